Background: an optimization exercise with open tools, aiming at small area, a short achievable clock period and few clock cycles. Do not read the settings as production practice.
In this exercise RTL edits were held to simulation tests only and were not proved equivalent to the original.
Runs are listed by start time; runs that overlapped did not see each other's results, and the first one shown may already differ from the original design.
Some runs may be left out. An edit can pass the tests and still lose a function that they never use.

[design/flow/design.v]
module fcs_div32 (
    input             clk,
    input             rst,
    input             start,
    input      [31:0] num,
    input      [31:0] den,
    output reg        done,
    output reg [31:0] quo
);
    reg        busy;
    reg [5:0]  cnt;
    reg [31:0] rem;
    reg [31:0] n;
    reg [31:0] d;
    wire [32:0] trial = {rem, n[31]} - {1'b0, d};
    always @(posedge clk) begin
        if (rst) begin
            busy <= 1'b0;
            done <= 1'b0;
        end else begin
            done <= 1'b0;
            if (start) begin
                busy <= 1'b1;
                cnt  <= 6'd0;
                rem  <= 32'd0;
                n    <= num;
                d    <= den;
                quo  <= 32'd0;
            end else if (busy) begin
                if (!trial[32]) begin
                    rem <= trial[31:0];
                    quo <= {quo[30:0], 1'b1};
                end else begin
                    rem <= {rem[30:0], n[31]};
                    quo <= {quo[30:0], 1'b0};
                end
                n   <= {n[30:0], 1'b0};
                cnt <= cnt + 6'd1;
                if (cnt == 6'd31) begin
                    busy <= 1'b0;
                    done <= 1'b1;
                end
            end
        end
    end
endmodule
module fcs_isqrt32 (
    input             clk,
    input             rst,
    input             start,
    input      [31:0] q,
    output reg        done,
    output reg [15:0] root
);
    reg        busy;
    reg [4:0]  cnt;
    reg [31:0] x;
    reg [33:0] rem;
    wire [33:0] rem_sh = {rem[31:0], x[31:30]};
    wire [33:0] trial  = rem_sh - {16'd0, root, 2'b01};
    always @(posedge clk) begin
        if (rst) begin
            busy <= 1'b0;
            done <= 1'b0;
        end else begin
            done <= 1'b0;
            if (start) begin
                busy <= 1'b1;
                cnt  <= 5'd0;
                x    <= q;
                rem  <= 34'd0;
                root <= 16'd0;
            end else if (busy) begin
                if (!trial[33]) begin
                    rem  <= trial;
                    root <= {root[14:0], 1'b1};
                end else begin
                    rem  <= rem_sh;
                    root <= {root[14:0], 1'b0};
                end
                x   <= {x[29:0], 2'b00};
                cnt <= cnt + 5'd1;
                if (cnt == 5'd15) begin
                    busy <= 1'b0;
                    done <= 1'b1;
                end
            end
        end
    end
endmodule
module fcs_mul32 (
    input             clk,
    input             rst,
    input             start,
    input      [31:0] a,
    input      [31:0] b,
    output reg        done,
    output reg [63:0] prod
);
    reg        busy;
    reg [5:0]  cnt;
    reg [63:0] mcand;
    reg [31:0] mplier;
    always @(posedge clk) begin
        if (rst) begin
            busy <= 1'b0;
            done <= 1'b0;
        end else begin
            done <= 1'b0;
            if (start) begin
                busy   <= 1'b1;
                cnt    <= 6'd0;
                mcand  <= {32'd0, a};
                mplier <= b;
                prod   <= 64'd0;
            end else if (busy) begin
                if (mplier[0])
                    prod <= prod + mcand;
                mcand  <= {mcand[62:0], 1'b0};
                mplier <= {1'b0, mplier[31:1]};
                cnt    <= cnt + 6'd1;
                if (cnt == 6'd31) begin
                    busy <= 1'b0;
                    done <= 1'b1;
                end
            end
        end
    end
endmodule
module fcs_bin2bcd (
    input             clk,
    input             rst,
    input             start,
    input      [19:0] bin,
    output reg        done,
    output reg [23:0] bcd
);
    reg        busy;
    reg [4:0]  cnt;
    reg [19:0] sh;
    reg [23:0] adj;
    integer    k;
    always @(*) begin
        adj = bcd;
        for (k = 0; k < 6; k = k + 1)
            if (adj[4*k +: 4] >= 4'd5)
                adj[4*k +: 4] = adj[4*k +: 4] + 4'd3;
    end
    always @(posedge clk) begin
        if (rst) begin
            busy <= 1'b0;
            done <= 1'b0;
        end else begin
            done <= 1'b0;
            if (start) begin
                busy <= 1'b1;
                cnt  <= 5'd0;
                sh   <= bin;
                bcd  <= 24'd0;
            end else if (busy) begin
                bcd <= {adj[22:0], sh[19]};
                sh  <= {sh[18:0], 1'b0};
                cnt <= cnt + 5'd1;
                if (cnt == 5'd19) begin
                    busy <= 1'b0;
                    done <= 1'b1;
                end
            end
        end
    end
endmodule
module fcs_stats (
    input             clk,
    input             rst,
    input             req_valid,
    output            req_ready,
    input      [63:0] req_word,
    input             push_valid,
    input      [15:0] push_count,
    output reg        resp_valid,
    output reg [31:0] resp_res,
    output reg [55:0] resp_str,
    output reg [2:0]  resp_len,
    output reg [2:0]  resp_fault
);
    localparam CAP       = 8;
    localparam SHORT     = 4;
    localparam W_HIGH    = 4;
    localparam T_UP      = 100;
    localparam T_DOWN    = 80;
    localparam K         = 1;
    localparam K2        = 100;
    localparam EXC_MULT  = 20;
    localparam EXC_SCALE = 1;
    localparam DRIFT_C   = 7;
    localparam OP_RB_COPY      = 5'h0B;
    localparam OP_RB_SELECT    = 5'h0C;
    localparam OP_RB_STATS     = 5'h0D;
    localparam OP_RB_EXCURSION = 5'h0E;
    localparam OP_RB_DRIFT     = 5'h0F;
    localparam OP_RB_SHRINK    = 5'h10;
    localparam OP_SNAP_READ    = 5'h11;
    localparam OP_ISQRT        = 5'h12;
    localparam OP_FMT          = 5'h13;
    localparam F_NONE        = 3'd0;
    localparam F_ILLEGAL_OP  = 3'd1;
    localparam F_BAD_WINDOW  = 3'd5;
    localparam F_STATS_UNAV  = 3'd6;
    localparam F_FMT_RANGE   = 3'd7;
    localparam S_IDLE  = 4'd0;
    localparam S_TRAV  = 4'd1;
    localparam S_DIVL  = 4'd2;
    localparam S_SQRTT = 4'd3;
    localparam S_DIVT  = 4'd4;
    localparam S_WB    = 4'd5;
    localparam S_MUL   = 4'd6;
    localparam S_SQRT  = 4'd7;
    localparam S_FMT   = 4'd8;
    reg [3:0] state;
    assign req_ready = (state == S_IDLE);
    reg [15:0] rb [0:CAP-1];
    reg [2:0]  cursor;
    reg [3:0]  valid;
    wire [2:0] cursor_p = push_valid ? cursor + 3'd1 : cursor;
    wire [3:0] valid_p  = (push_valid && valid < CAP) ? valid + 4'd1 : valid;
    always @(posedge clk) begin
        if (push_valid)
            rb[cursor_p] <= push_count;
    end
    reg [2:0]  c_cursor;
    reg [3:0]  c_valid;
    reg        range_hi;
    reg        s_avail;
    reg [3:0]  s_window;
    reg [31:0] s_total, s_newer, s_older, s_short;
    reg [31:0] s_rlong, s_rshort, s_tol;
    reg        s_tolv;
    wire [4:0]  op  = req_word[63:59];
    wire [10:0] rsv = req_word[58:48];
    wire [7:0]  opc = req_word[47:40];
    wire [7:0]  opb = req_word[39:32];
    wire [31:0] opa = req_word[31:0];
    reg legal;
    always @(*) begin
        case (op)
            OP_RB_COPY, OP_RB_EXCURSION, OP_RB_DRIFT, OP_RB_SHRINK:
                legal = (rsv == 0) && (opc == 0) && (opb == 0) && (opa == 0);
            OP_RB_SELECT, OP_RB_STATS, OP_ISQRT:
                legal = (rsv == 0) && (opc == 0) && (opb == 0);
            OP_SNAP_READ:
                legal = (rsv == 0) && (opc == 0) && (opa == 0) && (opb <= 8'd12);
            OP_FMT:
                legal = (rsv == 0);
            default:
                legal = 1'b0;
        endcase
    end
    reg next_hi;
    always @(*) begin
        next_hi = range_hi;
        if (!range_hi && opa > T_UP)
            next_hi = 1'b1;
        else if (range_hi && opa < T_DOWN)
            next_hi = 1'b0;
    end
    wire [3:0] sel_base   = next_hi ? W_HIGH : CAP;
    wire [3:0] sel_window = (sel_base < c_valid) ? sel_base : c_valid;
    reg [31:0] snap_val;
    always @(*) begin
        case (opb[3:0])
            4'd0:    snap_val = {31'd0, s_avail};
            4'd1:    snap_val = {28'd0, s_window};
            4'd2:    snap_val = s_total;
            4'd3:    snap_val = s_newer;
            4'd4:    snap_val = s_older;
            4'd5:    snap_val = s_short;
            4'd6:    snap_val = s_rlong;
            4'd7:    snap_val = s_rshort;
            4'd8:    snap_val = s_tol;
            4'd9:    snap_val = {31'd0, s_tolv};
            4'd10:   snap_val = {31'd0, range_hi};
            4'd11:   snap_val = {29'd0, c_cursor};
            default: snap_val = {28'd0, c_valid};
        endcase
    end
    reg [31:0] pow10_d;
    always @(*) begin
        case (opc[2:0])
            3'd1:    pow10_d = 32'd10;
            3'd2:    pow10_d = 32'd100;
            3'd3:    pow10_d = 32'd1000;
            3'd4:    pow10_d = 32'd10000;
            3'd5:    pow10_d = 32'd100000;
            default: pow10_d = 32'd1000000;
        endcase
    end
    wire fmt_ok = (opc >= 8'd1) && (opc <= 8'd6) && (opb <= 8'd6) &&
                  (opb < opc) && (opa < pow10_d);
    reg         div_start;
    reg  [31:0] div_num, div_den;
    wire        div_done;
    wire [31:0] div_quo;
    fcs_div32 u_div (.clk(clk), .rst(rst), .start(div_start), .num(div_num),
                     .den(div_den), .done(div_done), .quo(div_quo));
    reg         sqrt_start;
    reg  [31:0] sqrt_q;
    wire        sqrt_done;
    wire [15:0] sqrt_root;
    fcs_isqrt32 u_sqrt (.clk(clk), .rst(rst), .start(sqrt_start), .q(sqrt_q),
                        .done(sqrt_done), .root(sqrt_root));
    reg         mul_start;
    reg  [31:0] mul_a;
    wire        mul_done;
    wire [63:0] mul_prod;
    fcs_mul32 u_mul (.clk(clk), .rst(rst), .start(mul_start), .a(mul_a), .b(mul_a),
                     .done(mul_done), .prod(mul_prod));
    reg         bcd_start;
    reg  [19:0] bcd_in;
    wire        bcd_done;
    wire [23:0] bcd_out;
    fcs_bin2bcd u_bcd (.clk(clk), .rst(rst), .start(bcd_start), .bin(bcd_in),
                       .done(bcd_done), .bcd(bcd_out));
    reg [3:0]  t_w;         
    reg [3:0]  t_i;         
    reg [31:0] t_total, t_newer, t_short, t_rlong, t_tol;
    reg [63:0] t_rhs;       
    reg [31:0] f_val;       
    reg [2:0]  f_pos, f_cnt;
    wire [2:0]  trav_idx   = c_cursor - t_i[2:0];
    wire [15:0] trav_e     = rb[trav_idx];
    wire [31:0] trav_total = t_total + {16'd0, trav_e};
    wire [31:0] exc_d   = (s_rlong > s_rshort) ? s_rlong - s_rshort : s_rshort - s_rlong;
    wire [31:0] drift_d = (s_newer > s_older) ? s_newer - s_older : s_older - s_newer;
    wire [63:0] exc_thr = ({32'd0, s_rlong} * EXC_SCALE) / SHORT;
    reg [55:0] fmt_str;
    reg [2:0]  fmt_len;
    reg [7:0]  fmt_ch;
    integer    j, idx;
    always @(*) begin
        fmt_str = 56'd0;
        fmt_ch  = 8'h00;
        idx = 0;
        for (j = 5; j >= 0; j = j - 1) begin
            if (j < f_cnt) begin
                if (j > f_pos && f_val < pow10(j))
                    fmt_ch = 8'h20;
                else
                    fmt_ch = 8'h30 + {4'd0, bcd_out[4*j +: 4]};
                fmt_str[55 - 8*idx -: 8] = fmt_ch;
                idx = idx + 1;
                if (j == {29'd0, f_pos} && f_pos != 0) begin
                    fmt_str[55 - 8*idx -: 8] = 8'h2E;
                    idx = idx + 1;
                end
            end
        end
        fmt_len = (f_pos != 0) ? f_cnt + 3'd1 : f_cnt;
    end
    function [31:0] pow10;
        input integer e;
        integer m;
        begin
            pow10 = 32'd1;
            for (m = 0; m < e; m = m + 1)
                pow10 = pow10 * 10;
        end
    endfunction
    task respond;
        input [31:0] res;
        input [2:0]  fault;
        begin
            resp_valid <= 1'b1;
            resp_res   <= res;
            resp_str   <= 56'd0;
            resp_len   <= 3'd0;
            resp_fault <= fault;
        end
    endtask
    always @(posedge clk) begin
        if (rst) begin
            state      <= S_IDLE;
            resp_valid <= 1'b0;
            resp_res   <= 32'd0;
            resp_str   <= 56'd0;
            resp_len   <= 3'd0;
            resp_fault <= 3'd0;
            cursor     <= 3'd7;
            valid      <= 4'd0;
            c_cursor   <= 3'd7;
            c_valid    <= 4'd0;
            range_hi   <= 1'b0;
            s_avail    <= 1'b0;
            s_window   <= 4'd0;
            s_total    <= 32'd0;
            s_newer    <= 32'd0;
            s_older    <= 32'd0;
            s_short    <= 32'd0;
            s_rlong    <= 32'd0;
            s_rshort   <= 32'd0;
            s_tol      <= 32'd0;
            s_tolv     <= 1'b0;
            div_start  <= 1'b0;
            sqrt_start <= 1'b0;
            mul_start  <= 1'b0;
            bcd_start  <= 1'b0;
        end else begin
            resp_valid <= 1'b0;
            div_start  <= 1'b0;
            sqrt_start <= 1'b0;
            mul_start  <= 1'b0;
            bcd_start  <= 1'b0;
            cursor <= cursor_p;
            valid  <= valid_p;
            case (state)
            S_IDLE: if (req_valid) begin
                if (!legal) begin
                    respond(32'd0, F_ILLEGAL_OP);
                end else begin
                    case (op)
                    OP_RB_COPY: begin
                        c_cursor <= cursor_p;
                        c_valid  <= valid_p;
                        respond(32'd0, F_NONE);
                    end
                    OP_RB_SELECT: begin
                        range_hi <= next_hi;
                        respond({28'd0, sel_window}, F_NONE);
                    end
                    OP_RB_STATS: begin
                        if (c_valid < SHORT) begin
                            s_avail  <= 1'b0;
                            s_window <= 4'd0;
                            s_total  <= 32'd0;
                            s_newer  <= 32'd0;
                            s_older  <= 32'd0;
                            s_short  <= 32'd0;
                            s_rlong  <= 32'd0;
                            s_rshort <= 32'd0;
                            s_tol    <= 32'd0;
                            s_tolv   <= 1'b0;
                            respond(32'd0, F_NONE);
                        end else if (opa < SHORT || opa > c_valid) begin
                            respond(32'd0, F_BAD_WINDOW);
                        end else begin
                            t_w     <= opa[3:0];
                            t_i     <= 4'd0;
                            t_total <= 32'd0;
                            t_newer <= 32'd0;
                            t_short <= 32'd0;
                            state   <= S_TRAV;
                        end
                    end
                    OP_RB_EXCURSION: begin
                        if (!s_avail) begin
                            respond(32'd0, F_STATS_UNAV);
                        end else begin
                            t_rhs     <= EXC_MULT * exc_thr;
                            mul_a     <= exc_d;
                            mul_start <= 1'b1;
                            state     <= S_MUL;
                        end
                    end
                    OP_RB_DRIFT: begin
                        if (!s_avail) begin
                            respond(32'd0, F_STATS_UNAV);
                        end else begin
                            t_rhs     <= DRIFT_C * ({32'd0, s_newer} + {32'd0, s_older});
                            mul_a     <= drift_d;
                            mul_start <= 1'b1;
                            state     <= S_MUL;
                        end
                    end
                    OP_RB_SHRINK: begin
                        valid <= (valid_p > SHORT) ? SHORT : valid_p;
                        respond(32'd0, F_NONE);
                    end
                    OP_SNAP_READ: begin
                        respond(snap_val, F_NONE);
                    end
                    OP_ISQRT: begin
                        sqrt_q     <= opa;
                        sqrt_start <= 1'b1;
                        state      <= S_SQRT;
                    end
                    default: begin   
                        if (!fmt_ok) begin
                            respond(32'd0, F_FMT_RANGE);
                        end else begin
                            f_val     <= opa;
                            f_pos     <= opb[2:0];
                            f_cnt     <= opc[2:0];
                            bcd_in    <= opa[19:0];
                            bcd_start <= 1'b1;
                            state     <= S_FMT;
                        end
                    end
                    endcase
                end
            end
            S_TRAV: begin
                t_total <= trav_total;
                if (t_i + 4'd1 == t_w / 2)
                    t_newer <= trav_total;
                if (t_i + 4'd1 == SHORT)
                    t_short <= trav_total;
                t_i <= t_i + 4'd1;
                if (t_i + 4'd1 == t_w) begin
                    div_num   <= K * trav_total;
                    div_den   <= {28'd0, t_w};
                    div_start <= 1'b1;
                    state     <= S_DIVL;
                end
            end
            S_DIVL: if (div_done) begin
                t_rlong <= div_quo;
                if (t_total == 32'd0) begin
                    t_tol <= 32'd0;
                    state <= S_WB;
                end else begin
                    sqrt_q     <= t_total;
                    sqrt_start <= 1'b1;
                    state      <= S_SQRTT;
                end
            end
            S_SQRTT: if (sqrt_done) begin
                div_num   <= K2;
                div_den   <= {16'd0, sqrt_root};
                div_start <= 1'b1;
                state     <= S_DIVT;
            end
            S_DIVT: if (div_done) begin
                t_tol <= div_quo;
                state <= S_WB;
            end
            S_WB: begin
                s_avail  <= 1'b1;
                s_window <= t_w;
                s_total  <= t_total;
                s_newer  <= t_newer;
                s_older  <= t_total - t_newer;
                s_short  <= t_short;
                s_rlong  <= t_rlong;
                s_rshort <= (K * t_short) / SHORT;
                s_tol    <= t_tol;
                s_tolv   <= (t_total != 32'd0);
                respond(32'd1, F_NONE);
                state    <= S_IDLE;
            end
            S_MUL: if (mul_done) begin
                respond({31'd0, (mul_prod > t_rhs)}, F_NONE);
                state <= S_IDLE;
            end
            S_SQRT: if (sqrt_done) begin
                respond({16'd0, sqrt_root}, F_NONE);
                state <= S_IDLE;
            end
            S_FMT: if (bcd_done) begin
                resp_valid <= 1'b1;
                resp_res   <= 32'd0;
                resp_str   <= fmt_str;
                resp_len   <= fmt_len;
                resp_fault <= F_NONE;
                state      <= S_IDLE;
            end
            default: state <= S_IDLE;
            endcase
        end
    end
endmodule
[design/flow/run.sh]
#!/bin/bash
# synth_recipe.tcl (not shown) runs the flow's synth.tcl, then flattens the netlist and writes it again
# the make line also repeats each setting of config.mk as NAME=value (left out here)
make -C /OpenROAD-flow-scripts/flow DESIGN_CONFIG=/design/flow/config.mk WORK_HOME=/design/flow/orfs CLKGATE_MAP_FILE= SYNTH_SCRIPT=/design/flow/synth_recipe.tcl finish
[design/flow/config.mk]
export PLATFORM = sky130hd
export DESIGN_NAME = fcs_stats
export DESIGN_NICKNAME = fcs_stats
export VERILOG_FILES = /design/flow/design.v
export SDC_FILE = /design/flow/constraint.sdc
export NUM_CORES = 4
export LEC_CHECK = 0
export CAP_MARGIN = 20
export CORE_MARGIN = 2
export CORE_UTILIZATION = 40
export PLACE_DENSITY = 0.6
export SLEW_MARGIN = 20
[design/flow/constraint.sdc]
create_clock -name core_clock -period 9.0 [get_ports {clk}]
set_input_delay 1.8000 -clock core_clock [delete_from_list [all_inputs] [get_ports {clk}]]
set_output_delay 1.8000 -clock core_clock [all_outputs]
set_load 0.01 [all_outputs]
==> results of run 1 <==
-- layer usage --
layer,up-vias,GRT usage
li1,27343,-
met1,28538,0.3199
met2,1897,0.3617
met3,385,0.02756
met4,2,0.09922
met5,-,0
-- cells in the mapped netlist (72+ instances only) --
master,n
a211oi_1,79
a21o_1,124
a21oi_1,507
a22oi_1,260
clkbuf_1,312
dfxtp_1,310
edfxtp_1,900
ha_1,499
inv_1,459
mux2_2,146
mux2i_1,80
nand2_1,414
nand2b_1,84
nand3_1,142
nand4_1,86
nor2_1,822
nor2b_1,161
nor3_1,160
nor4_1,72
o21ai_0,377
o21bai_1,84
xnor2_1,206
xor2_1,143
-- sequential cells by signal, indices dropped and copies added (netlist names), 36 cells and up --
register     count
rb             128
t_rhs           36
u_mul.mcand     64
resp_str        42
u_mul.prod      64
-- through the flow --
step                instance area (µm²)  cells  hold slack, ps
global route                      82770  10058           426.0
CTS                               82710  10053           419.6
global placement                  78090   9803           400.3
finish                            82770  10058           419.3
floorplan                         73790   7451           400.3
detailed placement                78090   9803           406.1
-- critical path, delay by kind of cell, from the launching register on --
kind                       cells  cell delay [ps]
AOI/OAI and AO/OA             13             3010
and+or+nand+nor                9             2190
adders and majority gates      4             1570
buffers and inverters          5              840
DFF                            1              560
-- final timing paths --
path | startpoint | end | slack (ps) | cells after the start
setup / recovery | f_pos[2]$_DFFE_PP_ | resp_str[32]$_SDFFE_PP0P_ | 720 | 31
hold / removal | div_den[6]$_SDFFCE_PN0P_ | u_div.d[6]$_DFFE_PP_ | 420 | 0
setup reg to reg | f_pos[2]$_DFFE_PP_ | resp_str[32]$_SDFFE_PP0P_ | 720 | 31
hold reg to reg | div_den[6]$_SDFFCE_PN0P_ | u_div.d[6]$_DFFE_PP_ | 420 | 0
-- area by class of cell --
class / instances / area, µm² / share of cell area
Timing Repair Buffer: 276 / 2527 / 0.03054
Inverter: 471 / 1768 / 0.02136
Clock buffer: 181 / 3726 / 0.04502
Multi-Input combinational cell: 5386 / 37520 / 0.4533
Tap cell: 2464 / 3083 / 0.03725
Clock inverter: 69 / 894.6 / 0.01081
Antenna cell: 1 / 2.502 / 0.00003023
Sequential cell: 1210 / 33240 / 0.4017
-- logic make-up (layout without fill, tap and decap cells) --
| family | Yosys count | in the layout | share of synthesized area |
|---|---|---|---|
| AND/OR/NAND/NOR | 2255 | 2255 | 0.1487 |
| AO/OA/AOI/OAI | 1951 | 1951 | 0.1728 |
| flip-flops | 1210 | 1210 | 0.4509 |
| buffers and inverters | 855 | 997 | 0.04473 |
| adder cells (fa/ha/maj) | 544 | 544 | 0.09680 |
| XOR/XNOR | 353 | 353 | 0.04270 |
| multiplexers | 259 | 259 | 0.04326 |
| other | 2 | 25 | 0.0001019 |
-- timing repair --
item / 4_1_cts / 5_1_grt
hold buffers: 0 / 0
setup buffers: 0 / 2
endpoints found under the setup margin: 0 / 15
resized for setup: 0 / 2
==> flow_summary.yaml, run 1 <==
route:
  dr_wl_met3_um: 12590
  drc: 0
  routed_wl_um: 222700
  routedWlPerCell_um: 22.14
  firstDrtPassIters: 8
  drtIter0Drc: 5887
  maxUsedRoutingLayer: "met5"
  wl_met1_um: 99520
  via_per_inst: 5.783
  antenna_left: 0
  vias: 58165
  wl_met2_um: 100300
synthesis:
  netlist-cell-type-count: 107
  syn-mean-instance-area_um2: 9.921
  syn_area_mm2: 0.07370
  synth-edff-count: 900
  synth_area_leaders: "edfxtp_1 (37%), ha_1 (8.5%), dfxtp_1 (8.4%)"
  yosysWarningCount: 5
  dominantRegCellSynth: "edfxtp_1"
  netlist_instances: 7429
  ys_ff_latch: 1210
  async_flop_share: 0
  synth_top_cell_by_area: "edfxtp_1"
  ys_seq_area_frac: 0.4509
  synth_top_cell_area_share: 0.3667
worst_setup_path:
  crit_path_start_kind: "flip-flop"
  criticalPathCategory: "reg2reg"
  required_ps: 9670
  worst_ep_arrival_time_ps: 8960
  cp_max_fo: 15
  slowest_delay_ps: 620
  cp-end-kind: "flip-flop"
  crit_slowest_cell: "nor4_4"
floorplan:
  ios: 180
  coreArea_mm2: 0.1831
  start_util: 0.4026
  die_h_um: 433.3
  core.rowCount: 157
  die_x_um: 433.3
  die-area_mm2: 0.1877
finish:
  fin_util: 0.4521
  nNetsFinal: 8109
  fill_cells: 17313
  layout-drive-gt1-share: 0.08205
  final_cell_mix: "edfxtp_1 (900), nor2_1 (809), a21oi_1 (505), ha_1 (497), inv_1 (459)"
  layout_commonest_cell: "edfxtp_1"
  syn_to_final_growth_pct: 12.30
global_route:
  grt_remaining_overflow: 0
  grt_usage: 0.2303
  grt_max_degree: 197
  grt_pass1_wl_um: 335500
  first_global_vias: 55788
  antenna_found_initial: 3
sta:
  finalSetupViolations: 0
  slew_headroom: 0.2352
  min_period_ps: 8285
  setup_slack_ps: 715.4
  tns_ps: 0
  fmax_mhz: 120.7
  slew_viol_final: 0
  worstMarginPinSlew_ps: 1140
  finClkSkew_ps: 50.81
  rsz0062_at_grt: "no"
  fin_crit_sh: 0.9205
  hold_violations: 0
status:
  status: "timing/DRC/antenna clean"
clock_network:
  root_buffer: "clkbuf_16"
  clk_latency_ps: 800
  cts-buffers-inserted: 137
  cts.reportedPaths.clkPinSlew_ps: 60
  cts_tree: "built"
  cts_htree_levels: 4
  clockBufferDepth: 3
  cts_num_sinks: 1210
placed_design:
  dp_slack_ps: 619.0
  io_buffers: 165
  globalplace.congestion: 0.9383
  post-dp-hpwl_um: 163200
min_path:
  hp-class: "reg2reg"
flow_run:
  cap_viol_max_count: 0
Testbench counts, summed over its fixed seeds: cycles 369,465.
Power of run 1 is not shown: the default activity estimate is doubtful for this run.
==> inputs of run 2 (changes only) <==
==> design/flow/design.v (replaced) <==
module fcs_stats (
    input             clk,
    input             rst,
    input             req_valid,
    output            req_ready,
    input      [63:0] req_word,
    input             push_valid,
    input      [15:0] push_count,
    output reg        resp_valid,
    output     [31:0] resp_res,
    output     [55:0] resp_str,
    output     [2:0]  resp_len,
    output     [2:0]  resp_fault
);
    localparam CAP = 8, SHORT = 4, W_HIGH = 4, T_UP = 100, T_DOWN = 80;
    localparam OP_RB_COPY      = 5'h0B;
    localparam OP_RB_SELECT    = 5'h0C;
    localparam OP_RB_STATS     = 5'h0D;
    localparam OP_RB_EXCURSION = 5'h0E;
    localparam OP_RB_DRIFT     = 5'h0F;
    localparam OP_RB_SHRINK    = 5'h10;
    localparam OP_SNAP_READ    = 5'h11;
    localparam OP_ISQRT        = 5'h12;
    localparam OP_FMT          = 5'h13;
    localparam F_NONE       = 3'd0;
    localparam F_ILLEGAL_OP = 3'd1;
    localparam F_BAD_WINDOW = 3'd5;
    localparam F_STATS_UNAV = 3'd6;
    localparam F_FMT_RANGE  = 3'd7;
    localparam SQ_RA = 4;
    localparam SQ_K  = 3;
    localparam SQ_N  = (16 - SQ_RA) / SQ_K;    
    reg [15:0] rb [0:CAP-1];
    reg [2:0]  cursor;
    reg [3:0]  valid;
    wire [2:0] cursor_p = push_valid ? cursor + 3'd1 : cursor;
    wire [3:0] valid_p  = (push_valid && !valid[3]) ? valid + 4'd1 : valid;
    always @(posedge clk) begin
        if (push_valid)
            rb[cursor_p] <= push_count;
    end
    reg [2:0]  c_cursor;
    reg [3:0]  c_valid;
    reg        range_hi;
    reg        s_avail;
    reg [3:0]  s_window;
    reg [18:0] s_total;
    reg [17:0] s_newer;
    reg [17:0] s_short;
    reg [15:0] s_rlong;
    reg        busy;           
    reg        st1;            
    reg        fl1, fl2;       
    reg        s_exc, s_drift;
    reg        dv_run;         
    reg [2:0]  dv_cnt;
    reg        sq_run;
    reg [1:0]  sq_cnt;
    reg [2:0]  fault_r;
    reg [3:0]  small_r;
    reg        t_snap, t_exc, t_drift, t_sqrt, t_fmt;
    reg [3:0]  snap_sel;
    reg [2:0]  f_p, f_d;
    reg [31:0] x;              
    reg [16:0] sq_rem;
    reg [15:0] sq_root;
    assign req_ready = !busy;
    wire accept = req_valid && !busy;
    wire [4:0]  op  = req_word[63:59];
    wire [10:0] rsv = req_word[58:48];
    wire [7:0]  opc = req_word[47:40];
    wire [7:0]  opb = req_word[39:32];
    wire [31:0] opa = req_word[31:0];
    reg legal;
    always @(*) begin
        case (op)
            OP_RB_COPY, OP_RB_EXCURSION, OP_RB_DRIFT, OP_RB_SHRINK:
                legal = (rsv == 0) && (opc == 0) && (opb == 0) && (opa == 0);
            OP_RB_SELECT, OP_RB_STATS, OP_ISQRT:
                legal = (rsv == 0) && (opc == 0) && (opb == 0);
            OP_SNAP_READ:
                legal = (rsv == 0) && (opc == 0) && (opa == 0) && (opb <= 8'd12);
            OP_FMT:
                legal = (rsv == 0);
            default:
                legal = 1'b0;
        endcase
    end
    reg next_hi;
    always @(*) begin
        next_hi = range_hi;
        if (!range_hi && opa > T_UP)
            next_hi = 1'b1;
        else if (range_hi && opa < T_DOWN)
            next_hi = 1'b0;
    end
    wire [3:0] sel_base   = next_hi ? W_HIGH : CAP;
    wire [3:0] sel_window = (sel_base < c_valid) ? sel_base : c_valid;
    wire       opa_small = (opa[31:4] == 28'd0);
    wire       win_bad   = !opa_small || (opa[3:0] < SHORT) || (opa[3:0] > c_valid);
    reg fmt_vok;
    always @(*) begin
        case (opc[2:0])
            3'd1:    fmt_vok = opa < 32'd10;
            3'd2:    fmt_vok = opa < 32'd100;
            3'd3:    fmt_vok = opa < 32'd1000;
            3'd4:    fmt_vok = opa < 32'd10000;
            3'd5:    fmt_vok = opa < 32'd100000;
            default: fmt_vok = opa < 32'd1000000;
        endcase
    end
    wire fmt_ok = (opc >= 8'd1) && (opc <= 8'd6) && (opb <= 8'd6) &&
                  (opb < opc) && fmt_vok;
    function [32:0] sq_row;    
        input [16:0] rem;
        input [15:0] root;
        input [1:0]  bits;
        reg   [18:0] rs;
        reg   [17:0] tr;
        reg   [19:0] df;
        begin
            rs = {rem, bits};
            tr = {root, 2'b01};
            df = {1'b0, rs} - {2'b0, tr};
            if (!df[19])
                sq_row = {df[16:0], root[14:0], 1'b1};
            else
                sq_row = {rs[16:0], root[14:0], 1'b0};
        end
    endfunction
    reg [16:0] ra_rem;  reg [15:0] ra_root;
    reg [16:0] it_rem;  reg [15:0] it_root;
    integer r;
    always @(*) begin
        ra_rem = 17'd0; ra_root = 16'd0;
        for (r = 0; r < SQ_RA; r = r + 1)
            {ra_rem, ra_root} = sq_row(ra_rem, ra_root, opa[31 - 2*r -: 2]);
        it_rem = sq_rem; it_root = sq_root;
        for (r = 0; r < SQ_K; r = r + 1)
            {it_rem, it_root} = sq_row(it_rem, it_root, x[31 - 2*r -: 2]);
    end
    reg [17:0] sum_short, sum_newer, sum_far;
    wire [18:0] sum_total = {1'b0, sum_short} + {1'b0, sum_far};
    reg [2:0]  age;
    reg [15:0] nv, fv;
    wire [2:0] half = s_window[3:1];
    integer j;
    always @(*) begin
        sum_short = 18'd0; sum_newer = 18'd0; sum_far = 18'd0;
        for (j = 0; j < 4; j = j + 1) begin
            age = c_cursor - j[2:0];
            nv  = age[2] ? rb[j + 4] : rb[j];
            fv  = age[2] ? rb[j] : rb[j + 4];
            sum_short = sum_short + nv;
            if ({1'b0, age[1:0]} < half)
                sum_newer = sum_newer + nv;
            if ({2'b0, age[1:0]} + 4'd4 < s_window)
                sum_far = sum_far + fv;
        end
    end
    function [3:0] div_st;    
        input [2:0] rm;
        input       b;
        input [2:0] w;
        reg   [3:0] t;
        begin
            t = {rm, b};
            if (t >= {1'b0, w})
                div_st = {1'b1, t[2:0] - w};
            else
                div_st = {1'b0, t[2:0]};
        end
    endfunction
    reg [2:0] dv_rm;
    reg [3:0] dv_q;
    integer   d;
    always @(*) begin
        dv_rm = sq_rem[2:0];
        for (d = 0; d < 4; d = d + 1)
            {dv_q[3 - d], dv_rm} = div_st(dv_rm, x[31 - d], s_window[2:0]);
    end
    wire [18:0] s_older  = s_total - {1'b0, s_newer};
    wire [15:0] s_rshort = s_short[17:2];
    wire        s_tolv   = (s_total != 19'd0);
    reg  [6:0]  s_tol;
    always @(*) begin
        if      (s_total == 19'd0)  s_tol = 7'd0;
        else if (s_total < 19'd4)    s_tol = 7'd100;
        else if (s_total < 19'd9)    s_tol = 7'd50;
        else if (s_total < 19'd16)   s_tol = 7'd33;
        else if (s_total < 19'd25)   s_tol = 7'd25;
        else if (s_total < 19'd36)   s_tol = 7'd20;
        else if (s_total < 19'd49)   s_tol = 7'd16;
        else if (s_total < 19'd64)   s_tol = 7'd14;
        else if (s_total < 19'd81)   s_tol = 7'd12;
        else if (s_total < 19'd100)  s_tol = 7'd11;
        else if (s_total < 19'd121)  s_tol = 7'd10;
        else if (s_total < 19'd144)  s_tol = 7'd9;
        else if (s_total < 19'd169)  s_tol = 7'd8;
        else if (s_total < 19'd225)  s_tol = 7'd7;
        else if (s_total < 19'd289)  s_tol = 7'd6;
        else if (s_total < 19'd441)  s_tol = 7'd5;
        else if (s_total < 19'd676)  s_tol = 7'd4;
        else if (s_total < 19'd1156) s_tol = 7'd3;
        else if (s_total < 19'd2601) s_tol = 7'd2;
        else if (s_total < 19'd10201) s_tol = 7'd1;
        else                          s_tol = 7'd0;
    end
    wire [16:0] exc_d1 = {1'b0, s_rlong} - {1'b0, s_rshort};
    wire [15:0] exc_d2 = s_rshort - s_rlong;
    wire [15:0] exc_d  = exc_d1[16] ? exc_d2 : exc_d1[15:0];
    wire [21:0] exc_r  = {s_rlong[15:2], 4'd0} + {2'd0, s_rlong[15:2], 2'd0};
    wire [19:0] dr_d1  = {1'b0, s_newer, 1'b0} - {1'b0, s_total};
    wire [18:0] dr_d2  = s_total - {s_newer, 1'b0};
    wire [18:0] dr_d   = dr_d1[19] ? dr_d2 : dr_d1[18:0];
    wire [21:0] dr_r   = {s_total, 3'd0} - {3'd0, s_total};
    wire        t_big  = fl1 ? (exc_d[15:10] != 0) : (dr_d[18:11] != 0);
    wire [10:0] t_sq   = fl1 ? {1'b0, exc_d[9:0]} : dr_d[10:0];
    wire [21:0] t_rhs  = fl1 ? exc_r : dr_r;
    wire [21:0] t_sqr  = t_sq * t_sq;
    wire        t_fire = t_big || (t_sqr > t_rhs);
    reg [31:0] snap_val;
    always @(*) begin
        case (snap_sel)
            4'd0:    snap_val = {31'd0, s_avail};
            4'd1:    snap_val = {28'd0, s_window};
            4'd2:    snap_val = {13'd0, s_total};
            4'd3:    snap_val = {14'd0, s_newer};
            4'd4:    snap_val = {13'd0, s_older};
            4'd5:    snap_val = {14'd0, s_short};
            4'd6:    snap_val = {16'd0, s_rlong};
            4'd7:    snap_val = {16'd0, s_rshort};
            4'd8:    snap_val = {25'd0, s_tol};
            4'd9:    snap_val = {31'd0, s_tolv};
            4'd10:   snap_val = {31'd0, range_hi};
            4'd11:   snap_val = {29'd0, c_cursor};
            default: snap_val = {28'd0, c_valid};
        endcase
    end
    function [3:0] add3;
        input [3:0] d;
        case (d)
            4'd5:    add3 = 4'd8;
            4'd6:    add3 = 4'd9;
            4'd7:    add3 = 4'd10;
            4'd8:    add3 = 4'd11;
            4'd9:    add3 = 4'd12;
            default: add3 = d;
        endcase
    endfunction
    function [23:0] bin2bcd;
        input [19:0] v;
        reg   [23:0] b;
        integer i, k;
        begin
            b = 24'd0;
            for (i = 19; i >= 0; i = i - 1) begin
                for (k = 0; k < 6; k = k + 1)
                    b[4*k +: 4] = add3(b[4*k +: 4]);
                b = {b[22:0], v[i]};
            end
            bin2bcd = b;
        end
    endfunction
    wire [23:0] bcd = x[23:0];
    reg  [5:0]  blank;       
    reg  [55:0] fmt_str;
    wire [2:0]  fmt_len = (f_p != 3'd0) ? f_d + 3'd1 : f_d;
    reg         zabove;
    reg  [2:0]  jsel;
    reg         after, isdot, inr;
    reg  [3:0]  nib;
    reg         bl;
    integer     jj, k;
    always @(*) begin
        zabove = 1'b1;
        for (jj = 5; jj >= 0; jj = jj - 1) begin
            zabove    = zabove && (bcd[4*jj +: 4] == 4'd0);
            blank[jj] = zabove && (jj > f_p);
        end
        for (k = 0; k < 7; k = k + 1) begin
            after = (f_p != 3'd0) && ({1'b0, f_p} + k > {1'b0, f_d});
            isdot = (f_p != 3'd0) && ({1'b0, f_p} + k == {1'b0, f_d});
            inr   = (k < fmt_len);
            jsel  = f_d - 3'd1 - k[2:0] + {2'b0, after};
            nib   = bcd[4*jsel +: 4];
            bl    = blank[jsel];
            fmt_str[55 - 8*k -: 8] = !inr ? 8'h00 : isdot ? 8'h2E : bl ? 8'h20 : {4'h3, nib};
        end
    end
    assign resp_fault = fault_r;
    assign resp_res   = t_snap  ? snap_val :
                        t_exc   ? {31'd0, s_exc} :
                        t_drift ? {31'd0, s_drift} :
                        t_sqrt  ? {16'd0, sq_root} :
                        {28'd0, small_r};
    assign resp_str   = t_fmt ? fmt_str : 56'd0;
    assign resp_len   = t_fmt ? fmt_len : 3'd0;
    always @(posedge clk) begin
        if (rst) begin
            resp_valid <= 1'b0;
            busy       <= 1'b0;
            st1        <= 1'b0;
            dv_run     <= 1'b0;
            fl1        <= 1'b0;
            fl2        <= 1'b0;
            sq_run     <= 1'b0;
            cursor     <= 3'd7;
            valid      <= 4'd0;
            c_cursor   <= 3'd7;
            c_valid    <= 4'd0;
            range_hi   <= 1'b0;
            s_avail    <= 1'b0;
            s_window   <= 4'd0;
            s_total    <= 19'd0;
            s_newer    <= 18'd0;
            s_short    <= 18'd0;
            s_rlong    <= 16'd0;
        end else begin
            resp_valid <= 1'b0;
            cursor <= cursor_p;
            valid  <= valid_p;
            st1 <= 1'b0;
            fl1 <= 1'b0;
            fl2 <= fl1;
            if (fl1)
                s_exc <= t_fire;
            if (fl2) begin
                s_drift    <= t_fire;
                busy       <= 1'b0;
                resp_valid <= 1'b1;
            end
            if (st1) begin
                s_short <= sum_short;
                s_newer <= sum_newer;
                s_total <= sum_total;
                if (s_window[3]) begin
                    s_rlong <= sum_total[18:3];
                    fl1     <= 1'b1;
                end else if (s_window[2:0] == 3'd4) begin
                    s_rlong <= sum_total[17:2];
                    fl1     <= 1'b1;
                end else begin
                    x      <= {1'b0, sum_total, 12'd0};
                    sq_rem <= 17'd0;
                    dv_cnt <= 3'd0;
                    dv_run <= 1'b1;
                end
            end
            if (dv_run) begin
                s_rlong <= {s_rlong[11:0], dv_q};
                sq_rem  <= {14'd0, dv_rm};
                x       <= {x[27:0], 4'd0};
                dv_cnt  <= dv_cnt + 3'd1;
                if (dv_cnt == 3'd4) begin
                    dv_run <= 1'b0;
                    fl1    <= 1'b1;
                end
            end
            if (sq_run) begin
                sq_rem  <= it_rem;
                sq_root <= it_root;
                x       <= {x[31 - 2*SQ_K:0], {(2*SQ_K){1'b0}}};
                sq_cnt  <= sq_cnt + 2'd1;
                if (sq_cnt == SQ_N - 1) begin
                    sq_run     <= 1'b0;
                    busy       <= 1'b0;
                    resp_valid <= 1'b1;
                end
            end
            if (accept) begin
                fault_r <= F_NONE;
                small_r <= 4'd0;
                t_snap  <= 1'b0;
                t_exc   <= 1'b0;
                t_drift <= 1'b0;
                t_sqrt  <= 1'b0;
                t_fmt   <= 1'b0;
                resp_valid <= 1'b1;
                if (!legal) begin
                    fault_r <= F_ILLEGAL_OP;
                end else begin
                    case (op)
                    OP_RB_COPY: begin
                        c_cursor <= cursor_p;
                        c_valid  <= valid_p;
                    end
                    OP_RB_SELECT: begin
                        range_hi <= next_hi;
                        small_r  <= sel_window;
                    end
                    OP_RB_STATS: begin
                        if (c_valid < SHORT) begin
                            s_avail  <= 1'b0;
                            s_window <= 4'd0;
                            s_total  <= 19'd0;
                            s_newer  <= 18'd0;
                            s_short  <= 18'd0;
                            s_rlong  <= 16'd0;
                        end else if (win_bad) begin
                            fault_r <= F_BAD_WINDOW;
                        end else begin
                            s_avail    <= 1'b1;
                            s_window   <= opa[3:0];
                            small_r    <= 4'd1;
                            st1        <= 1'b1;
                            busy       <= 1'b1;
                            resp_valid <= 1'b0;
                        end
                    end
                    OP_RB_EXCURSION: begin
                        if (!s_avail) fault_r <= F_STATS_UNAV;
                        else          t_exc   <= 1'b1;
                    end
                    OP_RB_DRIFT: begin
                        if (!s_avail) fault_r <= F_STATS_UNAV;
                        else          t_drift <= 1'b1;
                    end
                    OP_RB_SHRINK: begin
                        valid <= (valid_p > SHORT) ? SHORT : valid_p;
                    end
                    OP_SNAP_READ: begin
                        t_snap   <= 1'b1;
                        snap_sel <= opb[3:0];
                    end
                    OP_ISQRT: begin
                        t_sqrt     <= 1'b1;
                        sq_rem     <= ra_rem;
                        sq_root    <= ra_root;
                        x          <= {opa[31 - 2*SQ_RA:0], {(2*SQ_RA){1'b0}}};
                        sq_cnt     <= 2'd0;
                        sq_run     <= 1'b1;
                        busy       <= 1'b1;
                        resp_valid <= 1'b0;
                    end
                    default: begin   
                        if (!fmt_ok) begin
                            fault_r <= F_FMT_RANGE;
                        end else begin
                            t_fmt <= 1'b1;
                            x     <= {8'd0, bin2bcd(opa[19:0])};
                            f_p   <= opb[2:0];
                            f_d   <= opc[2:0];
                        end
                    end
                    endcase
                end
            end
        end
    end
endmodule
==> run 2 against run 1 <==
  * The layout now fails its checks (negative setup slack)
  * First-iteration DRC count is 28% lower
  * Sequential share of layout area is 25 points lower
  * Non-clock buffer count is 621 higher
  * Utilization is 3.8 points higher
  * Critical path depth is 13 higher
  * Maximum frequency is 12% lower
  * Clock-buffer cell count is 130 lower
  * Via count is 21% lower
  * Die area is 37% lower
  * Worst setup slack worse by 1100 ps
  * Critical path type unchanged
==> flow_summary.yaml, run 2 <==
floorplan:
  coreArea_mm2: 0.1142
  core.rowCount: 124
  start_util: 0.4024
  die_x_um: 342.9
  die_h_um: 342.9
  ios: 180
  die-area_mm2: 0.1176
clock_network:
  cts.reportedPaths.clkPinSlew_ps: 60
  cts-buffers-inserted: 43
  clockBufferDepth: 3
  root_buffer: "clkbuf_16"
  cts_htree_levels: 2
  cts_tree: "built"
  clk_latency_ps: 610
  cts_num_sinks: 320
route:
  via_per_inst: 5.735
  vias: 46094
  routedWlPerCell_um: 20.10
  antenna_left: 0
  firstDrtPassIters: 6
  drc: 0
  drtIter0Drc: 4221
  routed_wl_um: 161600
sta:
  setup_slack_ps: -428.2
  slew_viol_final: 0
  fin_crit_sh: 1.048
  worstMarginPinSlew_ps: 1244
  hold_violations: 0
  min_period_ps: 9428
  finalSetupViolations: 2
  slew_headroom: 0.1631
  rsz0062_at_grt: "yes"
  finClkSkew_ps: 37.81
  fmax_mhz: 106.1
finish:
  seqCellArea_mm2: 0.008646
  layout_commonest_cell: "buf_4"
  syn_to_final_growth_pct: 21.79
  multi_input_area_mm2: 0.03511
  fin_util: 0.4901
  final_area_mm2: 0.05596
  top_regs: "rb (128), x (32), s_total (19)"
  largest_register_ffs: 128
  layout-drive-gt1-share: 0.1826
  regMostFlops: "rb"
  fill_cells: 11204
  final_cell_mix: "buf_4 (736), nand2_1 (663), a21oi_1 (533), nor2_1 (462), ha_1 (446)"
  nNetsFinal: 7145
placed_design:
  place_area_mm2: 0.05363
  io_buffers: 152
  post-dp-hpwl_um: 131100
  globalplace.congestion: 0.9695
worst_setup_path:
  r2r_slack_ps: -430
  r2r_cells: 44
  cp_top_family: "compound AO/OA/AOI/OAI gates"
  crit_path_start_kind: "flip-flop"
  crit_buf_inv: 7
  cp_max_fo: 9
  slowest_delay_ps: 560
  criticalPathCategory: "reg2reg"
  worst_ep_arrival_time_ps: 9800
  cp-end-kind: "flip-flop"
  crit_slowest_cell: "fa_1"
  cpMostUsedCell: "a21o_1"
  worst-path-stages: 44
  required_ps: 9370
global_route:
  grt_usage: 0.2656
  first_global_vias: 43671
  grt_remaining_overflow: 0
  grt_pass1_wl_um: 249100
  grt_max_degree: 79
  antenna_found_initial: 10
synthesis:
  netlist-cell-type-count: 126
  synth-edff-count: 222
  synth_top_cell_by_area: "edfxtp_1"
  yosysWarningCount: 1
  synthTopCellsByCount: "nand2_1 (667), a21oi_1 (555), nor2_1 (474)"
  ys_ff_latch: 320
  netlist_instances: 5875
  dominantRegCellSynth: "edfxtp_1"
  syn-mean-instance-area_um2: 7.821
  syn_area_mm2: 0.04595
  synth.most_common_cell: "nand2_1"
  synth_area_leaders: "edfxtp_1 (15%), ha_1 (12%), a21oi_1 (6.0%)"
  ys_seq_area_frac: 0.1878
  async_flop_share: 0
  synth_top_cell_area_share: 0.1451
flow_run:
  cap_viol_max_count: 0
status:
  status: "complete, but fails checks"
  so_faults: "negative setup slack"
min_path:
  hp-class: "reg2reg"
  hold_depth: 2
-- run 2: changes by cell type after synthesis, sizes merged, moves of 66 or more --
cell / previous run / this run
edfxtp: 900 / 222
nor2: 822 / 476
nand2: 414 / 669
a22oi: 260 / 38
dfxtp: 310 / 98
nor2b: 161 / 66
xor2: 143 / 62
mux2i: 80 / 152
fa: 44 / 113
o21bai: 84 / 150
-- run 2: worst min-delay path, cell delays in order, from the launching register on --
cell and delay (ps):
dfxtp_1 310, inv_1 80, a211oi_1 70
-- run 2: area by class of cell --
| type | count | area share |
|---|---|---|
| antenna | 2 | 0.00008944 |
| clock buffer | 51 | 0.01994 |
| clock inverter | 27 | 0.006529 |
| inverter | 430 | 0.02896 |
| multi-input combinational | 4799 | 0.6275 |
| sequential | 320 | 0.1545 |
| tap | 1512 | 0.03381 |
| timing repair buffer | 897 | 0.1287 |
-- run 2: cell families after synthesis --
family	share of synthesized area
other	0.00008161
multiplexers	0.07290
AO/OA/AOI/OAI	0.2568
AND/OR/NAND/NOR	0.1836
buffers and inverters	0.06851
adder cells (fa/ha/maj)	0.1739
XOR/XNOR	0.05640
flip-flops	0.1878
-- run 2: worst paths after layout --
path | startpoint | to
setup / recovery | s_total[1]$_SDFF_PP0_ | s_exc$_DFFE_PP_
hold / removal | s_rlong[11]$_SDFF_PP0_ | s_rlong[15]$_SDFF_PP0_
setup reg to reg | s_total[1]$_SDFF_PP0_ | s_exc$_DFFE_PP_
hold reg to reg | s_rlong[11]$_SDFF_PP0_ | s_rlong[15]$_SDFF_PP0_
-- run 2: metal layers --
layer  vias up  wire length, µm  GRT usage
met4        14             3964    0.06250
met3       230            11040    0.03131
met1     21899            73430     0.3757
met2      1521            73040     0.4309
li1      22430                -          -
met5         -               80          0
-- run 2: metrics by stage --
stage / hold slack, ps / setup TNS (ps) / worst slack [ps] / std cells
floorplan: 457.0 / -969.6 / -484.8 / 5901
global placement: 473.4 / -6632 / -695.4 / 7929
detailed placement: 488.5 / -7792 / -857.6 / 7929
CTS: 498.7 / -827.2 / -413.6 / 8022
global route: 520.5 / -1818 / -877.1 / 8038
finish: 501.4 / -856.5 / -428.2 / 8038
-- run 2: what timing repair did --
item	CTS	global route
pin swaps	61	55
resized for setup	35	114
setup buffers	15	14
endpoints found under the setup margin	20	39
hold buffers	0	0
endpoints found under the hold margin	0	0
Testbench counts for the RTL of run 2, summed over its fixed seeds: cycles 26,671.
Power of run 2 is not shown: the default activity estimate is doubtful for this run.
==> inputs of run 3 (changes only) <==
--- a/design/flow/design.v
+++ b/design/flow/design.v
@@ -28,7 +28,8 @@
     localparam F_STATS_UNAV = 3'd6;
     localparam F_FMT_RANGE  = 3'd7;
-    localparam SQ_RA = 4;
+    localparam SQ_RA = 5;
     localparam SQ_K  = 3;
-    localparam SQ_N  = (16 - SQ_RA) / SQ_K;    
+    localparam SQ_N  = 3;
+    localparam SQ_F  = 16 - SQ_RA - SQ_K * SQ_N;
     reg [15:0] rb [0:CAP-1];
     reg [2:0]  cursor;
@@ -51,6 +52,5 @@
     reg        busy;           
     reg        st1;            
-    reg        fl1, fl2;       
-    reg        s_exc, s_drift;
+    reg        st2;            
     reg        dv_run;         
     reg [2:0]  dv_cnt;
@@ -99,4 +99,5 @@
     wire       opa_small = (opa[31:4] == 28'd0);
     wire       win_bad   = !opa_small || (opa[3:0] < SHORT) || (opa[3:0] > c_valid);
+    wire       win_fast  = (opa[3:0] == 4'd4) || (opa[3:0] == 4'd8);
     reg fmt_vok;
     always @(*) begin
@@ -131,4 +132,5 @@
     reg [16:0] ra_rem;  reg [15:0] ra_root;
     reg [16:0] it_rem;  reg [15:0] it_root;
+    reg [16:0] fi_rem;  reg [15:0] fi_root;
     integer r;
     always @(*) begin
@@ -139,24 +141,29 @@
         for (r = 0; r < SQ_K; r = r + 1)
             {it_rem, it_root} = sq_row(it_rem, it_root, x[31 - 2*r -: 2]);
-    end
-    reg [17:0] sum_short, sum_newer, sum_far;
-    wire [18:0] sum_total = {1'b0, sum_short} + {1'b0, sum_far};
+        fi_rem = sq_rem; fi_root = sq_root;
+        for (r = 0; r < SQ_F; r = r + 1)
+            {fi_rem, fi_root} = sq_row(fi_rem, fi_root, x[31 - 2*r -: 2]);
+    end
+    reg [15:0] nv [0:3];
+    reg [15:0] nm [0:3];
+    reg [15:0] fm [0:3];
     reg [2:0]  age;
-    reg [15:0] nv, fv;
     wire [2:0] half = s_window[3:1];
     integer j;
     always @(*) begin
-        sum_short = 18'd0; sum_newer = 18'd0; sum_far = 18'd0;
         for (j = 0; j < 4; j = j + 1) begin
-            age = c_cursor - j[2:0];
-            nv  = age[2] ? rb[j + 4] : rb[j];
-            fv  = age[2] ? rb[j] : rb[j + 4];
-            sum_short = sum_short + nv;
-            if ({1'b0, age[1:0]} < half)
-                sum_newer = sum_newer + nv;
-            if ({2'b0, age[1:0]} + 4'd4 < s_window)
-                sum_far = sum_far + fv;
+            age   = c_cursor - j[2:0];
+            nv[j] = age[2] ? rb[j + 4] : rb[j];
+            nm[j] = nv[j] & {16{({1'b0, age[1:0]} < half)}};
+            fm[j] = (age[2] ? rb[j] : rb[j + 4]) &
+                    {16{({2'b0, age[1:0]} + 4'd4 < s_window)}};
         end
     end
+    wire [17:0] sum_short, sum_newer;
+    wire [18:0] sum_total;
+    fcs_sum4 u_short (.x0(nv[0]), .x1(nv[1]), .x2(nv[2]), .x3(nv[3]), .s(sum_short));
+    fcs_sum4 u_newer (.x0(nm[0]), .x1(nm[1]), .x2(nm[2]), .x3(nm[3]), .s(sum_newer));
+    fcs_sum8 u_total (.x0(nv[0]), .x1(nv[1]), .x2(nv[2]), .x3(nv[3]),
+                      .x4(fm[0]), .x5(fm[1]), .x6(fm[2]), .x7(fm[3]), .s(sum_total));
     function [3:0] div_st;    
         input [2:0] rm;
@@ -207,17 +214,23 @@
         else                          s_tol = 7'd0;
     end
-    wire [16:0] exc_d1 = {1'b0, s_rlong} - {1'b0, s_rshort};
-    wire [15:0] exc_d2 = s_rshort - s_rlong;
-    wire [15:0] exc_d  = exc_d1[16] ? exc_d2 : exc_d1[15:0];
-    wire [21:0] exc_r  = {s_rlong[15:2], 4'd0} + {2'd0, s_rlong[15:2], 2'd0};
-    wire [19:0] dr_d1  = {1'b0, s_newer, 1'b0} - {1'b0, s_total};
-    wire [18:0] dr_d2  = s_total - {s_newer, 1'b0};
-    wire [18:0] dr_d   = dr_d1[19] ? dr_d2 : dr_d1[18:0];
-    wire [21:0] dr_r   = {s_total, 3'd0} - {3'd0, s_total};
-    wire        t_big  = fl1 ? (exc_d[15:10] != 0) : (dr_d[18:11] != 0);
-    wire [10:0] t_sq   = fl1 ? {1'b0, exc_d[9:0]} : dr_d[10:0];
-    wire [21:0] t_rhs  = fl1 ? exc_r : dr_r;
-    wire [21:0] t_sqr  = t_sq * t_sq;
-    wire        t_fire = t_big || (t_sqr > t_rhs);
+    wire [18:0] eA = {3'd0, s_rlong};
+    wire [18:0] eB = {3'd0, s_rshort};
+    wire [18:0] dA = {s_newer, 1'b0};
+    wire [18:0] dB = s_total;
+    wire [19:0] eD = {1'b0, eA} - {1'b0, eB};
+    wire [19:0] dD = {1'b0, dA} - {1'b0, dB};
+    wire [18:0] eX = eD[18:0] ^ {19{eD[19]}};
+    wire [18:0] dX = dD[18:0] ^ {19{dD[19]}};
+    wire [12:0] eQ = {(eX[18:11] != 8'd0) || (eD[19] && (eX[10:0] == 11'h7FF)), eD[19], eX[10:0]};
+    wire [12:0] dQ = {(dX[18:11] != 8'd0) || (dD[19] && (dX[10:0] == 11'h7FF)), dD[19], dX[10:0]};
+    reg  [12:0] s_de, s_dd;
+    wire [12:0] tQ  = t_exc ? s_de : s_dd;
+    wire        tBig = tQ[12];
+    wire [13:0] thr = s_rlong[15:2];
+    wire [23:0] tR1 = t_exc ? ~{6'd0, thr, 4'd0} : ~{2'd0, s_total, 3'd0};
+    wire [23:0] tR2 = t_exc ? ~{8'd0, thr, 2'd0} : {5'd0, s_total};
+    wire        tNeg;
+    fcs_tst u_tst (.e(tQ[10:0]), .s(tQ[11]), .r1(tR1), .r2(tR2), .c0(t_exc), .neg(tNeg));
+    wire        t_fire = tBig || !tNeg;
     reg [31:0] snap_val;
     always @(*) begin
@@ -239,6 +252,6 @@
     end
     function [3:0] add3;
-        input [3:0] d;
-        case (d)
+        input [3:0] dg;
+        case (dg)
             4'd5:    add3 = 4'd8;
             4'd6:    add3 = 4'd9;
@@ -246,5 +259,5 @@
             4'd8:    add3 = 4'd11;
             4'd9:    add3 = 4'd12;
-            default: add3 = d;
+            default: add3 = dg;
         endcase
     endfunction
@@ -291,7 +304,6 @@
     assign resp_fault = fault_r;
     assign resp_res   = t_snap  ? snap_val :
-                        t_exc   ? {31'd0, s_exc} :
-                        t_drift ? {31'd0, s_drift} :
-                        t_sqrt  ? {16'd0, sq_root} :
+                        (t_exc || t_drift) ? {31'd0, t_fire} :
+                        t_sqrt  ? {16'd0, fi_root} :
                         {28'd0, small_r};
     assign resp_str   = t_fmt ? fmt_str : 56'd0;
@@ -302,7 +314,6 @@
             busy       <= 1'b0;
             st1        <= 1'b0;
+            st2        <= 1'b0;
             dv_run     <= 1'b0;
-            fl1        <= 1'b0;
-            fl2        <= 1'b0;
             sq_run     <= 1'b0;
             cursor     <= 3'd7;
@@ -322,12 +333,8 @@
             valid  <= valid_p;
             st1 <= 1'b0;
-            fl1 <= 1'b0;
-            fl2 <= fl1;
-            if (fl1)
-                s_exc <= t_fire;
-            if (fl2) begin
-                s_drift    <= t_fire;
-                busy       <= 1'b0;
-                resp_valid <= 1'b1;
+            st2 <= 1'b0;
+            if (st2) begin
+                s_de <= eQ;
+                s_dd <= dQ;
             end
             if (st1) begin
@@ -335,10 +342,9 @@
                 s_newer <= sum_newer;
                 s_total <= sum_total;
-                if (s_window[3]) begin
-                    s_rlong <= sum_total[18:3];
-                    fl1     <= 1'b1;
-                end else if (s_window[2:0] == 3'd4) begin
-                    s_rlong <= sum_total[17:2];
-                    fl1     <= 1'b1;
+                if (s_window[3] || s_window[2:0] == 3'd4) begin
+                    s_rlong    <= s_window[3] ? sum_total[18:3] : sum_total[17:2];
+                    st2        <= 1'b1;
+                    busy       <= 1'b0;
+                    resp_valid <= 1'b1;
                 end else begin
                     x      <= {1'b0, sum_total, 12'd0};
@@ -354,6 +360,8 @@
                 dv_cnt  <= dv_cnt + 3'd1;
                 if (dv_cnt == 3'd4) begin
-                    dv_run <= 1'b0;
-                    fl1    <= 1'b1;
+                    dv_run     <= 1'b0;
+                    st2        <= 1'b1;
+                    busy       <= 1'b0;
+                    resp_valid <= 1'b1;
                 end
             end
@@ -401,7 +409,7 @@
                             fault_r <= F_BAD_WINDOW;
                         end else begin
-                            s_avail    <= 1'b1;
-                            s_window   <= opa[3:0];
-                            small_r    <= 4'd1;
+                            s_avail  <= 1'b1;
+                            s_window <= opa[3:0];
+                            small_r  <= 4'd1;
                             st1        <= 1'b1;
                             busy       <= 1'b1;
@@ -450,2 +458,478 @@
     end
 endmodule
+module fcs_sum4 (input [15:0] x0, x1, x2, x3, output [17:0] s);
+    wire t_1 = x0[0] ^ x1[0];
+    wire t_2 = x0[0] & x1[0];
+    wire t_3 = x0[1] ^ x1[1] ^ x2[1];
+    wire t_4 = (x0[1] & x1[1]) | (x0[1] & x2[1]) | (x1[1] & x2[1]);
+    wire t_5 = x0[2] ^ x1[2] ^ x2[2];
+    wire t_6 = (x0[2] & x1[2]) | (x0[2] & x2[2]) | (x1[2] & x2[2]);
+    wire t_7 = x0[3] ^ x1[3] ^ x2[3];
+    wire t_8 = (x0[3] & x1[3]) | (x0[3] & x2[3]) | (x1[3] & x2[3]);
+    wire t_9 = x0[4] ^ x1[4] ^ x2[4];
+    wire t_10 = (x0[4] & x1[4]) | (x0[4] & x2[4]) | (x1[4] & x2[4]);
+    wire t_11 = x0[5] ^ x1[5] ^ x2[5];
+    wire t_12 = (x0[5] & x1[5]) | (x0[5] & x2[5]) | (x1[5] & x2[5]);
+    wire t_13 = x0[6] ^ x1[6] ^ x2[6];
+    wire t_14 = (x0[6] & x1[6]) | (x0[6] & x2[6]) | (x1[6] & x2[6]);
+    wire t_15 = x0[7] ^ x1[7] ^ x2[7];
+    wire t_16 = (x0[7] & x1[7]) | (x0[7] & x2[7]) | (x1[7] & x2[7]);
+    wire t_17 = x0[8] ^ x1[8] ^ x2[8];
+    wire t_18 = (x0[8] & x1[8]) | (x0[8] & x2[8]) | (x1[8] & x2[8]);
+    wire t_19 = x0[9] ^ x1[9] ^ x2[9];
+    wire t_20 = (x0[9] & x1[9]) | (x0[9] & x2[9]) | (x1[9] & x2[9]);
+    wire t_21 = x0[10] ^ x1[10] ^ x2[10];
+    wire t_22 = (x0[10] & x1[10]) | (x0[10] & x2[10]) | (x1[10] & x2[10]);
+    wire t_23 = x0[11] ^ x1[11] ^ x2[11];
+    wire t_24 = (x0[11] & x1[11]) | (x0[11] & x2[11]) | (x1[11] & x2[11]);
+    wire t_25 = x0[12] ^ x1[12] ^ x2[12];
+    wire t_26 = (x0[12] & x1[12]) | (x0[12] & x2[12]) | (x1[12] & x2[12]);
+    wire t_27 = x0[13] ^ x1[13] ^ x2[13];
+    wire t_28 = (x0[13] & x1[13]) | (x0[13] & x2[13]) | (x1[13] & x2[13]);
+    wire t_29 = x0[14] ^ x1[14] ^ x2[14];
+    wire t_30 = (x0[14] & x1[14]) | (x0[14] & x2[14]) | (x1[14] & x2[14]);
+    wire t_31 = x0[15] ^ x1[15] ^ x2[15];
+    wire t_32 = (x0[15] & x1[15]) | (x0[15] & x2[15]) | (x1[15] & x2[15]);
+    wire t_33 = x2[0] ^ x3[0];
+    wire t_34 = x2[0] & x3[0];
+    wire t_35 = x3[1] ^ t_3 ^ t_2;
+    wire t_36 = (x3[1] & t_3) | (x3[1] & t_2) | (t_3 & t_2);
+    wire t_37 = x3[2] ^ t_5 ^ t_4;
+    wire t_38 = (x3[2] & t_5) | (x3[2] & t_4) | (t_5 & t_4);
+    wire t_39 = x3[3] ^ t_7 ^ t_6;
+    wire t_40 = (x3[3] & t_7) | (x3[3] & t_6) | (t_7 & t_6);
+    wire t_41 = x3[4] ^ t_9 ^ t_8;
+    wire t_42 = (x3[4] & t_9) | (x3[4] & t_8) | (t_9 & t_8);
+    wire t_43 = x3[5] ^ t_11 ^ t_10;
+    wire t_44 = (x3[5] & t_11) | (x3[5] & t_10) | (t_11 & t_10);
+    wire t_45 = x3[6] ^ t_13 ^ t_12;
+    wire t_46 = (x3[6] & t_13) | (x3[6] & t_12) | (t_13 & t_12);
+    wire t_47 = x3[7] ^ t_15 ^ t_14;
+    wire t_48 = (x3[7] & t_15) | (x3[7] & t_14) | (t_15 & t_14);
+    wire t_49 = x3[8] ^ t_17 ^ t_16;
+    wire t_50 = (x3[8] & t_17) | (x3[8] & t_16) | (t_17 & t_16);
+    wire t_51 = x3[9] ^ t_19 ^ t_18;
+    wire t_52 = (x3[9] & t_19) | (x3[9] & t_18) | (t_19 & t_18);
+    wire t_53 = x3[10] ^ t_21 ^ t_20;
+    wire t_54 = (x3[10] & t_21) | (x3[10] & t_20) | (t_21 & t_20);
+    wire t_55 = x3[11] ^ t_23 ^ t_22;
+    wire t_56 = (x3[11] & t_23) | (x3[11] & t_22) | (t_23 & t_22);
+    wire t_57 = x3[12] ^ t_25 ^ t_24;
+    wire t_58 = (x3[12] & t_25) | (x3[12] & t_24) | (t_25 & t_24);
+    wire t_59 = x3[13] ^ t_27 ^ t_26;
+    wire t_60 = (x3[13] & t_27) | (x3[13] & t_26) | (t_27 & t_26);
+    wire t_61 = x3[14] ^ t_29 ^ t_28;
+    wire t_62 = (x3[14] & t_29) | (x3[14] & t_28) | (t_29 & t_28);
+    wire t_63 = x3[15] ^ t_31 ^ t_30;
+    wire t_64 = (x3[15] & t_31) | (x3[15] & t_30) | (t_31 & t_30);
+    wire [17:0] ra = {1'b0, t_32, t_63, t_61, t_59, t_57, t_55, t_53, t_51, t_49, t_47, t_45, t_43, t_41, t_39, t_37, t_35, t_1};
+    wire [17:0] rb = {1'b0, t_64, t_62, t_60, t_58, t_56, t_54, t_52, t_50, t_48, t_46, t_44, t_42, t_40, t_38, t_36, t_34, t_33};
+    assign s = ra + rb;
+endmodule
+module fcs_sum8 (input [15:0] x0, x1, x2, x3, x4, x5, x6, x7, output [18:0] s);
+    wire t_1 = x0[0] ^ x1[0] ^ x2[0];
+    wire t_2 = (x0[0] & x1[0]) | (x0[0] & x2[0]) | (x1[0] & x2[0]);
+    wire t_3 = x0[1] ^ x1[1] ^ x2[1];
+    wire t_4 = (x0[1] & x1[1]) | (x0[1] & x2[1]) | (x1[1] & x2[1]);
+    wire t_5 = x3[1] ^ x4[1];
+    wire t_6 = x3[1] & x4[1];
+    wire t_7 = x0[2] ^ x1[2] ^ x2[2];
+    wire t_8 = (x0[2] & x1[2]) | (x0[2] & x2[2]) | (x1[2] & x2[2]);
+    wire t_9 = x3[2] ^ x4[2] ^ x5[2];
+    wire t_10 = (x3[2] & x4[2]) | (x3[2] & x5[2]) | (x4[2] & x5[2]);
+    wire t_11 = x0[3] ^ x1[3] ^ x2[3];
+    wire t_12 = (x0[3] & x1[3]) | (x0[3] & x2[3]) | (x1[3] & x2[3]);
+    wire t_13 = x3[3] ^ x4[3] ^ x5[3];
+    wire t_14 = (x3[3] & x4[3]) | (x3[3] & x5[3]) | (x4[3] & x5[3]);
+    wire t_15 = x0[4] ^ x1[4] ^ x2[4];
+    wire t_16 = (x0[4] & x1[4]) | (x0[4] & x2[4]) | (x1[4] & x2[4]);
+    wire t_17 = x3[4] ^ x4[4] ^ x5[4];
+    wire t_18 = (x3[4] & x4[4]) | (x3[4] & x5[4]) | (x4[4] & x5[4]);
+    wire t_19 = x0[5] ^ x1[5] ^ x2[5];
+    wire t_20 = (x0[5] & x1[5]) | (x0[5] & x2[5]) | (x1[5] & x2[5]);
+    wire t_21 = x3[5] ^ x4[5] ^ x5[5];
+    wire t_22 = (x3[5] & x4[5]) | (x3[5] & x5[5]) | (x4[5] & x5[5]);
+    wire t_23 = x0[6] ^ x1[6] ^ x2[6];
+    wire t_24 = (x0[6] & x1[6]) | (x0[6] & x2[6]) | (x1[6] & x2[6]);
+    wire t_25 = x3[6] ^ x4[6] ^ x5[6];
+    wire t_26 = (x3[6] & x4[6]) | (x3[6] & x5[6]) | (x4[6] & x5[6]);
+    wire t_27 = x0[7] ^ x1[7] ^ x2[7];
+    wire t_28 = (x0[7] & x1[7]) | (x0[7] & x2[7]) | (x1[7] & x2[7]);
+    wire t_29 = x3[7] ^ x4[7] ^ x5[7];
+    wire t_30 = (x3[7] & x4[7]) | (x3[7] & x5[7]) | (x4[7] & x5[7]);
+    wire t_31 = x0[8] ^ x1[8] ^ x2[8];
+    wire t_32 = (x0[8] & x1[8]) | (x0[8] & x2[8]) | (x1[8] & x2[8]);
+    wire t_33 = x3[8] ^ x4[8] ^ x5[8];
+    wire t_34 = (x3[8] & x4[8]) | (x3[8] & x5[8]) | (x4[8] & x5[8]);
+    wire t_35 = x0[9] ^ x1[9] ^ x2[9];
+    wire t_36 = (x0[9] & x1[9]) | (x0[9] & x2[9]) | (x1[9] & x2[9]);
+    wire t_37 = x3[9] ^ x4[9] ^ x5[9];
+    wire t_38 = (x3[9] & x4[9]) | (x3[9] & x5[9]) | (x4[9] & x5[9]);
+    wire t_39 = x0[10] ^ x1[10] ^ x2[10];
+    wire t_40 = (x0[10] & x1[10]) | (x0[10] & x2[10]) | (x1[10] & x2[10]);
+    wire t_41 = x3[10] ^ x4[10] ^ x5[10];
+    wire t_42 = (x3[10] & x4[10]) | (x3[10] & x5[10]) | (x4[10] & x5[10]);
+    wire t_43 = x0[11] ^ x1[11] ^ x2[11];
+    wire t_44 = (x0[11] & x1[11]) | (x0[11] & x2[11]) | (x1[11] & x2[11]);
+    wire t_45 = x3[11] ^ x4[11] ^ x5[11];
+    wire t_46 = (x3[11] & x4[11]) | (x3[11] & x5[11]) | (x4[11] & x5[11]);
+    wire t_47 = x0[12] ^ x1[12] ^ x2[12];
+    wire t_48 = (x0[12] & x1[12]) | (x0[12] & x2[12]) | (x1[12] & x2[12]);
+    wire t_49 = x3[12] ^ x4[12] ^ x5[12];
+    wire t_50 = (x3[12] & x4[12]) | (x3[12] & x5[12]) | (x4[12] & x5[12]);
+    wire t_51 = x0[13] ^ x1[13] ^ x2[13];
+    wire t_52 = (x0[13] & x1[13]) | (x0[13] & x2[13]) | (x1[13] & x2[13]);
+    wire t_53 = x3[13] ^ x4[13] ^ x5[13];
+    wire t_54 = (x3[13] & x4[13]) | (x3[13] & x5[13]) | (x4[13] & x5[13]);
+    wire t_55 = x0[14] ^ x1[14] ^ x2[14];
+    wire t_56 = (x0[14] & x1[14]) | (x0[14] & x2[14]) | (x1[14] & x2[14]);
+    wire t_57 = x3[14] ^ x4[14] ^ x5[14];
+    wire t_58 = (x3[14] & x4[14]) | (x3[14] & x5[14]) | (x4[14] & x5[14]);
+    wire t_59 = x0[15] ^ x1[15] ^ x2[15];
+    wire t_60 = (x0[15] & x1[15]) | (x0[15] & x2[15]) | (x1[15] & x2[15]);
+    wire t_61 = x3[15] ^ x4[15] ^ x5[15];
+    wire t_62 = (x3[15] & x4[15]) | (x3[15] & x5[15]) | (x4[15] & x5[15]);
+    wire t_63 = x3[0] ^ x4[0] ^ x5[0];
+    wire t_64 = (x3[0] & x4[0]) | (x3[0] & x5[0]) | (x4[0] & x5[0]);
+    wire t_65 = x5[1] ^ x6[1] ^ x7[1];
+    wire t_66 = (x5[1] & x6[1]) | (x5[1] & x7[1]) | (x6[1] & x7[1]);
+    wire t_67 = t_3 ^ t_5;
+    wire t_68 = t_3 & t_5;
+    wire t_69 = x6[2] ^ x7[2] ^ t_7;
+    wire t_70 = (x6[2] & x7[2]) | (x6[2] & t_7) | (x7[2] & t_7);
+    wire t_71 = t_9 ^ t_4 ^ t_6;
+    wire t_72 = (t_9 & t_4) | (t_9 & t_6) | (t_4 & t_6);
+    wire t_73 = x6[3] ^ x7[3] ^ t_11;
+    wire t_74 = (x6[3] & x7[3]) | (x6[3] & t_11) | (x7[3] & t_11);
+    wire t_75 = t_13 ^ t_8 ^ t_10;
+    wire t_76 = (t_13 & t_8) | (t_13 & t_10) | (t_8 & t_10);
+    wire t_77 = x6[4] ^ x7[4] ^ t_15;
+    wire t_78 = (x6[4] & x7[4]) | (x6[4] & t_15) | (x7[4] & t_15);
+    wire t_79 = t_17 ^ t_12 ^ t_14;
+    wire t_80 = (t_17 & t_12) | (t_17 & t_14) | (t_12 & t_14);
+    wire t_81 = x6[5] ^ x7[5] ^ t_19;
+    wire t_82 = (x6[5] & x7[5]) | (x6[5] & t_19) | (x7[5] & t_19);
+    wire t_83 = t_21 ^ t_16 ^ t_18;
+    wire t_84 = (t_21 & t_16) | (t_21 & t_18) | (t_16 & t_18);
+    wire t_85 = x6[6] ^ x7[6] ^ t_23;
+    wire t_86 = (x6[6] & x7[6]) | (x6[6] & t_23) | (x7[6] & t_23);
+    wire t_87 = t_25 ^ t_20 ^ t_22;
+    wire t_88 = (t_25 & t_20) | (t_25 & t_22) | (t_20 & t_22);
+    wire t_89 = x6[7] ^ x7[7] ^ t_27;
+    wire t_90 = (x6[7] & x7[7]) | (x6[7] & t_27) | (x7[7] & t_27);
+    wire t_91 = t_29 ^ t_24 ^ t_26;
+    wire t_92 = (t_29 & t_24) | (t_29 & t_26) | (t_24 & t_26);
+    wire t_93 = x6[8] ^ x7[8] ^ t_31;
+    wire t_94 = (x6[8] & x7[8]) | (x6[8] & t_31) | (x7[8] & t_31);
+    wire t_95 = t_33 ^ t_28 ^ t_30;
+    wire t_96 = (t_33 & t_28) | (t_33 & t_30) | (t_28 & t_30);
+    wire t_97 = x6[9] ^ x7[9] ^ t_35;
+    wire t_98 = (x6[9] & x7[9]) | (x6[9] & t_35) | (x7[9] & t_35);
+    wire t_99 = t_37 ^ t_32 ^ t_34;
+    wire t_100 = (t_37 & t_32) | (t_37 & t_34) | (t_32 & t_34);
+    wire t_101 = x6[10] ^ x7[10] ^ t_39;
+    wire t_102 = (x6[10] & x7[10]) | (x6[10] & t_39) | (x7[10] & t_39);
+    wire t_103 = t_41 ^ t_36 ^ t_38;
+    wire t_104 = (t_41 & t_36) | (t_41 & t_38) | (t_36 & t_38);
+    wire t_105 = x6[11] ^ x7[11] ^ t_43;
+    wire t_106 = (x6[11] & x7[11]) | (x6[11] & t_43) | (x7[11] & t_43);
+    wire t_107 = t_45 ^ t_40 ^ t_42;
+    wire t_108 = (t_45 & t_40) | (t_45 & t_42) | (t_40 & t_42);
+    wire t_109 = x6[12] ^ x7[12] ^ t_47;
+    wire t_110 = (x6[12] & x7[12]) | (x6[12] & t_47) | (x7[12] & t_47);
+    wire t_111 = t_49 ^ t_44 ^ t_46;
+    wire t_112 = (t_49 & t_44) | (t_49 & t_46) | (t_44 & t_46);
+    wire t_113 = x6[13] ^ x7[13] ^ t_51;
+    wire t_114 = (x6[13] & x7[13]) | (x6[13] & t_51) | (x7[13] & t_51);
+    wire t_115 = t_53 ^ t_48 ^ t_50;
+    wire t_116 = (t_53 & t_48) | (t_53 & t_50) | (t_48 & t_50);
+    wire t_117 = x6[14] ^ x7[14] ^ t_55;
+    wire t_118 = (x6[14] & x7[14]) | (x6[14] & t_55) | (x7[14] & t_55);
+    wire t_119 = t_57 ^ t_52 ^ t_54;
+    wire t_120 = (t_57 & t_52) | (t_57 & t_54) | (t_52 & t_54);
+    wire t_121 = x6[15] ^ x7[15] ^ t_59;
+    wire t_122 = (x6[15] & x7[15]) | (x6[15] & t_59) | (x7[15] & t_59);
+    wire t_123 = t_61 ^ t_56 ^ t_58;
+    wire t_124 = (t_61 & t_56) | (t_61 & t_58) | (t_56 & t_58);
+    wire t_125 = x6[0] ^ x7[0];
+    wire t_126 = x6[0] & x7[0];
+    wire t_127 = t_2 ^ t_65 ^ t_67;
+    wire t_128 = (t_2 & t_65) | (t_2 & t_67) | (t_65 & t_67);
+    wire t_129 = t_69 ^ t_71 ^ t_66;
+    wire t_130 = (t_69 & t_71) | (t_69 & t_66) | (t_71 & t_66);
+    wire t_131 = t_73 ^ t_75 ^ t_70;
+    wire t_132 = (t_73 & t_75) | (t_73 & t_70) | (t_75 & t_70);
+    wire t_133 = t_77 ^ t_79 ^ t_74;
+    wire t_134 = (t_77 & t_79) | (t_77 & t_74) | (t_79 & t_74);
+    wire t_135 = t_81 ^ t_83 ^ t_78;
+    wire t_136 = (t_81 & t_83) | (t_81 & t_78) | (t_83 & t_78);
+    wire t_137 = t_85 ^ t_87 ^ t_82;
+    wire t_138 = (t_85 & t_87) | (t_85 & t_82) | (t_87 & t_82);
+    wire t_139 = t_89 ^ t_91 ^ t_86;
+    wire t_140 = (t_89 & t_91) | (t_89 & t_86) | (t_91 & t_86);
+    wire t_141 = t_93 ^ t_95 ^ t_90;
+    wire t_142 = (t_93 & t_95) | (t_93 & t_90) | (t_95 & t_90);
+    wire t_143 = t_97 ^ t_99 ^ t_94;
+    wire t_144 = (t_97 & t_99) | (t_97 & t_94) | (t_99 & t_94);
+    wire t_145 = t_101 ^ t_103 ^ t_98;
+    wire t_146 = (t_101 & t_103) | (t_101 & t_98) | (t_103 & t_98);
+    wire t_147 = t_105 ^ t_107 ^ t_102;
+    wire t_148 = (t_105 & t_107) | (t_105 & t_102) | (t_107 & t_102);
+    wire t_149 = t_109 ^ t_111 ^ t_106;
+    wire t_150 = (t_109 & t_111) | (t_109 & t_106) | (t_111 & t_106);
+    wire t_151 = t_113 ^ t_115 ^ t_110;
+    wire t_152 = (t_113 & t_115) | (t_113 & t_110) | (t_115 & t_110);
+    wire t_153 = t_117 ^ t_119 ^ t_114;
+    wire t_154 = (t_117 & t_119) | (t_117 & t_114) | (t_119 & t_114);
+    wire t_155 = t_121 ^ t_123 ^ t_118;
+    wire t_156 = (t_121 & t_123) | (t_121 & t_118) | (t_123 & t_118);
+    wire t_157 = t_60 ^ t_62 ^ t_122;
+    wire t_158 = (t_60 & t_62) | (t_60 & t_122) | (t_62 & t_122);
+    wire t_159 = t_1 ^ t_63;
+    wire t_160 = t_1 & t_63;
+    wire t_161 = t_64 ^ t_127 ^ t_126;
+    wire t_162 = (t_64 & t_127) | (t_64 & t_126) | (t_127 & t_126);
+    wire t_163 = t_68 ^ t_129 ^ t_128;
+    wire t_164 = (t_68 & t_129) | (t_68 & t_128) | (t_129 & t_128);
+    wire t_165 = t_72 ^ t_131 ^ t_130;
+    wire t_166 = (t_72 & t_131) | (t_72 & t_130) | (t_131 & t_130);
+    wire t_167 = t_76 ^ t_133 ^ t_132;
+    wire t_168 = (t_76 & t_133) | (t_76 & t_132) | (t_133 & t_132);
+    wire t_169 = t_80 ^ t_135 ^ t_134;
+    wire t_170 = (t_80 & t_135) | (t_80 & t_134) | (t_135 & t_134);
+    wire t_171 = t_84 ^ t_137 ^ t_136;
+    wire t_172 = (t_84 & t_137) | (t_84 & t_136) | (t_137 & t_136);
+    wire t_173 = t_88 ^ t_139 ^ t_138;
+    wire t_174 = (t_88 & t_139) | (t_88 & t_138) | (t_139 & t_138);
+    wire t_175 = t_92 ^ t_141 ^ t_140;
+    wire t_176 = (t_92 & t_141) | (t_92 & t_140) | (t_141 & t_140);
+    wire t_177 = t_96 ^ t_143 ^ t_142;
+    wire t_178 = (t_96 & t_143) | (t_96 & t_142) | (t_143 & t_142);
+    wire t_179 = t_100 ^ t_145 ^ t_144;
+    wire t_180 = (t_100 & t_145) | (t_100 & t_144) | (t_145 & t_144);
+    wire t_181 = t_104 ^ t_147 ^ t_146;
+    wire t_182 = (t_104 & t_147) | (t_104 & t_146) | (t_147 & t_146);
+    wire t_183 = t_108 ^ t_149 ^ t_148;
+    wire t_184 = (t_108 & t_149) | (t_108 & t_148) | (t_149 & t_148);
+    wire t_185 = t_112 ^ t_151 ^ t_150;
+    wire t_186 = (t_112 & t_151) | (t_112 & t_150) | (t_151 & t_150);
+    wire t_187 = t_116 ^ t_153 ^ t_152;
+    wire t_188 = (t_116 & t_153) | (t_116 & t_152) | (t_153 & t_152);
+    wire t_189 = t_120 ^ t_155 ^ t_154;
+    wire t_190 = (t_120 & t_155) | (t_120 & t_154) | (t_155 & t_154);
+    wire t_191 = t_124 ^ t_157 ^ t_156;
+    wire t_192 = (t_124 & t_157) | (t_124 & t_156) | (t_157 & t_156);
+    wire [18:0] ra = {1'b0, t_158, t_191, t_189, t_187, t_185, t_183, t_181, t_179, t_177, t_175, t_173, t_171, t_169, t_167, t_165, t_163, t_161, t_125};
+    wire [18:0] rb = {1'b0, t_192, t_190, t_188, t_186, t_184, t_182, t_180, t_178, t_176, t_174, t_172, t_170, t_168, t_166, t_164, t_162, t_160, t_159};
+    assign s = ra + rb;
+endmodule
+module fcs_tst (input [10:0] e, input s, input [23:0] r1, input [23:0] r2, input c0, output neg);
+    wire t_1 = (e[0] & e[5]) ^ (e[1] & e[4]);
+    wire t_2 = (e[0] & e[5]) & (e[1] & e[4]);
+    wire t_3 = (e[0] & e[6]) ^ (e[1] & e[5]);
+    wire t_4 = (e[0] & e[6]) & (e[1] & e[5]);
+    wire t_5 = (e[0] & e[7]) ^ (e[1] & e[6]) ^ (e[2] & e[5]);
+    wire t_6 = ((e[0] & e[7]) & (e[1] & e[6])) | ((e[0] & e[7]) & (e[2] & e[5])) | ((e[1] & e[6]) & (e[2] & e[5]));
+    wire t_7 = (e[3] & e[4]) ^ e[4];
+    wire t_8 = (e[3] & e[4]) & e[4];
+    wire t_9 = (e[0] & e[8]) ^ (e[1] & e[7]) ^ (e[2] & e[6]);
+    wire t_10 = ((e[0] & e[8]) & (e[1] & e[7])) | ((e[0] & e[8]) & (e[2] & e[6])) | ((e[1] & e[7]) & (e[2] & e[6]));
+    wire t_11 = (e[3] & e[5]) ^ (s & e[8]);
+    wire t_12 = (e[3] & e[5]) & (s & e[8]);
+    wire t_13 = (e[0] & e[9]) ^ (e[1] & e[8]) ^ (e[2] & e[7]);
+    wire t_14 = ((e[0] & e[9]) & (e[1] & e[8])) | ((e[0] & e[9]) & (e[2] & e[7])) | ((e[1] & e[8]) & (e[2] & e[7]));
+    wire t_15 = (e[3] & e[6]) ^ (e[4] & e[5]) ^ e[5];
+    wire t_16 = ((e[3] & e[6]) & (e[4] & e[5])) | ((e[3] & e[6]) & e[5]) | ((e[4] & e[5]) & e[5]);
+    wire t_17 = (s & e[9]) ^ r1[10];
+    wire t_18 = (s & e[9]) & r1[10];
+    wire t_19 = (e[0] & e[10]) ^ (e[1] & e[9]) ^ (e[2] & e[8]);
+    wire t_20 = ((e[0] & e[10]) & (e[1] & e[9])) | ((e[0] & e[10]) & (e[2] & e[8])) | ((e[1] & e[9]) & (e[2] & e[8]));
+    wire t_21 = (e[3] & e[7]) ^ (e[4] & e[6]) ^ (s & e[10]);
+    wire t_22 = ((e[3] & e[7]) & (e[4] & e[6])) | ((e[3] & e[7]) & (s & e[10])) | ((e[4] & e[6]) & (s & e[10]));
+    wire t_23 = r1[11] ^ r2[11];
+    wire t_24 = r1[11] & r2[11];
+    wire t_25 = (e[1] & e[10]) ^ (e[2] & e[9]) ^ (e[3] & e[8]);
+    wire t_26 = ((e[1] & e[10]) & (e[2] & e[9])) | ((e[1] & e[10]) & (e[3] & e[8])) | ((e[2] & e[9]) & (e[3] & e[8]));
+    wire t_27 = (e[4] & e[7]) ^ (e[5] & e[6]) ^ e[6];
+    wire t_28 = ((e[4] & e[7]) & (e[5] & e[6])) | ((e[4] & e[7]) & e[6]) | ((e[5] & e[6]) & e[6]);
+    wire t_29 = r1[12] ^ r2[12];
+    wire t_30 = r1[12] & r2[12];
+    wire t_31 = (e[2] & e[10]) ^ (e[3] & e[9]) ^ (e[4] & e[8]);
+    wire t_32 = ((e[2] & e[10]) & (e[3] & e[9])) | ((e[2] & e[10]) & (e[4] & e[8])) | ((e[3] & e[9]) & (e[4] & e[8]));
+    wire t_33 = (e[5] & e[7]) ^ r1[13];
+    wire t_34 = (e[5] & e[7]) & r1[13];
+    wire t_35 = (e[3] & e[10]) ^ (e[4] & e[9]) ^ (e[5] & e[8]);
+    wire t_36 = ((e[3] & e[10]) & (e[4] & e[9])) | ((e[3] & e[10]) & (e[5] & e[8])) | ((e[4] & e[9]) & (e[5] & e[8]));
+    wire t_37 = (e[6] & e[7]) ^ e[7];
+    wire t_38 = (e[6] & e[7]) & e[7];
+    wire t_39 = (e[4] & e[10]) ^ (e[5] & e[9]);
+    wire t_40 = (e[4] & e[10]) & (e[5] & e[9]);
+    wire t_41 = (e[5] & e[10]) ^ (e[6] & e[9]);
+    wire t_42 = (e[5] & e[10]) & (e[6] & e[9]);
+    wire t_43 = e[0] ^ s;
+    wire t_44 = e[0] & s;
+    wire t_45 = (e[0] & e[1]) ^ e[1];
+    wire t_46 = (e[0] & e[1]) & e[1];
+    wire t_47 = (e[0] & e[2]) ^ (s & e[2]);
+    wire t_48 = (e[0] & e[2]) & (s & e[2]);
+    wire t_49 = (e[0] & e[3]) ^ (e[1] & e[2]) ^ e[2];
+    wire t_50 = ((e[0] & e[3]) & (e[1] & e[2])) | ((e[0] & e[3]) & e[2]) | ((e[1] & e[2]) & e[2]);
+    wire t_51 = (s & e[3]) ^ r1[4];
+    wire t_52 = (s & e[3]) & r1[4];
+    wire t_53 = (e[0] & e[4]) ^ (e[1] & e[3]) ^ (s & e[4]);
+    wire t_54 = ((e[0] & e[4]) & (e[1] & e[3])) | ((e[0] & e[4]) & (s & e[4])) | ((e[1] & e[3]) & (s & e[4]));
+    wire t_55 = r1[5] ^ r2[5];
+    wire t_56 = r1[5] & r2[5];
+    wire t_57 = (e[2] & e[3]) ^ e[3] ^ (s & e[5]);
+    wire t_58 = ((e[2] & e[3]) & e[3]) | ((e[2] & e[3]) & (s & e[5])) | (e[3] & (s & e[5]));
+    wire t_59 = r1[6] ^ r2[6] ^ t_1;
+    wire t_60 = (r1[6] & r2[6]) | (r1[6] & t_1) | (r2[6] & t_1);
+    wire t_61 = (e[2] & e[4]) ^ (s & e[6]) ^ r1[7];
+    wire t_62 = ((e[2] & e[4]) & (s & e[6])) | ((e[2] & e[4]) & r1[7]) | ((s & e[6]) & r1[7]);
+    wire t_63 = r2[7] ^ t_3 ^ t_2;
+    wire t_64 = (r2[7] & t_3) | (r2[7] & t_2) | (t_3 & t_2);
+    wire t_65 = (s & e[7]) ^ r1[8] ^ r2[8];
+    wire t_66 = ((s & e[7]) & r1[8]) | ((s & e[7]) & r2[8]) | (r1[8] & r2[8]);
+    wire t_67 = t_5 ^ t_7 ^ t_4;
+    wire t_68 = (t_5 & t_7) | (t_5 & t_4) | (t_7 & t_4);
+    wire t_69 = r1[9] ^ r2[9] ^ t_9;
+    wire t_70 = (r1[9] & r2[9]) | (r1[9] & t_9) | (r2[9] & t_9);
+    wire t_71 = t_11 ^ t_6 ^ t_8;
+    wire t_72 = (t_11 & t_6) | (t_11 & t_8) | (t_6 & t_8);
+    wire t_73 = r2[10] ^ t_13 ^ t_15;
+    wire t_74 = (r2[10] & t_13) | (r2[10] & t_15) | (t_13 & t_15);
+    wire t_75 = t_17 ^ t_10 ^ t_12;
+    wire t_76 = (t_17 & t_10) | (t_17 & t_12) | (t_10 & t_12);
+    wire t_77 = t_19 ^ t_21 ^ t_23;
+    wire t_78 = (t_19 & t_21) | (t_19 & t_23) | (t_21 & t_23);
+    wire t_79 = t_14 ^ t_16 ^ t_18;
+    wire t_80 = (t_14 & t_16) | (t_14 & t_18) | (t_16 & t_18);
+    wire t_81 = t_25 ^ t_27 ^ t_29;
+    wire t_82 = (t_25 & t_27) | (t_25 & t_29) | (t_27 & t_29);
+    wire t_83 = t_20 ^ t_22 ^ t_24;
+    wire t_84 = (t_20 & t_22) | (t_20 & t_24) | (t_22 & t_24);
+    wire t_85 = r2[13] ^ t_31 ^ t_33;
+    wire t_86 = (r2[13] & t_31) | (r2[13] & t_33) | (t_31 & t_33);
+    wire t_87 = t_26 ^ t_28 ^ t_30;
+    wire t_88 = (t_26 & t_28) | (t_26 & t_30) | (t_28 & t_30);
+    wire t_89 = r1[14] ^ r2[14] ^ t_35;
+    wire t_90 = (r1[14] & r2[14]) | (r1[14] & t_35) | (r2[14] & t_35);
+    wire t_91 = t_37 ^ t_32 ^ t_34;
+    wire t_92 = (t_37 & t_32) | (t_37 & t_34) | (t_32 & t_34);
+    wire t_93 = (e[6] & e[8]) ^ r1[15] ^ r2[15];
+    wire t_94 = ((e[6] & e[8]) & r1[15]) | ((e[6] & e[8]) & r2[15]) | (r1[15] & r2[15]);
+    wire t_95 = t_39 ^ t_36 ^ t_38;
+    wire t_96 = (t_39 & t_36) | (t_39 & t_38) | (t_36 & t_38);
+    wire t_97 = (e[7] & e[8]) ^ e[8] ^ r1[16];
+    wire t_98 = ((e[7] & e[8]) & e[8]) | ((e[7] & e[8]) & r1[16]) | (e[8] & r1[16]);
+    wire t_99 = r2[16] ^ t_41 ^ t_40;
+    wire t_100 = (r2[16] & t_41) | (r2[16] & t_40) | (t_41 & t_40);
+    wire t_101 = (e[6] & e[10]) ^ (e[7] & e[9]) ^ r1[17];
+    wire t_102 = ((e[6] & e[10]) & (e[7] & e[9])) | ((e[6] & e[10]) & r1[17]) | ((e[7] & e[9]) & r1[17]);
+    wire t_103 = r2[17] ^ t_42;
+    wire t_104 = r2[17] & t_42;
+    wire t_105 = (e[7] & e[10]) ^ (e[8] & e[9]) ^ e[9];
+    wire t_106 = ((e[7] & e[10]) & (e[8] & e[9])) | ((e[7] & e[10]) & e[9]) | ((e[8] & e[9]) & e[9]);
+    wire t_107 = r1[18] ^ r2[18];
+    wire t_108 = r1[18] & r2[18];
+    wire t_109 = (e[8] & e[10]) ^ r1[19];
+    wire t_110 = (e[8] & e[10]) & r1[19];
+    wire t_111 = (e[9] & e[10]) ^ e[10];
+    wire t_112 = (e[9] & e[10]) & e[10];
+    wire t_113 = r1[0] ^ r2[0];
+    wire t_114 = r1[0] & r2[0];
+    wire t_115 = (s & e[0]) ^ r1[1] ^ r2[1];
+    wire t_116 = ((s & e[0]) & r1[1]) | ((s & e[0]) & r2[1]) | (r1[1] & r2[1]);
+    wire t_117 = (s & e[1]) ^ r1[2] ^ r2[2];
+    wire t_118 = ((s & e[1]) & r1[2]) | ((s & e[1]) & r2[2]) | (r1[2] & r2[2]);
+    wire t_119 = r1[3] ^ r2[3] ^ t_47;
+    wire t_120 = (r1[3] & r2[3]) | (r1[3] & t_47) | (r2[3] & t_47);
+    wire t_121 = r2[4] ^ t_49 ^ t_51;
+    wire t_122 = (r2[4] & t_49) | (r2[4] & t_51) | (t_49 & t_51);
+    wire t_123 = t_53 ^ t_55 ^ t_50;
+    wire t_124 = (t_53 & t_55) | (t_53 & t_50) | (t_55 & t_50);
+    wire t_125 = t_57 ^ t_59 ^ t_54;
+    wire t_126 = (t_57 & t_59) | (t_57 & t_54) | (t_59 & t_54);
+    wire t_127 = t_61 ^ t_63 ^ t_58;
+    wire t_128 = (t_61 & t_63) | (t_61 & t_58) | (t_63 & t_58);
+    wire t_129 = t_65 ^ t_67 ^ t_62;
+    wire t_130 = (t_65 & t_67) | (t_65 & t_62) | (t_67 & t_62);
+    wire t_131 = t_69 ^ t_71 ^ t_66;
+    wire t_132 = (t_69 & t_71) | (t_69 & t_66) | (t_71 & t_66);
+    wire t_133 = t_73 ^ t_75 ^ t_70;
+    wire t_134 = (t_73 & t_75) | (t_73 & t_70) | (t_75 & t_70);
+    wire t_135 = t_77 ^ t_79 ^ t_74;
+    wire t_136 = (t_77 & t_79) | (t_77 & t_74) | (t_79 & t_74);
+    wire t_137 = t_81 ^ t_83 ^ t_78;
+    wire t_138 = (t_81 & t_83) | (t_81 & t_78) | (t_83 & t_78);
+    wire t_139 = t_85 ^ t_87 ^ t_82;
+    wire t_140 = (t_85 & t_87) | (t_85 & t_82) | (t_87 & t_82);
+    wire t_141 = t_89 ^ t_91 ^ t_86;
+    wire t_142 = (t_89 & t_91) | (t_89 & t_86) | (t_91 & t_86);
+    wire t_143 = t_93 ^ t_95 ^ t_90;
+    wire t_144 = (t_93 & t_95) | (t_93 & t_90) | (t_95 & t_90);
+    wire t_145 = t_97 ^ t_99 ^ t_94;
+    wire t_146 = (t_97 & t_99) | (t_97 & t_94) | (t_99 & t_94);
+    wire t_147 = t_101 ^ t_103 ^ t_98;
+    wire t_148 = (t_101 & t_103) | (t_101 & t_98) | (t_103 & t_98);
+    wire t_149 = t_105 ^ t_107 ^ t_102;
+    wire t_150 = (t_105 & t_107) | (t_105 & t_102) | (t_107 & t_102);
+    wire t_151 = r2[19] ^ t_109 ^ t_106;
+    wire t_152 = (r2[19] & t_109) | (r2[19] & t_106) | (t_109 & t_106);
+    wire t_153 = r1[20] ^ r2[20] ^ t_111;
+    wire t_154 = (r1[20] & r2[20]) | (r1[20] & t_111) | (r2[20] & t_111);
+    wire t_155 = r1[21] ^ r2[21];
+    wire t_156 = r1[21] & r2[21];
+    wire t_157 = c0 ^ t_43;
+    wire t_158 = c0 & t_43;
+    wire t_159 = t_44 ^ t_115 ^ t_114;
+    wire t_160 = (t_44 & t_115) | (t_44 & t_114) | (t_115 & t_114);
+    wire t_161 = t_45 ^ t_117 ^ t_116;
+    wire t_162 = (t_45 & t_117) | (t_45 & t_116) | (t_117 & t_116);
+    wire t_163 = t_46 ^ t_119 ^ t_118;
+    wire t_164 = (t_46 & t_119) | (t_46 & t_118) | (t_119 & t_118);
+    wire t_165 = t_48 ^ t_121 ^ t_120;
+    wire t_166 = (t_48 & t_121) | (t_48 & t_120) | (t_121 & t_120);
+    wire t_167 = t_52 ^ t_123 ^ t_122;
+    wire t_168 = (t_52 & t_123) | (t_52 & t_122) | (t_123 & t_122);
+    wire t_169 = t_56 ^ t_125 ^ t_124;
+    wire t_170 = (t_56 & t_125) | (t_56 & t_124) | (t_125 & t_124);
+    wire t_171 = t_60 ^ t_127 ^ t_126;
+    wire t_172 = (t_60 & t_127) | (t_60 & t_126) | (t_127 & t_126);
+    wire t_173 = t_64 ^ t_129 ^ t_128;
+    wire t_174 = (t_64 & t_129) | (t_64 & t_128) | (t_129 & t_128);
+    wire t_175 = t_68 ^ t_131 ^ t_130;
+    wire t_176 = (t_68 & t_131) | (t_68 & t_130) | (t_131 & t_130);
+    wire t_177 = t_72 ^ t_133 ^ t_132;
+    wire t_178 = (t_72 & t_133) | (t_72 & t_132) | (t_133 & t_132);
+    wire t_179 = t_76 ^ t_135 ^ t_134;
+    wire t_180 = (t_76 & t_135) | (t_76 & t_134) | (t_135 & t_134);
+    wire t_181 = t_80 ^ t_137 ^ t_136;
+    wire t_182 = (t_80 & t_137) | (t_80 & t_136) | (t_137 & t_136);
+    wire t_183 = t_84 ^ t_139 ^ t_138;
+    wire t_184 = (t_84 & t_139) | (t_84 & t_138) | (t_139 & t_138);
+    wire t_185 = t_88 ^ t_141 ^ t_140;
+    wire t_186 = (t_88 & t_141) | (t_88 & t_140) | (t_141 & t_140);
+    wire t_187 = t_92 ^ t_143 ^ t_142;
+    wire t_188 = (t_92 & t_143) | (t_92 & t_142) | (t_143 & t_142);
+    wire t_189 = t_96 ^ t_145 ^ t_144;
+    wire t_190 = (t_96 & t_145) | (t_96 & t_144) | (t_145 & t_144);
+    wire t_191 = t_100 ^ t_147 ^ t_146;
+    wire t_192 = (t_100 & t_147) | (t_100 & t_146) | (t_147 & t_146);
+    wire t_193 = t_104 ^ t_149 ^ t_148;
+    wire t_194 = (t_104 & t_149) | (t_104 & t_148) | (t_149 & t_148);
+    wire t_195 = t_108 ^ t_151 ^ t_150;
+    wire t_196 = (t_108 & t_151) | (t_108 & t_150) | (t_151 & t_150);
+    wire t_197 = t_110 ^ t_153 ^ t_152;
+    wire t_198 = (t_110 & t_153) | (t_110 & t_152) | (t_153 & t_152);
+    wire t_199 = t_112 ^ t_155 ^ t_154;
+    wire t_200 = (t_112 & t_155) | (t_112 & t_154) | (t_155 & t_154);
+    wire t_201 = r1[22] ^ r2[22] ^ t_156;
+    wire t_202 = (r1[22] & r2[22]) | (r1[22] & t_156) | (r2[22] & t_156);
+    wire t_203 = r1[23] ^ r2[23];
+    wire t_204 = r1[23] & r2[23];
+    wire [23:0] ra = {t_203, t_201, t_199, t_197, t_195, t_193, t_191, t_189, t_187, t_185, t_183, t_181, t_179, t_177, t_175, t_173, t_171, t_169, t_167, t_165, t_163, t_161, t_159, t_113};
+    wire [23:0] rb = {t_202, t_200, t_198, t_196, t_194, t_192, t_190, t_188, t_186, t_184, t_182, t_180, t_178, t_176, t_174, t_172, t_170, t_168, t_166, t_164, t_162, t_160, t_158, t_157};
+    wire [23:0] v = ra + rb;
+    assign neg = v[23];
+endmodule
==> run 3 against run 2 <==
  * The run now finishes clean
  * Wire length decreased by 9.4%
  * Synthesized area decreased by 6.6%
  * Non-clock buffer count decreased by 448
  * Design area decreased by 13%
  * Via count decreased by 13%
  * Clock-buffer cell count increased by 4
  * Utilization decreased by 3.1 points
  * Worst hold slack got worse by 18 ps
  * Register-to-register slack improved by 1100 ps
  * Critical path depth decreased by 17
  * Flip-flop and latch count increased by 23
  * Maximum frequency increased by 10%
  * Critical path type is now in2reg
  * Largest cell class unchanged
==> flow_summary.yaml, run 3 <==
sta:
  hold_violations: 0
  min_period_ps: 8572
  finClkSkew_ps: 44.26
  worstMarginPinSlew_ps: 1129
  finalSetupViolations: 0
  fin_crit_sh: 0.9524
  rsz0062_at_grt: "no"
  fmax_mhz: 116.7
  slew_headroom: 0.2472
  slew_viol_final: 0
min_path:
  hold_depth: 2
  hp-class: "reg2reg"
synthesis:
  synth_top_cell_area_share: 0.1721
  synth-edff-count: 246
  dominantRegCellSynth: "edfxtp_1"
  syn-mean-instance-area_um2: 8.239
  netlist_instances: 5211
  synth.most_common_cell: "nor2_1"
  synthTopCellsByCount: "nor2_1 (535), nand2_1 (502), a21oi_1 (432)"
  syn_area_mm2: 0.04293
  synth_area_leaders: "edfxtp_1 (17%), fa_1 (10%), ha_1 (8.8%)"
  ys_ff_latch: 343
  yosysWarningCount: 7
  synth_top_cell_by_area: "edfxtp_1"
  netlist-cell-type-count: 123
  ys_seq_area_frac: 0.2173
  async_flop_share: 0
finish:
  syn_to_final_growth_pct: 14.03
  regMostFlops: "rb"
  fin_util: 0.4586
  nNetsFinal: 6024
  layout-drive-gt1-share: 0.1077
  top_regs: "rb (128), x (32), s_total (19)"
  layout_commonest_cell: "nor2_1"
  largest_register_ffs: 128
  final_cell_mix: "nor2_1 (533), nand2_1 (502), inv_1 (429), a21oi_1 (429), ha_1 (301)"
worst_setup_path:
  cp-end-kind: "flip-flop"
  worst_ep_arrival_time_ps: 8890
  crit_end: "x[18]$_DFFE_PN_"
  cp_max_fo: 13
  worst-path-stages: 27
  criticalPathCategory: "in2reg"
  reg2reg_from: "sq_root[0]$_DFFE_PN_"
  cp_top_family: "compound AO/OA/AOI/OAI gates"
  slowest_delay_ps: 650
  crit_path_start_kind: "primary input"
  required_ps: 9320
  crit_buf_inv: 4
  crit_slowest_cell: "or4_1"
  r2r_cells: 35
  r2r_end: "sq_rem[5]$_DFFE_PN_"
  crit_start: "req_word[19]"
  r2r_slack_ps: 650
route:
  firstDrtPassIters: 9
  routedWlPerCell_um: 21.31
  routed_wl_um: 146300
  drc: 0
  antenna_left: 0
  vias: 40147
  via_per_inst: 5.848
  drtIter0Drc: 3558
placed_design:
  globalplace.congestion: 0.9807
  io_buffers: 152
  post-dp-hpwl_um: 115300
floorplan:
  core.rowCount: 120
  die_x_um: 331.6
  coreArea_mm2: 0.1068
  die_h_um: 331.6
  start_util: 0.4022
  ios: 180
  die-area_mm2: 0.1100
global_route:
  grt_remaining_overflow: 0
  grt_max_degree: 76
  first_global_vias: 38216
  antenna_found_initial: 10
  grt_usage: 0.2577
  grt_pass1_wl_um: 224900
clock_network:
  ctsHoldBuffers: 0
  root_buffer: "clkbuf_16"
  clk_latency_ps: 610
  cts_tree: "built"
  cts_num_sinks: 343
  cts-buffers-inserted: 44
  cts_htree_levels: 2
  cts.reportedPaths.clkPinSlew_ps: 60
  clockBufferDepth: 3
status:
  status: "timing/DRC/antenna clean"
flow_run:
  cap_viol_max_count: 0
[run 3: changes by cell type after synthesis, moves of 31 or more]
| cell | before | now |
|---|---|---|
| nand2_1 | 667 | 502 |
| clkbuf_1 | 250 | 219 |
| a21oi_1 | 555 | 432 |
| ha_1 | 457 | 301 |
| o21bai_1 | 148 | 59 |
| o21ai_0 | 370 | 301 |
| fa_1 | 113 | 215 |
| nand3_1 | 109 | 78 |
| mux2_2 | 103 | 64 |
| mux2i_1 | 152 | 209 |
| nor2_1 | 474 | 535 |
| xnor2_1 | 233 | 144 |
[run 3: per-stage QoR]
stage	instance area, µm²	worst slack, ps	hold WS, ps	setup TNS (ps)	cells
final	48960	428.0	483.1	0	6865
after global routing	48950	9.074	527.9	0	6864
after CTS	48820	49.95	482.6	0	6860
after detailed placement	47370	-83.27	477.7	-185.1	6778
after global placement	47360	-11.43	473.0	-11.43	6777
after floorplan	43030	369.0	448.4	0	5237
[run 3: layer usage]
layer,track usage,part of all wire,vias to the layer above
li1,-,-,19094
met1,0.3651,0.45,19282
met2,0.4038,0.44,1512
met3,0.03841,0.079,251
met4,0.07928,0.032,8
met5,0,0.00037,-
[run 3: worst register-to-register path: cells and delay by family (launching register included)]
kind | cells | cell delay [ps]
buf+inv | 4 | 620
mux | 1 | 300
fa+ha+maj | 3 | 950
compound gates | 24 | 5050
flops | 1 | 340
simple gates | 3 | 790
[run 3: worst min-delay path by stage]
stage               slack, ps             startpoint                     to
floorplan                 450   s_avail$_SDFFE_PP0P_   s_avail$_SDFFE_PP0P_
global placement          470  s_short[1]$_SDFF_PP0_  s_short[1]$_SDFF_PP0_
detailed placement        480  s_short[1]$_SDFF_PP0_  s_short[1]$_SDFF_PP0_
CTS                       480  s_short[1]$_SDFF_PP0_  s_short[1]$_SDFF_PP0_
global route              530        busy$_SDFF_PP0_        busy$_SDFF_PP0_
finish                    480  s_short[1]$_SDFF_PP0_  s_short[1]$_SDFF_PP0_
[run 3: kinds of logic (layout without fill, tap and decap cells)]
| group | Yosys count | in the layout | synth area share |
|---|---|---|---|
| other cells | 2 | 30 | 0.0001749 |
| xor+xnor | 209 | 209 | 0.04264 |
| fa+ha+maj | 524 | 524 | 0.1899 |
| compound gates | 1469 | 1469 | 0.2254 |
| buf+inv | 745 | 968 | 0.06991 |
| simple gates | 1615 | 1615 | 0.1731 |
| flops | 343 | 343 | 0.2173 |
| mux | 304 | 304 | 0.08157 |
[run 3: area by class of cell]
| cell class | count | area (µm²) |
|---|---|---|
| diodes | 2 | 5.005 |
| fillers | 10457 | 57800 |
| multi-input cells | 4149 | 30920 |
| flip-flops and latches | 343 | 9339 |
| well taps | 1403 | 1755 |
| clock inverters | 27 | 286.5 |
| repair buffers | 449 | 3860 |
| clock buffers | 55 | 1152 |
| inverters | 437 | 1642 |
[run 3: repair_timing]
action | in CTS | in global routing
pin swaps | 0 | 2
setup buffers | 0 | 2
setup endpoints to repair | 1 | 30
cloned | 0 | 1
gates resized for setup | 4 | 29
Testbench counts for the RTL of run 3, summed over its fixed seeds: cycles 21,887.
Power of run 3 is not shown: the default activity estimate is doubtful for this run.
==> inputs of run 4 (changes only) <==
--- a/design/flow/config.mk
+++ b/design/flow/config.mk
@@ -6,4 +6,5 @@
 export NUM_CORES = 4
 export LEC_CHECK = 0
+export ABC_AREA = 1
 export CAP_MARGIN = 20
 export CORE_MARGIN = 2
==> run 4 against run 3 <==
  * Synthesized area shrank 7.2%
  * Critical path depth is 5 lower
  * Maximum frequency down 0.43%
  * Wire length fell by 9.0%
  * Worst hold slack improved by 16 ps
  * Critical path type is now reg2out
  * Still clean
  * Die area fell by 7.2%
  * Flip-flop and latch count unchanged
==> flow_summary.yaml, run 4 <==
sta:
  min_period_ps: 8609
  tns_ps: 0
  whs_ps: 498.7
  fmax_mhz: 116.2
  finalSetupViolations: 0
  hold_violations: 0
  fin_crit_sh: 0.9566
  slew_viol_final: 0
  rsz0062_at_grt: "no"
  worstMarginPinSlew_ps: 1056
  finClkSkew_ps: 31.59
  slew_headroom: 0.2868
worst_setup_path:
  crit_chain: "clkinvlp_4 > or2_2 > o21ai_2 > inv_1 > nand2_1 > fa_1 > fa_1 > fa_1 > inv_1 > fa_1 > ha_1 > nand2_1 > nor2_1 > a211oi_1 > o21ai_0 > a221oi_1 > a21oi_1 > nor3_1 > o22ai_1 > nand2_1 > o21ai_0 > clkdlybuf4s50_1"
  r2r_end: "s_rlong[14]$_SDFF_PP0_"
  worst_ep_arrival_time_ps: 6810
  crit_slowest_cell: "clkdlybuf4s50_1"
  required_ps: 7200
  criticalPathCategory: "reg2out"
  crit_path_start_kind: "flip-flop"
  slowest_delay_ps: 580
  cpMostUsedCell: "fa_1"
  r2r_cells: 35
  reg2reg_from: "c_cursor[1]$_SDFFE_PP1P_"
  cp_max_fo: 21
  cp_top_family: "adder cells"
  r2r_slack_ps: 1310
  crit_buf_inv: 4
  cp-end-kind: "output port"
finish:
  regMostFlops: "rb"
  final_area_mm2: 0.04421
  fin_util: 0.4485
  final_cell_mix: "nand2_1 (958), inv_1 (899), nor2_1 (513), o21ai_0 (458), a21oi_1 (424)"
  layout-drive-gt1-share: 0.05530
  largest_register_ffs: 128
  diodes: 0
  layout_commonest_cell: "nand2_1"
  nNetsFinal: 6207
  top_regs: "rb (128), x (32), s_total (19)"
  syn_to_final_growth_pct: 11.00
synthesis:
  synth.most_common_cell: "nand2_1"
  syn_area_mm2: 0.03983
  synth_area_leaders: "edfxtp_1 (19%), fa_1 (11%), ha_1 (9.5%)"
  synth-edff-count: 246
  netlist_instances: 5514
  ys_ff_latch: 343
  synth_compound_area_frac: 0.2100
  synth_comb_area_leader: "compound AO/OA/AOI/OAI gates"
  synthAdderAreaFrac: 0.2026
  synth_top_cell_area_share: 0.1855
  async_flop_share: 0
  dominantRegCellSynth: "edfxtp_1"
  syn-mean-instance-area_um2: 7.223
  synth_xor_area_frac: 0.03299
  synth_top_cell_by_area: "edfxtp_1"
  synth_mux_area_frac: 0.0005027
  yosysWarningCount: 7
  netlist-cell-type-count: 79
  ys_seq_area_frac: 0.2342
  synthSimpleGateAreaFrac: 0.2096
  synthTopCellsByCount: "nand2_1 (958), inv_1 (901), nor2_1 (516)"
floorplan:
  coreArea_mm2: 0.09856
  ios: 180
  die-area_mm2: 0.1021
  die_x_um: 319.5
  start_util: 0.4041
  die_h_um: 319.5
  core.rowCount: 115
clock_network:
  clk_latency_ps: 610
  cts_num_sinks: 343
  root_buffer: "clkbuf_16"
  cts.reportedPaths.clkPinSlew_ps: 60
  cts-buffers-inserted: 43
  cts_htree_levels: 2
  ctsHoldBuffers: 0
  cts_tree: "built"
  clockBufferDepth: 3
global_route:
  grt_max_degree: 97
  first_global_vias: 35593
  grt_remaining_overflow: 0
  antenna_found_initial: 5
  grt_pass1_wl_um: 205800
  grt_usage: 0.2553
flow_run:
  cap_viol_max_count: 0
min_path:
  hold_depth: 2
  hold_end: "s_short[3]$_SDFF_PP0_"
  hp-class: "reg2reg"
  hp-start: "s_short[3]$_SDFF_PP0_"
status:
  status: "timing/DRC/antenna clean"
placed_design:
  post-dp-hpwl_um: 109000
  io_buffers: 152
  place_area_mm2: 0.04273
  globalplace.congestion: 0.9518
route:
  via_per_inst: 5.486
  antenna_left: 0
  drtIter0Drc: 3624
  routed_wl_um: 133100
  firstDrtPassIters: 8
  vias: 38010
  routedWlPerCell_um: 19.21
  drc: 0
## run 4: cell count changes in the layout (fill, tap and decap cells not counted), sizes merged, moves of 75 or more
cell	previous run	this run
a21o	89	14
buf	296	63
inv	433	937
mux2i	210	2
nand2	503	998
nand3	79	226
o21ai	324	502
xnor2	144	56
## run 4: kinds of logic (layout without fill, tap and decap cells)
group,count (synthesis),count (layout)
compound gates,1398,1398
xor+xnor,150,150
fa+ha+maj,516,516
buf+inv,1135,1237
flops,343,343
mux,2,2
other cells,2,28
simple gates,1968,1968
## run 4: timing repair
item                                    4_1_cts  5_1_grt
resized for setup                             0        8
setup buffers                                 0        0
endpoints found under the setup margin        0        1
## run 4: how the worst max path moves through the flow
| stage | from | cells after the start | end |
|---|---|---|---|
| after floorplan | s_window[1]$_SDFFE_PP0P_ | 39 | x[29]$_DFFE_PN_ |
| after global placement | t_exc$_SDFFCE_PN0P_ | 22 | resp_res[0] |
| after detailed placement | t_exc$_SDFFCE_PN0P_ | 22 | resp_res[0] |
| after CTS | t_exc$_SDFFCE_PN0P_ | 22 | resp_res[0] |
| after global routing | t_exc$_SDFFCE_PN0P_ | 20 | resp_res[0] |
| final | t_exc$_SDFFCE_PN0P_ | 22 | resp_res[0] |
## run 4: through the flow
stage	setup slack [ps]	cells
final	390.7	6929
after CTS	149.0	6929
after floorplan	2164	5540
after detailed placement	791.0	6849
after global placement	791.1	6849
after global routing	8.618	6929
## run 4: area by class of cell
| type | instances | area [µm²] |
|---|---|---|
| fillers | 10074 | 54350 |
| inverters | 942 | 3541 |
| flip-flops and latches | 343 | 9331 |
| clock buffers | 56 | 1177 |
| clock inverters | 24 | 275.3 |
| multi-input cells | 4062 | 26280 |
| repair buffers | 215 | 1998 |
| well taps | 1287 | 1610 |
## run 4: per-layer routing
metal / up-vias / share of wire / global-route usage
met5: - / 0.00017 / 0
met4: 4 / 0.025 / 0.06279
met3: 166 / 0.074 / 0.04053
met2: 1323 / 0.43 / 0.3925
met1: 17864 / 0.47 / 0.3728
li1: 18653 / - / -
## run 4: worst reg2reg max path, delay by kind of cell (launching register included)
family | cells | cell delay (ps)
flops | 1 | 410
buf+inv | 7 | 700
compound gates | 19 | 3020
fa+ha+maj | 7 | 2980
xor+xnor | 1 | 370
simple gates | 1 | 60
Power of run 4 is not shown: the default activity estimate is doubtful for this run.
==> inputs of run 5 (changes only) <==
--- a/design/flow/design.v
+++ b/design/flow/design.v
@@ -145,25 +145,32 @@
             {fi_rem, fi_root} = sq_row(fi_rem, fi_root, x[31 - 2*r -: 2]);
     end
+    reg  [3:0] st_sel, st_mn, st_mf;
+    reg  [3:0] a_sel, a_mn, a_mf;
+    reg  [2:0] age;
+    integer j;
+    always @(*) begin
+        for (j = 0; j < 4; j = j + 1) begin
+            age      = c_cursor - j[2:0];
+            a_sel[j] = age[2];
+            a_mn[j]  = {1'b0, age[1:0]} < opa[3:1];
+            a_mf[j]  = {2'b0, age[1:0]} + 4'd4 < opa[3:0];
+        end
+    end
     reg [15:0] nv [0:3];
     reg [15:0] nm [0:3];
     reg [15:0] fm [0:3];
-    reg [2:0]  age;
-    wire [2:0] half = s_window[3:1];
-    integer j;
     always @(*) begin
         for (j = 0; j < 4; j = j + 1) begin
-            age   = c_cursor - j[2:0];
-            nv[j] = age[2] ? rb[j + 4] : rb[j];
-            nm[j] = nv[j] & {16{({1'b0, age[1:0]} < half)}};
-            fm[j] = (age[2] ? rb[j] : rb[j + 4]) &
-                    {16{({2'b0, age[1:0]} + 4'd4 < s_window)}};
+            nv[j] = st_sel[j] ? rb[j + 4] : rb[j];
+            nm[j] = nv[j] & {16{st_mn[j]}};
+            fm[j] = (st_sel[j] ? rb[j] : rb[j + 4]) & {16{st_mf[j]}};
         end
     end
     wire [17:0] sum_short, sum_newer;
     wire [18:0] sum_total;
-    fcs_sum4 u_short (.x0(nv[0]), .x1(nv[1]), .x2(nv[2]), .x3(nv[3]), .s(sum_short));
-    fcs_sum4 u_newer (.x0(nm[0]), .x1(nm[1]), .x2(nm[2]), .x3(nm[3]), .s(sum_newer));
-    fcs_sum8 u_total (.x0(nv[0]), .x1(nv[1]), .x2(nv[2]), .x3(nv[3]),
-                      .x4(fm[0]), .x5(fm[1]), .x6(fm[2]), .x7(fm[3]), .s(sum_total));
+    fcs_sums u_sums (.n0(nv[0]), .n1(nv[1]), .n2(nv[2]), .n3(nv[3]),
+                     .f0(fm[0]), .f1(fm[1]), .f2(fm[2]), .f3(fm[3]),
+                     .m0(nm[0]), .m1(nm[1]), .m2(nm[2]), .m3(nm[3]),
+                     .short(sum_short), .total(sum_total), .newer(sum_newer));
     function [3:0] div_st;    
         input [2:0] rm;
@@ -413,4 +420,7 @@
                             small_r  <= 4'd1;
                             st1        <= 1'b1;
+                            st_sel     <= a_sel;
+                            st_mn      <= a_mn;
+                            st_mf      <= a_mf;
                             busy       <= 1'b1;
                             resp_valid <= 1'b0;
@@ -458,269 +468,273 @@
     end
 endmodule
-module fcs_sum4 (input [15:0] x0, x1, x2, x3, output [17:0] s);
-    wire t_1 = x0[0] ^ x1[0];
-    wire t_2 = x0[0] & x1[0];
-    wire t_3 = x0[1] ^ x1[1] ^ x2[1];
-    wire t_4 = (x0[1] & x1[1]) | (x0[1] & x2[1]) | (x1[1] & x2[1]);
-    wire t_5 = x0[2] ^ x1[2] ^ x2[2];
-    wire t_6 = (x0[2] & x1[2]) | (x0[2] & x2[2]) | (x1[2] & x2[2]);
-    wire t_7 = x0[3] ^ x1[3] ^ x2[3];
-    wire t_8 = (x0[3] & x1[3]) | (x0[3] & x2[3]) | (x1[3] & x2[3]);
-    wire t_9 = x0[4] ^ x1[4] ^ x2[4];
-    wire t_10 = (x0[4] & x1[4]) | (x0[4] & x2[4]) | (x1[4] & x2[4]);
-    wire t_11 = x0[5] ^ x1[5] ^ x2[5];
-    wire t_12 = (x0[5] & x1[5]) | (x0[5] & x2[5]) | (x1[5] & x2[5]);
-    wire t_13 = x0[6] ^ x1[6] ^ x2[6];
-    wire t_14 = (x0[6] & x1[6]) | (x0[6] & x2[6]) | (x1[6] & x2[6]);
-    wire t_15 = x0[7] ^ x1[7] ^ x2[7];
-    wire t_16 = (x0[7] & x1[7]) | (x0[7] & x2[7]) | (x1[7] & x2[7]);
-    wire t_17 = x0[8] ^ x1[8] ^ x2[8];
-    wire t_18 = (x0[8] & x1[8]) | (x0[8] & x2[8]) | (x1[8] & x2[8]);
-    wire t_19 = x0[9] ^ x1[9] ^ x2[9];
-    wire t_20 = (x0[9] & x1[9]) | (x0[9] & x2[9]) | (x1[9] & x2[9]);
-    wire t_21 = x0[10] ^ x1[10] ^ x2[10];
-    wire t_22 = (x0[10] & x1[10]) | (x0[10] & x2[10]) | (x1[10] & x2[10]);
-    wire t_23 = x0[11] ^ x1[11] ^ x2[11];
-    wire t_24 = (x0[11] & x1[11]) | (x0[11] & x2[11]) | (x1[11] & x2[11]);
-    wire t_25 = x0[12] ^ x1[12] ^ x2[12];
-    wire t_26 = (x0[12] & x1[12]) | (x0[12] & x2[12]) | (x1[12] & x2[12]);
-    wire t_27 = x0[13] ^ x1[13] ^ x2[13];
-    wire t_28 = (x0[13] & x1[13]) | (x0[13] & x2[13]) | (x1[13] & x2[13]);
-    wire t_29 = x0[14] ^ x1[14] ^ x2[14];
-    wire t_30 = (x0[14] & x1[14]) | (x0[14] & x2[14]) | (x1[14] & x2[14]);
-    wire t_31 = x0[15] ^ x1[15] ^ x2[15];
-    wire t_32 = (x0[15] & x1[15]) | (x0[15] & x2[15]) | (x1[15] & x2[15]);
-    wire t_33 = x2[0] ^ x3[0];
-    wire t_34 = x2[0] & x3[0];
-    wire t_35 = x3[1] ^ t_3 ^ t_2;
-    wire t_36 = (x3[1] & t_3) | (x3[1] & t_2) | (t_3 & t_2);
-    wire t_37 = x3[2] ^ t_5 ^ t_4;
-    wire t_38 = (x3[2] & t_5) | (x3[2] & t_4) | (t_5 & t_4);
-    wire t_39 = x3[3] ^ t_7 ^ t_6;
-    wire t_40 = (x3[3] & t_7) | (x3[3] & t_6) | (t_7 & t_6);
-    wire t_41 = x3[4] ^ t_9 ^ t_8;
-    wire t_42 = (x3[4] & t_9) | (x3[4] & t_8) | (t_9 & t_8);
-    wire t_43 = x3[5] ^ t_11 ^ t_10;
-    wire t_44 = (x3[5] & t_11) | (x3[5] & t_10) | (t_11 & t_10);
-    wire t_45 = x3[6] ^ t_13 ^ t_12;
-    wire t_46 = (x3[6] & t_13) | (x3[6] & t_12) | (t_13 & t_12);
-    wire t_47 = x3[7] ^ t_15 ^ t_14;
-    wire t_48 = (x3[7] & t_15) | (x3[7] & t_14) | (t_15 & t_14);
-    wire t_49 = x3[8] ^ t_17 ^ t_16;
-    wire t_50 = (x3[8] & t_17) | (x3[8] & t_16) | (t_17 & t_16);
-    wire t_51 = x3[9] ^ t_19 ^ t_18;
-    wire t_52 = (x3[9] & t_19) | (x3[9] & t_18) | (t_19 & t_18);
-    wire t_53 = x3[10] ^ t_21 ^ t_20;
-    wire t_54 = (x3[10] & t_21) | (x3[10] & t_20) | (t_21 & t_20);
-    wire t_55 = x3[11] ^ t_23 ^ t_22;
-    wire t_56 = (x3[11] & t_23) | (x3[11] & t_22) | (t_23 & t_22);
-    wire t_57 = x3[12] ^ t_25 ^ t_24;
-    wire t_58 = (x3[12] & t_25) | (x3[12] & t_24) | (t_25 & t_24);
-    wire t_59 = x3[13] ^ t_27 ^ t_26;
-    wire t_60 = (x3[13] & t_27) | (x3[13] & t_26) | (t_27 & t_26);
-    wire t_61 = x3[14] ^ t_29 ^ t_28;
-    wire t_62 = (x3[14] & t_29) | (x3[14] & t_28) | (t_29 & t_28);
-    wire t_63 = x3[15] ^ t_31 ^ t_30;
-    wire t_64 = (x3[15] & t_31) | (x3[15] & t_30) | (t_31 & t_30);
-    wire [17:0] ra = {1'b0, t_32, t_63, t_61, t_59, t_57, t_55, t_53, t_51, t_49, t_47, t_45, t_43, t_41, t_39, t_37, t_35, t_1};
-    wire [17:0] rb = {1'b0, t_64, t_62, t_60, t_58, t_56, t_54, t_52, t_50, t_48, t_46, t_44, t_42, t_40, t_38, t_36, t_34, t_33};
-    assign s = ra + rb;
-endmodule
-module fcs_sum8 (input [15:0] x0, x1, x2, x3, x4, x5, x6, x7, output [18:0] s);
-    wire t_1 = x0[0] ^ x1[0] ^ x2[0];
-    wire t_2 = (x0[0] & x1[0]) | (x0[0] & x2[0]) | (x1[0] & x2[0]);
-    wire t_3 = x0[1] ^ x1[1] ^ x2[1];
-    wire t_4 = (x0[1] & x1[1]) | (x0[1] & x2[1]) | (x1[1] & x2[1]);
-    wire t_5 = x3[1] ^ x4[1];
-    wire t_6 = x3[1] & x4[1];
-    wire t_7 = x0[2] ^ x1[2] ^ x2[2];
-    wire t_8 = (x0[2] & x1[2]) | (x0[2] & x2[2]) | (x1[2] & x2[2]);
-    wire t_9 = x3[2] ^ x4[2] ^ x5[2];
-    wire t_10 = (x3[2] & x4[2]) | (x3[2] & x5[2]) | (x4[2] & x5[2]);
-    wire t_11 = x0[3] ^ x1[3] ^ x2[3];
-    wire t_12 = (x0[3] & x1[3]) | (x0[3] & x2[3]) | (x1[3] & x2[3]);
-    wire t_13 = x3[3] ^ x4[3] ^ x5[3];
-    wire t_14 = (x3[3] & x4[3]) | (x3[3] & x5[3]) | (x4[3] & x5[3]);
-    wire t_15 = x0[4] ^ x1[4] ^ x2[4];
-    wire t_16 = (x0[4] & x1[4]) | (x0[4] & x2[4]) | (x1[4] & x2[4]);
-    wire t_17 = x3[4] ^ x4[4] ^ x5[4];
-    wire t_18 = (x3[4] & x4[4]) | (x3[4] & x5[4]) | (x4[4] & x5[4]);
-    wire t_19 = x0[5] ^ x1[5] ^ x2[5];
-    wire t_20 = (x0[5] & x1[5]) | (x0[5] & x2[5]) | (x1[5] & x2[5]);
-    wire t_21 = x3[5] ^ x4[5] ^ x5[5];
-    wire t_22 = (x3[5] & x4[5]) | (x3[5] & x5[5]) | (x4[5] & x5[5]);
-    wire t_23 = x0[6] ^ x1[6] ^ x2[6];
-    wire t_24 = (x0[6] & x1[6]) | (x0[6] & x2[6]) | (x1[6] & x2[6]);
-    wire t_25 = x3[6] ^ x4[6] ^ x5[6];
-    wire t_26 = (x3[6] & x4[6]) | (x3[6] & x5[6]) | (x4[6] & x5[6]);
-    wire t_27 = x0[7] ^ x1[7] ^ x2[7];
-    wire t_28 = (x0[7] & x1[7]) | (x0[7] & x2[7]) | (x1[7] & x2[7]);
-    wire t_29 = x3[7] ^ x4[7] ^ x5[7];
-    wire t_30 = (x3[7] & x4[7]) | (x3[7] & x5[7]) | (x4[7] & x5[7]);
-    wire t_31 = x0[8] ^ x1[8] ^ x2[8];
-    wire t_32 = (x0[8] & x1[8]) | (x0[8] & x2[8]) | (x1[8] & x2[8]);
-    wire t_33 = x3[8] ^ x4[8] ^ x5[8];
-    wire t_34 = (x3[8] & x4[8]) | (x3[8] & x5[8]) | (x4[8] & x5[8]);
-    wire t_35 = x0[9] ^ x1[9] ^ x2[9];
-    wire t_36 = (x0[9] & x1[9]) | (x0[9] & x2[9]) | (x1[9] & x2[9]);
-    wire t_37 = x3[9] ^ x4[9] ^ x5[9];
-    wire t_38 = (x3[9] & x4[9]) | (x3[9] & x5[9]) | (x4[9] & x5[9]);
-    wire t_39 = x0[10] ^ x1[10] ^ x2[10];
-    wire t_40 = (x0[10] & x1[10]) | (x0[10] & x2[10]) | (x1[10] & x2[10]);
-    wire t_41 = x3[10] ^ x4[10] ^ x5[10];
-    wire t_42 = (x3[10] & x4[10]) | (x3[10] & x5[10]) | (x4[10] & x5[10]);
-    wire t_43 = x0[11] ^ x1[11] ^ x2[11];
-    wire t_44 = (x0[11] & x1[11]) | (x0[11] & x2[11]) | (x1[11] & x2[11]);
-    wire t_45 = x3[11] ^ x4[11] ^ x5[11];
-    wire t_46 = (x3[11] & x4[11]) | (x3[11] & x5[11]) | (x4[11] & x5[11]);
-    wire t_47 = x0[12] ^ x1[12] ^ x2[12];
-    wire t_48 = (x0[12] & x1[12]) | (x0[12] & x2[12]) | (x1[12] & x2[12]);
-    wire t_49 = x3[12] ^ x4[12] ^ x5[12];
-    wire t_50 = (x3[12] & x4[12]) | (x3[12] & x5[12]) | (x4[12] & x5[12]);
-    wire t_51 = x0[13] ^ x1[13] ^ x2[13];
-    wire t_52 = (x0[13] & x1[13]) | (x0[13] & x2[13]) | (x1[13] & x2[13]);
-    wire t_53 = x3[13] ^ x4[13] ^ x5[13];
-    wire t_54 = (x3[13] & x4[13]) | (x3[13] & x5[13]) | (x4[13] & x5[13]);
-    wire t_55 = x0[14] ^ x1[14] ^ x2[14];
-    wire t_56 = (x0[14] & x1[14]) | (x0[14] & x2[14]) | (x1[14] & x2[14]);
-    wire t_57 = x3[14] ^ x4[14] ^ x5[14];
-    wire t_58 = (x3[14] & x4[14]) | (x3[14] & x5[14]) | (x4[14] & x5[14]);
-    wire t_59 = x0[15] ^ x1[15] ^ x2[15];
-    wire t_60 = (x0[15] & x1[15]) | (x0[15] & x2[15]) | (x1[15] & x2[15]);
-    wire t_61 = x3[15] ^ x4[15] ^ x5[15];
-    wire t_62 = (x3[15] & x4[15]) | (x3[15] & x5[15]) | (x4[15] & x5[15]);
-    wire t_63 = x3[0] ^ x4[0] ^ x5[0];
-    wire t_64 = (x3[0] & x4[0]) | (x3[0] & x5[0]) | (x4[0] & x5[0]);
-    wire t_65 = x5[1] ^ x6[1] ^ x7[1];
-    wire t_66 = (x5[1] & x6[1]) | (x5[1] & x7[1]) | (x6[1] & x7[1]);
-    wire t_67 = t_3 ^ t_5;
-    wire t_68 = t_3 & t_5;
-    wire t_69 = x6[2] ^ x7[2] ^ t_7;
-    wire t_70 = (x6[2] & x7[2]) | (x6[2] & t_7) | (x7[2] & t_7);
-    wire t_71 = t_9 ^ t_4 ^ t_6;
-    wire t_72 = (t_9 & t_4) | (t_9 & t_6) | (t_4 & t_6);
-    wire t_73 = x6[3] ^ x7[3] ^ t_11;
-    wire t_74 = (x6[3] & x7[3]) | (x6[3] & t_11) | (x7[3] & t_11);
-    wire t_75 = t_13 ^ t_8 ^ t_10;
-    wire t_76 = (t_13 & t_8) | (t_13 & t_10) | (t_8 & t_10);
-    wire t_77 = x6[4] ^ x7[4] ^ t_15;
-    wire t_78 = (x6[4] & x7[4]) | (x6[4] & t_15) | (x7[4] & t_15);
-    wire t_79 = t_17 ^ t_12 ^ t_14;
-    wire t_80 = (t_17 & t_12) | (t_17 & t_14) | (t_12 & t_14);
-    wire t_81 = x6[5] ^ x7[5] ^ t_19;
-    wire t_82 = (x6[5] & x7[5]) | (x6[5] & t_19) | (x7[5] & t_19);
-    wire t_83 = t_21 ^ t_16 ^ t_18;
-    wire t_84 = (t_21 & t_16) | (t_21 & t_18) | (t_16 & t_18);
-    wire t_85 = x6[6] ^ x7[6] ^ t_23;
-    wire t_86 = (x6[6] & x7[6]) | (x6[6] & t_23) | (x7[6] & t_23);
-    wire t_87 = t_25 ^ t_20 ^ t_22;
-    wire t_88 = (t_25 & t_20) | (t_25 & t_22) | (t_20 & t_22);
-    wire t_89 = x6[7] ^ x7[7] ^ t_27;
-    wire t_90 = (x6[7] & x7[7]) | (x6[7] & t_27) | (x7[7] & t_27);
-    wire t_91 = t_29 ^ t_24 ^ t_26;
-    wire t_92 = (t_29 & t_24) | (t_29 & t_26) | (t_24 & t_26);
-    wire t_93 = x6[8] ^ x7[8] ^ t_31;
-    wire t_94 = (x6[8] & x7[8]) | (x6[8] & t_31) | (x7[8] & t_31);
-    wire t_95 = t_33 ^ t_28 ^ t_30;
-    wire t_96 = (t_33 & t_28) | (t_33 & t_30) | (t_28 & t_30);
-    wire t_97 = x6[9] ^ x7[9] ^ t_35;
-    wire t_98 = (x6[9] & x7[9]) | (x6[9] & t_35) | (x7[9] & t_35);
-    wire t_99 = t_37 ^ t_32 ^ t_34;
-    wire t_100 = (t_37 & t_32) | (t_37 & t_34) | (t_32 & t_34);
-    wire t_101 = x6[10] ^ x7[10] ^ t_39;
-    wire t_102 = (x6[10] & x7[10]) | (x6[10] & t_39) | (x7[10] & t_39);
-    wire t_103 = t_41 ^ t_36 ^ t_38;
-    wire t_104 = (t_41 & t_36) | (t_41 & t_38) | (t_36 & t_38);
-    wire t_105 = x6[11] ^ x7[11] ^ t_43;
-    wire t_106 = (x6[11] & x7[11]) | (x6[11] & t_43) | (x7[11] & t_43);
-    wire t_107 = t_45 ^ t_40 ^ t_42;
-    wire t_108 = (t_45 & t_40) | (t_45 & t_42) | (t_40 & t_42);
-    wire t_109 = x6[12] ^ x7[12] ^ t_47;
-    wire t_110 = (x6[12] & x7[12]) | (x6[12] & t_47) | (x7[12] & t_47);
-    wire t_111 = t_49 ^ t_44 ^ t_46;
-    wire t_112 = (t_49 & t_44) | (t_49 & t_46) | (t_44 & t_46);
-    wire t_113 = x6[13] ^ x7[13] ^ t_51;
-    wire t_114 = (x6[13] & x7[13]) | (x6[13] & t_51) | (x7[13] & t_51);
-    wire t_115 = t_53 ^ t_48 ^ t_50;
-    wire t_116 = (t_53 & t_48) | (t_53 & t_50) | (t_48 & t_50);
-    wire t_117 = x6[14] ^ x7[14] ^ t_55;
-    wire t_118 = (x6[14] & x7[14]) | (x6[14] & t_55) | (x7[14] & t_55);
-    wire t_119 = t_57 ^ t_52 ^ t_54;
-    wire t_120 = (t_57 & t_52) | (t_57 & t_54) | (t_52 & t_54);
-    wire t_121 = x6[15] ^ x7[15] ^ t_59;
-    wire t_122 = (x6[15] & x7[15]) | (x6[15] & t_59) | (x7[15] & t_59);
-    wire t_123 = t_61 ^ t_56 ^ t_58;
-    wire t_124 = (t_61 & t_56) | (t_61 & t_58) | (t_56 & t_58);
-    wire t_125 = x6[0] ^ x7[0];
-    wire t_126 = x6[0] & x7[0];
-    wire t_127 = t_2 ^ t_65 ^ t_67;
-    wire t_128 = (t_2 & t_65) | (t_2 & t_67) | (t_65 & t_67);
-    wire t_129 = t_69 ^ t_71 ^ t_66;
-    wire t_130 = (t_69 & t_71) | (t_69 & t_66) | (t_71 & t_66);
-    wire t_131 = t_73 ^ t_75 ^ t_70;
-    wire t_132 = (t_73 & t_75) | (t_73 & t_70) | (t_75 & t_70);
-    wire t_133 = t_77 ^ t_79 ^ t_74;
-    wire t_134 = (t_77 & t_79) | (t_77 & t_74) | (t_79 & t_74);
-    wire t_135 = t_81 ^ t_83 ^ t_78;
-    wire t_136 = (t_81 & t_83) | (t_81 & t_78) | (t_83 & t_78);
-    wire t_137 = t_85 ^ t_87 ^ t_82;
-    wire t_138 = (t_85 & t_87) | (t_85 & t_82) | (t_87 & t_82);
-    wire t_139 = t_89 ^ t_91 ^ t_86;
-    wire t_140 = (t_89 & t_91) | (t_89 & t_86) | (t_91 & t_86);
-    wire t_141 = t_93 ^ t_95 ^ t_90;
-    wire t_142 = (t_93 & t_95) | (t_93 & t_90) | (t_95 & t_90);
-    wire t_143 = t_97 ^ t_99 ^ t_94;
-    wire t_144 = (t_97 & t_99) | (t_97 & t_94) | (t_99 & t_94);
-    wire t_145 = t_101 ^ t_103 ^ t_98;
-    wire t_146 = (t_101 & t_103) | (t_101 & t_98) | (t_103 & t_98);
-    wire t_147 = t_105 ^ t_107 ^ t_102;
-    wire t_148 = (t_105 & t_107) | (t_105 & t_102) | (t_107 & t_102);
-    wire t_149 = t_109 ^ t_111 ^ t_106;
-    wire t_150 = (t_109 & t_111) | (t_109 & t_106) | (t_111 & t_106);
-    wire t_151 = t_113 ^ t_115 ^ t_110;
-    wire t_152 = (t_113 & t_115) | (t_113 & t_110) | (t_115 & t_110);
-    wire t_153 = t_117 ^ t_119 ^ t_114;
-    wire t_154 = (t_117 & t_119) | (t_117 & t_114) | (t_119 & t_114);
-    wire t_155 = t_121 ^ t_123 ^ t_118;
-    wire t_156 = (t_121 & t_123) | (t_121 & t_118) | (t_123 & t_118);
-    wire t_157 = t_60 ^ t_62 ^ t_122;
-    wire t_158 = (t_60 & t_62) | (t_60 & t_122) | (t_62 & t_122);
-    wire t_159 = t_1 ^ t_63;
-    wire t_160 = t_1 & t_63;
-    wire t_161 = t_64 ^ t_127 ^ t_126;
-    wire t_162 = (t_64 & t_127) | (t_64 & t_126) | (t_127 & t_126);
-    wire t_163 = t_68 ^ t_129 ^ t_128;
-    wire t_164 = (t_68 & t_129) | (t_68 & t_128) | (t_129 & t_128);
-    wire t_165 = t_72 ^ t_131 ^ t_130;
-    wire t_166 = (t_72 & t_131) | (t_72 & t_130) | (t_131 & t_130);
-    wire t_167 = t_76 ^ t_133 ^ t_132;
-    wire t_168 = (t_76 & t_133) | (t_76 & t_132) | (t_133 & t_132);
-    wire t_169 = t_80 ^ t_135 ^ t_134;
-    wire t_170 = (t_80 & t_135) | (t_80 & t_134) | (t_135 & t_134);
-    wire t_171 = t_84 ^ t_137 ^ t_136;
-    wire t_172 = (t_84 & t_137) | (t_84 & t_136) | (t_137 & t_136);
-    wire t_173 = t_88 ^ t_139 ^ t_138;
-    wire t_174 = (t_88 & t_139) | (t_88 & t_138) | (t_139 & t_138);
-    wire t_175 = t_92 ^ t_141 ^ t_140;
-    wire t_176 = (t_92 & t_141) | (t_92 & t_140) | (t_141 & t_140);
-    wire t_177 = t_96 ^ t_143 ^ t_142;
-    wire t_178 = (t_96 & t_143) | (t_96 & t_142) | (t_143 & t_142);
-    wire t_179 = t_100 ^ t_145 ^ t_144;
-    wire t_180 = (t_100 & t_145) | (t_100 & t_144) | (t_145 & t_144);
-    wire t_181 = t_104 ^ t_147 ^ t_146;
-    wire t_182 = (t_104 & t_147) | (t_104 & t_146) | (t_147 & t_146);
-    wire t_183 = t_108 ^ t_149 ^ t_148;
-    wire t_184 = (t_108 & t_149) | (t_108 & t_148) | (t_149 & t_148);
-    wire t_185 = t_112 ^ t_151 ^ t_150;
-    wire t_186 = (t_112 & t_151) | (t_112 & t_150) | (t_151 & t_150);
-    wire t_187 = t_116 ^ t_153 ^ t_152;
-    wire t_188 = (t_116 & t_153) | (t_116 & t_152) | (t_153 & t_152);
-    wire t_189 = t_120 ^ t_155 ^ t_154;
-    wire t_190 = (t_120 & t_155) | (t_120 & t_154) | (t_155 & t_154);
-    wire t_191 = t_124 ^ t_157 ^ t_156;
-    wire t_192 = (t_124 & t_157) | (t_124 & t_156) | (t_157 & t_156);
-    wire [18:0] ra = {1'b0, t_158, t_191, t_189, t_187, t_185, t_183, t_181, t_179, t_177, t_175, t_173, t_171, t_169, t_167, t_165, t_163, t_161, t_125};
-    wire [18:0] rb = {1'b0, t_192, t_190, t_188, t_186, t_184, t_182, t_180, t_178, t_176, t_174, t_172, t_170, t_168, t_166, t_164, t_162, t_160, t_159};
-    assign s = ra + rb;
+module fcs_sums (input [15:0] n0, n1, n2, n3, f0, f1, f2, f3, m0, m1, m2, m3,
+                 output [17:0] short, output [18:0] total, output [17:0] newer);
+    wire t_1 = n0[0] ^ n1[0];
+    wire t_2 = n0[0] & n1[0];
+    wire t_3 = n0[1] ^ n1[1] ^ n2[1];
+    wire t_4 = (n0[1] & n1[1]) | (n0[1] & n2[1]) | (n1[1] & n2[1]);
+    wire t_5 = n0[2] ^ n1[2] ^ n2[2];
+    wire t_6 = (n0[2] & n1[2]) | (n0[2] & n2[2]) | (n1[2] & n2[2]);
+    wire t_7 = n0[3] ^ n1[3] ^ n2[3];
+    wire t_8 = (n0[3] & n1[3]) | (n0[3] & n2[3]) | (n1[3] & n2[3]);
+    wire t_9 = n0[4] ^ n1[4] ^ n2[4];
+    wire t_10 = (n0[4] & n1[4]) | (n0[4] & n2[4]) | (n1[4] & n2[4]);
+    wire t_11 = n0[5] ^ n1[5] ^ n2[5];
+    wire t_12 = (n0[5] & n1[5]) | (n0[5] & n2[5]) | (n1[5] & n2[5]);
+    wire t_13 = n0[6] ^ n1[6] ^ n2[6];
+    wire t_14 = (n0[6] & n1[6]) | (n0[6] & n2[6]) | (n1[6] & n2[6]);
+    wire t_15 = n0[7] ^ n1[7] ^ n2[7];
+    wire t_16 = (n0[7] & n1[7]) | (n0[7] & n2[7]) | (n1[7] & n2[7]);
+    wire t_17 = n0[8] ^ n1[8] ^ n2[8];
+    wire t_18 = (n0[8] & n1[8]) | (n0[8] & n2[8]) | (n1[8] & n2[8]);
+    wire t_19 = n0[9] ^ n1[9] ^ n2[9];
+    wire t_20 = (n0[9] & n1[9]) | (n0[9] & n2[9]) | (n1[9] & n2[9]);
+    wire t_21 = n0[10] ^ n1[10] ^ n2[10];
+    wire t_22 = (n0[10] & n1[10]) | (n0[10] & n2[10]) | (n1[10] & n2[10]);
+    wire t_23 = n0[11] ^ n1[11] ^ n2[11];
+    wire t_24 = (n0[11] & n1[11]) | (n0[11] & n2[11]) | (n1[11] & n2[11]);
+    wire t_25 = n0[12] ^ n1[12] ^ n2[12];
+    wire t_26 = (n0[12] & n1[12]) | (n0[12] & n2[12]) | (n1[12] & n2[12]);
+    wire t_27 = n0[13] ^ n1[13] ^ n2[13];
+    wire t_28 = (n0[13] & n1[13]) | (n0[13] & n2[13]) | (n1[13] & n2[13]);
+    wire t_29 = n0[14] ^ n1[14] ^ n2[14];
+    wire t_30 = (n0[14] & n1[14]) | (n0[14] & n2[14]) | (n1[14] & n2[14]);
+    wire t_31 = n0[15] ^ n1[15] ^ n2[15];
+    wire t_32 = (n0[15] & n1[15]) | (n0[15] & n2[15]) | (n1[15] & n2[15]);
+    wire t_33 = n2[0] ^ n3[0];
+    wire t_34 = n2[0] & n3[0];
+    wire t_35 = n3[1] ^ t_3 ^ t_2;
+    wire t_36 = (n3[1] & t_3) | (n3[1] & t_2) | (t_3 & t_2);
+    wire t_37 = n3[2] ^ t_5 ^ t_4;
+    wire t_38 = (n3[2] & t_5) | (n3[2] & t_4) | (t_5 & t_4);
+    wire t_39 = n3[3] ^ t_7 ^ t_6;
+    wire t_40 = (n3[3] & t_7) | (n3[3] & t_6) | (t_7 & t_6);
+    wire t_41 = n3[4] ^ t_9 ^ t_8;
+    wire t_42 = (n3[4] & t_9) | (n3[4] & t_8) | (t_9 & t_8);
+    wire t_43 = n3[5] ^ t_11 ^ t_10;
+    wire t_44 = (n3[5] & t_11) | (n3[5] & t_10) | (t_11 & t_10);
+    wire t_45 = n3[6] ^ t_13 ^ t_12;
+    wire t_46 = (n3[6] & t_13) | (n3[6] & t_12) | (t_13 & t_12);
+    wire t_47 = n3[7] ^ t_15 ^ t_14;
+    wire t_48 = (n3[7] & t_15) | (n3[7] & t_14) | (t_15 & t_14);
+    wire t_49 = n3[8] ^ t_17 ^ t_16;
+    wire t_50 = (n3[8] & t_17) | (n3[8] & t_16) | (t_17 & t_16);
+    wire t_51 = n3[9] ^ t_19 ^ t_18;
+    wire t_52 = (n3[9] & t_19) | (n3[9] & t_18) | (t_19 & t_18);
+    wire t_53 = n3[10] ^ t_21 ^ t_20;
+    wire t_54 = (n3[10] & t_21) | (n3[10] & t_20) | (t_21 & t_20);
+    wire t_55 = n3[11] ^ t_23 ^ t_22;
+    wire t_56 = (n3[11] & t_23) | (n3[11] & t_22) | (t_23 & t_22);
+    wire t_57 = n3[12] ^ t_25 ^ t_24;
+    wire t_58 = (n3[12] & t_25) | (n3[12] & t_24) | (t_25 & t_24);
+    wire t_59 = n3[13] ^ t_27 ^ t_26;
+    wire t_60 = (n3[13] & t_27) | (n3[13] & t_26) | (t_27 & t_26);
+    wire t_61 = n3[14] ^ t_29 ^ t_28;
+    wire t_62 = (n3[14] & t_29) | (n3[14] & t_28) | (t_29 & t_28);
+    wire t_63 = n3[15] ^ t_31 ^ t_30;
+    wire t_64 = (n3[15] & t_31) | (n3[15] & t_30) | (t_31 & t_30);
+    wire t_65 = t_1 ^ t_33 ^ f0[0];
+    wire t_66 = (t_1 & t_33) | (t_1 & f0[0]) | (t_33 & f0[0]);
+    wire t_67 = t_35 ^ t_34 ^ f0[1];
+    wire t_68 = (t_35 & t_34) | (t_35 & f0[1]) | (t_34 & f0[1]);
+    wire t_69 = f1[1] ^ f2[1];
+    wire t_70 = f1[1] & f2[1];
+    wire t_71 = t_37 ^ t_36 ^ f0[2];
+    wire t_72 = (t_37 & t_36) | (t_37 & f0[2]) | (t_36 & f0[2]);
+    wire t_73 = f1[2] ^ f2[2] ^ f3[2];
+    wire t_74 = (f1[2] & f2[2]) | (f1[2] & f3[2]) | (f2[2] & f3[2]);
+    wire t_75 = t_39 ^ t_38 ^ f0[3];
+    wire t_76 = (t_39 & t_38) | (t_39 & f0[3]) | (t_38 & f0[3]);
+    wire t_77 = f1[3] ^ f2[3] ^ f3[3];
+    wire t_78 = (f1[3] & f2[3]) | (f1[3] & f3[3]) | (f2[3] & f3[3]);
+    wire t_79 = t_41 ^ t_40 ^ f0[4];
+    wire t_80 = (t_41 & t_40) | (t_41 & f0[4]) | (t_40 & f0[4]);
+    wire t_81 = f1[4] ^ f2[4] ^ f3[4];
+    wire t_82 = (f1[4] & f2[4]) | (f1[4] & f3[4]) | (f2[4] & f3[4]);
+    wire t_83 = t_43 ^ t_42 ^ f0[5];
+    wire t_84 = (t_43 & t_42) | (t_43 & f0[5]) | (t_42 & f0[5]);
+    wire t_85 = f1[5] ^ f2[5] ^ f3[5];
+    wire t_86 = (f1[5] & f2[5]) | (f1[5] & f3[5]) | (f2[5] & f3[5]);
+    wire t_87 = t_45 ^ t_44 ^ f0[6];
+    wire t_88 = (t_45 & t_44) | (t_45 & f0[6]) | (t_44 & f0[6]);
+    wire t_89 = f1[6] ^ f2[6] ^ f3[6];
+    wire t_90 = (f1[6] & f2[6]) | (f1[6] & f3[6]) | (f2[6] & f3[6]);
+    wire t_91 = t_47 ^ t_46 ^ f0[7];
+    wire t_92 = (t_47 & t_46) | (t_47 & f0[7]) | (t_46 & f0[7]);
+    wire t_93 = f1[7] ^ f2[7] ^ f3[7];
+    wire t_94 = (f1[7] & f2[7]) | (f1[7] & f3[7]) | (f2[7] & f3[7]);
+    wire t_95 = t_49 ^ t_48 ^ f0[8];
+    wire t_96 = (t_49 & t_48) | (t_49 & f0[8]) | (t_48 & f0[8]);
+    wire t_97 = f1[8] ^ f2[8] ^ f3[8];
+    wire t_98 = (f1[8] & f2[8]) | (f1[8] & f3[8]) | (f2[8] & f3[8]);
+    wire t_99 = t_51 ^ t_50 ^ f0[9];
+    wire t_100 = (t_51 & t_50) | (t_51 & f0[9]) | (t_50 & f0[9]);
+    wire t_101 = f1[9] ^ f2[9] ^ f3[9];
+    wire t_102 = (f1[9] & f2[9]) | (f1[9] & f3[9]) | (f2[9] & f3[9]);
+    wire t_103 = t_53 ^ t_52 ^ f0[10];
+    wire t_104 = (t_53 & t_52) | (t_53 & f0[10]) | (t_52 & f0[10]);
+    wire t_105 = f1[10] ^ f2[10] ^ f3[10];
+    wire t_106 = (f1[10] & f2[10]) | (f1[10] & f3[10]) | (f2[10] & f3[10]);
+    wire t_107 = t_55 ^ t_54 ^ f0[11];
+    wire t_108 = (t_55 & t_54) | (t_55 & f0[11]) | (t_54 & f0[11]);
+    wire t_109 = f1[11] ^ f2[11] ^ f3[11];
+    wire t_110 = (f1[11] & f2[11]) | (f1[11] & f3[11]) | (f2[11] & f3[11]);
+    wire t_111 = t_57 ^ t_56 ^ f0[12];
+    wire t_112 = (t_57 & t_56) | (t_57 & f0[12]) | (t_56 & f0[12]);
+    wire t_113 = f1[12] ^ f2[12] ^ f3[12];
+    wire t_114 = (f1[12] & f2[12]) | (f1[12] & f3[12]) | (f2[12] & f3[12]);
+    wire t_115 = t_59 ^ t_58 ^ f0[13];
+    wire t_116 = (t_59 & t_58) | (t_59 & f0[13]) | (t_58 & f0[13]);
+    wire t_117 = f1[13] ^ f2[13] ^ f3[13];
+    wire t_118 = (f1[13] & f2[13]) | (f1[13] & f3[13]) | (f2[13] & f3[13]);
+    wire t_119 = t_61 ^ t_60 ^ f0[14];
+    wire t_120 = (t_61 & t_60) | (t_61 & f0[14]) | (t_60 & f0[14]);
+    wire t_121 = f1[14] ^ f2[14] ^ f3[14];
+    wire t_122 = (f1[14] & f2[14]) | (f1[14] & f3[14]) | (f2[14] & f3[14]);
+    wire t_123 = t_63 ^ t_62 ^ f0[15];
+    wire t_124 = (t_63 & t_62) | (t_63 & f0[15]) | (t_62 & f0[15]);
+    wire t_125 = f1[15] ^ f2[15] ^ f3[15];
+    wire t_126 = (f1[15] & f2[15]) | (f1[15] & f3[15]) | (f2[15] & f3[15]);
+    wire t_127 = f1[0] ^ f2[0];
+    wire t_128 = f1[0] & f2[0];
+    wire t_129 = f3[1] ^ t_67 ^ t_69;
+    wire t_130 = (f3[1] & t_67) | (f3[1] & t_69) | (t_67 & t_69);
+    wire t_131 = t_71 ^ t_73 ^ t_68;
+    wire t_132 = (t_71 & t_73) | (t_71 & t_68) | (t_73 & t_68);
+    wire t_133 = t_75 ^ t_77 ^ t_72;
+    wire t_134 = (t_75 & t_77) | (t_75 & t_72) | (t_77 & t_72);
+    wire t_135 = t_79 ^ t_81 ^ t_76;
+    wire t_136 = (t_79 & t_81) | (t_79 & t_76) | (t_81 & t_76);
+    wire t_137 = t_83 ^ t_85 ^ t_80;
+    wire t_138 = (t_83 & t_85) | (t_83 & t_80) | (t_85 & t_80);
+    wire t_139 = t_87 ^ t_89 ^ t_84;
+    wire t_140 = (t_87 & t_89) | (t_87 & t_84) | (t_89 & t_84);
+    wire t_141 = t_91 ^ t_93 ^ t_88;
+    wire t_142 = (t_91 & t_93) | (t_91 & t_88) | (t_93 & t_88);
+    wire t_143 = t_95 ^ t_97 ^ t_92;
+    wire t_144 = (t_95 & t_97) | (t_95 & t_92) | (t_97 & t_92);
+    wire t_145 = t_99 ^ t_101 ^ t_96;
+    wire t_146 = (t_99 & t_101) | (t_99 & t_96) | (t_101 & t_96);
+    wire t_147 = t_103 ^ t_105 ^ t_100;
+    wire t_148 = (t_103 & t_105) | (t_103 & t_100) | (t_105 & t_100);
+    wire t_149 = t_107 ^ t_109 ^ t_104;
+    wire t_150 = (t_107 & t_109) | (t_107 & t_104) | (t_109 & t_104);
+    wire t_151 = t_111 ^ t_113 ^ t_108;
+    wire t_152 = (t_111 & t_113) | (t_111 & t_108) | (t_113 & t_108);
+    wire t_153 = t_115 ^ t_117 ^ t_112;
+    wire t_154 = (t_115 & t_117) | (t_115 & t_112) | (t_117 & t_112);
+    wire t_155 = t_119 ^ t_121 ^ t_116;
+    wire t_156 = (t_119 & t_121) | (t_119 & t_116) | (t_121 & t_116);
+    wire t_157 = t_123 ^ t_125 ^ t_120;
+    wire t_158 = (t_123 & t_125) | (t_123 & t_120) | (t_125 & t_120);
+    wire t_159 = t_32 ^ t_64 ^ t_124;
+    wire t_160 = (t_32 & t_64) | (t_32 & t_124) | (t_64 & t_124);
+    wire t_161 = f3[0] ^ t_65;
+    wire t_162 = f3[0] & t_65;
+    wire t_163 = t_66 ^ t_129 ^ t_128;
+    wire t_164 = (t_66 & t_129) | (t_66 & t_128) | (t_129 & t_128);
+    wire t_165 = t_70 ^ t_131 ^ t_130;
+    wire t_166 = (t_70 & t_131) | (t_70 & t_130) | (t_131 & t_130);
+    wire t_167 = t_74 ^ t_133 ^ t_132;
+    wire t_168 = (t_74 & t_133) | (t_74 & t_132) | (t_133 & t_132);
+    wire t_169 = t_78 ^ t_135 ^ t_134;
+    wire t_170 = (t_78 & t_135) | (t_78 & t_134) | (t_135 & t_134);
+    wire t_171 = t_82 ^ t_137 ^ t_136;
+    wire t_172 = (t_82 & t_137) | (t_82 & t_136) | (t_137 & t_136);
+    wire t_173 = t_86 ^ t_139 ^ t_138;
+    wire t_174 = (t_86 & t_139) | (t_86 & t_138) | (t_139 & t_138);
+    wire t_175 = t_90 ^ t_141 ^ t_140;
+    wire t_176 = (t_90 & t_141) | (t_90 & t_140) | (t_141 & t_140);
+    wire t_177 = t_94 ^ t_143 ^ t_142;
+    wire t_178 = (t_94 & t_143) | (t_94 & t_142) | (t_143 & t_142);
+    wire t_179 = t_98 ^ t_145 ^ t_144;
+    wire t_180 = (t_98 & t_145) | (t_98 & t_144) | (t_145 & t_144);
+    wire t_181 = t_102 ^ t_147 ^ t_146;
+    wire t_182 = (t_102 & t_147) | (t_102 & t_146) | (t_147 & t_146);
+    wire t_183 = t_106 ^ t_149 ^ t_148;
+    wire t_184 = (t_106 & t_149) | (t_106 & t_148) | (t_149 & t_148);
+    wire t_185 = t_110 ^ t_151 ^ t_150;
+    wire t_186 = (t_110 & t_151) | (t_110 & t_150) | (t_151 & t_150);
+    wire t_187 = t_114 ^ t_153 ^ t_152;
+    wire t_188 = (t_114 & t_153) | (t_114 & t_152) | (t_153 & t_152);
+    wire t_189 = t_118 ^ t_155 ^ t_154;
+    wire t_190 = (t_118 & t_155) | (t_118 & t_154) | (t_155 & t_154);
+    wire t_191 = t_122 ^ t_157 ^ t_156;
+    wire t_192 = (t_122 & t_157) | (t_122 & t_156) | (t_157 & t_156);
+    wire t_193 = t_126 ^ t_159 ^ t_158;
+    wire t_194 = (t_126 & t_159) | (t_126 & t_158) | (t_159 & t_158);
+    wire t_195 = m0[0] ^ m1[0];
+    wire t_196 = m0[0] & m1[0];
+    wire t_197 = m0[1] ^ m1[1] ^ m2[1];
+    wire t_198 = (m0[1] & m1[1]) | (m0[1] & m2[1]) | (m1[1] & m2[1]);
+    wire t_199 = m0[2] ^ m1[2] ^ m2[2];
+    wire t_200 = (m0[2] & m1[2]) | (m0[2] & m2[2]) | (m1[2] & m2[2]);
+    wire t_201 = m0[3] ^ m1[3] ^ m2[3];
+    wire t_202 = (m0[3] & m1[3]) | (m0[3] & m2[3]) | (m1[3] & m2[3]);
+    wire t_203 = m0[4] ^ m1[4] ^ m2[4];
+    wire t_204 = (m0[4] & m1[4]) | (m0[4] & m2[4]) | (m1[4] & m2[4]);
+    wire t_205 = m0[5] ^ m1[5] ^ m2[5];
+    wire t_206 = (m0[5] & m1[5]) | (m0[5] & m2[5]) | (m1[5] & m2[5]);
+    wire t_207 = m0[6] ^ m1[6] ^ m2[6];
+    wire t_208 = (m0[6] & m1[6]) | (m0[6] & m2[6]) | (m1[6] & m2[6]);
+    wire t_209 = m0[7] ^ m1[7] ^ m2[7];
+    wire t_210 = (m0[7] & m1[7]) | (m0[7] & m2[7]) | (m1[7] & m2[7]);
+    wire t_211 = m0[8] ^ m1[8] ^ m2[8];
+    wire t_212 = (m0[8] & m1[8]) | (m0[8] & m2[8]) | (m1[8] & m2[8]);
+    wire t_213 = m0[9] ^ m1[9] ^ m2[9];
+    wire t_214 = (m0[9] & m1[9]) | (m0[9] & m2[9]) | (m1[9] & m2[9]);
+    wire t_215 = m0[10] ^ m1[10] ^ m2[10];
+    wire t_216 = (m0[10] & m1[10]) | (m0[10] & m2[10]) | (m1[10] & m2[10]);
+    wire t_217 = m0[11] ^ m1[11] ^ m2[11];
+    wire t_218 = (m0[11] & m1[11]) | (m0[11] & m2[11]) | (m1[11] & m2[11]);
+    wire t_219 = m0[12] ^ m1[12] ^ m2[12];
+    wire t_220 = (m0[12] & m1[12]) | (m0[12] & m2[12]) | (m1[12] & m2[12]);
+    wire t_221 = m0[13] ^ m1[13] ^ m2[13];
+    wire t_222 = (m0[13] & m1[13]) | (m0[13] & m2[13]) | (m1[13] & m2[13]);
+    wire t_223 = m0[14] ^ m1[14] ^ m2[14];
+    wire t_224 = (m0[14] & m1[14]) | (m0[14] & m2[14]) | (m1[14] & m2[14]);
+    wire t_225 = m0[15] ^ m1[15] ^ m2[15];
+    wire t_226 = (m0[15] & m1[15]) | (m0[15] & m2[15]) | (m1[15] & m2[15]);
+    wire t_227 = m2[0] ^ m3[0];
+    wire t_228 = m2[0] & m3[0];
+    wire t_229 = m3[1] ^ t_197 ^ t_196;
+    wire t_230 = (m3[1] & t_197) | (m3[1] & t_196) | (t_197 & t_196);
+    wire t_231 = m3[2] ^ t_199 ^ t_198;
+    wire t_232 = (m3[2] & t_199) | (m3[2] & t_198) | (t_199 & t_198);
+    wire t_233 = m3[3] ^ t_201 ^ t_200;
+    wire t_234 = (m3[3] & t_201) | (m3[3] & t_200) | (t_201 & t_200);
+    wire t_235 = m3[4] ^ t_203 ^ t_202;
+    wire t_236 = (m3[4] & t_203) | (m3[4] & t_202) | (t_203 & t_202);
+    wire t_237 = m3[5] ^ t_205 ^ t_204;
+    wire t_238 = (m3[5] & t_205) | (m3[5] & t_204) | (t_205 & t_204);
+    wire t_239 = m3[6] ^ t_207 ^ t_206;
+    wire t_240 = (m3[6] & t_207) | (m3[6] & t_206) | (t_207 & t_206);
+    wire t_241 = m3[7] ^ t_209 ^ t_208;
+    wire t_242 = (m3[7] & t_209) | (m3[7] & t_208) | (t_209 & t_208);
+    wire t_243 = m3[8] ^ t_211 ^ t_210;
+    wire t_244 = (m3[8] & t_211) | (m3[8] & t_210) | (t_211 & t_210);
+    wire t_245 = m3[9] ^ t_213 ^ t_212;
+    wire t_246 = (m3[9] & t_213) | (m3[9] & t_212) | (t_213 & t_212);
+    wire t_247 = m3[10] ^ t_215 ^ t_214;
+    wire t_248 = (m3[10] & t_215) | (m3[10] & t_214) | (t_215 & t_214);
+    wire t_249 = m3[11] ^ t_217 ^ t_216;
+    wire t_250 = (m3[11] & t_217) | (m3[11] & t_216) | (t_217 & t_216);
+    wire t_251 = m3[12] ^ t_219 ^ t_218;
+    wire t_252 = (m3[12] & t_219) | (m3[12] & t_218) | (t_219 & t_218);
+    wire t_253 = m3[13] ^ t_221 ^ t_220;
+    wire t_254 = (m3[13] & t_221) | (m3[13] & t_220) | (t_221 & t_220);
+    wire t_255 = m3[14] ^ t_223 ^ t_222;
+    wire t_256 = (m3[14] & t_223) | (m3[14] & t_222) | (t_223 & t_222);
+    wire t_257 = m3[15] ^ t_225 ^ t_224;
+    wire t_258 = (m3[15] & t_225) | (m3[15] & t_224) | (t_225 & t_224);
+    wire [17:0] sa = {1'b0, t_32, t_63, t_61, t_59, t_57, t_55, t_53, t_51, t_49, t_47, t_45, t_43, t_41, t_39, t_37, t_35, t_1};
+    wire [17:0] sb = {1'b0, t_64, t_62, t_60, t_58, t_56, t_54, t_52, t_50, t_48, t_46, t_44, t_42, t_40, t_38, t_36, t_34, t_33};
+    wire [18:0] ta = {1'b0, t_160, t_193, t_191, t_189, t_187, t_185, t_183, t_181, t_179, t_177, t_175, t_173, t_171, t_169, t_167, t_165, t_163, t_127};
+    wire [18:0] tb = {1'b0, t_194, t_192, t_190, t_188, t_186, t_184, t_182, t_180, t_178, t_176, t_174, t_172, t_170, t_168, t_166, t_164, t_162, t_161};
+    wire [17:0] na = {1'b0, t_226, t_257, t_255, t_253, t_251, t_249, t_247, t_245, t_243, t_241, t_239, t_237, t_235, t_233, t_231, t_229, t_195};
+    wire [17:0] nb = {1'b0, t_258, t_256, t_254, t_252, t_250, t_248, t_246, t_244, t_242, t_240, t_238, t_236, t_234, t_232, t_230, t_228, t_227};
+    assign short = sa + sb;
+    assign total = ta + tb;
+    assign newer = na + nb;
 endmodule
 module fcs_tst (input [10:0] e, input s, input [23:0] r1, input [23:0] r2, input c0, output neg);
--- a/design/flow/config.mk
+++ b/design/flow/config.mk
@@ -9,5 +9,6 @@
 export CAP_MARGIN = 20
 export CORE_MARGIN = 2
-export CORE_UTILIZATION = 40
-export PLACE_DENSITY = 0.6
+export CORE_UTILIZATION = 55
+export PLACE_DENSITY = 0.7
+export SETUP_SLACK_MARGIN = 1.5
 export SLEW_MARGIN = 20
==> run 5 against run 4 <==
  * Worst hold slack worse by 22 ps
  * Flip-flop and latch count is 12 higher
  * Utilization is 18 points higher
  * Synthesized cell count is 0.25% higher
  * Clock skew is 21 ps higher
  * Critical path depth is 10 higher
  * Via count is 3.2% higher
  * Synthesized area is 0.67% higher
  * Cell count is 3.9% lower
  * Global-route usage is 9.3 points higher
  * First-iteration DRC count is 27% higher
  * Largest cell class unchanged
  * Highest routed layer unchanged
==> flow_summary.yaml, run 5 <==
status:
  status: "timing/DRC/antenna clean"
synthesis:
  synthTopCellsByCount: "nand2_1 (944), inv_1 (829), nor2_1 (618)"
  synthAdderAreaFrac: 0.1935
  syn_area_mm2: 0.04009
  yosysWarningCount: 7
  ys_seq_area_frac: 0.2417
  syn-mean-instance-area_um2: 7.253
  synth_top_cell_area_share: 0.1932
  ys_ff_latch: 355
  synth-edff-count: 258
  synth.most_common_cell: "nand2_1"
  synth_area_leaders: "edfxtp_1 (19%), fa_1 (10%), ha_1 (9.4%)"
  synth_compound_area_frac: 0.2063
  dominantRegCellSynth: "edfxtp_1"
  netlist_instances: 5528
  synth_top_cell_by_area: "edfxtp_1"
  synth_mux_area_frac: 0.003246
  netlist-cell-type-count: 80
  synth_xor_area_frac: 0.03517
  synthSimpleGateAreaFrac: 0.2156
  synth_comb_area_leader: "simple AND/OR/NAND/NOR gates"
  async_flop_share: 0
route:
  firstDrtPassIters: 7
  via_per_inst: 5.889
  routed_wl_um: 134800
  drtIter0Drc: 4589
  routedWlPerCell_um: 20.25
  antenna_left: 0
  drc: 0
  vias: 39217
finish:
  nNetsFinal: 6253
  regMostFlops: "rb"
  layout-drive-gt1-share: 0.08764
  final_area_mm2: 0.04507
  final_cell_mix: "nand2_1 (937), inv_1 (812), nor2_1 (611), a21oi_1 (454), o21ai_0 (407)"
  top_regs: "rb (128), x (32), s_total (19)"
  syn_to_final_growth_pct: 12.42
  layout_commonest_cell: "nand2_1"
  largest_register_ffs: 128
sta:
  fmax_mhz: 135.2
  slew_viol_final: 0
  rsz0062_at_grt: "yes"
  hold_violations: 0
  slew_headroom: 0.2690
  min_period_ps: 7399
  finClkSkew_ps: 52.83
  finalSetupViolations: 0
  tns_ps: 0
  fin_crit_sh: 0.8221
  worstMarginPinSlew_ps: 1089
worst_setup_path:
  cp-end-kind: "flip-flop"
  worst_ep_arrival_time_ps: 7650
  criticalPathCategory: "reg2reg"
  slowest_delay_ps: 540
  cp_max_fo: 4
  crit_slowest_cell: "fa_1"
  crit_path_start_kind: "flip-flop"
  required_ps: 9250
clock_network:
  cts_tree: "built"
  ctsHoldBuffers: 0
  cts-buffers-inserted: 44
  cts_num_sinks: 355
  clk_latency_ps: 640
  clockBufferDepth: 3
  root_buffer: "clkbuf_16"
  cts.reportedPaths.clkPinSlew_ps: 70
  cts_htree_levels: 2
floorplan:
  ios: 180
  coreArea_mm2: 0.07185
  die_h_um: 274.0
  core.rowCount: 98
  die-area_mm2: 0.07507
  die_x_um: 274.0
  start_util: 0.5580
global_route:
  first_global_vias: 35885
  grt_remaining_overflow: 0
  antenna_found_initial: 6
  grt_usage: 0.3485
  grt_max_degree: 89
  grt_pass1_wl_um: 203700
flow_run:
  cap_viol_max_count: 0
placed_design:
  globalplace.congestion: 0.9910
  post-dp-hpwl_um: 105700
  place_area_mm2: 0.04243
  io_buffers: 152
min_path:
  hp-class: "reg2reg"
[run 5: cell types whose count changed after synthesis, sizes merged, moves of 12 or more]
| cell | before | now |
|---|---|---|
| o21ai | 502 | 485 |
| o211ai | 94 | 40 |
| nor2 | 535 | 629 |
| fa | 215 | 200 |
| nand3 | 226 | 206 |
| nand4 | 67 | 50 |
| edfxtp | 246 | 258 |
| inv | 931 | 876 |
| a21oi | 437 | 484 |
[run 5: cell type report]
class,count,area (µm²)
flip-flops and latches,355,9692
clock buffers,55,1245
diodes,4,10.01
well taps,950,1189
inverters,888,3347
fillers,6518,26780
repair buffers,259,2445
clock inverters,27,321.6
repair inverters,2,12.51
multi-input cells,4119,26810
[run 5: worst paths after layout]
| path | start | to | slack (ps) | cells after the start |
|---|---|---|---|---|
| setup reg to reg | st_sel[0]$_DFFE_PP_ | x[26]$_DFFE_PN_ | 1600 | 32 |
| setup / recovery | st_sel[0]$_DFFE_PP_ | x[26]$_DFFE_PN_ | 1600 | 32 |
| hold / removal | s_short[0]$_SDFF_PP0_ | s_short[0]$_SDFF_PP0_ | 480 | 2 |
| hold reg to reg | s_short[0]$_SDFF_PP0_ | s_short[0]$_SDFF_PP0_ | 480 | 2 |
[run 5: stage by stage]
stage / worst slack [ps] / instances / hold slack (ps) / util
6_report: 1601 / 6659 / 476.9 / 0.6273
5_1_grt: 1404 / 6656 / 505.9 / 0.6272
3_3_place_gp: 822.2 / 6512 / 465.7 / 0.5903
3_5_place_dp: 815.5 / 6513 / 466.3 / 0.5905
4_1_cts: 1471 / 6615 / 475.0 / 0.6163
2_1_floorplan: 2258 / 5554 / 406.4 / -
[run 5: critical path: cells and delay by family (launching register included)]
family,cells,cell delay (ps)
adders and majority gates,6,2860
AOI/OAI and AO/OA,13,2310
buffers and inverters,8,850
DFF,1,450
and+or+nand+nor,4,420
xor gates and xnor gates,1,110
[run 5: repair_timing]
action	in CTS	in global routing
hold endpoints to repair	0	0
gates cloned	2	3
gates resized for setup	40	118
pin swaps	4	63
endpoints found under the setup margin	9	55
setup buffers	18	37
[run 5: logic make-up after synthesis]
logic type	after synthesis
buffers and inverters	1080
XOR/XNOR	161
multiplexers	13
AND/OR/NAND/NOR	2024
other	2
AO/OA/AOI/OAI	1393
adder cells (fa/ha/maj)	500
flip-flops	355
[run 5: layer usage]
layer	GRT usage	vias to the layer above	routed length, µm
met3	0.06025	295	13280
li1	-	18823	-
met1	0.4910	18191	57290
met2	0.5409	1904	58950
met4	0.1190	4	5297
met5	0	-	27
Testbench counts for the RTL of run 5, summed over its fixed seeds: cycles 21,887.
Power of run 5 is not shown: the default activity estimate is doubtful for this run.
==> inputs of run 6 (changes only) <==
--- a/design/flow/design.v
+++ b/design/flow/design.v
@@ -28,7 +28,7 @@
     localparam F_STATS_UNAV = 3'd6;
     localparam F_FMT_RANGE  = 3'd7;
-    localparam SQ_RA = 5;
-    localparam SQ_K  = 3;
-    localparam SQ_N  = 3;
+    localparam SQ_RA = 6;
+    localparam SQ_K  = 4;
+    localparam SQ_N  = 2;
     localparam SQ_F  = 16 - SQ_RA - SQ_K * SQ_N;
     reg [15:0] rb [0:CAP-1];
--- a/design/flow/config.mk
+++ b/design/flow/config.mk
@@ -9,6 +9,5 @@
 export CAP_MARGIN = 20
 export CORE_MARGIN = 2
-export CORE_UTILIZATION = 55
-export PLACE_DENSITY = 0.7
-export SETUP_SLACK_MARGIN = 1.5
+export CORE_UTILIZATION = 40
+export PLACE_DENSITY = 0.6
 export SLEW_MARGIN = 20
==> run 6 against run 5 <==
  * Die area increased by 41%
  * Non-clock buffer count increased by 16
  * Worst setup slack got worse by 1200 ps
  * Flip-flop and latch count unchanged
  * Synthesized cell count increased by 4.9%
  * Clock skew decreased by 13 ps
  * Highest routed layer unchanged
  * Via count increased by 4.5%
  * Synthesized area increased by 2.9%
  * Register-to-register slack got worse by 940 ps
==> flow_summary.yaml, run 6 <==
floorplan:
  core.rowCount: 117
  start_util: 0.4043
  die-area_mm2: 0.1057
  die_h_um: 325.2
  ios: 180
  coreArea_mm2: 0.1020
  die_x_um: 325.2
finish:
  top_regs: "rb (128), x (32), s_total (19)"
  layout-drive-gt1-share: 0.06483
  syn_to_final_growth_pct: 12.44
  regMostFlops: "rb"
  layout_commonest_cell: "nand2_1"
  final_area_mm2: 0.04639
  nNetsFinal: 6567
  largest_register_ffs: 128
  fill_cells: 10432
  final_cell_mix: "nand2_1 (1097), inv_1 (865), nor2_1 (579), a21oi_1 (492), o21ai_0 (442)"
clock_network:
  cts_htree_levels: 2
  cts-buffers-inserted: 45
  cts_tree: "built"
  cts_num_sinks: 355
  cts.reportedPaths.clkPinSlew_ps: 60
  clockBufferDepth: 3
  clk_latency_ps: 640
  root_buffer: "clkbuf_16"
worst_setup_path:
  required_ps: 7200
  cp-end-kind: "output port"
  crit_path_start_kind: "flip-flop"
  worst_ep_arrival_time_ps: 6850
  cp_max_fo: 23
  criticalPathCategory: "reg2out"
route:
  routedWlPerCell_um: 19.99
  routed_wl_um: 147300
  antenna_left: 0
  via_per_inst: 5.561
  drtIter0Drc: 3998
  vias: 40981
  drc: 0
  firstDrtPassIters: 9
placed_design:
  io_buffers: 152
  globalplace.congestion: 1.005
  place_area_mm2: 0.04469
  post-dp-hpwl_um: 116200
synthesis:
  async_flop_share: 0
  syn_area_mm2: 0.04126
  netlist_instances: 5801
  synth_area_leaders: "edfxtp_1 (19%), nand2_1 (10%), fa_1 (9.7%)"
  yosysWarningCount: 7
  syn-mean-instance-area_um2: 7.112
  netlist-cell-type-count: 78
  ys_seq_area_frac: 0.2349
  synth.most_common_cell: "nand2_1"
  synth_top_cell_by_area: "edfxtp_1"
  synth-edff-count: 258
  synth_top_cell_area_share: 0.1878
  ys_ff_latch: 355
  dominantRegCellSynth: "edfxtp_1"
  synthTopCellsByCount: "nand2_1 (1099), inv_1 (869), nor2_1 (581)"
sta:
  finalSetupViolations: 0
  slew_headroom: 0.2492
  min_period_ps: 8647
  finClkSkew_ps: 39.43
  worstMarginPinSlew_ps: 1122
  slew_viol_final: 0
  fin_crit_sh: 0.9607
  fmax_mhz: 115.7
  hold_violations: 0
global_route:
  top_usage_layer: "met2"
  grt_usage: 0.2716
  grt_pass1_wl_um: 225900
  first_global_vias: 38499
  met1_usage: 0.3803
  grt_remaining_overflow: 0
  grtUsageMet2: 0.4279
  grt_max_degree: 89
  grt_use_met3: 0.03762
  antenna_found_initial: 7
flow_run:
  cap_viol_max_count: 0
min_path:
  hp-class: "reg2reg"
status:
  status: "timing/DRC/antenna clean"
==> run 6: repair_timing <==
action                                  CTS  global route
hold endpoints to repair                  0             0
endpoints found under the setup margin    0            19
hold buffers                              0             0
resized for setup                         0            30
setup buffers                             0             3
==> run 6: layout make-up <==
class,instances,area (µm²),share of cell area
inverters,934,3515,0.07577
well taps,1368,1712,0.03690
repair inverters,1,7.507,0.0001618
clock buffers,58,1226,0.02643
diodes,1,2.502,0.00005395
multi-input cells,4351,27400,0.5908
flip-flops and latches,355,9692,0.2089
clock inverters,26,367.9,0.007930
repair buffers,275,2461,0.05306
==> run 6: routing by layer <==
metal | up-vias | wire (µm)
met1 | 19273 | 64680
met4 | 6 | 5379
met2 | 1746 | 64790
met5 | - | 41
met3 | 266 | 12430
li1 | 19690 | -
==> run 6: cell families (layout without fill, tap and decap cells) <==
family | count (synthesis) | in the layout | share of synthesized area
and+or+nand+nor | 2209 | 2209 | 0.2257
adders and majority gates | 520 | 520 | 0.1941
muxes | 14 | 14 | 0.003397
DFF | 355 | 355 | 0.2349
other | 2 | 29 | 0.0001820
xor gates and xnor gates | 177 | 177 | 0.03758
AOI/OAI and AO/OA | 1403 | 1403 | 0.1992
buffers and inverters | 1121 | 1294 | 0.1050
==> run 6: worst paths after layout <==
check	startpoint	endpoint	slack, ps	cells after the start
hold reg to reg	s_short[0]$_SDFF_PP0_	s_short[0]$_SDFF_PP0_	460	2
setup reg to reg	sq_rem[6]$_DFFE_PN_	sq_rem[14]$_DFFE_PN_	660	47
setup / recovery	t_exc$_SDFFCE_PN0P_	resp_res[0]	350	22
hold / removal	s_short[0]$_SDFF_PP0_	s_short[0]$_SDFF_PP0_	460	2
==> run 6: critical path: stages, from the launching register on <==
cell             delay [ps]
edfxtp_1                410
clkinvlp_4              330
or2_2                   390
o21ai_0                  80
buf_4                   220
nor2_1                   90
fa_1                    520
fa_1                    550
inv_1                    50
fa_1                    490
inv_1                    50
fa_1                    450
ha_1                    310
a21oi_1                 170
nor2_1                   60
a211oi_1                190
o221a_2                 230
a21oi_1                 120
o21ai_0                 340
o21ai_0                 160
nand2_1                  80
o21ai_0                 320
clkdlybuf4s50_1         600
==> run 6: per-stage QoR <==
step	setup TNS (ps)	cells	utilization	hold WS [ps]	worst slack, ps
after floorplan	0	5827	-	406.4	815.0
after global placement	0	7280	0.4380	451.8	156.9
after detailed placement	0	7280	0.4380	456.8	41.25
after CTS	0	7364	0.4536	465.3	22.95
after global routing	-8.510	7369	0.4546	485.0	-6.652
final	0	7369	0.4546	464.6	353.4
Testbench counts for the RTL of run 6, summed over its fixed seeds: cycles 20,287.
Power of run 6 is not shown: the default activity estimate is doubtful for this run.
==> inputs of run 7 (changes only) <==
--- a/design/flow/design.v
+++ b/design/flow/design.v
@@ -41,4 +41,5 @@
             rb[cursor_p] <= push_count;
     end
+    reg [7:0]  nxt_oh;
     reg [2:0]  c_cursor;
     reg [3:0]  c_valid;
@@ -145,9 +146,11 @@
             {fi_rem, fi_root} = sq_row(fi_rem, fi_root, x[31 - 2*r -: 2]);
     end
-    reg  [3:0] st_sel, st_mn, st_mf;
-    reg  [3:0] a_sel, a_mn, a_mf;
-    reg  [2:0] age;
+    reg  [15:0] rbn [0:CAP-1];
+    reg  [3:0]  a_sel, a_mn, a_mf;
+    reg  [2:0]  age;
     integer j;
     always @(*) begin
+        for (j = 0; j < CAP; j = j + 1)
+            rbn[j] = (push_valid && nxt_oh[j]) ? push_count : rb[j];
         for (j = 0; j < 4; j = j + 1) begin
             age      = c_cursor - j[2:0];
@@ -162,7 +165,7 @@
     always @(*) begin
         for (j = 0; j < 4; j = j + 1) begin
-            nv[j] = st_sel[j] ? rb[j + 4] : rb[j];
-            nm[j] = nv[j] & {16{st_mn[j]}};
-            fm[j] = (st_sel[j] ? rb[j] : rb[j + 4]) & {16{st_mf[j]}};
+            nv[j] = a_sel[j] ? rbn[j + 4] : rbn[j];
+            nm[j] = nv[j] & {16{a_mn[j]}};
+            fm[j] = (a_sel[j] ? rbn[j] : rbn[j + 4]) & {16{a_mf[j]}};
         end
     end
@@ -325,4 +328,5 @@
             sq_run     <= 1'b0;
             cursor     <= 3'd7;
+            nxt_oh     <= 8'd1;
             valid      <= 4'd0;
             c_cursor   <= 3'd7;
@@ -338,4 +342,5 @@
             resp_valid <= 1'b0;
             cursor <= cursor_p;
+            nxt_oh <= push_valid ? {nxt_oh[6:0], nxt_oh[7]} : nxt_oh;
             valid  <= valid_p;
             st1 <= 1'b0;
@@ -346,14 +351,9 @@
             end
             if (st1) begin
-                s_short <= sum_short;
-                s_newer <= sum_newer;
-                s_total <= sum_total;
                 if (s_window[3] || s_window[2:0] == 3'd4) begin
-                    s_rlong    <= s_window[3] ? sum_total[18:3] : sum_total[17:2];
-                    st2        <= 1'b1;
-                    busy       <= 1'b0;
-                    resp_valid <= 1'b1;
+                    s_de <= eQ;
+                    s_dd <= dQ;
                 end else begin
-                    x      <= {1'b0, sum_total, 12'd0};
+                    x      <= {1'b0, s_total, 12'd0};
                     sq_rem <= 17'd0;
                     dv_cnt <= 3'd0;
@@ -419,10 +419,13 @@
                             s_window <= opa[3:0];
                             small_r  <= 4'd1;
+                            s_short    <= sum_short;
+                            s_newer    <= sum_newer;
+                            s_total    <= sum_total;
+                            s_rlong    <= opa[3] ? sum_total[18:3] : sum_total[17:2];
                             st1        <= 1'b1;
-                            st_sel     <= a_sel;
-                            st_mn      <= a_mn;
-                            st_mf      <= a_mf;
-                            busy       <= 1'b1;
-                            resp_valid <= 1'b0;
+                            if (!win_fast) begin
+                                busy       <= 1'b1;
+                                resp_valid <= 1'b0;
+                            end
                         end
                     end
@@ -534,207 +537,555 @@
     wire t_63 = n3[15] ^ t_31 ^ t_30;
     wire t_64 = (n3[15] & t_31) | (n3[15] & t_30) | (t_31 & t_30);
-    wire t_65 = t_1 ^ t_33 ^ f0[0];
-    wire t_66 = (t_1 & t_33) | (t_1 & f0[0]) | (t_33 & f0[0]);
-    wire t_67 = t_35 ^ t_34 ^ f0[1];
-    wire t_68 = (t_35 & t_34) | (t_35 & f0[1]) | (t_34 & f0[1]);
-    wire t_69 = f1[1] ^ f2[1];
-    wire t_70 = f1[1] & f2[1];
-    wire t_71 = t_37 ^ t_36 ^ f0[2];
-    wire t_72 = (t_37 & t_36) | (t_37 & f0[2]) | (t_36 & f0[2]);
-    wire t_73 = f1[2] ^ f2[2] ^ f3[2];
-    wire t_74 = (f1[2] & f2[2]) | (f1[2] & f3[2]) | (f2[2] & f3[2]);
-    wire t_75 = t_39 ^ t_38 ^ f0[3];
-    wire t_76 = (t_39 & t_38) | (t_39 & f0[3]) | (t_38 & f0[3]);
-    wire t_77 = f1[3] ^ f2[3] ^ f3[3];
-    wire t_78 = (f1[3] & f2[3]) | (f1[3] & f3[3]) | (f2[3] & f3[3]);
-    wire t_79 = t_41 ^ t_40 ^ f0[4];
-    wire t_80 = (t_41 & t_40) | (t_41 & f0[4]) | (t_40 & f0[4]);
-    wire t_81 = f1[4] ^ f2[4] ^ f3[4];
-    wire t_82 = (f1[4] & f2[4]) | (f1[4] & f3[4]) | (f2[4] & f3[4]);
-    wire t_83 = t_43 ^ t_42 ^ f0[5];
-    wire t_84 = (t_43 & t_42) | (t_43 & f0[5]) | (t_42 & f0[5]);
-    wire t_85 = f1[5] ^ f2[5] ^ f3[5];
-    wire t_86 = (f1[5] & f2[5]) | (f1[5] & f3[5]) | (f2[5] & f3[5]);
-    wire t_87 = t_45 ^ t_44 ^ f0[6];
-    wire t_88 = (t_45 & t_44) | (t_45 & f0[6]) | (t_44 & f0[6]);
-    wire t_89 = f1[6] ^ f2[6] ^ f3[6];
-    wire t_90 = (f1[6] & f2[6]) | (f1[6] & f3[6]) | (f2[6] & f3[6]);
-    wire t_91 = t_47 ^ t_46 ^ f0[7];
-    wire t_92 = (t_47 & t_46) | (t_47 & f0[7]) | (t_46 & f0[7]);
-    wire t_93 = f1[7] ^ f2[7] ^ f3[7];
-    wire t_94 = (f1[7] & f2[7]) | (f1[7] & f3[7]) | (f2[7] & f3[7]);
-    wire t_95 = t_49 ^ t_48 ^ f0[8];
-    wire t_96 = (t_49 & t_48) | (t_49 & f0[8]) | (t_48 & f0[8]);
-    wire t_97 = f1[8] ^ f2[8] ^ f3[8];
-    wire t_98 = (f1[8] & f2[8]) | (f1[8] & f3[8]) | (f2[8] & f3[8]);
-    wire t_99 = t_51 ^ t_50 ^ f0[9];
-    wire t_100 = (t_51 & t_50) | (t_51 & f0[9]) | (t_50 & f0[9]);
-    wire t_101 = f1[9] ^ f2[9] ^ f3[9];
-    wire t_102 = (f1[9] & f2[9]) | (f1[9] & f3[9]) | (f2[9] & f3[9]);
-    wire t_103 = t_53 ^ t_52 ^ f0[10];
-    wire t_104 = (t_53 & t_52) | (t_53 & f0[10]) | (t_52 & f0[10]);
-    wire t_105 = f1[10] ^ f2[10] ^ f3[10];
-    wire t_106 = (f1[10] & f2[10]) | (f1[10] & f3[10]) | (f2[10] & f3[10]);
-    wire t_107 = t_55 ^ t_54 ^ f0[11];
-    wire t_108 = (t_55 & t_54) | (t_55 & f0[11]) | (t_54 & f0[11]);
-    wire t_109 = f1[11] ^ f2[11] ^ f3[11];
-    wire t_110 = (f1[11] & f2[11]) | (f1[11] & f3[11]) | (f2[11] & f3[11]);
-    wire t_111 = t_57 ^ t_56 ^ f0[12];
-    wire t_112 = (t_57 & t_56) | (t_57 & f0[12]) | (t_56 & f0[12]);
-    wire t_113 = f1[12] ^ f2[12] ^ f3[12];
-    wire t_114 = (f1[12] & f2[12]) | (f1[12] & f3[12]) | (f2[12] & f3[12]);
-    wire t_115 = t_59 ^ t_58 ^ f0[13];
-    wire t_116 = (t_59 & t_58) | (t_59 & f0[13]) | (t_58 & f0[13]);
-    wire t_117 = f1[13] ^ f2[13] ^ f3[13];
-    wire t_118 = (f1[13] & f2[13]) | (f1[13] & f3[13]) | (f2[13] & f3[13]);
-    wire t_119 = t_61 ^ t_60 ^ f0[14];
-    wire t_120 = (t_61 & t_60) | (t_61 & f0[14]) | (t_60 & f0[14]);
-    wire t_121 = f1[14] ^ f2[14] ^ f3[14];
-    wire t_122 = (f1[14] & f2[14]) | (f1[14] & f3[14]) | (f2[14] & f3[14]);
-    wire t_123 = t_63 ^ t_62 ^ f0[15];
-    wire t_124 = (t_63 & t_62) | (t_63 & f0[15]) | (t_62 & f0[15]);
-    wire t_125 = f1[15] ^ f2[15] ^ f3[15];
-    wire t_126 = (f1[15] & f2[15]) | (f1[15] & f3[15]) | (f2[15] & f3[15]);
-    wire t_127 = f1[0] ^ f2[0];
-    wire t_128 = f1[0] & f2[0];
-    wire t_129 = f3[1] ^ t_67 ^ t_69;
-    wire t_130 = (f3[1] & t_67) | (f3[1] & t_69) | (t_67 & t_69);
-    wire t_131 = t_71 ^ t_73 ^ t_68;
-    wire t_132 = (t_71 & t_73) | (t_71 & t_68) | (t_73 & t_68);
-    wire t_133 = t_75 ^ t_77 ^ t_72;
-    wire t_134 = (t_75 & t_77) | (t_75 & t_72) | (t_77 & t_72);
-    wire t_135 = t_79 ^ t_81 ^ t_76;
-    wire t_136 = (t_79 & t_81) | (t_79 & t_76) | (t_81 & t_76);
-    wire t_137 = t_83 ^ t_85 ^ t_80;
-    wire t_138 = (t_83 & t_85) | (t_83 & t_80) | (t_85 & t_80);
-    wire t_139 = t_87 ^ t_89 ^ t_84;
-    wire t_140 = (t_87 & t_89) | (t_87 & t_84) | (t_89 & t_84);
-    wire t_141 = t_91 ^ t_93 ^ t_88;
-    wire t_142 = (t_91 & t_93) | (t_91 & t_88) | (t_93 & t_88);
-    wire t_143 = t_95 ^ t_97 ^ t_92;
-    wire t_144 = (t_95 & t_97) | (t_95 & t_92) | (t_97 & t_92);
-    wire t_145 = t_99 ^ t_101 ^ t_96;
-    wire t_146 = (t_99 & t_101) | (t_99 & t_96) | (t_101 & t_96);
-    wire t_147 = t_103 ^ t_105 ^ t_100;
-    wire t_148 = (t_103 & t_105) | (t_103 & t_100) | (t_105 & t_100);
-    wire t_149 = t_107 ^ t_109 ^ t_104;
-    wire t_150 = (t_107 & t_109) | (t_107 & t_104) | (t_109 & t_104);
-    wire t_151 = t_111 ^ t_113 ^ t_108;
-    wire t_152 = (t_111 & t_113) | (t_111 & t_108) | (t_113 & t_108);
-    wire t_153 = t_115 ^ t_117 ^ t_112;
-    wire t_154 = (t_115 & t_117) | (t_115 & t_112) | (t_117 & t_112);
-    wire t_155 = t_119 ^ t_121 ^ t_116;
-    wire t_156 = (t_119 & t_121) | (t_119 & t_116) | (t_121 & t_116);
-    wire t_157 = t_123 ^ t_125 ^ t_120;
-    wire t_158 = (t_123 & t_125) | (t_123 & t_120) | (t_125 & t_120);
-    wire t_159 = t_32 ^ t_64 ^ t_124;
-    wire t_160 = (t_32 & t_64) | (t_32 & t_124) | (t_64 & t_124);
-    wire t_161 = f3[0] ^ t_65;
-    wire t_162 = f3[0] & t_65;
-    wire t_163 = t_66 ^ t_129 ^ t_128;
-    wire t_164 = (t_66 & t_129) | (t_66 & t_128) | (t_129 & t_128);
-    wire t_165 = t_70 ^ t_131 ^ t_130;
-    wire t_166 = (t_70 & t_131) | (t_70 & t_130) | (t_131 & t_130);
-    wire t_167 = t_74 ^ t_133 ^ t_132;
-    wire t_168 = (t_74 & t_133) | (t_74 & t_132) | (t_133 & t_132);
-    wire t_169 = t_78 ^ t_135 ^ t_134;
-    wire t_170 = (t_78 & t_135) | (t_78 & t_134) | (t_135 & t_134);
-    wire t_171 = t_82 ^ t_137 ^ t_136;
-    wire t_172 = (t_82 & t_137) | (t_82 & t_136) | (t_137 & t_136);
-    wire t_173 = t_86 ^ t_139 ^ t_138;
-    wire t_174 = (t_86 & t_139) | (t_86 & t_138) | (t_139 & t_138);
-    wire t_175 = t_90 ^ t_141 ^ t_140;
-    wire t_176 = (t_90 & t_141) | (t_90 & t_140) | (t_141 & t_140);
-    wire t_177 = t_94 ^ t_143 ^ t_142;
-    wire t_178 = (t_94 & t_143) | (t_94 & t_142) | (t_143 & t_142);
-    wire t_179 = t_98 ^ t_145 ^ t_144;
-    wire t_180 = (t_98 & t_145) | (t_98 & t_144) | (t_145 & t_144);
-    wire t_181 = t_102 ^ t_147 ^ t_146;
-    wire t_182 = (t_102 & t_147) | (t_102 & t_146) | (t_147 & t_146);
-    wire t_183 = t_106 ^ t_149 ^ t_148;
-    wire t_184 = (t_106 & t_149) | (t_106 & t_148) | (t_149 & t_148);
-    wire t_185 = t_110 ^ t_151 ^ t_150;
-    wire t_186 = (t_110 & t_151) | (t_110 & t_150) | (t_151 & t_150);
-    wire t_187 = t_114 ^ t_153 ^ t_152;
-    wire t_188 = (t_114 & t_153) | (t_114 & t_152) | (t_153 & t_152);
-    wire t_189 = t_118 ^ t_155 ^ t_154;
-    wire t_190 = (t_118 & t_155) | (t_118 & t_154) | (t_155 & t_154);
-    wire t_191 = t_122 ^ t_157 ^ t_156;
-    wire t_192 = (t_122 & t_157) | (t_122 & t_156) | (t_157 & t_156);
-    wire t_193 = t_126 ^ t_159 ^ t_158;
-    wire t_194 = (t_126 & t_159) | (t_126 & t_158) | (t_159 & t_158);
-    wire t_195 = m0[0] ^ m1[0];
-    wire t_196 = m0[0] & m1[0];
-    wire t_197 = m0[1] ^ m1[1] ^ m2[1];
-    wire t_198 = (m0[1] & m1[1]) | (m0[1] & m2[1]) | (m1[1] & m2[1]);
-    wire t_199 = m0[2] ^ m1[2] ^ m2[2];
-    wire t_200 = (m0[2] & m1[2]) | (m0[2] & m2[2]) | (m1[2] & m2[2]);
-    wire t_201 = m0[3] ^ m1[3] ^ m2[3];
-    wire t_202 = (m0[3] & m1[3]) | (m0[3] & m2[3]) | (m1[3] & m2[3]);
-    wire t_203 = m0[4] ^ m1[4] ^ m2[4];
-    wire t_204 = (m0[4] & m1[4]) | (m0[4] & m2[4]) | (m1[4] & m2[4]);
-    wire t_205 = m0[5] ^ m1[5] ^ m2[5];
-    wire t_206 = (m0[5] & m1[5]) | (m0[5] & m2[5]) | (m1[5] & m2[5]);
-    wire t_207 = m0[6] ^ m1[6] ^ m2[6];
-    wire t_208 = (m0[6] & m1[6]) | (m0[6] & m2[6]) | (m1[6] & m2[6]);
-    wire t_209 = m0[7] ^ m1[7] ^ m2[7];
-    wire t_210 = (m0[7] & m1[7]) | (m0[7] & m2[7]) | (m1[7] & m2[7]);
-    wire t_211 = m0[8] ^ m1[8] ^ m2[8];
-    wire t_212 = (m0[8] & m1[8]) | (m0[8] & m2[8]) | (m1[8] & m2[8]);
-    wire t_213 = m0[9] ^ m1[9] ^ m2[9];
-    wire t_214 = (m0[9] & m1[9]) | (m0[9] & m2[9]) | (m1[9] & m2[9]);
-    wire t_215 = m0[10] ^ m1[10] ^ m2[10];
-    wire t_216 = (m0[10] & m1[10]) | (m0[10] & m2[10]) | (m1[10] & m2[10]);
-    wire t_217 = m0[11] ^ m1[11] ^ m2[11];
-    wire t_218 = (m0[11] & m1[11]) | (m0[11] & m2[11]) | (m1[11] & m2[11]);
-    wire t_219 = m0[12] ^ m1[12] ^ m2[12];
-    wire t_220 = (m0[12] & m1[12]) | (m0[12] & m2[12]) | (m1[12] & m2[12]);
-    wire t_221 = m0[13] ^ m1[13] ^ m2[13];
-    wire t_222 = (m0[13] & m1[13]) | (m0[13] & m2[13]) | (m1[13] & m2[13]);
-    wire t_223 = m0[14] ^ m1[14] ^ m2[14];
-    wire t_224 = (m0[14] & m1[14]) | (m0[14] & m2[14]) | (m1[14] & m2[14]);
-    wire t_225 = m0[15] ^ m1[15] ^ m2[15];
-    wire t_226 = (m0[15] & m1[15]) | (m0[15] & m2[15]) | (m1[15] & m2[15]);
-    wire t_227 = m2[0] ^ m3[0];
-    wire t_228 = m2[0] & m3[0];
-    wire t_229 = m3[1] ^ t_197 ^ t_196;
-    wire t_230 = (m3[1] & t_197) | (m3[1] & t_196) | (t_197 & t_196);
-    wire t_231 = m3[2] ^ t_199 ^ t_198;
-    wire t_232 = (m3[2] & t_199) | (m3[2] & t_198) | (t_199 & t_198);
-    wire t_233 = m3[3] ^ t_201 ^ t_200;
-    wire t_234 = (m3[3] & t_201) | (m3[3] & t_200) | (t_201 & t_200);
-    wire t_235 = m3[4] ^ t_203 ^ t_202;
-    wire t_236 = (m3[4] & t_203) | (m3[4] & t_202) | (t_203 & t_202);
-    wire t_237 = m3[5] ^ t_205 ^ t_204;
-    wire t_238 = (m3[5] & t_205) | (m3[5] & t_204) | (t_205 & t_204);
-    wire t_239 = m3[6] ^ t_207 ^ t_206;
-    wire t_240 = (m3[6] & t_207) | (m3[6] & t_206) | (t_207 & t_206);
-    wire t_241 = m3[7] ^ t_209 ^ t_208;
-    wire t_242 = (m3[7] & t_209) | (m3[7] & t_208) | (t_209 & t_208);
-    wire t_243 = m3[8] ^ t_211 ^ t_210;
-    wire t_244 = (m3[8] & t_211) | (m3[8] & t_210) | (t_211 & t_210);
-    wire t_245 = m3[9] ^ t_213 ^ t_212;
-    wire t_246 = (m3[9] & t_213) | (m3[9] & t_212) | (t_213 & t_212);
-    wire t_247 = m3[10] ^ t_215 ^ t_214;
-    wire t_248 = (m3[10] & t_215) | (m3[10] & t_214) | (t_215 & t_214);
-    wire t_249 = m3[11] ^ t_217 ^ t_216;
-    wire t_250 = (m3[11] & t_217) | (m3[11] & t_216) | (t_217 & t_216);
-    wire t_251 = m3[12] ^ t_219 ^ t_218;
-    wire t_252 = (m3[12] & t_219) | (m3[12] & t_218) | (t_219 & t_218);
-    wire t_253 = m3[13] ^ t_221 ^ t_220;
-    wire t_254 = (m3[13] & t_221) | (m3[13] & t_220) | (t_221 & t_220);
-    wire t_255 = m3[14] ^ t_223 ^ t_222;
-    wire t_256 = (m3[14] & t_223) | (m3[14] & t_222) | (t_223 & t_222);
-    wire t_257 = m3[15] ^ t_225 ^ t_224;
-    wire t_258 = (m3[15] & t_225) | (m3[15] & t_224) | (t_225 & t_224);
+    wire t_65 = n0[0] ^ f0[0] ^ n1[0];
+    wire t_66 = (n0[0] & f0[0]) | (n0[0] & n1[0]) | (f0[0] & n1[0]);
+    wire t_67 = n0[1] ^ f0[1] ^ n1[1];
+    wire t_68 = (n0[1] & f0[1]) | (n0[1] & n1[1]) | (f0[1] & n1[1]);
+    wire t_69 = f1[1] ^ n2[1];
+    wire t_70 = f1[1] & n2[1];
+    wire t_71 = n0[2] ^ f0[2] ^ n1[2];
+    wire t_72 = (n0[2] & f0[2]) | (n0[2] & n1[2]) | (f0[2] & n1[2]);
+    wire t_73 = f1[2] ^ n2[2] ^ f2[2];
+    wire t_74 = (f1[2] & n2[2]) | (f1[2] & f2[2]) | (n2[2] & f2[2]);
+    wire t_75 = n0[3] ^ f0[3] ^ n1[3];
+    wire t_76 = (n0[3] & f0[3]) | (n0[3] & n1[3]) | (f0[3] & n1[3]);
+    wire t_77 = f1[3] ^ n2[3] ^ f2[3];
+    wire t_78 = (f1[3] & n2[3]) | (f1[3] & f2[3]) | (n2[3] & f2[3]);
+    wire t_79 = n0[4] ^ f0[4] ^ n1[4];
+    wire t_80 = (n0[4] & f0[4]) | (n0[4] & n1[4]) | (f0[4] & n1[4]);
+    wire t_81 = f1[4] ^ n2[4] ^ f2[4];
+    wire t_82 = (f1[4] & n2[4]) | (f1[4] & f2[4]) | (n2[4] & f2[4]);
+    wire t_83 = n0[5] ^ f0[5] ^ n1[5];
+    wire t_84 = (n0[5] & f0[5]) | (n0[5] & n1[5]) | (f0[5] & n1[5]);
+    wire t_85 = f1[5] ^ n2[5] ^ f2[5];
+    wire t_86 = (f1[5] & n2[5]) | (f1[5] & f2[5]) | (n2[5] & f2[5]);
+    wire t_87 = n0[6] ^ f0[6] ^ n1[6];
+    wire t_88 = (n0[6] & f0[6]) | (n0[6] & n1[6]) | (f0[6] & n1[6]);
+    wire t_89 = f1[6] ^ n2[6] ^ f2[6];
+    wire t_90 = (f1[6] & n2[6]) | (f1[6] & f2[6]) | (n2[6] & f2[6]);
+    wire t_91 = n0[7] ^ f0[7] ^ n1[7];
+    wire t_92 = (n0[7] & f0[7]) | (n0[7] & n1[7]) | (f0[7] & n1[7]);
+    wire t_93 = f1[7] ^ n2[7] ^ f2[7];
+    wire t_94 = (f1[7] & n2[7]) | (f1[7] & f2[7]) | (n2[7] & f2[7]);
+    wire t_95 = n0[8] ^ f0[8] ^ n1[8];
+    wire t_96 = (n0[8] & f0[8]) | (n0[8] & n1[8]) | (f0[8] & n1[8]);
+    wire t_97 = f1[8] ^ n2[8] ^ f2[8];
+    wire t_98 = (f1[8] & n2[8]) | (f1[8] & f2[8]) | (n2[8] & f2[8]);
+    wire t_99 = n0[9] ^ f0[9] ^ n1[9];
+    wire t_100 = (n0[9] & f0[9]) | (n0[9] & n1[9]) | (f0[9] & n1[9]);
+    wire t_101 = f1[9] ^ n2[9] ^ f2[9];
+    wire t_102 = (f1[9] & n2[9]) | (f1[9] & f2[9]) | (n2[9] & f2[9]);
+    wire t_103 = n0[10] ^ f0[10] ^ n1[10];
+    wire t_104 = (n0[10] & f0[10]) | (n0[10] & n1[10]) | (f0[10] & n1[10]);
+    wire t_105 = f1[10] ^ n2[10] ^ f2[10];
+    wire t_106 = (f1[10] & n2[10]) | (f1[10] & f2[10]) | (n2[10] & f2[10]);
+    wire t_107 = n0[11] ^ f0[11] ^ n1[11];
+    wire t_108 = (n0[11] & f0[11]) | (n0[11] & n1[11]) | (f0[11] & n1[11]);
+    wire t_109 = f1[11] ^ n2[11] ^ f2[11];
+    wire t_110 = (f1[11] & n2[11]) | (f1[11] & f2[11]) | (n2[11] & f2[11]);
+    wire t_111 = n0[12] ^ f0[12] ^ n1[12];
+    wire t_112 = (n0[12] & f0[12]) | (n0[12] & n1[12]) | (f0[12] & n1[12]);
+    wire t_113 = f1[12] ^ n2[12] ^ f2[12];
+    wire t_114 = (f1[12] & n2[12]) | (f1[12] & f2[12]) | (n2[12] & f2[12]);
+    wire t_115 = n0[13] ^ f0[13] ^ n1[13];
+    wire t_116 = (n0[13] & f0[13]) | (n0[13] & n1[13]) | (f0[13] & n1[13]);
+    wire t_117 = f1[13] ^ n2[13] ^ f2[13];
+    wire t_118 = (f1[13] & n2[13]) | (f1[13] & f2[13]) | (n2[13] & f2[13]);
+    wire t_119 = n0[14] ^ f0[14] ^ n1[14];
+    wire t_120 = (n0[14] & f0[14]) | (n0[14] & n1[14]) | (f0[14] & n1[14]);
+    wire t_121 = f1[14] ^ n2[14] ^ f2[14];
+    wire t_122 = (f1[14] & n2[14]) | (f1[14] & f2[14]) | (n2[14] & f2[14]);
+    wire t_123 = n0[15] ^ f0[15] ^ n1[15];
+    wire t_124 = (n0[15] & f0[15]) | (n0[15] & n1[15]) | (f0[15] & n1[15]);
+    wire t_125 = f1[15] ^ n2[15] ^ f2[15];
+    wire t_126 = (f1[15] & n2[15]) | (f1[15] & f2[15]) | (n2[15] & f2[15]);
+    wire t_127 = f1[0] ^ n2[0] ^ f2[0];
+    wire t_128 = (f1[0] & n2[0]) | (f1[0] & f2[0]) | (n2[0] & f2[0]);
+    wire t_129 = f2[1] ^ n3[1] ^ f3[1];
+    wire t_130 = (f2[1] & n3[1]) | (f2[1] & f3[1]) | (n3[1] & f3[1]);
+    wire t_131 = t_67 ^ t_69;
+    wire t_132 = t_67 & t_69;
+    wire t_133 = n3[2] ^ f3[2] ^ t_71;
+    wire t_134 = (n3[2] & f3[2]) | (n3[2] & t_71) | (f3[2] & t_71);
+    wire t_135 = t_73 ^ t_68 ^ t_70;
+    wire t_136 = (t_73 & t_68) | (t_73 & t_70) | (t_68 & t_70);
+    wire t_137 = n3[3] ^ f3[3] ^ t_75;
+    wire t_138 = (n3[3] & f3[3]) | (n3[3] & t_75) | (f3[3] & t_75);
+    wire t_139 = t_77 ^ t_72 ^ t_74;
+    wire t_140 = (t_77 & t_72) | (t_77 & t_74) | (t_72 & t_74);
+    wire t_141 = n3[4] ^ f3[4] ^ t_79;
+    wire t_142 = (n3[4] & f3[4]) | (n3[4] & t_79) | (f3[4] & t_79);
+    wire t_143 = t_81 ^ t_76 ^ t_78;
+    wire t_144 = (t_81 & t_76) | (t_81 & t_78) | (t_76 & t_78);
+    wire t_145 = n3[5] ^ f3[5] ^ t_83;
+    wire t_146 = (n3[5] & f3[5]) | (n3[5] & t_83) | (f3[5] & t_83);
+    wire t_147 = t_85 ^ t_80 ^ t_82;
+    wire t_148 = (t_85 & t_80) | (t_85 & t_82) | (t_80 & t_82);
+    wire t_149 = n3[6] ^ f3[6] ^ t_87;
+    wire t_150 = (n3[6] & f3[6]) | (n3[6] & t_87) | (f3[6] & t_87);
+    wire t_151 = t_89 ^ t_84 ^ t_86;
+    wire t_152 = (t_89 & t_84) | (t_89 & t_86) | (t_84 & t_86);
+    wire t_153 = n3[7] ^ f3[7] ^ t_91;
+    wire t_154 = (n3[7] & f3[7]) | (n3[7] & t_91) | (f3[7] & t_91);
+    wire t_155 = t_93 ^ t_88 ^ t_90;
+    wire t_156 = (t_93 & t_88) | (t_93 & t_90) | (t_88 & t_90);
+    wire t_157 = n3[8] ^ f3[8] ^ t_95;
+    wire t_158 = (n3[8] & f3[8]) | (n3[8] & t_95) | (f3[8] & t_95);
+    wire t_159 = t_97 ^ t_92 ^ t_94;
+    wire t_160 = (t_97 & t_92) | (t_97 & t_94) | (t_92 & t_94);
+    wire t_161 = n3[9] ^ f3[9] ^ t_99;
+    wire t_162 = (n3[9] & f3[9]) | (n3[9] & t_99) | (f3[9] & t_99);
+    wire t_163 = t_101 ^ t_96 ^ t_98;
+    wire t_164 = (t_101 & t_96) | (t_101 & t_98) | (t_96 & t_98);
+    wire t_165 = n3[10] ^ f3[10] ^ t_103;
+    wire t_166 = (n3[10] & f3[10]) | (n3[10] & t_103) | (f3[10] & t_103);
+    wire t_167 = t_105 ^ t_100 ^ t_102;
+    wire t_168 = (t_105 & t_100) | (t_105 & t_102) | (t_100 & t_102);
+    wire t_169 = n3[11] ^ f3[11] ^ t_107;
+    wire t_170 = (n3[11] & f3[11]) | (n3[11] & t_107) | (f3[11] & t_107);
+    wire t_171 = t_109 ^ t_104 ^ t_106;
+    wire t_172 = (t_109 & t_104) | (t_109 & t_106) | (t_104 & t_106);
+    wire t_173 = n3[12] ^ f3[12] ^ t_111;
+    wire t_174 = (n3[12] & f3[12]) | (n3[12] & t_111) | (f3[12] & t_111);
+    wire t_175 = t_113 ^ t_108 ^ t_110;
+    wire t_176 = (t_113 & t_108) | (t_113 & t_110) | (t_108 & t_110);
+    wire t_177 = n3[13] ^ f3[13] ^ t_115;
+    wire t_178 = (n3[13] & f3[13]) | (n3[13] & t_115) | (f3[13] & t_115);
+    wire t_179 = t_117 ^ t_112 ^ t_114;
+    wire t_180 = (t_117 & t_112) | (t_117 & t_114) | (t_112 & t_114);
+    wire t_181 = n3[14] ^ f3[14] ^ t_119;
+    wire t_182 = (n3[14] & f3[14]) | (n3[14] & t_119) | (f3[14] & t_119);
+    wire t_183 = t_121 ^ t_116 ^ t_118;
+    wire t_184 = (t_121 & t_116) | (t_121 & t_118) | (t_116 & t_118);
+    wire t_185 = n3[15] ^ f3[15] ^ t_123;
+    wire t_186 = (n3[15] & f3[15]) | (n3[15] & t_123) | (f3[15] & t_123);
+    wire t_187 = t_125 ^ t_120 ^ t_122;
+    wire t_188 = (t_125 & t_120) | (t_125 & t_122) | (t_120 & t_122);
+    wire t_189 = n3[0] ^ f3[0];
+    wire t_190 = n3[0] & f3[0];
+    wire t_191 = t_66 ^ t_129 ^ t_131;
+    wire t_192 = (t_66 & t_129) | (t_66 & t_131) | (t_129 & t_131);
+    wire t_193 = t_133 ^ t_135 ^ t_130;
+    wire t_194 = (t_133 & t_135) | (t_133 & t_130) | (t_135 & t_130);
+    wire t_195 = t_137 ^ t_139 ^ t_134;
+    wire t_196 = (t_137 & t_139) | (t_137 & t_134) | (t_139 & t_134);
+    wire t_197 = t_141 ^ t_143 ^ t_138;
+    wire t_198 = (t_141 & t_143) | (t_141 & t_138) | (t_143 & t_138);
+    wire t_199 = t_145 ^ t_147 ^ t_142;
+    wire t_200 = (t_145 & t_147) | (t_145 & t_142) | (t_147 & t_142);
+    wire t_201 = t_149 ^ t_151 ^ t_146;
+    wire t_202 = (t_149 & t_151) | (t_149 & t_146) | (t_151 & t_146);
+    wire t_203 = t_153 ^ t_155 ^ t_150;
+    wire t_204 = (t_153 & t_155) | (t_153 & t_150) | (t_155 & t_150);
+    wire t_205 = t_157 ^ t_159 ^ t_154;
+    wire t_206 = (t_157 & t_159) | (t_157 & t_154) | (t_159 & t_154);
+    wire t_207 = t_161 ^ t_163 ^ t_158;
+    wire t_208 = (t_161 & t_163) | (t_161 & t_158) | (t_163 & t_158);
+    wire t_209 = t_165 ^ t_167 ^ t_162;
+    wire t_210 = (t_165 & t_167) | (t_165 & t_162) | (t_167 & t_162);
+    wire t_211 = t_169 ^ t_171 ^ t_166;
+    wire t_212 = (t_169 & t_171) | (t_169 & t_166) | (t_171 & t_166);
+    wire t_213 = t_173 ^ t_175 ^ t_170;
+    wire t_214 = (t_173 & t_175) | (t_173 & t_170) | (t_175 & t_170);
+    wire t_215 = t_177 ^ t_179 ^ t_174;
+    wire t_216 = (t_177 & t_179) | (t_177 & t_174) | (t_179 & t_174);
+    wire t_217 = t_181 ^ t_183 ^ t_178;
+    wire t_218 = (t_181 & t_183) | (t_181 & t_178) | (t_183 & t_178);
+    wire t_219 = t_185 ^ t_187 ^ t_182;
+    wire t_220 = (t_185 & t_187) | (t_185 & t_182) | (t_187 & t_182);
+    wire t_221 = t_124 ^ t_126 ^ t_186;
+    wire t_222 = (t_124 & t_126) | (t_124 & t_186) | (t_126 & t_186);
+    wire t_223 = t_65 ^ t_127;
+    wire t_224 = t_65 & t_127;
+    wire t_225 = t_128 ^ t_191 ^ t_190;
+    wire t_226 = (t_128 & t_191) | (t_128 & t_190) | (t_191 & t_190);
+    wire t_227 = t_132 ^ t_193 ^ t_192;
+    wire t_228 = (t_132 & t_193) | (t_132 & t_192) | (t_193 & t_192);
+    wire t_229 = t_136 ^ t_195 ^ t_194;
+    wire t_230 = (t_136 & t_195) | (t_136 & t_194) | (t_195 & t_194);
+    wire t_231 = t_140 ^ t_197 ^ t_196;
+    wire t_232 = (t_140 & t_197) | (t_140 & t_196) | (t_197 & t_196);
+    wire t_233 = t_144 ^ t_199 ^ t_198;
+    wire t_234 = (t_144 & t_199) | (t_144 & t_198) | (t_199 & t_198);
+    wire t_235 = t_148 ^ t_201 ^ t_200;
+    wire t_236 = (t_148 & t_201) | (t_148 & t_200) | (t_201 & t_200);
+    wire t_237 = t_152 ^ t_203 ^ t_202;
+    wire t_238 = (t_152 & t_203) | (t_152 & t_202) | (t_203 & t_202);
+    wire t_239 = t_156 ^ t_205 ^ t_204;
+    wire t_240 = (t_156 & t_205) | (t_156 & t_204) | (t_205 & t_204);
+    wire t_241 = t_160 ^ t_207 ^ t_206;
+    wire t_242 = (t_160 & t_207) | (t_160 & t_206) | (t_207 & t_206);
+    wire t_243 = t_164 ^ t_209 ^ t_208;
+    wire t_244 = (t_164 & t_209) | (t_164 & t_208) | (t_209 & t_208);
+    wire t_245 = t_168 ^ t_211 ^ t_210;
+    wire t_246 = (t_168 & t_211) | (t_168 & t_210) | (t_211 & t_210);
+    wire t_247 = t_172 ^ t_213 ^ t_212;
+    wire t_248 = (t_172 & t_213) | (t_172 & t_212) | (t_213 & t_212);
+    wire t_249 = t_176 ^ t_215 ^ t_214;
+    wire t_250 = (t_176 & t_215) | (t_176 & t_214) | (t_215 & t_214);
+    wire t_251 = t_180 ^ t_217 ^ t_216;
+    wire t_252 = (t_180 & t_217) | (t_180 & t_216) | (t_217 & t_216);
+    wire t_253 = t_184 ^ t_219 ^ t_218;
+    wire t_254 = (t_184 & t_219) | (t_184 & t_218) | (t_219 & t_218);
+    wire t_255 = t_188 ^ t_221 ^ t_220;
+    wire t_256 = (t_188 & t_221) | (t_188 & t_220) | (t_221 & t_220);
+    wire t_257 = m0[0] ^ m1[0];
+    wire t_258 = m0[0] & m1[0];
+    wire t_259 = m0[1] ^ m1[1] ^ m2[1];
+    wire t_260 = (m0[1] & m1[1]) | (m0[1] & m2[1]) | (m1[1] & m2[1]);
+    wire t_261 = m0[2] ^ m1[2] ^ m2[2];
+    wire t_262 = (m0[2] & m1[2]) | (m0[2] & m2[2]) | (m1[2] & m2[2]);
+    wire t_263 = m0[3] ^ m1[3] ^ m2[3];
+    wire t_264 = (m0[3] & m1[3]) | (m0[3] & m2[3]) | (m1[3] & m2[3]);
+    wire t_265 = m0[4] ^ m1[4] ^ m2[4];
+    wire t_266 = (m0[4] & m1[4]) | (m0[4] & m2[4]) | (m1[4] & m2[4]);
+    wire t_267 = m0[5] ^ m1[5] ^ m2[5];
+    wire t_268 = (m0[5] & m1[5]) | (m0[5] & m2[5]) | (m1[5] & m2[5]);
+    wire t_269 = m0[6] ^ m1[6] ^ m2[6];
+    wire t_270 = (m0[6] & m1[6]) | (m0[6] & m2[6]) | (m1[6] & m2[6]);
+    wire t_271 = m0[7] ^ m1[7] ^ m2[7];
+    wire t_272 = (m0[7] & m1[7]) | (m0[7] & m2[7]) | (m1[7] & m2[7]);
+    wire t_273 = m0[8] ^ m1[8] ^ m2[8];
+    wire t_274 = (m0[8] & m1[8]) | (m0[8] & m2[8]) | (m1[8] & m2[8]);
+    wire t_275 = m0[9] ^ m1[9] ^ m2[9];
+    wire t_276 = (m0[9] & m1[9]) | (m0[9] & m2[9]) | (m1[9] & m2[9]);
+    wire t_277 = m0[10] ^ m1[10] ^ m2[10];
+    wire t_278 = (m0[10] & m1[10]) | (m0[10] & m2[10]) | (m1[10] & m2[10]);
+    wire t_279 = m0[11] ^ m1[11] ^ m2[11];
+    wire t_280 = (m0[11] & m1[11]) | (m0[11] & m2[11]) | (m1[11] & m2[11]);
+    wire t_281 = m0[12] ^ m1[12] ^ m2[12];
+    wire t_282 = (m0[12] & m1[12]) | (m0[12] & m2[12]) | (m1[12] & m2[12]);
+    wire t_283 = m0[13] ^ m1[13] ^ m2[13];
+    wire t_284 = (m0[13] & m1[13]) | (m0[13] & m2[13]) | (m1[13] & m2[13]);
+    wire t_285 = m0[14] ^ m1[14] ^ m2[14];
+    wire t_286 = (m0[14] & m1[14]) | (m0[14] & m2[14]) | (m1[14] & m2[14]);
+    wire t_287 = m0[15] ^ m1[15] ^ m2[15];
+    wire t_288 = (m0[15] & m1[15]) | (m0[15] & m2[15]) | (m1[15] & m2[15]);
+    wire t_289 = m2[0] ^ m3[0];
+    wire t_290 = m2[0] & m3[0];
+    wire t_291 = m3[1] ^ t_259 ^ t_258;
+    wire t_292 = (m3[1] & t_259) | (m3[1] & t_258) | (t_259 & t_258);
+    wire t_293 = m3[2] ^ t_261 ^ t_260;
+    wire t_294 = (m3[2] & t_261) | (m3[2] & t_260) | (t_261 & t_260);
+    wire t_295 = m3[3] ^ t_263 ^ t_262;
+    wire t_296 = (m3[3] & t_263) | (m3[3] & t_262) | (t_263 & t_262);
+    wire t_297 = m3[4] ^ t_265 ^ t_264;
+    wire t_298 = (m3[4] & t_265) | (m3[4] & t_264) | (t_265 & t_264);
+    wire t_299 = m3[5] ^ t_267 ^ t_266;
+    wire t_300 = (m3[5] & t_267) | (m3[5] & t_266) | (t_267 & t_266);
+    wire t_301 = m3[6] ^ t_269 ^ t_268;
+    wire t_302 = (m3[6] & t_269) | (m3[6] & t_268) | (t_269 & t_268);
+    wire t_303 = m3[7] ^ t_271 ^ t_270;
+    wire t_304 = (m3[7] & t_271) | (m3[7] & t_270) | (t_271 & t_270);
+    wire t_305 = m3[8] ^ t_273 ^ t_272;
+    wire t_306 = (m3[8] & t_273) | (m3[8] & t_272) | (t_273 & t_272);
+    wire t_307 = m3[9] ^ t_275 ^ t_274;
+    wire t_308 = (m3[9] & t_275) | (m3[9] & t_274) | (t_275 & t_274);
+    wire t_309 = m3[10] ^ t_277 ^ t_276;
+    wire t_310 = (m3[10] & t_277) | (m3[10] & t_276) | (t_277 & t_276);
+    wire t_311 = m3[11] ^ t_279 ^ t_278;
+    wire t_312 = (m3[11] & t_279) | (m3[11] & t_278) | (t_279 & t_278);
+    wire t_313 = m3[12] ^ t_281 ^ t_280;
+    wire t_314 = (m3[12] & t_281) | (m3[12] & t_280) | (t_281 & t_280);
+    wire t_315 = m3[13] ^ t_283 ^ t_282;
+    wire t_316 = (m3[13] & t_283) | (m3[13] & t_282) | (t_283 & t_282);
+    wire t_317 = m3[14] ^ t_285 ^ t_284;
+    wire t_318 = (m3[14] & t_285) | (m3[14] & t_284) | (t_285 & t_284);
+    wire t_319 = m3[15] ^ t_287 ^ t_286;
+    wire t_320 = (m3[15] & t_287) | (m3[15] & t_286) | (t_287 & t_286);
     wire [17:0] sa = {1'b0, t_32, t_63, t_61, t_59, t_57, t_55, t_53, t_51, t_49, t_47, t_45, t_43, t_41, t_39, t_37, t_35, t_1};
     wire [17:0] sb = {1'b0, t_64, t_62, t_60, t_58, t_56, t_54, t_52, t_50, t_48, t_46, t_44, t_42, t_40, t_38, t_36, t_34, t_33};
-    wire [18:0] ta = {1'b0, t_160, t_193, t_191, t_189, t_187, t_185, t_183, t_181, t_179, t_177, t_175, t_173, t_171, t_169, t_167, t_165, t_163, t_127};
-    wire [18:0] tb = {1'b0, t_194, t_192, t_190, t_188, t_186, t_184, t_182, t_180, t_178, t_176, t_174, t_172, t_170, t_168, t_166, t_164, t_162, t_161};
-    wire [17:0] na = {1'b0, t_226, t_257, t_255, t_253, t_251, t_249, t_247, t_245, t_243, t_241, t_239, t_237, t_235, t_233, t_231, t_229, t_195};
-    wire [17:0] nb = {1'b0, t_258, t_256, t_254, t_252, t_250, t_248, t_246, t_244, t_242, t_240, t_238, t_236, t_234, t_232, t_230, t_228, t_227};
-    assign short = sa + sb;
-    assign total = ta + tb;
-    assign newer = na + nb;
+    wire [18:0] ta = {1'b0, t_222, t_255, t_253, t_251, t_249, t_247, t_245, t_243, t_241, t_239, t_237, t_235, t_233, t_231, t_229, t_227, t_225, t_189};
+    wire [18:0] tb = {1'b0, t_256, t_254, t_252, t_250, t_248, t_246, t_244, t_242, t_240, t_238, t_236, t_234, t_232, t_230, t_228, t_226, t_224, t_223};
+    wire [17:0] na = {1'b0, t_288, t_319, t_317, t_315, t_313, t_311, t_309, t_307, t_305, t_303, t_301, t_299, t_297, t_295, t_293, t_291, t_257};
+    wire [17:0] nb = {1'b0, t_320, t_318, t_316, t_314, t_312, t_310, t_308, t_306, t_304, t_302, t_300, t_298, t_296, t_294, t_292, t_290, t_289};
+    wire t_321 = sa[0] ^ sb[0];
+    wire t_339 = sa[0] & sb[0];
+    wire t_322 = sa[1] ^ sb[1];
+    wire t_340 = sa[1] & sb[1];
+    wire t_323 = sa[2] ^ sb[2];
+    wire t_341 = sa[2] & sb[2];
+    wire t_324 = sa[3] ^ sb[3];
+    wire t_342 = sa[3] & sb[3];
+    wire t_325 = sa[4] ^ sb[4];
+    wire t_343 = sa[4] & sb[4];
+    wire t_326 = sa[5] ^ sb[5];
+    wire t_344 = sa[5] & sb[5];
+    wire t_327 = sa[6] ^ sb[6];
+    wire t_345 = sa[6] & sb[6];
+    wire t_328 = sa[7] ^ sb[7];
+    wire t_346 = sa[7] & sb[7];
+    wire t_329 = sa[8] ^ sb[8];
+    wire t_347 = sa[8] & sb[8];
+    wire t_330 = sa[9] ^ sb[9];
+    wire t_348 = sa[9] & sb[9];
+    wire t_331 = sa[10] ^ sb[10];
+    wire t_349 = sa[10] & sb[10];
+    wire t_332 = sa[11] ^ sb[11];
+    wire t_350 = sa[11] & sb[11];
+    wire t_333 = sa[12] ^ sb[12];
+    wire t_351 = sa[12] & sb[12];
+    wire t_334 = sa[13] ^ sb[13];
+    wire t_352 = sa[13] & sb[13];
+    wire t_335 = sa[14] ^ sb[14];
+    wire t_353 = sa[14] & sb[14];
+    wire t_336 = sa[15] ^ sb[15];
+    wire t_354 = sa[15] & sb[15];
+    wire t_337 = sa[16] ^ sb[16];
+    wire t_355 = sa[16] & sb[16];
+    wire t_338 = sa[17] ^ sb[17];
+    wire t_356 = sa[17] & sb[17];
+    wire t_357 = t_340 | (t_322 & t_339);
+    wire t_358 = t_322 & t_321;
+    wire t_359 = t_342 | (t_324 & t_341);
+    wire t_360 = t_324 & t_323;
+    wire t_361 = t_344 | (t_326 & t_343);
+    wire t_362 = t_326 & t_325;
+    wire t_363 = t_346 | (t_328 & t_345);
+    wire t_364 = t_328 & t_327;
+    wire t_365 = t_348 | (t_330 & t_347);
+    wire t_366 = t_330 & t_329;
+    wire t_367 = t_350 | (t_332 & t_349);
+    wire t_368 = t_332 & t_331;
+    wire t_369 = t_352 | (t_334 & t_351);
+    wire t_370 = t_334 & t_333;
+    wire t_371 = t_354 | (t_336 & t_353);
+    wire t_372 = t_336 & t_335;
+    wire t_373 = t_356 | (t_338 & t_355);
+    wire t_374 = t_338 & t_337;
+    wire t_375 = t_359 | (t_360 & t_357);
+    wire t_376 = t_360 & t_358;
+    wire t_377 = t_363 | (t_364 & t_361);
+    wire t_378 = t_364 & t_362;
+    wire t_379 = t_367 | (t_368 & t_365);
+    wire t_380 = t_368 & t_366;
+    wire t_381 = t_371 | (t_372 & t_369);
+    wire t_382 = t_372 & t_370;
+    wire t_383 = t_377 | (t_378 & t_375);
+    wire t_384 = t_378 & t_376;
+    wire t_385 = t_381 | (t_382 & t_379);
+    wire t_386 = t_382 & t_380;
+    wire t_387 = t_385 | (t_386 & t_383);
+    wire t_388 = t_386 & t_384;
+    wire t_389 = t_379 | (t_380 & t_383);
+    wire t_390 = t_380 & t_384;
+    wire t_391 = t_361 | (t_362 & t_375);
+    wire t_392 = t_362 & t_376;
+    wire t_393 = t_365 | (t_366 & t_383);
+    wire t_394 = t_366 & t_384;
+    wire t_395 = t_369 | (t_370 & t_389);
+    wire t_396 = t_370 & t_390;
+    wire t_397 = t_373 | (t_374 & t_387);
+    wire t_398 = t_374 & t_388;
+    wire t_399 = t_341 | (t_323 & t_357);
+    wire t_400 = t_323 & t_358;
+    wire t_401 = t_343 | (t_325 & t_375);
+    wire t_402 = t_325 & t_376;
+    wire t_403 = t_345 | (t_327 & t_391);
+    wire t_404 = t_327 & t_392;
+    wire t_405 = t_347 | (t_329 & t_383);
+    wire t_406 = t_329 & t_384;
+    wire t_407 = t_349 | (t_331 & t_393);
+    wire t_408 = t_331 & t_394;
+    wire t_409 = t_351 | (t_333 & t_389);
+    wire t_410 = t_333 & t_390;
+    wire t_411 = t_353 | (t_335 & t_395);
+    wire t_412 = t_335 & t_396;
+    wire t_413 = t_355 | (t_337 & t_387);
+    wire t_414 = t_337 & t_388;
+    assign short = {t_338 ^ t_413, t_337 ^ t_387, t_336 ^ t_411, t_335 ^ t_395, t_334 ^ t_409, t_333 ^ t_389, t_332 ^ t_407, t_331 ^ t_393, t_330 ^ t_405, t_329 ^ t_383, t_328 ^ t_403, t_327 ^ t_391, t_326 ^ t_401, t_325 ^ t_375, t_324 ^ t_399, t_323 ^ t_357, t_322 ^ t_339, t_321};
+    wire t_415 = ta[0] ^ tb[0];
+    wire t_434 = ta[0] & tb[0];
+    wire t_416 = ta[1] ^ tb[1];
+    wire t_435 = ta[1] & tb[1];
+    wire t_417 = ta[2] ^ tb[2];
+    wire t_436 = ta[2] & tb[2];
+    wire t_418 = ta[3] ^ tb[3];
+    wire t_437 = ta[3] & tb[3];
+    wire t_419 = ta[4] ^ tb[4];
+    wire t_438 = ta[4] & tb[4];
+    wire t_420 = ta[5] ^ tb[5];
+    wire t_439 = ta[5] & tb[5];
+    wire t_421 = ta[6] ^ tb[6];
+    wire t_440 = ta[6] & tb[6];
+    wire t_422 = ta[7] ^ tb[7];
+    wire t_441 = ta[7] & tb[7];
+    wire t_423 = ta[8] ^ tb[8];
+    wire t_442 = ta[8] & tb[8];
+    wire t_424 = ta[9] ^ tb[9];
+    wire t_443 = ta[9] & tb[9];
+    wire t_425 = ta[10] ^ tb[10];
+    wire t_444 = ta[10] & tb[10];
+    wire t_426 = ta[11] ^ tb[11];
+    wire t_445 = ta[11] & tb[11];
+    wire t_427 = ta[12] ^ tb[12];
+    wire t_446 = ta[12] & tb[12];
+    wire t_428 = ta[13] ^ tb[13];
+    wire t_447 = ta[13] & tb[13];
+    wire t_429 = ta[14] ^ tb[14];
+    wire t_448 = ta[14] & tb[14];
+    wire t_430 = ta[15] ^ tb[15];
+    wire t_449 = ta[15] & tb[15];
+    wire t_431 = ta[16] ^ tb[16];
+    wire t_450 = ta[16] & tb[16];
+    wire t_432 = ta[17] ^ tb[17];
+    wire t_451 = ta[17] & tb[17];
+    wire t_433 = ta[18] ^ tb[18];
+    wire t_452 = ta[18] & tb[18];
+    wire t_453 = t_435 | (t_416 & t_434);
+    wire t_454 = t_416 & t_415;
+    wire t_455 = t_437 | (t_418 & t_436);
+    wire t_456 = t_418 & t_417;
+    wire t_457 = t_439 | (t_420 & t_438);
+    wire t_458 = t_420 & t_419;
+    wire t_459 = t_441 | (t_422 & t_440);
+    wire t_460 = t_422 & t_421;
+    wire t_461 = t_443 | (t_424 & t_442);
+    wire t_462 = t_424 & t_423;
+    wire t_463 = t_445 | (t_426 & t_444);
+    wire t_464 = t_426 & t_425;
+    wire t_465 = t_447 | (t_428 & t_446);
+    wire t_466 = t_428 & t_427;
+    wire t_467 = t_449 | (t_430 & t_448);
+    wire t_468 = t_430 & t_429;
+    wire t_469 = t_451 | (t_432 & t_450);
+    wire t_470 = t_432 & t_431;
+    wire t_471 = t_455 | (t_456 & t_453);
+    wire t_472 = t_456 & t_454;
+    wire t_473 = t_459 | (t_460 & t_457);
+    wire t_474 = t_460 & t_458;
+    wire t_475 = t_463 | (t_464 & t_461);
+    wire t_476 = t_464 & t_462;
+    wire t_477 = t_467 | (t_468 & t_465);
+    wire t_478 = t_468 & t_466;
+    wire t_479 = t_473 | (t_474 & t_471);
+    wire t_480 = t_474 & t_472;
+    wire t_481 = t_477 | (t_478 & t_475);
+    wire t_482 = t_478 & t_476;
+    wire t_483 = t_481 | (t_482 & t_479);
+    wire t_484 = t_482 & t_480;
+    wire t_485 = t_475 | (t_476 & t_479);
+    wire t_486 = t_476 & t_480;
+    wire t_487 = t_457 | (t_458 & t_471);
+    wire t_488 = t_458 & t_472;
+    wire t_489 = t_461 | (t_462 & t_479);
+    wire t_490 = t_462 & t_480;
+    wire t_491 = t_465 | (t_466 & t_485);
+    wire t_492 = t_466 & t_486;
+    wire t_493 = t_469 | (t_470 & t_483);
+    wire t_494 = t_470 & t_484;
+    wire t_495 = t_436 | (t_417 & t_453);
+    wire t_496 = t_417 & t_454;
+    wire t_497 = t_438 | (t_419 & t_471);
+    wire t_498 = t_419 & t_472;
+    wire t_499 = t_440 | (t_421 & t_487);
+    wire t_500 = t_421 & t_488;
+    wire t_501 = t_442 | (t_423 & t_479);
+    wire t_502 = t_423 & t_480;
+    wire t_503 = t_444 | (t_425 & t_489);
+    wire t_504 = t_425 & t_490;
+    wire t_505 = t_446 | (t_427 & t_485);
+    wire t_506 = t_427 & t_486;
+    wire t_507 = t_448 | (t_429 & t_491);
+    wire t_508 = t_429 & t_492;
+    wire t_509 = t_450 | (t_431 & t_483);
+    wire t_510 = t_431 & t_484;
+    wire t_511 = t_452 | (t_433 & t_493);
+    wire t_512 = t_433 & t_494;
+    assign total = {t_433 ^ t_493, t_432 ^ t_509, t_431 ^ t_483, t_430 ^ t_507, t_429 ^ t_491, t_428 ^ t_505, t_427 ^ t_485, t_426 ^ t_503, t_425 ^ t_489, t_424 ^ t_501, t_423 ^ t_479, t_422 ^ t_499, t_421 ^ t_487, t_420 ^ t_497, t_419 ^ t_471, t_418 ^ t_495, t_417 ^ t_453, t_416 ^ t_434, t_415};
+    wire t_513 = na[0] ^ nb[0];
+    wire t_531 = na[0] & nb[0];
+    wire t_514 = na[1] ^ nb[1];
+    wire t_532 = na[1] & nb[1];
+    wire t_515 = na[2] ^ nb[2];
+    wire t_533 = na[2] & nb[2];
+    wire t_516 = na[3] ^ nb[3];
+    wire t_534 = na[3] & nb[3];
+    wire t_517 = na[4] ^ nb[4];
+    wire t_535 = na[4] & nb[4];
+    wire t_518 = na[5] ^ nb[5];
+    wire t_536 = na[5] & nb[5];
+    wire t_519 = na[6] ^ nb[6];
+    wire t_537 = na[6] & nb[6];
+    wire t_520 = na[7] ^ nb[7];
+    wire t_538 = na[7] & nb[7];
+    wire t_521 = na[8] ^ nb[8];
+    wire t_539 = na[8] & nb[8];
+    wire t_522 = na[9] ^ nb[9];
+    wire t_540 = na[9] & nb[9];
+    wire t_523 = na[10] ^ nb[10];
+    wire t_541 = na[10] & nb[10];
+    wire t_524 = na[11] ^ nb[11];
+    wire t_542 = na[11] & nb[11];
+    wire t_525 = na[12] ^ nb[12];
+    wire t_543 = na[12] & nb[12];
+    wire t_526 = na[13] ^ nb[13];
+    wire t_544 = na[13] & nb[13];
+    wire t_527 = na[14] ^ nb[14];
+    wire t_545 = na[14] & nb[14];
+    wire t_528 = na[15] ^ nb[15];
+    wire t_546 = na[15] & nb[15];
+    wire t_529 = na[16] ^ nb[16];
+    wire t_547 = na[16] & nb[16];
+    wire t_530 = na[17] ^ nb[17];
+    wire t_548 = na[17] & nb[17];
+    wire t_549 = t_532 | (t_514 & t_531);
+    wire t_550 = t_514 & t_513;
+    wire t_551 = t_534 | (t_516 & t_533);
+    wire t_552 = t_516 & t_515;
+    wire t_553 = t_536 | (t_518 & t_535);
+    wire t_554 = t_518 & t_517;
+    wire t_555 = t_538 | (t_520 & t_537);
+    wire t_556 = t_520 & t_519;
+    wire t_557 = t_540 | (t_522 & t_539);
+    wire t_558 = t_522 & t_521;
+    wire t_559 = t_542 | (t_524 & t_541);
+    wire t_560 = t_524 & t_523;
+    wire t_561 = t_544 | (t_526 & t_543);
+    wire t_562 = t_526 & t_525;
+    wire t_563 = t_546 | (t_528 & t_545);
+    wire t_564 = t_528 & t_527;
+    wire t_565 = t_548 | (t_530 & t_547);
+    wire t_566 = t_530 & t_529;
+    wire t_567 = t_551 | (t_552 & t_549);
+    wire t_568 = t_552 & t_550;
+    wire t_569 = t_555 | (t_556 & t_553);
+    wire t_570 = t_556 & t_554;
+    wire t_571 = t_559 | (t_560 & t_557);
+    wire t_572 = t_560 & t_558;
+    wire t_573 = t_563 | (t_564 & t_561);
+    wire t_574 = t_564 & t_562;
+    wire t_575 = t_569 | (t_570 & t_567);
+    wire t_576 = t_570 & t_568;
+    wire t_577 = t_573 | (t_574 & t_571);
+    wire t_578 = t_574 & t_572;
+    wire t_579 = t_577 | (t_578 & t_575);
+    wire t_580 = t_578 & t_576;
+    wire t_581 = t_571 | (t_572 & t_575);
+    wire t_582 = t_572 & t_576;
+    wire t_583 = t_553 | (t_554 & t_567);
+    wire t_584 = t_554 & t_568;
+    wire t_585 = t_557 | (t_558 & t_575);
+    wire t_586 = t_558 & t_576;
+    wire t_587 = t_561 | (t_562 & t_581);
+    wire t_588 = t_562 & t_582;
+    wire t_589 = t_565 | (t_566 & t_579);
+    wire t_590 = t_566 & t_580;
+    wire t_591 = t_533 | (t_515 & t_549);
+    wire t_592 = t_515 & t_550;
+    wire t_593 = t_535 | (t_517 & t_567);
+    wire t_594 = t_517 & t_568;
+    wire t_595 = t_537 | (t_519 & t_583);
+    wire t_596 = t_519 & t_584;
+    wire t_597 = t_539 | (t_521 & t_575);
+    wire t_598 = t_521 & t_576;
+    wire t_599 = t_541 | (t_523 & t_585);
+    wire t_600 = t_523 & t_586;
+    wire t_601 = t_543 | (t_525 & t_581);
+    wire t_602 = t_525 & t_582;
+    wire t_603 = t_545 | (t_527 & t_587);
+    wire t_604 = t_527 & t_588;
+    wire t_605 = t_547 | (t_529 & t_579);
+    wire t_606 = t_529 & t_580;
+    assign newer = {t_530 ^ t_605, t_529 ^ t_579, t_528 ^ t_603, t_527 ^ t_587, t_526 ^ t_601, t_525 ^ t_581, t_524 ^ t_599, t_523 ^ t_585, t_522 ^ t_597, t_521 ^ t_575, t_520 ^ t_595, t_519 ^ t_583, t_518 ^ t_593, t_517 ^ t_567, t_516 ^ t_591, t_515 ^ t_549, t_514 ^ t_531, t_513};
 endmodule
 module fcs_tst (input [10:0] e, input s, input [23:0] r1, input [23:0] r2, input c0, output neg);
@@ -945,5 +1296,136 @@
     wire [23:0] ra = {t_203, t_201, t_199, t_197, t_195, t_193, t_191, t_189, t_187, t_185, t_183, t_181, t_179, t_177, t_175, t_173, t_171, t_169, t_167, t_165, t_163, t_161, t_159, t_113};
     wire [23:0] rb = {t_202, t_200, t_198, t_196, t_194, t_192, t_190, t_188, t_186, t_184, t_182, t_180, t_178, t_176, t_174, t_172, t_170, t_168, t_166, t_164, t_162, t_160, t_158, t_157};
-    wire [23:0] v = ra + rb;
+    wire [23:0] v;
+    wire t_205 = ra[0] ^ rb[0];
+    wire t_229 = ra[0] & rb[0];
+    wire t_206 = ra[1] ^ rb[1];
+    wire t_230 = ra[1] & rb[1];
+    wire t_207 = ra[2] ^ rb[2];
+    wire t_231 = ra[2] & rb[2];
+    wire t_208 = ra[3] ^ rb[3];
+    wire t_232 = ra[3] & rb[3];
+    wire t_209 = ra[4] ^ rb[4];
+    wire t_233 = ra[4] & rb[4];
+    wire t_210 = ra[5] ^ rb[5];
+    wire t_234 = ra[5] & rb[5];
+    wire t_211 = ra[6] ^ rb[6];
+    wire t_235 = ra[6] & rb[6];
+    wire t_212 = ra[7] ^ rb[7];
+    wire t_236 = ra[7] & rb[7];
+    wire t_213 = ra[8] ^ rb[8];
+    wire t_237 = ra[8] & rb[8];
+    wire t_214 = ra[9] ^ rb[9];
+    wire t_238 = ra[9] & rb[9];
+    wire t_215 = ra[10] ^ rb[10];
+    wire t_239 = ra[10] & rb[10];
+    wire t_216 = ra[11] ^ rb[11];
+    wire t_240 = ra[11] & rb[11];
+    wire t_217 = ra[12] ^ rb[12];
+    wire t_241 = ra[12] & rb[12];
+    wire t_218 = ra[13] ^ rb[13];
+    wire t_242 = ra[13] & rb[13];
+    wire t_219 = ra[14] ^ rb[14];
+    wire t_243 = ra[14] & rb[14];
+    wire t_220 = ra[15] ^ rb[15];
+    wire t_244 = ra[15] & rb[15];
+    wire t_221 = ra[16] ^ rb[16];
+    wire t_245 = ra[16] & rb[16];
+    wire t_222 = ra[17] ^ rb[17];
+    wire t_246 = ra[17] & rb[17];
+    wire t_223 = ra[18] ^ rb[18];
+    wire t_247 = ra[18] & rb[18];
+    wire t_224 = ra[19] ^ rb[19];
+    wire t_248 = ra[19] & rb[19];
+    wire t_225 = ra[20] ^ rb[20];
+    wire t_249 = ra[20] & rb[20];
+    wire t_226 = ra[21] ^ rb[21];
+    wire t_250 = ra[21] & rb[21];
+    wire t_227 = ra[22] ^ rb[22];
+    wire t_251 = ra[22] & rb[22];
+    wire t_228 = ra[23] ^ rb[23];
+    wire t_252 = ra[23] & rb[23];
+    wire t_253 = t_230 | (t_206 & t_229);
+    wire t_254 = t_206 & t_205;
+    wire t_255 = t_232 | (t_208 & t_231);
+    wire t_256 = t_208 & t_207;
+    wire t_257 = t_234 | (t_210 & t_233);
+    wire t_258 = t_210 & t_209;
+    wire t_259 = t_236 | (t_212 & t_235);
+    wire t_260 = t_212 & t_211;
+    wire t_261 = t_238 | (t_214 & t_237);
+    wire t_262 = t_214 & t_213;
+    wire t_263 = t_240 | (t_216 & t_239);
+    wire t_264 = t_216 & t_215;
+    wire t_265 = t_242 | (t_218 & t_241);
+    wire t_266 = t_218 & t_217;
+    wire t_267 = t_244 | (t_220 & t_243);
+    wire t_268 = t_220 & t_219;
+    wire t_269 = t_246 | (t_222 & t_245);
+    wire t_270 = t_222 & t_221;
+    wire t_271 = t_248 | (t_224 & t_247);
+    wire t_272 = t_224 & t_223;
+    wire t_273 = t_250 | (t_226 & t_249);
+    wire t_274 = t_226 & t_225;
+    wire t_275 = t_252 | (t_228 & t_251);
+    wire t_276 = t_228 & t_227;
+    wire t_277 = t_255 | (t_256 & t_253);
+    wire t_278 = t_256 & t_254;
+    wire t_279 = t_259 | (t_260 & t_257);
+    wire t_280 = t_260 & t_258;
+    wire t_281 = t_263 | (t_264 & t_261);
+    wire t_282 = t_264 & t_262;
+    wire t_283 = t_267 | (t_268 & t_265);
+    wire t_284 = t_268 & t_266;
+    wire t_285 = t_271 | (t_272 & t_269);
+    wire t_286 = t_272 & t_270;
+    wire t_287 = t_275 | (t_276 & t_273);
+    wire t_288 = t_276 & t_274;
+    wire t_289 = t_279 | (t_280 & t_277);
+    wire t_290 = t_280 & t_278;
+    wire t_291 = t_283 | (t_284 & t_281);
+    wire t_292 = t_284 & t_282;
+    wire t_293 = t_287 | (t_288 & t_285);
+    wire t_294 = t_288 & t_286;
+    wire t_295 = t_291 | (t_292 & t_289);
+    wire t_296 = t_292 & t_290;
+    wire t_297 = t_293 | (t_294 & t_295);
+    wire t_298 = t_294 & t_296;
+    wire t_299 = t_281 | (t_282 & t_289);
+    wire t_300 = t_282 & t_290;
+    wire t_301 = t_285 | (t_286 & t_295);
+    wire t_302 = t_286 & t_296;
+    wire t_303 = t_257 | (t_258 & t_277);
+    wire t_304 = t_258 & t_278;
+    wire t_305 = t_261 | (t_262 & t_289);
+    wire t_306 = t_262 & t_290;
+    wire t_307 = t_265 | (t_266 & t_299);
+    wire t_308 = t_266 & t_300;
+    wire t_309 = t_269 | (t_270 & t_295);
+    wire t_310 = t_270 & t_296;
+    wire t_311 = t_273 | (t_274 & t_301);
+    wire t_312 = t_274 & t_302;
+    wire t_313 = t_231 | (t_207 & t_253);
+    wire t_314 = t_207 & t_254;
+    wire t_315 = t_233 | (t_209 & t_277);
+    wire t_316 = t_209 & t_278;
+    wire t_317 = t_235 | (t_211 & t_303);
+    wire t_318 = t_211 & t_304;
+    wire t_319 = t_237 | (t_213 & t_289);
+    wire t_320 = t_213 & t_290;
+    wire t_321 = t_239 | (t_215 & t_305);
+    wire t_322 = t_215 & t_306;
+    wire t_323 = t_241 | (t_217 & t_299);
+    wire t_324 = t_217 & t_300;
+    wire t_325 = t_243 | (t_219 & t_307);
+    wire t_326 = t_219 & t_308;
+    wire t_327 = t_245 | (t_221 & t_295);
+    wire t_328 = t_221 & t_296;
+    wire t_329 = t_247 | (t_223 & t_309);
+    wire t_330 = t_223 & t_310;
+    wire t_331 = t_249 | (t_225 & t_301);
+    wire t_332 = t_225 & t_302;
+    wire t_333 = t_251 | (t_227 & t_311);
+    wire t_334 = t_227 & t_312;
+    assign v = {t_228 ^ t_333, t_227 ^ t_311, t_226 ^ t_331, t_225 ^ t_301, t_224 ^ t_329, t_223 ^ t_309, t_222 ^ t_327, t_221 ^ t_295, t_220 ^ t_325, t_219 ^ t_307, t_218 ^ t_323, t_217 ^ t_299, t_216 ^ t_321, t_215 ^ t_305, t_214 ^ t_319, t_213 ^ t_289, t_212 ^ t_317, t_211 ^ t_303, t_210 ^ t_315, t_209 ^ t_277, t_208 ^ t_313, t_207 ^ t_253, t_206 ^ t_229, t_205};
     assign neg = v[23];
 endmodule
--- a/design/flow/config.mk
+++ b/design/flow/config.mk
@@ -9,5 +9,6 @@
 export CAP_MARGIN = 20
 export CORE_MARGIN = 2
-export CORE_UTILIZATION = 40
-export PLACE_DENSITY = 0.6
+export CORE_UTILIZATION = 55
+export PLACE_DENSITY = 0.7
+export SETUP_SLACK_MARGIN = 2.5
 export SLEW_MARGIN = 20
==> run 7 against run 6 <==
  * Still clean
  * Global-route usage rose by 12 points
  * Worst hold slack improved by 30 ps
  * Via count increased by 17%
  * Synthesized area up 5.6%
  * Worst setup slack better by 850 ps
  * Wire length grew 20%
  * Largest cell class unchanged
==> flow_summary.yaml, run 7 <==
worst_setup_path:
  criticalPathCategory: "in2reg"
  slowest_delay_ps: 430
  cpMostUsedCell: "nand2_2"
  reg2reg_from: "sq_root[1]$_DFFE_PN_"
  worst_ep_arrival_time_ps: 8190
  crit_path_start_kind: "primary input"
  r2r_slack_ps: 1230
  required_ps: 9400
  cp_max_fo: 7
  r2r_cells: 56
  cp-end-kind: "flip-flop"
  r2r_end: "sq_rem[6]$_DFFE_PN_"
  crit_slowest_cell: "nor2_1"
  crit_start: "req_word[19]"
finish:
  top_regs: "rb (128), x (32), s_total (19)"
  largest_register_ffs: 128
  multi_input_area_mm2: 0.03513
  layout-drive-gt1-share: 0.2600
  regMostFlops: "rb"
  fill_cells: 5981
  seqCellArea_mm2: 0.009512
  syn_to_final_growth_pct: 31.03
  nNetsFinal: 7290
  final_cell_mix: "inv_1 (889), nand2_1 (856), nor2_1 (539), o21ai_0 (395), buf_4 (385)"
  layout_commonest_cell: "inv_1"
status:
  status: "timing/DRC/antenna clean"
min_path:
  hold_end: "nxt_oh[7]$_SDFFE_PP0P_"
  hold_depth: 2
  hp-start: "nxt_oh[7]$_SDFFE_PP0P_"
  hp-class: "reg2reg"
synthesis:
  yosysWarningCount: 9
  syn-mean-instance-area_um2: 7.056
  netlist-cell-type-count: 76
  synthTopCellsByCount: "nand2_1 (1133), inv_1 (989), nor2_1 (617)"
  synth_area_leaders: "edfxtp_1 (17%), fa_1 (12%), nand2_1 (9.8%)"
  netlist_instances: 6172
  syn_area_mm2: 0.04355
  async_flop_share: 0
  ys_ff_latch: 351
  synth-edff-count: 246
  dominantRegCellSynth: "edfxtp_1"
  synth.most_common_cell: "nand2_1"
  synth_top_cell_by_area: "edfxtp_1"
  ys_seq_area_frac: 0.2179
  synth_top_cell_area_share: 0.1696
sta:
  finClkSkew_ps: 45.59
  slew_viol_final: 0
  finalSetupViolations: 0
  worstMarginPinSlew_ps: 1124
  fin_crit_sh: 0.8660
  rsz0062_at_grt: "yes"
  min_period_ps: 7794
  fmax_mhz: 128.3
  slew_headroom: 0.2485
  hold_violations: 0
  tns_ps: 0
route:
  vias: 47852
  drtIter0Drc: 5553
  via_per_inst: 6.196
  antenna_left: 0
  drc: 0
  routedWlPerCell_um: 22.91
  routed_wl_um: 176900
  firstDrtPassIters: 7
clock_network:
  clk_latency_ps: 630
  root_buffer: "clkbuf_16"
  cts.reportedPaths.clkPinSlew_ps: 60
  cts_tree: "built"
  cts_htree_levels: 2
  clockBufferDepth: 3
  ctsHoldBuffers: 0
  cts-buffers-inserted: 42
  cts_num_sinks: 351
flow_run:
  cap_viol_max_count: 0
global_route:
  grt_max_degree: 71
  grt_pass1_wl_um: 246400
  grt_usage: 0.3868
  antenna_found_initial: 6
  first_global_vias: 42593
  grt_remaining_overflow: 0
floorplan:
  core.rowCount: 103
  die-area_mm2: 0.08144
  start_util: 0.5530
  coreArea_mm2: 0.07874
  die_x_um: 285.4
  die_h_um: 285.4
  ios: 180
placed_design:
  post-dp-hpwl_um: 123800
  io_buffers: 152
  globalplace.congestion: 1.019
[run 7: kinds of logic after synthesis]
group | share of synthesized area
and+or+nand+nor | 0.2196
AOI/OAI and AO/OA | 0.2086
buffers and inverters | 0.1130
adders and majority gates | 0.2076
DFF | 0.2179
xor gates and xnor gates | 0.03218
muxes | 0.0009195
other | 0.0001725
[run 7: metal layers]
layer | wire [µm] | global-route usage
met5 | 54 | 0
met4 | 10950 | 0.1455
met1 | 70230 | 0.5479
met2 | 75340 | 0.5794
met3 | 20320 | 0.08208
[run 7: what timing repair did]
action                     CTS  global route
pin swaps                  318           412
gates resized for setup    786           824
setup buffers              216           131
setup endpoints to repair  147           156
gates cloned                12             2
[run 7: through the flow]
stage | instances | hold WS, ps | utilization | setup slack (ps) | area [µm²]
2_1_floorplan | 6198 | 428.7 | - | 1244 | 44350
3_3_place_gp | 7280 | 453.3 | 0.5954 | 236.9 | 46890
3_5_place_dp | 7281 | 447.5 | 0.5955 | 123.1 | 46890
4_1_cts | 7586 | 476.8 | 0.6696 | 1235 | 52730
5_1_grt | 7719 | 507.7 | 0.7245 | 934.4 | 57050
6_report | 7723 | 494.6 | 0.7246 | 1206 | 57060
[run 7: how the worst max path moves through the flow]
stage | to | slack (ps) | cells after the start
2_1_floorplan | s_rlong[14]$_SDFF_PP0_ | 1240 | 34
3_3_place_gp | s_rlong[14]$_SDFF_PP0_ | 240 | 32
3_5_place_dp | s_rlong[14]$_SDFF_PP0_ | 120 | 32
4_1_cts | resp_res[0] | 1240 | 26
5_1_grt | sq_rem[6]$_DFFE_PN_ | 930 | 56
6_report | x[17]$_DFFE_PN_ | 1210 | 40
[run 7: area by class of cell]
class	instances	area share
multi-input cells	4572	0.6157
flip-flops and latches	351	0.1667
repair buffers	619	0.09697
inverters	1044	0.07201
well taps	1050	0.02303
clock buffers	52	0.01980
clock inverters	25	0.004868
repair inverters	6	0.0007456
diodes	4	0.0001754
[run 7: worst max-delay path: cells and delay by family]
| family | cells | cell delay, ps |
|---|---|---|
| buf+inv | 6 | 660 |
| simple gates | 26 | 3800 |
| compound gates | 8 | 1890 |
Testbench counts for the RTL of run 7, summed over its fixed seeds: cycles 18,756.
Power of run 7 is not shown: the default activity estimate is doubtful for this run.
==> inputs of run 8 (changes only) <==
--- a/design/flow/design.v
+++ b/design/flow/design.v
@@ -53,5 +53,7 @@
     reg        busy;           
     reg        st1;            
-    reg        st2;            
+    reg        fl_e, fl_d;     
+    reg        dr_wait;        
+    reg        s_exc, s_drift;
     reg        dv_run;         
     reg [2:0]  dv_cnt;
@@ -63,5 +65,5 @@
     reg [3:0]  snap_sel;
     reg [2:0]  f_p, f_d;
-    reg [31:0] x;              
+    reg [23:0] x;              
     reg [16:0] sq_rem;
     reg [15:0] sq_root;
@@ -133,5 +135,5 @@
     reg [16:0] ra_rem;  reg [15:0] ra_root;
     reg [16:0] it_rem;  reg [15:0] it_root;
-    reg [16:0] fi_rem;  reg [15:0] fi_root;
+    reg [15:0] fi_root;      
     integer r;
     always @(*) begin
@@ -140,9 +142,10 @@
             {ra_rem, ra_root} = sq_row(ra_rem, ra_root, opa[31 - 2*r -: 2]);
         it_rem = sq_rem; it_root = sq_root;
-        for (r = 0; r < SQ_K; r = r + 1)
-            {it_rem, it_root} = sq_row(it_rem, it_root, x[31 - 2*r -: 2]);
-        fi_rem = sq_rem; fi_root = sq_root;
-        for (r = 0; r < SQ_F; r = r + 1)
-            {fi_rem, fi_root} = sq_row(fi_rem, fi_root, x[31 - 2*r -: 2]);
+        fi_root = sq_root;
+        for (r = 0; r < SQ_K; r = r + 1) begin
+            {it_rem, it_root} = sq_row(it_rem, it_root, x[23 - 2*r -: 2]);
+            if (r == SQ_F - 1)
+                fi_root = it_root;
+        end
     end
     reg  [15:0] rbn [0:CAP-1];
@@ -195,5 +198,5 @@
         dv_rm = sq_rem[2:0];
         for (d = 0; d < 4; d = d + 1)
-            {dv_q[3 - d], dv_rm} = div_st(dv_rm, x[31 - d], s_window[2:0]);
+            {dv_q[3 - d], dv_rm} = div_st(dv_rm, x[23 - d], s_window[2:0]);
     end
     wire [18:0] s_older  = s_total - {1'b0, s_newer};
@@ -224,22 +227,15 @@
         else                          s_tol = 7'd0;
     end
-    wire [18:0] eA = {3'd0, s_rlong};
-    wire [18:0] eB = {3'd0, s_rshort};
-    wire [18:0] dA = {s_newer, 1'b0};
-    wire [18:0] dB = s_total;
-    wire [19:0] eD = {1'b0, eA} - {1'b0, eB};
-    wire [19:0] dD = {1'b0, dA} - {1'b0, dB};
-    wire [18:0] eX = eD[18:0] ^ {19{eD[19]}};
-    wire [18:0] dX = dD[18:0] ^ {19{dD[19]}};
-    wire [12:0] eQ = {(eX[18:11] != 8'd0) || (eD[19] && (eX[10:0] == 11'h7FF)), eD[19], eX[10:0]};
-    wire [12:0] dQ = {(dX[18:11] != 8'd0) || (dD[19] && (dX[10:0] == 11'h7FF)), dD[19], dX[10:0]};
-    reg  [12:0] s_de, s_dd;
-    wire [12:0] tQ  = t_exc ? s_de : s_dd;
-    wire        tBig = tQ[12];
+    wire [18:0] tA  = fl_e ? {3'd0, s_rlong}  : {s_newer, 1'b0};
+    wire [18:0] tB  = fl_e ? {3'd0, s_rshort} : s_total;
+    wire [19:0] tD  = {1'b0, tA} - {1'b0, tB};
+    wire        tS  = tD[19];
+    wire [18:0] tX  = tD[18:0] ^ {19{tS}};
+    wire        tBig = (tX[18:11] != 8'd0) || (tS && (tX[10:0] == 11'h7FF));
     wire [13:0] thr = s_rlong[15:2];
-    wire [23:0] tR1 = t_exc ? ~{6'd0, thr, 4'd0} : ~{2'd0, s_total, 3'd0};
-    wire [23:0] tR2 = t_exc ? ~{8'd0, thr, 2'd0} : {5'd0, s_total};
+    wire [23:0] tR1 = fl_e ? ~{6'd0, thr, 4'd0} : ~{2'd0, s_total, 3'd0};
+    wire [23:0] tR2 = fl_e ? ~{8'd0, thr, 2'd0} : {5'd0, s_total};
     wire        tNeg;
-    fcs_tst u_tst (.e(tQ[10:0]), .s(tQ[11]), .r1(tR1), .r2(tR2), .c0(t_exc), .neg(tNeg));
+    fcs_tst u_tst (.e(tX[10:0]), .s(tS), .r1(tR1), .r2(tR2), .c0(fl_e), .neg(tNeg));
     wire        t_fire = tBig || !tNeg;
     reg [31:0] snap_val;
@@ -314,5 +310,6 @@
     assign resp_fault = fault_r;
     assign resp_res   = t_snap  ? snap_val :
-                        (t_exc || t_drift) ? {31'd0, t_fire} :
+                        t_exc   ? {31'd0, s_exc} :
+                        t_drift ? {31'd0, s_drift} :
                         t_sqrt  ? {16'd0, fi_root} :
                         {28'd0, small_r};
@@ -324,5 +321,7 @@
             busy       <= 1'b0;
             st1        <= 1'b0;
-            st2        <= 1'b0;
+            fl_e       <= 1'b0;
+            fl_d       <= 1'b0;
+            dr_wait    <= 1'b0;
             dv_run     <= 1'b0;
             sq_run     <= 1'b0;
@@ -344,16 +343,19 @@
             nxt_oh <= push_valid ? {nxt_oh[6:0], nxt_oh[7]} : nxt_oh;
             valid  <= valid_p;
-            st1 <= 1'b0;
-            st2 <= 1'b0;
-            if (st2) begin
-                s_de <= eQ;
-                s_dd <= dQ;
+            st1  <= 1'b0;
+            fl_e <= 1'b0;
+            fl_d <= fl_e;
+            if (fl_e)
+                s_exc <= t_fire;
+            else if (fl_d)
+                s_drift <= t_fire;
+            if (dr_wait) begin
+                dr_wait    <= 1'b0;
+                busy       <= 1'b0;
+                resp_valid <= 1'b1;
             end
             if (st1) begin
-                if (s_window[3] || s_window[2:0] == 3'd4) begin
-                    s_de <= eQ;
-                    s_dd <= dQ;
-                end else begin
-                    x      <= {1'b0, s_total, 12'd0};
+                if (!(s_window[3] || s_window[2:0] == 3'd4)) begin
+                    x      <= {1'b0, s_total, 4'd0};
                     sq_rem <= 17'd0;
                     dv_cnt <= 3'd0;
@@ -364,9 +366,9 @@
                 s_rlong <= {s_rlong[11:0], dv_q};
                 sq_rem  <= {14'd0, dv_rm};
-                x       <= {x[27:0], 4'd0};
+                x       <= {x[19:0], 4'd0};
                 dv_cnt  <= dv_cnt + 3'd1;
                 if (dv_cnt == 3'd4) begin
                     dv_run     <= 1'b0;
-                    st2        <= 1'b1;
+                    fl_e       <= 1'b1;
                     busy       <= 1'b0;
                     resp_valid <= 1'b1;
@@ -376,5 +378,5 @@
                 sq_rem  <= it_rem;
                 sq_root <= it_root;
-                x       <= {x[31 - 2*SQ_K:0], {(2*SQ_K){1'b0}}};
+                x       <= {x[23 - 2*SQ_K:0], {(2*SQ_K){1'b0}}};
                 sq_cnt  <= sq_cnt + 2'd1;
                 if (sq_cnt == SQ_N - 1) begin
@@ -424,4 +426,5 @@
                             s_rlong    <= opa[3] ? sum_total[18:3] : sum_total[17:2];
                             st1        <= 1'b1;
+                            fl_e       <= win_fast;
                             if (!win_fast) begin
                                 busy       <= 1'b1;
@@ -435,6 +438,14 @@
                     end
                     OP_RB_DRIFT: begin
-                        if (!s_avail) fault_r <= F_STATS_UNAV;
-                        else          t_drift <= 1'b1;
+                        if (!s_avail) begin
+                            fault_r <= F_STATS_UNAV;
+                        end else begin
+                            t_drift <= 1'b1;
+                            if (fl_e) begin
+                                dr_wait    <= 1'b1;
+                                busy       <= 1'b1;
+                                resp_valid <= 1'b0;
+                            end
+                        end
                     end
                     OP_RB_SHRINK: begin
@@ -449,5 +460,5 @@
                         sq_rem     <= ra_rem;
                         sq_root    <= ra_root;
-                        x          <= {opa[31 - 2*SQ_RA:0], {(2*SQ_RA){1'b0}}};
+                        x          <= {opa[31 - 2*SQ_RA:0], {(24 - 32 + 2*SQ_RA){1'b0}}};
                         sq_cnt     <= 2'd0;
                         sq_run     <= 1'b1;
@@ -460,5 +471,5 @@
                         end else begin
                             t_fmt <= 1'b1;
-                            x     <= {8'd0, bin2bcd(opa[19:0])};
+                            x     <= bin2bcd(opa[19:0]);
                             f_p   <= opb[2:0];
                             f_d   <= opc[2:0];
--- a/design/flow/config.mk
+++ b/design/flow/config.mk
@@ -11,4 +11,4 @@
 export CORE_UTILIZATION = 55
 export PLACE_DENSITY = 0.7
-export SETUP_SLACK_MARGIN = 2.5
+export SETUP_SLACK_MARGIN = 2.0
 export SLEW_MARGIN = 20
==> run 8 against run 7 <==
  * First-iteration DRC count fell by 21%
  * Utilization fell by 1.5 points
  * Clock skew rose by 0.51 ps
  * Wire length fell by 5.2%
  * Non-clock buffer count rose by 11
  * Via count fell by 3.8%
  * Highest routed layer unchanged
==> flow_summary.yaml, run 8 <==
sta:
  whs_ps: 465.3
  fmax_mhz: 124.0
  worstMarginPinSlew_ps: 1089
  hold_violations: 0
  fin_crit_sh: 0.8961
  slew_viol_final: 0
  rsz0062_at_grt: "yes"
  tns_ps: 0
  min_period_ps: 8065
  finClkSkew_ps: 46.10
  slew_headroom: 0.2713
  finalSetupViolations: 0
synthesis:
  async_flop_share: 0
  netlist-cell-type-count: 75
  syn_area_mm2: 0.04185
  synthTopCellsByCount: "nand2_1 (1244), inv_1 (955), nor2_1 (562)"
  ys_seq_area_frac: 0.2047
  synth_area_leaders: "edfxtp_1 (15%), fa_1 (12%), nand2_1 (11%)"
  dominantRegCellSynth: "edfxtp_1"
  yosysWarningCount: 9
  netlist_instances: 6067
  synth_top_cell_by_area: "edfxtp_1"
  synth-edff-count: 214
  syn-mean-instance-area_um2: 6.898
  ys_ff_latch: 321
  synth_top_cell_area_share: 0.1536
  synth.most_common_cell: "nand2_1"
route:
  via_per_inst: 6.093
  vias: 46028
  drtIter0Drc: 4400
  routed_wl_um: 167600
  routedWlPerCell_um: 22.19
  antenna_left: 0
  drc: 0
  firstDrtPassIters: 8
worst_setup_path:
  r2r_cells: 53
  required_ps: 9290
  r2r_slack_ps: 940
  r2r_end: "sq_rem[6]$_DFFE_PN_"
  worst_ep_arrival_time_ps: 8350
  cp_max_fo: 7
  cp-end-kind: "flip-flop"
  crit_slowest_cell: "edfxtp_1"
  slowest_delay_ps: 460
  criticalPathCategory: "reg2reg"
  reg2reg_from: "sq_rem[1]$_DFFE_PN_"
  crit_path_start_kind: "flip-flop"
finish:
  seqCellArea_mm2: 0.008573
  final_area_mm2: 0.05369
  nNetsFinal: 7194
  top_regs: "rb (128), x (24), s_total (19)"
  fill_cells: 6022
  largest_register_ffs: 128
  syn_to_final_growth_pct: 28.28
  regMostFlops: "rb"
  layout_commonest_cell: "nand2_1"
  final_cell_mix: "nand2_1 (1021), inv_1 (864), nor2_1 (489), a21oi_1 (417), buf_4 (406)"
  multi_input_area_mm2: 0.03313
  layout-drive-gt1-share: 0.2298
status:
  status: "timing/DRC/antenna clean"
placed_design:
  post-dp-hpwl_um: 122500
  io_buffers: 152
  place_area_mm2: 0.04570
  globalplace.congestion: 1.067
floorplan:
  die-area_mm2: 0.07831
  die_h_um: 279.8
  start_util: 0.5529
  ios: 180
  coreArea_mm2: 0.07570
  core.rowCount: 101
  die_x_um: 279.8
clock_network:
  clk_latency_ps: 590
  cts.reportedPaths.clkPinSlew_ps: 60
  cts-buffers-inserted: 38
  cts_tree: "built"
  clockBufferDepth: 3
  cts_num_sinks: 321
  ctsHoldBuffers: 0
  root_buffer: "clkbuf_16"
  cts_htree_levels: 2
min_path:
  hp-start: "nxt_oh[3]$_SDFFE_PP0P_"
  hold_depth: 2
  hold_end: "nxt_oh[3]$_SDFFE_PP0P_"
  hp-class: "reg2reg"
global_route:
  antenna_found_initial: 9
  grt_usage: 0.3905
  first_global_vias: 41570
  grt_remaining_overflow: 0
  grt_max_degree: 83
  grt_pass1_wl_um: 236700
flow_run:
  cap_viol_max_count: 0
[run 8: changes by cell type after synthesis, sizes merged, moves of 18 or more]
| cell | before | now |
|---|---|---|
| xor2 | 92 | 63 |
| o21ai | 582 | 560 |
| nor3 | 49 | 71 |
| o22ai | 55 | 37 |
| o211ai | 37 | 56 |
| a211oi | 88 | 60 |
| nor2 | 631 | 574 |
| inv | 1029 | 982 |
| nand2 | 1182 | 1274 |
| edfxtp | 246 | 214 |
| a21oi | 504 | 542 |
[run 8: kinds of logic (layout without fill, tap and decap cells)]
kind of cell    Yosys count  after routing  share of synthesized area
buf+inv                1228           1702                     0.1130
xor+xnor                128            128                    0.02679
simple gates           2327           2327                     0.2316
flops                   321            321                     0.2047
mux                       2              2                  0.0004784
fa+ha+maj               572            572                     0.2164
compound gates         1487           1488                     0.2069
other cells               2             36                  0.0001794
[run 8: final cells by class]
cell class | count | share of cell area
inverters | 1001 | 0.07251
clock inverters | 20 | 0.004125
clock buffers | 50 | 0.01913
repair buffers | 630 | 0.1042
repair inverters | 1 | 0.0001165
flip-flops and latches | 321 | 0.1597
well taps | 978 | 0.02279
multi-input cells | 4545 | 0.6171
diodes | 8 | 0.0003729
[run 8: metal layers]
metal	GRT usage	routed length, µm
met1	0.4897	62860
met2	0.6449	77440
met3	0.06956	15750
met4	0.2006	11530
met5	0	36
[run 8: worst max path at each step]
stage | start | endpoint | slack, ps | cells after the start
after floorplan | req_word[1] | s_rlong[15]$_SDFF_PP0_ | 1160 | 35
after global placement | req_word[1] | s_rlong[15]$_SDFF_PP0_ | 240 | 35
after detailed placement | req_word[1] | s_rlong[15]$_SDFF_PP0_ | 160 | 35
after CTS | fl_e$_SDFF_PP0_ | s_drift$_DFFE_PP_ | 1210 | 43
after global routing | sq_rem[1]$_DFFE_PN_ | sq_rem[6]$_DFFE_PN_ | 660 | 53
final | sq_rem[1]$_DFFE_PN_ | sq_rem[6]$_DFFE_PN_ | 940 | 53
[run 8: repair_timing]
item                                    in CTS  in global routing
pin swaps                                  169                386
gates resized for setup                    466                796
setup buffers                              127                141
endpoints found under the setup margin      90                105
gates cloned                                 4                  1
[run 8: worst max-delay path: cells and delay by family (launching register included)]
kind	cells	cell delay [ps]
adders and majority gates	4	1130
AOI/OAI and AO/OA	14	2010
DFF	1	460
and+or+nand+nor	22	2380
buffers and inverters	12	1580
xor gates and xnor gates	1	180
[run 8: metrics by stage]
stage               setup WS (ps)    util  instances
floorplan                    1155       -       6093
global placement            238.9  0.6036       7201
detailed placement          161.1  0.6038       7202
CTS                          1214  0.6537       7403
global route                655.1  0.7090       7546
finish                      935.1  0.7092       7554
Testbench counts for the RTL of run 8, summed over its fixed seeds: cycles 18,756.
Power of run 8 is not shown: the default activity estimate is doubtful for this run.
==> inputs of run 9 (changes only) <==
--- a/design/flow/config.mk
+++ b/design/flow/config.mk
@@ -11,4 +11,4 @@
 export CORE_UTILIZATION = 55
 export PLACE_DENSITY = 0.7
-export SETUP_SLACK_MARGIN = 2.0
+export SETUP_SLACK_MARGIN = 1.0
 export SLEW_MARGIN = 20
==> run 9 against run 8 <==
  * Synthesized cell count stayed put
  * Synthesized area stayed put
  * Sequential share of layout area is 1.5 points higher
  * Via count is 5.1% lower
  * Flip-flop and latch count stayed put
  * Design area is 8.6% lower
  * Cell count is 2.0% lower
  * First-iteration DRC count is 2.0% lower
  * Wire length is 8.6% lower
  * Die area stayed put
  * Maximum frequency is 1.1% higher
  * Clock-buffer cell count is 6 lower
==> flow_summary.yaml, run 9 <==
sta:
  hold_violations: 0
  finClkSkew_ps: 33.22
  slew_viol_final: 0
  slew_headroom: 0.06798
  worstMarginPinSlew_ps: 1386
  finalSetupViolations: 0
  tns_ps: 0
  rsz0062_at_grt: "yes"
  fin_crit_sh: 0.8859
  setup_slack_ps: 1027
  min_period_ps: 7974
  fmax_mhz: 125.4
worst_setup_path:
  crit_buf_inv: 20
  cp_top_family: "adder cells"
  crit_path_start_kind: "flip-flop"
  slowest_delay_ps: 530
  cp_max_fo: 7
  cp-end-kind: "flip-flop"
  crit_slowest_cell: "fa_1"
  worst_ep_arrival_time_ps: 8260
  r2r_slack_ps: 1030
  cpMostUsedCell: "buf_4"
  criticalPathCategory: "reg2reg"
  required_ps: 9290
clock_network:
  clockBufferDepth: 3
  cts_htree_levels: 2
  cts_tree: "built"
  cts-buffers-inserted: 36
  root_buffer: "clkbuf_16"
  clk_latency_ps: 590
  cts_num_sinks: 321
  cts.reportedPaths.clkPinSlew_ps: 70
min_path:
  hp-class: "reg2reg"
finish:
  layout-drive-gt1-share: 0.1247
  layout_commonest_cell: "nand2_1"
  largest_register_ffs: 128
  final_area_mm2: 0.04905
  nNetsFinal: 7042
  finalNonFillerCells: 7402
  regMostFlops: "rb"
  final_cell_mix: "nand2_1 (1212), inv_1 (916), nor2_1 (537), a21oi_1 (482), o21ai_0 (466)"
  syn_to_final_growth_pct: 17.19
  top_regs: "rb (128), x (24), s_total (19)"
floorplan:
  core.rowCount: 101
  coreArea_mm2: 0.07570
  start_util: 0.5529
  die_h_um: 279.8
  die-area_mm2: 0.07831
  die_x_um: 279.8
  ios: 180
global_route:
  grt_usage: 0.3772
  grt_max_degree: 84
  grt_remaining_overflow: 0
  grt_pass1_wl_um: 228800
  first_global_vias: 40290
  antenna_found_initial: 7
synthesis:
  dominantRegCellSynth: "edfxtp_1"
  netlist_instances: 6067
  syn_area_mm2: 0.04185
  synth_top_cell_by_area: "edfxtp_1"
  synthTopCellsByCount: "nand2_1 (1244), inv_1 (955), nor2_1 (562)"
  syn-mean-instance-area_um2: 6.898
  async_flop_share: 0
  synth-edff-count: 214
  ys_ff_latch: 321
  yosysWarningCount: 9
  ys_seq_area_frac: 0.2047
  synth_top_cell_area_share: 0.1536
  synth_area_leaders: "edfxtp_1 (15%), fa_1 (12%), nand2_1 (11%)"
  synth.most_common_cell: "nand2_1"
  netlist-cell-type-count: 75
placed_design:
  post-dp-hpwl_um: 122000
  placed_cells: 7216
  place_area_mm2: 0.04546
  globalplace.congestion: 1.036
  io_buffers: 152
  dp_slack_ps: 122.6
route:
  antenna_left: 0
  routedWlPerCell_um: 20.70
  firstDrtPassIters: 9
  drtIter0Drc: 4314
  via_per_inst: 5.902
  routed_wl_um: 153300
  vias: 43685
  drc: 0
status:
  status: "timing/DRC/antenna clean"
flow_run:
  cap_viol_max_count: 0
run 9: layout make-up:
type | instances | area, µm²
antenna | 10 | 25.02
timing repair buffer | 482 | 4218
sequential | 321 | 8572
clock inverter | 22 | 235.2
inverter | 1001 | 3791
clock buffer | 44 | 1025
fill | 6860 | 26650
tap | 978 | 1224
multi-input combinational | 4544 | 29960
run 9: timing repair:
item	CTS	global route
setup buffers	49	55
resized for setup	107	290
endpoints found under the setup margin	27	55
pin swaps	27	135
hold buffers	0	0
cloned	1	5
run 9: through the flow:
step                      hold WS, ps  utilization
after floorplan                 429.2            -
after global placement          450.0       0.6006
after detailed placement        457.4       0.6006
after CTS                       466.8       0.6270
after global routing            481.8       0.6476
final                           470.7       0.6479
run 9: worst reg2reg max path, delay by kind of cell, from the launching register on:
kind / cells / cell delay (ps)
fa+ha+maj: 7 / 2540
flops: 1 / 410
xor+xnor: 1 / 140
compound gates: 9 / 1570
buf+inv: 20 / 2390
simple gates: 8 / 630
run 9: path summary, 6_finish.rpt:
path	depth (start not counted)	end	start
max reg2reg	45	s_exc$_DFFE_PP_	fl_e$_SDFF_PP0_
max	45	s_exc$_DFFE_PP_	fl_e$_SDFF_PP0_
min	2	s_newer[1]$_SDFFE_PP0P_	s_newer[1]$_SDFFE_PP0P_
min reg2reg	2	s_newer[1]$_SDFFE_PP0P_	s_newer[1]$_SDFFE_PP0P_
run 9: layer usage:
metal	GRT usage	wire length, µm
met1	0.4847	61520
met2	0.6284	71270
met3	0.06047	12850
met4	0.1628	7609
met5	0	0
run 9: logic make-up (layout without fill, tap and decap cells):
group	count (synthesis)	after routing	synth area share
XOR/XNOR	128	128	0.02679
other	2	38	0.0001794
flip-flops	321	321	0.2047
adder cells (fa/ha/maj)	572	572	0.2164
AO/OA/AOI/OAI	1487	1487	0.2069
buffers and inverters	1228	1549	0.1130
multiplexers	2	2	0.0004784
AND/OR/NAND/NOR	2327	2327	0.2316
Power of run 9 is not shown: the default activity estimate is doubtful for this run.
==> inputs of run 10 (changes only) <==
--- a/design/flow/design.v
+++ b/design/flow/design.v
@@ -133,4 +133,7 @@
         end
     endfunction
+    wire [2:0] ra6_r;
+    wire [3:0] ra6_m;
+    fcs_isq6 u_isq6 (.v(opa[31:26]), .r(ra6_r), .m(ra6_m));
     reg [16:0] ra_rem;  reg [15:0] ra_root;
     reg [16:0] it_rem;  reg [15:0] it_root;
@@ -138,6 +141,6 @@
     integer r;
     always @(*) begin
-        ra_rem = 17'd0; ra_root = 16'd0;
-        for (r = 0; r < SQ_RA; r = r + 1)
+        ra_rem = {13'd0, ra6_m}; ra_root = {13'd0, ra6_r};
+        for (r = 3; r < SQ_RA; r = r + 1)
             {ra_rem, ra_root} = sq_row(ra_rem, ra_root, opa[31 - 2*r -: 2]);
         it_rem = sq_rem; it_root = sq_root;
@@ -159,6 +162,8 @@
             age      = c_cursor - j[2:0];
             a_sel[j] = age[2];
-            a_mn[j]  = {1'b0, age[1:0]} < opa[3:1];
-            a_mf[j]  = {2'b0, age[1:0]} + 4'd4 < opa[3:0];
+            a_mn[j]  = (age[1:0] < 2'd2) ||
+                       ((opa[3] || (opa[2] && opa[1])) && age[1:0] == 2'd2) ||
+                       (opa[3] && age[1:0] == 2'd3);
+            a_mf[j]  = opa[3] || (opa[2] && (age[1:0] < opa[1:0]));
         end
     end
@@ -227,7 +232,8 @@
         else                          s_tol = 7'd0;
     end
-    wire [18:0] tA  = fl_e ? {3'd0, s_rlong}  : {s_newer, 1'b0};
-    wire [18:0] tB  = fl_e ? {3'd0, s_rshort} : s_total;
-    wire [19:0] tD  = {1'b0, tA} - {1'b0, tB};
+    wire [19:0] eD, dD;
+    fcs_sub20 u_esub (.a({4'd0, s_rlong}), .b({4'd0, s_rshort}), .d(eD));
+    fcs_sub20 u_dsub (.a({1'b0, s_newer, 1'b0}), .b({1'b0, s_total}), .d(dD));
+    wire [19:0] tD  = fl_e ? eD : dD;
     wire        tS  = tD[19];
     wire [18:0] tX  = tD[18:0] ^ {19{tS}};
@@ -482,4 +488,185 @@
     end
 endmodule
+module fcs_sub20 (input [19:0] a, input [19:0] b, output [19:0] d);
+    wire [19:0] nb = ~b;
+    wire t_1 = a[0] ^ nb[0];
+    wire t_21 = a[0] | nb[0];
+    wire t_2 = a[1] ^ nb[1];
+    wire t_22 = a[1] & nb[1];
+    wire t_3 = a[2] ^ nb[2];
+    wire t_23 = a[2] & nb[2];
+    wire t_4 = a[3] ^ nb[3];
+    wire t_24 = a[3] & nb[3];
+    wire t_5 = a[4] ^ nb[4];
+    wire t_25 = a[4] & nb[4];
+    wire t_6 = a[5] ^ nb[5];
+    wire t_26 = a[5] & nb[5];
+    wire t_7 = a[6] ^ nb[6];
+    wire t_27 = a[6] & nb[6];
+    wire t_8 = a[7] ^ nb[7];
+    wire t_28 = a[7] & nb[7];
+    wire t_9 = a[8] ^ nb[8];
+    wire t_29 = a[8] & nb[8];
+    wire t_10 = a[9] ^ nb[9];
+    wire t_30 = a[9] & nb[9];
+    wire t_11 = a[10] ^ nb[10];
+    wire t_31 = a[10] & nb[10];
+    wire t_12 = a[11] ^ nb[11];
+    wire t_32 = a[11] & nb[11];
+    wire t_13 = a[12] ^ nb[12];
+    wire t_33 = a[12] & nb[12];
+    wire t_14 = a[13] ^ nb[13];
+    wire t_34 = a[13] & nb[13];
+    wire t_15 = a[14] ^ nb[14];
+    wire t_35 = a[14] & nb[14];
+    wire t_16 = a[15] ^ nb[15];
+    wire t_36 = a[15] & nb[15];
+    wire t_17 = a[16] ^ nb[16];
+    wire t_37 = a[16] & nb[16];
+    wire t_18 = a[17] ^ nb[17];
+    wire t_38 = a[17] & nb[17];
+    wire t_19 = a[18] ^ nb[18];
+    wire t_39 = a[18] & nb[18];
+    wire t_20 = a[19] ^ nb[19];
+    wire t_40 = a[19] & nb[19];
+    wire t_41 = t_22 | (t_2 & t_21);
+    wire t_42 = t_2 & 1'b0;
+    wire t_43 = t_24 | (t_4 & t_23);
+    wire t_44 = t_4 & t_3;
+    wire t_45 = t_26 | (t_6 & t_25);
+    wire t_46 = t_6 & t_5;
+    wire t_47 = t_28 | (t_8 & t_27);
+    wire t_48 = t_8 & t_7;
+    wire t_49 = t_30 | (t_10 & t_29);
+    wire t_50 = t_10 & t_9;
+    wire t_51 = t_32 | (t_12 & t_31);
+    wire t_52 = t_12 & t_11;
+    wire t_53 = t_34 | (t_14 & t_33);
+    wire t_54 = t_14 & t_13;
+    wire t_55 = t_36 | (t_16 & t_35);
+    wire t_56 = t_16 & t_15;
+    wire t_57 = t_38 | (t_18 & t_37);
+    wire t_58 = t_18 & t_17;
+    wire t_59 = t_40 | (t_20 & t_39);
+    wire t_60 = t_20 & t_19;
+    wire t_61 = t_43 | (t_44 & t_41);
+    wire t_62 = t_44 & t_42;
+    wire t_63 = t_47 | (t_48 & t_45);
+    wire t_64 = t_48 & t_46;
+    wire t_65 = t_51 | (t_52 & t_49);
+    wire t_66 = t_52 & t_50;
+    wire t_67 = t_55 | (t_56 & t_53);
+    wire t_68 = t_56 & t_54;
+    wire t_69 = t_59 | (t_60 & t_57);
+    wire t_70 = t_60 & t_58;
+    wire t_71 = t_63 | (t_64 & t_61);
+    wire t_72 = t_64 & t_62;
+    wire t_73 = t_67 | (t_68 & t_65);
+    wire t_74 = t_68 & t_66;
+    wire t_75 = t_73 | (t_74 & t_71);
+    wire t_76 = t_74 & t_72;
+    wire t_77 = t_65 | (t_66 & t_71);
+    wire t_78 = t_66 & t_72;
+    wire t_79 = t_69 | (t_70 & t_75);
+    wire t_80 = t_70 & t_76;
+    wire t_81 = t_45 | (t_46 & t_61);
+    wire t_82 = t_46 & t_62;
+    wire t_83 = t_49 | (t_50 & t_71);
+    wire t_84 = t_50 & t_72;
+    wire t_85 = t_53 | (t_54 & t_77);
+    wire t_86 = t_54 & t_78;
+    wire t_87 = t_57 | (t_58 & t_75);
+    wire t_88 = t_58 & t_76;
+    wire t_89 = t_23 | (t_3 & t_41);
+    wire t_90 = t_3 & t_42;
+    wire t_91 = t_25 | (t_5 & t_61);
+    wire t_92 = t_5 & t_62;
+    wire t_93 = t_27 | (t_7 & t_81);
+    wire t_94 = t_7 & t_82;
+    wire t_95 = t_29 | (t_9 & t_71);
+    wire t_96 = t_9 & t_72;
+    wire t_97 = t_31 | (t_11 & t_83);
+    wire t_98 = t_11 & t_84;
+    wire t_99 = t_33 | (t_13 & t_77);
+    wire t_100 = t_13 & t_78;
+    wire t_101 = t_35 | (t_15 & t_85);
+    wire t_102 = t_15 & t_86;
+    wire t_103 = t_37 | (t_17 & t_75);
+    wire t_104 = t_17 & t_76;
+    wire t_105 = t_39 | (t_19 & t_87);
+    wire t_106 = t_19 & t_88;
+    assign d = {t_20 ^ t_105, t_19 ^ t_87, t_18 ^ t_103, t_17 ^ t_75, t_16 ^ t_101, t_15 ^ t_85, t_14 ^ t_99, t_13 ^ t_77, t_12 ^ t_97, t_11 ^ t_83, t_10 ^ t_95, t_9 ^ t_71, t_8 ^ t_93, t_7 ^ t_81, t_6 ^ t_91, t_5 ^ t_61, t_4 ^ t_89, t_3 ^ t_41, t_2 ^ t_21, ~t_1};
+endmodule
+module fcs_isq6 (input [5:0] v, output reg [2:0] r, output reg [3:0] m);
+    always @(*) begin
+        case (v)
+            6'd0: begin r = 3'd0; m = 4'd0; end
+            6'd1: begin r = 3'd1; m = 4'd0; end
+            6'd2: begin r = 3'd1; m = 4'd1; end
+            6'd3: begin r = 3'd1; m = 4'd2; end
+            6'd4: begin r = 3'd2; m = 4'd0; end
+            6'd5: begin r = 3'd2; m = 4'd1; end
+            6'd6: begin r = 3'd2; m = 4'd2; end
+            6'd7: begin r = 3'd2; m = 4'd3; end
+            6'd8: begin r = 3'd2; m = 4'd4; end
+            6'd9: begin r = 3'd3; m = 4'd0; end
+            6'd10: begin r = 3'd3; m = 4'd1; end
+            6'd11: begin r = 3'd3; m = 4'd2; end
+            6'd12: begin r = 3'd3; m = 4'd3; end
+            6'd13: begin r = 3'd3; m = 4'd4; end
+            6'd14: begin r = 3'd3; m = 4'd5; end
+            6'd15: begin r = 3'd3; m = 4'd6; end
+            6'd16: begin r = 3'd4; m = 4'd0; end
+            6'd17: begin r = 3'd4; m = 4'd1; end
+            6'd18: begin r = 3'd4; m = 4'd2; end
+            6'd19: begin r = 3'd4; m = 4'd3; end
+            6'd20: begin r = 3'd4; m = 4'd4; end
+            6'd21: begin r = 3'd4; m = 4'd5; end
+            6'd22: begin r = 3'd4; m = 4'd6; end
+            6'd23: begin r = 3'd4; m = 4'd7; end
+            6'd24: begin r = 3'd4; m = 4'd8; end
+            6'd25: begin r = 3'd5; m = 4'd0; end
+            6'd26: begin r = 3'd5; m = 4'd1; end
+            6'd27: begin r = 3'd5; m = 4'd2; end
+            6'd28: begin r = 3'd5; m = 4'd3; end
+            6'd29: begin r = 3'd5; m = 4'd4; end
+            6'd30: begin r = 3'd5; m = 4'd5; end
+            6'd31: begin r = 3'd5; m = 4'd6; end
+            6'd32: begin r = 3'd5; m = 4'd7; end
+            6'd33: begin r = 3'd5; m = 4'd8; end
+            6'd34: begin r = 3'd5; m = 4'd9; end
+            6'd35: begin r = 3'd5; m = 4'd10; end
+            6'd36: begin r = 3'd6; m = 4'd0; end
+            6'd37: begin r = 3'd6; m = 4'd1; end
+            6'd38: begin r = 3'd6; m = 4'd2; end
+            6'd39: begin r = 3'd6; m = 4'd3; end
+            6'd40: begin r = 3'd6; m = 4'd4; end
+            6'd41: begin r = 3'd6; m = 4'd5; end
+            6'd42: begin r = 3'd6; m = 4'd6; end
+            6'd43: begin r = 3'd6; m = 4'd7; end
+            6'd44: begin r = 3'd6; m = 4'd8; end
+            6'd45: begin r = 3'd6; m = 4'd9; end
+            6'd46: begin r = 3'd6; m = 4'd10; end
+            6'd47: begin r = 3'd6; m = 4'd11; end
+            6'd48: begin r = 3'd6; m = 4'd12; end
+            6'd49: begin r = 3'd7; m = 4'd0; end
+            6'd50: begin r = 3'd7; m = 4'd1; end
+            6'd51: begin r = 3'd7; m = 4'd2; end
+            6'd52: begin r = 3'd7; m = 4'd3; end
+            6'd53: begin r = 3'd7; m = 4'd4; end
+            6'd54: begin r = 3'd7; m = 4'd5; end
+            6'd55: begin r = 3'd7; m = 4'd6; end
+            6'd56: begin r = 3'd7; m = 4'd7; end
+            6'd57: begin r = 3'd7; m = 4'd8; end
+            6'd58: begin r = 3'd7; m = 4'd9; end
+            6'd59: begin r = 3'd7; m = 4'd10; end
+            6'd60: begin r = 3'd7; m = 4'd11; end
+            6'd61: begin r = 3'd7; m = 4'd12; end
+            6'd62: begin r = 3'd7; m = 4'd13; end
+            6'd63: begin r = 3'd7; m = 4'd14; end
+            default: begin r = 3'd0; m = 4'd0; end
+        endcase
+    end
+endmodule
 module fcs_sums (input [15:0] n0, n1, n2, n3, f0, f1, f2, f3, m0, m1, m2, m3,
                  output [17:0] short, output [18:0] total, output [17:0] newer);
@@ -864,95 +1051,95 @@
     wire t_373 = t_356 | (t_338 & t_355);
     wire t_374 = t_338 & t_337;
-    wire t_375 = t_359 | (t_360 & t_357);
-    wire t_376 = t_360 & t_358;
-    wire t_377 = t_363 | (t_364 & t_361);
-    wire t_378 = t_364 & t_362;
-    wire t_379 = t_367 | (t_368 & t_365);
-    wire t_380 = t_368 & t_366;
-    wire t_381 = t_371 | (t_372 & t_369);
-    wire t_382 = t_372 & t_370;
-    wire t_383 = t_377 | (t_378 & t_375);
-    wire t_384 = t_378 & t_376;
-    wire t_385 = t_381 | (t_382 & t_379);
-    wire t_386 = t_382 & t_380;
-    wire t_387 = t_385 | (t_386 & t_383);
-    wire t_388 = t_386 & t_384;
-    wire t_389 = t_379 | (t_380 & t_383);
-    wire t_390 = t_380 & t_384;
-    wire t_391 = t_361 | (t_362 & t_375);
-    wire t_392 = t_362 & t_376;
-    wire t_393 = t_365 | (t_366 & t_383);
-    wire t_394 = t_366 & t_384;
-    wire t_395 = t_369 | (t_370 & t_389);
-    wire t_396 = t_370 & t_390;
-    wire t_397 = t_373 | (t_374 & t_387);
-    wire t_398 = t_374 & t_388;
-    wire t_399 = t_341 | (t_323 & t_357);
-    wire t_400 = t_323 & t_358;
-    wire t_401 = t_343 | (t_325 & t_375);
-    wire t_402 = t_325 & t_376;
-    wire t_403 = t_345 | (t_327 & t_391);
-    wire t_404 = t_327 & t_392;
-    wire t_405 = t_347 | (t_329 & t_383);
-    wire t_406 = t_329 & t_384;
-    wire t_407 = t_349 | (t_331 & t_393);
-    wire t_408 = t_331 & t_394;
-    wire t_409 = t_351 | (t_333 & t_389);
-    wire t_410 = t_333 & t_390;
-    wire t_411 = t_353 | (t_335 & t_395);
-    wire t_412 = t_335 & t_396;
-    wire t_413 = t_355 | (t_337 & t_387);
-    wire t_414 = t_337 & t_388;
-    assign short = {t_338 ^ t_413, t_337 ^ t_387, t_336 ^ t_411, t_335 ^ t_395, t_334 ^ t_409, t_333 ^ t_389, t_332 ^ t_407, t_331 ^ t_393, t_330 ^ t_405, t_329 ^ t_383, t_328 ^ t_403, t_327 ^ t_391, t_326 ^ t_401, t_325 ^ t_375, t_324 ^ t_399, t_323 ^ t_357, t_322 ^ t_339, t_321};
-    wire t_415 = ta[0] ^ tb[0];
-    wire t_434 = ta[0] & tb[0];
-    wire t_416 = ta[1] ^ tb[1];
-    wire t_435 = ta[1] & tb[1];
-    wire t_417 = ta[2] ^ tb[2];
-    wire t_436 = ta[2] & tb[2];
-    wire t_418 = ta[3] ^ tb[3];
-    wire t_437 = ta[3] & tb[3];
-    wire t_419 = ta[4] ^ tb[4];
-    wire t_438 = ta[4] & tb[4];
-    wire t_420 = ta[5] ^ tb[5];
-    wire t_439 = ta[5] & tb[5];
-    wire t_421 = ta[6] ^ tb[6];
-    wire t_440 = ta[6] & tb[6];
-    wire t_422 = ta[7] ^ tb[7];
-    wire t_441 = ta[7] & tb[7];
-    wire t_423 = ta[8] ^ tb[8];
-    wire t_442 = ta[8] & tb[8];
-    wire t_424 = ta[9] ^ tb[9];
-    wire t_443 = ta[9] & tb[9];
-    wire t_425 = ta[10] ^ tb[10];
-    wire t_444 = ta[10] & tb[10];
-    wire t_426 = ta[11] ^ tb[11];
-    wire t_445 = ta[11] & tb[11];
-    wire t_427 = ta[12] ^ tb[12];
-    wire t_446 = ta[12] & tb[12];
-    wire t_428 = ta[13] ^ tb[13];
-    wire t_447 = ta[13] & tb[13];
-    wire t_429 = ta[14] ^ tb[14];
-    wire t_448 = ta[14] & tb[14];
-    wire t_430 = ta[15] ^ tb[15];
-    wire t_449 = ta[15] & tb[15];
-    wire t_431 = ta[16] ^ tb[16];
-    wire t_450 = ta[16] & tb[16];
-    wire t_432 = ta[17] ^ tb[17];
-    wire t_451 = ta[17] & tb[17];
-    wire t_433 = ta[18] ^ tb[18];
-    wire t_452 = ta[18] & tb[18];
-    wire t_453 = t_435 | (t_416 & t_434);
-    wire t_454 = t_416 & t_415;
-    wire t_455 = t_437 | (t_418 & t_436);
-    wire t_456 = t_418 & t_417;
-    wire t_457 = t_439 | (t_420 & t_438);
-    wire t_458 = t_420 & t_419;
-    wire t_459 = t_441 | (t_422 & t_440);
-    wire t_460 = t_422 & t_421;
-    wire t_461 = t_443 | (t_424 & t_442);
-    wire t_462 = t_424 & t_423;
-    wire t_463 = t_445 | (t_426 & t_444);
-    wire t_464 = t_426 & t_425;
+    wire t_375 = t_341 | (t_323 & t_357);
+    wire t_376 = t_323 & t_358;
+    wire t_377 = t_359 | (t_360 & t_357);
+    wire t_378 = t_360 & t_358;
+    wire t_379 = t_345 | (t_327 & t_361);
+    wire t_380 = t_327 & t_362;
+    wire t_381 = t_363 | (t_364 & t_361);
+    wire t_382 = t_364 & t_362;
+    wire t_383 = t_349 | (t_331 & t_365);
+    wire t_384 = t_331 & t_366;
+    wire t_385 = t_367 | (t_368 & t_365);
+    wire t_386 = t_368 & t_366;
+    wire t_387 = t_353 | (t_335 & t_369);
+    wire t_388 = t_335 & t_370;
+    wire t_389 = t_371 | (t_372 & t_369);
+    wire t_390 = t_372 & t_370;
+    wire t_391 = t_343 | (t_325 & t_377);
+    wire t_392 = t_325 & t_378;
+    wire t_393 = t_361 | (t_362 & t_377);
+    wire t_394 = t_362 & t_378;
+    wire t_395 = t_379 | (t_380 & t_377);
+    wire t_396 = t_380 & t_378;
+    wire t_397 = t_381 | (t_382 & t_377);
+    wire t_398 = t_382 & t_378;
+    wire t_399 = t_351 | (t_333 & t_385);
+    wire t_400 = t_333 & t_386;
+    wire t_401 = t_369 | (t_370 & t_385);
+    wire t_402 = t_370 & t_386;
+    wire t_403 = t_387 | (t_388 & t_385);
+    wire t_404 = t_388 & t_386;
+    wire t_405 = t_389 | (t_390 & t_385);
+    wire t_406 = t_390 & t_386;
+    wire t_407 = t_347 | (t_329 & t_397);
+    wire t_408 = t_329 & t_398;
+    wire t_409 = t_365 | (t_366 & t_397);
+    wire t_410 = t_366 & t_398;
+    wire t_411 = t_383 | (t_384 & t_397);
+    wire t_412 = t_384 & t_398;
+    wire t_413 = t_385 | (t_386 & t_397);
+    wire t_414 = t_386 & t_398;
+    wire t_415 = t_399 | (t_400 & t_397);
+    wire t_416 = t_400 & t_398;
+    wire t_417 = t_401 | (t_402 & t_397);
+    wire t_418 = t_402 & t_398;
+    wire t_419 = t_403 | (t_404 & t_397);
+    wire t_420 = t_404 & t_398;
+    wire t_421 = t_405 | (t_406 & t_397);
+    wire t_422 = t_406 & t_398;
+    wire t_423 = t_355 | (t_337 & t_421);
+    wire t_424 = t_337 & t_422;
+    wire t_425 = t_373 | (t_374 & t_421);
+    wire t_426 = t_374 & t_422;
+    assign short = {t_338 ^ t_423, t_337 ^ t_421, t_336 ^ t_419, t_335 ^ t_417, t_334 ^ t_415, t_333 ^ t_413, t_332 ^ t_411, t_331 ^ t_409, t_330 ^ t_407, t_329 ^ t_397, t_328 ^ t_395, t_327 ^ t_393, t_326 ^ t_391, t_325 ^ t_377, t_324 ^ t_375, t_323 ^ t_357, t_322 ^ t_339, t_321};
+    wire t_427 = ta[0] ^ tb[0];
+    wire t_446 = ta[0] & tb[0];
+    wire t_428 = ta[1] ^ tb[1];
+    wire t_447 = ta[1] & tb[1];
+    wire t_429 = ta[2] ^ tb[2];
+    wire t_448 = ta[2] & tb[2];
+    wire t_430 = ta[3] ^ tb[3];
+    wire t_449 = ta[3] & tb[3];
+    wire t_431 = ta[4] ^ tb[4];
+    wire t_450 = ta[4] & tb[4];
+    wire t_432 = ta[5] ^ tb[5];
+    wire t_451 = ta[5] & tb[5];
+    wire t_433 = ta[6] ^ tb[6];
+    wire t_452 = ta[6] & tb[6];
+    wire t_434 = ta[7] ^ tb[7];
+    wire t_453 = ta[7] & tb[7];
+    wire t_435 = ta[8] ^ tb[8];
+    wire t_454 = ta[8] & tb[8];
+    wire t_436 = ta[9] ^ tb[9];
+    wire t_455 = ta[9] & tb[9];
+    wire t_437 = ta[10] ^ tb[10];
+    wire t_456 = ta[10] & tb[10];
+    wire t_438 = ta[11] ^ tb[11];
+    wire t_457 = ta[11] & tb[11];
+    wire t_439 = ta[12] ^ tb[12];
+    wire t_458 = ta[12] & tb[12];
+    wire t_440 = ta[13] ^ tb[13];
+    wire t_459 = ta[13] & tb[13];
+    wire t_441 = ta[14] ^ tb[14];
+    wire t_460 = ta[14] & tb[14];
+    wire t_442 = ta[15] ^ tb[15];
+    wire t_461 = ta[15] & tb[15];
+    wire t_443 = ta[16] ^ tb[16];
+    wire t_462 = ta[16] & tb[16];
+    wire t_444 = ta[17] ^ tb[17];
+    wire t_463 = ta[17] & tb[17];
+    wire t_445 = ta[18] ^ tb[18];
+    wire t_464 = ta[18] & tb[18];
     wire t_465 = t_447 | (t_428 & t_446);
     wire t_466 = t_428 & t_427;
@@ -961,142 +1148,180 @@
     wire t_469 = t_451 | (t_432 & t_450);
     wire t_470 = t_432 & t_431;
-    wire t_471 = t_455 | (t_456 & t_453);
-    wire t_472 = t_456 & t_454;
-    wire t_473 = t_459 | (t_460 & t_457);
-    wire t_474 = t_460 & t_458;
-    wire t_475 = t_463 | (t_464 & t_461);
-    wire t_476 = t_464 & t_462;
-    wire t_477 = t_467 | (t_468 & t_465);
-    wire t_478 = t_468 & t_466;
-    wire t_479 = t_473 | (t_474 & t_471);
-    wire t_480 = t_474 & t_472;
-    wire t_481 = t_477 | (t_478 & t_475);
-    wire t_482 = t_478 & t_476;
-    wire t_483 = t_481 | (t_482 & t_479);
-    wire t_484 = t_482 & t_480;
-    wire t_485 = t_475 | (t_476 & t_479);
-    wire t_486 = t_476 & t_480;
-    wire t_487 = t_457 | (t_458 & t_471);
-    wire t_488 = t_458 & t_472;
-    wire t_489 = t_461 | (t_462 & t_479);
-    wire t_490 = t_462 & t_480;
-    wire t_491 = t_465 | (t_466 & t_485);
-    wire t_492 = t_466 & t_486;
-    wire t_493 = t_469 | (t_470 & t_483);
-    wire t_494 = t_470 & t_484;
-    wire t_495 = t_436 | (t_417 & t_453);
-    wire t_496 = t_417 & t_454;
-    wire t_497 = t_438 | (t_419 & t_471);
-    wire t_498 = t_419 & t_472;
-    wire t_499 = t_440 | (t_421 & t_487);
-    wire t_500 = t_421 & t_488;
-    wire t_501 = t_442 | (t_423 & t_479);
-    wire t_502 = t_423 & t_480;
-    wire t_503 = t_444 | (t_425 & t_489);
-    wire t_504 = t_425 & t_490;
-    wire t_505 = t_446 | (t_427 & t_485);
-    wire t_506 = t_427 & t_486;
-    wire t_507 = t_448 | (t_429 & t_491);
-    wire t_508 = t_429 & t_492;
-    wire t_509 = t_450 | (t_431 & t_483);
-    wire t_510 = t_431 & t_484;
-    wire t_511 = t_452 | (t_433 & t_493);
-    wire t_512 = t_433 & t_494;
-    assign total = {t_433 ^ t_493, t_432 ^ t_509, t_431 ^ t_483, t_430 ^ t_507, t_429 ^ t_491, t_428 ^ t_505, t_427 ^ t_485, t_426 ^ t_503, t_425 ^ t_489, t_424 ^ t_501, t_423 ^ t_479, t_422 ^ t_499, t_421 ^ t_487, t_420 ^ t_497, t_419 ^ t_471, t_418 ^ t_495, t_417 ^ t_453, t_416 ^ t_434, t_415};
-    wire t_513 = na[0] ^ nb[0];
-    wire t_531 = na[0] & nb[0];
-    wire t_514 = na[1] ^ nb[1];
-    wire t_532 = na[1] & nb[1];
-    wire t_515 = na[2] ^ nb[2];
-    wire t_533 = na[2] & nb[2];
-    wire t_516 = na[3] ^ nb[3];
-    wire t_534 = na[3] & nb[3];
-    wire t_517 = na[4] ^ nb[4];
-    wire t_535 = na[4] & nb[4];
-    wire t_518 = na[5] ^ nb[5];
-    wire t_536 = na[5] & nb[5];
-    wire t_519 = na[6] ^ nb[6];
-    wire t_537 = na[6] & nb[6];
-    wire t_520 = na[7] ^ nb[7];
-    wire t_538 = na[7] & nb[7];
-    wire t_521 = na[8] ^ nb[8];
-    wire t_539 = na[8] & nb[8];
-    wire t_522 = na[9] ^ nb[9];
-    wire t_540 = na[9] & nb[9];
-    wire t_523 = na[10] ^ nb[10];
-    wire t_541 = na[10] & nb[10];
-    wire t_524 = na[11] ^ nb[11];
-    wire t_542 = na[11] & nb[11];
-    wire t_525 = na[12] ^ nb[12];
-    wire t_543 = na[12] & nb[12];
-    wire t_526 = na[13] ^ nb[13];
-    wire t_544 = na[13] & nb[13];
-    wire t_527 = na[14] ^ nb[14];
-    wire t_545 = na[14] & nb[14];
-    wire t_528 = na[15] ^ nb[15];
-    wire t_546 = na[15] & nb[15];
-    wire t_529 = na[16] ^ nb[16];
-    wire t_547 = na[16] & nb[16];
-    wire t_530 = na[17] ^ nb[17];
-    wire t_548 = na[17] & nb[17];
-    wire t_549 = t_532 | (t_514 & t_531);
-    wire t_550 = t_514 & t_513;
-    wire t_551 = t_534 | (t_516 & t_533);
-    wire t_552 = t_516 & t_515;
-    wire t_553 = t_536 | (t_518 & t_535);
-    wire t_554 = t_518 & t_517;
-    wire t_555 = t_538 | (t_520 & t_537);
-    wire t_556 = t_520 & t_519;
-    wire t_557 = t_540 | (t_522 & t_539);
-    wire t_558 = t_522 & t_521;
-    wire t_559 = t_542 | (t_524 & t_541);
-    wire t_560 = t_524 & t_523;
-    wire t_561 = t_544 | (t_526 & t_543);
-    wire t_562 = t_526 & t_525;
-    wire t_563 = t_546 | (t_528 & t_545);
-    wire t_564 = t_528 & t_527;
-    wire t_565 = t_548 | (t_530 & t_547);
-    wire t_566 = t_530 & t_529;
-    wire t_567 = t_551 | (t_552 & t_549);
-    wire t_568 = t_552 & t_550;
-    wire t_569 = t_555 | (t_556 & t_553);
-    wire t_570 = t_556 & t_554;
-    wire t_571 = t_559 | (t_560 & t_557);
-    wire t_572 = t_560 & t_558;
-    wire t_573 = t_563 | (t_564 & t_561);
-    wire t_574 = t_564 & t_562;
-    wire t_575 = t_569 | (t_570 & t_567);
-    wire t_576 = t_570 & t_568;
-    wire t_577 = t_573 | (t_574 & t_571);
-    wire t_578 = t_574 & t_572;
-    wire t_579 = t_577 | (t_578 & t_575);
-    wire t_580 = t_578 & t_576;
-    wire t_581 = t_571 | (t_572 & t_575);
-    wire t_582 = t_572 & t_576;
-    wire t_583 = t_553 | (t_554 & t_567);
-    wire t_584 = t_554 & t_568;
-    wire t_585 = t_557 | (t_558 & t_575);
-    wire t_586 = t_558 & t_576;
-    wire t_587 = t_561 | (t_562 & t_581);
-    wire t_588 = t_562 & t_582;
-    wire t_589 = t_565 | (t_566 & t_579);
-    wire t_590 = t_566 & t_580;
-    wire t_591 = t_533 | (t_515 & t_549);
-    wire t_592 = t_515 & t_550;
-    wire t_593 = t_535 | (t_517 & t_567);
-    wire t_594 = t_517 & t_568;
-    wire t_595 = t_537 | (t_519 & t_583);
-    wire t_596 = t_519 & t_584;
-    wire t_597 = t_539 | (t_521 & t_575);
-    wire t_598 = t_521 & t_576;
-    wire t_599 = t_541 | (t_523 & t_585);
-    wire t_600 = t_523 & t_586;
-    wire t_601 = t_543 | (t_525 & t_581);
-    wire t_602 = t_525 & t_582;
-    wire t_603 = t_545 | (t_527 & t_587);
-    wire t_604 = t_527 & t_588;
-    wire t_605 = t_547 | (t_529 & t_579);
-    wire t_606 = t_529 & t_580;
-    assign newer = {t_530 ^ t_605, t_529 ^ t_579, t_528 ^ t_603, t_527 ^ t_587, t_526 ^ t_601, t_525 ^ t_581, t_524 ^ t_599, t_523 ^ t_585, t_522 ^ t_597, t_521 ^ t_575, t_520 ^ t_595, t_519 ^ t_583, t_518 ^ t_593, t_517 ^ t_567, t_516 ^ t_591, t_515 ^ t_549, t_514 ^ t_531, t_513};
+    wire t_471 = t_453 | (t_434 & t_452);
+    wire t_472 = t_434 & t_433;
+    wire t_473 = t_455 | (t_436 & t_454);
+    wire t_474 = t_436 & t_435;
+    wire t_475 = t_457 | (t_438 & t_456);
+    wire t_476 = t_438 & t_437;
+    wire t_477 = t_459 | (t_440 & t_458);
+    wire t_478 = t_440 & t_439;
+    wire t_479 = t_461 | (t_442 & t_460);
+    wire t_480 = t_442 & t_441;
+    wire t_481 = t_463 | (t_444 & t_462);
+    wire t_482 = t_444 & t_443;
+    wire t_483 = t_448 | (t_429 & t_465);
+    wire t_484 = t_429 & t_466;
+    wire t_485 = t_467 | (t_468 & t_465);
+    wire t_486 = t_468 & t_466;
+    wire t_487 = t_452 | (t_433 & t_469);
+    wire t_488 = t_433 & t_470;
+    wire t_489 = t_471 | (t_472 & t_469);
+    wire t_490 = t_472 & t_470;
+    wire t_491 = t_456 | (t_437 & t_473);
+    wire t_492 = t_437 & t_474;
+    wire t_493 = t_475 | (t_476 & t_473);
+    wire t_494 = t_476 & t_474;
+    wire t_495 = t_460 | (t_441 & t_477);
+    wire t_496 = t_441 & t_478;
+    wire t_497 = t_479 | (t_480 & t_477);
+    wire t_498 = t_480 & t_478;
+    wire t_499 = t_464 | (t_445 & t_481);
+    wire t_500 = t_445 & t_482;
+    wire t_501 = t_450 | (t_431 & t_485);
+    wire t_502 = t_431 & t_486;
+    wire t_503 = t_469 | (t_470 & t_485);
+    wire t_504 = t_470 & t_486;
+    wire t_505 = t_487 | (t_488 & t_485);
+    wire t_506 = t_488 & t_486;
+    wire t_507 = t_489 | (t_490 & t_485);
+    wire t_508 = t_490 & t_486;
+    wire t_509 = t_458 | (t_439 & t_493);
+    wire t_510 = t_439 & t_494;
+    wire t_511 = t_477 | (t_478 & t_493);
+    wire t_512 = t_478 & t_494;
+    wire t_513 = t_495 | (t_496 & t_493);
+    wire t_514 = t_496 & t_494;
+    wire t_515 = t_497 | (t_498 & t_493);
+    wire t_516 = t_498 & t_494;
+    wire t_517 = t_454 | (t_435 & t_507);
+    wire t_518 = t_435 & t_508;
+    wire t_519 = t_473 | (t_474 & t_507);
+    wire t_520 = t_474 & t_508;
+    wire t_521 = t_491 | (t_492 & t_507);
+    wire t_522 = t_492 & t_508;
+    wire t_523 = t_493 | (t_494 & t_507);
+    wire t_524 = t_494 & t_508;
+    wire t_525 = t_509 | (t_510 & t_507);
+    wire t_526 = t_510 & t_508;
+    wire t_527 = t_511 | (t_512 & t_507);
+    wire t_528 = t_512 & t_508;
+    wire t_529 = t_513 | (t_514 & t_507);
+    wire t_530 = t_514 & t_508;
+    wire t_531 = t_515 | (t_516 & t_507);
+    wire t_532 = t_516 & t_508;
+    wire t_533 = t_462 | (t_443 & t_531);
+    wire t_534 = t_443 & t_532;
+    wire t_535 = t_481 | (t_482 & t_531);
+    wire t_536 = t_482 & t_532;
+    wire t_537 = t_499 | (t_500 & t_531);
+    wire t_538 = t_500 & t_532;
+    assign total = {t_445 ^ t_535, t_444 ^ t_533, t_443 ^ t_531, t_442 ^ t_529, t_441 ^ t_527, t_440 ^ t_525, t_439 ^ t_523, t_438 ^ t_521, t_437 ^ t_519, t_436 ^ t_517, t_435 ^ t_507, t_434 ^ t_505, t_433 ^ t_503, t_432 ^ t_501, t_431 ^ t_485, t_430 ^ t_483, t_429 ^ t_465, t_428 ^ t_446, t_427};
+    wire t_539 = na[0] ^ nb[0];
+    wire t_557 = na[0] & nb[0];
+    wire t_540 = na[1] ^ nb[1];
+    wire t_558 = na[1] & nb[1];
+    wire t_541 = na[2] ^ nb[2];
+    wire t_559 = na[2] & nb[2];
+    wire t_542 = na[3] ^ nb[3];
+    wire t_560 = na[3] & nb[3];
+    wire t_543 = na[4] ^ nb[4];
+    wire t_561 = na[4] & nb[4];
+    wire t_544 = na[5] ^ nb[5];
+    wire t_562 = na[5] & nb[5];
+    wire t_545 = na[6] ^ nb[6];
+    wire t_563 = na[6] & nb[6];
+    wire t_546 = na[7] ^ nb[7];
+    wire t_564 = na[7] & nb[7];
+    wire t_547 = na[8] ^ nb[8];
+    wire t_565 = na[8] & nb[8];
+    wire t_548 = na[9] ^ nb[9];
+    wire t_566 = na[9] & nb[9];
+    wire t_549 = na[10] ^ nb[10];
+    wire t_567 = na[10] & nb[10];
+    wire t_550 = na[11] ^ nb[11];
+    wire t_568 = na[11] & nb[11];
+    wire t_551 = na[12] ^ nb[12];
+    wire t_569 = na[12] & nb[12];
+    wire t_552 = na[13] ^ nb[13];
+    wire t_570 = na[13] & nb[13];
+    wire t_553 = na[14] ^ nb[14];
+    wire t_571 = na[14] & nb[14];
+    wire t_554 = na[15] ^ nb[15];
+    wire t_572 = na[15] & nb[15];
+    wire t_555 = na[16] ^ nb[16];
+    wire t_573 = na[16] & nb[16];
+    wire t_556 = na[17] ^ nb[17];
+    wire t_574 = na[17] & nb[17];
+    wire t_575 = t_558 | (t_540 & t_557);
+    wire t_576 = t_540 & t_539;
+    wire t_577 = t_560 | (t_542 & t_559);
+    wire t_578 = t_542 & t_541;
+    wire t_579 = t_562 | (t_544 & t_561);
+    wire t_580 = t_544 & t_543;
+    wire t_581 = t_564 | (t_546 & t_563);
+    wire t_582 = t_546 & t_545;
+    wire t_583 = t_566 | (t_548 & t_565);
+    wire t_584 = t_548 & t_547;
+    wire t_585 = t_568 | (t_550 & t_567);
+    wire t_586 = t_550 & t_549;
+    wire t_587 = t_570 | (t_552 & t_569);
+    wire t_588 = t_552 & t_551;
+    wire t_589 = t_572 | (t_554 & t_571);
+    wire t_590 = t_554 & t_553;
+    wire t_591 = t_574 | (t_556 & t_573);
+    wire t_592 = t_556 & t_555;
+    wire t_593 = t_559 | (t_541 & t_575);
+    wire t_594 = t_541 & t_576;
+    wire t_595 = t_577 | (t_578 & t_575);
+    wire t_596 = t_578 & t_576;
+    wire t_597 = t_563 | (t_545 & t_579);
+    wire t_598 = t_545 & t_580;
+    wire t_599 = t_581 | (t_582 & t_579);
+    wire t_600 = t_582 & t_580;
+    wire t_601 = t_567 | (t_549 & t_583);
+    wire t_602 = t_549 & t_584;
+    wire t_603 = t_585 | (t_586 & t_583);
+    wire t_604 = t_586 & t_584;
+    wire t_605 = t_571 | (t_553 & t_587);
+    wire t_606 = t_553 & t_588;
+    wire t_607 = t_589 | (t_590 & t_587);
+    wire t_608 = t_590 & t_588;
+    wire t_609 = t_561 | (t_543 & t_595);
+    wire t_610 = t_543 & t_596;
+    wire t_611 = t_579 | (t_580 & t_595);
+    wire t_612 = t_580 & t_596;
+    wire t_613 = t_597 | (t_598 & t_595);
+    wire t_614 = t_598 & t_596;
+    wire t_615 = t_599 | (t_600 & t_595);
+    wire t_616 = t_600 & t_596;
+    wire t_617 = t_569 | (t_551 & t_603);
+    wire t_618 = t_551 & t_604;
+    wire t_619 = t_587 | (t_588 & t_603);
+    wire t_620 = t_588 & t_604;
+    wire t_621 = t_605 | (t_606 & t_603);
+    wire t_622 = t_606 & t_604;
+    wire t_623 = t_607 | (t_608 & t_603);
+    wire t_624 = t_608 & t_604;
+    wire t_625 = t_565 | (t_547 & t_615);
+    wire t_626 = t_547 & t_616;
+    wire t_627 = t_583 | (t_584 & t_615);
+    wire t_628 = t_584 & t_616;
+    wire t_629 = t_601 | (t_602 & t_615);
+    wire t_630 = t_602 & t_616;
+    wire t_631 = t_603 | (t_604 & t_615);
+    wire t_632 = t_604 & t_616;
+    wire t_633 = t_617 | (t_618 & t_615);
+    wire t_634 = t_618 & t_616;
+    wire t_635 = t_619 | (t_620 & t_615);
+    wire t_636 = t_620 & t_616;
+    wire t_637 = t_621 | (t_622 & t_615);
+    wire t_638 = t_622 & t_616;
+    wire t_639 = t_623 | (t_624 & t_615);
+    wire t_640 = t_624 & t_616;
+    wire t_641 = t_573 | (t_555 & t_639);
+    wire t_642 = t_555 & t_640;
+    wire t_643 = t_591 | (t_592 & t_639);
+    wire t_644 = t_592 & t_640;
+    assign newer = {t_556 ^ t_641, t_555 ^ t_639, t_554 ^ t_637, t_553 ^ t_635, t_552 ^ t_633, t_551 ^ t_631, t_550 ^ t_629, t_549 ^ t_627, t_548 ^ t_625, t_547 ^ t_615, t_546 ^ t_613, t_545 ^ t_611, t_544 ^ t_609, t_543 ^ t_595, t_542 ^ t_593, t_541 ^ t_575, t_540 ^ t_557, t_539};
 endmodule
 module fcs_tst (input [10:0] e, input s, input [23:0] r1, input [23:0] r2, input c0, output neg);
--- a/design/flow/config.mk
+++ b/design/flow/config.mk
@@ -11,4 +11,4 @@
 export CORE_UTILIZATION = 55
 export PLACE_DENSITY = 0.7
-export SETUP_SLACK_MARGIN = 1.0
+export SETUP_SLACK_MARGIN = 1.5
 export SLEW_MARGIN = 20
==> run 10 against run 9 <==
  * Now fails the layout checks on max-capacitance violations, max-slew violations
  * Worst setup slack gained 230 ps
  * Die area grew 0.95%
  * Wire length grew 0.55%
  * Clock skew grew 14 ps
  * Synthesized area grew 0.97%
  * Via count grew 1.5%
  * Sequential share of layout area shrank 0.88 points
  * Design area grew 5.5%
  * Critical path type is now in2reg
  * Largest cell class unchanged
==> flow_summary.yaml, run 10 <==
synthesis:
  synth-edff-count: 214
  synthTopCellsByCount: "nand2_1 (1176), inv_1 (950), nor2_1 (569)"
  syn_area_mm2: 0.04225
  netlist-cell-type-count: 69
  synth_mux_area_frac: 0.0009476
  async_flop_share: 0
  netlist_instances: 6086
  dominantRegCellSynth: "edfxtp_1"
  synth_top_cell_area_share: 0.1521
  synth.most_common_cell: "nand2_1"
  synth_compound_area_frac: 0.2110
  syn-mean-instance-area_um2: 6.943
  yosysWarningCount: 10
  synth_top_cell_by_area: "edfxtp_1"
  ys_ff_latch: 321
  synthAdderAreaFrac: 0.2205
  synth_area_leaders: "edfxtp_1 (15%), fa_1 (12%), nand2_1 (10%)"
  ys_seq_area_frac: 0.2028
  synth_xor_area_frac: 0.02653
  synthSimpleGateAreaFrac: 0.2237
  synth_comb_area_leader: "simple AND/OR/NAND/NOR gates"
floorplan:
  die_h_um: 281.2
  die-area_mm2: 0.07906
  core.rowCount: 101
  coreArea_mm2: 0.07595
  ios: 180
  die_x_um: 281.2
  start_util: 0.5563
placed_design:
  placed_cells: 7231
  io_buffers: 152
  post-dp-hpwl_um: 117500
  globalplace.congestion: 1.025
  dp_slack_ps: -69.75
sta:
  slew_viol_final: 20
  fmax_mhz: 129.2
  min_period_ps: 7742
  finalSetupViolations: 0
  hold_violations: 0
  tns_ps: 0
  finClkSkew_ps: 47.44
  fin_crit_sh: 0.8602
  slew_headroom: -0.02540
  whs_ps: 465.6
  worstMarginPinSlew_ps: 1536
  rsz0062_at_grt: "yes"
  setup_slack_ps: 1258
finish:
  multi_input_area_mm2: 0.03236
  layout_commonest_cell: "nand2_1"
  final_cell_mix: "nand2_1 (1023), inv_1 (900), nor2_1 (516), o21ai_0 (492), a21oi_1 (443)"
  seqCellArea_mm2: 0.008584
  finalNonFillerCells: 7475
  fill_cells: 6534
  largest_register_ffs: 128
  layout-drive-gt1-share: 0.1785
  regMostFlops: "rb"
  syn_to_final_growth_pct: 22.44
  top_regs: "rb (128), x (24), s_total (19)"
  nNetsFinal: 7087
route:
  vias: 44348
  drc: 0
  routed_wl_um: 154100
  via_per_inst: 5.933
  firstDrtPassIters: 7
  drtIter0Drc: 4488
  antenna_left: 0
  routedWlPerCell_um: 20.61
global_route:
  grt_remaining_overflow: 0
  grt_max_degree: 80
  grt_pass1_wl_um: 226000
  first_global_vias: 40678
  grt_usage: 0.3678
  antenna_found_initial: 7
worst_setup_path:
  worst_ep_arrival_time_ps: 8260
  crit_path_start_kind: "primary input"
  cp_top_family: "adder cells"
  crit_slowest_cell: "fa_1"
  crit_buf_inv: 5
  cp-end-kind: "flip-flop"
  cpMostUsedCell: "a21o_1"
  slowest_delay_ps: 530
  criticalPathCategory: "in2reg"
  required_ps: 9510
  cp_max_fo: 9
clock_network:
  cts-buffers-inserted: 39
  cts_htree_levels: 2
  cts_num_sinks: 321
  cts_tree: "built"
  ctsHoldBuffers: 0
  clockBufferDepth: 3
  cts.reportedPaths.clkPinSlew_ps: 60
  clk_latency_ps: 600
  root_buffer: "clkbuf_16"
min_path:
  hp-class: "reg2reg"
status:
  status: "complete, but fails checks"
  so_faults: "max-capacitance violations, max-slew violations"
flow_run:
  cap_viol_max_count: 1
-- run 10: cell count changes in the layout (fill, tap and decap cells not counted), sizes merged, moves of 9 or more --
cell	delta
nor3	-17
inv	+12
nor2	+12
or2	-9
nand2	-62
o22ai	+17
ha	+13
nand3	-9
a211oi	-12
o32ai	+20
o211ai	-15
o21ai	+56
o31ai	+10
a21oi	-20
-- run 10: logic make-up after synthesis --
family                     count (synthesis)
adders and majority gates                590
other                                      2
and+or+nand+nor                         2255
DFF                                      321
muxes                                      4
buffers and inverters                   1252
AOI/OAI and AO/OA                       1534
xor gates and xnor gates                 128
-- run 10: final cells by class --
class	instances	area share
Inverter	1025	0.07579
Clock buffer	56	0.02230
Tap cell	1030	0.02491
Antenna cell	4	0.0001935
Multi-Input combinational cell	4539	0.6255
Timing Repair inverter	1	0.0001451
Clock inverter	13	0.002564
Timing Repair Buffer	486	0.08266
Sequential cell	321	0.1659
-- run 10: routing by layer --
metal / GRT usage / routed length (µm) / vias up / share of wire
met4: 0.1702 / 8564 / 6 / 0.056
li1: - / - / 20862 / -
met5: 0 / 39 / - / 0.00025
met3: 0.05537 / 12850 / 517 / 0.083
met1: 0.4662 / 59830 / 20898 / 0.39
met2: 0.6168 / 72810 / 2065 / 0.47
-- run 10: path summary, 6_finish.rpt --
path	end	cells after the start	slack, ps	startpoint
max	s_rlong[15]$_SDFF_PP0_	31	1260	push_valid
min	nxt_oh[3]$_SDFFE_PP0P_	2	470	nxt_oh[3]$_SDFFE_PP0P_
max reg2reg	s_exc$_DFFE_PP_	39	1270	s_total[0]$_SDFFE_PP0P_
min reg2reg	nxt_oh[3]$_SDFFE_PP0P_	2	470	nxt_oh[3]$_SDFFE_PP0P_
-- run 10: through the flow --
| step | instance area [µm²] | utilization |
|---|---|---|
| 2_1_floorplan | 42480 | - |
| 3_3_place_gp | 45580 | 0.6001 |
| 3_5_place_dp | 45580 | 0.6001 |
| 4_1_cts | 48100 | 0.6334 |
| 5_1_grt | 51730 | 0.6811 |
| 6_report | 51740 | 0.6812 |
-- run 10: worst register-to-register path, delay by kind of cell, from the launching register on --
family	cells	cell delay [ps]
flops	1	330
buf+inv	18	1990
fa+ha+maj	8	3420
simple gates	8	860
compound gates	5	890
-- run 10: what timing repair did --
| item | 4_1_cts | 5_1_grt |
|---|---|---|
| setup buffers | 52 | 112 |
| gates cloned | 3 | 3 |
| pin swaps | 53 | 241 |
| resized for setup | 228 | 654 |
| setup endpoints to repair | 55 | 58 |
Testbench counts for the RTL of run 10, summed over its fixed seeds: cycles 18,756.
Power of run 10 is not shown: the default activity estimate is doubtful for this run.
==> inputs of run 11 (changes only) <==
--- a/design/flow/design.v
+++ b/design/flow/design.v
@@ -41,5 +41,4 @@
             rb[cursor_p] <= push_count;
     end
-    reg [7:0]  nxt_oh;
     reg [2:0]  c_cursor;
     reg [3:0]  c_valid;
@@ -62,5 +61,5 @@
     reg [2:0]  fault_r;
     reg [3:0]  small_r;
-    reg        t_snap, t_exc, t_drift, t_sqrt, t_fmt;
+    reg        t_snap, t_exc, t_drift, t_sqrt;
     reg [3:0]  snap_sel;
     reg [2:0]  f_p, f_d;
@@ -102,5 +101,4 @@
     wire       opa_small = (opa[31:4] == 28'd0);
     wire       win_bad   = !opa_small || (opa[3:0] < SHORT) || (opa[3:0] > c_valid);
-    wire       win_fast  = (opa[3:0] == 4'd4) || (opa[3:0] == 4'd8);
     reg fmt_vok;
     always @(*) begin
@@ -152,11 +150,9 @@
         end
     end
-    reg  [15:0] rbn [0:CAP-1];
     reg  [3:0]  a_sel, a_mn, a_mf;
+    reg  [3:0]  st_sel, st_mn, st_mf;
     reg  [2:0]  age;
     integer j;
     always @(*) begin
-        for (j = 0; j < CAP; j = j + 1)
-            rbn[j] = (push_valid && nxt_oh[j]) ? push_count : rb[j];
         for (j = 0; j < 4; j = j + 1) begin
             age      = c_cursor - j[2:0];
@@ -173,7 +169,7 @@
     always @(*) begin
         for (j = 0; j < 4; j = j + 1) begin
-            nv[j] = a_sel[j] ? rbn[j + 4] : rbn[j];
-            nm[j] = nv[j] & {16{a_mn[j]}};
-            fm[j] = (a_sel[j] ? rbn[j] : rbn[j + 4]) & {16{a_mf[j]}};
+            nv[j] = st_sel[j] ? rb[j + 4] : rb[j];
+            nm[j] = nv[j] & {16{st_mn[j]}};
+            fm[j] = (st_sel[j] ? rb[j] : rb[j + 4]) & {16{st_mf[j]}};
         end
     end
@@ -288,27 +284,32 @@
         end
     endfunction
-    wire [23:0] bcd = x[23:0];
+    wire [2:0]  ipart   = f_d - f_p;
+    wire        has_dot = (f_p != 3'd0);
+    wire [2:0]  fmt_len = has_dot ? f_d + 3'd1 : f_d;
     reg  [5:0]  blank;       
     reg  [55:0] fmt_str;
-    wire [2:0]  fmt_len = (f_p != 3'd0) ? f_d + 3'd1 : f_d;
-    reg         zabove;
-    reg  [2:0]  jsel;
-    reg         after, isdot, inr;
+    reg         zpre;
+    reg  [2:0]  sl;
     reg  [3:0]  nib;
-    reg         bl;
-    integer     jj, k;
+    reg         bl, isdot, inr;
+    integer     s, k;
     always @(*) begin
-        zabove = 1'b1;
-        for (jj = 5; jj >= 0; jj = jj - 1) begin
-            zabove    = zabove && (bcd[4*jj +: 4] == 4'd0);
-            blank[jj] = zabove && (jj > f_p);
+        zpre = 1'b1;
+        for (s = 0; s < 6; s = s + 1) begin
+            zpre     = zpre && (x[23 - 4*s -: 4] == 4'd0);
+            blank[s] = zpre && ({1'b0, s[2:0]} + 4'd1 < {1'b0, ipart});
         end
         for (k = 0; k < 7; k = k + 1) begin
-            after = (f_p != 3'd0) && ({1'b0, f_p} + k > {1'b0, f_d});
-            isdot = (f_p != 3'd0) && ({1'b0, f_p} + k == {1'b0, f_d});
-            inr   = (k < fmt_len);
-            jsel  = f_d - 3'd1 - k[2:0] + {2'b0, after};
-            nib   = bcd[4*jsel +: 4];
-            bl    = blank[jsel];
+            isdot = has_dot && (ipart == k[2:0]);
+            sl    = (has_dot && k[2:0] > ipart) ? k[2:0] - 3'd1 : k[2:0];
+            case (sl)
+                3'd0:    begin nib = x[23:20]; bl = blank[0]; end
+                3'd1:    begin nib = x[19:16]; bl = blank[1]; end
+                3'd2:    begin nib = x[15:12]; bl = blank[2]; end
+                3'd3:    begin nib = x[11:8];  bl = blank[3]; end
+                3'd4:    begin nib = x[7:4];   bl = blank[4]; end
+                default: begin nib = x[3:0];   bl = blank[5]; end
+            endcase
+            inr   = (k[2:0] < fmt_len);
             fmt_str[55 - 8*k -: 8] = !inr ? 8'h00 : isdot ? 8'h2E : bl ? 8'h20 : {4'h3, nib};
         end
@@ -320,6 +321,6 @@
                         t_sqrt  ? {16'd0, fi_root} :
                         {28'd0, small_r};
-    assign resp_str   = t_fmt ? fmt_str : 56'd0;
-    assign resp_len   = t_fmt ? fmt_len : 3'd0;
+    assign resp_str   = fmt_str;
+    assign resp_len   = fmt_len;
     always @(posedge clk) begin
         if (rst) begin
@@ -333,5 +334,4 @@
             sq_run     <= 1'b0;
             cursor     <= 3'd7;
-            nxt_oh     <= 8'd1;
             valid      <= 4'd0;
             c_cursor   <= 3'd7;
@@ -347,5 +347,4 @@
             resp_valid <= 1'b0;
             cursor <= cursor_p;
-            nxt_oh <= push_valid ? {nxt_oh[6:0], nxt_oh[7]} : nxt_oh;
             valid  <= valid_p;
             st1  <= 1'b0;
@@ -362,6 +361,14 @@
             end
             if (st1) begin
-                if (!(s_window[3] || s_window[2:0] == 3'd4)) begin
-                    x      <= {1'b0, s_total, 4'd0};
+                s_short <= sum_short;
+                s_newer <= sum_newer;
+                s_total <= sum_total;
+                if (s_window[3] || s_window[2:0] == 3'd4) begin
+                    s_rlong    <= s_window[3] ? sum_total[18:3] : sum_total[17:2];
+                    fl_e       <= 1'b1;
+                    busy       <= 1'b0;
+                    resp_valid <= 1'b1;
+                end else begin
+                    x      <= {1'b0, sum_total, 4'd0};
                     sq_rem <= 17'd0;
                     dv_cnt <= 3'd0;
@@ -399,5 +406,6 @@
                 t_drift <= 1'b0;
                 t_sqrt  <= 1'b0;
-                t_fmt   <= 1'b0;
+                f_p     <= 3'd0;
+                f_d     <= 3'd0;
                 resp_valid <= 1'b1;
                 if (!legal) begin
@@ -427,14 +435,10 @@
                             s_window <= opa[3:0];
                             small_r  <= 4'd1;
-                            s_short    <= sum_short;
-                            s_newer    <= sum_newer;
-                            s_total    <= sum_total;
-                            s_rlong    <= opa[3] ? sum_total[18:3] : sum_total[17:2];
+                            st_sel     <= a_sel;
+                            st_mn      <= a_mn;
+                            st_mf      <= a_mf;
                             st1        <= 1'b1;
-                            fl_e       <= win_fast;
-                            if (!win_fast) begin
-                                busy       <= 1'b1;
-                                resp_valid <= 1'b0;
-                            end
+                            busy       <= 1'b1;
+                            resp_valid <= 1'b0;
                         end
                     end
@@ -476,6 +480,5 @@
                             fault_r <= F_FMT_RANGE;
                         end else begin
-                            t_fmt <= 1'b1;
-                            x     <= bin2bcd(opa[19:0]);
+                            x     <= bin2bcd(opa[19:0]) << (4 * (3'd6 - opc[2:0]));
                             f_p   <= opb[2:0];
                             f_d   <= opc[2:0];
--- a/design/flow/config.mk
+++ b/design/flow/config.mk
@@ -11,4 +11,4 @@
 export CORE_UTILIZATION = 55
 export PLACE_DENSITY = 0.7
-export SETUP_SLACK_MARGIN = 1.5
+export SETUP_SLACK_MARGIN = 1.0
 export SLEW_MARGIN = 20
==> run 11 against run 10 <==
  * Now clean on timing, DRC and antenna
  * Synthesized cell count down 11%
  * Utilization down 4.0 points
  * Worst setup slack worse by 120 ps
  * Synthesized area down 7.1%
  * First-iteration DRC count down 8.0%
  * Cell count down 12%
==> flow_summary.yaml, run 11 <==
status:
  status: "timing/DRC/antenna clean"
placed_design:
  post-dp-hpwl_um: 102800
  globalplace.congestion: 0.9976
  dp_slack_ps: 75.86
  io_buffers: 152
worst_setup_path:
  criticalPathCategory: "reg2reg"
  cp_max_fo: 13
  crit_path_start_kind: "flip-flop"
  required_ps: 9350
  cp-end-kind: "flip-flop"
  slowest_delay_ps: 380
  r2r_cells: 53
  cpMostUsedCell: "nand2_1"
  worst_ep_arrival_time_ps: 8210
  r2r_slack_ps: 1140
  r2r_end: "sq_rem[11]$_DFFE_PN_"
  reg2reg_from: "x[23]$_DFFE_PN_"
  crit_slowest_cell: "edfxtp_1"
  crit_buf_inv: 12
  cp_top_family: "simple AND/OR/NAND/NOR gates"
floorplan:
  die_x_um: 271.2
  core.rowCount: 97
  die-area_mm2: 0.07354
  ios: 180
  start_util: 0.5577
  coreArea_mm2: 0.07039
  die_h_um: 271.2
finish:
  largest_register_ffs: 128
  layout_commonest_cell: "nand2_1"
  final_cell_mix: "nand2_1 (1020), inv_1 (781), nor2_1 (494), o21ai_0 (335), a21oi_1 (331)"
  syn_to_final_growth_pct: 15.02
  layout-drive-gt1-share: 0.1258
  fill_cells: 6334
  top_regs: "rb (128), x (24), s_total (19)"
  nNetsFinal: 6252
  regMostFlops: "rb"
global_route:
  top_usage_layer: "met2"
  grt_use_met3: 0.06997
  grt_usage: 0.3466
  antenna_found_initial: 4
  grt_max_degree: 73
  met1_usage: 0.4809
  grt_pass1_wl_um: 202000
  grtUsageMet2: 0.5499
  grt_remaining_overflow: 0
  first_global_vias: 35902
synthesis:
  synth_top_cell_by_area: "edfxtp_1"
  async_flop_share: 0
  netlist_instances: 5396
  synth_top_cell_area_share: 0.1721
  syn_area_mm2: 0.03926
  ys_ff_latch: 324
  syn-mean-instance-area_um2: 7.276
  yosysWarningCount: 8
  dominantRegCellSynth: "edfxtp_1"
  synth_area_leaders: "edfxtp_1 (17%), fa_1 (13%), nand2_1 (10%)"
  synth-edff-count: 225
  synth.most_common_cell: "nand2_1"
  synthTopCellsByCount: "nand2_1 (1050), inv_1 (810), nor2_1 (522)"
  netlist-cell-type-count: 77
  ys_seq_area_frac: 0.2226
route:
  vias: 38489
  drc: 0
  via_per_inst: 5.851
  antenna_left: 0
  firstDrtPassIters: 6
  routedWlPerCell_um: 20.06
  routed_wl_um: 132000
  drtIter0Drc: 4128
clock_network:
  cts.reportedPaths.clkPinSlew_ps: 60
  clockBufferDepth: 3
  cts-buffers-inserted: 39
  cts_num_sinks: 324
  root_buffer: "clkbuf_16"
  cts_htree_levels: 2
  ctsHoldBuffers: 0
  clk_latency_ps: 610
  cts_tree: "built"
sta:
  min_period_ps: 7863
  slew_headroom: 0.2650
  tns_ps: 0
  hold_violations: 0
  fin_crit_sh: 0.8737
  fmax_mhz: 127.2
  worstMarginPinSlew_ps: 1102
  finClkSkew_ps: 34.76
  rsz0062_at_grt: "yes"
  slew_viol_final: 0
  setup_slack_ps: 1137
  finalSetupViolations: 0
min_path:
  hold_end: "s_short[1]$_SDFF_PP0_"
  hold_depth: 2
  hp-start: "s_short[1]$_SDFF_PP0_"
  hp-class: "reg2reg"
flow_run:
  cap_viol_max_count: 0
## run 11: cell types whose count changed after synthesis, moves of 29 or more
cell	delta
a211oi_1	+53
a21oi_1	-138
clkbuf_1	-51
ha_1	-29
inv_1	-140
nand2_1	-126
nor2_1	-47
o21ai_0	-177
o32ai_1	-31
## run 11: cell type report
| type | instances | area (µm²) | area share |
|---|---|---|---|
| Antenna cell | 1 | 2.502 | 0.00005541 |
| Clock buffer | 57 | 1125 | 0.02491 |
| Clock inverter | 14 | 168.9 | 0.003740 |
| Inverter | 894 | 3397 | 0.07522 |
| Multi-Input combinational cell | 4021 | 27620 | 0.6115 |
| Sequential cell | 324 | 8755 | 0.1939 |
| Tap cell | 940 | 1176 | 0.02604 |
| Timing Repair Buffer | 327 | 2918 | 0.06461 |
## run 11: per-layer routing
metal / wire [µm] / vias up
li1: - / 18341
met1: 56230 / 18176
met2: 58880 / 1667
met3: 12400 / 297
met4: 4392 / 8
met5: 53 / -
## run 11: worst max path at each step
stage	start	endpoint	slack [ps]	depth (start not counted)
after floorplan	sq_root[10]$_DFFE_PN_	sq_rem[16]$_DFFE_PN_	1060	45
after global placement	req_word[26]	sq_rem[6]$_DFFE_PN_	240	42
after detailed placement	req_word[26]	sq_rem[6]$_DFFE_PN_	80	42
after CTS	s_total[5]$_SDFF_PP0_	s_drift$_DFFE_PP_	1010	40
after global routing	sq_rem[8]$_DFFE_PN_	sq_rem[13]$_DFFE_PN_	630	50
final	x[23]$_DFFE_PN_	sq_rem[11]$_DFFE_PN_	1140	53
## run 11: metrics by stage
stage / area [µm²] / hold WS (ps) / util / std cells
floorplan: 39360 / 441.7 / - / 5422
global placement: 42030 / 493.9 / 0.5971 / 6431
detailed placement: 42030 / 493.0 / 0.5971 / 6431
CTS: 43660 / 500.9 / 0.6202 / 6514
global route: 45160 / 540.6 / 0.6415 / 6577
finish: 45160 / 505.1 / 0.6415 / 6578
## run 11: cells by family after synthesis
| kind of cell | count (synthesis) | share of synthesized area |
|---|---|---|
| mux | 5 | 0.001275 |
| fa+ha+maj | 561 | 0.2281 |
| buf+inv | 1078 | 0.1062 |
| other cells | 2 | 0.0001913 |
| flops | 324 | 0.2226 |
| compound gates | 1222 | 0.1883 |
| simple gates | 2083 | 0.2264 |
| xor+xnor | 121 | 0.02699 |
## run 11: worst min-delay path: cells and delay by family, from the launching register on
family / cells / cell delay (ps)
flops: 1 / 320
compound gates: 1 / 50
simple gates: 1 / 90
## run 11: timing repair
action,4_1_cts,5_1_grt
resized for setup,68,300
cloned,2,2
setup buffers,10,61
pin swaps,9,93
setup endpoints to repair,23,44
Testbench counts for the RTL of run 11, summed over its fixed seeds: cycles 20,287.
Power of run 11 is not shown: the default activity estimate is doubtful for this run.
==> inputs of run 12 (changes only) <==
--- a/design/flow/design.v
+++ b/design/flow/design.v
@@ -28,7 +28,7 @@
     localparam F_STATS_UNAV = 3'd6;
     localparam F_FMT_RANGE  = 3'd7;
-    localparam SQ_RA = 6;
-    localparam SQ_K  = 4;
-    localparam SQ_N  = 2;
+    localparam SQ_RA = 5;
+    localparam SQ_K  = 3;
+    localparam SQ_N  = 3;
     localparam SQ_F  = 16 - SQ_RA - SQ_K * SQ_N;
     reg [15:0] rb [0:CAP-1];
@@ -52,7 +52,5 @@
     reg        busy;           
     reg        st1;            
-    reg        fl_e, fl_d;     
-    reg        dr_wait;        
-    reg        s_exc, s_drift;
+    reg        st2;            
     reg        dv_run;         
     reg [2:0]  dv_cnt;
@@ -231,13 +229,16 @@
     fcs_sub20 u_esub (.a({4'd0, s_rlong}), .b({4'd0, s_rshort}), .d(eD));
     fcs_sub20 u_dsub (.a({1'b0, s_newer, 1'b0}), .b({1'b0, s_total}), .d(dD));
-    wire [19:0] tD  = fl_e ? eD : dD;
-    wire        tS  = tD[19];
-    wire [18:0] tX  = tD[18:0] ^ {19{tS}};
-    wire        tBig = (tX[18:11] != 8'd0) || (tS && (tX[10:0] == 11'h7FF));
+    wire [18:0] eX = eD[18:0] ^ {19{eD[19]}};
+    wire [18:0] dX = dD[18:0] ^ {19{dD[19]}};
+    wire [12:0] eQ = {(eX[18:11] != 8'd0) || (eD[19] && (eX[10:0] == 11'h7FF)), eD[19], eX[10:0]};
+    wire [12:0] dQ = {(dX[18:11] != 8'd0) || (dD[19] && (dX[10:0] == 11'h7FF)), dD[19], dX[10:0]};
+    reg  [12:0] s_de, s_dd;
+    wire [12:0] tQ  = t_exc ? s_de : s_dd;
+    wire        tBig = tQ[12];
     wire [13:0] thr = s_rlong[15:2];
-    wire [23:0] tR1 = fl_e ? ~{6'd0, thr, 4'd0} : ~{2'd0, s_total, 3'd0};
-    wire [23:0] tR2 = fl_e ? ~{8'd0, thr, 2'd0} : {5'd0, s_total};
+    wire [23:0] tR1 = t_exc ? ~{6'd0, thr, 4'd0} : ~{2'd0, s_total, 3'd0};
+    wire [23:0] tR2 = t_exc ? ~{8'd0, thr, 2'd0} : {5'd0, s_total};
     wire        tNeg;
-    fcs_tst u_tst (.e(tX[10:0]), .s(tS), .r1(tR1), .r2(tR2), .c0(fl_e), .neg(tNeg));
+    fcs_tst u_tst (.e(tQ[10:0]), .s(tQ[11]), .r1(tR1), .r2(tR2), .c0(t_exc), .neg(tNeg));
     wire        t_fire = tBig || !tNeg;
     reg [31:0] snap_val;
@@ -317,6 +318,5 @@
     assign resp_fault = fault_r;
     assign resp_res   = t_snap  ? snap_val :
-                        t_exc   ? {31'd0, s_exc} :
-                        t_drift ? {31'd0, s_drift} :
+                        (t_exc || t_drift) ? {31'd0, t_fire} :
                         t_sqrt  ? {16'd0, fi_root} :
                         {28'd0, small_r};
@@ -328,7 +328,5 @@
             busy       <= 1'b0;
             st1        <= 1'b0;
-            fl_e       <= 1'b0;
-            fl_d       <= 1'b0;
-            dr_wait    <= 1'b0;
+            st2        <= 1'b0;
             dv_run     <= 1'b0;
             sq_run     <= 1'b0;
@@ -349,14 +347,8 @@
             valid  <= valid_p;
             st1  <= 1'b0;
-            fl_e <= 1'b0;
-            fl_d <= fl_e;
-            if (fl_e)
-                s_exc <= t_fire;
-            else if (fl_d)
-                s_drift <= t_fire;
-            if (dr_wait) begin
-                dr_wait    <= 1'b0;
-                busy       <= 1'b0;
-                resp_valid <= 1'b1;
+            st2 <= 1'b0;
+            if (st2) begin
+                s_de <= eQ;
+                s_dd <= dQ;
             end
             if (st1) begin
@@ -366,5 +358,5 @@
                 if (s_window[3] || s_window[2:0] == 3'd4) begin
                     s_rlong    <= s_window[3] ? sum_total[18:3] : sum_total[17:2];
-                    fl_e       <= 1'b1;
+                    st2        <= 1'b1;
                     busy       <= 1'b0;
                     resp_valid <= 1'b1;
@@ -383,5 +375,5 @@
                 if (dv_cnt == 3'd4) begin
                     dv_run     <= 1'b0;
-                    fl_e       <= 1'b1;
+                    st2        <= 1'b1;
                     busy       <= 1'b0;
                     resp_valid <= 1'b1;
@@ -448,14 +440,6 @@
                     end
                     OP_RB_DRIFT: begin
-                        if (!s_avail) begin
-                            fault_r <= F_STATS_UNAV;
-                        end else begin
-                            t_drift <= 1'b1;
-                            if (fl_e) begin
-                                dr_wait    <= 1'b1;
-                                busy       <= 1'b1;
-                                resp_valid <= 1'b0;
-                            end
-                        end
+                        if (!s_avail) fault_r <= F_STATS_UNAV;
+                        else          t_drift <= 1'b1;
                     end
                     OP_RB_SHRINK: begin
--- a/design/flow/config.mk
+++ b/design/flow/config.mk
@@ -11,4 +11,4 @@
 export CORE_UTILIZATION = 55
 export PLACE_DENSITY = 0.7
-export SETUP_SLACK_MARGIN = 1.0
+export SETUP_SLACK_MARGIN = 1.5
 export SLEW_MARGIN = 20
==> run 12 against run 11 <==
  * Clock-buffer cell count increased by 7
  * Via count decreased by 3.1%
  * Utilization increased by 1.7 points
==> flow_summary.yaml, run 12 <==
status:
  status: "timing/DRC/antenna clean"
sta:
  finClkSkew_ps: 28.71
  slew_headroom: 0.2451
  fin_crit_sh: 0.8393
  rsz0062_at_grt: "yes"
  slew_viol_final: 0
  worstMarginPinSlew_ps: 1124
  finalSetupViolations: 0
  tns_ps: 0
  fmax_mhz: 132.4
  min_period_ps: 7554
  hold_violations: 0
worst_setup_path:
  cp-end-kind: "output port"
  cp_max_fo: 8
  slowest_delay_ps: 520
  crit_buf_inv: 7
  cp_top_family: "adder cells"
  crit_path_start_kind: "flip-flop"
  crit_start: "t_exc$_SDFFCE_PN0P_"
  cpMostUsedCell: "fa_1"
  required_ps: 7200
  crit_slowest_cell: "fa_1"
  reg2reg_from: "st_sel[1]$_DFFE_PP_"
  criticalPathCategory: "reg2out"
  r2r_slack_ps: 1690
  worst_ep_arrival_time_ps: 5750
finish:
  largest_register_ffs: 128
  final_cell_mix: "nand2_1 (884), inv_1 (736), nor2_1 (446), o21ai_0 (342), a21oi_1 (311)"
  multi_input_area_mm2: 0.02697
  finalNonFillerCells: 6354
  fill_cells: 5995
  fin_util: 0.6584
  layout-drive-gt1-share: 0.1477
  syn_to_final_growth_pct: 17.95
  layout_commonest_cell: "nand2_1"
  top_regs: "rb (128), x (24), s_total (19)"
  diodes: 0
  nNetsFinal: 6001
  seqCellArea_mm2: 0.009425
  regMostFlops: "rb"
min_path:
  hp-class: "reg2reg"
  hp-start: "s_short[0]$_SDFF_PP0_"
floorplan:
  coreArea_mm2: 0.06883
  start_util: 0.5582
  die_h_um: 268.3
  core.rowCount: 96
  die_x_um: 268.3
  die-area_mm2: 0.07198
  ios: 180
synthesis:
  synth_area_leaders: "edfxtp_1 (19%), fa_1 (13%), nand2_1 (9.7%)"
  netlist_instances: 5154
  netlist-cell-type-count: 74
  synthTopCellsByCount: "nand2_1 (997), inv_1 (768), nor2_1 (482)"
  ys_seq_area_frac: 0.2452
  syn_area_mm2: 0.03842
  synth_top_cell_area_share: 0.1946
  async_flop_share: 0
  synth_top_cell_by_area: "edfxtp_1"
  ys_ff_latch: 346
  syn-mean-instance-area_um2: 7.455
  yosysWarningCount: 8
  dominantRegCellSynth: "edfxtp_1"
  synth.most_common_cell: "nand2_1"
  synth-edff-count: 249
global_route:
  first_global_vias: 34434
  grt_max_degree: 83
  grt_remaining_overflow: 0
  antenna_found_initial: 6
  grt_pass1_wl_um: 195100
  grt_usage: 0.3526
route:
  firstDrtPassIters: 6
  drc: 0
  antenna_left: 0
  vias: 37312
  routedWlPerCell_um: 20.66
  via_per_inst: 5.872
  drtIter0Drc: 3922
  routed_wl_um: 131300
clock_network:
  cts_tree: "built"
  ctsHoldBuffers: 0
  cts.reportedPaths.clkPinSlew_ps: 60
  cts_num_sinks: 346
  clk_latency_ps: 590
  cts-buffers-inserted: 41
  root_buffer: "clkbuf_16"
  cts_htree_levels: 2
  clockBufferDepth: 3
placed_design:
  post-dp-hpwl_um: 99800
  placed_cells: 6164
  globalplace.congestion: 1.012
  io_buffers: 152
flow_run:
  cap_viol_max_count: 0
-- run 12: metal layers --
metal,GRT usage,up-vias,wire [µm]
met4,0.1350,8,5785
met3,0.06561,321,12420
met1,0.4804,17593,54150
li1,-,17593,-
met2,0.5578,1797,58860
met5,0,-,55
-- run 12: kinds of logic after synthesis --
family / after synthesis / synth area share
xor+xnor: 139 / 0.03169
mux: 4 / 0.001042
compound gates: 1174 / 0.1825
fa+ha+maj: 525 / 0.2214
simple gates: 1949 / 0.2159
buf+inv: 1015 / 0.1021
other cells: 2 / 0.0001955
flops: 346 / 0.2452
-- run 12: worst paths after layout --
path	to	cells past startpoint
setup reg to reg	x[21]$_DFFE_PN_	29
setup / recovery	resp_res[0]	28
hold / removal	s_short[0]$_SDFF_PP0_	2
hold reg to reg	s_short[0]$_SDFF_PP0_	2
-- run 12: area by class of cell --
| class | count | share of cell area |
|---|---|---|
| clock inverters | 10 | 0.001739 |
| flip-flops and latches | 346 | 0.2080 |
| repair inverters | 3 | 0.0003313 |
| multi-input cells | 3819 | 0.5952 |
| inverters | 839 | 0.07096 |
| clock buffers | 64 | 0.02637 |
| well taps | 931 | 0.02570 |
| repair buffers | 342 | 0.07168 |
-- run 12: timing repair --
item	CTS	global route
setup endpoints to repair	24	46
gates resized for setup	109	446
pin swaps	60	170
cloned	7	1
setup buffers	37	71
-- run 12: worst reg2reg max path: cells and delay by family (launching register included) --
kind / cells / cell delay [ps]
adder cells (fa/ha/maj): 6 / 2610
flip-flops: 1 / 470
AND/OR/NAND/NOR: 5 / 800
XOR/XNOR: 1 / 70
buffers and inverters: 5 / 940
AO/OA/AOI/OAI: 12 / 2260
-- run 12: through the flow --
step                hold WS, ps  cell area [µm²]  worst slack [ps]
finish                    475.1            45320              1446
floorplan                 406.4            38520              2037
global route              495.6            45320              1195
CTS                       473.1            43120              1373
global placement          452.3            41030             553.2
detailed placement        465.3            41030             478.2
Testbench counts for the RTL of run 12, summed over its fixed seeds: cycles 21,887.
Power of run 12 is not shown: the default activity estimate is doubtful for this run.
==> inputs of run 13 (changes only) <==
--- a/design/flow/design.v
+++ b/design/flow/design.v
@@ -28,7 +28,7 @@
     localparam F_STATS_UNAV = 3'd6;
     localparam F_FMT_RANGE  = 3'd7;
-    localparam SQ_RA = 5;
-    localparam SQ_K  = 3;
-    localparam SQ_N  = 3;
+    localparam SQ_RA = 6;
+    localparam SQ_K  = 4;
+    localparam SQ_N  = 2;
     localparam SQ_F  = 16 - SQ_RA - SQ_K * SQ_N;
     reg [15:0] rb [0:CAP-1];
--- a/design/flow/config.mk
+++ b/design/flow/config.mk
@@ -11,4 +11,4 @@
 export CORE_UTILIZATION = 55
 export PLACE_DENSITY = 0.7
-export SETUP_SLACK_MARGIN = 1.5
+export SETUP_SLACK_MARGIN = 1.0
 export SLEW_MARGIN = 20
==> run 13 against run 12 <==
  * Via count increased by 1.7%
  * Die area increased by 2.8%
  * Synthesized cell count is 3.7% higher
  * Non-clock buffer count is 18 lower
  * Cell count rose by 2.9%
  * Register-to-register slack got worse by 520 ps
  * Critical path type unchanged
  * Largest cell class unchanged
==> flow_summary.yaml, run 13 <==
status:
  status: "timing/DRC/antenna clean"
worst_setup_path:
  criticalPathCategory: "reg2out"
  cp_top_family: "adder cells"
  crit_start: "t_exc$_SDFFCE_PN0P_"
  cpMostUsedCell: "buf_6"
  worst_ep_arrival_time_ps: 6040
  slowest_delay_ps: 570
  cp-end-kind: "output port"
  reg2reg_from: "sq_root[1]$_DFFE_PN_"
  crit_path_start_kind: "flip-flop"
  crit_buf_inv: 8
  required_ps: 7200
  crit_slowest_cell: "fa_2"
  cp_max_fo: 5
placed_design:
  globalplace.congestion: 0.9818
  place_area_mm2: 0.04212
  dp_slack_ps: -155.2
  io_buffers: 152
  post-dp-hpwl_um: 98670
synthesis:
  syn-mean-instance-area_um2: 7.393
  ys_seq_area_frac: 0.2384
  netlist_instances: 5344
  syn_area_mm2: 0.03951
  synth-edff-count: 249
  yosysWarningCount: 8
  dominantRegCellSynth: "edfxtp_1"
  synth.most_common_cell: "nand2_1"
  async_flop_share: 0
  synth_top_cell_area_share: 0.1892
  ys_ff_latch: 346
  synthTopCellsByCount: "nand2_1 (1043), inv_1 (802), nor2_1 (522)"
  synth_top_cell_by_area: "edfxtp_1"
  synth_area_leaders: "edfxtp_1 (19%), fa_1 (13%), nand2_1 (9.9%)"
  netlist-cell-type-count: 69
clock_network:
  clk_latency_ps: 620
  cts_tree: "built"
  cts-buffers-inserted: 39
  cts.reportedPaths.clkPinSlew_ps: 60
  ctsHoldBuffers: 0
  root_buffer: "clkbuf_16"
  cts_num_sinks: 346
  clockBufferDepth: 3
  cts_htree_levels: 2
finish:
  top_regs: "rb (128), x (24), s_total (19)"
  diodes: 0
  regMostFlops: "rb"
  layout-drive-gt1-share: 0.1244
  nNetsFinal: 6188
  syn_to_final_growth_pct: 15.92
  largest_register_ffs: 128
  final_area_mm2: 0.04580
  layout_commonest_cell: "nand2_1"
  fill_cells: 6385
  final_cell_mix: "nand2_1 (999), inv_1 (768), nor2_1 (496), a21oi_1 (310), o21ai_0 (306)"
route:
  antenna_left: 0
  drtIter0Drc: 4008
  via_per_inst: 5.805
  routed_wl_um: 126100
  firstDrtPassIters: 6
  wl_met2_um: 54590
  vias: 37945
  routedWlPerCell_um: 19.29
  maxUsedRoutingLayer: "met5"
  dr_wl_met3_um: 10770
  drc: 0
  wl_met1_um: 55580
sta:
  tns_ps: 0
  finalSetupViolations: 0
  slew_headroom: 0.2705
  slew_viol_final: 0
  fmax_mhz: 127.6
  setup_slack_ps: 1161
  hold_violations: 0
  whs_ps: 471.1
  rsz0062_at_grt: "yes"
  fin_crit_sh: 0.8711
  worstMarginPinSlew_ps: 1067
  finClkSkew_ps: 69.18
  min_period_ps: 7839
floorplan:
  coreArea_mm2: 0.07136
  die_h_um: 272.0
  ios: 180
  die_x_um: 272.0
  core.rowCount: 98
  start_util: 0.5537
  die-area_mm2: 0.07400
min_path:
  hp-class: "reg2reg"
  hp-start: "s_avail$_SDFFE_PP0P_"
global_route:
  grt_max_degree: 74
  first_global_vias: 34740
  grt_usage: 0.3264
  antenna_found_initial: 1
  grt_pass1_wl_um: 191800
  grt_remaining_overflow: 0
flow_run:
  cap_viol_max_count: 0
run 13: cell count changes after synthesis, moves of 16 or more:
cell / previous run / this run
inv_2: 65 / 40
o21a_1: 30 / 14
inv_1: 768 / 802
nor2_1: 482 / 522
ha_1: 267 / 289
nand2_1: 997 / 1043
run 13: routing by layer:
metal	global-route usage	vias up
met1	0.4769	17735
met5	0	-
met2	0.4993	1670
met3	0.04144	281
li1	-	18257
met4	0.1119	2
run 13: layout make-up:
type,instances,area (µm²),area share
multi-input combinational,3993,27640,0.6035
inverter,851,3228,0.07048
clock buffer,55,1130,0.02467
tap,950,1189,0.02595
timing repair inverter,2,15.01,0.0003278
clock inverter,16,186.4,0.004070
sequential,346,9422,0.2057
timing repair buffer,324,2989,0.06526
run 13: cell families after synthesis:
logic type | Yosys count | share of synthesized area
flip-flops | 346 | 0.2384
AO/OA/AOI/OAI | 1201 | 0.1829
multiplexers | 5 | 0.001267
adder cells (fa/ha/maj) | 547 | 0.2222
buffers and inverters | 1031 | 0.1011
other | 2 | 0.0001901
AND/OR/NAND/NOR | 2061 | 0.2205
XOR/XNOR | 151 | 0.03347
run 13: worst min-delay path, cell delays in order, from the launching register on:
cell     delay (ps)
dfxtp_1         310
nand2_1          60
a21oi_1          60
run 13: timing repair:
item                       in CTS  in global routing
pin swaps                       4                136
gates cloned                    2                  5
resized for setup              72                373
setup buffers                  20                 71
setup endpoints to repair      19                 43
run 13: worst paths after layout:
check | slack [ps] | endpoint | cells past startpoint
setup / recovery | 1160 | resp_res[0] | 30
setup reg to reg | 1170 | sq_rem[3]$_DFFE_PN_ | 50
hold reg to reg | 470 | s_avail$_SDFFE_PP0P_ | 2
hold / removal | 470 | s_avail$_SDFFE_PP0P_ | 2
run 13: through the flow:
step             util  instances
4_1_cts        0.6137       6461
6_report       0.6418       6537
5_1_grt        0.6418       6537
3_5_place_dp   0.5902       6368
3_3_place_gp   0.5902       6368
2_1_floorplan       -       5370
Testbench counts for the RTL of run 13, summed over its fixed seeds: cycles 20,287.
Power of run 13 is not shown: the default activity estimate is doubtful for this run.
==> inputs of run 14 (changes only) <==
==> design/flow/design.v: back to that of run 11 <==
--- a/design/flow/config.mk
+++ b/design/flow/config.mk
@@ -10,4 +10,5 @@
 export CORE_MARGIN = 2
 export CORE_UTILIZATION = 55
+export CTS_BUF_LIST = sky130_fd_sc_hd__clkbuf_8
 export PLACE_DENSITY = 0.7
 export SETUP_SLACK_MARGIN = 1.0
==> run 14 against run 13 <==
  * Still clean
  * Utilization decreased by 0.44 points
  * Wire length up 4.4%
  * Flip-flop and latch count is 22 lower
  * Cell count increased by 1.0%
  * First-iteration DRC count shrank 3.1%
  * Design area down 2.0%
  * Critical path depth rose by 22
  * Non-clock buffer count decreased by 11
  * Global-route usage increased by 2.0 points
  * Via count is 1.9% higher
  * Largest cell class unchanged
==> flow_summary.yaml, run 14 <==
finish:
  top_regs: "rb (128), x (24), s_total (19)"
  regMostFlops: "rb"
  layout_commonest_cell: "nand2_1"
  largest_register_ffs: 128
  syn_to_final_growth_pct: 14.28
  fill_cells: 6410
  final_cell_mix: "nand2_1 (1037), inv_1 (801), nor2_1 (498), a21oi_1 (337), o21ai_0 (334)"
  layout-drive-gt1-share: 0.1207
  nNetsFinal: 6259
worst_setup_path:
  worst_ep_arrival_time_ps: 8230
  r2r_cells: 52
  required_ps: 9440
  criticalPathCategory: "reg2reg"
  cp_max_fo: 24
  slowest_delay_ps: 430
  crit_slowest_cell: "edfxtp_1"
  cpMostUsedCell: "nand2_1"
  crit_path_start_kind: "flip-flop"
  cp-end-kind: "flip-flop"
synthesis:
  synth_top_cell_area_share: 0.1721
  synthTopCellsByCount: "nand2_1 (1050), inv_1 (810), nor2_1 (522)"
  netlist-cell-type-count: 77
  netlist_instances: 5396
  synth_top_cell_by_area: "edfxtp_1"
  syn_area_mm2: 0.03926
  synth-edff-count: 225
  dominantRegCellSynth: "edfxtp_1"
  yosysWarningCount: 8
  synth.most_common_cell: "nand2_1"
  syn-mean-instance-area_um2: 7.276
  ys_ff_latch: 324
  async_flop_share: 0
  ys_seq_area_frac: 0.2226
  synth_area_leaders: "edfxtp_1 (17%), fa_1 (13%), nand2_1 (10%)"
min_path:
  hp-class: "reg2reg"
  hold_depth: 2
floorplan:
  ios: 180
  die_x_um: 271.2
  start_util: 0.5577
  core.rowCount: 97
  die_h_um: 271.2
  die-area_mm2: 0.07354
  coreArea_mm2: 0.07039
global_route:
  grt_max_degree: 73
  grt_pass1_wl_um: 202300
  grt_usage: 0.3465
  first_global_vias: 36235
  antenna_found_initial: 5
  grt_remaining_overflow: 0
clock_network:
  cts-buffers-inserted: 59
  root_buffer: "clkbuf_8"
  ctsHoldBuffers: 0
  cts_num_sinks: 324
  clockBufferDepth: 3
  cts.reportedPaths.clkPinSlew_ps: 60
  clk_latency_ps: 740
  cts_htree_levels: 2
  cts_tree: "built"
sta:
  finalSetupViolations: 0
  hold_violations: 0
  slew_headroom: 0.2760
  finClkSkew_ps: 61.20
  slew_viol_final: 0
  fin_crit_sh: 0.8657
  whs_ps: 510.5
  tns_ps: 0
  setup_slack_ps: 1209
  fmax_mhz: 128.4
  worstMarginPinSlew_ps: 1086
  rsz0062_at_grt: "yes"
  min_period_ps: 7791
route:
  vias: 38657
  via_per_inst: 5.854
  firstDrtPassIters: 6
  routed_wl_um: 131600
  drtIter0Drc: 3885
  drc: 0
  wl_met2_um: 58290
  dr_wl_met3_um: 12310
  wl_met1_um: 56320
  routedWlPerCell_um: 19.94
  antenna_left: 0
  maxUsedRoutingLayer: "met5"
status:
  status: "timing/DRC/antenna clean"
flow_run:
  cap_viol_max_count: 0
placed_design:
  io_buffers: 152
  post-dp-hpwl_um: 102800
  globalplace.congestion: 0.9976
  dp_slack_ps: 75.86
==> run 14: cell count changes in the layout (fill, tap and decap cells not counted), sizes merged, moves of 12 or more <==
cell    change
o22ai      -20
edfxtp     -24
nand3      +24
a211oi     +29
inv        +58
xor2       -16
a21boi     +12
o21a       +12
xnor2      -14
o211ai     -22
nand2      +12
ha         +14
o21ai      -12
a21oi      +25
==> run 14: logic make-up (layout without fill, tap and decap cells) <==
group / Yosys count / after routing / share of synthesized area
compound gates: 1222 / 1222 / 0.1883
simple gates: 2083 / 2084 / 0.2264
buf+inv: 1078 / 1316 / 0.1062
mux: 5 / 5 / 0.001275
xor+xnor: 121 / 121 / 0.02699
fa+ha+maj: 561 / 561 / 0.2281
other cells: 2 / 30 / 0.0001913
flops: 324 / 324 / 0.2226
==> run 14: metal layers <==
layer	GRT usage	up-vias
li1	-	18367
met1	0.4783	18232
met2	0.5464	1750
met3	0.07404	300
met4	0.1054	8
met5	0	-
==> run 14: worst paths after layout <==
check,end,slack (ps),from
setup reg to reg,sq_rem[11]$_DFFE_PN_,1210,sq_rem[1]$_DFFE_PN_
hold reg to reg,s_short[0]$_SDFF_PP0_,510,s_short[0]$_SDFF_PP0_
setup / recovery,sq_rem[11]$_DFFE_PN_,1210,sq_rem[1]$_DFFE_PN_
hold / removal,s_short[0]$_SDFF_PP0_,510,s_short[0]$_SDFF_PP0_
==> run 14: area by class of cell <==
type                            count  area (µm²)  area share
Multi-Input combinational cell   4021       27470      0.6122
Sequential cell                   324        8756      0.1951
Inverter                          894        3400     0.07577
Timing Repair Buffer              313        2829     0.06305
Tap cell                          940        1176     0.02621
Clock buffer                       64       880.8     0.01963
Clock inverter                     44       349.1    0.007780
Timing Repair inverter              1       5.005   0.0001115
Antenna cell                        2       5.005   0.0001115
==> run 14: through the flow <==
| stage | instances | area (µm²) | utilization |
|---|---|---|---|
| after detailed placement | 6431 | 42030 | 0.5971 |
| after global routing | 6602 | 44870 | 0.6374 |
| final | 6603 | 44870 | 0.6374 |
| after floorplan | 5422 | 39360 | - |
| after CTS | 6552 | 43590 | 0.6193 |
| after global placement | 6431 | 42030 | 0.5971 |
==> run 14: worst max-delay path, delay by kind of cell (launching register included) <==
| kind | cells | cell delay [ps] |
|---|---|---|
| fa+ha+maj | 4 | 1230 |
| simple gates | 19 | 2110 |
| buf+inv | 8 | 930 |
| xor+xnor | 2 | 370 |
| flops | 1 | 430 |
| compound gates | 19 | 2480 |
==> run 14: repair_timing <==
action | CTS | global route
setup buffers | 11 | 46
pin swaps | 8 | 71
endpoints found under the setup margin | 23 | 44
gates resized for setup | 67 | 256
cloned | 2 | 3
Testbench counts for the RTL of run 14, summed over its fixed seeds: cycles 20,287.
Power of run 14 is not shown: the default activity estimate is doubtful for this run.
==> inputs of run 15 (changes only) <==
--- a/design/flow/config.mk
+++ b/design/flow/config.mk
@@ -9,7 +9,6 @@
 export CAP_MARGIN = 20
 export CORE_MARGIN = 2
-export CORE_UTILIZATION = 55
-export CTS_BUF_LIST = sky130_fd_sc_hd__clkbuf_8
-export PLACE_DENSITY = 0.7
+export CORE_UTILIZATION = 65
+export PLACE_DENSITY = 0.8
 export SETUP_SLACK_MARGIN = 1.0
 export SLEW_MARGIN = 20
==> run 15 against run 14 <==
  * Still clean
  * Critical path depth is 3 higher
  * Sequential share of layout area shrank 0.25 points
  * Register-to-register slack got worse by 410 ps
  * Worst hold slack better by 12 ps
  * Via count up 3.4%
  * Wire length up 2.5%
  * Maximum frequency fell by 5.0%
  * Critical endpoint is now sq_rem[12]$_DFFE_PN_
==> flow_summary.yaml, run 15 <==
status:
  status: "timing/DRC/antenna clean"
finish:
  syn_to_final_growth_pct: 15.66
  top_regs: "rb (128), x (24), s_total (19)"
  largest_register_ffs: 128
  layout-drive-gt1-share: 0.1313
  final_cell_mix: "nand2_1 (1015), inv_1 (780), nor2_1 (499), a21oi_1 (330), o21ai_0 (330)"
  nNetsFinal: 6267
  regMostFlops: "rb"
  layout_commonest_cell: "nand2_1"
worst_setup_path:
  crit_slowest_cell: "edfxtp_1"
  r2r_end: "sq_rem[12]$_DFFE_PN_"
  reg2reg_from: "sq_rem[1]$_DFFE_PN_"
  r2r_cells: 55
  crit_buf_inv: 8
  crit_start: "sq_rem[1]$_DFFE_PN_"
  cpMostUsedCell: "nand2_1"
  crit_end: "sq_rem[12]$_DFFE_PN_"
  crit_path_start_kind: "flip-flop"
  r2r_slack_ps: 800
  cp_top_family: "simple AND/OR/NAND/NOR gates"
  cp_max_fo: 8
  worst_ep_arrival_time_ps: 8540
  slowest_delay_ps: 440
  worst-path-stages: 55
  required_ps: 9340
  cp-end-kind: "flip-flop"
  criticalPathCategory: "reg2reg"
sta:
  fmax_mhz: 122.0
  whs_ps: 522.4
  finalSetupViolations: 0
  worstMarginPinSlew_ps: 1301
  hold_violations: 0
  finClkSkew_ps: 42.99
  min_period_ps: 8199
  tns_ps: 0
  fin_crit_sh: 0.9110
  slew_headroom: 0.1263
  slew_viol_final: 0
  rsz0062_at_grt: "yes"
clock_network:
  clockBufferDepth: 3
  root_buffer: "clkbuf_16"
  cts.reportedPaths.clkPinSlew_ps: 60
  cts_tree: "built"
  clk_latency_ps: 620
  ctsHoldBuffers: 0
  cts_htree_levels: 2
  cts_num_sinks: 324
  cts-buffers-inserted: 39
synthesis:
  dominantRegCellSynth: "edfxtp_1"
  synth_comb_area_leader: "adder cells"
  synth.most_common_cell: "nand2_1"
  synthTopCellsByCount: "nand2_1 (1050), inv_1 (810), nor2_1 (522)"
  syn-mean-instance-area_um2: 7.276
  synth_area_leaders: "edfxtp_1 (17%), fa_1 (13%), nand2_1 (10%)"
  synth_top_cell_area_share: 0.1721
  synth_top_cell_by_area: "edfxtp_1"
  netlist_instances: 5396
  synth_xor_area_frac: 0.02699
  syn_area_mm2: 0.03926
  async_flop_share: 0
  synth_compound_area_frac: 0.1883
  synthAdderAreaFrac: 0.2281
  synth_mux_area_frac: 0.001275
  ys_seq_area_frac: 0.2226
  synthSimpleGateAreaFrac: 0.2264
  ys_ff_latch: 324
  netlist-cell-type-count: 77
  synth-edff-count: 225
  yosysWarningCount: 8
global_route:
  grt_usage: 0.4060
  first_global_vias: 36922
  antenna_found_initial: 2
  grt_remaining_overflow: 0
  grt_pass1_wl_um: 199300
  grt_max_degree: 72
floorplan:
  die-area_mm2: 0.06239
  die_h_um: 249.8
  core.rowCount: 90
  die_x_um: 249.8
  coreArea_mm2: 0.06002
  ios: 180
  start_util: 0.6541
route:
  firstDrtPassIters: 8
  drc: 0
  drtIter0Drc: 4378
  via_per_inst: 6.210
  vias: 39966
  routedWlPerCell_um: 20.96
  routed_wl_um: 134900
  antenna_left: 0
min_path:
  hp-class: "reg2reg"
placed_design:
  io_buffers: 152
  globalplace.congestion: 1.038
  post-dp-hpwl_um: 100500
flow_run:
  cap_viol_max_count: 0
==> run 15: cell counts after synthesis <==
No cell type changed its count.
==> run 15: how the worst min path moves through the flow <==
stage,from,to,slack [ps],cells past startpoint
after floorplan,s_short[0]$_SDFF_PP0_,s_short[0]$_SDFF_PP0_,440,2
after global placement,s_short[0]$_SDFF_PP0_,s_short[0]$_SDFF_PP0_,490,2
after detailed placement,s_short[0]$_SDFF_PP0_,s_short[0]$_SDFF_PP0_,500,2
after CTS,s_short[0]$_SDFF_PP0_,s_short[0]$_SDFF_PP0_,510,2
after global routing,s_short[0]$_SDFF_PP0_,s_short[0]$_SDFF_PP0_,540,2
final,s_short[0]$_SDFF_PP0_,s_short[0]$_SDFF_PP0_,520,2
==> run 15: routing by layer <==
layer | part of all wire | track usage | vias to the layer above
met5 | 0.00020 | 0 | -
met4 | 0.062 | 0.1936 | 4
met3 | 0.12 | 0.08448 | 574
met2 | 0.44 | 0.6297 | 2528
met1 | 0.38 | 0.5441 | 18494
li1 | - | - | 18366
==> run 15: worst min-delay path, cell delays in order (launching register included) <==
cell	delay, ps
dfxtp_1	330
nand2_1	80
a21oi_1	60
==> run 15: logic make-up (layout without fill, tap and decap cells) <==
logic type                 after synthesis  count (layout)
xor gates and xnor gates               121             121
DFF                                    324             324
muxes                                    5               5
other                                    2              30
buffers and inverters                 1078            1307
adders and majority gates              561             561
AOI/OAI and AO/OA                     1222            1222
and+or+nand+nor                       2083            2084
==> run 15: layout make-up <==
type / count / area [µm²]
tap: 782 / 978.4
sequential: 324 / 8748
clock buffer: 51 / 1084
timing repair buffer: 342 / 3115
antenna: 2 / 5.005
fill: 4549 / 14610
inverter: 894 / 3391
clock inverter: 20 / 250.2
multi-input combinational: 4021 / 27840
==> run 15: timing repair <==
item | CTS | global route
gates resized for setup | 58 | 359
gates cloned | 1 | 3
pin swaps | 7 | 86
setup buffers | 17 | 72
setup endpoints to repair | 25 | 44
==> run 15: per-stage QoR <==
stage,cell area [µm²],worst slack (ps),util,std cells
final,45410,801.3,0.7566,6436
after CTS,43430,975.1,0.7236,6359
after detailed placement,41800,290.8,0.6964,6270
after floorplan,39360,1063,-,5422
after global routing,45410,457.0,0.7565,6434
after global placement,41800,470.5,0.6964,6270
Power of run 15 is not shown: the default activity estimate is doubtful for this run.
==> inputs of run 16 (changes only) <==
--- a/design/flow/config.mk
+++ b/design/flow/config.mk
@@ -9,6 +9,7 @@
 export CAP_MARGIN = 20
 export CORE_MARGIN = 2
-export CORE_UTILIZATION = 65
-export PLACE_DENSITY = 0.8
+export CORE_UTILIZATION = 55
+export CTS_BUF_LIST = sky130_fd_sc_hd__clkbuf_4
+export PLACE_DENSITY = 0.7
 export SETUP_SLACK_MARGIN = 1.0
 export SLEW_MARGIN = 20
==> run 16 against run 15 <==
  * Register-to-register slack gained 360 ps
  * Non-clock buffer count shrank 10
  * Utilization shrank 12 points
  * Largest cell class unchanged
==> flow_summary.yaml, run 16 <==
global_route:
  grt_max_degree: 73
  grt_pass1_wl_um: 202900
  first_global_vias: 36411
  grt_usage: 0.3479
  antenna_found_initial: 8
  grt_remaining_overflow: 0
route:
  routedWlPerCell_um: 19.83
  drc: 0
  vias: 38918
  via_per_inst: 5.819
  drtIter0Drc: 3980
  antenna_left: 0
  routed_wl_um: 132600
  firstDrtPassIters: 7
synthesis:
  synth_mux_area_frac: 0.001275
  async_flop_share: 0
  synthTopCellsByCount: "nand2_1 (1050), inv_1 (810), nor2_1 (522)"
  syn_area_mm2: 0.03926
  synth_compound_area_frac: 0.1883
  synth_xor_area_frac: 0.02699
  yosysWarningCount: 8
  ys_seq_area_frac: 0.2226
  synthAdderAreaFrac: 0.2281
  synthSimpleGateAreaFrac: 0.2264
  netlist_instances: 5396
  synth_top_cell_by_area: "edfxtp_1"
  synth_top_cell_area_share: 0.1721
  dominantRegCellSynth: "edfxtp_1"
  synth_comb_area_leader: "adder cells"
  ys_ff_latch: 324
  syn-mean-instance-area_um2: 7.276
  synth.most_common_cell: "nand2_1"
  synth-edff-count: 225
  netlist-cell-type-count: 77
  synth_area_leaders: "edfxtp_1 (17%), fa_1 (13%), nand2_1 (10%)"
finish:
  finalNonFillerCells: 6688
  largest_register_ffs: 128
  final_cell_mix: "nand2_1 (1034), inv_1 (786), nor2_1 (502), a21oi_1 (339), o21ai_0 (335)"
  fill_cells: 6402
  final_area_mm2: 0.04502
  seqCellArea_mm2: 0.008752
  nNetsFinal: 6313
  layout_commonest_cell: "nand2_1"
  multi_input_area_mm2: 0.02742
  layout-drive-gt1-share: 0.1318
  regMostFlops: "rb"
  top_regs: "rb (128), x (24), s_total (19)"
  syn_to_final_growth_pct: 14.67
placed_design:
  placed_cells: 6431
  place_area_mm2: 0.04203
  post-dp-hpwl_um: 102800
  globalplace.congestion: 0.9976
  io_buffers: 152
floorplan:
  die_h_um: 271.2
  start_util: 0.5577
  core.rowCount: 97
  ios: 180
  coreArea_mm2: 0.07039
  die_x_um: 271.2
  die-area_mm2: 0.07354
sta:
  fin_crit_sh: 0.8714
  slew_viol_final: 0
  finClkSkew_ps: 87.73
  fmax_mhz: 127.5
  tns_ps: 0
  rsz0062_at_grt: "yes"
  finalSetupViolations: 0
  min_period_ps: 7842
  slew_headroom: 0.2745
  hold_violations: 0
  worstMarginPinSlew_ps: 1088
clock_network:
  cts.reportedPaths.clkPinSlew_ps: 70
  ctsHoldBuffers: 0
  cts-buffers-inserted: 93
  cts_num_sinks: 324
  root_buffer: "clkbuf_4"
  cts_htree_levels: 3
  clk_latency_ps: 900
  cts_tree: "built"
  clockBufferDepth: 3
worst_setup_path:
  crit_path_start_kind: "flip-flop"
  worst_ep_arrival_time_ps: 8450
  cpMostUsedCell: "nand2_1"
  required_ps: 9610
  cp_top_family: "compound AO/OA/AOI/OAI gates"
  crit_buf_inv: 6
  slowest_delay_ps: 400
  criticalPathCategory: "reg2reg"
  cp_max_fo: 24
  cp-end-kind: "flip-flop"
  crit_slowest_cell: "edfxtp_1"
status:
  status: "timing/DRC/antenna clean"
min_path:
  hp-class: "reg2reg"
flow_run:
  cap_viol_max_count: 0
## run 16: cell families after synthesis
logic type	count (synthesis)
other cells	2
fa+ha+maj	561
buf+inv	1078
mux	5
xor+xnor	121
simple gates	2083
flops	324
compound gates	1222
## run 16: path summary, 6_finish.rpt
kind                         start                    end  slack, ps  cells past startpoint
min          s_short[1]$_SDFF_PP0_  s_short[1]$_SDFF_PP0_        510                      2
max           sq_root[1]$_DFFE_PN_   sq_rem[12]$_DFFE_PN_       1160                     53
min reg2reg  s_short[1]$_SDFF_PP0_  s_short[1]$_SDFF_PP0_        510                      2
max reg2reg   sq_root[1]$_DFFE_PN_   sq_rem[12]$_DFFE_PN_       1160                     53
## run 16: final cells by class
class,instances,share of cell area
Timing Repair Buffer,332,0.06639
Inverter,894,0.07534
Clock buffer,140,0.02335
Tap cell,940,0.02612
Timing Repair inverter,2,0.0002779
Sequential cell,324,0.1944
Multi-Input combinational cell,4021,0.6091
Antenna cell,3,0.0001667
Clock inverter,32,0.004864
## run 16: repair_timing
item,4_1_cts,5_1_grt
gates cloned,1,5
setup buffers,12,64
endpoints found under the setup margin,23,45
hold endpoints to repair,0,0
gates resized for setup,67,232
pin swaps,7,87
## run 16: worst reg2reg max path: cells and delay by family, from the launching register on
family / cells / cell delay (ps)
DFF: 1 / 400
and+or+nand+nor: 22 / 2430
AOI/OAI and AO/OA: 21 / 3130
xor gates and xnor gates: 1 / 130
adders and majority gates: 3 / 770
buffers and inverters: 6 / 770
## run 16: routing by layer
metal,vias to the layer above,track usage,wire [µm]
met5,-,0,71
met1,18356,0.4817,56480
met2,1755,0.5485,59070
li1,18528,-,-
met4,10,0.1057,4246
met3,269,0.07200,12780
## run 16: stage by stage
stage / hold slack [ps] / utilization / setup WS, ps
final: 508.7 / 0.6396 / 1158
after global placement: 493.9 / 0.5971 / 235.5
after floorplan: 441.7 / - / 1063
after detailed placement: 493.0 / 0.5971 / 75.86
after CTS: 496.9 / 0.6201 / 1010
after global routing: 509.7 / 0.6396 / 708.7
Power of run 16 is not shown: the default activity estimate is doubtful for this run.
==> inputs of run 17 (changes only) <==
--- a/design/flow/config.mk
+++ b/design/flow/config.mk
@@ -10,6 +10,7 @@
 export CORE_MARGIN = 2
 export CORE_UTILIZATION = 55
-export CTS_BUF_LIST = sky130_fd_sc_hd__clkbuf_4
+export CTS_BUF_LIST = sky130_fd_sc_hd__clkbuf_8
 export PLACE_DENSITY = 0.7
 export SETUP_SLACK_MARGIN = 1.0
 export SLEW_MARGIN = 20
+export TNS_END_PERCENT = 10
==> run 17 against run 16 <==
  * Worst setup slack got worse by 2.5 ps
  * Clock skew decreased by 30 ps
  * Sequential share of layout area grew 0.10 points
  * Design area decreased by 0.51%
  * First-iteration DRC count is 2.0% higher
  * Synthesized area unchanged
  * Wire length is 0.77% lower
  * Worst hold slack improved by 0.60 ps
  * Largest cell class unchanged
  * Highest routed layer unchanged
==> flow_summary.yaml, run 17 <==
status:
  status: "timing/DRC/antenna clean"
finish:
  fill_cells: 6422
  layout-drive-gt1-share: 0.1177
  fin_util: 0.6363
  top_regs: "rb (128), x (24), s_total (19)"
  multi_input_area_mm2: 0.02738
  nNetsFinal: 6263
  layout_commonest_cell: "nand2_1"
  final_cell_mix: "nand2_1 (1039), inv_1 (804), nor2_1 (501), a21oi_1 (338), o21ai_0 (335)"
  seqCellArea_mm2: 0.008753
  regMostFlops: "rb"
  largest_register_ffs: 128
  syn_to_final_growth_pct: 14.09
worst_setup_path:
  cp-end-kind: "output port"
  cpMostUsedCell: "nand2_1"
  crit_slowest_cell: "clkdlybuf4s50_1"
  required_ps: 7200
  criticalPathCategory: "reg2out"
  cp_max_fo: 4
  slowest_delay_ps: 650
  crit_path_start_kind: "flip-flop"
  worst_ep_arrival_time_ps: 6040
sta:
  finClkSkew_ps: 57.56
  slew_headroom: 0.2787
  fin_crit_sh: 0.8717
  min_period_ps: 7845
  setup_slack_ps: 1155
  finalSetupViolations: 0
  hold_violations: 0
  fmax_mhz: 127.5
  tns_ps: 0
  worstMarginPinSlew_ps: 1082
  rsz0062_at_grt: "yes"
  slew_viol_final: 0
global_route:
  grt_pass1_wl_um: 202200
  grtUsageMet2: 0.5467
  grt_remaining_overflow: 0
  grt_use_met3: 0.07307
  met1_usage: 0.4785
  top_usage_layer: "met2"
  grt_usage: 0.3465
  antenna_found_initial: 5
  grt_max_degree: 73
  first_global_vias: 36226
route:
  drc: 0
  via_per_inst: 5.846
  routedWlPerCell_um: 19.93
  firstDrtPassIters: 8
  drtIter0Drc: 4058
  antenna_left: 0
  vias: 38617
  routed_wl_um: 131600
synthesis:
  syn_area_mm2: 0.03926
  synth_top_cell_by_area: "edfxtp_1"
  netlist_instances: 5396
  synth_area_leaders: "edfxtp_1 (17%), fa_1 (13%), nand2_1 (10%)"
  ys_seq_area_frac: 0.2226
  async_flop_share: 0
  netlist-cell-type-count: 77
  syn-mean-instance-area_um2: 7.276
  dominantRegCellSynth: "edfxtp_1"
  ys_ff_latch: 324
  synthTopCellsByCount: "nand2_1 (1050), inv_1 (810), nor2_1 (522)"
  synth_top_cell_area_share: 0.1721
  yosysWarningCount: 8
  synth-edff-count: 225
  synth.most_common_cell: "nand2_1"
clock_network:
  cts-buffers-inserted: 59
  clockBufferDepth: 3
  cts_num_sinks: 324
  cts.reportedPaths.clkPinSlew_ps: 60
  root_buffer: "clkbuf_8"
  cts_tree: "built"
  cts_htree_levels: 2
  clk_latency_ps: 740
placed_design:
  post-dp-hpwl_um: 102800
  dp_slack_ps: 75.86
  globalplace.congestion: 0.9976
  io_buffers: 152
floorplan:
  die-area_mm2: 0.07354
  ios: 180
  die_h_um: 271.2
  die_x_um: 271.2
  core.rowCount: 97
  start_util: 0.5577
  coreArea_mm2: 0.07039
min_path:
  hp-class: "reg2reg"
flow_run:
  cap_viol_max_count: 0
## run 17: cell counts after synthesis
Identical to the previous run, type by type.
## run 17: metal layers
metal,up-vias,routed length (µm),part of all wire
met2,1764,58510,0.44
met1,18192,56220,0.43
met5,-,53,0.00040
met4,8,4416,0.034
met3,290,12430,0.094
li1,18363,-,-
## run 17: layout make-up
type / instances / share of cell area
Sequential cell: 324 / 0.1954
Tap cell: 940 / 0.02626
Timing Repair inverter: 2 / 0.0002235
Multi-Input combinational cell: 4021 / 0.6113
Inverter: 894 / 0.07587
Antenna cell: 1 / 0.00005587
Clock inverter: 44 / 0.007793
Clock buffer: 64 / 0.01966
Timing Repair Buffer: 316 / 0.06344
## run 17: critical path: cells and delay by family, from the launching register on
| kind | cells | cell delay (ps) |
|---|---|---|
| adder cells (fa/ha/maj) | 2 | 570 |
| buffers and inverters | 4 | 970 |
| AO/OA/AOI/OAI | 13 | 2040 |
| flip-flops | 1 | 430 |
| AND/OR/NAND/NOR | 11 | 1160 |
| XOR/XNOR | 1 | 170 |
## run 17: cell families after synthesis
logic type,Yosys count,share of synthesized area
other cells,2,0.0001913
fa+ha+maj,561,0.2281
simple gates,2083,0.2264
compound gates,1222,0.1883
mux,5,0.001275
xor+xnor,121,0.02699
flops,324,0.2226
buf+inv,1078,0.1062
## run 17: timing repair
action | 4_1_cts | 5_1_grt
pin swaps | 8 | 68
setup endpoints to repair | 23 | 44
hold buffers | 0 | 0
setup buffers | 10 | 50
gates resized for setup | 65 | 233
cloned | 2 | 4
## run 17: worst paths after layout
kind                              start               endpoint  slack (ps)  cells past startpoint
setup / recovery    sq_rem[1]$_DFFE_PN_            resp_res[0]        1160                     31
setup reg to reg    sq_rem[1]$_DFFE_PN_   sq_rem[11]$_DFFE_PN_        1210                     52
hold / removal    s_short[0]$_SDFF_PP0_  s_short[0]$_SDFF_PP0_         510                      2
hold reg to reg   s_short[0]$_SDFF_PP0_  s_short[0]$_SDFF_PP0_         510                      2
## run 17: per-stage QoR
step	area (µm²)	hold slack [ps]	std cells
2_1_floorplan	39360	441.7	5422
3_3_place_gp	42030	493.9	6431
3_5_place_dp	42030	493.0	6431
4_1_cts	43580	500.7	6551
5_1_grt	44790	516.0	6606
6_report	44790	509.3	6606
Power of run 17 is not shown: the default activity estimate is doubtful for this run.
==> inputs of run 18 (changes only) <==
--- a/design/flow/config.mk
+++ b/design/flow/config.mk
@@ -9,8 +9,7 @@
 export CAP_MARGIN = 20
 export CORE_MARGIN = 2
-export CORE_UTILIZATION = 55
+export CORE_UTILIZATION = 45
 export CTS_BUF_LIST = sky130_fd_sc_hd__clkbuf_8
-export PLACE_DENSITY = 0.7
+export PLACE_DENSITY = 0.65
 export SETUP_SLACK_MARGIN = 1.0
 export SLEW_MARGIN = 20
-export TNS_END_PERCENT = 10
==> run 18 against run 17 <==
  * Sequential share of layout area down 0.076 points
  * Worst setup slack better by 220 ps
  * Flip-flop and latch count unchanged
  * First-iteration DRC count down 16%
  * Clock-buffer cell count unchanged
  * Non-clock buffer count up 1
  * Design area up 0.46%
  * Worst hold slack worse by 35 ps
  * Critical path type is now reg2reg
  * Die area up 22%
  * Clock skew up 4.2 ps
  * Maximum frequency up 2.9%
==> flow_summary.yaml, run 18 <==
finish:
  nNetsFinal: 6264
  final_cell_mix: "nand2_1 (1032), inv_1 (808), nor2_1 (504), o21ai_0 (344), a21oi_1 (335)"
  regMostFlops: "rb"
  layout_commonest_cell: "nand2_1"
  top_regs: "rb (128), x (24), s_total (19)"
  layout-drive-gt1-share: 0.1205
  syn_to_final_growth_pct: 14.62
  largest_register_ffs: 128
sta:
  hold_violations: 0
  slew_viol_final: 0
  worstMarginPinSlew_ps: 1168
  tns_ps: 0
  min_period_ps: 7623
  fmax_mhz: 131.2
  slew_headroom: 0.2185
  finalSetupViolations: 0
  finClkSkew_ps: 61.80
  fin_crit_sh: 0.8470
  rsz0062_at_grt: "no"
floorplan:
  ios: 180
  coreArea_mm2: 0.08662
  core.rowCount: 108
  die-area_mm2: 0.08963
  die_x_um: 299.4
  die_h_um: 299.4
  start_util: 0.4533
placed_design:
  post-dp-hpwl_um: 107800
  io_buffers: 152
  globalplace.congestion: 0.9986
flow_run:
  cap_viol_max_count: 0
synthesis:
  synth_area_leaders: "edfxtp_1 (17%), fa_1 (13%), nand2_1 (10%)"
  syn-mean-instance-area_um2: 7.276
  syn_area_mm2: 0.03926
  ys_ff_latch: 324
  synth-edff-count: 225
  async_flop_share: 0
  dominantRegCellSynth: "edfxtp_1"
  netlist-cell-type-count: 77
  synth_top_cell_by_area: "edfxtp_1"
  netlist_instances: 5396
  ys_seq_area_frac: 0.2226
  synth.most_common_cell: "nand2_1"
  synthTopCellsByCount: "nand2_1 (1050), inv_1 (810), nor2_1 (522)"
  yosysWarningCount: 8
  synth_top_cell_area_share: 0.1721
clock_network:
  root_buffer: "clkbuf_8"
  cts_htree_levels: 2
  clk_latency_ps: 730
  cts.reportedPaths.clkPinSlew_ps: 60
  cts_tree: "built"
  cts_num_sinks: 324
  ctsHoldBuffers: 0
  cts-buffers-inserted: 60
  clockBufferDepth: 3
route:
  via_per_inst: 5.613
  vias: 38311
  drc: 0
  antenna_left: 0
  routed_wl_um: 136000
  drtIter0Drc: 3406
  routedWlPerCell_um: 19.93
  firstDrtPassIters: 6
worst_setup_path:
  required_ps: 9430
  cpMostUsedCell: "nor2_1"
  crit_buf_inv: 10
  crit_slowest_cell: "fa_1"
  cp_max_fo: 8
  worst_ep_arrival_time_ps: 8060
  criticalPathCategory: "reg2reg"
  cp-end-kind: "flip-flop"
  crit_path_start_kind: "flip-flop"
  slowest_delay_ps: 530
  cp_top_family: "adder cells"
global_route:
  grt_max_degree: 71
  grt_usage: 0.2958
  grt_pass1_wl_um: 207300
  antenna_found_initial: 5
  first_global_vias: 36088
  grt_remaining_overflow: 0
status:
  status: "timing/DRC/antenna clean"
min_path:
  hp-class: "reg2reg"
## run 18: changes by cell type in the layout (fill, tap and decap cells not counted), moves of 6 or more
cell / change
o21ai_0: +9
ha_2: +8
nand2_1: -7
o21ai_1: -7
nand2_2: +6
## run 18: worst reg2reg max path: cells and delay by family (launching register included)
family                   cells  cell delay (ps)
AO/OA/AOI/OAI                9              950
adder cells (fa/ha/maj)      8             3270
buffers and inverters       10              980
flip-flops                   1              330
AND/OR/NAND/NOR             15             1830
## run 18: logic make-up after synthesis
kind of cell | count (synthesis) | share of synthesized area
compound gates | 1222 | 0.1883
xor+xnor | 121 | 0.02699
fa+ha+maj | 561 | 0.2281
buf+inv | 1078 | 0.1062
flops | 324 | 0.2226
mux | 5 | 0.001275
other cells | 2 | 0.0001913
simple gates | 2083 | 0.2264
## run 18: per-layer routing
| layer | GRT usage | up-vias | share of wire |
|---|---|---|---|
| li1 | - | 18369 | - |
| met1 | 0.4123 | 18128 | 0.44 |
| met2 | 0.4662 | 1513 | 0.44 |
| met3 | 0.03950 | 297 | 0.076 |
| met4 | 0.1157 | 4 | 0.044 |
| met5 | 0 | - | 0.00015 |
## run 18: cell type report
class                           count  area (µm²)
Multi-Input combinational cell   4021       27350
Sequential cell                   324        8760
Clock inverter                     47       325.3
Inverter                          894        3393
Antenna cell                        3       7.507
Tap cell                         1155        1445
Clock buffer                       64       880.8
Timing Repair Buffer              317        2834
Timing Repair inverter              1       5.005
Fill cell                        8436       41620
## run 18: stage by stage
step | utilization | setup WS (ps) | hold WS, ps | cell area, µm² | cells
3_5_place_dp | 0.4883 | 391.9 | 464.4 | 42300 | 6645
6_report | 0.5195 | 1377 | 474.3 | 45000 | 6826
2_1_floorplan | - | 1063 | 441.7 | 39360 | 5422
4_1_cts | 0.5050 | 986.0 | 472.4 | 43740 | 6765
3_3_place_gp | 0.4883 | 465.3 | 460.1 | 42300 | 6645
5_1_grt | 0.5195 | 873.9 | 515.3 | 45000 | 6825
## run 18: path summary, 6_finish.rpt
| check | startpoint | end | slack [ps] | cells past startpoint |
|---|---|---|---|---|
| worst max-delay path | s_newer[0]$_SDFF_PP0_ | s_drift$_DFFE_PP_ | 1380 | 42 |
| worst min-delay path | s_short[0]$_SDFF_PP0_ | s_short[0]$_SDFF_PP0_ | 470 | 2 |
| worst max register to register | s_newer[0]$_SDFF_PP0_ | s_drift$_DFFE_PP_ | 1380 | 42 |
| worst min register to register | s_short[0]$_SDFF_PP0_ | s_short[0]$_SDFF_PP0_ | 470 | 2 |
## run 18: what timing repair did
action,in CTS,in global routing
pin swaps,9,70
resized for setup,38,238
setup buffers,9,56
setup endpoints to repair,23,44
gates cloned,0,2
Power of run 18 is not shown: the default activity estimate is doubtful for this run.
==> inputs of run 19 (changes only) <==
--- a/design/flow/config.mk
+++ b/design/flow/config.mk
@@ -9,7 +9,8 @@
 export CAP_MARGIN = 20
 export CORE_MARGIN = 2
-export CORE_UTILIZATION = 45
+export CORE_UTILIZATION = 55
 export CTS_BUF_LIST = sky130_fd_sc_hd__clkbuf_8
-export PLACE_DENSITY = 0.65
-export SETUP_SLACK_MARGIN = 1.0
+export PLACE_DENSITY = 0.7
+export SETUP_SLACK_MARGIN = 1.5
 export SLEW_MARGIN = 20
+export TNS_END_PERCENT = 5
==> run 19 against run 18 <==
  * Non-clock buffer count rose by 18
  * Global-route usage increased by 5.3 points
  * Flip-flop and latch count unchanged
  * Synthesized area is the same
  * Die area shrank 18%
  * Worst setup slack worse by 240 ps
  * Clock skew increased by 9.0 ps
  * Worst hold slack gained 17 ps
  * Largest cell class unchanged
  * Critical path type unchanged
  * Register-to-register slack got worse by 240 ps
  * Critical path depth grew 3
  * Still clean
  * Via count up 1.2%
  * First-iteration DRC count increased by 13%
==> flow_summary.yaml, run 19 <==
route:
  drc: 0
  vias: 38772
  routed_wl_um: 132000
  antenna_left: 0
  drtIter0Drc: 3850
  routedWlPerCell_um: 19.91
  firstDrtPassIters: 8
  via_per_inst: 5.850
clock_network:
  cts-buffers-inserted: 59
  cts_tree: "built"
  cts.reportedPaths.clkPinSlew_ps: 60
  clk_latency_ps: 730
  cts_num_sinks: 324
  ctsHoldBuffers: 0
  cts_htree_levels: 2
  clockBufferDepth: 3
  root_buffer: "clkbuf_8"
worst_setup_path:
  cp-end-kind: "flip-flop"
  r2r_cells: 45
  cpMostUsedCell: "nand2_1"
  r2r_end: "sq_rem[4]$_DFFE_PN_"
  required_ps: 9450
  r2r_slack_ps: 1140
  slowest_delay_ps: 430
  crit_slowest_cell: "o21ai_0"
  crit_path_start_kind: "flip-flop"
  worst_ep_arrival_time_ps: 8310
  cp_max_fo: 17
  criticalPathCategory: "reg2reg"
  reg2reg_from: "sq_root[1]$_DFFE_PN_"
min_path:
  hold_end: "s_short[0]$_SDFF_PP0_"
  hp-start: "s_short[0]$_SDFF_PP0_"
  hold_depth: 2
  hp-class: "reg2reg"
synthesis:
  ys_ff_latch: 324
  synth_top_cell_by_area: "edfxtp_1"
  netlist_instances: 5396
  syn-mean-instance-area_um2: 7.276
  synthTopCellsByCount: "nand2_1 (1050), inv_1 (810), nor2_1 (522)"
  async_flop_share: 0
  synth.most_common_cell: "nand2_1"
  netlist-cell-type-count: 77
  synth_area_leaders: "edfxtp_1 (17%), fa_1 (13%), nand2_1 (10%)"
  syn_area_mm2: 0.03926
  ys_seq_area_frac: 0.2226
  yosysWarningCount: 8
  dominantRegCellSynth: "edfxtp_1"
  synth-edff-count: 225
  synth_top_cell_area_share: 0.1721
sta:
  fmax_mhz: 127.2
  rsz0062_at_grt: "yes"
  hold_violations: 0
  tns_ps: 0
  fin_crit_sh: 0.8733
  finClkSkew_ps: 70.77
  slew_viol_final: 0
  finalSetupViolations: 0
  worstMarginPinSlew_ps: 1097
  slew_headroom: 0.2661
  min_period_ps: 7859
finish:
  fill_cells: 6314
  regMostFlops: "rb"
  multi_input_area_mm2: 0.02757
  syn_to_final_growth_pct: 15.27
  largest_register_ffs: 128
  seqCellArea_mm2: 0.008756
  final_cell_mix: "nand2_1 (1031), inv_1 (798), nor2_1 (506), o21ai_0 (338), a21oi_1 (336)"
  layout-drive-gt1-share: 0.1264
  layout_commonest_cell: "nand2_1"
  top_regs: "rb (128), x (24), s_total (19)"
  nNetsFinal: 6281
placed_design:
  globalplace.congestion: 1.001
  io_buffers: 152
  post-dp-hpwl_um: 102100
floorplan:
  core.rowCount: 97
  start_util: 0.5577
  coreArea_mm2: 0.07039
  die_x_um: 271.2
  die_h_um: 271.2
  ios: 180
  die-area_mm2: 0.07354
global_route:
  grt_usage: 0.3485
  grt_max_degree: 73
  first_global_vias: 36466
  grt_pass1_wl_um: 202600
  antenna_found_initial: 6
  grt_remaining_overflow: 0
status:
  status: "timing/DRC/antenna clean"
flow_run:
  cap_viol_max_count: 0
==> run 19: cell counts after synthesis <==
Identical to the previous run, type by type.
==> run 19: logic make-up (layout without fill, tap and decap cells) <==
family,count (synthesis),count (layout),synth area share
AOI/OAI and AO/OA,1222,1222,0.1883
xor gates and xnor gates,121,121,0.02699
adders and majority gates,561,561,0.2281
buffers and inverters,1078,1343,0.1062
DFF,324,324,0.2226
muxes,5,5,0.001275
other,2,29,0.0001913
and+or+nand+nor,2083,2083,0.2264
==> run 19: worst max-delay path, delay by kind of cell, from the launching register on <==
kind / cells / cell delay [ps]
AND/OR/NAND/NOR: 20 / 2870
AO/OA/AOI/OAI: 13 / 1910
flip-flops: 1 / 400
adder cells (fa/ha/maj): 4 / 1300
buffers and inverters: 8 / 1090
==> run 19: through the flow <==
step	hold WS (ps)	cells	area, µm²	worst slack [ps]	util
after floorplan	441.7	5422	39370	1418	-
after global placement	471.1	6423	41970	229.5	0.5962
after detailed placement	474.1	6423	41970	111.4	0.5962
after CTS	481.9	6586	44270	1154	0.6290
after global routing	518.1	6628	45260	636.9	0.6429
final	491.1	6628	45260	1141	0.6429
==> run 19: per-layer routing <==
layer	track usage	vias to the layer above	wire length, µm	share of wire
met1	0.4828	18263	56130	0.43
met4	0.1064	10	4419	0.033
li1	-	18410	-	-
met2	0.5544	1772	58760	0.45
met3	0.06510	317	12610	0.096
met5	0	-	57	0.00043
==> run 19: repair_timing <==
item	in CTS	in global routing
pin swaps	42	49
gates resized for setup	153	177
setup endpoints to repair	45	50
setup buffers	49	38
cloned	2	3
==> run 19: worst max-delay path by stage <==
| stage | end | from |
|---|---|---|
| after floorplan | sq_rem[16]$_DFFE_PN_ | sq_root[10]$_DFFE_PN_ |
| after global placement | s_exc$_DFFE_PP_ | s_total[2]$_SDFF_PP0_ |
| after detailed placement | s_exc$_DFFE_PP_ | s_total[2]$_SDFF_PP0_ |
| after CTS | sq_rem[6]$_DFFE_PN_ | req_word[26] |
| after global routing | sq_rem[7]$_DFFE_PN_ | sq_root[1]$_DFFE_PN_ |
| final | sq_rem[4]$_DFFE_PN_ | sq_root[1]$_DFFE_PN_ |
==> run 19: final cells by class <==
| class | count | share of cell area |
|---|---|---|
| antenna | 1 | 0.00005529 |
| clock buffer | 68 | 0.02068 |
| clock inverter | 44 | 0.008156 |
| inverter | 894 | 0.07506 |
| multi-input combinational | 4020 | 0.6091 |
| sequential | 324 | 0.1935 |
| tap | 940 | 0.02599 |
| timing repair buffer | 335 | 0.06716 |
| timing repair inverter | 2 | 0.0003318 |
Power of run 19 is not shown: the default activity estimate is doubtful for this run.
==> inputs of run 20 (changes only) <==
--- a/design/flow/config.mk
+++ b/design/flow/config.mk
@@ -9,8 +9,8 @@
 export CAP_MARGIN = 20
 export CORE_MARGIN = 2
-export CORE_UTILIZATION = 55
+export CORE_UTILIZATION = 35
 export CTS_BUF_LIST = sky130_fd_sc_hd__clkbuf_8
-export PLACE_DENSITY = 0.7
-export SETUP_SLACK_MARGIN = 1.5
+export PLACE_DENSITY = 0.6
+export SETUP_SLACK_MARGIN = 1.0
 export SLEW_MARGIN = 20
-export TNS_END_PERCENT = 5
+export TNS_END_PERCENT = 10
==> run 20 against run 19 <==
  * Still clean
  * Die area is 56% higher
  * Sequential share of layout area decreased by 0.35 points
  * Non-clock buffer count increased by 24
  * Synthesized cell count stayed put
  * Wire length is 7.9% higher
  * Worst hold slack worse by 22 ps
  * Worst setup slack improved by 65 ps
==> flow_summary.yaml, run 20 <==
worst_setup_path:
  cp_max_fo: 7
  criticalPathCategory: "reg2reg"
  cp-end-kind: "flip-flop"
  slowest_delay_ps: 570
  required_ps: 9430
  crit_slowest_cell: "or4_4"
  r2r_end: "s_exc$_DFFE_PP_"
  r2r_slack_ps: 1210
  crit_path_start_kind: "flip-flop"
  crit_start: "s_newer[0]$_SDFF_PP0_"
  r2r_cells: 40
  worst_ep_arrival_time_ps: 8220
  reg2reg_from: "s_newer[0]$_SDFF_PP0_"
clock_network:
  cts_tree: "built"
  clk_latency_ps: 730
  cts_num_sinks: 324
  ctsHoldBuffers: 0
  cts_htree_levels: 2
  root_buffer: "clkbuf_8"
  cts-buffers-inserted: 58
  clockBufferDepth: 3
  cts.reportedPaths.clkPinSlew_ps: 70
finish:
  layout-drive-gt1-share: 0.1309
  layout_commonest_cell: "nand2_1"
  regMostFlops: "rb"
  nNetsFinal: 6303
  final_cell_mix: "nand2_1 (1025), inv_1 (807), nor2_1 (504), o21ai_0 (333), a21oi_1 (329)"
  largest_register_ffs: 128
  top_regs: "rb (128), x (24), s_total (19)"
  syn_to_final_growth_pct: 17.32
  fill_cells: 11461
global_route:
  antenna_found_initial: 11
  grt_remaining_overflow: 0
  grt_max_degree: 68
  grt_pass1_wl_um: 215000
  grt_usage: 0.2378
  first_global_vias: 36900
synthesis:
  netlist_instances: 5396
  synth-edff-count: 225
  async_flop_share: 0
  syn-mean-instance-area_um2: 7.276
  yosysWarningCount: 8
  ys_seq_area_frac: 0.2226
  ys_ff_latch: 324
  syn_area_mm2: 0.03926
  synth_top_cell_area_share: 0.1721
  synth_area_leaders: "edfxtp_1 (17%), fa_1 (13%), nand2_1 (10%)"
  dominantRegCellSynth: "edfxtp_1"
  synth.most_common_cell: "nand2_1"
  synth_top_cell_by_area: "edfxtp_1"
  synthTopCellsByCount: "nand2_1 (1050), inv_1 (810), nor2_1 (522)"
  netlist-cell-type-count: 77
sta:
  finClkSkew_ps: 69.47
  fin_crit_sh: 0.8661
  rsz0062_at_grt: "yes"
  slew_viol_final: 0
  hold_violations: 0
  finalSetupViolations: 0
  fmax_mhz: 128.3
  min_period_ps: 7795
  worstMarginPinSlew_ps: 1281
  tns_ps: 0
  slew_headroom: 0.1371
min_path:
  hp-class: "reg2reg"
  hp-start: "s_short[0]$_SDFF_PP0_"
  hold_end: "s_short[0]$_SDFF_PP0_"
  hold_depth: 2
route:
  firstDrtPassIters: 13
  antenna_left: 0
  vias: 38377
  routedWlPerCell_um: 19.79
  via_per_inst: 5.334
  drtIter0Drc: 3385
  routed_wl_um: 142400
  drc: 0
floorplan:
  coreArea_mm2: 0.1110
  die_x_um: 338.9
  ios: 180
  die-area_mm2: 0.1149
  start_util: 0.3538
  core.rowCount: 122
  die_h_um: 338.9
placed_design:
  post-dp-hpwl_um: 113300
  globalplace.congestion: 0.9885
  io_buffers: 152
flow_run:
  cap_viol_max_count: 0
status:
  status: "timing/DRC/antenna clean"
==> run 20: routing by layer <==
| metal | part of all wire | GRT usage | up-vias | wire length, µm |
|---|---|---|---|---|
| li1 | - | - | 18430 | - |
| met1 | 0.42 | 0.3061 | 18300 | 59810 |
| met2 | 0.47 | 0.4078 | 1364 | 67390 |
| met3 | 0.067 | 0.03140 | 275 | 9594 |
| met4 | 0.039 | 0.08222 | 8 | 5521 |
| met5 | 0.00037 | 0 | - | 52 |
==> run 20: final cells by class <==
| cell class | instances | area [µm²] | share of cell area |
|---|---|---|---|
| clock inverters | 46 | 304.0 | 0.006601 |
| flip-flops and latches | 324 | 8750 | 0.1900 |
| diodes | 2 | 5.005 | 0.0001087 |
| multi-input cells | 4020 | 27670 | 0.6008 |
| clock buffers | 61 | 839.6 | 0.01823 |
| repair inverters | 1 | 5.005 | 0.0001087 |
| well taps | 1488 | 1862 | 0.04042 |
| repair buffers | 359 | 3237 | 0.07027 |
| inverters | 894 | 3387 | 0.07353 |
==> run 20: worst max-delay path: cells and delay by family, from the launching register on <==
kind | cells | cell delay, ps
buffers and inverters | 8 | 740
DFF | 1 | 330
and+or+nand+nor | 15 | 2040
adders and majority gates | 8 | 3330
AOI/OAI and AO/OA | 9 | 1060
==> run 20: cell families after synthesis <==
family                     Yosys count  synth area share
AOI/OAI and AO/OA                 1222            0.1883
xor gates and xnor gates           121           0.02699
adders and majority gates          561            0.2281
buffers and inverters             1078            0.1062
DFF                                324            0.2226
muxes                                5          0.001275
other                                2         0.0001913
and+or+nand+nor                   2083            0.2264
==> run 20: what timing repair did <==
| action | in CTS | in global routing |
|---|---|---|
| setup buffers | 10 | 68 |
| resized for setup | 50 | 293 |
| cloned | 0 | 4 |
| setup endpoints to repair | 24 | 45 |
| pin swaps | 8 | 88 |
==> run 20: per-stage QoR <==
step                      hold slack [ps]  cells  utilization  setup slack (ps)  cell area, µm²
after CTS                           468.0   7121       0.3996             901.9           44350
after detailed placement            459.6   7004       0.3868             334.5           42920
final                               468.8   7195       0.4151              1205           46060
after floorplan                     441.7   5422            -              1063           39360
after global placement              456.7   7004       0.3868             411.9           42920
after global routing                492.5   7194       0.4150             748.1           46060
==> run 20: how the worst max path moves through the flow <==
stage / endpoint / slack, ps
2_1_floorplan: sq_rem[16]$_DFFE_PN_ / 1060
3_3_place_gp: x[12]$_DFFE_PN_ / 410
3_5_place_dp: x[12]$_DFFE_PN_ / 330
4_1_cts: sq_rem[15]$_DFFE_PN_ / 900
5_1_grt: sq_rem[13]$_DFFE_PN_ / 750
6_report: s_exc$_DFFE_PP_ / 1210
Power of run 20 is not shown: the default activity estimate is doubtful for this run.
==> inputs of run 21 (changes only) <==
--- a/design/flow/config.mk
+++ b/design/flow/config.mk
@@ -9,7 +9,7 @@
 export CAP_MARGIN = 20
 export CORE_MARGIN = 2
-export CORE_UTILIZATION = 35
+export CORE_UTILIZATION = 45
 export CTS_BUF_LIST = sky130_fd_sc_hd__clkbuf_8
-export PLACE_DENSITY = 0.6
+export PLACE_DENSITY = 0.65
 export SETUP_SLACK_MARGIN = 1.0
 export SLEW_MARGIN = 20
==> run 21 against run 20 <==
  * First-iteration DRC count increased by 5.6%
  * Utilization is 10 points higher
  * Critical endpoint is now resp_res[0]
  * Register-to-register slack barely moved
  * Worst setup slack worse by 78 ps
  * Synthesized area unchanged
  * Critical path depth shrank 9
  * Still clean on timing, DRC and antenna
  * Sequential share of layout area grew 0.55 points
  * Critical path type is now reg2out
  * Cell count is 5.2% lower
  * Clock skew down 13 ps
==> flow_summary.yaml, run 21 <==
floorplan:
  die_x_um: 299.4
  ios: 180
  core.rowCount: 108
  coreArea_mm2: 0.08662
  start_util: 0.4533
  die_h_um: 299.4
  die-area_mm2: 0.08963
sta:
  min_period_ps: 7873
  hold_violations: 0
  fmax_mhz: 127.0
  finClkSkew_ps: 56.51
  fin_crit_sh: 0.8747
  worstMarginPinSlew_ps: 1171
  finalSetupViolations: 0
  slew_headroom: 0.2111
  rsz0062_at_grt: "yes"
  slew_viol_final: 0
  tns_ps: 0
worst_setup_path:
  crit_slowest_cell: "clkdlybuf4s50_1"
  criticalPathCategory: "reg2out"
  r2r_end: "s_exc$_DFFE_PP_"
  crit_start: "sq_rem[0]$_DFFE_PN_"
  crit_end: "resp_res[0]"
  cp_max_fo: 12
  cpMostUsedCell: "nand2_1"
  crit_buf_inv: 4
  crit_path_start_kind: "flip-flop"
  cp_top_family: "compound AO/OA/AOI/OAI gates"
  worst_ep_arrival_time_ps: 6070
  r2r_cells: 42
  worst-path-stages: 31
  r2r_slack_ps: 1210
  required_ps: 7200
  cp-end-kind: "output port"
  reg2reg_from: "s_newer[0]$_SDFF_PP0_"
  slowest_delay_ps: 620
clock_network:
  cts-buffers-inserted: 60
  cts_num_sinks: 324
  clk_latency_ps: 730
  cts_tree: "built"
  clockBufferDepth: 3
  cts.reportedPaths.clkPinSlew_ps: 60
  root_buffer: "clkbuf_8"
  cts_htree_levels: 2
synthesis:
  synthAdderAreaFrac: 0.2281
  synth_top_cell_area_share: 0.1721
  dominantRegCellSynth: "edfxtp_1"
  syn-mean-instance-area_um2: 7.276
  synth_xor_area_frac: 0.02699
  syn_area_mm2: 0.03926
  synth.most_common_cell: "nand2_1"
  synthTopCellsByCount: "nand2_1 (1050), inv_1 (810), nor2_1 (522)"
  ys_ff_latch: 324
  netlist_instances: 5396
  synth_area_leaders: "edfxtp_1 (17%), fa_1 (13%), nand2_1 (10%)"
  async_flop_share: 0
  ys_seq_area_frac: 0.2226
  yosysWarningCount: 8
  synth_comb_area_leader: "adder cells"
  synth_compound_area_frac: 0.1883
  synth_top_cell_by_area: "edfxtp_1"
  synthSimpleGateAreaFrac: 0.2264
  netlist-cell-type-count: 77
  synth_mux_area_frac: 0.001275
  synth-edff-count: 225
global_route:
  grt_max_degree: 71
  grt_remaining_overflow: 0
  grt_usage: 0.2959
  grt_pass1_wl_um: 207300
  antenna_found_initial: 5
  first_global_vias: 36079
route:
  routed_wl_um: 135700
  vias: 38387
  antenna_left: 0
  firstDrtPassIters: 6
  via_per_inst: 5.627
  drc: 0
  drtIter0Drc: 3576
  routedWlPerCell_um: 19.89
finish:
  fill_cells: 8439
  syn_to_final_growth_pct: 14.07
  layout_commonest_cell: "nand2_1"
  seqCellArea_mm2: 0.008752
  layout-drive-gt1-share: 0.1128
  nNetsFinal: 6259
  final_cell_mix: "nand2_1 (1041), inv_1 (811), nor2_1 (509), o21ai_0 (344), a21oi_1 (337)"
  top_regs: "rb (128), x (24), s_total (19)"
  largest_register_ffs: 128
  regMostFlops: "rb"
  multi_input_area_mm2: 0.02719
placed_design:
  io_buffers: 152
  globalplace.congestion: 0.9986
  post-dp-hpwl_um: 107800
flow_run:
  cap_viol_max_count: 0
status:
  status: "timing/DRC/antenna clean"
min_path:
  hp-class: "reg2reg"
==> run 21: area by class of cell <==
class / instances / share of cell area
multi-input combinational: 4021 / 0.6070
sequential: 324 / 0.1954
inverter: 894 / 0.07563
timing repair buffer: 312 / 0.06241
tap: 1155 / 0.03227
clock buffer: 64 / 0.01967
clock inverter: 47 / 0.007264
antenna: 4 / 0.0002235
timing repair inverter: 1 / 0.0001117
==> run 21: what timing repair did <==
item,4_1_cts,5_1_grt
gates resized for setup,36,189
cloned,0,2
setup buffers,9,51
pin swaps,9,56
endpoints found under the setup margin,23,44
hold buffers,0,0
==> run 21: worst min-delay path by stage <==
stage                                from                    end  slack (ps)  cells past startpoint
finish              s_short[0]$_SDFF_PP0_  s_short[0]$_SDFF_PP0_         470                      2
global route        s_short[0]$_SDFF_PP0_  s_short[0]$_SDFF_PP0_         520                      2
CTS                 s_short[0]$_SDFF_PP0_  s_short[0]$_SDFF_PP0_         470                      2
detailed placement  s_short[0]$_SDFF_PP0_  s_short[0]$_SDFF_PP0_         460                      2
global placement    s_short[0]$_SDFF_PP0_  s_short[0]$_SDFF_PP0_         460                      2
floorplan           s_short[0]$_SDFF_PP0_  s_short[0]$_SDFF_PP0_         440                      2
==> run 21: kinds of logic after synthesis <==
kind of cell,count (synthesis)
simple gates,2083
compound gates,1222
mux,5
xor+xnor,121
flops,324
other cells,2
buf+inv,1078
fa+ha+maj,561
==> run 21: per-stage QoR <==
stage	instance area, µm²	std cells	hold WS, ps	utilization	setup WS (ps)
after detailed placement	42300	6645	464.4	0.4883	391.9
after global placement	42300	6645	460.1	0.4883	465.3
final	44790	6822	472.6	0.5171	1127
after floorplan	39360	5422	441.7	-	1063
after global routing	44780	6820	515.3	0.5170	853.3
after CTS	43730	6765	472.4	0.5049	984.0
==> run 21: tightest hold or removal path: stages (launching register included) <==
cell     delay [ps]
dfxtp_1         310
nand2_1          60
a21oi_1          50
==> run 21: per-layer routing <==
layer / vias to the layer above / GRT usage / share of wire
li1: 18370 / - / -
met1: 18105 / 0.4126 / 0.43
met2: 1616 / 0.4663 / 0.44
met3: 292 / 0.03950 / 0.085
met4: 4 / 0.1154 / 0.043
met5: - / 0 / 0.00015
Power of run 21 is not shown: the default activity estimate is doubtful for this run.
==> inputs of run 22 (changes only) <==
--- a/design/flow/config.mk
+++ b/design/flow/config.mk
@@ -11,6 +11,5 @@
 export CORE_UTILIZATION = 45
 export CTS_BUF_LIST = sky130_fd_sc_hd__clkbuf_8
-export PLACE_DENSITY = 0.65
-export SETUP_SLACK_MARGIN = 1.0
+export PLACE_DENSITY = 0.6
+export SETUP_SLACK_MARGIN = 1.25
 export SLEW_MARGIN = 20
-export TNS_END_PERCENT = 10
==> run 22 against run 21 <==
  * Still clean
  * Non-clock buffer count up 55
  * Design area up 4.1%
  * Worst setup slack better by 210 ps
  * Sequential share of layout area down 0.76 points
  * Wire length up 2.9%
  * Via count up 0.17%
  * Register-to-register slack better by 130 ps
  * Synthesized cell count unchanged
  * Maximum frequency up 2.7%
  * Die area unchanged
  * Critical path type is now reg2reg
  * Critical endpoint is now sq_rem[13]$_DFFE_PN_
  * Largest cell class unchanged
==> flow_summary.yaml, run 22 <==
synthesis:
  synth_compound_area_frac: 0.1883
  synth_top_cell_area_share: 0.1721
  netlist_instances: 5396
  synth_area_leaders: "edfxtp_1 (17%), fa_1 (13%), nand2_1 (10%)"
  synth-edff-count: 225
  synthSimpleGateAreaFrac: 0.2264
  synth.most_common_cell: "nand2_1"
  synth_comb_area_leader: "adder cells"
  syn-mean-instance-area_um2: 7.276
  synthAdderAreaFrac: 0.2281
  dominantRegCellSynth: "edfxtp_1"
  async_flop_share: 0
  synth_top_cell_by_area: "edfxtp_1"
  ys_seq_area_frac: 0.2226
  synth_xor_area_frac: 0.02699
  ys_ff_latch: 324
  yosysWarningCount: 8
  synthTopCellsByCount: "nand2_1 (1050), inv_1 (810), nor2_1 (522)"
  syn_area_mm2: 0.03926
  synth_mux_area_frac: 0.001275
  netlist-cell-type-count: 77
clock_network:
  ctsHoldBuffers: 0
  cts_tree: "built"
  clk_latency_ps: 740
  cts.reportedPaths.clkPinSlew_ps: 60
  cts-buffers-inserted: 60
  cts_num_sinks: 324
  clockBufferDepth: 3
  cts_htree_levels: 2
  root_buffer: "clkbuf_8"
worst_setup_path:
  slowest_delay_ps: 400
  required_ps: 9450
  crit_slowest_cell: "edfxtp_1"
  cp-end-kind: "flip-flop"
  cpMostUsedCell: "nand2_1"
  cp_max_fo: 7
  criticalPathCategory: "reg2reg"
  crit_path_start_kind: "flip-flop"
  worst_ep_arrival_time_ps: 8120
sta:
  fmax_mhz: 130.5
  slew_headroom: 0.2077
  hold_violations: 0
  slew_viol_final: 0
  finClkSkew_ps: 82.79
  min_period_ps: 7662
  setup_slack_ps: 1338
  rsz0062_at_grt: "yes"
  tns_ps: 0
  finalSetupViolations: 0
  worstMarginPinSlew_ps: 1184
  fin_crit_sh: 0.8514
global_route:
  antenna_found_initial: 4
  grt_remaining_overflow: 0
  grt_pass1_wl_um: 209700
  first_global_vias: 35974
  grt_max_degree: 72
  grt_usage: 0.2997
placed_design:
  post-dp-hpwl_um: 108600
  dp_slack_ps: 49.95
  io_buffers: 152
  globalplace.congestion: 0.9486
route:
  routed_wl_um: 139600
  drc: 0
  routedWlPerCell_um: 20.31
  via_per_inst: 5.592
  vias: 38453
  firstDrtPassIters: 6
  antenna_left: 0
  drtIter0Drc: 3220
floorplan:
  die-area_mm2: 0.08963
  die_h_um: 299.4
  core.rowCount: 108
  coreArea_mm2: 0.08662
  die_x_um: 299.4
  start_util: 0.4533
  ios: 180
min_path:
  hp-class: "reg2reg"
finish:
  seqCellArea_mm2: 0.008758
  final_cell_mix: "nand2_1 (965), inv_1 (794), nor2_1 (481), o21ai_0 (324), a21oi_1 (314)"
  layout_commonest_cell: "nand2_1"
  nNetsFinal: 6314
  multi_input_area_mm2: 0.02844
  largest_register_ffs: 128
  top_regs: "rb (128), x (24), s_total (19)"
  fill_cells: 8442
  layout-drive-gt1-share: 0.1607
  syn_to_final_growth_pct: 18.81
  regMostFlops: "rb"
status:
  status: "timing/DRC/antenna clean"
flow_run:
  cap_viol_max_count: 0
==> run 22: cells by family (layout without fill, tap and decap cells) <==
family	count (synthesis)	in the layout
muxes	5	5
adders and majority gates	561	561
other	2	31
buffers and inverters	1078	1375
and+or+nand+nor	2083	2083
DFF	324	324
xor gates and xnor gates	121	121
AOI/OAI and AO/OA	1222	1222
==> run 22: critical path: cells and delay by family, from the launching register on <==
| kind | cells | cell delay (ps) |
|---|---|---|
| AO/OA/AOI/OAI | 19 | 2900 |
| XOR/XNOR | 2 | 240 |
| adder cells (fa/ha/maj) | 3 | 730 |
| buffers and inverters | 8 | 890 |
| flip-flops | 1 | 400 |
| AND/OR/NAND/NOR | 21 | 2260 |
==> run 22: path summary, 6_finish.rpt <==
check / from / end / slack, ps / depth (start not counted)
worst max register to register: sq_root[1]$_DFFE_PN_ / sq_rem[13]$_DFFE_PN_ / 1340 / 53
worst min-delay path: s_short[0]$_SDFF_PP0_ / s_short[0]$_SDFF_PP0_ / 490 / 2
worst min register to register: s_short[0]$_SDFF_PP0_ / s_short[0]$_SDFF_PP0_ / 490 / 2
worst max-delay path: sq_root[1]$_DFFE_PN_ / sq_rem[13]$_DFFE_PN_ / 1340 / 53
==> run 22: timing repair <==
action / CTS / global route
hold endpoints to repair: 0 / 0
cloned: 2 / 5
pin swaps: 25 / 167
gates resized for setup: 138 / 441
setup buffers: 25 / 80
endpoints found under the setup margin: 36 / 47
==> run 22: per-layer routing <==
layer	GRT usage	vias up	wire length [µm]
met2	0.4767	1383	62500
met3	0.04233	246	10350
met4	0.08607	6	4375
met5	0	-	40
li1	-	18489	-
met1	0.4246	18329	62370
==> run 22: final cells by class <==
class / count / share of cell area
multi-input combinational: 4020 / 0.6097
sequential: 324 / 0.1878
inverter: 894 / 0.07285
timing repair buffer: 367 / 0.07205
tap: 1155 / 0.03098
clock buffer: 63 / 0.01859
clock inverter: 49 / 0.007672
timing repair inverter: 2 / 0.0002682
antenna: 3 / 0.0001609
==> run 22: through the flow <==
stage                     area (µm²)  std cells  utilization  hold WS [ps]
after detailed placement       42320       6649       0.4885         475.0
final                          46640       6877       0.5385         488.0
after CTS                      44260       6788       0.5110         483.3
after global placement         42320       6649       0.4885         471.1
after global routing           46640       6875       0.5385         504.6
after floorplan                39360       5422            -         441.7
Power of run 22 is not shown: the default activity estimate is doubtful for this run.

-- what the ideal ports hide --
No port has a modelled driver above. Below, the same layouts with a new extraction and two added sets of constraints. Step 1, drivers: a clkbuf_16 drives clk and a buf_2 each remaining input, both assumed. Step 2 times the ports against the registers' clock, not the clock port: input delays grow and output delays shrink by t, the midpoint of the rising clock arrivals with the driver on. Slacks: no drivers / after step 1 / after step 2; pairs: no drivers / after step 1.
run | shift t [ns] | slack for setup (ns) | worst hold slack (ns) | latest minus earliest clock arrival (ns) | worst data-port slew with drivers (ns)
run 1 | 0.853 | 0.715 / 0.715 / 0.715 | 0.419 / 0.419 / 0.419 | 0.055 / 0.055 | 0.07
run 2 | 0.661 | -0.428 / -0.428 / -0.428 | 0.501 / 0.501 / 0.501 | 0.038 / 0.037 | 0.12
run 3 | 0.654 | 0.428 / 0.463 / -0.191 | 0.483 / 0.483 / 0.483 | 0.045 / 0.044 | 0.12
run 4 | 0.661 | 0.391 / 0.329 / 0.832 | 0.499 / 0.499 / 0.499 | 0.034 / 0.033 | 0.07
run 5 | 0.674 | 1.601 / 1.601 / 1.086 | 0.477 / 0.477 / 0.477 | 0.063 / 0.063 | 0.13
run 6 | 0.689 | 0.353 / 0.289 / 0.256 | 0.465 / 0.465 / 0.465 | 0.040 / 0.039 | 0.09
run 7 | 0.682 | 1.206 / 1.220 / 0.537 | 0.495 / 0.495 / 0.495 | 0.055 / 0.055 | 0.11
run 8 | 0.623 | 0.935 / 0.935 / 0.879 | 0.465 / 0.465 / 0.465 | 0.046 / 0.046 | 0.17
run 9 | 0.634 | 1.026 / 1.026 / 0.732 | 0.471 / 0.471 / 0.471 | 0.034 / 0.034 | 0.16
run 10 | 0.635 | 1.258 / 1.271 / 0.642 | 0.466 / 0.466 / 0.466 | 0.047 / 0.048 | 0.11
run 11 | 0.657 | 1.137 / 1.137 / 0.923 | 0.505 / 0.505 / 0.505 | 0.035 / 0.035 | 0.09
run 12 | 0.631 | 1.446 / 1.387 / 1.055 | 0.475 / 0.475 / 0.475 | 0.029 / 0.029 | 0.11
run 13 | 0.653 | 1.161 / 1.094 / 0.839 | 0.471 / 0.471 / 0.471 | 0.071 / 0.072 | 0.09
run 14 | 0.772 | 1.209 / 1.209 / 0.886 | 0.511 / 0.511 / 0.511 | 0.061 / 0.061 | 0.09
run 15 | 0.667 | 0.801 / 0.801 / 0.801 | 0.522 / 0.522 / 0.522 | 0.043 / 0.043 | 0.08
run 16 | 0.915 | 1.158 / 1.110 / 0.751 | 0.509 / 0.509 / 0.509 | 0.090 / 0.090 | 0.09
run 17 | 0.771 | 1.155 / 1.095 / 0.844 | 0.509 / 0.509 / 0.509 | 0.058 / 0.058 | 0.09
run 18 | 0.764 | 1.377 / 1.377 / 0.794 | 0.474 / 0.474 / 0.474 | 0.062 / 0.063 | 0.10
run 19 | 0.748 | 1.141 / 1.141 / 0.622 | 0.491 / 0.491 / 0.491 | 0.071 / 0.071 | 0.09
run 20 | 0.758 | 1.205 / 1.187 / 0.772 | 0.469 / 0.469 / 0.469 | 0.071 / 0.071 | 0.10
run 21 | 0.764 | 1.127 / 1.063 / 0.748 | 0.473 / 0.473 / 0.473 | 0.057 / 0.057 | 0.10
run 22 | 0.757 | 1.338 / 1.338 / 0.935 | 0.488 / 0.488 / 0.488 | 0.084 / 0.084 | 0.08
Met with ideal ports but missed after step 2: setup timing in run 3. For run 7, which loses most, drivers alone change the setup slack by +0.014 ns; drivers and shift together by -0.669 ns.
